This is an optimization exercise on Yosys and OpenROAD, whose aim is small area, a short achievable clock period and few clock cycles per item, not a production implementation. Function was checked by simulation only, so behaviour that the tests miss may differ from the original. The runs stand in the order in which they began. Some may have run side by side, so a run need not build on the results above it, and the first need not be the original design. Not every run is shown, and edits may drop behaviour that the tests do not exercise. No activity file was given, so power comes from the tool's default toggle rates.

**flow/design.v**
```verilog
module cpre_round_pack #(
    parameter W = 50
) (
    input  wire [W-1:0]       sig,
    input  wire signed [11:0] exp_lsb,
    output reg  [31:0]        y
);
    integer            i;
    reg  [6:0]         lead;       
    reg  signed [11:0] lsbexp;     
    reg  signed [11:0] rs;         
    reg  [6:0]         rsh;        
    reg  [W-1:0]       shifted;
    reg  [W-1:0]       lost_mask;
    reg                rbit;
    reg                sticky;
    reg  [24:0]        m;
    always @(*) begin
        lead = 7'd0;
        for (i = 0; i < W; i = i + 1)
            if (sig[i]) lead = i[6:0];
        lsbexp = exp_lsb + $signed({5'd0, lead}) - 12'sd23;
        if (lsbexp < 0) lsbexp = 12'sd0;
        rs = lsbexp - exp_lsb;
        rsh       = 7'd0;
        shifted   = {W{1'b0}};
        lost_mask = {W{1'b0}};
        rbit      = 1'b0;
        sticky    = 1'b0;
        m         = 25'd0;
        if (sig == {W{1'b0}}) begin
            y = 32'h0000_0000;
        end else if (rs <= 0) begin
            rsh = -rs;
            m = sig << rsh;
            y = {lsbexp[7:0], 23'd0} + {7'd0, m};
        end else begin
            rsh = (rs > W) ? (W + 1) : rs[6:0];
            shifted   = sig >> rsh;
            lost_mask = {W{1'b1}} >> (W + 1 - rsh);
            rbit      = (rsh <= W) ? sig[rsh-1] : 1'b0;
            sticky    = |(sig & lost_mask);
            m = shifted[24:0];
            if (rbit && (sticky || m[0]))
                m = m + 25'd1;
            y = {lsbexp[7:0], 23'd0} + {7'd0, m};
        end
    end
endmodule
module cpre_fmul (
    input  wire [31:0] a,
    input  wire [31:0] b,
    output wire [31:0] y
);
    wire [7:0]  ea = (a[30:23] == 8'd0) ? 8'd1 : a[30:23];
    wire [7:0]  eb = (b[30:23] == 8'd0) ? 8'd1 : b[30:23];
    wire [23:0] ma = {(a[30:23] != 8'd0), a[22:0]};
    wire [23:0] mb = {(b[30:23] != 8'd0), b[22:0]};
    wire [47:0] prod = ma * mb;
    wire signed [11:0] exp_lsb = $signed({4'd0, ea}) + $signed({4'd0, eb}) - 12'sd151;
    cpre_round_pack #(.W(48)) u_rp (.sig(prod), .exp_lsb(exp_lsb), .y(y));
endmodule
module cpre_fsub (
    input  wire [31:0] a,
    input  wire [31:0] b,
    output wire [31:0] y
);
    localparam G = 26;    
    wire [7:0]  ea = (a[30:23] == 8'd0) ? 8'd1 : a[30:23];
    wire [7:0]  eb = (b[30:23] == 8'd0) ? 8'd1 : b[30:23];
    wire [23:0] ma = {(a[30:23] != 8'd0), a[22:0]};
    wire [23:0] mb = {(b[30:23] != 8'd0), b[22:0]};
    wire [7:0]  d  = ea - eb;
    reg  [24+G-1:0] bx;
    reg             bsticky;
    always @(*) begin
        bx      = {mb, {G{1'b0}}} >> d;
        bsticky = (d > G) && (|(mb & ~({24{1'b1}} << (d - G))));
        if (d >= 24 + G) bsticky = |mb;
        bx[0]   = bx[0] | bsticky;
    end
    wire [24+G-1:0] diff = {ma, {G{1'b0}}} - bx;
    wire signed [11:0] exp_lsb = $signed({4'd0, ea}) - 12'sd27;
    cpre_round_pack #(.W(24+G)) u_rp (.sig(diff), .exp_lsb(exp_lsb), .y(y));
endmodule
module cpre_ffloor (
    input  wire [31:0] a,
    output reg  [31:0] y
);
    integer fbits;    
    always @(*) begin
        if (a[30:23] < 8'd127) begin
            y = 32'h0000_0000;
        end else if (a[30:23] >= 8'd150) begin
            y = a;
        end else begin
            fbits = 150 - a[30:23];
            y = a & ~((32'd1 << fbits) - 32'd1);
        end
    end
endmodule
module cpre_f2i (
    input  wire [31:0] a,
    output reg  [31:0] y
);
    wire [23:0] m = {1'b1, a[22:0]};
    always @(*) begin
        if (a[31] || a[30:23] < 8'd127)
            y = 32'd0;
        else if (a[30:23] >= 8'd159)
            y = 32'hFFFF_FFFF;
        else if (a[30:23] >= 8'd150)
            y = {8'd0, m} << (a[30:23] - 8'd150);
        else
            y = {8'd0, m} >> (8'd150 - a[30:23]);
    end
endmodule
module cpre_clamp01 (
    input  wire [31:0] a,
    output reg  [31:0] y
);
    wire is_nan = (a[30:23] == 8'hFF) && (a[22:0] != 23'd0);
    always @(*) begin
        if (is_nan || a[31] || a[30:0] == 31'd0)
            y = 32'h0000_0000;
        else if (a[30:0] >= 31'h3F80_0000)
            y = 32'h3F80_0000;
        else
            y = a;
    end
endmodule
module cpre_hsv2rgb (
    input  wire        clk,
    input  wire        rst,
    input  wire        in_valid,
    output wire        in_ready,
    input  wire [31:0] in_h,
    input  wire [31:0] in_s,
    input  wire [31:0] in_v,
    output reg         out_valid,
    input  wire        out_ready,
    output reg  [15:0] out_r,
    output reg  [15:0] out_g,
    output reg  [15:0] out_b
);
    localparam [31:0] F_ONE     = 32'h3F80_0000;   
    localparam [31:0] F_SIX     = 32'h40C0_0000;   
    localparam [31:0] F_CH_MAX  = 32'h477F_FF00;   
    localparam [3:0] ST_H6    = 4'd0,    
                     ST_F     = 4'd1,    
                     ST_OMS   = 4'd2,    
                     ST_P     = 4'd3,    
                     ST_SF    = 4'd4,    
                     ST_OMSF  = 4'd5,    
                     ST_Q     = 4'd6,    
                     ST_OMF   = 4'd7,    
                     ST_SOMF  = 4'd8,    
                     ST_OMSO  = 4'd9,    
                     ST_T     = 4'd10,   
                     ST_R     = 4'd11,   
                     ST_G     = 4'd12,   
                     ST_B     = 4'd13;   
    reg        busy;
    reg [3:0]  step;
    reg [31:0] h, s, v;                  
    reg [31:0] h6, f, p, q, t, tmp;      
    reg [2:0]  sector;
    assign in_ready = !busy && !out_valid;
    wire [31:0] h_c, s_c, v_c;
    cpre_clamp01 u_clamp_h (.a(in_h), .y(h_c));
    cpre_clamp01 u_clamp_s (.a(in_s), .y(s_c));
    cpre_clamp01 u_clamp_v (.a(in_v), .y(v_c));
    reg [31:0] rf, gf, bf;
    always @(*) begin
        case (sector)
            3'd0:    begin rf = v; gf = t; bf = p; end
            3'd1:    begin rf = q; gf = v; bf = p; end
            3'd2:    begin rf = p; gf = v; bf = t; end
            3'd3:    begin rf = p; gf = q; bf = v; end
            3'd4:    begin rf = t; gf = p; bf = v; end
            default: begin rf = v; gf = p; bf = q; end
        endcase
    end
    reg  [31:0] mul_a, mul_b, sub_a, sub_b;
    wire [31:0] mul_y, sub_y;
    wire [31:0] h6_floor, h6_floor_int, chan_int;
    always @(*) begin
        mul_a = v;
        mul_b = tmp;
        sub_a = F_ONE;
        sub_b = tmp;
        case (step)
            ST_H6:   begin mul_a = h;  mul_b = F_SIX;    end
            ST_F:    begin sub_a = h6; sub_b = h6_floor; end
            ST_OMS:  begin sub_b = s;                    end
            ST_SF:   begin mul_a = s;  mul_b = f;        end
            ST_OMF:  begin sub_b = f;                    end
            ST_SOMF: begin mul_a = s;  mul_b = tmp;      end
            ST_R:    begin mul_a = rf; mul_b = F_CH_MAX; end
            ST_G:    begin mul_a = gf; mul_b = F_CH_MAX; end
            ST_B:    begin mul_a = bf; mul_b = F_CH_MAX; end
            default: ;
        endcase
    end
    cpre_fmul   u_mul   (.a(mul_a), .b(mul_b), .y(mul_y));
    cpre_fsub   u_sub   (.a(sub_a), .b(sub_b), .y(sub_y));
    cpre_ffloor u_floor (.a(h6), .y(h6_floor));
    cpre_f2i    u_fli   (.a(h6_floor), .y(h6_floor_int));
    cpre_f2i    u_chan  (.a(mul_y), .y(chan_int));
    wire [15:0] chan = (chan_int > 32'd65535) ? 16'hFFFF : chan_int[15:0];
    always @(posedge clk) begin
        if (rst) begin
            busy      <= 1'b0;
            step      <= ST_H6;
            out_valid <= 1'b0;
        end else begin
            if (out_valid && out_ready)
                out_valid <= 1'b0;
            if (!busy) begin
                if (in_valid && in_ready) begin
                    busy <= 1'b1;
                    step <= ST_H6;
                end
            end else begin
                if (step == ST_B) begin
                    busy      <= 1'b0;
                    out_valid <= 1'b1;
                end
                step <= step + 4'd1;
            end
        end
    end
    always @(posedge clk) begin
        if (!busy) begin
            if (in_valid && in_ready) begin
                h <= h_c;
                s <= s_c;
                v <= v_c;
            end
        end else begin
            case (step)
                ST_H6:   h6  <= mul_y;
                ST_F:    begin f <= sub_y; sector <= h6_floor_int % 6; end
                ST_OMS:  tmp <= sub_y;
                ST_P:    p   <= mul_y;
                ST_SF:   tmp <= mul_y;
                ST_OMSF: tmp <= sub_y;
                ST_Q:    q   <= mul_y;
                ST_OMF:  tmp <= sub_y;
                ST_SOMF: tmp <= mul_y;
                ST_OMSO: tmp <= sub_y;
                ST_T:    t   <= mul_y;
                ST_R:    out_r <= chan;
                ST_G:    out_g <= chan;
                ST_B:    out_b <= chan;
                default: ;
            endcase
        end
    end
endmodule
```
**flow/constraint.sdc**
```tcl
create_clock -name core_clock -period 30.0 [get_ports {clk}]
set_input_delay 6.0000 -clock core_clock [delete_from_list [all_inputs] [get_ports {clk}]]
set_output_delay 6.0000 -clock core_clock [all_outputs]
set_load 0.01 [all_outputs]
```
**flow/run.sh**
```bash
#!/bin/bash
# synth_recipe.tcl (not shown) runs the flow's synth.tcl, then flattens the netlist and writes it again
# the make line also repeats each setting of config.mk as NAME=value (left out here)
make -C /OpenROAD-flow-scripts/flow DESIGN_CONFIG=/design/flow/config.mk WORK_HOME=/design/flow/orfs CLKGATE_MAP_FILE= SYNTH_SCRIPT=/design/flow/synth_recipe.tcl finish
```
**flow/config.mk**
```make
export PLATFORM = sky130hd
export DESIGN_NAME = cpre_hsv2rgb
export DESIGN_NICKNAME = cpre_hsv2rgb
export VERILOG_FILES = /design/flow/design.v
export SDC_FILE = /design/flow/constraint.sdc
export NUM_CORES = 4
export LEC_CHECK = 0
export ABC_AREA = 1
export CAP_MARGIN = 20
export CORE_MARGIN = 2
export CORE_UTILIZATION = 30
export SLEW_MARGIN = 20
```
==> implementation parameters, run 1 <==
Parameter                              Value

Run status
  Outcome    finished clean

Timing
  Number of pins with negative max-slew slack in the final report    0
  Total setup violations reported at the end of the flow    0
  Pin slew with the least headroom to its limit    ~1.2 ns
  Maximum frequency from static timing analysis    roughly 36 MHz
  Largest clock skew in the final design    ~0.044 ns
  Total count of hold-check failures in the final report    0
  Setup tns final    0 ns
  Setup repair after global routing missed its margin    no
  Min Tclk post-route    around 28 ns
  Slew HR    roughly 17%
  Final hold slack    ~0.53 ns
  Portion of the clock cycle consumed by the worst path in the final layout    around 93%

Critical path
  CP delay by family, top    compound AO/OA/AOI/OAI gates
  Arrival time at the worst endpoint    roughly 28 ns
  Element type at the critical path start    flop
  Peak fanout along the critical path    47
  Critical path buffers and inverters    31
  Crit-path slowest cell    sky130_fd_sc_hd__edfxtp_1
  CP peak stage delay    approximately 0.67 ns
  Most frequent cell on the critical path    sky130_fd_sc_hd__nand2_1
  Critical Setup Path Class    flop to flop
  Endpoint type of the worst setup path    flop
  Critical Path RT    30.43 ns

Logic synthesis
  Number of cells produced by synthesis    9402
  Most common library cells after synthesis    sky130_fd_sc_hd__nand2_1 (2246), sky130_fd_sc_hd__inv_1 (1533), sky130_fd_sc_hd__nor2_1 (877)
  Leading cell type by number of instances after synthesis    sky130_fd_sc_hd__nand2_1
  Synth Flop Type    sky130_fd_sc_hd__edfxtp_1
  Count of cell types in the netlist    between 90 and 100
  Post-synthesis cell area    between 0.06 and 0.07 mm^2
  Avg Synthesized Cell Area    about 6.7 um^2
  Asr flop ratio synth    0%
  Count of state elements after synthesis    roughly 340
  Part of the Yosys area used for sequential elements    between 10% and 20%
  Synth area leaders    sky130_fd_sc_hd__edfxtp_1 (16%), sky130_fd_sc_hd__fa_1 (16%), sky130_fd_sc_hd__nand2_1 (13%)
  Number of synthesized flops with an enable pin    ~330
  Number of warnings printed during yosys synthesis    7
  Dominant cell type by area after synthesis    sky130_fd_sc_hd__edfxtp_1
  Yosys top cell area share    15.8%

Job
  Max-capacitance violation count    0

Final layout
  Share of cells above drive strength 1    roughly 6.6%
  Non-Filler Instances    12257
  Post-route standard cell area excluding fillers    0.0693 mm^2
  Final net count    a little over 10000
  Total of fill cells in the finished design    about 23000
  Layout Area Growth over Synthesis    9.98%

CTS
  Buffers from clock root to sink, at most    3
  Clock transition at path regs    approximately 0.06 ns
  Clock tree from TritonCTS    done
  Clock root buffer    sky130_fd_sc_hd__clkbuf_16
  Num CTS Buffers    39
  CTS H-tree lvls    2
  Clock Sink Count    337
  Insertion delay to the later sink of the worst-skew pair    approximately 0.63 ns
  Cts-stage hold buffer count    0

GRT
  Pin count of the biggest net entering global routing    82
  Via count of the first global-routing pass    around 65000
  Total congestion overflow after global routing    0
  Global-route wire length before repair    approximately 420000 um
  Overall global routing resource usage    roughly a quarter
  Number of antenna violations at the first check in global routing    8

Drt
  Antenna violation net count after detailed routing    0
  First-pass iteration count of the detailed router    7
  Average detailed-routed wire length per instance    23.7 um
  Vias per cell    around 5.5
  Overall via count from detail_route    slightly below 70000
  Wire length reported by the detailed router    291000 um
  Drt initial violations    between 8000 and 9000
  Residual DRC count    0

Place
  PortBufs    about 150
  Cells after DPL    approximately 12000
  Cell Area, Placed    a little under 0.07 mm^2
  DP Wirelength    between 200000 and 250000 um
  Routability-driven placement congestion ratio    1.02

Die
  Count of boundary I/O pins    150
  Core box area    ~0.21 mm^2
  Row count    ~170
  Die Area    roughly 0.21 mm^2
  Floorplan die width    roughly 460 um
  Starting Density    a little under a third
  Die height    ~460 um

Worst hold path
  Path class of the lowest-slack min-delay path    flop to flop
-- layout by cell type (no fill, tap or decap), types with 34 or more instances in the layout --
cell type	n
sky130_fd_sc_hd__a21oi_1	415
sky130_fd_sc_hd__a221oi_1	70
sky130_fd_sc_hd__a31oi_1	52
sky130_fd_sc_hd__buf_4	236
sky130_fd_sc_hd__clkbuf_16	39
sky130_fd_sc_hd__clkdlybuf4s50_1	149
sky130_fd_sc_hd__edfxtp_1	331
sky130_fd_sc_hd__fa_1	490
sky130_fd_sc_hd__ha_1	292
sky130_fd_sc_hd__inv_1	1528
sky130_fd_sc_hd__inv_2	37
sky130_fd_sc_hd__mux2i_1	68
sky130_fd_sc_hd__nand2_1	2244
sky130_fd_sc_hd__nand2_2	36
sky130_fd_sc_hd__nand3_1	436
sky130_fd_sc_hd__nand3_2	37
sky130_fd_sc_hd__nand4_1	89
sky130_fd_sc_hd__nor2_1	856
sky130_fd_sc_hd__nor2_2	40
sky130_fd_sc_hd__nor3_1	79
sky130_fd_sc_hd__nor4_1	37
sky130_fd_sc_hd__o2111ai_1	50
sky130_fd_sc_hd__o211ai_1	134
sky130_fd_sc_hd__o21ai_0	849
sky130_fd_sc_hd__o21ai_1	55
sky130_fd_sc_hd__o221ai_1	61
sky130_fd_sc_hd__o22ai_1	143
sky130_fd_sc_hd__or2_2	34
sky130_fd_sc_hd__xnor2_1	49
sky130_fd_sc_hd__xor2_1	110
-- flip-flops by register name, indices dropped and copies added, names as in the netlist, 31 cells and up --
name  cells
q        31
h6       32
h        31
tmp      31
p        31
t        31
s        31
v        31
f        31
-- per-layer routing --
metal  global-route usage (%)  part of all wire [%]
met1                     34.7                    41
met2                     42.6                    45
met3                     3.56                   7.6
met4                     12.7                   5.8
met5                        0                 0.012
-- cell type report --
| type | instances | area, um^2 | area share (%) |
|---|---|---|---|
| Timing Repair inverter | 1 | 5.00 | 0.00722 |
| Clock buffer | 41 | 983 | 1.42 |
| Clock inverter | 31 | 360 | 0.520 |
| Inverter | 1601 | 6040 | 8.71 |
| Multi-Input combinational cell | 7043 | 44900 | 64.8 |
| Tap cell | 2805 | 3510 | 5.07 |
| Sequential cell | 337 | 10100 | 14.5 |
| Antenna cell | 5 | 12.5 | 0.0181 |
| Timing Repair Buffer | 393 | 3400 | 4.91 |
-- worst reg2reg max path, delay by kind of cell, from the launching register on --
family	cells	cell delay [ns]
adder cells (fa/ha/maj)	8	2.42
XOR/XNOR	5	1.58
AO/OA/AOI/OAI	49	9.28
buffers and inverters	31	4.77
AND/OR/NAND/NOR	62	9.05
flip-flops	1	0.67
-- worst paths after layout --
check / from / end / slack [ns] / cells after the start
setup / recovery: h6[23] / tmp[29] / 2.12 / 155
hold / removal: step[1] / step[1] / 0.53 / 2
hold reg to reg: step[1] / step[1] / 0.53 / 2
setup reg to reg: h6[23] / tmp[29] / 2.12 / 155
-- logic make-up (layout without fill, tap and decap cells) --
kind of cell / Yosys count / after routing / synth area share (%)
adders and majority gates: 782 / 782 / 21.4
and+or+nand+nor: 3966 / 3966 / 26.6
DFF: 337 / 337 / 16.0
xor gates and xnor gates: 164 / 164 / 2.34
muxes: 68 / 68 / 1.08
other: 1 / 9 / 0.00595
buffers and inverters: 2025 / 2067 / 13.2
AOI/OAI and AO/OA: 2059 / 2059 / 19.5
-- repair_timing --
| item | 4_1_cts | 5_1_grt |
|---|---|---|
| resized for setup | 0 | 14 |
| setup buffers | 0 | 6 |
| hold endpoints to repair | 0 | 0 |
| setup endpoints to repair | 0 | 50 |
-- per-stage QoR --
stage / worst slack [ns] / utilization, %
after global routing: 0.00881 / 33.1
after detailed placement: 2.08 / 32.4
after CTS: 1.88 / 33.1
final: 2.12 / 33.1
after floorplan: 5.73 / -
after global placement: 1.87 / 32.4
Testbench counts, summed over its fixed seeds: cycles 256,000, items 16,000.
Power of run 1 is not shown: default switching activity piles up to over one toggle a cycle in this logic, so the estimate is an artifact.
==> run 2, diff against run 1 <==
==> flow/design.v (replaced) <==
module cpre_clamp01 (
    input  wire [31:0] a,
    output wire [30:0] y
);
    wire [7:0] e   = a[30:23];
    wire       big = (e >= 8'd127);
    wire       nan = (e == 8'hFF) && (a[22:0] != 23'd0);
    assign y = (a[31] || e == 8'd0 || nan) ? 31'd0 :
               big                          ? 31'h3F80_0000 : a[30:0];
endmodule
module cpre_rne_shr25 (
    input  wire [24:0] v,
    input  wire [4:0]  d,        
    output wire [24:0] y
);
    wire [49:0] w  = {v, 25'd0} >> d;
    wire        rb = w[24];
    wire        st = |w[23:0];
    wire [24:0] q  = w[49:25];
    assign y = q + {24'd0, rb & (st | q[0])};
endmodule
module cpre_norm25 (
    input  wire [24:0] a,
    output wire [23:0] y,
    output reg  [4:0]  lz
);
    integer i;
    always @(*) begin
        lz = 5'd0;
        for (i = 0; i < 25; i = i + 1)
            if (a[i]) lz = 5'd24 - i[4:0];
    end
    wire [24:0] sh = a << lz;
    assign y = sh[24:1];
endmodule
module cpre_hsec (
    input  wire [30:0] h,
    output wire [2:0]  sector,
    output wire [24:0] g
);
    wire [7:0]  e  = h[30:23];
    wire [23:0] m  = {1'b1, h[22:0]};
    wire [25:0] p3 = {2'b00, m} + {1'b0, m, 1'b0};
    wire        hi = p3[25];
    wire [23:0] kept = hi ? p3[25:2] : p3[24:1];
    wire        rb   = hi ? p3[1] : p3[0];
    wire        st   = hi ? p3[0] : 1'b0;
    wire [24:0] r    = {1'b0, kept} + {24'd0, rb & (st | kept[0])};
    wire [8:0]  k    = {1'b0, e} + {8'd0, hi};           
    wire        left = (k >= 9'd124);
    wire [8:0]  dr   = 9'd124 - k;
    wire [4:0]  d    = (dr > 9'd31) ? 5'd31 : dr[4:0];
    wire [24:0] rs;
    cpre_rne_shr25 u_sh (.v(r), .d(d), .y(rs));
    wire [1:0]  kl   = k[1:0];                           
    wire [26:0] xl   = {2'b00, r} << kl;
    wire [26:0] x    = (e <= 8'd98) ? 27'd0 : left ? xl : {2'b00, rs};
    wire [2:0]  in   = x[26:24];
    wire [23:0] fr   = x[23:0];
    assign sector = (in == 3'd6) ? 3'd0 : in;
    assign g = in[0] ? {1'b0, fr} : (25'h100_0000 - {1'b0, fr});
endmodule
module cpre_oms (
    input  wire [30:0] s,
    output wire [24:0] a
);
    wire [7:0]  e  = s[30:23];
    wire [8:0]  dr = 9'd126 - {1'b0, e};
    wire [4:0]  d  = (e == 8'd0 || dr > 9'd31) ? 5'd31 : dr[4:0];
    wire [24:0] xs;
    cpre_rne_shr25 u_sh (.v({2'b01, s[22:0]}), .d(d), .y(xs));
    wire [24:0] x  = (e == 8'd127) ? 25'h100_0000 : xs;
    assign a = 25'h100_0000 - x;
endmodule
module cpre_rnd48 (
    input  wire [47:22] p,
    input  wire         st21,
    output wire [24:0]  r,
    output wire         hi
);
    assign hi = p[47];
    wire [23:0] kept = hi ? p[47:24] : p[46:23];
    wire        rb   = hi ? p[23] : p[22];
    wire        st   = hi ? (p[22] | st21) : st21;
    assign r = {1'b0, kept} + {24'd0, rb & (st | kept[0])};
endmodule
module cpre_sga_post (
    input  wire [47:22] pm,
    input  wire        st21,
    input  wire [7:0]  e,
    input  wire [4:0]  lz,
    input  wire        zero,
    output wire [24:0] a
);
    wire [24:0] r;
    wire        hi;
    cpre_rnd48 u_r (.p(pm), .st21(st21), .r(r), .hi(hi));
    wire [9:0]  dr = 10'd125 - {2'd0, e} + {5'd0, lz} + {9'd0, ~hi};
    wire [4:0]  d  = (dr > 10'd31) ? 5'd31 : dr[4:0];
    wire [24:0] x;
    cpre_rne_shr25 u_sh (.v(r), .d(d), .y(x));
    wire        one = dr[9];
    assign a = zero ? 25'h100_0000 : one ? 25'd0 : 25'h100_0000 - x;
endmodule
module cpre_mul_post (
    input  wire [47:22]      pm,
    input  wire              st21,
    input  wire [7:0]        e,
    input  wire [4:0]        lz,
    input  wire              zero,
    output wire [23:0]       ym,
    output wire signed [9:0] ye,
    output wire              yz
);
    wire [24:0] r;
    wire        hi;
    cpre_rnd48 u_r (.p(pm), .st21(st21), .r(r), .hi(hi));
    assign yz = zero;
    assign ym = r[24] ? r[24:1] : r[23:0];
    assign ye = $signed({2'b00, e}) + 10'sd1 - $signed({5'd0, lz})
                - $signed({9'd0, ~hi}) + $signed({9'd0, r[24]});
endmodule
module cpre_chan (
    input  wire [23:0]       ym,
    input  wire signed [9:0] ye,
    input  wire              yz,
    output wire [15:0]       c
);
    wire [39:0] p  = {ym, 16'd0} - {16'd0, ym};
    wire        hi = p[39];
    wire [23:0] kept = hi ? p[39:16] : p[38:15];
    wire        rb   = hi ? p[15] : p[14];
    wire        st   = hi ? (|p[14:0]) : (|p[13:0]);
    wire [24:0] z    = {1'b0, kept} + {24'd0, rb & (st | kept[0])};
    wire [9:0]  sh   = 10'd134 - ye[9:0] + {9'd0, ~hi};
    wire [24:0] zs   = z >> sh[4:0];
    assign c = (yz || ye < 10'sd111) ? 16'd0 : zs[15:0];
endmodule
module cpre_perm (
    input  wire [2:0]  sector,
    input  wire [15:0] cv,
    input  wire [15:0] cp,
    input  wire [15:0] cx,       
    output reg  [15:0] r,
    output reg  [15:0] g,
    output reg  [15:0] b
);
    always @(*) begin
        case (sector)
            3'd0:    begin r = cv; g = cx; b = cp; end
            3'd1:    begin r = cx; g = cv; b = cp; end
            3'd2:    begin r = cp; g = cv; b = cx; end
            3'd3:    begin r = cp; g = cx; b = cv; end
            3'd4:    begin r = cx; g = cp; b = cv; end
            default: begin r = cv; g = cp; b = cx; end
        endcase
    end
endmodule
module cpre_hsv2rgb (
    input  wire        clk,
    input  wire        rst,
    input  wire        in_valid,
    output wire        in_ready,
    input  wire [31:0] in_h,
    input  wire [31:0] in_s,
    input  wire [31:0] in_v,
    output reg         out_valid,
    input  wire        out_ready,
    output reg  [15:0] out_r,
    output reg  [15:0] out_g,
    output reg  [15:0] out_b
);
    reg  skid_v;
    wire adv = !skid_v;
    assign in_ready = adv;
    reg vld0, vld1, vld2, vld3, vld4;
    wire [30:0] h_c, s_c, v_c;
    cpre_clamp01 u_ch (.a(in_h), .y(h_c));
    cpre_clamp01 u_cs (.a(in_s), .y(s_c));
    cpre_clamp01 u_cv (.a(in_v), .y(v_c));
    reg [30:0] h0, s0, v0;
    always @(posedge clk)
        if (adv) begin
            h0 <= h_c;
            s0 <= s_c;
            v0 <= v_c;
        end
    wire [2:0]  sec_w;
    wire [24:0] g_w, as_w;
    wire [15:0] cv_w;
    cpre_hsec u_hsec (.h(h0), .sector(sec_w), .g(g_w));
    cpre_oms  u_oms  (.s(s0), .a(as_w));
    cpre_chan u_chv  (.ym({1'b1, v0[22:0]}), .ye($signed({2'b00, v0[30:23]})),
                      .yz(v0[30:23] == 8'd0), .c(cv_w));
    reg [2:0]  sec1;
    reg [24:0] g1, as1;
    reg [30:0] s1, v1;
    reg [15:0] cv1;
    always @(posedge clk)
        if (adv) begin
            sec1 <= sec_w;
            g1   <= g_w;
            as1  <= as_w;
            s1   <= s0;
            v1   <= v0;
            cv1  <= cv_w;
        end
    wire [23:0] gn, asn;
    wire [4:0]  lzg, lzp;
    cpre_norm25 u_ng (.a(g1),  .y(gn),  .lz(lzg));
    cpre_norm25 u_np (.a(as1), .y(asn), .lz(lzp));
    wire [47:0] pmg = {1'b1, s1[22:0]} * gn;
    wire [47:0] pmp = {1'b1, v1[22:0]} * asn;
    reg [2:0]   sec2;
    reg [47:22] pmg2, pmp2;
    reg         stg2, stp2;
    reg [4:0]   lzg2, lzp2;
    reg         zg2, zp2;
    reg [7:0]   es2;
    reg [30:0]  v2;
    reg [15:0]  cv2;
    always @(posedge clk)
        if (adv) begin
            sec2 <= sec1;
            pmg2 <= pmg[47:22];
            stg2 <= |pmg[21:0];
            lzg2 <= lzg;
            zg2  <= (s1[30:23] == 8'd0) || (g1 == 25'd0);
            es2  <= s1[30:23];
            pmp2 <= pmp[47:22];
            stp2 <= |pmp[21:0];
            lzp2 <= lzp;
            zp2  <= (v1[30:23] == 8'd0) || (as1 == 25'd0);
            v2   <= v1;
            cv2  <= cv1;
        end
    wire [24:0] ax;
    cpre_sga_post u_sgp (.pm(pmg2), .st21(stg2), .e(es2), .lz(lzg2), .zero(zg2), .a(ax));
    wire [23:0] axn;
    wire [4:0]  lzx;
    cpre_norm25 u_nx (.a(ax), .y(axn), .lz(lzx));
    wire [23:0]       pym;
    wire signed [9:0] pye;
    wire              pyz;
    wire [15:0]       cp_w;
    cpre_mul_post u_pp (.pm(pmp2), .st21(stp2), .e(v2[30:23]), .lz(lzp2), .zero(zp2),
                        .ym(pym), .ye(pye), .yz(pyz));
    cpre_chan u_chp (.ym(pym), .ye(pye), .yz(pyz), .c(cp_w));
    reg [2:0]  sec3;
    reg [23:0] axn3;
    reg [4:0]  lzx3;
    reg        zx3;
    reg [30:0] v3;
    reg [15:0] cv3, cp3;
    always @(posedge clk)
        if (adv) begin
            sec3 <= sec2;
            axn3 <= axn;
            lzx3 <= lzx;
            zx3  <= (v2[30:23] == 8'd0) || (ax == 25'd0);
            v3   <= v2;
            cv3  <= cv2;
            cp3  <= cp_w;
        end
    wire [47:0] pmx = {1'b1, v3[22:0]} * axn3;
    reg [2:0]   sec4;
    reg [47:22] pmx4;
    reg         stx4;
    reg [4:0]   lzx4;
    reg         zx4;
    reg [7:0]   ev4;
    reg [15:0]  cv4, cp4;
    always @(posedge clk)
        if (adv) begin
            sec4 <= sec3;
            pmx4 <= pmx[47:22];
            stx4 <= |pmx[21:0];
            lzx4 <= lzx3;
            zx4  <= zx3;
            ev4  <= v3[30:23];
            cv4  <= cv3;
            cp4  <= cp3;
        end
    wire [23:0]       xym;
    wire signed [9:0] xye;
    wire              xyz;
    wire [15:0]       cx_w;
    cpre_mul_post u_px (.pm(pmx4), .st21(stx4), .e(ev4), .lz(lzx4), .zero(zx4),
                        .ym(xym), .ye(xye), .yz(xyz));
    cpre_chan u_chx (.ym(xym), .ye(xye), .yz(xyz), .c(cx_w));
    wire [15:0] r_w, g_w2, b_w;
    cpre_perm u_perm (.sector(sec4), .cv(cv4), .cp(cp4), .cx(cx_w),
                      .r(r_w), .g(g_w2), .b(b_w));
    reg [47:0] skid;
    wire arrive = adv && vld4;
    wire out_free = !out_valid || out_ready;
    always @(posedge clk) begin
        if (skid_v ? out_ready : (arrive && out_free))
            {out_r, out_g, out_b} <= skid_v ? skid : {r_w, g_w2, b_w};
        if (adv && arrive && !out_free)
            skid <= {r_w, g_w2, b_w};
    end
    always @(posedge clk) begin
        if (rst) begin
            vld0 <= 1'b0; vld1 <= 1'b0; vld2 <= 1'b0; vld3 <= 1'b0; vld4 <= 1'b0;
            skid_v    <= 1'b0;
            out_valid <= 1'b0;
        end else begin
            if (adv) begin
                vld0 <= in_valid;
                vld1 <= vld0;
                vld2 <= vld1;
                vld3 <= vld2;
                vld4 <= vld3;
            end
            if (skid_v) begin
                if (out_ready) skid_v <= 1'b0;
            end else if (arrive) begin
                if (out_free) out_valid <= 1'b1;
                else          skid_v    <= 1'b1;
            end else if (out_ready) begin
                out_valid <= 1'b0;
            end
        end
    end
endmodule
--- a/flow/config.mk
+++ b/flow/config.mk
@@ -8,5 +8,5 @@
 export ABC_AREA = 1
 export CAP_MARGIN = 20
 export CORE_MARGIN = 2
-export CORE_UTILIZATION = 30
+export CORE_UTILIZATION = 45
 export SLEW_MARGIN = 20
==> run 2 against run 1 <==
  * Clock skew fell by 0.0074 ns
  * Count of clock-buffer cells in the layout rose by 40
  * First-iteration DRC count fell by 14%
  * Critical path type unchanged
  * Maximum frequency rose by 130%
==> implementation parameters, run 2 <==
Parameter                              Value

Logic synthesis
  Synthesized-area fraction occupied by ao, oa, aoi and oai cells    6.76% (-13 points)
  Number of synthesized flops with an enable pin    616 (+86%)
  Leading cell type by number of instances after synthesis    sky130_fd_sc_hd__nand2_1
  Avg Synthesized Cell Area    7.54 um^2 (+13%)
  Dominant cell type by area after synthesis    sky130_fd_sc_hd__fa_1
  XOR/XNOR share of the synthesized area    2.75% (+0.41 points)
  Count of cell types in the netlist    79 (-14%)
  Part of the Yosys area used for sequential elements    17.8% (+1.8 points)
  Number of cells produced by synthesis    13872 (+48%)
  Simple-Gate Fraction of Synth Area    24.5% (-2.0 points)
  Mux share of post-synthesis cell area    0.239% (-0.84 points)
  Post-synthesis cell area    0.105 mm^2 (+66%)
  Synth area leaders    sky130_fd_sc_hd__fa_1 (28%), sky130_fd_sc_hd__edfxtp_1 (18%), sky130_fd_sc_hd__nand2_1 (13%)
  Asr flop ratio synth    0% (unchanged)
  Combinational family with the most area after synthesis    adder cells
  Adder and majority cell fraction of the synthesized area    35.7% (+14 points)
  Yosys top cell area share    27.8% (+12 points)
  Most common library cells after synthesis    sky130_fd_sc_hd__nand2_1 (3606), sky130_fd_sc_hd__inv_1 (2760), sky130_fd_sc_hd__fa_1 (1455)
  Number of warnings printed during yosys synthesis    3 (-4)
  Count of state elements after synthesis    623 (+85%)
  Synth Flop Type    sky130_fd_sc_hd__edfxtp_1

Timing
  Setup tns final    0 ns (unchanged)
  Pin slew with the least headroom to its limit    1.13 ns (-0.109 ns)
  Largest clock skew in the final design    0.0362 ns (-0.00736 ns)
  Final critical-path setup slack    18.08 ns (+15.96 ns)
  Final hold slack    0.411 ns (-0.119 ns)
  Portion of the clock cycle consumed by the worst path in the final layout    39.7% (-53 points)
  Maximum frequency from static timing analysis    83.9 MHz (+130%)
  Total setup violations reported at the end of the flow    0 (unchanged)
  Slew HR    24.8% (+7.5 points)
  Number of pins with negative max-slew slack in the final report    0 (unchanged)
  Total count of hold-check failures in the final report    0 (unchanged)
  Setup repair after global routing missed its margin    no
  Min Tclk post-route    11.92 ns (-15.96 ns)

Die
  Die height    486 um (+5.2%)
  Count of boundary I/O pins    150 (unchanged)
  Die Area    0.236 mm^2 (+11%)
  Starting Density    45.1% (+15 points)
  Core box area    0.232 mm^2 (+11%)
  Row count    177 (+5.4%)
  Floorplan die width    486 um (+5.2%)

Critical path
  Peak fanout along the critical path    39 (-17%)
  Critical Path RT    30.47 ns (+0.04 ns)
  Critical path buffers and inverters    8 (-74%)
  Endpoint type of the worst setup path    flop
  Arrival time at the worst endpoint    12.39 ns (-15.91 ns)
  Startpoint of the worst-slack reg-to-reg timing path    as1[2]
  Element type at the critical path start    flop
  Path length in cells of the critical path    55 (-65%)
  Launch point of the critical path    as1[2]
  CP peak stage delay    0.57 ns (-0.10 ns)
  Worst R2R Path Depth    55 (-65%)
  Critical Setup Path Class    flop to flop
  Most frequent cell on the critical path    sky130_fd_sc_hd__nand2_1
  Crit-path slowest cell    sky130_fd_sc_hd__o21ai_0
  CP delay by family, top    compound AO/OA/AOI/OAI gates

Final layout
  Layout Area Growth over Synthesis    6.70%
  Most common cell after layout, fill and taps aside    sky130_fd_sc_hd__nand2_1
  Most frequent cells in the layout    sky130_fd_sc_hd__nand2_1 (3605), sky130_fd_sc_hd__inv_1 (2760), sky130_fd_sc_hd__fa_1 (1455)
  Share of cells above drive strength 1    3.54% (-3.1 points)
  Post-route standard cell area excluding fillers    0.112 mm^2 (+61%)
  Final net count    15956 (+55%)
  Non-Filler Instances    16851 (+37%)
  Top register by number of flip-flops    skid
  Utilization after layout    48.1% (+15 points)
  Max reg flops    48 (+50%)

CTS
  CTS resizes    0 (unchanged)
  CTS H-tree lvls    3 (+1)
  Clock transition at path regs    0.06 ns (about the same)
  Insertion delay to the later sink of the worst-skew pair    0.75 ns (+0.12 ns)
  Clock Sink Count    623 (+85%)
  Clock tree from TritonCTS    done
  Num CTS Buffers    75 (+92%)
  Clock root buffer    sky130_fd_sc_hd__clkbuf_16
  Cts-stage hold buffer count    0 (unchanged)
  Buffers from clock root to sink, at most    3 (unchanged)
  Setup Fix Bufs, Post-CTS    0 (unchanged)

Place
  DP Wirelength    245000 um (+3.5%)
  Routability-driven placement congestion ratio    0.954 (-6.4%)
  Pre-CTS setup slack    18.18 ns (+16.11 ns)
  PortBufs    149 (unchanged)
  Cells after DPL    16710 (+37%)
  Cell Area, Placed    0.109 mm^2 (+61%)

GRT
  Global-route wire length before repair    493000 um (+16%)
  Number of antenna violations at the first check in global routing    4 (-4)
  Overall global routing resource usage    26.5% (+0.073 points)
  Total congestion overflow after global routing    0 (unchanged)
  Via count of the first global-routing pass    87645 (+35%)
  Pin count of the biggest net entering global routing    170 (+110%)

Drt
  First-pass iteration count of the detailed router    7 (unchanged)
  Residual DRC count    0 (unchanged)
  Wire length reported by the detailed router    311000 um (+7.0%)
  Overall via count from detail_route    88683 (+32%)
  Drt initial violations    6983 (-14%)
  Antenna violation net count after detailed routing    0 (unchanged)
  Vias per cell    5.26 (-4.3%)
  Average detailed-routed wire length per instance    18.5 um (-22%)

Pwr
  Worst IR Drop VDD    between 0.1 and 0.15 mV
  Static Leak    around 55 nW
  Power density over the cells    roughly 100 mW/mm^2
  Overall power of the completed layout    roughly 11 mW

Worst hold path
  Path class of the lowest-slack min-delay path    flop to flop
  Worst Min Path Start    v2[5]
  Hold path cells    0 (-2)

Run status
  Outcome    finished clean

Job
  Max-capacitance violation count    0 (unchanged)
==> run 2: cell count changes after synthesis, moves of 123 or more <==
cell / previous run / this run
sky130_fd_sc_hd__o22ai_1: 152 / 29
sky130_fd_sc_hd__o21ai_0: 853 / 565
sky130_fd_sc_hd__nand2_1: 2246 / 3606
sky130_fd_sc_hd__edfxtp_1: 331 / 616
sky130_fd_sc_hd__nand3_1: 436 / 878
sky130_fd_sc_hd__inv_1: 1533 / 2760
sky130_fd_sc_hd__ha_1: 292 / 656
sky130_fd_sc_hd__nor2_1: 877 / 1199
sky130_fd_sc_hd__xor2_1: 112 / 236
sky130_fd_sc_hd__fa_1: 490 / 1455
==> run 2: kinds of logic after synthesis <==
kind of cell / Yosys count
XOR/XNOR: 329
adder cells (fa/ha/maj): 2111
buffers and inverters: 3334
other: 1
multiplexers: 25
AO/OA/AOI/OAI: 1263
AND/OR/NAND/NOR: 6186
flip-flops: 623
==> run 2: final cells by class <==
| type | count | area, um^2 |
|---|---|---|
| well taps | 3043 | 3810 |
| multi-input cells | 9917 | 73300 |
| clock buffers | 81 | 1920 |
| repair buffers | 310 | 2710 |
| diodes | 4 | 10.0 |
| clock inverters | 55 | 634 |
| inverters | 2818 | 10600 |
| fillers | 23142 | 120000 |
| flip-flops and latches | 623 | 18600 |
==> run 2: worst register-to-register path: cells and delay by family (launching register included) <==
kind            cells  cell delay [ns]
flops               1             0.42
compound gates     22             4.31
buf+inv             8             0.92
simple gates       16             2.34
fa+ha+maj           8             3.62
xor+xnor            1             0.06
==> run 2: worst paths after layout <==
path / end / slack, ns
setup / recovery: pmp2[46] / 18.08
hold / removal: v3[5] / 0.41
setup reg to reg: pmp2[46] / 18.08
hold reg to reg: v3[5] / 0.41
==> run 2: power breakdown <==
part	internal, mW	total [mW]	switching, mW
Combinational	2.90	8.54	5.64
Clock	0.542	0.962	0.420
Sequential	1.31	1.43	0.120
Total	4.76	10.9	6.18
==> run 2: routing by layer <==
layer  GRT usage (%)  vias up  share of wire [%]
li1                -    42582                  -
met1            36.7    42779                 44
met2            42.9     2833                 46
met3            3.68      487                7.0
met4            8.24        2                3.3
met5               0        -             0.0042
Testbench counts for the RTL of run 2, summed over its fixed seeds: cycles 16,048, items 16,000.
==> run 3, diff against run 2 <==
--- a/flow/design.v
+++ b/flow/design.v
@@ -62,15 +62,23 @@
 endmodule
 module cpre_oms (
     input  wire [30:0] s,
-    output wire [24:0] a
+    output wire [23:0] an,
+    output wire [4:0]  lz,
+    output wire        zero
 );
     wire [7:0]  e  = s[30:23];
+    wire [23:0] nn;
+    wire [4:0]  nlz;
+    cpre_norm25 u_n (.a(25'h80_0000 - {2'b00, s[22:0]}), .y(nn), .lz(nlz));
     wire [8:0]  dr = 9'd126 - {1'b0, e};
     wire [4:0]  d  = (e == 8'd0 || dr > 9'd31) ? 5'd31 : dr[4:0];
     wire [24:0] xs;
     cpre_rne_shr25 u_sh (.v({2'b01, s[22:0]}), .d(d), .y(xs));
-    wire [24:0] x  = (e == 8'd127) ? 25'h100_0000 : xs;
-    assign a = 25'h100_0000 - x;
+    wire [24:0] af = 25'h100_0000 - xs;
+    wire        near = (e == 8'd126);
+    assign zero = (e == 8'd127);
+    assign an = near ? nn : (af[24] ? 24'h80_0000 : af[23:0]);
+    assign lz = near ? nlz : (af[24] ? 5'd0 : 5'd1);
 endmodule
 module cpre_rnd48 (
     input  wire [47:22] p,
@@ -86,21 +94,31 @@
 endmodule
 module cpre_sga_post (
     input  wire [47:22] pm,
-    input  wire        st21,
-    input  wire [7:0]  e,
-    input  wire [4:0]  lz,
-    input  wire        zero,
-    output wire [24:0] a
+    input  wire         st21,
+    input  wire [7:0]   e,
+    input  wire [4:0]   lz,
+    input  wire         zero,
+    output wire [23:0]  an,
+    output wire [4:0]   alz,
+    output wire         az
 );
     wire [24:0] r;
     wire        hi;
     cpre_rnd48 u_r (.p(pm), .st21(st21), .r(r), .hi(hi));
-    wire [9:0]  dr = 10'd125 - {2'd0, e} + {5'd0, lz} + {9'd0, ~hi};
+    wire [9:0]  dr   = 10'd125 - {2'd0, e} + {5'd0, lz} + {9'd0, ~hi};
+    wire        one  = dr[9];                  
+    wire        near = (dr == 10'd0);          
+    wire [24:0] an_a = 25'h100_0000 - r;
+    wire [23:0] nn;
+    wire [4:0]  nlz;
+    cpre_norm25 u_n (.a(an_a), .y(nn), .lz(nlz));
     wire [4:0]  d  = (dr > 10'd31) ? 5'd31 : dr[4:0];
     wire [24:0] x;
     cpre_rne_shr25 u_sh (.v(r), .d(d), .y(x));
-    wire        one = dr[9];
-    assign a = zero ? 25'h100_0000 : one ? 25'd0 : 25'h100_0000 - x;
+    wire [24:0] af = 25'h100_0000 - x;
+    assign az  = !zero && (one || (near && an_a == 25'd0));
+    assign an  = zero ? 24'h80_0000 : near ? nn  : (af[24] ? 24'h80_0000 : af[23:0]);
+    assign alz = zero ? 5'd0        : near ? nlz : (af[24] ? 5'd0 : 5'd1);
 endmodule
 module cpre_mul_post (
     input  wire [47:22]      pm,
@@ -173,7 +191,7 @@
     reg  skid_v;
     wire adv = !skid_v;
     assign in_ready = adv;
-    reg vld0, vld1, vld2, vld3, vld4;
+    reg vld0, vld1, vld2, vld3, vld4, vld5;
     wire [30:0] h_c, s_c, v_c;
     cpre_clamp01 u_ch (.a(in_h), .y(h_c));
     cpre_clamp01 u_cs (.a(in_s), .y(s_c));
@@ -186,59 +204,55 @@
             v0 <= v_c;
         end
     wire [2:0]  sec_w;
-    wire [24:0] g_w, as_w;
-    wire [15:0] cv_w;
+    wire [24:0] g_w;
+    wire [23:0] asn_w;
+    wire [4:0]  lzp_w;
+    wire        asz_w;
     cpre_hsec u_hsec (.h(h0), .sector(sec_w), .g(g_w));
-    cpre_oms  u_oms  (.s(s0), .a(as_w));
-    cpre_chan u_chv  (.ym({1'b1, v0[22:0]}), .ye($signed({2'b00, v0[30:23]})),
-                      .yz(v0[30:23] == 8'd0), .c(cv_w));
+    cpre_oms  u_oms  (.s(s0), .an(asn_w), .lz(lzp_w), .zero(asz_w));
     reg [2:0]  sec1;
-    reg [24:0] g1, as1;
+    reg [24:0] g1;
+    reg [23:0] asn1;
+    reg [4:0]  lzp1;
+    reg        zp1;
     reg [30:0] s1, v1;
-    reg [15:0] cv1;
     always @(posedge clk)
         if (adv) begin
             sec1 <= sec_w;
             g1   <= g_w;
-            as1  <= as_w;
+            asn1 <= asn_w;
+            lzp1 <= lzp_w;
+            zp1  <= asz_w || (v0[30:23] == 8'd0);
             s1   <= s0;
             v1   <= v0;
-            cv1  <= cv_w;
         end
-    wire [23:0] gn, asn;
-    wire [4:0]  lzg, lzp;
-    cpre_norm25 u_ng (.a(g1),  .y(gn),  .lz(lzg));
-    cpre_norm25 u_np (.a(as1), .y(asn), .lz(lzp));
-    wire [47:0] pmg = {1'b1, s1[22:0]} * gn;
-    wire [47:0] pmp = {1'b1, v1[22:0]} * asn;
+    wire [23:0] gn;
+    wire [4:0]  lzg;
+    cpre_norm25 u_ng (.a(g1), .y(gn), .lz(lzg));
+    wire [47:0] pmp = {1'b1, v1[22:0]} * asn1;
     reg [2:0]   sec2;
-    reg [47:22] pmg2, pmp2;
-    reg         stg2, stp2;
-    reg [4:0]   lzg2, lzp2;
-    reg         zg2, zp2;
-    reg [7:0]   es2;
-    reg [30:0]  v2;
-    reg [15:0]  cv2;
+    reg [23:0]  gn2;
+    reg [4:0]   lzg2;
+    reg         zg2;
+    reg [30:0]  s2, v2;
+    reg [47:22] pmp2;
+    reg         stp2;
+    reg [4:0]   lzp2;
+    reg         zp2;
     always @(posedge clk)
         if (adv) begin
             sec2 <= sec1;
-            pmg2 <= pmg[47:22];
-            stg2 <= |pmg[21:0];
+            gn2  <= gn;
             lzg2 <= lzg;
             zg2  <= (s1[30:23] == 8'd0) || (g1 == 25'd0);
-            es2  <= s1[30:23];
+            s2   <= s1;
+            v2   <= v1;
             pmp2 <= pmp[47:22];
             stp2 <= |pmp[21:0];
-            lzp2 <= lzp;
-            zp2  <= (v1[30:23] == 8'd0) || (as1 == 25'd0);
-            v2   <= v1;
-            cv2  <= cv1;
+            lzp2 <= lzp1;
+            zp2  <= zp1;
         end
-    wire [24:0] ax;
-    cpre_sga_post u_sgp (.pm(pmg2), .st21(stg2), .e(es2), .lz(lzg2), .zero(zg2), .a(ax));
-    wire [23:0] axn;
-    wire [4:0]  lzx;
-    cpre_norm25 u_nx (.a(ax), .y(axn), .lz(lzx));
+    wire [47:0] pmg = {1'b1, s2[22:0]} * gn2;
     wire [23:0]       pym;
     wire signed [9:0] pye;
     wire              pyz;
@@ -246,63 +260,90 @@
     cpre_mul_post u_pp (.pm(pmp2), .st21(stp2), .e(v2[30:23]), .lz(lzp2), .zero(zp2),
                         .ym(pym), .ye(pye), .yz(pyz));
     cpre_chan u_chp (.ym(pym), .ye(pye), .yz(pyz), .c(cp_w));
-    reg [2:0]  sec3;
-    reg [23:0] axn3;
-    reg [4:0]  lzx3;
-    reg        zx3;
-    reg [30:0] v3;
-    reg [15:0] cv3, cp3;
+    reg [2:0]   sec3;
+    reg [47:22] pmg3;
+    reg         stg3;
+    reg [4:0]   lzg3;
+    reg         zg3;
+    reg [7:0]   es3;
+    reg [30:0]  v3;
+    reg [15:0]  cp3;
     always @(posedge clk)
         if (adv) begin
             sec3 <= sec2;
-            axn3 <= axn;
-            lzx3 <= lzx;
-            zx3  <= (v2[30:23] == 8'd0) || (ax == 25'd0);
+            pmg3 <= pmg[47:22];
+            stg3 <= |pmg[21:0];
+            lzg3 <= lzg2;
+            zg3  <= zg2;
+            es3  <= s2[30:23];
             v3   <= v2;
-            cv3  <= cv2;
             cp3  <= cp_w;
         end
-    wire [47:0] pmx = {1'b1, v3[22:0]} * axn3;
-    reg [2:0]   sec4;
-    reg [47:22] pmx4;
-    reg         stx4;
-    reg [4:0]   lzx4;
-    reg         zx4;
-    reg [7:0]   ev4;
-    reg [15:0]  cv4, cp4;
+    wire [23:0] axn;
+    wire [4:0]  lzx;
+    wire        axz;
+    cpre_sga_post u_sgp (.pm(pmg3), .st21(stg3), .e(es3), .lz(lzg3), .zero(zg3),
+                         .an(axn), .alz(lzx), .az(axz));
+    reg [2:0]  sec4;
+    reg [23:0] axn4;
+    reg [4:0]  lzx4;
+    reg        zx4;
+    reg [30:0] v4;
+    reg [15:0] cp4;
     always @(posedge clk)
         if (adv) begin
             sec4 <= sec3;
-            pmx4 <= pmx[47:22];
-            stx4 <= |pmx[21:0];
-            lzx4 <= lzx3;
-            zx4  <= zx3;
-            ev4  <= v3[30:23];
-            cv4  <= cv3;
+            axn4 <= axn;
+            lzx4 <= lzx;
+            zx4  <= axz || (v3[30:23] == 8'd0);
+            v4   <= v3;
             cp4  <= cp3;
         end
+    wire [47:0] pmx = {1'b1, v4[22:0]} * axn4;
+    wire [15:0] cv_w;
+    cpre_chan u_chv (.ym({1'b1, v4[22:0]}), .ye($signed({2'b00, v4[30:23]})),
+                     .yz(v4[30:23] == 8'd0), .c(cv_w));
+    reg [2:0]   sec5;
+    reg [47:22] pmx5;
+    reg         stx5;
+    reg [4:0]   lzx5;
+    reg         zx5;
+    reg [7:0]   ev5;
+    reg [15:0]  cv5, cp5;
+    always @(posedge clk)
+        if (adv) begin
+            sec5 <= sec4;
+            pmx5 <= pmx[47:22];
+            stx5 <= |pmx[21:0];
+            lzx5 <= lzx4;
+            zx5  <= zx4;
+            ev5  <= v4[30:23];
+            cv5  <= cv_w;
+            cp5  <= cp4;
+        end
     wire [23:0]       xym;
     wire signed [9:0] xye;
     wire              xyz;
     wire [15:0]       cx_w;
-    cpre_mul_post u_px (.pm(pmx4), .st21(stx4), .e(ev4), .lz(lzx4), .zero(zx4),
+    cpre_mul_post u_px (.pm(pmx5), .st21(stx5), .e(ev5), .lz(lzx5), .zero(zx5),
                         .ym(xym), .ye(xye), .yz(xyz));
     cpre_chan u_chx (.ym(xym), .ye(xye), .yz(xyz), .c(cx_w));
     wire [15:0] r_w, g_w2, b_w;
-    cpre_perm u_perm (.sector(sec4), .cv(cv4), .cp(cp4), .cx(cx_w),
+    cpre_perm u_perm (.sector(sec5), .cv(cv5), .cp(cp5), .cx(cx_w),
                       .r(r_w), .g(g_w2), .b(b_w));
     reg [47:0] skid;
-    wire arrive = adv && vld4;
+    wire arrive = adv && vld5;
     wire out_free = !out_valid || out_ready;
     always @(posedge clk) begin
         if (skid_v ? out_ready : (arrive && out_free))
             {out_r, out_g, out_b} <= skid_v ? skid : {r_w, g_w2, b_w};
-        if (adv && arrive && !out_free)
+        if (arrive && !out_free)
             skid <= {r_w, g_w2, b_w};
     end
     always @(posedge clk) begin
         if (rst) begin
-            vld0 <= 1'b0; vld1 <= 1'b0; vld2 <= 1'b0; vld3 <= 1'b0; vld4 <= 1'b0;
+            vld0 <= 1'b0; vld1 <= 1'b0; vld2 <= 1'b0;
+            vld3 <= 1'b0; vld4 <= 1'b0; vld5 <= 1'b0;
             skid_v    <= 1'b0;
             out_valid <= 1'b0;
         end else begin
@@ -312,6 +353,7 @@
                 vld2 <= vld1;
                 vld3 <= vld2;
                 vld4 <= vld3;
+                vld5 <= vld4;
             end
             if (skid_v) begin
                 if (out_ready) skid_v <= 1'b0;
==> run 3 against run 2 <==
  * Clock skew rose by 0.030 ns
  * Setup slack better by 2.4 ns
  * Still clean on timing, DRC and antenna
  * Die area grew 6.7%
  * Sequential power grew 3%
  * Synthesized cell count is 8.3% higher
  * Worst hold slack worse by 0.036 ns
  * Clock power up 3.0%
  * Critical endpoint is now pmg3[46]
  * Largest power group unchanged
  * Sequential cell count increased by 69
==> implementation parameters, run 3 <==
Parameter                              Value

Run status
  Outcome    finished clean

Pwr
  Static Leak    61.5 nW (+11%)
  Worst IR Drop VDD    0.111 mV (-9.7%)
  Power density over the cells    75.6 mW/mm^2 (-23%)

Timing
  Total count of hold-check failures in the final report    0 (unchanged)
  Portion of the clock cycle consumed by the worst path in the final layout    31.8% (-8.0 points)
  Min Tclk post-route    9.53 ns (-2.39 ns)
  Total setup violations reported at the end of the flow    0 (unchanged)
  Largest clock skew in the final design    0.0661 ns (+0.0299 ns)
  Setup repair after global routing missed its margin    no
  Maximum frequency from static timing analysis    105 MHz (+25%)
  Number of pins with negative max-slew slack in the final report    0 (unchanged)
  Setup tns final    0 ns (unchanged)
  Slew HR    21.2% (-3.6 points)
  Pin slew with the least headroom to its limit    1.18 ns (+0.0544 ns)
  Final hold slack    0.375 ns (-0.0356 ns)
  Final critical-path setup slack    20.47 ns (+2.39 ns)

Drt
  Drt initial violations    7261 (+4.0%)
  Residual DRC count    0 (unchanged)
  Vias per cell    5.16 (-2.0%)
  Wire length reported by the detailed router    314000 um (+0.95%)
  Antenna violation net count after detailed routing    0 (unchanged)
  First-pass iteration count of the detailed router    6 (-1)
  Average detailed-routed wire length per instance    17.2 um (-6.8%)
  Overall via count from detail_route    94175 (+6.2%)

Logic synthesis
  Part of the Yosys area used for sequential elements    18.5% (+0.72 points)
  Count of cell types in the netlist    81 (+2.5%)
  Number of warnings printed during yosys synthesis    3 (unchanged)
  Count of state elements after synthesis    692 (+11%)
  Number of synthesized flops with an enable pin    684 (+11%)
  Leading cell type by number of instances after synthesis    sky130_fd_sc_hd__nand2_1
  Synth area leaders    sky130_fd_sc_hd__fa_1 (26%), sky130_fd_sc_hd__edfxtp_1 (18%), sky130_fd_sc_hd__nand2_1 (15%)
  Number of cells produced by synthesis    15027 (+8.3%)
  Yosys top cell area share    26.1% (-1.8 points)
  Post-synthesis cell area    0.112 mm^2 (+6.8%)
  Dominant cell type by area after synthesis    sky130_fd_sc_hd__fa_1
  Most common library cells after synthesis    sky130_fd_sc_hd__nand2_1 (4455), sky130_fd_sc_hd__inv_1 (3118), sky130_fd_sc_hd__fa_1 (1455)
  Asr flop ratio synth    0% (unchanged)
  Avg Synthesized Cell Area    7.43 um^2 (-1.4%)
  Synth Flop Type    sky130_fd_sc_hd__edfxtp_1

Worst hold path
  Path class of the lowest-slack min-delay path    flop to flop
  Worst Min Path Start    sec3[1]

Place
  DP Wirelength    248000 um (+1.1%)
  Pre-CTS setup slack    20.52 ns (+2.34 ns)
  PortBufs    149 (unchanged)
  Cells after DPL    18099 (+8.3%)
  Routability-driven placement congestion ratio    0.955 (+0.12%)

Critical path
  Arrival time at the worst endpoint    10.00 ns (-2.39 ns)
  Peak fanout along the critical path    24 (-38%)
  Element type at the critical path start    flop
  CP peak stage delay    1.00 ns (+0.43 ns)
  Launch point of the critical path    gn2[3]
  Endpoint type of the worst setup path    flop
  Crit-path slowest cell    sky130_fd_sc_hd__edfxtp_1
  Startpoint of the worst-slack reg-to-reg timing path    gn2[3]
  Critical Setup Path Class    flop to flop
  Critical Path RT    30.47 ns (about the same)

CTS
  Setup Fix Bufs, Post-CTS    0 (unchanged)
  Clock root buffer    sky130_fd_sc_hd__clkbuf_16
  Num CTS Buffers    82 (+9.3%)
  Buffers from clock root to sink, at most    3 (unchanged)
  Insertion delay to the later sink of the worst-skew pair    0.74 ns (about the same)
  CTS H-tree lvls    3 (unchanged)
  Clock tree from TritonCTS    done
  Cts-stage hold buffer count    0 (unchanged)
  CTS resizes    0 (unchanged)
  Clock transition at path regs    0.06 ns (about the same)
  Clock Sink Count    692 (+11%)

GRT
  Pin count of the biggest net entering global routing    156 (-8.2%)
  Total congestion overflow after global routing    0 (unchanged)
  Global-route wire length before repair    508000 um (+3.0%)
  Number of antenna violations at the first check in global routing    8 (+4)
  Overall global routing resource usage    25.2% (-1.3 points)
  Via count of the first global-routing pass    93863 (+7.1%)

Die
  Count of boundary I/O pins    150 (unchanged)
  Core box area    0.246 mm^2 (+6.3%)
  Row count    182 (+2.8%)
  Starting Density    45.3% (+0.21 points)
  Die height    502 um (+3.3%)
  Die Area    0.252 mm^2 (+6.7%)
  Floorplan die width    502 um (+3.3%)

Job
  Max-capacitance violation count    0 (unchanged)

Final layout
  Final net count    17115 (+7.3%)
  Most frequent cells in the layout    sky130_fd_sc_hd__nand2_1 (4455), sky130_fd_sc_hd__inv_1 (3117), sky130_fd_sc_hd__fa_1 (1455)
  Max reg flops    48 (unchanged)
  Top register by number of flip-flops    skid
  Utilization after layout    48.3% (+0.18 points)
  Share of cells above drive strength 1    3.87% (+0.33 points)
  Non-Filler Instances    18252 (+8.3%)
  Most common cell after layout, fill and taps aside    sky130_fd_sc_hd__nand2_1
  Layout Area Growth over Synthesis    6.60% (about the same)
[run 3: changes by cell type in the layout (fill, tap and decap cells not counted), sizes merged, moves of 15 or more]
cell    delta
nand2    +887
clkbuf    +15
nand3    +141
edfxtp    +68
o21ai     -46
clkinv    -22
ha        +31
a21oi     +22
xor2      -16
inv      +369
nor2     -408
[run 3: area by class of cell]
type | instances | area (um^2)
multi-input combinational | 10616 | 76900
sequential | 692 | 20700
clock inverter | 54 | 577
inverter | 3166 | 11900
antenna | 1 | 2.50
tap | 3312 | 4140
clock buffer | 96 | 2100
timing repair buffer | 315 | 2770
fill | 24901 | 127000
[run 3: power breakdown]
part | internal [mW] | total, mW | switching [mW]
Clock | 0.555 | 0.991 | 0.436
Sequential | 1.34 | 1.48 | 0.147
Combinational | 2.21 | 6.52 | 4.31
[run 3: final timing paths]
path / slack (ns) / cells after the start / to
worst max-delay path: 20.47 / 28 / pmg3[46]
worst max register to register: 20.47 / 28 / pmg3[46]
worst min-delay path: 0.38 / 0 / sec4[1]
worst min register to register: 0.38 / 0 / sec4[1]
[run 3: layer usage]
metal	track usage [%]	share of wire, %
met1	33.9	44
met2	42.4	47
met3	3.06	5.7
met4	7.25	3.1
met5	0	0.0083
[run 3: stage by stage]
step	instance area [um^2]	power, mW
CTS	119000	9.01
detailed placement	116000	7.96
global route	119000	10.0
floorplan	112000	6.28
finish	119000	9.00
global placement	116000	7.95
[run 3: cell families (layout without fill, tap and decap cells)]
group | Yosys count | in the layout | synth area share [%]
XOR/XNOR | 326 | 326 | 2.56
buffers and inverters | 3721 | 3631 | 12.7
flip-flops | 692 | 692 | 18.5
other | 1 | 4 | 0.00336
adder cells (fa/ha/maj) | 2142 | 2142 | 33.8
AND/OR/NAND/NOR | 6833 | 6833 | 25.7
AO/OA/AOI/OAI | 1283 | 1283 | 6.51
multiplexers | 29 | 29 | 0.260
[run 3: critical path, delay by kind of cell (launching register included)]
| family | cells | cell delay, ns |
|---|---|---|
| XOR/XNOR | 1 | 0.15 |
| buffers and inverters | 3 | 0.17 |
| flip-flops | 1 | 1.00 |
| AO/OA/AOI/OAI | 14 | 4.17 |
| adder cells (fa/ha/maj) | 8 | 3.56 |
| AND/OR/NAND/NOR | 2 | 0.25 |
Testbench counts for the RTL of run 3, summed over its fixed seeds: cycles 16,056, items 16,000.
==> run 4, diff against run 3 <==
--- a/flow/design.v
+++ b/flow/design.v
@@ -13,6 +13,24 @@
     input  wire [4:0]  d,        
     output wire [24:0] y
 );
+    integer i;
+    reg [4:0] tz;                
+    always @(*) begin
+        tz = 5'd25;
+        for (i = 24; i >= 0; i = i - 1)
+            if (v[i]) tz = i[4:0];
+    end
+    wire [24:0] q  = v >> d;
+    wire [25:0] vr = {v, 1'b0} >> d;             
+    wire        rb = vr[0];
+    wire        st = ({1'b0, tz} + 6'd2) <= {1'b0, d};    
+    assign y = q + {24'd0, rb & (st | q[0])};
+endmodule
+module cpre_rne_shr25f (
+    input  wire [24:0] v,
+    input  wire [4:0]  d,
+    output wire [24:0] y
+);
     wire [49:0] w  = {v, 25'd0} >> d;
     wire        rb = w[24];
     wire        st = |w[23:0];
@@ -33,32 +51,48 @@
     wire [24:0] sh = a << lz;
     assign y = sh[24:1];
 endmodule
-module cpre_hsec (
+module cpre_hfront (
     input  wire [30:0] h,
-    output wire [2:0]  sector,
-    output wire [24:0] g
+    output wire [24:0] r,
+    output wire        hi
 );
-    wire [7:0]  e  = h[30:23];
     wire [23:0] m  = {1'b1, h[22:0]};
     wire [25:0] p3 = {2'b00, m} + {1'b0, m, 1'b0};
-    wire        hi = p3[25];
+    assign hi = p3[25];
     wire [23:0] kept = hi ? p3[25:2] : p3[24:1];
     wire        rb   = hi ? p3[1] : p3[0];
     wire        st   = hi ? p3[0] : 1'b0;
-    wire [24:0] r    = {1'b0, kept} + {24'd0, rb & (st | kept[0])};
-    wire [8:0]  k    = {1'b0, e} + {8'd0, hi};           
-    wire        left = (k >= 9'd124);
-    wire [8:0]  dr   = 9'd124 - k;
-    wire [4:0]  d    = (dr > 9'd31) ? 5'd31 : dr[4:0];
-    wire [24:0] rs;
-    cpre_rne_shr25 u_sh (.v(r), .d(d), .y(rs));
-    wire [1:0]  kl   = k[1:0];                           
-    wire [26:0] xl   = {2'b00, r} << kl;
-    wire [26:0] x    = (e <= 8'd98) ? 27'd0 : left ? xl : {2'b00, rs};
+    assign r = {1'b0, kept} + {24'd0, rb & (st | kept[0])};
+endmodule
+module cpre_hback (
+    input  wire [24:0] r,
+    input  wire [7:0]  e,
+    input  wire        hi,
+    output wire [2:0]  sector,
+    output wire [23:0] gn,
+    output wire [4:0]  lz,
+    output wire        gz
+);
+    wire [8:0]  k    = {1'b0, e} + {8'd0, hi};
+    wire        tiny = (e <= 8'd98);            
+    wire        near = (k >= 9'd124);           
+    wire [26:0] x    = {2'b00, r} << k[1:0];
     wire [2:0]  in   = x[26:24];
     wire [23:0] fr   = x[23:0];
-    assign sector = (in == 3'd6) ? 3'd0 : in;
-    assign g = in[0] ? {1'b0, fr} : (25'h100_0000 - {1'b0, fr});
+    wire [24:0] gnear = in[0] ? {1'b0, fr} : (25'h100_0000 - {1'b0, fr});
+    wire [23:0] nn;
+    wire [4:0]  nlz;
+    cpre_norm25 u_n (.a(gnear), .y(nn), .lz(nlz));
+    wire [8:0]  dr   = 9'd124 - k;
+    wire [4:0]  d    = (dr > 9'd31) ? 5'd31 : dr[4:0];
+    wire [24:0] xs;
+    cpre_rne_shr25 u_sh (.v(r), .d(d), .y(xs));
+    wire [24:0] gfar = 25'h100_0000 - xs;
+    wire        one  = tiny || (!near && gfar[24]);
+    assign sector = (tiny || !near || in == 3'd6) ? 3'd0 : in;
+    assign gn = one ? 24'h80_0000 : near ? nn  : gfar[23:0];
+    assign lz = one ? 5'd0        : near ? nlz : 5'd1;
+    assign gz = !tiny && near && (gnear == 25'd0);
 endmodule
 module cpre_oms (
     input  wire [30:0] s,
@@ -114,7 +148,7 @@
     cpre_norm25 u_n (.a(an_a), .y(nn), .lz(nlz));
     wire [4:0]  d  = (dr > 10'd31) ? 5'd31 : dr[4:0];
     wire [24:0] x;
-    cpre_rne_shr25 u_sh (.v(r), .d(d), .y(x));
+    cpre_rne_shr25f u_sh (.v(r), .d(d), .y(x));
     wire [24:0] af = 25'h100_0000 - x;
     assign az  = !zero && (one || (near && an_a == 25'd0));
     assign an  = zero ? 24'h80_0000 : near ? nn  : (af[24] ? 24'h80_0000 : af[23:0]);
@@ -144,11 +178,16 @@
     input  wire              yz,
     output wire [15:0]       c
 );
-    wire [39:0] p  = {ym, 16'd0} - {16'd0, ym};
-    wire        hi = p[39];
-    wire [23:0] kept = hi ? p[39:16] : p[38:15];
-    wire        rb   = hi ? p[15] : p[14];
-    wire        st   = hi ? (|p[14:0]) : (|p[13:0]);
+    wire [7:0]  yh  = ym[23:16];
+    wire [15:0] yl  = ym[15:0];
+    wire        lnz = (yl != 16'd0);
+    wire [23:0] ph  = ym - {16'd0, yh} - {23'd0, lnz};     
+    wire        l13 = (yl[13:0] != 16'd0);                 
+    wire [1:0]  n15 = ~yl[15:14] + {1'b0, ~l13};           
+    wire        hi  = ph[23];
+    wire [23:0] kept = hi ? ph : {ph[22:0], n15[1]};
+    wire        rb   = hi ? n15[1] : n15[0];
+    wire        st   = hi ? (n15[0] | l13) : l13;
     wire [24:0] z    = {1'b0, kept} + {24'd0, rb & (st | kept[0])};
     wire [9:0]  sh   = 10'd134 - ye[9:0] + {9'd0, ~hi};
     wire [24:0] zs   = z >> sh[4:0];
@@ -174,6 +213,51 @@
         endcase
     end
 endmodule
+module cpre_benc (
+    input  wire [23:0] b,
+    output reg  [38:0] e         
+);
+    wire [26:0] bx = {2'b00, b, 1'b0};
+    integer i;
+    reg [2:0] t;
+    always @(*) begin
+        for (i = 0; i < 13; i = i + 1) begin
+            t = bx[2*i +: 3];
+            e[3*i]   = t[1] ^ t[0];
+            e[3*i+1] = (t == 3'b100) || (t == 3'b011);
+            e[3*i+2] = t[2];
+        end
+    end
+endmodule
+module cpre_mul24e (
+    input  wire [23:0] a,
+    input  wire [38:0] e,
+    output wire [47:0] y
+);
+    reg  [47:0] rows [0:12];
+    integer i;
+    reg        one, two, neg, negp;
+    reg [24:0] mag, pp;
+    always @(*) begin
+        negp = 1'b0;
+        for (i = 0; i < 13; i = i + 1) begin
+            one = e[3*i];
+            two = e[3*i+1];
+            neg = e[3*i+2];
+            mag = ({25{one}} & {1'b0, a}) | ({25{two}} & {a, 1'b0});
+            pp  = mag ^ {25{neg}};
+            if (i == 0)
+                rows[i] = {20'd0, ~neg, neg, neg, pp};
+            else if (i <= 10)
+                rows[i] = {19'd0, 1'b1, ~neg, pp, 1'b0, negp} << (2 * i - 2);
+            else
+                rows[i] = {20'd0, ~neg, pp, 1'b0, negp} << (2 * i - 2);
+            negp = neg;
+        end
+    end
+    assign y = rows[0] + rows[1] + rows[2] + rows[3] + rows[4] + rows[5] + rows[6]
+             + rows[7] + rows[8] + rows[9] + rows[10] + rows[11] + rows[12];
+endmodule
 module cpre_hsv2rgb (
     input  wire        clk,
     input  wire        rst,
@@ -189,70 +273,85 @@
     output reg  [15:0] out_b
 );
     reg  skid_v;
+    reg  rdy;                    
     wire adv = !skid_v;
-    assign in_ready = adv;
+    assign in_ready = rdy;
     reg vld0, vld1, vld2, vld3, vld4, vld5;
-    wire [30:0] h_c, s_c, v_c;
-    cpre_clamp01 u_ch (.a(in_h), .y(h_c));
-    cpre_clamp01 u_cs (.a(in_s), .y(s_c));
-    cpre_clamp01 u_cv (.a(in_v), .y(v_c));
-    reg [30:0] h0, s0, v0;
+    reg [31:0] ih0, is0, iv0;
     always @(posedge clk)
         if (adv) begin
-            h0 <= h_c;
-            s0 <= s_c;
-            v0 <= v_c;
+            ih0 <= in_h;
+            is0 <= in_s;
+            iv0 <= in_v;
         end
-    wire [2:0]  sec_w;
-    wire [24:0] g_w;
+    wire [30:0] h0, s0, v0;
+    cpre_clamp01 u_ch (.a(ih0), .y(h0));
+    cpre_clamp01 u_cs (.a(is0), .y(s0));
+    cpre_clamp01 u_cv (.a(iv0), .y(v0));
+    wire [24:0] hr_w;
+    wire        hhi_w;
+    cpre_hfront u_hf (.h(h0), .r(hr_w), .hi(hhi_w));
     wire [23:0] asn_w;
     wire [4:0]  lzp_w;
     wire        asz_w;
-    cpre_hsec u_hsec (.h(h0), .sector(sec_w), .g(g_w));
-    cpre_oms  u_oms  (.s(s0), .an(asn_w), .lz(lzp_w), .zero(asz_w));
-    reg [2:0]  sec1;
-    reg [24:0] g1;
-    reg [23:0] asn1;
+    wire [38:0] ase_w;
+    cpre_oms  u_oms (.s(s0), .an(asn_w), .lz(lzp_w), .zero(asz_w));
+    cpre_benc u_eas (.b(asn_w), .e(ase_w));
+    reg [24:0] hr1;
+    reg        hhi1;
+    reg [7:0]  he1;
+    reg [38:0] ase1;
     reg [4:0]  lzp1;
     reg        zp1;
     reg [30:0] s1, v1;
     always @(posedge clk)
         if (adv) begin
-            sec1 <= sec_w;
-            g1   <= g_w;
-            asn1 <= asn_w;
+            hr1  <= hr_w;
+            hhi1 <= hhi_w;
+            he1  <= h0[30:23];
+            ase1 <= ase_w;
             lzp1 <= lzp_w;
             zp1  <= asz_w || (v0[30:23] == 8'd0);
             s1   <= s0;
             v1   <= v0;
         end
-    wire [23:0] gn;
-    wire [4:0]  lzg;
-    cpre_norm25 u_ng (.a(g1), .y(gn), .lz(lzg));
-    wire [47:0] pmp = {1'b1, v1[22:0]} * asn1;
+    wire [2:0]  sec_w;
+    wire [23:0] gn_w;
+    wire [4:0]  lzg_w;
+    wire        gz_w;
+    cpre_hback u_hb (.r(hr1), .e(he1), .hi(hhi1),
+                     .sector(sec_w), .gn(gn_w), .lz(lzg_w), .gz(gz_w));
+    wire [47:0] pmp;
+    cpre_mul24e u_mp (.a({1'b1, v1[22:0]}), .e(ase1), .y(pmp));
+    wire [38:0] se_w;
+    cpre_benc u_es (.b({1'b1, s1[22:0]}), .e(se_w));
     reg [2:0]   sec2;
     reg [23:0]  gn2;
     reg [4:0]   lzg2;
     reg         zg2;
-    reg [30:0]  s2, v2;
+    reg [38:0]  se2;
+    reg [7:0]   es2;
+    reg [30:0]  v2;
     reg [47:22] pmp2;
     reg         stp2;
     reg [4:0]   lzp2;
     reg         zp2;
     always @(posedge clk)
         if (adv) begin
-            sec2 <= sec1;
-            gn2  <= gn;
-            lzg2 <= lzg;
-            zg2  <= (s1[30:23] == 8'd0) || (g1 == 25'd0);
-            s2   <= s1;
+            sec2 <= sec_w;
+            gn2  <= gn_w;
+            lzg2 <= lzg_w;
+            zg2  <= (s1[30:23] == 8'd0) || gz_w;
+            se2  <= se_w;
+            es2  <= s1[30:23];
             v2   <= v1;
             pmp2 <= pmp[47:22];
             stp2 <= |pmp[21:0];
             lzp2 <= lzp1;
             zp2  <= zp1;
         end
-    wire [47:0] pmg = {1'b1, s2[22:0]} * gn2;
+    wire [47:0] pmg;
+    cpre_mul24e u_mg (.a(gn2), .e(se2), .y(pmg));
     wire [23:0]       pym;
     wire signed [9:0] pye;
     wire              pyz;
@@ -275,7 +374,7 @@
             stg3 <= |pmg[21:0];
             lzg3 <= lzg2;
             zg3  <= zg2;
-            es3  <= s2[30:23];
+            es3  <= es2;
             v3   <= v2;
             cp3  <= cp_w;
         end
@@ -284,25 +383,31 @@
     wire        axz;
     cpre_sga_post u_sgp (.pm(pmg3), .st21(stg3), .e(es3), .lz(lzg3), .zero(zg3),
                          .an(axn), .alz(lzx), .az(axz));
+    wire [38:0] ve_w;
+    cpre_benc u_ev (.b({1'b1, v3[22:0]}), .e(ve_w));
+    wire [15:0] cv_w;
+    cpre_chan u_chv (.ym({1'b1, v3[22:0]}), .ye($signed({2'b00, v3[30:23]})),
+                     .yz(v3[30:23] == 8'd0), .c(cv_w));
     reg [2:0]  sec4;
     reg [23:0] axn4;
     reg [4:0]  lzx4;
     reg        zx4;
-    reg [30:0] v4;
-    reg [15:0] cp4;
+    reg [38:0] ve4;
+    reg [7:0]  ev4;
+    reg [15:0] cv4, cp4;
     always @(posedge clk)
         if (adv) begin
             sec4 <= sec3;
             axn4 <= axn;
             lzx4 <= lzx;
             zx4  <= axz || (v3[30:23] == 8'd0);
-            v4   <= v3;
+            ve4  <= ve_w;
+            ev4  <= v3[30:23];
+            cv4  <= cv_w;
             cp4  <= cp3;
         end
-    wire [47:0] pmx = {1'b1, v4[22:0]} * axn4;
-    wire [15:0] cv_w;
-    cpre_chan u_chv (.ym({1'b1, v4[22:0]}), .ye($signed({2'b00, v4[30:23]})),
-                     .yz(v4[30:23] == 8'd0), .c(cv_w));
+    wire [47:0] pmx;
+    cpre_mul24e u_mx (.a(axn4), .e(ve4), .y(pmx));
     reg [2:0]   sec5;
     reg [47:22] pmx5;
     reg         stx5;
@@ -317,8 +422,8 @@
             stx5 <= |pmx[21:0];
             lzx5 <= lzx4;
             zx5  <= zx4;
-            ev5  <= v4[30:23];
-            cv5  <= cv_w;
+            ev5  <= ev4;
+            cv5  <= cv4;
             cp5  <= cp4;
         end
     wire [23:0]       xym;
@@ -332,7 +437,7 @@
     cpre_perm u_perm (.sector(sec5), .cv(cv5), .cp(cp5), .cx(cx_w),
                       .r(r_w), .g(g_w2), .b(b_w));
     reg [47:0] skid;
-    wire arrive = adv && vld5;
+    wire arrive   = adv && vld5;
     wire out_free = !out_valid || out_ready;
     always @(posedge clk) begin
         if (skid_v ? out_ready : (arrive && out_free))
@@ -340,11 +445,13 @@
         if (arrive && !out_free)
             skid <= {r_w, g_w2, b_w};
     end
+    wire skid_n = skid_v ? !out_ready : (arrive && !out_free);
     always @(posedge clk) begin
         if (rst) begin
             vld0 <= 1'b0; vld1 <= 1'b0; vld2 <= 1'b0;
             vld3 <= 1'b0; vld4 <= 1'b0; vld5 <= 1'b0;
             skid_v    <= 1'b0;
+            rdy       <= 1'b1;
             out_valid <= 1'b0;
         end else begin
             if (adv) begin
@@ -355,13 +462,11 @@
                 vld4 <= vld3;
                 vld5 <= vld4;
             end
-            if (skid_v) begin
-                if (out_ready) skid_v <= 1'b0;
-            end else if (arrive) begin
-                if (out_free) out_valid <= 1'b1;
-                else          skid_v    <= 1'b1;
-            end else if (out_ready) begin
-                out_valid <= 1'b0;
+            skid_v <= skid_n;
+            rdy    <= !skid_n;
+            if (!skid_v) begin
+                if (arrive && out_free) out_valid <= 1'b1;
+                else if (out_ready)     out_valid <= 1'b0;
             end
         end
     end
==> run 4 against run 3 <==
  * Still clean on timing, DRC and antenna
  * Count of clock-buffer cells in the layout increased by 3
  * Register-to-register slack got worse by 0.02 ns
  * Clock skew grew 0.012 ns
  * Design area decreased by 9.6%
  * Critical path type unchanged
  * Largest cell class unchanged
==> implementation parameters, run 4 <==
Parameter                              Value

Logic synthesis
  Number of warnings printed during yosys synthesis    7 (+4)
  Avg Synthesized Cell Area    7.72 um^2 (+3.9%)
  Leading cell type by number of instances after synthesis    sky130_fd_sc_hd__nand2_1
  Synth Flop Type    sky130_fd_sc_hd__edfxtp_1
  Number of cells produced by synthesis    13085 (-13%)
  Part of the Yosys area used for sequential elements    22.3% (+3.8 points)
  Asr flop ratio synth    0% (unchanged)
  Number of synthesized flops with an enable pin    745 (+8.9%)
  Count of cell types in the netlist    76 (-6.2%)
  Post-synthesis cell area    0.101 mm^2 (-9.6%)
  Count of state elements after synthesis    754 (+9.0%)
  Most common library cells after synthesis    sky130_fd_sc_hd__nand2_1 (2600), sky130_fd_sc_hd__inv_1 (1840), sky130_fd_sc_hd__xor2_1 (1151)
  Yosys top cell area share    22.1% (-3.9 points)
  Synth area leaders    sky130_fd_sc_hd__edfxtp_1 (22%), sky130_fd_sc_hd__fa_1 (15%), sky130_fd_sc_hd__xor2_1 (10%)
  Dominant cell type by area after synthesis    sky130_fd_sc_hd__edfxtp_1

Timing
  Number of pins with negative max-slew slack in the final report    0 (unchanged)
  Setup repair after global routing missed its margin    no
  Total setup violations reported at the end of the flow    0 (unchanged)
  Total count of hold-check failures in the final report    0 (unchanged)
  Portion of the clock cycle consumed by the worst path in the final layout    31.8% (+0.054 points)
  Slew HR    25.0% (+3.9 points)
  Min Tclk post-route    9.55 ns (+0.0162 ns)
  Setup tns final    0 ns (unchanged)
  Maximum frequency from static timing analysis    105 MHz (-0.17%)
  Largest clock skew in the final design    0.0777 ns (+0.0116 ns)
  Pin slew with the least headroom to its limit    1.12 ns (-0.0583 ns)

Die
  Die Area    0.228 mm^2 (-9.5%)
  Starting Density    45.4% (about the same)
  Core box area    0.223 mm^2 (-9.6%)
  Floorplan die width    478 um (-4.9%)
  Die height    478 um (-4.9%)
  Count of boundary I/O pins    150 (unchanged)
  Row count    173 (-4.9%)

CTS
  Clock Sink Count    754 (+9.0%)
  Clock transition at path regs    0.06 ns (about the same)
  Setup Fix Bufs, Post-CTS    0 (unchanged)
  Clock root buffer    sky130_fd_sc_hd__clkbuf_16
  Clock tree from TritonCTS    done
  CTS H-tree lvls    3 (unchanged)
  Insertion delay to the later sink of the worst-skew pair    0.76 ns (+0.02 ns)
  Buffers from clock root to sink, at most    3 (unchanged)
  Cts-stage hold buffer count    0 (unchanged)
  CTS resizes    0 (unchanged)
  Num CTS Buffers    87 (+6.1%)

Drt
  Drt initial violations    7495 (+3.2%)
  First-pass iteration count of the detailed router    7 (+1)
  Wire length reported by the detailed router    321000 um (+2.4%)
  Vias per cell    5.65 (+9.5%)
  Antenna violation net count after detailed routing    0 (unchanged)
  Average detailed-routed wire length per instance    20.2 um (+18%)
  Residual DRC count    0 (unchanged)
  Overall via count from detail_route    89749 (-4.7%)

Final layout
  Most common cell after layout, fill and taps aside    sky130_fd_sc_hd__nand2_1
  Top register by number of flip-flops    skid
  Non-Filler Instances    15882 (-13%)
  Most frequent cells in the layout    sky130_fd_sc_hd__nand2_1 (2600), sky130_fd_sc_hd__inv_1 (1839), sky130_fd_sc_hd__xor2_1 (1150)
  Share of cells above drive strength 1    4.60% (+0.73 points)
  Layout Area Growth over Synthesis    6.60% (about the same)
  Max reg flops    48 (unchanged)
  Registers with the most flip-flops    skid: 48 flops, ase1: 36 flops
  Final net count    14374 (-16%)
  Total of fill cells in the finished design    22044 (-11%)

Place
  Cells after DPL    15724 (-13%)
  DP Wirelength    251000 um (+1.0%)
  Routability-driven placement congestion ratio    0.956 (about the same)
  PortBufs    149 (unchanged)

Critical path
  Arrival time at the worst endpoint    10.05 ns (+0.05 ns)
  Critical Setup Path Class    flop to flop
  Peak fanout along the critical path    58 (+140%)
  Endpoint type of the worst setup path    flop
  Critical Path RT    30.51 ns (+0.04 ns)
  Crit-path slowest cell    sky130_fd_sc_hd__clkinv_1
  Element type at the critical path start    flop
  Most frequent cell on the critical path    sky130_fd_sc_hd__nand2_1
  CP peak stage delay    0.93 ns (-0.07 ns)

Run status
  Outcome    finished clean

GRT
  Number of antenna violations at the first check in global routing    3 (-5)
  Global-route wire length before repair    505000 um (-0.73%)
  Pin count of the biggest net entering global routing    150 (-3.8%)
  Overall global routing resource usage    27.6% (+2.4 points)
  Met1 demand-to-capacity share in global routing    35.4% (+1.5 points)
  Total congestion overflow after global routing    0 (unchanged)
  Met3 routing resource usage after global routing    3.71% (+0.65 points)
  Highest-utilization routing layer at the global route stage    met2
  Via count of the first global-routing pass    90190 (-3.9%)
  Met2 Use GR    47.1% (+4.6 points)

Worst hold path
  Path class of the lowest-slack min-delay path    flop to flop

Job
  Max-capacitance violation count    0 (unchanged)
-- run 4: cell count changes in the layout (fill, tap and decap cells not counted), sizes merged, moves of 61 or more --
cell    before   now
nand3     1026   953
fa        1455   747
edfxtp     684   745
nand2     4519  2640
o21ai      594   712
inv       3155  1928
o22ai       38   824
xor2       220  1152
-- run 4: logic make-up (layout without fill, tap and decap cells) --
kind of cell,count (synthesis),count (layout),share of synthesized area [%]
buffers and inverters,2593,2412,9.89
and+or+nand+nor,4791,4791,20.4
muxes,42,42,0.424
AOI/OAI and AO/OA,2215,2215,12.7
other,1,4,0.00371
adders and majority gates,1435,1435,23.3
DFF,754,754,22.3
xor gates and xnor gates,1254,1254,10.9
-- run 4: worst paths after layout --
kind	endpoint	cells after the start	from	slack [ns]
min reg2reg	cp5[7]	0	cp4[7]	0.41
max	out_g[1]	41	pmx5[47]	20.45
min	cp5[7]	0	cp4[7]	0.41
max reg2reg	out_g[1]	41	pmx5[47]	20.45
-- run 4: critical path, delay by kind of cell, from the launching register on --
| kind | cells | cell delay (ns) |
|---|---|---|
| compound gates | 5 | 0.82 |
| simple gates | 25 | 4.20 |
| fa+ha+maj | 5 | 2.04 |
| buf+inv | 6 | 1.80 |
| flops | 1 | 0.36 |
-- run 4: metrics by stage --
stage | util [%] | worst slack (ns) | area, um^2 | hold slack, ns
2_1_floorplan | - | 20.04 | 101000 | 0.400
3_3_place_gp | 47.0 | 19.98 | 105000 | 0.401
3_5_place_dp | 47.1 | 20.10 | 105000 | 0.405
4_1_cts | 48.3 | 20.11 | 108000 | 0.409
5_1_grt | 48.4 | 19.32 | 108000 | 0.418
6_report | 48.4 | 20.45 | 108000 | 0.409
-- run 4: final cells by class --
| type | instances | area, um^2 | area share (%) |
|---|---|---|---|
| inverters | 1959 | 7360 | 6.84 |
| clock buffers | 99 | 2220 | 2.06 |
| repair buffers | 297 | 2640 | 2.45 |
| multi-input cells | 9740 | 68600 | 63.7 |
| well taps | 2975 | 3720 | 3.46 |
| flip-flops and latches | 754 | 22600 | 20.9 |
| diodes | 1 | 2.50 | 0.00232 |
| clock inverters | 57 | 627 | 0.582 |
-- run 4: routing by layer --
metal / up-vias / part of all wire (%)
met1: 42915 / 42
met5: - / 0
li1: 42704 / -
met4: 0 / 4.0
met2: 3375 / 48
met3: 755 / 6.4
Testbench counts for the RTL of run 4, summed over its fixed seeds: cycles 16,056, items 16,000.
Power of run 4 is left out: the tool's default activity adds up to more than one toggle a clock period on the data nets, which glitch-free logic cannot reach.
==> run 5, diff against run 4 <==
--- a/flow/design.v
+++ b/flow/design.v
@@ -136,21 +136,44 @@
     output wire [4:0]   alz,
     output wire         az
 );
-    wire [24:0] r;
-    wire        hi;
-    cpre_rnd48 u_r (.p(pm), .st21(st21), .r(r), .hi(hi));
+    wire        hi   = pm[47];
+    wire [23:0] kept = hi ? pm[47:24] : pm[46:23];
+    wire        rb   = hi ? pm[23] : pm[22];
+    wire        st   = hi ? (pm[22] | st21) : st21;
+    wire        inc  = rb & (st | kept[0]);
     wire [9:0]  dr   = 10'd125 - {2'd0, e} + {5'd0, lz} + {9'd0, ~hi};
     wire        one  = dr[9];                  
-    wire        near = (dr == 10'd0);          
-    wire [24:0] an_a = 25'h100_0000 - r;
-    wire [23:0] nn;
-    wire [4:0]  nlz;
-    cpre_norm25 u_n (.a(an_a), .y(nn), .lz(nlz));
-    wire [4:0]  d  = (dr > 10'd31) ? 5'd31 : dr[4:0];
-    wire [24:0] x;
-    cpre_rne_shr25f u_sh (.v(r), .d(d), .y(x));
-    wire [24:0] af = 25'h100_0000 - x;
-    assign az  = !zero && (one || (near && an_a == 25'd0));
+    wire        near = (dr == 10'd0);
+    wire [23:0] c    = {1'b0, ~kept[22:0]};
+    wire [24:0] ci   = {1'b0, c} + {24'd0, ~inc};
+    integer i;
+    reg [4:0] nl;                              
+    always @(*) begin
+        nl = 5'd24;
+        for (i = 0; i < 24; i = i + 1)
+            if (c[i]) nl = 5'd23 - i[4:0];
+    end
+    wire        cout = !inc && ((c & (c + 24'd1)) == 24'd0);    
+    wire [23:0] cs   = ci[23:0] << nl;
+    wire [23:0] nn   = cout ? 24'h80_0000 : cs;
+    wire [4:0]  nlz  = cout ? nl : nl + 5'd1;
+    wire        nz   = inc && (c == 24'd0);
+    wire [4:0]  d    = (dr > 10'd31) ? 5'd31 : dr[4:0];      
+    wire [4:0]  d1   = d - 5'd1;
+    wire [23:0] q0   = kept >> d;
+    wire [23:0] md   = ~(24'hFF_FFFF << d);                   
+    wire [23:0] md1  = ~(24'hFF_FFFF << d1);                  
+    wire        on_d  = (d <= 5'd24) && ((kept & md) == md);
+    wire        on_d1 = (kept & md1) == md1;                   
+    wire        ze_d1 = (kept & md1) == 24'd0;
+    wire [23:0] ks   = kept >> d1;
+    wire        tbit = (d1 <= 5'd23) && ks[0];
+    wire        a1   = inc && on_d;
+    wire        rbit = tbit ^ (inc && on_d1);
+    wire        stk  = !(inc ? on_d1 : ze_d1);
+    wire        cc   = a1 || (rbit && (stk || q0[0]));
+    wire [24:0] af   = {1'b0, ~q0} + {24'd0, ~cc};
+    assign az  = !zero && (one || (near && nz));
     assign an  = zero ? 24'h80_0000 : near ? nn  : (af[24] ? 24'h80_0000 : af[23:0]);
     assign alz = zero ? 5'd0        : near ? nlz : (af[24] ? 5'd0 : 5'd1);
 endmodule
@@ -294,13 +317,14 @@
     wire [23:0] asn_w;
     wire [4:0]  lzp_w;
     wire        asz_w;
-    wire [38:0] ase_w;
     cpre_oms  u_oms (.s(s0), .an(asn_w), .lz(lzp_w), .zero(asz_w));
-    cpre_benc u_eas (.b(asn_w), .e(ase_w));
+    wire [38:0] ve_w1;
+    cpre_benc u_ev1 (.b({1'b1, v0[22:0]}), .e(ve_w1));
     reg [24:0] hr1;
     reg        hhi1;
     reg [7:0]  he1;
-    reg [38:0] ase1;
+    reg [23:0] asn1;
+    reg [38:0] ve1;
     reg [4:0]  lzp1;
     reg        zp1;
     reg [30:0] s1, v1;
@@ -309,7 +333,8 @@
             hr1  <= hr_w;
             hhi1 <= hhi_w;
             he1  <= h0[30:23];
-            ase1 <= ase_w;
+            asn1 <= asn_w;
+            ve1  <= ve_w1;
             lzp1 <= lzp_w;
             zp1  <= asz_w || (v0[30:23] == 8'd0);
             s1   <= s0;
@@ -322,7 +347,7 @@
     cpre_hback u_hb (.r(hr1), .e(he1), .hi(hhi1),
                      .sector(sec_w), .gn(gn_w), .lz(lzg_w), .gz(gz_w));
     wire [47:0] pmp;
-    cpre_mul24e u_mp (.a({1'b1, v1[22:0]}), .e(ase1), .y(pmp));
+    cpre_mul24e u_mp (.a(asn1), .e(ve1), .y(pmp));
     wire [38:0] se_w;
     cpre_benc u_es (.b({1'b1, s1[22:0]}), .e(se_w));
     reg [2:0]   sec2;
--- a/flow/config.mk
+++ b/flow/config.mk
@@ -8,5 +8,5 @@
 export ABC_AREA = 1
 export CAP_MARGIN = 20
 export CORE_MARGIN = 2
-export CORE_UTILIZATION = 45
+export CORE_UTILIZATION = 65
 export SLEW_MARGIN = 20
==> run 5 against run 4 <==
  * Final cell count decreased by 7.7%
  * Maximum frequency increased by 5.8%
  * Still clean
  * Routed wire length decreased by 3.7%
  * Via count increased by 3.0%
==> implementation parameters, run 5 <==
Parameter                              Value

Run status
  Outcome    finished clean

Job
  Max-capacitance violation count    0 (unchanged)

Drt
  Vias per cell    6.30 (+12%)
  Average detailed-routed wire length per instance    21.1 um (+4.3%)
  Drt initial violations    11829 (+58%)
  Wire length reported by the detailed router    309000 um (-3.7%)
  First-pass iteration count of the detailed router    13 (+6)
  Overall via count from detail_route    92445 (+3.0%)
  Residual DRC count    0 (unchanged)
  Antenna violation net count after detailed routing    0 (unchanged)

Final layout
  Layout Area Growth over Synthesis    5.54%
  Most frequent cells in the layout    sky130_fd_sc_hd__nand2_1 (2546), sky130_fd_sc_hd__inv_1 (1752), sky130_fd_sc_hd__xor2_1 (1085)
  Registers with the most flip-flops    skid: 48 flops, se2: 35 flops, ve4: 35 flops
  Share of cells above drive strength 1    4.22% (-0.38 points)
  Top register by number of flip-flops    skid
  Final net count    14071 (-2.1%)
  Most common cell after layout, fill and taps aside    sky130_fd_sc_hd__nand2_1
  Max reg flops    48 (unchanged)

Timing
  Setup tns final    0 ns (unchanged)
  Total count of hold-check failures in the final report    0 (unchanged)
  Total setup violations reported at the end of the flow    0 (unchanged)
  Pin slew with the least headroom to its limit    1.16 ns (+0.0406 ns)
  Slew HR    21.8% (-3.2 points)
  Maximum frequency from static timing analysis    111 MHz (+5.8%)
  Min Tclk post-route    9.02 ns (-0.527 ns)
  Setup repair after global routing missed its margin    no
  Portion of the clock cycle consumed by the worst path in the final layout    30.1% (-1.8 points)
  Number of pins with negative max-slew slack in the final report    0 (unchanged)
  Final hold slack    0.388 ns (-0.0204 ns)
  Largest clock skew in the final design    0.0600 ns (-0.0177 ns)

Critical path
  Register-to-register setup slack    20.98 ns (+0.53 ns)
  Arrival time at the worst endpoint    9.49 ns (-0.56 ns)
  Endpoint type of the worst setup path    flop
  Critical Setup Path Class    flop to flop
  Peak fanout along the critical path    15 (-74%)
  Element type at the critical path start    flop
  Worst R2R Path Depth    26 (-37%)
  Critical Path RT    30.47 ns (-0.04 ns)

Place
  PortBufs    149 (unchanged)
  Routability-driven placement congestion ratio    1.02 (+6.6%)
  DP Wirelength    234000 um (-6.6%)

Logic synthesis
  Dominant cell type by area after synthesis    sky130_fd_sc_hd__edfxtp_1
  Asr flop ratio synth    0% (unchanged)
  Number of warnings printed during yosys synthesis    8 (+1)
  Synth Flop Type    sky130_fd_sc_hd__edfxtp_1
  Post-synthesis cell area    0.0997 mm^2 (-1.3%)
  Leading cell type by number of instances after synthesis    sky130_fd_sc_hd__nand2_1
  Count of state elements after synthesis    765 (+1.5%)
  Synth area leaders    sky130_fd_sc_hd__edfxtp_1 (23%), sky130_fd_sc_hd__fa_1 (15%), sky130_fd_sc_hd__nand2_1 (9.6%)
  Avg Synthesized Cell Area    7.78 um^2 (+0.81%)
  Number of synthesized flops with an enable pin    756 (+1.5%)
  Part of the Yosys area used for sequential elements    22.9% (+0.62 points)
  Most common library cells after synthesis    sky130_fd_sc_hd__nand2_1 (2546), sky130_fd_sc_hd__inv_1 (1752), sky130_fd_sc_hd__xor2_1 (1086)
  Count of cell types in the netlist    78 (+2.6%)
  Number of cells produced by synthesis    12815 (-2.1%)
  Yosys top cell area share    22.8% (+0.62 points)

CTS
  CTS resizes    0 (unchanged)
  Num CTS Buffers    85 (-2.3%)
  Setup Fix Bufs, Post-CTS    0 (unchanged)
  Clock root buffer    sky130_fd_sc_hd__clkbuf_16
  CTS H-tree lvls    3 (unchanged)
  Cts-stage hold buffer count    0 (unchanged)
  Clock transition at path regs    0.07 ns (about the same)
  Clock Sink Count    765 (+1.5%)
  Clock tree from TritonCTS    done
  Insertion delay to the later sink of the worst-skew pair    0.73 ns (-0.03 ns)
  Buffers from clock root to sink, at most    3 (unchanged)

Die
  Core box area    0.152 mm^2 (-32%)
  Die height    396 um (-17%)
  Die Area    0.157 mm^2 (-31%)
  Count of boundary I/O pins    150 (unchanged)
  Row count    143 (-17%)
  Starting Density    65.6% (+20 points)
  Floorplan die width    396 um (-17%)

GRT
  Pin count of the biggest net entering global routing    150 (unchanged)
  Overall global routing resource usage    38.9% (+11 points)
  Total congestion overflow after global routing    0 (unchanged)
  Global-route wire length before repair    489000 um (-3.1%)
  Via count of the first global-routing pass    91595 (+1.6%)
  Number of antenna violations at the first check in global routing    18 (+15)

Worst hold path
  Path class of the lowest-slack min-delay path    flop to flop
  Hold path cells    0 (unchanged)
run 5: cell types whose count changed after synthesis, moves of 35 or more:
cell	delta
sky130_fd_sc_hd__nand4_1	-36
sky130_fd_sc_hd__o22ai_1	+37
sky130_fd_sc_hd__nand2_1	-54
sky130_fd_sc_hd__xor2_1	-65
sky130_fd_sc_hd__xnor2_1	+35
sky130_fd_sc_hd__inv_1	-88
sky130_fd_sc_hd__clkbuf_1	+52
run 5: layout make-up:
cell class / instances / area, um^2
multi-input cells: 9560 / 67400
fillers: 12273 / 46800
flip-flops and latches: 765 / 22900
inverters: 1879 / 7070
well taps: 2030 / 2540
repair buffers: 265 / 2360
clock buffers: 96 / 2250
clock inverters: 63 / 772
diodes: 8 / 20.0
run 5: worst max-delay path, cell delays in order, from the launching register on:
cell,delay [ns]
sky130_fd_sc_hd__edfxtp_1,0.72
sky130_fd_sc_hd__clkinv_1,0.75
sky130_fd_sc_hd__xor2_1,0.45
sky130_fd_sc_hd__fa_1,0.47
sky130_fd_sc_hd__fa_1,0.50
sky130_fd_sc_hd__inv_1,0.05
sky130_fd_sc_hd__fa_1,0.44
sky130_fd_sc_hd__ha_1,0.29
sky130_fd_sc_hd__ha_1,0.28
sky130_fd_sc_hd__ha_1,0.33
sky130_fd_sc_hd__nand2_1,0.12
sky130_fd_sc_hd__o21ai_0,0.32
sky130_fd_sc_hd__a21boi_0,0.26
sky130_fd_sc_hd__o21ai_0,0.30
sky130_fd_sc_hd__a21oi_1,0.17
sky130_fd_sc_hd__o21ai_0,0.44
sky130_fd_sc_hd__a21oi_1,0.18
sky130_fd_sc_hd__o21ai_0,0.51
sky130_fd_sc_hd__a21oi_1,0.25
sky130_fd_sc_hd__o21bai_1,0.30
sky130_fd_sc_hd__a31oi_1,0.17
sky130_fd_sc_hd__o21ai_0,0.42
sky130_fd_sc_hd__a21boi_0,0.25
sky130_fd_sc_hd__o21ai_0,0.31
sky130_fd_sc_hd__a21boi_0,0.19
sky130_fd_sc_hd__o21ai_0,0.22
sky130_fd_sc_hd__xor2_1,0.09
run 5: through the flow:
stage	utilization [%]	worst slack, ns	instance area [um^2]	std cells
after floorplan	-	20.04	99800	12817
after global placement	67.2	21.58	102000	14498
after detailed placement	67.2	21.24	102000	14499
after CTS	69.2	21.11	105000	14658
after global routing	69.2	20.31	105000	14662
final	69.2	20.98	105000	14666
run 5: cell families after synthesis:
logic type	count (synthesis)	share of synthesized area (%)
simple gates	4634	19.8
buf+inv	2492	9.57
compound gates	2256	13.2
fa+ha+maj	1415	23.4
xor+xnor	1223	10.7
flops	765	22.9
mux	29	0.299
other cells	1	0.00376
run 5: per-layer routing:
layer | vias up | track usage, % | share of wire, %
li1 | 41974 | - | -
met1 | 42862 | 49.8 | 38
met2 | 6036 | 61.0 | 44
met3 | 1563 | 9.76 | 12
met4 | 10 | 20.5 | 6.5
met5 | - | 0 | 0.024
run 5: path summary, 6_finish.rpt:
kind	start	to
setup reg to reg	v1[5]	pmp2[45]
hold reg to reg	v2[1]	v3[1]
hold / removal	v2[1]	v3[1]
setup / recovery	v1[5]	pmp2[45]
Testbench counts for the RTL of run 5, summed over its fixed seeds: cycles 16,056, items 16,000.
Power of run 5 is not shown: the default activity estimate is doubtful for this run.
==> run 6, diff against run 5 <==
--- a/flow/design.v
+++ b/flow/design.v
@@ -26,6 +26,25 @@
     wire        st = ({1'b0, tz} + 6'd2) <= {1'b0, d};    
     assign y = q + {24'd0, rb & (st | q[0])};
 endmodule
+module cpre_rne_shr25n (
+    input  wire [24:0] v,
+    input  wire [4:0]  d,        
+    output wire [24:0] y
+);
+    integer i;
+    reg [4:0] tz;
+    always @(*) begin
+        tz = 5'd25;
+        for (i = 24; i >= 0; i = i - 1)
+            if (v[i]) tz = i[4:0];
+    end
+    wire [24:0] q   = v >> d;
+    wire [25:0] vr  = {v, 1'b0} >> d;
+    wire        rb  = vr[0];
+    wire        st  = ({1'b0, tz} + 6'd2) <= {1'b0, d};
+    wire        inc = rb & (st | q[0]);
+    assign y = {1'b0, ~q[23:0]} + {24'd0, ~inc};
+endmodule
 module cpre_rne_shr25f (
     input  wire [24:0] v,
     input  wire [4:0]  d,
@@ -54,7 +73,11 @@
 module cpre_hfront (
     input  wire [30:0] h,
     output wire [24:0] r,
-    output wire        hi
+    output wire        hi,
+    output wire [1:0]  kl,
+    output wire [4:0]  d,
+    output wire        tiny,
+    output wire        near
 );
     wire [23:0] m  = {1'b1, h[22:0]};
     wire [25:0] p3 = {2'b00, m} + {1'b0, m, 1'b0};
@@ -63,36 +86,48 @@
     wire        rb   = hi ? p3[1] : p3[0];
     wire        st   = hi ? p3[0] : 1'b0;
     assign r = {1'b0, kept} + {24'd0, rb & (st | kept[0])};
+    wire [8:0]  k  = {1'b0, h[30:23]} + {8'd0, hi};
+    wire [8:0]  dr = 9'd124 - k;
+    assign kl   = k[1:0];
+    assign d    = (dr > 9'd31) ? 5'd31 : dr[4:0];
+    assign tiny = (h[30:23] <= 8'd98);
+    assign near = (k >= 9'd124);
 endmodule
 module cpre_hback (
     input  wire [24:0] r,
-    input  wire [7:0]  e,
-    input  wire        hi,
+    input  wire [1:0]  kl,       
+    input  wire [4:0]  d,        
+    input  wire        tiny,     
+    input  wire        near,     
     output wire [2:0]  sector,
     output wire [23:0] gn,
     output wire [4:0]  lz,
     output wire        gz
 );
-    wire [8:0]  k    = {1'b0, e} + {8'd0, hi};
-    wire        tiny = (e <= 8'd98);            
-    wire        near = (k >= 9'd124);           
-    wire [26:0] x    = {2'b00, r} << k[1:0];
+    wire [26:0] x    = {2'b00, r} << kl;
     wire [2:0]  in   = x[26:24];
     wire [23:0] fr   = x[23:0];
-    wire [24:0] gnear = in[0] ? {1'b0, fr} : (25'h100_0000 - {1'b0, fr});
-    wire [23:0] nn;
-    wire [4:0]  nlz;
-    cpre_norm25 u_n (.a(gnear), .y(nn), .lz(nlz));
-    wire [8:0]  dr   = 9'd124 - k;
-    wire [4:0]  d    = (dr > 9'd31) ? 5'd31 : dr[4:0];
-    wire [24:0] xs;
-    cpre_rne_shr25 u_sh (.v(r), .d(d), .y(xs));
-    wire [24:0] gfar = 25'h100_0000 - xs;
+    wire        odd  = in[0];
+    wire [23:0] fc   = odd ? fr : ~fr;
+    integer i;
+    reg [4:0] nl;                               
+    always @(*) begin
+        nl = 5'd24;
+        for (i = 0; i < 24; i = i + 1)
+            if (fc[i]) nl = 5'd23 - i[4:0];
+    end
+    wire [24:0] gi   = {1'b0, fc} + {24'd0, ~odd};            
+    wire        cout = !odd && ((fc & (fc + 24'd1)) == 24'd0);
+    wire [23:0] ns   = gi[23:0] << nl;
+    wire [23:0] nn   = cout ? 24'h80_0000 : ns;
+    wire [4:0]  nlz  = cout ? (gi[24] ? 5'd0 : nl) : nl + 5'd1;
+    wire [24:0] gfar;
+    cpre_rne_shr25n u_sh (.v(r), .d(d), .y(gfar));
     wire        one  = tiny || (!near && gfar[24]);
     assign sector = (tiny || !near || in == 3'd6) ? 3'd0 : in;
     assign gn = one ? 24'h80_0000 : near ? nn  : gfar[23:0];
     assign lz = one ? 5'd0        : near ? nlz : 5'd1;
-    assign gz = !tiny && near && (gnear == 25'd0);
+    assign gz = !tiny && near && odd && (fr == 24'd0);
 endmodule
 module cpre_oms (
     input  wire [30:0] s,
@@ -106,9 +141,8 @@
     cpre_norm25 u_n (.a(25'h80_0000 - {2'b00, s[22:0]}), .y(nn), .lz(nlz));
     wire [8:0]  dr = 9'd126 - {1'b0, e};
     wire [4:0]  d  = (e == 8'd0 || dr > 9'd31) ? 5'd31 : dr[4:0];
-    wire [24:0] xs;
-    cpre_rne_shr25 u_sh (.v({2'b01, s[22:0]}), .d(d), .y(xs));
-    wire [24:0] af = 25'h100_0000 - xs;
+    wire [24:0] af;
+    cpre_rne_shr25n u_sh (.v({2'b01, s[22:0]}), .d(d), .y(af));
     wire        near = (e == 8'd126);
     assign zero = (e == 8'd127);
     assign an = near ? nn : (af[24] ? 24'h80_0000 : af[23:0]);
@@ -205,15 +239,15 @@
     wire [15:0] yl  = ym[15:0];
     wire        lnz = (yl != 16'd0);
     wire [23:0] ph  = ym - {16'd0, yh} - {23'd0, lnz};     
-    wire        l13 = (yl[13:0] != 16'd0);                 
+    wire        l13 = (yl[13:0] != 14'd0);                 
     wire [1:0]  n15 = ~yl[15:14] + {1'b0, ~l13};           
     wire        hi  = ph[23];
     wire [23:0] kept = hi ? ph : {ph[22:0], n15[1]};
     wire        rb   = hi ? n15[1] : n15[0];
     wire        st   = hi ? (n15[0] | l13) : l13;
     wire [24:0] z    = {1'b0, kept} + {24'd0, rb & (st | kept[0])};
-    wire [9:0]  sh   = 10'd134 - ye[9:0] + {9'd0, ~hi};
-    wire [24:0] zs   = z >> sh[4:0];
+    wire [9:0]  t    = 10'd127 - ye[9:0] + {9'd0, ~hi};     
+    wire [17:0] zs   = z[24:7] >> t[4:0];
     assign c = (yz || ye < 10'sd111) ? 16'd0 : zs[15:0];
 endmodule
 module cpre_perm (
@@ -300,20 +334,24 @@
     wire adv = !skid_v;
     assign in_ready = rdy;
     reg vld0, vld1, vld2, vld3, vld4, vld5;
-    reg [31:0] ih0, is0, iv0;
+    wire [30:0] h_c, s_c, v_c;
+    cpre_clamp01 u_ch (.a(in_h), .y(h_c));
+    cpre_clamp01 u_cs (.a(in_s), .y(s_c));
+    cpre_clamp01 u_cv (.a(in_v), .y(v_c));
+    reg [30:0] h0, s0, v0;
     always @(posedge clk)
         if (adv) begin
-            ih0 <= in_h;
-            is0 <= in_s;
-            iv0 <= in_v;
+            h0 <= h_c;
+            s0 <= s_c;
+            v0 <= v_c;
         end
-    wire [30:0] h0, s0, v0;
-    cpre_clamp01 u_ch (.a(ih0), .y(h0));
-    cpre_clamp01 u_cs (.a(is0), .y(s0));
-    cpre_clamp01 u_cv (.a(iv0), .y(v0));
     wire [24:0] hr_w;
     wire        hhi_w;
-    cpre_hfront u_hf (.h(h0), .r(hr_w), .hi(hhi_w));
+    wire [1:0]  hkl_w;
+    wire [4:0]  hd_w;
+    wire        htiny_w, hnear_w;
+    cpre_hfront u_hf (.h(h0), .r(hr_w), .hi(hhi_w), .kl(hkl_w), .d(hd_w),
+                      .tiny(htiny_w), .near(hnear_w));
     wire [23:0] asn_w;
     wire [4:0]  lzp_w;
     wire        asz_w;
@@ -321,8 +359,9 @@
     wire [38:0] ve_w1;
     cpre_benc u_ev1 (.b({1'b1, v0[22:0]}), .e(ve_w1));
     reg [24:0] hr1;
-    reg        hhi1;
-    reg [7:0]  he1;
+    reg [1:0]  hkl1;
+    reg [4:0]  hd1;
+    reg        htiny1, hnear1;
     reg [23:0] asn1;
     reg [38:0] ve1;
     reg [4:0]  lzp1;
@@ -330,9 +369,11 @@
     reg [30:0] s1, v1;
     always @(posedge clk)
         if (adv) begin
-            hr1  <= hr_w;
-            hhi1 <= hhi_w;
-            he1  <= h0[30:23];
+            hr1    <= hr_w;
+            hkl1   <= hkl_w;
+            hd1    <= hd_w;
+            htiny1 <= htiny_w;
+            hnear1 <= hnear_w;
             asn1 <= asn_w;
             ve1  <= ve_w1;
             lzp1 <= lzp_w;
@@ -344,7 +385,7 @@
     wire [23:0] gn_w;
     wire [4:0]  lzg_w;
     wire        gz_w;
-    cpre_hback u_hb (.r(hr1), .e(he1), .hi(hhi1),
+    cpre_hback u_hb (.r(hr1), .kl(hkl1), .d(hd1), .tiny(htiny1), .near(hnear1),
                      .sector(sec_w), .gn(gn_w), .lz(lzg_w), .gz(gz_w));
     wire [47:0] pmp;
     cpre_mul24e u_mp (.a(asn1), .e(ve1), .y(pmp));
==> run 6 against run 5 <==
  * Register-to-register slack gained 0.34 ns
  * Global-route usage is 1.0 points lower
  * Critical path depth rose by 4
  * Design area shrank 1.4%
  * Count of clock-buffer cells in the layout rose by 1
  * Die area down 1.2%
  * Synthesized area down 1.2%
  * Final cell count is 0.93% lower
  * Via count decreased by 2.5%
  * Synthesized cell count shrank 0.95%
==> implementation parameters, run 6 <==
Parameter                              Value

Place
  Routability-driven placement congestion ratio    0.979 (-3.9%)
  DP Wirelength    225000 um (-3.9%)
  Cells after DPL    14375 (-0.86%)
  PortBufs    149 (unchanged)
  Pre-CTS setup slack    21.51 ns (+0.269 ns)

Timing
  Pin slew with the least headroom to its limit    1.26 ns (+0.0932 ns)
  Total setup violations reported at the end of the flow    0 (unchanged)
  Largest clock skew in the final design    0.0717 ns (+0.0118 ns)
  Number of pins with negative max-slew slack in the final report    0 (unchanged)
  Final hold slack    0.385 ns (-0.00337 ns)
  Setup tns final    0 ns (unchanged)
  Portion of the clock cycle consumed by the worst path in the final layout    28.9% (-1.1 points)
  Maximum frequency from static timing analysis    115 MHz (+3.9%)
  Slew HR    15.6% (-6.3 points)
  Setup repair after global routing missed its margin    no
  Min Tclk post-route    8.68 ns (-0.336 ns)
  Total count of hold-check failures in the final report    0 (unchanged)
  Final critical-path setup slack    21.32 ns (+0.336 ns)

CTS
  CTS resizes    0 (unchanged)
  Setup Fix Bufs, Post-CTS    0 (unchanged)
  Clock transition at path regs    0.06 ns (about the same)
  CTS H-tree lvls    3 (unchanged)
  Clock tree from TritonCTS    done
  Clock Sink Count    762 (-0.39%)
  Num CTS Buffers    83 (-2.4%)
  Clock root buffer    sky130_fd_sc_hd__clkbuf_16
  Cts-stage hold buffer count    0 (unchanged)
  Buffers from clock root to sink, at most    3 (unchanged)
  Insertion delay to the later sink of the worst-skew pair    0.73 ns (about the same)

Worst hold path
  Worst Min Path Start    v1[20]
  Hold path cells    0 (unchanged)
  Path class of the lowest-slack min-delay path    flop to flop
  Hold Path Sink    v2[20]

Logic synthesis
  Number of synthesized flops with an enable pin    753 (-0.40%)
  Avg Synthesized Cell Area    7.77 um^2 (-0.21%)
  Asr flop ratio synth    0% (unchanged)
  Count of cell types in the netlist    79 (+1.3%)
  Part of the Yosys area used for sequential elements    23.1% (+0.18 points)
  Post-synthesis cell area    0.0986 mm^2 (-1.2%)
  Number of warnings printed during yosys synthesis    9 (+1)
  Count of state elements after synthesis    762 (-0.39%)
  Number of cells produced by synthesis    12693 (-0.95%)
  Synth area leaders    sky130_fd_sc_hd__edfxtp_1 (23%), sky130_fd_sc_hd__fa_1 (15%), sky130_fd_sc_hd__nand2_1 (9.9%)
  Dominant cell type by area after synthesis    sky130_fd_sc_hd__edfxtp_1
  Leading cell type by number of instances after synthesis    sky130_fd_sc_hd__nand2_1
  Yosys top cell area share    22.9% (+0.18 points)
  Most common library cells after synthesis    sky130_fd_sc_hd__nand2_1 (2606), sky130_fd_sc_hd__inv_1 (1854), sky130_fd_sc_hd__xor2_1 (1110)
  Synth Flop Type    sky130_fd_sc_hd__edfxtp_1

Run status
  Outcome    finished clean

Final layout
  Most frequent cells in the layout    sky130_fd_sc_hd__nand2_1 (2605), sky130_fd_sc_hd__inv_1 (1852), sky130_fd_sc_hd__xor2_1 (1109)
  Non-Filler Instances    14530 (-0.93%)
  Final net count    13908 (-1.2%)
  Top register by number of flip-flops    skid
  Share of cells above drive strength 1    4.18% (-0.040 points)
  Max reg flops    48 (unchanged)
  Registers with the most flip-flops    skid: 48 flops, se2: 35 flops, ve4: 35 flops
  Layout Area Growth over Synthesis    5.25%
  Total of fill cells in the finished design    12238 (-0.29%)
  Most common cell after layout, fill and taps aside    sky130_fd_sc_hd__nand2_1

Drt
  Vias per cell    6.20 (-1.6%)
  First-pass iteration count of the detailed router    7 (-6)
  Residual DRC count    0 (unchanged)
  Wire length reported by the detailed router    298000 um (-3.6%)
  Drt initial violations    10466 (-12%)
  Average detailed-routed wire length per instance    20.5 um (-2.7%)
  Overall via count from detail_route    90120 (-2.5%)
  Antenna violation net count after detailed routing    0 (unchanged)

Die
  Die Area    0.155 mm^2 (-1.2%)
  Count of boundary I/O pins    150 (unchanged)
  Core box area    0.150 mm^2 (-1.3%)
  Die height    393 um (-0.58%)
  Row count    142 (-0.70%)
  Starting Density    65.7% (+0.079 points)
  Floorplan die width    393 um (-0.58%)

GRT
  Via count of the first global-routing pass    89508 (-2.3%)
  Total congestion overflow after global routing    0 (unchanged)
  Number of antenna violations at the first check in global routing    13 (-5)
  Pin count of the biggest net entering global routing    172 (+15%)
  Global-route wire length before repair    474000 um (-3.1%)
  Overall global routing resource usage    37.9% (-1.0 points)

Critical path
  Capturing point of the worst reg2reg path    pmp2[46]
  Endpoint type of the worst setup path    flop
  Element type at the critical path start    flop
  Register-to-register setup slack    21.32 ns (+0.34 ns)
  Most frequent cell on the critical path    sky130_fd_sc_hd__nand2_1
  Startpoint of the worst-slack reg-to-reg timing path    v1[5]
  Arrival time at the worst endpoint    9.13 ns (-0.36 ns)
  Crit-path slowest cell    sky130_fd_sc_hd__clkinv_1
  CP peak stage delay    0.80 ns (+0.05 ns)
  Peak fanout along the critical path    15 (unchanged)
  Critical Setup Path Class    flop to flop
  Critical Path RT    30.45 ns (-0.02 ns)
  Worst R2R Path Depth    30 (+15%)

Job
  Max-capacitance violation count    0 (unchanged)
-- run 6: cell types whose count changed after synthesis, moves of 28 or more --
cell	before	now
sky130_fd_sc_hd__nand3_1	898	683
sky130_fd_sc_hd__inv_1	1752	1854
sky130_fd_sc_hd__nand2_1	2546	2606
sky130_fd_sc_hd__ha_1	668	617
sky130_fd_sc_hd__nor2_1	732	781
sky130_fd_sc_hd__xnor2_1	137	102
sky130_fd_sc_hd__a21oi_1	401	371
sky130_fd_sc_hd__o211ai_1	61	89
sky130_fd_sc_hd__or2_2	25	53
-- run 6: critical path, delay by kind of cell, from the launching register on --
kind | cells | cell delay [ns]
AND/OR/NAND/NOR | 8 | 0.75
adder cells (fa/ha/maj) | 6 | 2.34
XOR/XNOR | 2 | 0.59
buffers and inverters | 2 | 0.85
flip-flops | 1 | 0.75
AO/OA/AOI/OAI | 12 | 3.16
-- run 6: layout make-up --
type                            instances  area [um^2]  share of cell area (%)
Clock inverter                         54          579                   0.558
Timing Repair Buffer                  262         2360                    2.27
Antenna cell                            4         10.0                 0.00965
Clock buffer                           97         2130                    2.05
Multi-Input combinational cell       9371        66000                    63.6
Inverter                             1964         7390                    7.12
Sequential cell                       762        22800                    22.0
Tap cell                             2016         2520                    2.43
-- run 6: logic make-up after synthesis --
| kind of cell | after synthesis | share of synthesized area, % |
|---|---|---|
| simple gates | 4581 | 19.8 |
| buf+inv | 2562 | 10.0 |
| compound gates | 2185 | 13.1 |
| fa+ha+maj | 1364 | 23.0 |
| xor+xnor | 1212 | 10.8 |
| flops | 762 | 23.1 |
| mux | 26 | 0.272 |
| other cells | 1 | 0.00380 |
-- run 6: routing by layer --
metal	global-route usage, %	part of all wire, %	vias to the layer above
li1	-	-	41330
met1	48.6	38	42115
met5	0	0.068	-
met3	9.28	11	1336
met4	18.2	5.5	22
met2	60.1	44	5317
-- run 6: through the flow --
step | util [%] | cell area [um^2]
6_report | 69.1 | 104000
2_1_floorplan | - | 98600
5_1_grt | 69.1 | 104000
3_5_place_dp | 67.3 | 101000
3_3_place_gp | 67.3 | 101000
4_1_cts | 69.1 | 104000
-- run 6: how the worst max path moves through the flow --
stage | endpoint | slack, ns | cells after the start | start
floorplan | out_b[0] | 20.04 | 2 | out_ready
global placement | cp3[1] | 21.68 | 37 | pmp2[47]
detailed placement | pmp2[46] | 21.51 | 30 | v1[5]
CTS | pmp2[46] | 21.50 | 30 | v1[5]
global route | pmp2[46] | 20.90 | 30 | v1[5]
finish | pmp2[46] | 21.32 | 30 | v1[5]
Testbench counts for the RTL of run 6, summed over its fixed seeds: cycles 16,056, items 16,000.
Power of run 6 is not shown: the default activity estimate is doubtful for this run.
==> run 7, diff against run 6 <==
--- a/flow/design.v
+++ b/flow/design.v
@@ -250,6 +250,39 @@
     wire [17:0] zs   = z[24:7] >> t[4:0];
     assign c = (yz || ye < 10'sd111) ? 16'd0 : zs[15:0];
 endmodule
+module cpre_postchan (
+    input  wire [47:22]      pm,
+    input  wire              st21,
+    input  wire [7:0]        e,
+    input  wire [4:0]        lz,
+    input  wire              zero,
+    output wire [15:0]       c
+);
+    wire        hi   = pm[47];
+    wire [23:0] kept = hi ? pm[47:24] : pm[46:23];
+    wire        rb   = hi ? pm[23] : pm[22];
+    wire        st   = hi ? (pm[22] | st21) : st21;
+    wire        inc  = rb & (st | kept[0]);
+    wire signed [9:0] ye = $signed({2'b00, e}) + 10'sd1 - $signed({5'd0, lz})
+                           - $signed({9'd0, ~hi});
+    wire [15:0] kl   = kept[15:0];
+    wire        lnz  = (kl != 16'd0);
+    wire [23:0] dd   = kept - {16'd0, kept[23:16]};
+    wire [23:0] dd1  = kept + {16'hFFFF, ~kept[23:16]};      
+    wire [23:0] ph   = (!inc && lnz) ? dd1 : dd;              
+    wire        k13o = (kl[13:0] == 14'h3FFF);
+    wire        k13z = (kl[13:0] == 14'd0);
+    wire        l13  = inc ? !k13o : !k13z;                   
+    wire [1:0]  n15  = ~kl[15:14] + {1'b0, !inc && k13z};     
+    wire        hi2  = ph[23];
+    wire [23:0] kept2 = hi2 ? ph : {ph[22:0], n15[1]};
+    wire        rb2  = hi2 ? n15[1] : n15[0];
+    wire        st2  = hi2 ? (n15[0] | l13) : l13;
+    wire [24:0] z    = {1'b0, kept2} + {24'd0, rb2 & (st2 | kept2[0])};
+    wire [9:0]  t    = 10'd127 - ye[9:0] + {9'd0, ~hi2};
+    wire [17:0] zs   = z[24:7] >> t[4:0];
+    assign c = (zero || ye < 10'sd111) ? 16'd0 : zs[15:0];
+endmodule
 module cpre_perm (
     input  wire [2:0]  sector,
     input  wire [15:0] cv,
@@ -291,29 +324,1919 @@
     input  wire [38:0] e,
     output wire [47:0] y
 );
-    reg  [47:0] rows [0:12];
-    integer i;
-    reg        one, two, neg, negp;
-    reg [24:0] mag, pp;
-    always @(*) begin
-        negp = 1'b0;
-        for (i = 0; i < 13; i = i + 1) begin
-            one = e[3*i];
-            two = e[3*i+1];
-            neg = e[3*i+2];
-            mag = ({25{one}} & {1'b0, a}) | ({25{two}} & {a, 1'b0});
-            pp  = mag ^ {25{neg}};
-            if (i == 0)
-                rows[i] = {20'd0, ~neg, neg, neg, pp};
-            else if (i <= 10)
-                rows[i] = {19'd0, 1'b1, ~neg, pp, 1'b0, negp} << (2 * i - 2);
-            else
-                rows[i] = {20'd0, ~neg, pp, 1'b0, negp} << (2 * i - 2);
-            negp = neg;
-        end
-    end
-    assign y = rows[0] + rows[1] + rows[2] + rows[3] + rows[4] + rows[5] + rows[6]
-             + rows[7] + rows[8] + rows[9] + rows[10] + rows[11] + rows[12];
+    wire pp_0_0;
+    wire pp_0_1;
+    wire pp_0_2;
+    wire pp_0_3;
+    wire pp_0_4;
+    wire pp_0_5;
+    wire pp_0_6;
+    wire pp_0_7;
+    wire pp_0_8;
+    wire pp_0_9;
+    wire pp_0_10;
+    wire pp_0_11;
+    wire pp_0_12;
+    wire pp_0_13;
+    wire pp_0_14;
+    wire pp_0_15;
+    wire pp_0_16;
+    wire pp_0_17;
+    wire pp_0_18;
+    wire pp_0_19;
+    wire pp_0_20;
+    wire pp_0_21;
+    wire pp_0_22;
+    wire pp_0_23;
+    wire pp_0_24;
+    wire sx_0_25;
+    wire sx_0_26;
+    wire sx_0_27;
+    wire pp_1_0;
+    wire pp_1_1;
+    wire pp_1_2;
+    wire pp_1_3;
+    wire pp_1_4;
+    wire pp_1_5;
+    wire pp_1_6;
+    wire pp_1_7;
+    wire pp_1_8;
+    wire pp_1_9;
+    wire pp_1_10;
+    wire pp_1_11;
+    wire pp_1_12;
+    wire pp_1_13;
+    wire pp_1_14;
+    wire pp_1_15;
+    wire pp_1_16;
+    wire pp_1_17;
+    wire pp_1_18;
+    wire pp_1_19;
+    wire pp_1_20;
+    wire pp_1_21;
+    wire pp_1_22;
+    wire pp_1_23;
+    wire pp_1_24;
+    wire sx_1_n;
+    wire ng_1;
+    wire pp_2_0;
+    wire pp_2_1;
+    wire pp_2_2;
+    wire pp_2_3;
+    wire pp_2_4;
+    wire pp_2_5;
+    wire pp_2_6;
+    wire pp_2_7;
+    wire pp_2_8;
+    wire pp_2_9;
+    wire pp_2_10;
+    wire pp_2_11;
+    wire pp_2_12;
+    wire pp_2_13;
+    wire pp_2_14;
+    wire pp_2_15;
+    wire pp_2_16;
+    wire pp_2_17;
+    wire pp_2_18;
+    wire pp_2_19;
+    wire pp_2_20;
+    wire pp_2_21;
+    wire pp_2_22;
+    wire pp_2_23;
+    wire pp_2_24;
+    wire sx_2_n;
+    wire ng_2;
+    wire pp_3_0;
+    wire pp_3_1;
+    wire pp_3_2;
+    wire pp_3_3;
+    wire pp_3_4;
+    wire pp_3_5;
+    wire pp_3_6;
+    wire pp_3_7;
+    wire pp_3_8;
+    wire pp_3_9;
+    wire pp_3_10;
+    wire pp_3_11;
+    wire pp_3_12;
+    wire pp_3_13;
+    wire pp_3_14;
+    wire pp_3_15;
+    wire pp_3_16;
+    wire pp_3_17;
+    wire pp_3_18;
+    wire pp_3_19;
+    wire pp_3_20;
+    wire pp_3_21;
+    wire pp_3_22;
+    wire pp_3_23;
+    wire pp_3_24;
+    wire sx_3_n;
+    wire ng_3;
+    wire pp_4_0;
+    wire pp_4_1;
+    wire pp_4_2;
+    wire pp_4_3;
+    wire pp_4_4;
+    wire pp_4_5;
+    wire pp_4_6;
+    wire pp_4_7;
+    wire pp_4_8;
+    wire pp_4_9;
+    wire pp_4_10;
+    wire pp_4_11;
+    wire pp_4_12;
+    wire pp_4_13;
+    wire pp_4_14;
+    wire pp_4_15;
+    wire pp_4_16;
+    wire pp_4_17;
+    wire pp_4_18;
+    wire pp_4_19;
+    wire pp_4_20;
+    wire pp_4_21;
+    wire pp_4_22;
+    wire pp_4_23;
+    wire pp_4_24;
+    wire sx_4_n;
+    wire ng_4;
+    wire pp_5_0;
+    wire pp_5_1;
+    wire pp_5_2;
+    wire pp_5_3;
+    wire pp_5_4;
+    wire pp_5_5;
+    wire pp_5_6;
+    wire pp_5_7;
+    wire pp_5_8;
+    wire pp_5_9;
+    wire pp_5_10;
+    wire pp_5_11;
+    wire pp_5_12;
+    wire pp_5_13;
+    wire pp_5_14;
+    wire pp_5_15;
+    wire pp_5_16;
+    wire pp_5_17;
+    wire pp_5_18;
+    wire pp_5_19;
+    wire pp_5_20;
+    wire pp_5_21;
+    wire pp_5_22;
+    wire pp_5_23;
+    wire pp_5_24;
+    wire sx_5_n;
+    wire ng_5;
+    wire pp_6_0;
+    wire pp_6_1;
+    wire pp_6_2;
+    wire pp_6_3;
+    wire pp_6_4;
+    wire pp_6_5;
+    wire pp_6_6;
+    wire pp_6_7;
+    wire pp_6_8;
+    wire pp_6_9;
+    wire pp_6_10;
+    wire pp_6_11;
+    wire pp_6_12;
+    wire pp_6_13;
+    wire pp_6_14;
+    wire pp_6_15;
+    wire pp_6_16;
+    wire pp_6_17;
+    wire pp_6_18;
+    wire pp_6_19;
+    wire pp_6_20;
+    wire pp_6_21;
+    wire pp_6_22;
+    wire pp_6_23;
+    wire pp_6_24;
+    wire sx_6_n;
+    wire ng_6;
+    wire pp_7_0;
+    wire pp_7_1;
+    wire pp_7_2;
+    wire pp_7_3;
+    wire pp_7_4;
+    wire pp_7_5;
+    wire pp_7_6;
+    wire pp_7_7;
+    wire pp_7_8;
+    wire pp_7_9;
+    wire pp_7_10;
+    wire pp_7_11;
+    wire pp_7_12;
+    wire pp_7_13;
+    wire pp_7_14;
+    wire pp_7_15;
+    wire pp_7_16;
+    wire pp_7_17;
+    wire pp_7_18;
+    wire pp_7_19;
+    wire pp_7_20;
+    wire pp_7_21;
+    wire pp_7_22;
+    wire pp_7_23;
+    wire pp_7_24;
+    wire sx_7_n;
+    wire ng_7;
+    wire pp_8_0;
+    wire pp_8_1;
+    wire pp_8_2;
+    wire pp_8_3;
+    wire pp_8_4;
+    wire pp_8_5;
+    wire pp_8_6;
+    wire pp_8_7;
+    wire pp_8_8;
+    wire pp_8_9;
+    wire pp_8_10;
+    wire pp_8_11;
+    wire pp_8_12;
+    wire pp_8_13;
+    wire pp_8_14;
+    wire pp_8_15;
+    wire pp_8_16;
+    wire pp_8_17;
+    wire pp_8_18;
+    wire pp_8_19;
+    wire pp_8_20;
+    wire pp_8_21;
+    wire pp_8_22;
+    wire pp_8_23;
+    wire pp_8_24;
+    wire sx_8_n;
+    wire ng_8;
+    wire pp_9_0;
+    wire pp_9_1;
+    wire pp_9_2;
+    wire pp_9_3;
+    wire pp_9_4;
+    wire pp_9_5;
+    wire pp_9_6;
+    wire pp_9_7;
+    wire pp_9_8;
+    wire pp_9_9;
+    wire pp_9_10;
+    wire pp_9_11;
+    wire pp_9_12;
+    wire pp_9_13;
+    wire pp_9_14;
+    wire pp_9_15;
+    wire pp_9_16;
+    wire pp_9_17;
+    wire pp_9_18;
+    wire pp_9_19;
+    wire pp_9_20;
+    wire pp_9_21;
+    wire pp_9_22;
+    wire pp_9_23;
+    wire pp_9_24;
+    wire sx_9_n;
+    wire ng_9;
+    wire pp_10_0;
+    wire pp_10_1;
+    wire pp_10_2;
+    wire pp_10_3;
+    wire pp_10_4;
+    wire pp_10_5;
+    wire pp_10_6;
+    wire pp_10_7;
+    wire pp_10_8;
+    wire pp_10_9;
+    wire pp_10_10;
+    wire pp_10_11;
+    wire pp_10_12;
+    wire pp_10_13;
+    wire pp_10_14;
+    wire pp_10_15;
+    wire pp_10_16;
+    wire pp_10_17;
+    wire pp_10_18;
+    wire pp_10_19;
+    wire pp_10_20;
+    wire pp_10_21;
+    wire pp_10_22;
+    wire pp_10_23;
+    wire pp_10_24;
+    wire sx_10_n;
+    wire ng_10;
+    wire pp_11_0;
+    wire pp_11_1;
+    wire pp_11_2;
+    wire pp_11_3;
+    wire pp_11_4;
+    wire pp_11_5;
+    wire pp_11_6;
+    wire pp_11_7;
+    wire pp_11_8;
+    wire pp_11_9;
+    wire pp_11_10;
+    wire pp_11_11;
+    wire pp_11_12;
+    wire pp_11_13;
+    wire pp_11_14;
+    wire pp_11_15;
+    wire pp_11_16;
+    wire pp_11_17;
+    wire pp_11_18;
+    wire pp_11_19;
+    wire pp_11_20;
+    wire pp_11_21;
+    wire pp_11_22;
+    wire pp_11_23;
+    wire pp_11_24;
+    wire sx_11_n;
+    wire ng_11;
+    wire pp_12_0;
+    wire pp_12_1;
+    wire pp_12_2;
+    wire pp_12_3;
+    wire pp_12_4;
+    wire pp_12_5;
+    wire pp_12_6;
+    wire pp_12_7;
+    wire pp_12_8;
+    wire pp_12_9;
+    wire pp_12_10;
+    wire pp_12_11;
+    wire pp_12_12;
+    wire pp_12_13;
+    wire pp_12_14;
+    wire pp_12_15;
+    wire pp_12_16;
+    wire pp_12_17;
+    wire pp_12_18;
+    wire pp_12_19;
+    wire pp_12_20;
+    wire pp_12_21;
+    wire pp_12_22;
+    wire pp_12_23;
+    wire pp_12_24;
+    wire sx_12_n;
+    wire ng_12;
+    wire s1;
+    wire c2;
+    wire s3;
+    wire c4;
+    wire s5;
+    wire c6;
+    wire s7;
+    wire c8;
+    wire s9;
+    wire c10;
+    wire s11;
+    wire c12;
+    wire s13;
+    wire c14;
+    wire s15;
+    wire c16;
+    wire s17;
+    wire c18;
+    wire s19;
+    wire c20;
+    wire s21;
+    wire c22;
+    wire s23;
+    wire c24;
+    wire s25;
+    wire c26;
+    wire s27;
+    wire c28;
+    wire s29;
+    wire c30;
+    wire s31;
+    wire c32;
+    wire s33;
+    wire c34;
+    wire s35;
+    wire c36;
+    wire s37;
+    wire c38;
+    wire s39;
+    wire c40;
+    wire s41;
+    wire c42;
+    wire s43;
+    wire c44;
+    wire s45;
+    wire c46;
+    wire s47;
+    wire c48;
+    wire s49;
+    wire c50;
+    wire s51;
+    wire c52;
+    wire s53;
+    wire c54;
+    wire s55;
+    wire c56;
+    wire s57;
+    wire c58;
+    wire s59;
+    wire c60;
+    wire s61;
+    wire c62;
+    wire s63;
+    wire c64;
+    wire s65;
+    wire c66;
+    wire s67;
+    wire c68;
+    wire s69;
+    wire c70;
+    wire s71;
+    wire c72;
+    wire s73;
+    wire c74;
+    wire s75;
+    wire c76;
+    wire s77;
+    wire c78;
+    wire s79;
+    wire c80;
+    wire s81;
+    wire c82;
+    wire s83;
+    wire c84;
+    wire s85;
+    wire c86;
+    wire s87;
+    wire c88;
+    wire s89;
+    wire c90;
+    wire s91;
+    wire c92;
+    wire s93;
+    wire c94;
+    wire s95;
+    wire c96;
+    wire s97;
+    wire c98;
+    wire s99;
+    wire c100;
+    wire s101;
+    wire c102;
+    wire s103;
+    wire c104;
+    wire s105;
+    wire c106;
+    wire s107;
+    wire c108;
+    wire s109;
+    wire c110;
+    wire s111;
+    wire c112;
+    wire s113;
+    wire c114;
+    wire s115;
+    wire c116;
+    wire s117;
+    wire c118;
+    wire s119;
+    wire c120;
+    wire s121;
+    wire c122;
+    wire s123;
+    wire c124;
+    wire s125;
+    wire c126;
+    wire s127;
+    wire c128;
+    wire s129;
+    wire c130;
+    wire s131;
+    wire c132;
+    wire s133;
+    wire c134;
+    wire s135;
+    wire c136;
+    wire s137;
+    wire c138;
+    wire s139;
+    wire c140;
+    wire s141;
+    wire c142;
+    wire s143;
+    wire c144;
+    wire s145;
+    wire c146;
+    wire s147;
+    wire c148;
+    wire s149;
+    wire c150;
+    wire s151;
+    wire c152;
+    wire s153;
+    wire c154;
+    wire s155;
+    wire c156;
+    wire s157;
+    wire c158;
+    wire s159;
+    wire c160;
+    wire s161;
+    wire c162;
+    wire s163;
+    wire c164;
+    wire s165;
+    wire c166;
+    wire s167;
+    wire c168;
+    wire s169;
+    wire c170;
+    wire s171;
+    wire c172;
+    wire s173;
+    wire c174;
+    wire s175;
+    wire c176;
+    wire s177;
+    wire c178;
+    wire s179;
+    wire c180;
+    wire s181;
+    wire c182;
+    wire s183;
+    wire c184;
+    wire s185;
+    wire c186;
+    wire s187;
+    wire c188;
+    wire s189;
+    wire c190;
+    wire s191;
+    wire c192;
+    wire s193;
+    wire c194;
+    wire s195;
+    wire c196;
+    wire s197;
+    wire c198;
+    wire s199;
+    wire c200;
+    wire s201;
+    wire c202;
+    wire s203;
+    wire c204;
+    wire s205;
+    wire c206;
+    wire s207;
+    wire c208;
+    wire s209;
+    wire c210;
+    wire s211;
+    wire c212;
+    wire s213;
+    wire c214;
+    wire s215;
+    wire c216;
+    wire s217;
+    wire c218;
+    wire s219;
+    wire c220;
+    wire s221;
+    wire c222;
+    wire s223;
+    wire c224;
+    wire s225;
+    wire c226;
+    wire s227;
+    wire c228;
+    wire s229;
+    wire c230;
+    wire s231;
+    wire c232;
+    wire s233;
+    wire c234;
+    wire s235;
+    wire c236;
+    wire s237;
+    wire c238;
+    wire s239;
+    wire c240;
+    wire s241;
+    wire c242;
+    wire s243;
+    wire c244;
+    wire s245;
+    wire c246;
+    wire s247;
+    wire c248;
+    wire s249;
+    wire c250;
+    wire s251;
+    wire c252;
+    wire s253;
+    wire c254;
+    wire s255;
+    wire c256;
+    wire s257;
+    wire c258;
+    wire s259;
+    wire c260;
+    wire s261;
+    wire c262;
+    wire s263;
+    wire c264;
+    wire s265;
+    wire c266;
+    wire s267;
+    wire c268;
+    wire s269;
+    wire c270;
+    wire s271;
+    wire c272;
+    wire s273;
+    wire c274;
+    wire s275;
+    wire c276;
+    wire s277;
+    wire c278;
+    wire s279;
+    wire c280;
+    wire s281;
+    wire c282;
+    wire s283;
+    wire c284;
+    wire s285;
+    wire c286;
+    wire s287;
+    wire c288;
+    wire s289;
+    wire c290;
+    wire s291;
+    wire c292;
+    wire s293;
+    wire c294;
+    wire s295;
+    wire c296;
+    wire s297;
+    wire c298;
+    wire s299;
+    wire c300;
+    wire s301;
+    wire c302;
+    wire s303;
+    wire c304;
+    wire s305;
+    wire c306;
+    wire s307;
+    wire c308;
+    wire s309;
+    wire c310;
+    wire s311;
+    wire c312;
+    wire s313;
+    wire c314;
+    wire s315;
+    wire c316;
+    wire s317;
+    wire c318;
+    wire s319;
+    wire c320;
+    wire s321;
+    wire c322;
+    wire s323;
+    wire c324;
+    wire s325;
+    wire c326;
+    wire s327;
+    wire c328;
+    wire s329;
+    wire c330;
+    wire s331;
+    wire c332;
+    wire s333;
+    wire c334;
+    wire s335;
+    wire c336;
+    wire s337;
+    wire c338;
+    wire s339;
+    wire c340;
+    wire s341;
+    wire c342;
+    wire s343;
+    wire c344;
+    wire s345;
+    wire c346;
+    wire s347;
+    wire c348;
+    wire s349;
+    wire c350;
+    wire s351;
+    wire c352;
+    wire s353;
+    wire c354;
+    wire s355;
+    wire c356;
+    wire s357;
+    wire c358;
+    wire s359;
+    wire c360;
+    wire s361;
+    wire c362;
+    wire s363;
+    wire c364;
+    wire s365;
+    wire c366;
+    wire s367;
+    wire c368;
+    wire s369;
+    wire c370;
+    wire s371;
+    wire c372;
+    wire s373;
+    wire c374;
+    wire s375;
+    wire c376;
+    wire s377;
+    wire c378;
+    wire s379;
+    wire c380;
+    wire s381;
+    wire c382;
+    wire s383;
+    wire c384;
+    wire s385;
+    wire c386;
+    wire s387;
+    wire c388;
+    wire s389;
+    wire c390;
+    wire s391;
+    wire c392;
+    wire s393;
+    wire c394;
+    wire s395;
+    wire c396;
+    wire s397;
+    wire c398;
+    wire s399;
+    wire c400;
+    wire s401;
+    wire c402;
+    wire s403;
+    wire c404;
+    wire s405;
+    wire c406;
+    wire s407;
+    wire c408;
+    wire s409;
+    wire c410;
+    wire s411;
+    wire c412;
+    wire s413;
+    wire c414;
+    wire s415;
+    wire c416;
+    wire s417;
+    wire c418;
+    wire s419;
+    wire c420;
+    wire s421;
+    wire c422;
+    wire s423;
+    wire c424;
+    wire s425;
+    wire c426;
+    wire s427;
+    wire c428;
+    wire s429;
+    wire c430;
+    wire s431;
+    wire c432;
+    wire s433;
+    wire c434;
+    wire s435;
+    wire c436;
+    wire s437;
+    wire c438;
+    wire s439;
+    wire c440;
+    wire s441;
+    wire c442;
+    wire s443;
+    wire c444;
+    wire s445;
+    wire c446;
+    wire s447;
+    wire c448;
+    wire s449;
+    wire c450;
+    wire s451;
+    wire c452;
+    wire s453;
+    wire c454;
+    wire s455;
+    wire c456;
+    wire s457;
+    wire c458;
+    wire s459;
+    wire c460;
+    wire s461;
+    wire c462;
+    wire s463;
+    wire c464;
+    wire s465;
+    wire c466;
+    wire s467;
+    wire c468;
+    wire s469;
+    wire c470;
+    wire s471;
+    wire c472;
+    wire s473;
+    wire c474;
+    wire s475;
+    wire c476;
+    wire s477;
+    wire c478;
+    wire s479;
+    wire c480;
+    wire s481;
+    wire c482;
+    wire s483;
+    wire c484;
+    wire s485;
+    wire c486;
+    wire s487;
+    wire c488;
+    wire s489;
+    wire c490;
+    wire s491;
+    wire c492;
+    wire s493;
+    wire c494;
+    wire s495;
+    wire c496;
+    wire s497;
+    wire c498;
+    wire s499;
+    wire c500;
+    wire s501;
+    wire c502;
+    wire s503;
+    wire c504;
+    wire s505;
+    wire c506;
+    wire s507;
+    wire c508;
+    wire s509;
+    wire c510;
+    wire s511;
+    wire c512;
+    wire s513;
+    wire c514;
+    wire s515;
+    wire c516;
+    wire s517;
+    wire c518;
+    wire s519;
+    wire c520;
+    wire s521;
+    wire c522;
+    wire s523;
+    wire c524;
+    wire s525;
+    wire c526;
+    wire s527;
+    wire c528;
+    wire s529;
+    wire c530;
+    wire s531;
+    wire c532;
+    wire s533;
+    wire c534;
+    wire s535;
+    wire c536;
+    wire s537;
+    wire c538;
+    wire s539;
+    wire c540;
+    wire s541;
+    wire c542;
+    wire s543;
+    wire c544;
+    wire s545;
+    wire c546;
+    wire s547;
+    wire c548;
+    wire s549;
+    wire c550;
+    wire s551;
+    wire c552;
+    wire s553;
+    wire c554;
+    wire s555;
+    wire c556;
+    wire s557;
+    wire c558;
+    wire s559;
+    wire c560;
+    wire s561;
+    wire c562;
+    wire s563;
+    wire c564;
+    wire s565;
+    wire c566;
+    wire s567;
+    wire c568;
+    wire s569;
+    wire c570;
+    wire s571;
+    wire c572;
+    wire s573;
+    wire c574;
+    wire s575;
+    wire c576;
+    wire s577;
+    wire c578;
+    wire s579;
+    wire c580;
+    wire s581;
+    wire c582;
+    wire s583;
+    wire c584;
+    wire s585;
+    wire c586;
+    wire s587;
+    wire c588;
+    wire s589;
+    wire c590;
+    wire s591;
+    wire c592;
+    assign pp_0_0 = ((e[0] & a[0]) | (e[1] & 1'b0)) ^ e[2];
+    assign pp_0_1 = ((e[0] & a[1]) | (e[1] & a[0])) ^ e[2];
+    assign pp_0_2 = ((e[0] & a[2]) | (e[1] & a[1])) ^ e[2];
+    assign pp_0_3 = ((e[0] & a[3]) | (e[1] & a[2])) ^ e[2];
+    assign pp_0_4 = ((e[0] & a[4]) | (e[1] & a[3])) ^ e[2];
+    assign pp_0_5 = ((e[0] & a[5]) | (e[1] & a[4])) ^ e[2];
+    assign pp_0_6 = ((e[0] & a[6]) | (e[1] & a[5])) ^ e[2];
+    assign pp_0_7 = ((e[0] & a[7]) | (e[1] & a[6])) ^ e[2];
+    assign pp_0_8 = ((e[0] & a[8]) | (e[1] & a[7])) ^ e[2];
+    assign pp_0_9 = ((e[0] & a[9]) | (e[1] & a[8])) ^ e[2];
+    assign pp_0_10 = ((e[0] & a[10]) | (e[1] & a[9])) ^ e[2];
+    assign pp_0_11 = ((e[0] & a[11]) | (e[1] & a[10])) ^ e[2];
+    assign pp_0_12 = ((e[0] & a[12]) | (e[1] & a[11])) ^ e[2];
+    assign pp_0_13 = ((e[0] & a[13]) | (e[1] & a[12])) ^ e[2];
+    assign pp_0_14 = ((e[0] & a[14]) | (e[1] & a[13])) ^ e[2];
+    assign pp_0_15 = ((e[0] & a[15]) | (e[1] & a[14])) ^ e[2];
+    assign pp_0_16 = ((e[0] & a[16]) | (e[1] & a[15])) ^ e[2];
+    assign pp_0_17 = ((e[0] & a[17]) | (e[1] & a[16])) ^ e[2];
+    assign pp_0_18 = ((e[0] & a[18]) | (e[1] & a[17])) ^ e[2];
+    assign pp_0_19 = ((e[0] & a[19]) | (e[1] & a[18])) ^ e[2];
+    assign pp_0_20 = ((e[0] & a[20]) | (e[1] & a[19])) ^ e[2];
+    assign pp_0_21 = ((e[0] & a[21]) | (e[1] & a[20])) ^ e[2];
+    assign pp_0_22 = ((e[0] & a[22]) | (e[1] & a[21])) ^ e[2];
+    assign pp_0_23 = ((e[0] & a[23]) | (e[1] & a[22])) ^ e[2];
+    assign pp_0_24 = ((e[0] & 1'b0) | (e[1] & a[23])) ^ e[2];
+    assign sx_0_25 = e[2];
+    assign sx_0_26 = e[2];
+    assign sx_0_27 = ~e[2];
+    assign pp_1_0 = ((e[3] & a[0]) | (e[4] & 1'b0)) ^ e[5];
+    assign pp_1_1 = ((e[3] & a[1]) | (e[4] & a[0])) ^ e[5];
+    assign pp_1_2 = ((e[3] & a[2]) | (e[4] & a[1])) ^ e[5];
+    assign pp_1_3 = ((e[3] & a[3]) | (e[4] & a[2])) ^ e[5];
+    assign pp_1_4 = ((e[3] & a[4]) | (e[4] & a[3])) ^ e[5];
+    assign pp_1_5 = ((e[3] & a[5]) | (e[4] & a[4])) ^ e[5];
+    assign pp_1_6 = ((e[3] & a[6]) | (e[4] & a[5])) ^ e[5];
+    assign pp_1_7 = ((e[3] & a[7]) | (e[4] & a[6])) ^ e[5];
+    assign pp_1_8 = ((e[3] & a[8]) | (e[4] & a[7])) ^ e[5];
+    assign pp_1_9 = ((e[3] & a[9]) | (e[4] & a[8])) ^ e[5];
+    assign pp_1_10 = ((e[3] & a[10]) | (e[4] & a[9])) ^ e[5];
+    assign pp_1_11 = ((e[3] & a[11]) | (e[4] & a[10])) ^ e[5];
+    assign pp_1_12 = ((e[3] & a[12]) | (e[4] & a[11])) ^ e[5];
+    assign pp_1_13 = ((e[3] & a[13]) | (e[4] & a[12])) ^ e[5];
+    assign pp_1_14 = ((e[3] & a[14]) | (e[4] & a[13])) ^ e[5];
+    assign pp_1_15 = ((e[3] & a[15]) | (e[4] & a[14])) ^ e[5];
+    assign pp_1_16 = ((e[3] & a[16]) | (e[4] & a[15])) ^ e[5];
+    assign pp_1_17 = ((e[3] & a[17]) | (e[4] & a[16])) ^ e[5];
+    assign pp_1_18 = ((e[3] & a[18]) | (e[4] & a[17])) ^ e[5];
+    assign pp_1_19 = ((e[3] & a[19]) | (e[4] & a[18])) ^ e[5];
+    assign pp_1_20 = ((e[3] & a[20]) | (e[4] & a[19])) ^ e[5];
+    assign pp_1_21 = ((e[3] & a[21]) | (e[4] & a[20])) ^ e[5];
+    assign pp_1_22 = ((e[3] & a[22]) | (e[4] & a[21])) ^ e[5];
+    assign pp_1_23 = ((e[3] & a[23]) | (e[4] & a[22])) ^ e[5];
+    assign pp_1_24 = ((e[3] & 1'b0) | (e[4] & a[23])) ^ e[5];
+    assign sx_1_n = ~e[5];
+    assign ng_1 = e[2];
+    assign pp_2_0 = ((e[6] & a[0]) | (e[7] & 1'b0)) ^ e[8];
+    assign pp_2_1 = ((e[6] & a[1]) | (e[7] & a[0])) ^ e[8];
+    assign pp_2_2 = ((e[6] & a[2]) | (e[7] & a[1])) ^ e[8];
+    assign pp_2_3 = ((e[6] & a[3]) | (e[7] & a[2])) ^ e[8];
+    assign pp_2_4 = ((e[6] & a[4]) | (e[7] & a[3])) ^ e[8];
+    assign pp_2_5 = ((e[6] & a[5]) | (e[7] & a[4])) ^ e[8];
+    assign pp_2_6 = ((e[6] & a[6]) | (e[7] & a[5])) ^ e[8];
+    assign pp_2_7 = ((e[6] & a[7]) | (e[7] & a[6])) ^ e[8];
+    assign pp_2_8 = ((e[6] & a[8]) | (e[7] & a[7])) ^ e[8];
+    assign pp_2_9 = ((e[6] & a[9]) | (e[7] & a[8])) ^ e[8];
+    assign pp_2_10 = ((e[6] & a[10]) | (e[7] & a[9])) ^ e[8];
+    assign pp_2_11 = ((e[6] & a[11]) | (e[7] & a[10])) ^ e[8];
+    assign pp_2_12 = ((e[6] & a[12]) | (e[7] & a[11])) ^ e[8];
+    assign pp_2_13 = ((e[6] & a[13]) | (e[7] & a[12])) ^ e[8];
+    assign pp_2_14 = ((e[6] & a[14]) | (e[7] & a[13])) ^ e[8];
+    assign pp_2_15 = ((e[6] & a[15]) | (e[7] & a[14])) ^ e[8];
+    assign pp_2_16 = ((e[6] & a[16]) | (e[7] & a[15])) ^ e[8];
+    assign pp_2_17 = ((e[6] & a[17]) | (e[7] & a[16])) ^ e[8];
+    assign pp_2_18 = ((e[6] & a[18]) | (e[7] & a[17])) ^ e[8];
+    assign pp_2_19 = ((e[6] & a[19]) | (e[7] & a[18])) ^ e[8];
+    assign pp_2_20 = ((e[6] & a[20]) | (e[7] & a[19])) ^ e[8];
+    assign pp_2_21 = ((e[6] & a[21]) | (e[7] & a[20])) ^ e[8];
+    assign pp_2_22 = ((e[6] & a[22]) | (e[7] & a[21])) ^ e[8];
+    assign pp_2_23 = ((e[6] & a[23]) | (e[7] & a[22])) ^ e[8];
+    assign pp_2_24 = ((e[6] & 1'b0) | (e[7] & a[23])) ^ e[8];
+    assign sx_2_n = ~e[8];
+    assign ng_2 = e[5];
+    assign pp_3_0 = ((e[9] & a[0]) | (e[10] & 1'b0)) ^ e[11];
+    assign pp_3_1 = ((e[9] & a[1]) | (e[10] & a[0])) ^ e[11];
+    assign pp_3_2 = ((e[9] & a[2]) | (e[10] & a[1])) ^ e[11];
+    assign pp_3_3 = ((e[9] & a[3]) | (e[10] & a[2])) ^ e[11];
+    assign pp_3_4 = ((e[9] & a[4]) | (e[10] & a[3])) ^ e[11];
+    assign pp_3_5 = ((e[9] & a[5]) | (e[10] & a[4])) ^ e[11];
+    assign pp_3_6 = ((e[9] & a[6]) | (e[10] & a[5])) ^ e[11];
+    assign pp_3_7 = ((e[9] & a[7]) | (e[10] & a[6])) ^ e[11];
+    assign pp_3_8 = ((e[9] & a[8]) | (e[10] & a[7])) ^ e[11];
+    assign pp_3_9 = ((e[9] & a[9]) | (e[10] & a[8])) ^ e[11];
+    assign pp_3_10 = ((e[9] & a[10]) | (e[10] & a[9])) ^ e[11];
+    assign pp_3_11 = ((e[9] & a[11]) | (e[10] & a[10])) ^ e[11];
+    assign pp_3_12 = ((e[9] & a[12]) | (e[10] & a[11])) ^ e[11];
+    assign pp_3_13 = ((e[9] & a[13]) | (e[10] & a[12])) ^ e[11];
+    assign pp_3_14 = ((e[9] & a[14]) | (e[10] & a[13])) ^ e[11];
+    assign pp_3_15 = ((e[9] & a[15]) | (e[10] & a[14])) ^ e[11];
+    assign pp_3_16 = ((e[9] & a[16]) | (e[10] & a[15])) ^ e[11];
+    assign pp_3_17 = ((e[9] & a[17]) | (e[10] & a[16])) ^ e[11];
+    assign pp_3_18 = ((e[9] & a[18]) | (e[10] & a[17])) ^ e[11];
+    assign pp_3_19 = ((e[9] & a[19]) | (e[10] & a[18])) ^ e[11];
+    assign pp_3_20 = ((e[9] & a[20]) | (e[10] & a[19])) ^ e[11];
+    assign pp_3_21 = ((e[9] & a[21]) | (e[10] & a[20])) ^ e[11];
+    assign pp_3_22 = ((e[9] & a[22]) | (e[10] & a[21])) ^ e[11];
+    assign pp_3_23 = ((e[9] & a[23]) | (e[10] & a[22])) ^ e[11];
+    assign pp_3_24 = ((e[9] & 1'b0) | (e[10] & a[23])) ^ e[11];
+    assign sx_3_n = ~e[11];
+    assign ng_3 = e[8];
+    assign pp_4_0 = ((e[12] & a[0]) | (e[13] & 1'b0)) ^ e[14];
+    assign pp_4_1 = ((e[12] & a[1]) | (e[13] & a[0])) ^ e[14];
+    assign pp_4_2 = ((e[12] & a[2]) | (e[13] & a[1])) ^ e[14];
+    assign pp_4_3 = ((e[12] & a[3]) | (e[13] & a[2])) ^ e[14];
+    assign pp_4_4 = ((e[12] & a[4]) | (e[13] & a[3])) ^ e[14];
+    assign pp_4_5 = ((e[12] & a[5]) | (e[13] & a[4])) ^ e[14];
+    assign pp_4_6 = ((e[12] & a[6]) | (e[13] & a[5])) ^ e[14];
+    assign pp_4_7 = ((e[12] & a[7]) | (e[13] & a[6])) ^ e[14];
+    assign pp_4_8 = ((e[12] & a[8]) | (e[13] & a[7])) ^ e[14];
+    assign pp_4_9 = ((e[12] & a[9]) | (e[13] & a[8])) ^ e[14];
+    assign pp_4_10 = ((e[12] & a[10]) | (e[13] & a[9])) ^ e[14];
+    assign pp_4_11 = ((e[12] & a[11]) | (e[13] & a[10])) ^ e[14];
+    assign pp_4_12 = ((e[12] & a[12]) | (e[13] & a[11])) ^ e[14];
+    assign pp_4_13 = ((e[12] & a[13]) | (e[13] & a[12])) ^ e[14];
+    assign pp_4_14 = ((e[12] & a[14]) | (e[13] & a[13])) ^ e[14];
+    assign pp_4_15 = ((e[12] & a[15]) | (e[13] & a[14])) ^ e[14];
+    assign pp_4_16 = ((e[12] & a[16]) | (e[13] & a[15])) ^ e[14];
+    assign pp_4_17 = ((e[12] & a[17]) | (e[13] & a[16])) ^ e[14];
+    assign pp_4_18 = ((e[12] & a[18]) | (e[13] & a[17])) ^ e[14];
+    assign pp_4_19 = ((e[12] & a[19]) | (e[13] & a[18])) ^ e[14];
+    assign pp_4_20 = ((e[12] & a[20]) | (e[13] & a[19])) ^ e[14];
+    assign pp_4_21 = ((e[12] & a[21]) | (e[13] & a[20])) ^ e[14];
+    assign pp_4_22 = ((e[12] & a[22]) | (e[13] & a[21])) ^ e[14];
+    assign pp_4_23 = ((e[12] & a[23]) | (e[13] & a[22])) ^ e[14];
+    assign pp_4_24 = ((e[12] & 1'b0) | (e[13] & a[23])) ^ e[14];
+    assign sx_4_n = ~e[14];
+    assign ng_4 = e[11];
+    assign pp_5_0 = ((e[15] & a[0]) | (e[16] & 1'b0)) ^ e[17];
+    assign pp_5_1 = ((e[15] & a[1]) | (e[16] & a[0])) ^ e[17];
+    assign pp_5_2 = ((e[15] & a[2]) | (e[16] & a[1])) ^ e[17];
+    assign pp_5_3 = ((e[15] & a[3]) | (e[16] & a[2])) ^ e[17];
+    assign pp_5_4 = ((e[15] & a[4]) | (e[16] & a[3])) ^ e[17];
+    assign pp_5_5 = ((e[15] & a[5]) | (e[16] & a[4])) ^ e[17];
+    assign pp_5_6 = ((e[15] & a[6]) | (e[16] & a[5])) ^ e[17];
+    assign pp_5_7 = ((e[15] & a[7]) | (e[16] & a[6])) ^ e[17];
+    assign pp_5_8 = ((e[15] & a[8]) | (e[16] & a[7])) ^ e[17];
+    assign pp_5_9 = ((e[15] & a[9]) | (e[16] & a[8])) ^ e[17];
+    assign pp_5_10 = ((e[15] & a[10]) | (e[16] & a[9])) ^ e[17];
+    assign pp_5_11 = ((e[15] & a[11]) | (e[16] & a[10])) ^ e[17];
+    assign pp_5_12 = ((e[15] & a[12]) | (e[16] & a[11])) ^ e[17];
+    assign pp_5_13 = ((e[15] & a[13]) | (e[16] & a[12])) ^ e[17];
+    assign pp_5_14 = ((e[15] & a[14]) | (e[16] & a[13])) ^ e[17];
+    assign pp_5_15 = ((e[15] & a[15]) | (e[16] & a[14])) ^ e[17];
+    assign pp_5_16 = ((e[15] & a[16]) | (e[16] & a[15])) ^ e[17];
+    assign pp_5_17 = ((e[15] & a[17]) | (e[16] & a[16])) ^ e[17];
+    assign pp_5_18 = ((e[15] & a[18]) | (e[16] & a[17])) ^ e[17];
+    assign pp_5_19 = ((e[15] & a[19]) | (e[16] & a[18])) ^ e[17];
+    assign pp_5_20 = ((e[15] & a[20]) | (e[16] & a[19])) ^ e[17];
+    assign pp_5_21 = ((e[15] & a[21]) | (e[16] & a[20])) ^ e[17];
+    assign pp_5_22 = ((e[15] & a[22]) | (e[16] & a[21])) ^ e[17];
+    assign pp_5_23 = ((e[15] & a[23]) | (e[16] & a[22])) ^ e[17];
+    assign pp_5_24 = ((e[15] & 1'b0) | (e[16] & a[23])) ^ e[17];
+    assign sx_5_n = ~e[17];
+    assign ng_5 = e[14];
+    assign pp_6_0 = ((e[18] & a[0]) | (e[19] & 1'b0)) ^ e[20];
+    assign pp_6_1 = ((e[18] & a[1]) | (e[19] & a[0])) ^ e[20];
+    assign pp_6_2 = ((e[18] & a[2]) | (e[19] & a[1])) ^ e[20];
+    assign pp_6_3 = ((e[18] & a[3]) | (e[19] & a[2])) ^ e[20];
+    assign pp_6_4 = ((e[18] & a[4]) | (e[19] & a[3])) ^ e[20];
+    assign pp_6_5 = ((e[18] & a[5]) | (e[19] & a[4])) ^ e[20];
+    assign pp_6_6 = ((e[18] & a[6]) | (e[19] & a[5])) ^ e[20];
+    assign pp_6_7 = ((e[18] & a[7]) | (e[19] & a[6])) ^ e[20];
+    assign pp_6_8 = ((e[18] & a[8]) | (e[19] & a[7])) ^ e[20];
+    assign pp_6_9 = ((e[18] & a[9]) | (e[19] & a[8])) ^ e[20];
+    assign pp_6_10 = ((e[18] & a[10]) | (e[19] & a[9])) ^ e[20];
+    assign pp_6_11 = ((e[18] & a[11]) | (e[19] & a[10])) ^ e[20];
+    assign pp_6_12 = ((e[18] & a[12]) | (e[19] & a[11])) ^ e[20];
+    assign pp_6_13 = ((e[18] & a[13]) | (e[19] & a[12])) ^ e[20];
+    assign pp_6_14 = ((e[18] & a[14]) | (e[19] & a[13])) ^ e[20];
+    assign pp_6_15 = ((e[18] & a[15]) | (e[19] & a[14])) ^ e[20];
+    assign pp_6_16 = ((e[18] & a[16]) | (e[19] & a[15])) ^ e[20];
+    assign pp_6_17 = ((e[18] & a[17]) | (e[19] & a[16])) ^ e[20];
+    assign pp_6_18 = ((e[18] & a[18]) | (e[19] & a[17])) ^ e[20];
+    assign pp_6_19 = ((e[18] & a[19]) | (e[19] & a[18])) ^ e[20];
+    assign pp_6_20 = ((e[18] & a[20]) | (e[19] & a[19])) ^ e[20];
+    assign pp_6_21 = ((e[18] & a[21]) | (e[19] & a[20])) ^ e[20];
+    assign pp_6_22 = ((e[18] & a[22]) | (e[19] & a[21])) ^ e[20];
+    assign pp_6_23 = ((e[18] & a[23]) | (e[19] & a[22])) ^ e[20];
+    assign pp_6_24 = ((e[18] & 1'b0) | (e[19] & a[23])) ^ e[20];
+    assign sx_6_n = ~e[20];
+    assign ng_6 = e[17];
+    assign pp_7_0 = ((e[21] & a[0]) | (e[22] & 1'b0)) ^ e[23];
+    assign pp_7_1 = ((e[21] & a[1]) | (e[22] & a[0])) ^ e[23];
+    assign pp_7_2 = ((e[21] & a[2]) | (e[22] & a[1])) ^ e[23];
+    assign pp_7_3 = ((e[21] & a[3]) | (e[22] & a[2])) ^ e[23];
+    assign pp_7_4 = ((e[21] & a[4]) | (e[22] & a[3])) ^ e[23];
+    assign pp_7_5 = ((e[21] & a[5]) | (e[22] & a[4])) ^ e[23];
+    assign pp_7_6 = ((e[21] & a[6]) | (e[22] & a[5])) ^ e[23];
+    assign pp_7_7 = ((e[21] & a[7]) | (e[22] & a[6])) ^ e[23];
+    assign pp_7_8 = ((e[21] & a[8]) | (e[22] & a[7])) ^ e[23];
+    assign pp_7_9 = ((e[21] & a[9]) | (e[22] & a[8])) ^ e[23];
+    assign pp_7_10 = ((e[21] & a[10]) | (e[22] & a[9])) ^ e[23];
+    assign pp_7_11 = ((e[21] & a[11]) | (e[22] & a[10])) ^ e[23];
+    assign pp_7_12 = ((e[21] & a[12]) | (e[22] & a[11])) ^ e[23];
+    assign pp_7_13 = ((e[21] & a[13]) | (e[22] & a[12])) ^ e[23];
+    assign pp_7_14 = ((e[21] & a[14]) | (e[22] & a[13])) ^ e[23];
+    assign pp_7_15 = ((e[21] & a[15]) | (e[22] & a[14])) ^ e[23];
+    assign pp_7_16 = ((e[21] & a[16]) | (e[22] & a[15])) ^ e[23];
+    assign pp_7_17 = ((e[21] & a[17]) | (e[22] & a[16])) ^ e[23];
+    assign pp_7_18 = ((e[21] & a[18]) | (e[22] & a[17])) ^ e[23];
+    assign pp_7_19 = ((e[21] & a[19]) | (e[22] & a[18])) ^ e[23];
+    assign pp_7_20 = ((e[21] & a[20]) | (e[22] & a[19])) ^ e[23];
+    assign pp_7_21 = ((e[21] & a[21]) | (e[22] & a[20])) ^ e[23];
+    assign pp_7_22 = ((e[21] & a[22]) | (e[22] & a[21])) ^ e[23];
+    assign pp_7_23 = ((e[21] & a[23]) | (e[22] & a[22])) ^ e[23];
+    assign pp_7_24 = ((e[21] & 1'b0) | (e[22] & a[23])) ^ e[23];
+    assign sx_7_n = ~e[23];
+    assign ng_7 = e[20];
+    assign pp_8_0 = ((e[24] & a[0]) | (e[25] & 1'b0)) ^ e[26];
+    assign pp_8_1 = ((e[24] & a[1]) | (e[25] & a[0])) ^ e[26];
+    assign pp_8_2 = ((e[24] & a[2]) | (e[25] & a[1])) ^ e[26];
+    assign pp_8_3 = ((e[24] & a[3]) | (e[25] & a[2])) ^ e[26];
+    assign pp_8_4 = ((e[24] & a[4]) | (e[25] & a[3])) ^ e[26];
+    assign pp_8_5 = ((e[24] & a[5]) | (e[25] & a[4])) ^ e[26];
+    assign pp_8_6 = ((e[24] & a[6]) | (e[25] & a[5])) ^ e[26];
+    assign pp_8_7 = ((e[24] & a[7]) | (e[25] & a[6])) ^ e[26];
+    assign pp_8_8 = ((e[24] & a[8]) | (e[25] & a[7])) ^ e[26];
+    assign pp_8_9 = ((e[24] & a[9]) | (e[25] & a[8])) ^ e[26];
+    assign pp_8_10 = ((e[24] & a[10]) | (e[25] & a[9])) ^ e[26];
+    assign pp_8_11 = ((e[24] & a[11]) | (e[25] & a[10])) ^ e[26];
+    assign pp_8_12 = ((e[24] & a[12]) | (e[25] & a[11])) ^ e[26];
+    assign pp_8_13 = ((e[24] & a[13]) | (e[25] & a[12])) ^ e[26];
+    assign pp_8_14 = ((e[24] & a[14]) | (e[25] & a[13])) ^ e[26];
+    assign pp_8_15 = ((e[24] & a[15]) | (e[25] & a[14])) ^ e[26];
+    assign pp_8_16 = ((e[24] & a[16]) | (e[25] & a[15])) ^ e[26];
+    assign pp_8_17 = ((e[24] & a[17]) | (e[25] & a[16])) ^ e[26];
+    assign pp_8_18 = ((e[24] & a[18]) | (e[25] & a[17])) ^ e[26];
+    assign pp_8_19 = ((e[24] & a[19]) | (e[25] & a[18])) ^ e[26];
+    assign pp_8_20 = ((e[24] & a[20]) | (e[25] & a[19])) ^ e[26];
+    assign pp_8_21 = ((e[24] & a[21]) | (e[25] & a[20])) ^ e[26];
+    assign pp_8_22 = ((e[24] & a[22]) | (e[25] & a[21])) ^ e[26];
+    assign pp_8_23 = ((e[24] & a[23]) | (e[25] & a[22])) ^ e[26];
+    assign pp_8_24 = ((e[24] & 1'b0) | (e[25] & a[23])) ^ e[26];
+    assign sx_8_n = ~e[26];
+    assign ng_8 = e[23];
+    assign pp_9_0 = ((e[27] & a[0]) | (e[28] & 1'b0)) ^ e[29];
+    assign pp_9_1 = ((e[27] & a[1]) | (e[28] & a[0])) ^ e[29];
+    assign pp_9_2 = ((e[27] & a[2]) | (e[28] & a[1])) ^ e[29];
+    assign pp_9_3 = ((e[27] & a[3]) | (e[28] & a[2])) ^ e[29];
+    assign pp_9_4 = ((e[27] & a[4]) | (e[28] & a[3])) ^ e[29];
+    assign pp_9_5 = ((e[27] & a[5]) | (e[28] & a[4])) ^ e[29];
+    assign pp_9_6 = ((e[27] & a[6]) | (e[28] & a[5])) ^ e[29];
+    assign pp_9_7 = ((e[27] & a[7]) | (e[28] & a[6])) ^ e[29];
+    assign pp_9_8 = ((e[27] & a[8]) | (e[28] & a[7])) ^ e[29];
+    assign pp_9_9 = ((e[27] & a[9]) | (e[28] & a[8])) ^ e[29];
+    assign pp_9_10 = ((e[27] & a[10]) | (e[28] & a[9])) ^ e[29];
+    assign pp_9_11 = ((e[27] & a[11]) | (e[28] & a[10])) ^ e[29];
+    assign pp_9_12 = ((e[27] & a[12]) | (e[28] & a[11])) ^ e[29];
+    assign pp_9_13 = ((e[27] & a[13]) | (e[28] & a[12])) ^ e[29];
+    assign pp_9_14 = ((e[27] & a[14]) | (e[28] & a[13])) ^ e[29];
+    assign pp_9_15 = ((e[27] & a[15]) | (e[28] & a[14])) ^ e[29];
+    assign pp_9_16 = ((e[27] & a[16]) | (e[28] & a[15])) ^ e[29];
+    assign pp_9_17 = ((e[27] & a[17]) | (e[28] & a[16])) ^ e[29];
+    assign pp_9_18 = ((e[27] & a[18]) | (e[28] & a[17])) ^ e[29];
+    assign pp_9_19 = ((e[27] & a[19]) | (e[28] & a[18])) ^ e[29];
+    assign pp_9_20 = ((e[27] & a[20]) | (e[28] & a[19])) ^ e[29];
+    assign pp_9_21 = ((e[27] & a[21]) | (e[28] & a[20])) ^ e[29];
+    assign pp_9_22 = ((e[27] & a[22]) | (e[28] & a[21])) ^ e[29];
+    assign pp_9_23 = ((e[27] & a[23]) | (e[28] & a[22])) ^ e[29];
+    assign pp_9_24 = ((e[27] & 1'b0) | (e[28] & a[23])) ^ e[29];
+    assign sx_9_n = ~e[29];
+    assign ng_9 = e[26];
+    assign pp_10_0 = ((e[30] & a[0]) | (e[31] & 1'b0)) ^ e[32];
+    assign pp_10_1 = ((e[30] & a[1]) | (e[31] & a[0])) ^ e[32];
+    assign pp_10_2 = ((e[30] & a[2]) | (e[31] & a[1])) ^ e[32];
+    assign pp_10_3 = ((e[30] & a[3]) | (e[31] & a[2])) ^ e[32];
+    assign pp_10_4 = ((e[30] & a[4]) | (e[31] & a[3])) ^ e[32];
+    assign pp_10_5 = ((e[30] & a[5]) | (e[31] & a[4])) ^ e[32];
+    assign pp_10_6 = ((e[30] & a[6]) | (e[31] & a[5])) ^ e[32];
+    assign pp_10_7 = ((e[30] & a[7]) | (e[31] & a[6])) ^ e[32];
+    assign pp_10_8 = ((e[30] & a[8]) | (e[31] & a[7])) ^ e[32];
+    assign pp_10_9 = ((e[30] & a[9]) | (e[31] & a[8])) ^ e[32];
+    assign pp_10_10 = ((e[30] & a[10]) | (e[31] & a[9])) ^ e[32];
+    assign pp_10_11 = ((e[30] & a[11]) | (e[31] & a[10])) ^ e[32];
+    assign pp_10_12 = ((e[30] & a[12]) | (e[31] & a[11])) ^ e[32];
+    assign pp_10_13 = ((e[30] & a[13]) | (e[31] & a[12])) ^ e[32];
+    assign pp_10_14 = ((e[30] & a[14]) | (e[31] & a[13])) ^ e[32];
+    assign pp_10_15 = ((e[30] & a[15]) | (e[31] & a[14])) ^ e[32];
+    assign pp_10_16 = ((e[30] & a[16]) | (e[31] & a[15])) ^ e[32];
+    assign pp_10_17 = ((e[30] & a[17]) | (e[31] & a[16])) ^ e[32];
+    assign pp_10_18 = ((e[30] & a[18]) | (e[31] & a[17])) ^ e[32];
+    assign pp_10_19 = ((e[30] & a[19]) | (e[31] & a[18])) ^ e[32];
+    assign pp_10_20 = ((e[30] & a[20]) | (e[31] & a[19])) ^ e[32];
+    assign pp_10_21 = ((e[30] & a[21]) | (e[31] & a[20])) ^ e[32];
+    assign pp_10_22 = ((e[30] & a[22]) | (e[31] & a[21])) ^ e[32];
+    assign pp_10_23 = ((e[30] & a[23]) | (e[31] & a[22])) ^ e[32];
+    assign pp_10_24 = ((e[30] & 1'b0) | (e[31] & a[23])) ^ e[32];
+    assign sx_10_n = ~e[32];
+    assign ng_10 = e[29];
+    assign pp_11_0 = ((e[33] & a[0]) | (e[34] & 1'b0)) ^ e[35];
+    assign pp_11_1 = ((e[33] & a[1]) | (e[34] & a[0])) ^ e[35];
+    assign pp_11_2 = ((e[33] & a[2]) | (e[34] & a[1])) ^ e[35];
+    assign pp_11_3 = ((e[33] & a[3]) | (e[34] & a[2])) ^ e[35];
+    assign pp_11_4 = ((e[33] & a[4]) | (e[34] & a[3])) ^ e[35];
+    assign pp_11_5 = ((e[33] & a[5]) | (e[34] & a[4])) ^ e[35];
+    assign pp_11_6 = ((e[33] & a[6]) | (e[34] & a[5])) ^ e[35];
+    assign pp_11_7 = ((e[33] & a[7]) | (e[34] & a[6])) ^ e[35];
+    assign pp_11_8 = ((e[33] & a[8]) | (e[34] & a[7])) ^ e[35];
+    assign pp_11_9 = ((e[33] & a[9]) | (e[34] & a[8])) ^ e[35];
+    assign pp_11_10 = ((e[33] & a[10]) | (e[34] & a[9])) ^ e[35];
+    assign pp_11_11 = ((e[33] & a[11]) | (e[34] & a[10])) ^ e[35];
+    assign pp_11_12 = ((e[33] & a[12]) | (e[34] & a[11])) ^ e[35];
+    assign pp_11_13 = ((e[33] & a[13]) | (e[34] & a[12])) ^ e[35];
+    assign pp_11_14 = ((e[33] & a[14]) | (e[34] & a[13])) ^ e[35];
+    assign pp_11_15 = ((e[33] & a[15]) | (e[34] & a[14])) ^ e[35];
+    assign pp_11_16 = ((e[33] & a[16]) | (e[34] & a[15])) ^ e[35];
+    assign pp_11_17 = ((e[33] & a[17]) | (e[34] & a[16])) ^ e[35];
+    assign pp_11_18 = ((e[33] & a[18]) | (e[34] & a[17])) ^ e[35];
+    assign pp_11_19 = ((e[33] & a[19]) | (e[34] & a[18])) ^ e[35];
+    assign pp_11_20 = ((e[33] & a[20]) | (e[34] & a[19])) ^ e[35];
+    assign pp_11_21 = ((e[33] & a[21]) | (e[34] & a[20])) ^ e[35];
+    assign pp_11_22 = ((e[33] & a[22]) | (e[34] & a[21])) ^ e[35];
+    assign pp_11_23 = ((e[33] & a[23]) | (e[34] & a[22])) ^ e[35];
+    assign pp_11_24 = ((e[33] & 1'b0) | (e[34] & a[23])) ^ e[35];
+    assign sx_11_n = ~e[35];
+    assign ng_11 = e[32];
+    assign pp_12_0 = ((e[36] & a[0]) | (e[37] & 1'b0)) ^ e[38];
+    assign pp_12_1 = ((e[36] & a[1]) | (e[37] & a[0])) ^ e[38];
+    assign pp_12_2 = ((e[36] & a[2]) | (e[37] & a[1])) ^ e[38];
+    assign pp_12_3 = ((e[36] & a[3]) | (e[37] & a[2])) ^ e[38];
+    assign pp_12_4 = ((e[36] & a[4]) | (e[37] & a[3])) ^ e[38];
+    assign pp_12_5 = ((e[36] & a[5]) | (e[37] & a[4])) ^ e[38];
+    assign pp_12_6 = ((e[36] & a[6]) | (e[37] & a[5])) ^ e[38];
+    assign pp_12_7 = ((e[36] & a[7]) | (e[37] & a[6])) ^ e[38];
+    assign pp_12_8 = ((e[36] & a[8]) | (e[37] & a[7])) ^ e[38];
+    assign pp_12_9 = ((e[36] & a[9]) | (e[37] & a[8])) ^ e[38];
+    assign pp_12_10 = ((e[36] & a[10]) | (e[37] & a[9])) ^ e[38];
+    assign pp_12_11 = ((e[36] & a[11]) | (e[37] & a[10])) ^ e[38];
+    assign pp_12_12 = ((e[36] & a[12]) | (e[37] & a[11])) ^ e[38];
+    assign pp_12_13 = ((e[36] & a[13]) | (e[37] & a[12])) ^ e[38];
+    assign pp_12_14 = ((e[36] & a[14]) | (e[37] & a[13])) ^ e[38];
+    assign pp_12_15 = ((e[36] & a[15]) | (e[37] & a[14])) ^ e[38];
+    assign pp_12_16 = ((e[36] & a[16]) | (e[37] & a[15])) ^ e[38];
+    assign pp_12_17 = ((e[36] & a[17]) | (e[37] & a[16])) ^ e[38];
+    assign pp_12_18 = ((e[36] & a[18]) | (e[37] & a[17])) ^ e[38];
+    assign pp_12_19 = ((e[36] & a[19]) | (e[37] & a[18])) ^ e[38];
+    assign pp_12_20 = ((e[36] & a[20]) | (e[37] & a[19])) ^ e[38];
+    assign pp_12_21 = ((e[36] & a[21]) | (e[37] & a[20])) ^ e[38];
+    assign pp_12_22 = ((e[36] & a[22]) | (e[37] & a[21])) ^ e[38];
+    assign pp_12_23 = ((e[36] & a[23]) | (e[37] & a[22])) ^ e[38];
+    assign pp_12_24 = ((e[36] & 1'b0) | (e[37] & a[23])) ^ e[38];
+    assign sx_12_n = ~e[38];
+    assign ng_12 = e[35];
+    assign s1 = ng_9 ^ pp_0_16;
+    assign c2 = ng_9 & pp_0_16;
+    assign s3 = pp_0_17 ^ pp_1_15;
+    assign c4 = pp_0_17 & pp_1_15;
+    assign s5 = ng_10 ^ pp_0_18 ^ pp_1_16;
+    assign c6 = (ng_10 & pp_0_18) | (ng_10 & pp_1_16) | (pp_0_18 & pp_1_16);
+    assign s7 = pp_2_14 ^ pp_3_12;
+    assign c8 = pp_2_14 & pp_3_12;
+    assign s9 = pp_0_19 ^ pp_1_17 ^ pp_2_15;
+    assign c10 = (pp_0_19 & pp_1_17) | (pp_0_19 & pp_2_15) | (pp_1_17 & pp_2_15);
+    assign s11 = pp_3_13 ^ pp_4_11;
+    assign c12 = pp_3_13 & pp_4_11;
+    assign s13 = ng_11 ^ pp_0_20 ^ pp_1_18;
+    assign c14 = (ng_11 & pp_0_20) | (ng_11 & pp_1_18) | (pp_0_20 & pp_1_18);
+    assign s15 = pp_2_16 ^ pp_3_14 ^ pp_4_12;
+    assign c16 = (pp_2_16 & pp_3_14) | (pp_2_16 & pp_4_12) | (pp_3_14 & pp_4_12);
+    assign s17 = pp_5_10 ^ pp_6_8;
+    assign c18 = pp_5_10 & pp_6_8;
+    assign s19 = pp_0_21 ^ pp_1_19 ^ pp_2_17;
+    assign c20 = (pp_0_21 & pp_1_19) | (pp_0_21 & pp_2_17) | (pp_1_19 & pp_2_17);
+    assign s21 = pp_3_15 ^ pp_4_13 ^ pp_5_11;
+    assign c22 = (pp_3_15 & pp_4_13) | (pp_3_15 & pp_5_11) | (pp_4_13 & pp_5_11);
+    assign s23 = pp_6_9 ^ pp_7_7;
+    assign c24 = pp_6_9 & pp_7_7;
+    assign s25 = ng_12 ^ pp_0_22 ^ pp_1_20;
+    assign c26 = (ng_12 & pp_0_22) | (ng_12 & pp_1_20) | (pp_0_22 & pp_1_20);
+    assign s27 = pp_2_18 ^ pp_3_16 ^ pp_4_14;
+    assign c28 = (pp_2_18 & pp_3_16) | (pp_2_18 & pp_4_14) | (pp_3_16 & pp_4_14);
+    assign s29 = pp_5_12 ^ pp_6_10 ^ pp_7_8;
+    assign c30 = (pp_5_12 & pp_6_10) | (pp_5_12 & pp_7_8) | (pp_6_10 & pp_7_8);
+    assign s31 = pp_8_6 ^ pp_9_4;
+    assign c32 = pp_8_6 & pp_9_4;
+    assign s33 = pp_0_23 ^ pp_1_21 ^ pp_2_19;
+    assign c34 = (pp_0_23 & pp_1_21) | (pp_0_23 & pp_2_19) | (pp_1_21 & pp_2_19);
+    assign s35 = pp_3_17 ^ pp_4_15 ^ pp_5_13;
+    assign c36 = (pp_3_17 & pp_4_15) | (pp_3_17 & pp_5_13) | (pp_4_15 & pp_5_13);
+    assign s37 = pp_6_11 ^ pp_7_9 ^ pp_8_7;
+    assign c38 = (pp_6_11 & pp_7_9) | (pp_6_11 & pp_8_7) | (pp_7_9 & pp_8_7);
+    assign s39 = pp_9_5 ^ pp_10_3;
+    assign c40 = pp_9_5 & pp_10_3;
+    assign s41 = pp_0_24 ^ pp_1_22 ^ pp_2_20;
+    assign c42 = (pp_0_24 & pp_1_22) | (pp_0_24 & pp_2_20) | (pp_1_22 & pp_2_20);
+    assign s43 = pp_3_18 ^ pp_4_16 ^ pp_5_14;
+    assign c44 = (pp_3_18 & pp_4_16) | (pp_3_18 & pp_5_14) | (pp_4_16 & pp_5_14);
+    assign s45 = pp_6_12 ^ pp_7_10 ^ pp_8_8;
+    assign c46 = (pp_6_12 & pp_7_10) | (pp_6_12 & pp_8_8) | (pp_7_10 & pp_8_8);
+    assign s47 = pp_9_6 ^ pp_10_4 ^ pp_11_2;
+    assign c48 = (pp_9_6 & pp_10_4) | (pp_9_6 & pp_11_2) | (pp_10_4 & pp_11_2);
+    assign s49 = sx_0_25 ^ pp_1_23 ^ pp_2_21;
+    assign c50 = (sx_0_25 & pp_1_23) | (sx_0_25 & pp_2_21) | (pp_1_23 & pp_2_21);
+    assign s51 = pp_3_19 ^ pp_4_17 ^ pp_5_15;
+    assign c52 = (pp_3_19 & pp_4_17) | (pp_3_19 & pp_5_15) | (pp_4_17 & pp_5_15);
+    assign s53 = pp_6_13 ^ pp_7_11 ^ pp_8_9;
+    assign c54 = (pp_6_13 & pp_7_11) | (pp_6_13 & pp_8_9) | (pp_7_11 & pp_8_9);
+    assign s55 = pp_9_7 ^ pp_10_5 ^ pp_11_3;
+    assign c56 = (pp_9_7 & pp_10_5) | (pp_9_7 & pp_11_3) | (pp_10_5 & pp_11_3);
+    assign s57 = sx_0_26 ^ pp_1_24 ^ pp_2_22;
+    assign c58 = (sx_0_26 & pp_1_24) | (sx_0_26 & pp_2_22) | (pp_1_24 & pp_2_22);
+    assign s59 = pp_3_20 ^ pp_4_18 ^ pp_5_16;
+    assign c60 = (pp_3_20 & pp_4_18) | (pp_3_20 & pp_5_16) | (pp_4_18 & pp_5_16);
+    assign s61 = pp_6_14 ^ pp_7_12 ^ pp_8_10;
+    assign c62 = (pp_6_14 & pp_7_12) | (pp_6_14 & pp_8_10) | (pp_7_12 & pp_8_10);
+    assign s63 = pp_9_8 ^ pp_10_6 ^ pp_11_4;
+    assign c64 = (pp_9_8 & pp_10_6) | (pp_9_8 & pp_11_4) | (pp_10_6 & pp_11_4);
+    assign s65 = sx_0_27 ^ sx_1_n ^ pp_2_23;
+    assign c66 = (sx_0_27 & sx_1_n) | (sx_0_27 & pp_2_23) | (sx_1_n & pp_2_23);
+    assign s67 = pp_3_21 ^ pp_4_19 ^ pp_5_17;
+    assign c68 = (pp_3_21 & pp_4_19) | (pp_3_21 & pp_5_17) | (pp_4_19 & pp_5_17);
+    assign s69 = pp_6_15 ^ pp_7_13 ^ pp_8_11;
+    assign c70 = (pp_6_15 & pp_7_13) | (pp_6_15 & pp_8_11) | (pp_7_13 & pp_8_11);
+    assign s71 = pp_9_9 ^ pp_10_7 ^ pp_11_5;
+    assign c72 = (pp_9_9 & pp_10_7) | (pp_9_9 & pp_11_5) | (pp_10_7 & pp_11_5);
+    assign s73 = 1'b1 ^ pp_2_24 ^ pp_3_22;
+    assign c74 = (1'b1 & pp_2_24) | (1'b1 & pp_3_22) | (pp_2_24 & pp_3_22);
+    assign s75 = pp_4_20 ^ pp_5_18 ^ pp_6_16;
+    assign c76 = (pp_4_20 & pp_5_18) | (pp_4_20 & pp_6_16) | (pp_5_18 & pp_6_16);
+    assign s77 = pp_7_14 ^ pp_8_12 ^ pp_9_10;
+    assign c78 = (pp_7_14 & pp_8_12) | (pp_7_14 & pp_9_10) | (pp_8_12 & pp_9_10);
+    assign s79 = pp_10_8 ^ pp_11_6;
+    assign c80 = pp_10_8 & pp_11_6;
+    assign s81 = sx_2_n ^ pp_3_23 ^ pp_4_21;
+    assign c82 = (sx_2_n & pp_3_23) | (sx_2_n & pp_4_21) | (pp_3_23 & pp_4_21);
+    assign s83 = pp_5_19 ^ pp_6_17 ^ pp_7_15;
+    assign c84 = (pp_5_19 & pp_6_17) | (pp_5_19 & pp_7_15) | (pp_6_17 & pp_7_15);
+    assign s85 = pp_8_13 ^ pp_9_11 ^ pp_10_9;
+    assign c86 = (pp_8_13 & pp_9_11) | (pp_8_13 & pp_10_9) | (pp_9_11 & pp_10_9);
+    assign s87 = 1'b1 ^ pp_3_24 ^ pp_4_22;
+    assign c88 = (1'b1 & pp_3_24) | (1'b1 & pp_4_22) | (pp_3_24 & pp_4_22);
+    assign s89 = pp_5_20 ^ pp_6_18 ^ pp_7_16;
+    assign c90 = (pp_5_20 & pp_6_18) | (pp_5_20 & pp_7_16) | (pp_6_18 & pp_7_16);
+    assign s91 = pp_8_14 ^ pp_9_12;
+    assign c92 = pp_8_14 & pp_9_12;
+    assign s93 = sx_3_n ^ pp_4_23 ^ pp_5_21;
+    assign c94 = (sx_3_n & pp_4_23) | (sx_3_n & pp_5_21) | (pp_4_23 & pp_5_21);
+    assign s95 = pp_6_19 ^ pp_7_17 ^ pp_8_15;
+    assign c96 = (pp_6_19 & pp_7_17) | (pp_6_19 & pp_8_15) | (pp_7_17 & pp_8_15);
+    assign s97 = 1'b1 ^ pp_4_24 ^ pp_5_22;
+    assign c98 = (1'b1 & pp_4_24) | (1'b1 & pp_5_22) | (pp_4_24 & pp_5_22);
+    assign s99 = pp_6_20 ^ pp_7_18;
+    assign c100 = pp_6_20 & pp_7_18;
+    assign s101 = sx_4_n ^ pp_5_23 ^ pp_6_21;
+    assign c102 = (sx_4_n & pp_5_23) | (sx_4_n & pp_6_21) | (pp_5_23 & pp_6_21);
+    assign s103 = 1'b1 ^ pp_5_24;
+    assign c104 = 1'b1 & pp_5_24;
+    assign s105 = ng_6 ^ pp_0_10;
+    assign c106 = ng_6 & pp_0_10;
+    assign s107 = pp_0_11 ^ pp_1_9;
+    assign c108 = pp_0_11 & pp_1_9;
+    assign s109 = ng_7 ^ pp_0_12 ^ pp_1_10;
+    assign c110 = (ng_7 & pp_0_12) | (ng_7 & pp_1_10) | (pp_0_12 & pp_1_10);
+    assign s111 = pp_2_8 ^ pp_3_6;
+    assign c112 = pp_2_8 & pp_3_6;
+    assign s113 = pp_0_13 ^ pp_1_11 ^ pp_2_9;
+    assign c114 = (pp_0_13 & pp_1_11) | (pp_0_13 & pp_2_9) | (pp_1_11 & pp_2_9);
+    assign s115 = pp_3_7 ^ pp_4_5;
+    assign c116 = pp_3_7 & pp_4_5;
+    assign s117 = ng_8 ^ pp_0_14 ^ pp_1_12;
+    assign c118 = (ng_8 & pp_0_14) | (ng_8 & pp_1_12) | (pp_0_14 & pp_1_12);
+    assign s119 = pp_2_10 ^ pp_3_8 ^ pp_4_6;
+    assign c120 = (pp_2_10 & pp_3_8) | (pp_2_10 & pp_4_6) | (pp_3_8 & pp_4_6);
+    assign s121 = pp_5_4 ^ pp_6_2;
+    assign c122 = pp_5_4 & pp_6_2;
+    assign s123 = pp_0_15 ^ pp_1_13 ^ pp_2_11;
+    assign c124 = (pp_0_15 & pp_1_13) | (pp_0_15 & pp_2_11) | (pp_1_13 & pp_2_11);
+    assign s125 = pp_3_9 ^ pp_4_7 ^ pp_5_5;
+    assign c126 = (pp_3_9 & pp_4_7) | (pp_3_9 & pp_5_5) | (pp_4_7 & pp_5_5);
+    assign s127 = pp_6_3 ^ pp_7_1;
+    assign c128 = pp_6_3 & pp_7_1;
+    assign s129 = pp_1_14 ^ pp_2_12 ^ pp_3_10;
+    assign c130 = (pp_1_14 & pp_2_12) | (pp_1_14 & pp_3_10) | (pp_2_12 & pp_3_10);
+    assign s131 = pp_4_8 ^ pp_5_6 ^ pp_6_4;
+    assign c132 = (pp_4_8 & pp_5_6) | (pp_4_8 & pp_6_4) | (pp_5_6 & pp_6_4);
+    assign s133 = pp_7_2 ^ pp_8_0 ^ s1;
+    assign c134 = (pp_7_2 & pp_8_0) | (pp_7_2 & s1) | (pp_8_0 & s1);
+    assign s135 = pp_2_13 ^ pp_3_11 ^ pp_4_9;
+    assign c136 = (pp_2_13 & pp_3_11) | (pp_2_13 & pp_4_9) | (pp_3_11 & pp_4_9);
+    assign s137 = pp_5_7 ^ pp_6_5 ^ pp_7_3;
+    assign c138 = (pp_5_7 & pp_6_5) | (pp_5_7 & pp_7_3) | (pp_6_5 & pp_7_3);
+    assign s139 = pp_8_1 ^ c2 ^ s3;
+    assign c140 = (pp_8_1 & c2) | (pp_8_1 & s3) | (c2 & s3);
+    assign s141 = pp_4_10 ^ pp_5_8 ^ pp_6_6;
+    assign c142 = (pp_4_10 & pp_5_8) | (pp_4_10 & pp_6_6) | (pp_5_8 & pp_6_6);
+    assign s143 = pp_7_4 ^ pp_8_2 ^ pp_9_0;
+    assign c144 = (pp_7_4 & pp_8_2) | (pp_7_4 & pp_9_0) | (pp_8_2 & pp_9_0);
+    assign s145 = c4 ^ s7 ^ s5;
+    assign c146 = (c4 & s7) | (c4 & s5) | (s7 & s5);
+    assign s147 = pp_5_9 ^ pp_6_7 ^ pp_7_5;
+    assign c148 = (pp_5_9 & pp_6_7) | (pp_5_9 & pp_7_5) | (pp_6_7 & pp_7_5);
+    assign s149 = pp_8_3 ^ pp_9_1 ^ c8;
+    assign c150 = (pp_8_3 & pp_9_1) | (pp_8_3 & c8) | (pp_9_1 & c8);
+    assign s151 = s11 ^ c6 ^ s9;
+    assign c152 = (s11 & c6) | (s11 & s9) | (c6 & s9);
+    assign s153 = pp_7_6 ^ pp_8_4 ^ pp_9_2;
+    assign c154 = (pp_7_6 & pp_8_4) | (pp_7_6 & pp_9_2) | (pp_8_4 & pp_9_2);
+    assign s155 = pp_10_0 ^ c12 ^ s17;
+    assign c156 = (pp_10_0 & c12) | (pp_10_0 & s17) | (c12 & s17);
+    assign s157 = c10 ^ s13 ^ s15;
+    assign c158 = (c10 & s13) | (c10 & s15) | (s13 & s15);
+    assign s159 = pp_8_5 ^ pp_9_3 ^ pp_10_1;
+    assign c160 = (pp_8_5 & pp_9_3) | (pp_8_5 & pp_10_1) | (pp_9_3 & pp_10_1);
+    assign s161 = c18 ^ s23 ^ c14;
+    assign c162 = (c18 & s23) | (c18 & c14) | (s23 & c14);
+    assign s163 = c16 ^ s19 ^ s21;
+    assign c164 = (c16 & s19) | (c16 & s21) | (s19 & s21);
+    assign s165 = pp_10_2 ^ pp_11_0 ^ c24;
+    assign c166 = (pp_10_2 & pp_11_0) | (pp_10_2 & c24) | (pp_11_0 & c24);
+    assign s167 = s31 ^ c20 ^ c22;
+    assign c168 = (s31 & c20) | (s31 & c22) | (c20 & c22);
+    assign s169 = s25 ^ s27 ^ s29;
+    assign c170 = (s25 & s27) | (s25 & s29) | (s27 & s29);
+    assign s171 = pp_11_1 ^ c32 ^ s39;
+    assign c172 = (pp_11_1 & c32) | (pp_11_1 & s39) | (c32 & s39);
+    assign s173 = c26 ^ c28 ^ c30;
+    assign c174 = (c26 & c28) | (c26 & c30) | (c28 & c30);
+    assign s175 = s33 ^ s35 ^ s37;
+    assign c176 = (s33 & s35) | (s33 & s37) | (s35 & s37);
+    assign s177 = pp_12_0 ^ c40 ^ c34;
+    assign c178 = (pp_12_0 & c40) | (pp_12_0 & c34) | (c40 & c34);
+    assign s179 = c36 ^ c38 ^ s41;
+    assign c180 = (c36 & c38) | (c36 & s41) | (c38 & s41);
+    assign s181 = s43 ^ s45 ^ s47;
+    assign c182 = (s43 & s45) | (s43 & s47) | (s45 & s47);
+    assign s183 = pp_12_1 ^ c42 ^ c44;
+    assign c184 = (pp_12_1 & c42) | (pp_12_1 & c44) | (c42 & c44);
+    assign s185 = c46 ^ c48 ^ s49;
+    assign c186 = (c46 & c48) | (c46 & s49) | (c48 & s49);
+    assign s187 = s51 ^ s53 ^ s55;
+    assign c188 = (s51 & s53) | (s51 & s55) | (s53 & s55);
+    assign s189 = pp_12_2 ^ c50 ^ c52;
+    assign c190 = (pp_12_2 & c50) | (pp_12_2 & c52) | (c50 & c52);
+    assign s191 = c54 ^ c56 ^ s57;
+    assign c192 = (c54 & c56) | (c54 & s57) | (c56 & s57);
+    assign s193 = s59 ^ s61 ^ s63;
+    assign c194 = (s59 & s61) | (s59 & s63) | (s61 & s63);
+    assign s195 = pp_12_3 ^ c58 ^ c60;
+    assign c196 = (pp_12_3 & c58) | (pp_12_3 & c60) | (c58 & c60);
+    assign s197 = c62 ^ c64 ^ s65;
+    assign c198 = (c62 & c64) | (c62 & s65) | (c64 & s65);
+    assign s199 = s67 ^ s69 ^ s71;
+    assign c200 = (s67 & s69) | (s67 & s71) | (s69 & s71);
+    assign s201 = pp_12_4 ^ s79 ^ c66;
+    assign c202 = (pp_12_4 & s79) | (pp_12_4 & c66) | (s79 & c66);
+    assign s203 = c68 ^ c70 ^ c72;
+    assign c204 = (c68 & c70) | (c68 & c72) | (c70 & c72);
+    assign s205 = s73 ^ s75 ^ s77;
+    assign c206 = (s73 & s75) | (s73 & s77) | (s75 & s77);
+    assign s207 = pp_11_7 ^ pp_12_5 ^ c80;
+    assign c208 = (pp_11_7 & pp_12_5) | (pp_11_7 & c80) | (pp_12_5 & c80);
+    assign s209 = c74 ^ c76 ^ c78;
+    assign c210 = (c74 & c76) | (c74 & c78) | (c76 & c78);
+    assign s211 = s81 ^ s83 ^ s85;
+    assign c212 = (s81 & s83) | (s81 & s85) | (s83 & s85);
+    assign s213 = pp_10_10 ^ pp_11_8 ^ pp_12_6;
+    assign c214 = (pp_10_10 & pp_11_8) | (pp_10_10 & pp_12_6) | (pp_11_8 & pp_12_6);
+    assign s215 = s91 ^ c82 ^ c84;
+    assign c216 = (s91 & c82) | (s91 & c84) | (c82 & c84);
+    assign s217 = c86 ^ s87 ^ s89;
+    assign c218 = (c86 & s87) | (c86 & s89) | (s87 & s89);
+    assign s219 = pp_9_13 ^ pp_10_11 ^ pp_11_9;
+    assign c220 = (pp_9_13 & pp_10_11) | (pp_9_13 & pp_11_9) | (pp_10_11 & pp_11_9);
+    assign s221 = pp_12_7 ^ c92 ^ c88;
+    assign c222 = (pp_12_7 & c92) | (pp_12_7 & c88) | (c92 & c88);
+    assign s223 = c90 ^ s93 ^ s95;
+    assign c224 = (c90 & s93) | (c90 & s95) | (s93 & s95);
+    assign s225 = pp_8_16 ^ pp_9_14 ^ pp_10_12;
+    assign c226 = (pp_8_16 & pp_9_14) | (pp_8_16 & pp_10_12) | (pp_9_14 & pp_10_12);
+    assign s227 = pp_11_10 ^ pp_12_8 ^ s99;
+    assign c228 = (pp_11_10 & pp_12_8) | (pp_11_10 & s99) | (pp_12_8 & s99);
+    assign s229 = c94 ^ c96 ^ s97;
+    assign c230 = (c94 & c96) | (c94 & s97) | (c96 & s97);
+    assign s231 = pp_7_19 ^ pp_8_17 ^ pp_9_15;
+    assign c232 = (pp_7_19 & pp_8_17) | (pp_7_19 & pp_9_15) | (pp_8_17 & pp_9_15);
+    assign s233 = pp_10_13 ^ pp_11_11 ^ pp_12_9;
+    assign c234 = (pp_10_13 & pp_11_11) | (pp_10_13 & pp_12_9) | (pp_11_11 & pp_12_9);
+    assign s235 = c100 ^ c98 ^ s101;
+    assign c236 = (c100 & c98) | (c100 & s101) | (c98 & s101);
+    assign s237 = pp_6_22 ^ pp_7_20 ^ pp_8_18;
+    assign c238 = (pp_6_22 & pp_7_20) | (pp_6_22 & pp_8_18) | (pp_7_20 & pp_8_18);
+    assign s239 = pp_9_16 ^ pp_10_14 ^ pp_11_12;
+    assign c240 = (pp_9_16 & pp_10_14) | (pp_9_16 & pp_11_12) | (pp_10_14 & pp_11_12);
+    assign s241 = pp_12_10 ^ s103 ^ c102;
+    assign c242 = (pp_12_10 & s103) | (pp_12_10 & c102) | (s103 & c102);
+    assign s243 = sx_5_n ^ pp_6_23 ^ pp_7_21;
+    assign c244 = (sx_5_n & pp_6_23) | (sx_5_n & pp_7_21) | (pp_6_23 & pp_7_21);
+    assign s245 = pp_8_19 ^ pp_9_17 ^ pp_10_15;
+    assign c246 = (pp_8_19 & pp_9_17) | (pp_8_19 & pp_10_15) | (pp_9_17 & pp_10_15);
+    assign s247 = pp_11_13 ^ pp_12_11 ^ c104;
+    assign c248 = (pp_11_13 & pp_12_11) | (pp_11_13 & c104) | (pp_12_11 & c104);
+    assign s249 = 1'b1 ^ pp_6_24 ^ pp_7_22;
+    assign c250 = (1'b1 & pp_6_24) | (1'b1 & pp_7_22) | (pp_6_24 & pp_7_22);
+    assign s251 = pp_8_20 ^ pp_9_18 ^ pp_10_16;
+    assign c252 = (pp_8_20 & pp_9_18) | (pp_8_20 & pp_10_16) | (pp_9_18 & pp_10_16);
+    assign s253 = pp_11_14 ^ pp_12_12;
+    assign c254 = pp_11_14 & pp_12_12;
+    assign s255 = sx_6_n ^ pp_7_23 ^ pp_8_21;
+    assign c256 = (sx_6_n & pp_7_23) | (sx_6_n & pp_8_21) | (pp_7_23 & pp_8_21);
+    assign s257 = pp_9_19 ^ pp_10_17 ^ pp_11_15;
+    assign c258 = (pp_9_19 & pp_10_17) | (pp_9_19 & pp_11_15) | (pp_10_17 & pp_11_15);
+    assign s259 = 1'b1 ^ pp_7_24 ^ pp_8_22;
+    assign c260 = (1'b1 & pp_7_24) | (1'b1 & pp_8_22) | (pp_7_24 & pp_8_22);
+    assign s261 = pp_9_20 ^ pp_10_18;
+    assign c262 = pp_9_20 & pp_10_18;
+    assign s263 = sx_7_n ^ pp_8_23 ^ pp_9_21;
+    assign c264 = (sx_7_n & pp_8_23) | (sx_7_n & pp_9_21) | (pp_8_23 & pp_9_21);
+    assign s265 = 1'b1 ^ pp_8_24;
+    assign c266 = 1'b1 & pp_8_24;
+    assign s267 = ng_4 ^ pp_0_6;
+    assign c268 = ng_4 & pp_0_6;
+    assign s269 = pp_0_7 ^ pp_1_5;
+    assign c270 = pp_0_7 & pp_1_5;
+    assign s271 = ng_5 ^ pp_0_8 ^ pp_1_6;
+    assign c272 = (ng_5 & pp_0_8) | (ng_5 & pp_1_6) | (pp_0_8 & pp_1_6);
+    assign s273 = pp_2_4 ^ pp_3_2;
+    assign c274 = pp_2_4 & pp_3_2;
+    assign s275 = pp_0_9 ^ pp_1_7 ^ pp_2_5;
+    assign c276 = (pp_0_9 & pp_1_7) | (pp_0_9 & pp_2_5) | (pp_1_7 & pp_2_5);
+    assign s277 = pp_3_3 ^ pp_4_1;
+    assign c278 = pp_3_3 & pp_4_1;
+    assign s279 = pp_1_8 ^ pp_2_6 ^ pp_3_4;
+    assign c280 = (pp_1_8 & pp_2_6) | (pp_1_8 & pp_3_4) | (pp_2_6 & pp_3_4);
+    assign s281 = pp_4_2 ^ pp_5_0 ^ s105;
+    assign c282 = (pp_4_2 & pp_5_0) | (pp_4_2 & s105) | (pp_5_0 & s105);
+    assign s283 = pp_2_7 ^ pp_3_5 ^ pp_4_3;
+    assign c284 = (pp_2_7 & pp_3_5) | (pp_2_7 & pp_4_3) | (pp_3_5 & pp_4_3);
+    assign s285 = pp_5_1 ^ c106 ^ s107;
+    assign c286 = (pp_5_1 & c106) | (pp_5_1 & s107) | (c106 & s107);
+    assign s287 = pp_4_4 ^ pp_5_2 ^ pp_6_0;
+    assign c288 = (pp_4_4 & pp_5_2) | (pp_4_4 & pp_6_0) | (pp_5_2 & pp_6_0);
+    assign s289 = c108 ^ s111 ^ s109;
+    assign c290 = (c108 & s111) | (c108 & s109) | (s111 & s109);
+    assign s291 = pp_5_3 ^ pp_6_1 ^ c112;
+    assign c292 = (pp_5_3 & pp_6_1) | (pp_5_3 & c112) | (pp_6_1 & c112);
+    assign s293 = s115 ^ c110 ^ s113;
+    assign c294 = (s115 & c110) | (s115 & s113) | (c110 & s113);
+    assign s295 = pp_7_0 ^ c116 ^ s121;
+    assign c296 = (pp_7_0 & c116) | (pp_7_0 & s121) | (c116 & s121);
+    assign s297 = c114 ^ s117 ^ s119;
+    assign c298 = (c114 & s117) | (c114 & s119) | (s117 & s119);
+    assign s299 = c122 ^ s127 ^ c118;
+    assign c300 = (c122 & s127) | (c122 & c118) | (s127 & c118);
+    assign s301 = c120 ^ s123 ^ s125;
+    assign c302 = (c120 & s123) | (c120 & s125) | (s123 & s125);
+    assign s303 = c128 ^ c124 ^ c126;
+    assign c304 = (c128 & c124) | (c128 & c126) | (c124 & c126);
+    assign s305 = s129 ^ s131 ^ s133;
+    assign c306 = (s129 & s131) | (s129 & s133) | (s131 & s133);
+    assign s307 = c130 ^ c132 ^ s135;
+    assign c308 = (c130 & c132) | (c130 & s135) | (c132 & s135);
+    assign s309 = s137 ^ c134 ^ s139;
+    assign c310 = (s137 & c134) | (s137 & s139) | (c134 & s139);
+    assign s311 = c136 ^ c138 ^ s141;
+    assign c312 = (c136 & c138) | (c136 & s141) | (c138 & s141);
+    assign s313 = s143 ^ c140 ^ s145;
+    assign c314 = (s143 & c140) | (s143 & s145) | (c140 & s145);
+    assign s315 = c142 ^ c144 ^ s147;
+    assign c316 = (c142 & c144) | (c142 & s147) | (c144 & s147);
+    assign s317 = s149 ^ c146 ^ s151;
+    assign c318 = (s149 & c146) | (s149 & s151) | (c146 & s151);
+    assign s319 = c148 ^ s153 ^ c150;
+    assign c320 = (c148 & s153) | (c148 & c150) | (s153 & c150);
+    assign s321 = s155 ^ c152 ^ s157;
+    assign c322 = (s155 & c152) | (s155 & s157) | (c152 & s157);
+    assign s323 = c154 ^ s159 ^ c156;
+    assign c324 = (c154 & s159) | (c154 & c156) | (s159 & c156);
+    assign s325 = c158 ^ s161 ^ s163;
+    assign c326 = (c158 & s161) | (c158 & s163) | (s161 & s163);
+    assign s327 = c160 ^ s165 ^ c162;
+    assign c328 = (c160 & s165) | (c160 & c162) | (s165 & c162);
+    assign s329 = c164 ^ s167 ^ s169;
+    assign c330 = (c164 & s167) | (c164 & s169) | (s167 & s169);
+    assign s331 = c166 ^ s171 ^ c168;
+    assign c332 = (c166 & s171) | (c166 & c168) | (s171 & c168);
+    assign s333 = c170 ^ s173 ^ s175;
+    assign c334 = (c170 & s173) | (c170 & s175) | (s173 & s175);
+    assign s335 = c172 ^ c174 ^ c176;
+    assign c336 = (c172 & c174) | (c172 & c176) | (c174 & c176);
+    assign s337 = s177 ^ s179 ^ s181;
+    assign c338 = (s177 & s179) | (s177 & s181) | (s179 & s181);
+    assign s339 = c178 ^ c180 ^ c182;
+    assign c340 = (c178 & c180) | (c178 & c182) | (c180 & c182);
+    assign s341 = s183 ^ s185 ^ s187;
+    assign c342 = (s183 & s185) | (s183 & s187) | (s185 & s187);
+    assign s343 = c184 ^ c186 ^ c188;
+    assign c344 = (c184 & c186) | (c184 & c188) | (c186 & c188);
+    assign s345 = s189 ^ s191 ^ s193;
+    assign c346 = (s189 & s191) | (s189 & s193) | (s191 & s193);
+    assign s347 = c190 ^ c192 ^ c194;
+    assign c348 = (c190 & c192) | (c190 & c194) | (c192 & c194);
+    assign s349 = s195 ^ s197 ^ s199;
+    assign c350 = (s195 & s197) | (s195 & s199) | (s197 & s199);
+    assign s351 = c196 ^ c198 ^ c200;
+    assign c352 = (c196 & c198) | (c196 & c200) | (c198 & c200);
+    assign s353 = s201 ^ s203 ^ s205;
+    assign c354 = (s201 & s203) | (s201 & s205) | (s203 & s205);
+    assign s355 = s207 ^ c202 ^ c204;
+    assign c356 = (s207 & c202) | (s207 & c204) | (c202 & c204);
+    assign s357 = c206 ^ s209 ^ s211;
+    assign c358 = (c206 & s209) | (c206 & s211) | (s209 & s211);
+    assign s359 = s213 ^ c208 ^ c210;
+    assign c360 = (s213 & c208) | (s213 & c210) | (c208 & c210);
+    assign s361 = c212 ^ s215 ^ s217;
+    assign c362 = (c212 & s215) | (c212 & s217) | (s215 & s217);
+    assign s363 = c214 ^ s219 ^ c216;
+    assign c364 = (c214 & s219) | (c214 & c216) | (s219 & c216);
+    assign s365 = c218 ^ s221 ^ s223;
+    assign c366 = (c218 & s221) | (c218 & s223) | (s221 & s223);
+    assign s367 = c220 ^ s225 ^ s227;
+    assign c368 = (c220 & s225) | (c220 & s227) | (s225 & s227);
+    assign s369 = c222 ^ c224 ^ s229;
+    assign c370 = (c222 & c224) | (c222 & s229) | (c224 & s229);
+    assign s371 = c226 ^ s231 ^ s233;
+    assign c372 = (c226 & s231) | (c226 & s233) | (s231 & s233);
+    assign s373 = c228 ^ c230 ^ s235;
+    assign c374 = (c228 & c230) | (c228 & s235) | (c230 & s235);
+    assign s375 = c232 ^ c234 ^ s237;
+    assign c376 = (c232 & c234) | (c232 & s237) | (c234 & s237);
+    assign s377 = s239 ^ c236 ^ s241;
+    assign c378 = (s239 & c236) | (s239 & s241) | (c236 & s241);
+    assign s379 = c238 ^ c240 ^ s243;
+    assign c380 = (c238 & c240) | (c238 & s243) | (c240 & s243);
+    assign s381 = s245 ^ s247 ^ c242;
+    assign c382 = (s245 & s247) | (s245 & c242) | (s247 & c242);
+    assign s383 = s253 ^ c244 ^ c246;
+    assign c384 = (s253 & c244) | (s253 & c246) | (c244 & c246);
+    assign s385 = s249 ^ s251 ^ c248;
+    assign c386 = (s249 & s251) | (s249 & c248) | (s251 & c248);
+    assign s387 = pp_12_13 ^ c254 ^ c250;
+    assign c388 = (pp_12_13 & c254) | (pp_12_13 & c250) | (c254 & c250);
+    assign s389 = c252 ^ s255 ^ s257;
+    assign c390 = (c252 & s255) | (c252 & s257) | (s255 & s257);
+    assign s391 = pp_11_16 ^ pp_12_14 ^ s261;
+    assign c392 = (pp_11_16 & pp_12_14) | (pp_11_16 & s261) | (pp_12_14 & s261);
+    assign s393 = c256 ^ c258 ^ s259;
+    assign c394 = (c256 & c258) | (c256 & s259) | (c258 & s259);
+    assign s395 = pp_10_19 ^ pp_11_17 ^ pp_12_15;
+    assign c396 = (pp_10_19 & pp_11_17) | (pp_10_19 & pp_12_15) | (pp_11_17 & pp_12_15);
+    assign s397 = c262 ^ c260 ^ s263;
+    assign c398 = (c262 & c260) | (c262 & s263) | (c260 & s263);
+    assign s399 = pp_9_22 ^ pp_10_20 ^ pp_11_18;
+    assign c400 = (pp_9_22 & pp_10_20) | (pp_9_22 & pp_11_18) | (pp_10_20 & pp_11_18);
+    assign s401 = pp_12_16 ^ s265 ^ c264;
+    assign c402 = (pp_12_16 & s265) | (pp_12_16 & c264) | (s265 & c264);
+    assign s403 = sx_8_n ^ pp_9_23 ^ pp_10_21;
+    assign c404 = (sx_8_n & pp_9_23) | (sx_8_n & pp_10_21) | (pp_9_23 & pp_10_21);
+    assign s405 = pp_11_19 ^ pp_12_17 ^ c266;
+    assign c406 = (pp_11_19 & pp_12_17) | (pp_11_19 & c266) | (pp_12_17 & c266);
+    assign s407 = 1'b1 ^ pp_9_24 ^ pp_10_22;
+    assign c408 = (1'b1 & pp_9_24) | (1'b1 & pp_10_22) | (pp_9_24 & pp_10_22);
+    assign s409 = pp_11_20 ^ pp_12_18;
+    assign c410 = pp_11_20 & pp_12_18;
+    assign s411 = sx_9_n ^ pp_10_23 ^ pp_11_21;
+    assign c412 = (sx_9_n & pp_10_23) | (sx_9_n & pp_11_21) | (pp_10_23 & pp_11_21);
+    assign s413 = 1'b1 ^ pp_10_24;
+    assign c414 = 1'b1 & pp_10_24;
+    assign s415 = ng_3 ^ pp_0_4;
+    assign c416 = ng_3 & pp_0_4;
+    assign s417 = pp_0_5 ^ pp_1_3;
+    assign c418 = pp_0_5 & pp_1_3;
+    assign s419 = pp_1_4 ^ pp_2_2 ^ pp_3_0;
+    assign c420 = (pp_1_4 & pp_2_2) | (pp_1_4 & pp_3_0) | (pp_2_2 & pp_3_0);
+    assign s421 = pp_2_3 ^ pp_3_1 ^ c268;
+    assign c422 = (pp_2_3 & pp_3_1) | (pp_2_3 & c268) | (pp_3_1 & c268);
+    assign s423 = pp_4_0 ^ c270 ^ s273;
+    assign c424 = (pp_4_0 & c270) | (pp_4_0 & s273) | (c270 & s273);
+    assign s425 = c274 ^ s277 ^ c272;
+    assign c426 = (c274 & s277) | (c274 & c272) | (s277 & c272);
+    assign s427 = c278 ^ c276 ^ s279;
+    assign c428 = (c278 & c276) | (c278 & s279) | (c276 & s279);
+    assign s429 = c280 ^ s283 ^ c282;
+    assign c430 = (c280 & s283) | (c280 & c282) | (s283 & c282);
+    assign s431 = c284 ^ s287 ^ c286;
+    assign c432 = (c284 & s287) | (c284 & c286) | (s287 & c286);
+    assign s433 = c288 ^ s291 ^ c290;
+    assign c434 = (c288 & s291) | (c288 & c290) | (s291 & c290);
+    assign s435 = c292 ^ s295 ^ c294;
+    assign c436 = (c292 & s295) | (c292 & c294) | (s295 & c294);
+    assign s437 = c296 ^ c298 ^ s299;
+    assign c438 = (c296 & c298) | (c296 & s299) | (c298 & s299);
+    assign s439 = c300 ^ c302 ^ s303;
+    assign c440 = (c300 & c302) | (c300 & s303) | (c302 & s303);
+    assign s441 = c304 ^ s307 ^ c306;
+    assign c442 = (c304 & s307) | (c304 & c306) | (s307 & c306);
+    assign s443 = c308 ^ s311 ^ c310;
+    assign c444 = (c308 & s311) | (c308 & c310) | (s311 & c310);
+    assign s445 = c312 ^ s315 ^ c314;
+    assign c446 = (c312 & s315) | (c312 & c314) | (s315 & c314);
+    assign s447 = c316 ^ s319 ^ c318;
+    assign c448 = (c316 & s319) | (c316 & c318) | (s319 & c318);
+    assign s449 = c320 ^ s323 ^ c322;
+    assign c450 = (c320 & s323) | (c320 & c322) | (s323 & c322);
+    assign s451 = c324 ^ c326 ^ s327;
+    assign c452 = (c324 & c326) | (c324 & s327) | (c326 & s327);
+    assign s453 = c328 ^ c330 ^ s331;
+    assign c454 = (c328 & c330) | (c328 & s331) | (c330 & s331);
+    assign s455 = c332 ^ c334 ^ s335;
+    assign c456 = (c332 & c334) | (c332 & s335) | (c334 & s335);
+    assign s457 = c336 ^ c338 ^ s339;
+    assign c458 = (c336 & c338) | (c336 & s339) | (c338 & s339);
+    assign s459 = c340 ^ c342 ^ s343;
+    assign c460 = (c340 & c342) | (c340 & s343) | (c342 & s343);
+    assign s461 = c344 ^ c346 ^ s347;
+    assign c462 = (c344 & c346) | (c344 & s347) | (c346 & s347);
+    assign s463 = c348 ^ c350 ^ s351;
+    assign c464 = (c348 & c350) | (c348 & s351) | (c350 & s351);
+    assign s465 = c352 ^ c354 ^ s355;
+    assign c466 = (c352 & c354) | (c352 & s355) | (c354 & s355);
+    assign s467 = c356 ^ c358 ^ s359;
+    assign c468 = (c356 & c358) | (c356 & s359) | (c358 & s359);
+    assign s469 = c360 ^ c362 ^ s363;
+    assign c470 = (c360 & c362) | (c360 & s363) | (c362 & s363);
+    assign s471 = s367 ^ c364 ^ c366;
+    assign c472 = (s367 & c364) | (s367 & c366) | (c364 & c366);
+    assign s473 = s371 ^ c368 ^ c370;
+    assign c474 = (s371 & c368) | (s371 & c370) | (c368 & c370);
+    assign s475 = c372 ^ s375 ^ c374;
+    assign c476 = (c372 & s375) | (c372 & c374) | (s375 & c374);
+    assign s477 = c376 ^ s379 ^ c378;
+    assign c478 = (c376 & s379) | (c376 & c378) | (s379 & c378);
+    assign s479 = c380 ^ s383 ^ s385;
+    assign c480 = (c380 & s383) | (c380 & s385) | (s383 & s385);
+    assign s481 = c384 ^ s387 ^ s389;
+    assign c482 = (c384 & s387) | (c384 & s389) | (s387 & s389);
+    assign s483 = s391 ^ c388 ^ c390;
+    assign c484 = (s391 & c388) | (s391 & c390) | (c388 & c390);
+    assign s485 = s395 ^ c392 ^ c394;
+    assign c486 = (s395 & c392) | (s395 & c394) | (c392 & c394);
+    assign s487 = c396 ^ s399 ^ c398;
+    assign c488 = (c396 & s399) | (c396 & c398) | (s399 & c398);
+    assign s489 = c400 ^ s403 ^ s405;
+    assign c490 = (c400 & s403) | (c400 & s405) | (s403 & s405);
+    assign s491 = s409 ^ c404 ^ s407;
+    assign c492 = (s409 & c404) | (s409 & s407) | (c404 & s407);
+    assign s493 = pp_12_19 ^ c410 ^ c408;
+    assign c494 = (pp_12_19 & c410) | (pp_12_19 & c408) | (c410 & c408);
+    assign s495 = pp_11_22 ^ pp_12_20 ^ s413;
+    assign c496 = (pp_11_22 & pp_12_20) | (pp_11_22 & s413) | (pp_12_20 & s413);
+    assign s497 = sx_10_n ^ pp_11_23 ^ pp_12_21;
+    assign c498 = (sx_10_n & pp_11_23) | (sx_10_n & pp_12_21) | (pp_11_23 & pp_12_21);
+    assign s499 = 1'b1 ^ pp_11_24;
+    assign c500 = 1'b1 & pp_11_24;
+    assign s501 = ng_2 ^ pp_0_2;
+    assign c502 = ng_2 & pp_0_2;
+    assign s503 = pp_0_3 ^ pp_1_1;
+    assign c504 = pp_0_3 & pp_1_1;
+    assign s505 = pp_1_2 ^ pp_2_0 ^ s415;
+    assign c506 = (pp_1_2 & pp_2_0) | (pp_1_2 & s415) | (pp_2_0 & s415);
+    assign s507 = pp_2_1 ^ c416 ^ s417;
+    assign c508 = (pp_2_1 & c416) | (pp_2_1 & s417) | (c416 & s417);
+    assign s509 = c418 ^ s267 ^ s419;
+    assign c510 = (c418 & s267) | (c418 & s419) | (s267 & s419);
+    assign s511 = s269 ^ c420 ^ s421;
+    assign c512 = (s269 & c420) | (s269 & s421) | (c420 & s421);
+    assign s513 = s271 ^ c422 ^ s423;
+    assign c514 = (s271 & c422) | (s271 & s423) | (c422 & s423);
+    assign s515 = s275 ^ c424 ^ s425;
+    assign c516 = (s275 & c424) | (s275 & s425) | (c424 & s425);
+    assign s517 = s281 ^ c426 ^ s427;
+    assign c518 = (s281 & c426) | (s281 & s427) | (c426 & s427);
+    assign s519 = s285 ^ c428 ^ s429;
+    assign c520 = (s285 & c428) | (s285 & s429) | (c428 & s429);
+    assign s521 = s289 ^ c430 ^ s431;
+    assign c522 = (s289 & c430) | (s289 & s431) | (c430 & s431);
+    assign s523 = s293 ^ c432 ^ s433;
+    assign c524 = (s293 & c432) | (s293 & s433) | (c432 & s433);
+    assign s525 = s297 ^ c434 ^ s435;
+    assign c526 = (s297 & c434) | (s297 & s435) | (c434 & s435);
+    assign s527 = s301 ^ c436 ^ s437;
+    assign c528 = (s301 & c436) | (s301 & s437) | (c436 & s437);
+    assign s529 = s305 ^ c438 ^ s439;
+    assign c530 = (s305 & c438) | (s305 & s439) | (c438 & s439);
+    assign s531 = s309 ^ c440 ^ s441;
+    assign c532 = (s309 & c440) | (s309 & s441) | (c440 & s441);
+    assign s533 = s313 ^ c442 ^ s443;
+    assign c534 = (s313 & c442) | (s313 & s443) | (c442 & s443);
+    assign s535 = s317 ^ c444 ^ s445;
+    assign c536 = (s317 & c444) | (s317 & s445) | (c444 & s445);
+    assign s537 = s321 ^ c446 ^ s447;
+    assign c538 = (s321 & c446) | (s321 & s447) | (c446 & s447);
+    assign s539 = s325 ^ c448 ^ s449;
+    assign c540 = (s325 & c448) | (s325 & s449) | (c448 & s449);
+    assign s541 = s329 ^ c450 ^ s451;
+    assign c542 = (s329 & c450) | (s329 & s451) | (c450 & s451);
+    assign s543 = s333 ^ c452 ^ s453;
+    assign c544 = (s333 & c452) | (s333 & s453) | (c452 & s453);
+    assign s545 = s337 ^ c454 ^ s455;
+    assign c546 = (s337 & c454) | (s337 & s455) | (c454 & s455);
+    assign s547 = s341 ^ c456 ^ s457;
+    assign c548 = (s341 & c456) | (s341 & s457) | (c456 & s457);
+    assign s549 = s345 ^ c458 ^ s459;
+    assign c550 = (s345 & c458) | (s345 & s459) | (c458 & s459);
+    assign s551 = s349 ^ c460 ^ s461;
+    assign c552 = (s349 & c460) | (s349 & s461) | (c460 & s461);
+    assign s553 = s353 ^ c462 ^ s463;
+    assign c554 = (s353 & c462) | (s353 & s463) | (c462 & s463);
+    assign s555 = s357 ^ c464 ^ s465;
+    assign c556 = (s357 & c464) | (s357 & s465) | (c464 & s465);
+    assign s557 = s361 ^ c466 ^ s467;
+    assign c558 = (s361 & c466) | (s361 & s467) | (c466 & s467);
+    assign s559 = s365 ^ c468 ^ s469;
+    assign c560 = (s365 & c468) | (s365 & s469) | (c468 & s469);
+    assign s561 = s369 ^ c470 ^ s471;
+    assign c562 = (s369 & c470) | (s369 & s471) | (c470 & s471);
+    assign s563 = s373 ^ c472 ^ s473;
+    assign c564 = (s373 & c472) | (s373 & s473) | (c472 & s473);
+    assign s565 = s377 ^ c474 ^ s475;
+    assign c566 = (s377 & c474) | (s377 & s475) | (c474 & s475);
+    assign s567 = s381 ^ c476 ^ s477;
+    assign c568 = (s381 & c476) | (s381 & s477) | (c476 & s477);
+    assign s569 = c382 ^ s479 ^ c478;
+    assign c570 = (c382 & s479) | (c382 & c478) | (s479 & c478);
+    assign s571 = c386 ^ s481 ^ c480;
+    assign c572 = (c386 & s481) | (c386 & c480) | (s481 & c480);
+    assign s573 = s393 ^ c482 ^ s483;
+    assign c574 = (s393 & c482) | (s393 & s483) | (c482 & s483);
+    assign s575 = s397 ^ c484 ^ s485;
+    assign c576 = (s397 & c484) | (s397 & s485) | (c484 & s485);
+    assign s577 = s401 ^ c486 ^ s487;
+    assign c578 = (s401 & c486) | (s401 & s487) | (c486 & s487);
+    assign s579 = c402 ^ s489 ^ c488;
+    assign c580 = (c402 & s489) | (c402 & c488) | (s489 & c488);
+    assign s581 = c406 ^ s491 ^ c490;
+    assign c582 = (c406 & s491) | (c406 & c490) | (s491 & c490);
+    assign s583 = s411 ^ c492 ^ s493;
+    assign c584 = (s411 & c492) | (s411 & s493) | (c492 & s493);
+    assign s585 = c412 ^ s495 ^ c494;
+    assign c586 = (c412 & s495) | (c412 & c494) | (s495 & c494);
+    assign s587 = c414 ^ s497 ^ c496;
+    assign c588 = (c414 & s497) | (c414 & c496) | (s497 & c496);
+    assign s589 = pp_12_22 ^ s499 ^ c498;
+    assign c590 = (pp_12_22 & s499) | (pp_12_22 & c498) | (s499 & c498);
+    assign s591 = sx_11_n ^ pp_12_23 ^ c500;
+    assign c592 = (sx_11_n & pp_12_23) | (sx_11_n & c500) | (pp_12_23 & c500);
+    wire [47:0] ra = {c590, c588, c586, c584, c582, c580, c578, c576, c574, c572, c570, c568, c566, c564, c562, c560, c558, c556, c554, c552, c550, c548, c546, c544, c542, c540, c538, c536, c534, c532, c530, c528, c526, c524, c522, c520, c518, c516, c514, c512, c510, c508, c506, c504, c502, s501, pp_0_1, ng_1};
+    wire [47:0] rb = {s591, s589, s587, s585, s583, s581, s579, s577, s575, s573, s571, s569, s567, s565, s563, s561, s559, s557, s555, s553, s551, s549, s547, s545, s543, s541, s539, s537, s535, s533, s531, s529, s527, s525, s523, s521, s519, s517, s515, s513, s511, s509, s507, s505, s503, pp_1_0, 1'b0, pp_0_0};
+    wire [47:0] g0 = ra & rb;
+    wire [47:0] p0 = ra ^ rb;
+    wire [47:0] g1, p1;
+    assign g1 = g0 | (p0 & {g0[46:0], 1'd0});
+    assign p1 = p0 & {p0[46:0], {1{1'b1}}};
+    wire [47:0] g2, p2;
+    assign g2 = g1 | (p1 & {g1[45:0], 2'd0});
+    assign p2 = p1 & {p1[45:0], {2{1'b1}}};
+    wire [47:0] g3, p3;
+    assign g3 = g2 | (p2 & {g2[43:0], 4'd0});
+    assign p3 = p2 & {p2[43:0], {4{1'b1}}};
+    wire [47:0] g4, p4;
+    assign g4 = g3 | (p3 & {g3[39:0], 8'd0});
+    assign p4 = p3 & {p3[39:0], {8{1'b1}}};
+    wire [47:0] g5, p5;
+    assign g5 = g4 | (p4 & {g4[31:0], 16'd0});
+    assign p5 = p4 & {p4[31:0], {16{1'b1}}};
+    wire [47:0] g6, p6;
+    assign g6 = g5 | (p5 & {g5[15:0], 32'd0});
+    assign p6 = p5 & {p5[15:0], {32{1'b1}}};
+    wire [47:0] cy = {g6[46:0], 1'b0};
+    wire [47:0] sum = p0 ^ cy;
+    assign y = sum[47:0];
 endmodule
 module cpre_hsv2rgb (
     input  wire        clk,
@@ -418,13 +2341,9 @@
         end
     wire [47:0] pmg;
     cpre_mul24e u_mg (.a(gn2), .e(se2), .y(pmg));
-    wire [23:0]       pym;
-    wire signed [9:0] pye;
-    wire              pyz;
     wire [15:0]       cp_w;
-    cpre_mul_post u_pp (.pm(pmp2), .st21(stp2), .e(v2[30:23]), .lz(lzp2), .zero(zp2),
-                        .ym(pym), .ye(pye), .yz(pyz));
-    cpre_chan u_chp (.ym(pym), .ye(pye), .yz(pyz), .c(cp_w));
+    cpre_postchan u_pp (.pm(pmp2), .st21(stp2), .e(v2[30:23]), .lz(lzp2), .zero(zp2),
+                        .c(cp_w));
     reg [2:0]   sec3;
     reg [47:22] pmg3;
     reg         stg3;
@@ -492,13 +2411,9 @@
             cv5  <= cv4;
             cp5  <= cp4;
         end
-    wire [23:0]       xym;
-    wire signed [9:0] xye;
-    wire              xyz;
     wire [15:0]       cx_w;
-    cpre_mul_post u_px (.pm(pmx5), .st21(stx5), .e(ev5), .lz(lzx5), .zero(zx5),
-                        .ym(xym), .ye(xye), .yz(xyz));
-    cpre_chan u_chx (.ym(xym), .ye(xye), .yz(xyz), .c(cx_w));
+    cpre_postchan u_px (.pm(pmx5), .st21(stx5), .e(ev5), .lz(lzx5), .zero(zx5),
+                        .c(cx_w));
     wire [15:0] r_w, g_w2, b_w;
     cpre_perm u_perm (.sector(sec5), .cv(cv5), .cp(cp5), .cx(cx_w),
                       .r(r_w), .g(g_w2), .b(b_w));
--- a/flow/config.mk
+++ b/flow/config.mk
@@ -8,5 +8,5 @@
 export ABC_AREA = 1
 export CAP_MARGIN = 20
 export CORE_MARGIN = 2
-export CORE_UTILIZATION = 65
+export CORE_UTILIZATION = 55
 export SLEW_MARGIN = 20
==> run 7 against run 6 <==
  * Still clean on timing, DRC and antenna
  * Maximum frequency decreased by 8.2%
  * Setup slack got worse by 0.78 ns
  * Routed wire length increased by 5.6%
  * Utilization decreased by 10 points
  * Worst hold slack improved by 0.025 ns
  * Synthesized area decreased by 2.2%
  * Count of clock-buffer cells in the layout increased by 2
  * Clock skew decreased by 0.027 ns
  * Via count decreased by 2.4%
  * Design area decreased by 1.3%
  * Sequential share of layout area increased by 0.30 points
  * Register-to-register slack got worse by 0.78 ns
  * Largest cell class unchanged
  * Highest routed layer unchanged
==> implementation parameters, run 7 <==
Parameter                              Value

Critical path
  Crit-path slowest cell    sky130_fd_sc_hd__edfxtp_1
  Arrival time at the worst endpoint    9.93 ns (+0.80 ns)
  Endpoint type of the worst setup path    flop
  Peak fanout along the critical path    35 (+20)
  Critical Setup Path Class    flop to flop
  Element type at the critical path start    flop
  Critical Path RT    30.47 ns (+0.02 ns)
  CP peak stage delay    0.97 ns (+0.17 ns)
  Most frequent cell on the critical path    sky130_fd_sc_hd__nand2_1

Logic synthesis
  Count of cell types in the netlist    76 (-3.8%)
  Avg Synthesized Cell Area    7.76 um^2 (about the same)
  Part of the Yosys area used for sequential elements    23.6% (+0.52 points)
  Number of cells produced by synthesis    12422 (-2.1%)
  Number of warnings printed during yosys synthesis    7 (-2)
  Asr flop ratio synth    0% (unchanged)
  Number of synthesized flops with an enable pin    753 (unchanged)
  Most common library cells after synthesis    sky130_fd_sc_hd__nand2_1 (2314), sky130_fd_sc_hd__inv_1 (1983), sky130_fd_sc_hd__xor2_1 (1107)
  Post-synthesis cell area    0.0964 mm^2 (-2.2%)
  Dominant cell type by area after synthesis    sky130_fd_sc_hd__edfxtp_1
  Leading cell type by number of instances after synthesis    sky130_fd_sc_hd__nand2_1
  Yosys top cell area share    23.4% (+0.51 points)
  Count of state elements after synthesis    762 (unchanged)
  Synth area leaders    sky130_fd_sc_hd__edfxtp_1 (23%), sky130_fd_sc_hd__fa_1 (16%), sky130_fd_sc_hd__xor2_1 (10%)
  Synth Flop Type    sky130_fd_sc_hd__edfxtp_1

Final layout
  Most common cell after layout, fill and taps aside    sky130_fd_sc_hd__nand2_1
  Registers with the most flip-flops    skid: 48 flops, se2: 35 flops, ve4: 35 flops
  Utilization after layout    58.8% (-10 points)
  Total of fill cells in the finished design    15955 (+30%)
  Max reg flops    48 (unchanged)
  Top register by number of flip-flops    skid
  Area used by sequential logic in the layout    0.0228 mm^2 (unchanged)
  Area taken by multi-input logic gates    0.0636 mm^2 (-3.6%)
  Layout Area Growth over Synthesis    6.16%
  Most frequent cells in the layout    sky130_fd_sc_hd__nand2_1 (2314), sky130_fd_sc_hd__inv_1 (1980), sky130_fd_sc_hd__xor2_1 (1106)
  Final net count    13564 (-2.5%)
  Share of cells above drive strength 1    3.72% (-0.46 points)

GRT
  Via count of the first global-routing pass    86558 (-3.3%)
  Overall global routing resource usage    34.7% (-3.1 points)
  Number of antenna violations at the first check in global routing    3 (-10)
  Total congestion overflow after global routing    0 (unchanged)
  Global-route wire length before repair    492000 um (+3.7%)
  Pin count of the biggest net entering global routing    162 (-5.8%)

Drt
  Overall via count from detail_route    87939 (-2.4%)
  Vias per cell    6.01 (-3.0%)
  Residual DRC count    0 (unchanged)
  Drt initial violations    10227 (-2.3%)
  Wire length reported by the detailed router    315000 um (+5.6%)
  Average detailed-routed wire length per instance    21.6 um (+4.9%)
  Antenna violation net count after detailed routing    0 (unchanged)
  First-pass iteration count of the detailed router    9 (+2)

Place
  DP Wirelength    235000 um (+4.5%)
  Routability-driven placement congestion ratio    0.982 (+0.21%)
  PortBufs    149 (unchanged)

CTS
  Clock transition at path regs    0.06 ns (about the same)
  Insertion delay to the later sink of the worst-skew pair    0.72 ns (about the same)
  Setup Fix Bufs, Post-CTS    0 (unchanged)
  Clock tree from TritonCTS    done
  CTS resizes    0 (unchanged)
  Clock Sink Count    762 (unchanged)
  CTS H-tree lvls    3 (unchanged)
  Buffers from clock root to sink, at most    3 (unchanged)
  Num CTS Buffers    86 (+3.6%)
  Clock root buffer    sky130_fd_sc_hd__clkbuf_16
  Cts-stage hold buffer count    0 (unchanged)

Die
  Core box area    0.174 mm^2 (+16%)
  Row count    153 (+7.7%)
  Starting Density    55.4% (-10 points)
  Die Area    0.179 mm^2 (+15%)
  Count of boundary I/O pins    150 (unchanged)
  Floorplan die width    423 um (+7.4%)
  Die height    423 um (+7.4%)

Timing
  Total count of hold-check failures in the final report    0 (unchanged)
  Setup repair after global routing missed its margin    no
  Largest clock skew in the final design    0.0444 ns (-0.0273 ns)
  Setup tns final    0 ns (unchanged)
  Slew HR    21.8% (+6.3 points)
  Portion of the clock cycle consumed by the worst path in the final layout    31.5% (+2.6 points)
  Pin slew with the least headroom to its limit    1.17 ns (-0.0872 ns)
  Maximum frequency from static timing analysis    106 MHz (-8.2%)
  Final hold slack    0.409 ns (+0.0247 ns)
  Total setup violations reported at the end of the flow    0 (unchanged)
  Min Tclk post-route    9.46 ns (+0.777 ns)
  Number of pins with negative max-slew slack in the final report    0 (unchanged)

Run status
  Outcome    finished clean

Job
  Max-capacitance violation count    0 (unchanged)

Worst hold path
  Path class of the lowest-slack min-delay path    flop to flop
## run 7: cell count changes after synthesis, sizes merged, moves of 32 or more
cell,before,now
nand2,2638,2323
buf,128,185
clkbuf,470,396
a31oi,46,81
fa,747,779
inv,1936,2060
ha,617,464
a21oi,375,410
## run 7: per-layer routing
metal	wire [um]	vias up	track usage [%]	part of all wire [%]
met5	40	-	0	0.013
met4	16800	2	15.7	5.3
met1	127000	41651	46.4	40
met3	32700	1005	7.71	10
li1	-	40499	-	-
met2	139000	4782	53.9	44
## run 7: stage by stage
step	worst slack, ns	std cells	area (um^2)
2_1_floorplan	10.22	12424	96400
3_3_place_gp	20.86	14457	99700
3_5_place_dp	20.73	14457	99700
4_1_cts	20.71	14616	102000
5_1_grt	19.52	14617	102000
6_report	20.54	14620	102000
## run 7: final timing paths
path	start	endpoint	slack [ns]	cells after the start
setup / recovery	pmp2[47]	cp3[0]	20.54	32
hold / removal	ev4[2]	ev5[2]	0.41	0
setup reg to reg	pmp2[47]	cp3[0]	20.54	32
hold reg to reg	ev4[2]	ev5[2]	0.41	0
## run 7: final cells by class
| type | count | area share [%] |
|---|---|---|
| Timing Repair Buffer | 290 | 2.51 |
| Tap cell | 2325 | 2.84 |
| Clock buffer | 99 | 2.15 |
| Multi-Input combinational cell | 9004 | 62.1 |
| Sequential cell | 762 | 22.3 |
| Antenna cell | 3 | 0.00733 |
| Inverter | 2077 | 7.62 |
| Clock inverter | 60 | 0.457 |
## run 7: cell families after synthesis
kind of cell / synth area share (%)
simple gates: 18.4
buf+inv: 10.5
compound gates: 14.0
fa+ha+maj: 22.2
xor+xnor: 11.0
flops: 23.6
mux: 0.301
other cells: 0.00389
## run 7: critical path: cells and delay by family, from the launching register on
family                     cells  cell delay (ns)
DFF                            1             0.97
xor gates and xnor gates       1             0.76
buffers and inverters          5             1.72
and+or+nand+nor               17             3.62
adders and majority gates      3             1.04
AOI/OAI and AO/OA              6             1.08
Testbench counts for the RTL of run 7, summed over its fixed seeds: cycles 16,056, items 16,000.
Power of run 7 is not shown: the default activity estimate is doubtful for this run.
==> run 8, diff against run 7 <==
--- a/flow/design.v
+++ b/flow/design.v
@@ -283,26 +283,6 @@
     wire [17:0] zs   = z[24:7] >> t[4:0];
     assign c = (zero || ye < 10'sd111) ? 16'd0 : zs[15:0];
 endmodule
-module cpre_perm (
-    input  wire [2:0]  sector,
-    input  wire [15:0] cv,
-    input  wire [15:0] cp,
-    input  wire [15:0] cx,       
-    output reg  [15:0] r,
-    output reg  [15:0] g,
-    output reg  [15:0] b
-);
-    always @(*) begin
-        case (sector)
-            3'd0:    begin r = cv; g = cx; b = cp; end
-            3'd1:    begin r = cx; g = cv; b = cp; end
-            3'd2:    begin r = cp; g = cv; b = cx; end
-            3'd3:    begin r = cp; g = cx; b = cv; end
-            3'd4:    begin r = cx; g = cp; b = cv; end
-            default: begin r = cv; g = cp; b = cx; end
-        endcase
-    end
-endmodule
 module cpre_benc (
     input  wire [23:0] b,
     output reg  [38:0] e         
@@ -2393,7 +2373,18 @@
         end
     wire [47:0] pmx;
     cpre_mul24e u_mx (.a(axn4), .e(ve4), .y(pmx));
-    reg [2:0]   sec5;
+    reg [8:0] sel_w;
+    always @(*) begin
+        case (sec4)
+            3'd0:    sel_w = 9'b100_001_010;    
+            3'd1:    sel_w = 9'b001_100_010;    
+            3'd2:    sel_w = 9'b010_100_001;    
+            3'd3:    sel_w = 9'b010_001_100;    
+            3'd4:    sel_w = 9'b001_010_100;    
+            default: sel_w = 9'b100_010_001;    
+        endcase
+    end
+    reg [8:0]   sel5;
     reg [47:22] pmx5;
     reg         stx5;
     reg [4:0]   lzx5;
@@ -2402,7 +2393,7 @@
     reg [15:0]  cv5, cp5;
     always @(posedge clk)
         if (adv) begin
-            sec5 <= sec4;
+            sel5 <= sel_w;
             pmx5 <= pmx[47:22];
             stx5 <= |pmx[21:0];
             lzx5 <= lzx4;
@@ -2414,15 +2405,19 @@
     wire [15:0]       cx_w;
     cpre_postchan u_px (.pm(pmx5), .st21(stx5), .e(ev5), .lz(lzx5), .zero(zx5),
                         .c(cx_w));
-    wire [15:0] r_w, g_w2, b_w;
-    cpre_perm u_perm (.sector(sec5), .cv(cv5), .cp(cp5), .cx(cx_w),
-                      .r(r_w), .g(g_w2), .b(b_w));
+    wire [8:0]  sel = sel5 & {9{!skid_v}};
+    wire [15:0] r_w = ({16{sel[8]}} & cv5) | ({16{sel[7]}} & cp5) | ({16{sel[6]}} & cx_w)
+                    | ({16{skid_v}} & skid[47:32]);
+    wire [15:0] g_w2 = ({16{sel[5]}} & cv5) | ({16{sel[4]}} & cp5) | ({16{sel[3]}} & cx_w)
+                    | ({16{skid_v}} & skid[31:16]);
+    wire [15:0] b_w = ({16{sel[2]}} & cv5) | ({16{sel[1]}} & cp5) | ({16{sel[0]}} & cx_w)
+                    | ({16{skid_v}} & skid[15:0]);
     reg [47:0] skid;
     wire arrive   = adv && vld5;
     wire out_free = !out_valid || out_ready;
     always @(posedge clk) begin
         if (skid_v ? out_ready : (arrive && out_free))
-            {out_r, out_g, out_b} <= skid_v ? skid : {r_w, g_w2, b_w};
+            {out_r, out_g, out_b} <= {r_w, g_w2, b_w};
         if (arrive && !out_free)
             skid <= {r_w, g_w2, b_w};
     end
==> run 8 against run 7 <==
  * Still clean
  * Worst hold slack worse by 0.0034 ns
  * Register-to-register slack improved by 1.1 ns
  * Critical path depth shrank 6
  * Die area down 0.22%
  * Routed wire length decreased by 0.86%
  * Synthesized area shrank 0.22%
  * Sequential cell count up 6
  * Non-clock buffer count up 6
  * Sequential share of layout area grew 0.14 points
  * Count of clock-buffer cells in the layout is 5 higher
  * Largest cell class unchanged
==> implementation parameters, run 8 <==
Parameter                              Value

Logic synthesis
  Number of synthesized flops with an enable pin    759 (+0.80%)
  Dominant cell type by area after synthesis    sky130_fd_sc_hd__edfxtp_1
  Synth Flop Type    sky130_fd_sc_hd__edfxtp_1
  Number of warnings printed during yosys synthesis    6 (-1)
  Count of cell types in the netlist    81 (+6.6%)
  Yosys top cell area share    23.7% (+0.24 points)
  Asr flop ratio synth    0% (unchanged)
  Count of state elements after synthesis    768 (+0.79%)
  Number of cells produced by synthesis    12313 (-0.88%)
  Part of the Yosys area used for sequential elements    23.9% (+0.24 points)
  Post-synthesis cell area    0.0962 mm^2 (-0.22%)
  Most common library cells after synthesis    sky130_fd_sc_hd__nand2_1 (2234), sky130_fd_sc_hd__inv_1 (1969), sky130_fd_sc_hd__xor2_1 (1084)
  Leading cell type by number of instances after synthesis    sky130_fd_sc_hd__nand2_1
  Synth area leaders    sky130_fd_sc_hd__edfxtp_1 (24%), sky130_fd_sc_hd__fa_1 (16%), sky130_fd_sc_hd__xor2_1 (9.9%)
  Avg Synthesized Cell Area    7.81 um^2 (+0.66%)

Final layout
  Final net count    13473 (-0.67%)
  Post-route standard cell area excluding fillers    0.103 mm^2 (+0.15%)
  Area used by sequential logic in the layout    0.0230 mm^2 (+0.80%)
  Share of cells above drive strength 1    4.20% (+0.48 points)
  Total of fill cells in the finished design    16120 (+1.0%)
  Layout Area Growth over Synthesis    6.55%
  Most common cell after layout, fill and taps aside    sky130_fd_sc_hd__nand2_1
  Top register by number of flip-flops    skid
  Area taken by multi-input logic gates    0.0631 mm^2 (-0.77%)
  Most frequent cells in the layout    sky130_fd_sc_hd__nand2_1 (2234), sky130_fd_sc_hd__inv_1 (1968), sky130_fd_sc_hd__xor2_1 (1083)
  Max reg flops    48 (unchanged)
  Registers with the most flip-flops    skid: 48 flops, se2: 35 flops, ve4: 35 flops

CTS
  Cts-stage hold buffer count    0 (unchanged)
  Insertion delay to the later sink of the worst-skew pair    0.71 ns (about the same)
  Clock tree from TritonCTS    done
  CTS resizes    0 (unchanged)
  Clock transition at path regs    0.06 ns (about the same)
  Buffers from clock root to sink, at most    3 (unchanged)
  Clock Sink Count    768 (+0.79%)
  Num CTS Buffers    91 (+5.8%)
  CTS H-tree lvls    3 (unchanged)
  Clock root buffer    sky130_fd_sc_hd__clkbuf_16
  Setup Fix Bufs, Post-CTS    0 (unchanged)

Die
  Count of boundary I/O pins    150 (unchanged)
  Die height    422 um (-0.11%)
  Starting Density    55.4% (-0.063 points)
  Die Area    0.178 mm^2 (-0.22%)
  Floorplan die width    422 um (-0.11%)
  Row count    153 (unchanged)
  Core box area    0.174 mm^2 (-0.11%)

GRT
  Met2 Use GR    54.6% (+0.69 points)
  Met3 routing resource usage after global routing    7.23% (-0.48 points)
  Via count of the first global-routing pass    86199 (-0.41%)
  Highest-utilization routing layer at the global route stage    met2
  Pin count of the biggest net entering global routing    79 (-51%)
  Overall global routing resource usage    34.4% (-0.37 points)
  Met1 demand-to-capacity share in global routing    45.2% (-1.2 points)
  Number of antenna violations at the first check in global routing    6 (+3)
  Total congestion overflow after global routing    0 (unchanged)
  Global-route wire length before repair    485000 um (-1.3%)

Drt
  Wire length reported by the detailed router    312000 um (-0.86%)
  Average detailed-routed wire length per instance    21.5 um (-0.24%)
  Vias per cell    6.00 (-0.28%)
  Drt initial violations    9315 (-8.9%)
  First-pass iteration count of the detailed router    7 (-2)
  Residual DRC count    0 (unchanged)
  Overall via count from detail_route    87147 (-0.90%)
  Antenna violation net count after detailed routing    0 (unchanged)

Timing
  Total count of hold-check failures in the final report    0 (unchanged)
  Maximum frequency from static timing analysis    120 MHz (+13%)
  Setup repair after global routing missed its margin    no
  Final critical-path setup slack    21.65 ns (+1.11 ns)
  Portion of the clock cycle consumed by the worst path in the final layout    27.8% (-3.7 points)
  Min Tclk post-route    8.35 ns (-1.11 ns)
  Slew HR    21.5% (-0.40 points)
  Final hold slack    0.406 ns (-0.00342 ns)
  Pin slew with the least headroom to its limit    1.18 ns (+0.00594 ns)
  Largest clock skew in the final design    0.0297 ns (-0.0147 ns)
  Total setup violations reported at the end of the flow    0 (unchanged)
  Setup tns final    0 ns (unchanged)
  Number of pins with negative max-slew slack in the final report    0 (unchanged)

Critical path
  Critical path buffers and inverters    2 (-3)
  Critical Setup Path Class    flop to flop
  CP delay by family, top    simple AND/OR/NAND/NOR gates
  Element type at the critical path start    flop
  Crit-path slowest cell    sky130_fd_sc_hd__edfxtp_1
  Endpoint type of the worst setup path    flop
  Arrival time at the worst endpoint    8.90 ns (-1.03 ns)
  CP peak stage delay    1.01 ns (+0.04 ns)
  Critical Path RT    30.55 ns (+0.08 ns)
  Peak fanout along the critical path    32 (-8.6%)
  Most frequent cell on the critical path    sky130_fd_sc_hd__nand2_1

Job
  Max-capacitance violation count    0 (unchanged)

Run status
  Outcome    finished clean

Place
  PortBufs    149 (unchanged)
  Pre-CTS setup slack    21.52 ns (+0.790 ns)
  Cell Area, Placed    0.0994 mm^2 (-0.27%)
  Routability-driven placement congestion ratio    0.967 (-1.5%)
  DP Wirelength    232000 um (-1.4%)

Worst hold path
  Path class of the lowest-slack min-delay path    flop to flop
run 8: metrics by stage:
| stage | util, % | instances |
|---|---|---|
| 4_1_cts | 59.0 | 14527 |
| 3_5_place_dp | 57.2 | 14361 |
| 2_1_floorplan | - | 12315 |
| 5_1_grt | 59.0 | 14528 |
| 6_report | 59.0 | 14529 |
| 3_3_place_gp | 57.2 | 14361 |
run 8: layout make-up:
type / count / share of cell area (%)
Sequential cell: 768 / 22.4
Timing Repair Buffer: 296 / 2.54
Multi-Input combinational cell: 8896 / 61.6
Clock inverter: 62 / 0.736
Inverter: 2077 / 7.62
Tap cell: 2325 / 2.84
Antenna cell: 1 / 0.00244
Clock buffer: 104 / 2.29
run 8: metal layers:
layer / wire length (um) / share of wire [%] / vias to the layer above
met2: 140000 / 45 / 4554
li1: - / - / 40215
met1: 126000 / 40 / 41350
met4: 16100 / 5.2 / 10
met3: 30300 / 9.7 / 1018
met5: 68 / 0.022 / -
run 8: path summary, 6_finish.rpt:
path | from | to | slack, ns | cells after the start
setup reg to reg | pmp2[47] | cp3[1] | 21.65 | 26
hold / removal | v1[18] | v2[18] | 0.41 | 0
hold reg to reg | v1[18] | v2[18] | 0.41 | 0
setup / recovery | pmp2[47] | cp3[1] | 21.65 | 26
run 8: worst register-to-register path, cell delays in order (launching register included):
cell and delay, ns:
sky130_fd_sc_hd__edfxtp_1 1.01, sky130_fd_sc_hd__inv_2 0.33, sky130_fd_sc_hd__nand2_1 0.14, sky130_fd_sc_hd__nand2_1 0.10
sky130_fd_sc_hd__nor4_1 0.32, sky130_fd_sc_hd__nand4_1 0.19, sky130_fd_sc_hd__o21ai_2 0.41, sky130_fd_sc_hd__nand2_1 0.15
sky130_fd_sc_hd__nor3_1 0.28, sky130_fd_sc_hd__nand2_1 0.10, sky130_fd_sc_hd__nor2_1 0.24, sky130_fd_sc_hd__nand2_1 0.22
sky130_fd_sc_hd__ha_1 0.40, sky130_fd_sc_hd__a21oi_1 0.21, sky130_fd_sc_hd__o21a_1 0.15, sky130_fd_sc_hd__nor2_1 0.05
sky130_fd_sc_hd__a2111oi_0 0.46, sky130_fd_sc_hd__nand2_1 0.30, sky130_fd_sc_hd__xor2_2 0.82, sky130_fd_sc_hd__ha_1 0.31
sky130_fd_sc_hd__ha_1 0.55, sky130_fd_sc_hd__clkinv_1 0.63, sky130_fd_sc_hd__nand3_1 0.31, sky130_fd_sc_hd__nand3_1 0.14
sky130_fd_sc_hd__a21oi_1 0.17, sky130_fd_sc_hd__nand2_1 0.07, sky130_fd_sc_hd__a21oi_1 0.15
run 8: kinds of logic after synthesis:
kind of cell	after synthesis	share of synthesized area (%)
buffers and inverters	2651	10.6
AOI/OAI and AO/OA	2285	14.0
other	1	0.00390
and+or+nand+nor	4166	18.3
DFF	768	23.9
xor gates and xnor gates	1178	10.8
adders and majority gates	1243	22.2
muxes	21	0.218
Testbench counts for the RTL of run 8, summed over its fixed seeds: cycles 16,056, items 16,000.
Power of run 8 is not shown: the default activity estimate is doubtful for this run.
==> run 9, diff against run 8 <==
--- a/flow/design.v
+++ b/flow/design.v
@@ -8,24 +8,6 @@
     assign y = (a[31] || e == 8'd0 || nan) ? 31'd0 :
                big                          ? 31'h3F80_0000 : a[30:0];
 endmodule
-module cpre_rne_shr25 (
-    input  wire [24:0] v,
-    input  wire [4:0]  d,        
-    output wire [24:0] y
-);
-    integer i;
-    reg [4:0] tz;                
-    always @(*) begin
-        tz = 5'd25;
-        for (i = 24; i >= 0; i = i - 1)
-            if (v[i]) tz = i[4:0];
-    end
-    wire [24:0] q  = v >> d;
-    wire [25:0] vr = {v, 1'b0} >> d;             
-    wire        rb = vr[0];
-    wire        st = ({1'b0, tz} + 6'd2) <= {1'b0, d};    
-    assign y = q + {24'd0, rb & (st | q[0])};
-endmodule
 module cpre_rne_shr25n (
     input  wire [24:0] v,
     input  wire [4:0]  d,        
@@ -45,17 +27,6 @@
     wire        inc = rb & (st | q[0]);
     assign y = {1'b0, ~q[23:0]} + {24'd0, ~inc};
 endmodule
-module cpre_rne_shr25f (
-    input  wire [24:0] v,
-    input  wire [4:0]  d,
-    output wire [24:0] y
-);
-    wire [49:0] w  = {v, 25'd0} >> d;
-    wire        rb = w[24];
-    wire        st = |w[23:0];
-    wire [24:0] q  = w[49:25];
-    assign y = q + {24'd0, rb & (st | q[0])};
-endmodule
 module cpre_norm25 (
     input  wire [24:0] a,
     output wire [23:0] y,
@@ -148,21 +119,10 @@
     assign an = near ? nn : (af[24] ? 24'h80_0000 : af[23:0]);
     assign lz = near ? nlz : (af[24] ? 5'd0 : 5'd1);
 endmodule
-module cpre_rnd48 (
-    input  wire [47:22] p,
-    input  wire         st21,
-    output wire [24:0]  r,
-    output wire         hi
-);
-    assign hi = p[47];
-    wire [23:0] kept = hi ? p[47:24] : p[46:23];
-    wire        rb   = hi ? p[23] : p[22];
-    wire        st   = hi ? (p[22] | st21) : st21;
-    assign r = {1'b0, kept} + {24'd0, rb & (st | kept[0])};
-endmodule
 module cpre_sga_post (
-    input  wire [47:22] pm,
-    input  wire         st21,
+    input  wire [23:0]  kept,    
+    input  wire         inc,     
+    input  wire         hi,      
     input  wire [7:0]   e,
     input  wire [4:0]   lz,
     input  wire         zero,
@@ -170,11 +130,6 @@
     output wire [4:0]   alz,
     output wire         az
 );
-    wire        hi   = pm[47];
-    wire [23:0] kept = hi ? pm[47:24] : pm[46:23];
-    wire        rb   = hi ? pm[23] : pm[22];
-    wire        st   = hi ? (pm[22] | st21) : st21;
-    wire        inc  = rb & (st | kept[0]);
     wire [9:0]  dr   = 10'd125 - {2'd0, e} + {5'd0, lz} + {9'd0, ~hi};
     wire        one  = dr[9];                  
     wire        near = (dr == 10'd0);
@@ -211,24 +166,6 @@
     assign an  = zero ? 24'h80_0000 : near ? nn  : (af[24] ? 24'h80_0000 : af[23:0]);
     assign alz = zero ? 5'd0        : near ? nlz : (af[24] ? 5'd0 : 5'd1);
 endmodule
-module cpre_mul_post (
-    input  wire [47:22]      pm,
-    input  wire              st21,
-    input  wire [7:0]        e,
-    input  wire [4:0]        lz,
-    input  wire              zero,
-    output wire [23:0]       ym,
-    output wire signed [9:0] ye,
-    output wire              yz
-);
-    wire [24:0] r;
-    wire        hi;
-    cpre_rnd48 u_r (.p(pm), .st21(st21), .r(r), .hi(hi));
-    assign yz = zero;
-    assign ym = r[24] ? r[24:1] : r[23:0];
-    assign ye = $signed({2'b00, e}) + 10'sd1 - $signed({5'd0, lz})
-                - $signed({9'd0, ~hi}) + $signed({9'd0, r[24]});
-endmodule
 module cpre_chan (
     input  wire [23:0]       ym,
     input  wire signed [9:0] ye,
@@ -251,18 +188,14 @@
     assign c = (yz || ye < 10'sd111) ? 16'd0 : zs[15:0];
 endmodule
 module cpre_postchan (
-    input  wire [47:22]      pm,
-    input  wire              st21,
+    input  wire [23:0]       kept,    
+    input  wire              inc,     
+    input  wire              hi,      
     input  wire [7:0]        e,
     input  wire [4:0]        lz,
     input  wire              zero,
     output wire [15:0]       c
 );
-    wire        hi   = pm[47];
-    wire [23:0] kept = hi ? pm[47:24] : pm[46:23];
-    wire        rb   = hi ? pm[23] : pm[22];
-    wire        st   = hi ? (pm[22] | st21) : st21;
-    wire        inc  = rb & (st | kept[0]);
     wire signed [9:0] ye = $signed({2'b00, e}) + 10'sd1 - $signed({5'd0, lz})
                            - $signed({9'd0, ~hi});
     wire [15:0] kl   = kept[15:0];
@@ -283,6 +216,19 @@
     wire [17:0] zs   = z[24:7] >> t[4:0];
     assign c = (zero || ye < 10'sd111) ? 16'd0 : zs[15:0];
 endmodule
+module cpre_rnd48k (
+    input  wire [47:22] p,
+    input  wire         st21,
+    output wire [23:0]  kept,
+    output wire         inc,
+    output wire         hi
+);
+    assign hi   = p[47];
+    assign kept = hi ? p[47:24] : p[46:23];
+    wire   rb   = hi ? p[23] : p[22];
+    wire   st   = hi ? (p[22] | st21) : st21;
+    assign inc  = rb & (st | kept[0]);
+endmodule
 module cpre_benc (
     input  wire [23:0] b,
     output reg  [38:0] e         
@@ -302,7 +248,7 @@
 module cpre_mul24e (
     input  wire [23:0] a,
     input  wire [38:0] e,
-    output wire [47:0] y
+    output wire [47:22] y
 );
     wire pp_0_0;
     wire pp_0_1;
@@ -2216,7 +2162,18 @@
     assign p6 = p5 & {p5[15:0], {32{1'b1}}};
     wire [47:0] cy = {g6[46:0], 1'b0};
     wire [47:0] sum = p0 ^ cy;
-    assign y = sum[47:0];
+    assign y = sum[47:22];
+endmodule
+module cpre_tz24 (
+    input  wire [23:0] m,
+    output reg  [4:0]  tz
+);
+    integer i;
+    always @(*) begin
+        tz = 5'd0;
+        for (i = 23; i >= 0; i = i - 1)
+            if (m[i]) tz = i[4:0];
+    end
 endmodule
 module cpre_hsv2rgb (
     input  wire        clk,
@@ -2261,12 +2218,15 @@
     cpre_oms  u_oms (.s(s0), .an(asn_w), .lz(lzp_w), .zero(asz_w));
     wire [38:0] ve_w1;
     cpre_benc u_ev1 (.b({1'b1, v0[22:0]}), .e(ve_w1));
+    wire [4:0]  tzv_w;
+    cpre_tz24 u_tzv (.m({1'b1, v0[22:0]}), .tz(tzv_w));
     reg [24:0] hr1;
     reg [1:0]  hkl1;
     reg [4:0]  hd1;
     reg        htiny1, hnear1;
     reg [23:0] asn1;
     reg [38:0] ve1;
+    reg [4:0]  tzv1;
     reg [4:0]  lzp1;
     reg        zp1;
     reg [30:0] s1, v1;
@@ -2279,6 +2239,7 @@
             hnear1 <= hnear_w;
             asn1 <= asn_w;
             ve1  <= ve_w1;
+            tzv1 <= tzv_w;
             lzp1 <= lzp_w;
             zp1  <= asz_w || (v0[30:23] == 8'd0);
             s1   <= s0;
@@ -2290,19 +2251,28 @@
     wire        gz_w;
     cpre_hback u_hb (.r(hr1), .kl(hkl1), .d(hd1), .tiny(htiny1), .near(hnear1),
                      .sector(sec_w), .gn(gn_w), .lz(lzg_w), .gz(gz_w));
-    wire [47:0] pmp;
+    wire [47:22] pmp;
     cpre_mul24e u_mp (.a(asn1), .e(ve1), .y(pmp));
+    wire [4:0]  tzap;
+    cpre_tz24 u_tzap (.m(asn1), .tz(tzap));
+    wire [23:0] pkept_w;
+    wire        pinc_w, phi_w;
+    cpre_rnd48k u_rp (.p(pmp), .st21(({1'b0, tzap} + {1'b0, tzv1}) < 6'd22),
+                      .kept(pkept_w), .inc(pinc_w), .hi(phi_w));
     wire [38:0] se_w;
     cpre_benc u_es (.b({1'b1, s1[22:0]}), .e(se_w));
+    wire [4:0]  tzs_w;
+    cpre_tz24 u_tzs (.m({1'b1, s1[22:0]}), .tz(tzs_w));
     reg [2:0]   sec2;
     reg [23:0]  gn2;
     reg [4:0]   lzg2;
     reg         zg2;
     reg [38:0]  se2;
+    reg [4:0]   tzs2;
     reg [7:0]   es2;
     reg [30:0]  v2;
-    reg [47:22] pmp2;
-    reg         stp2;
+    reg [23:0]  pkept2;
+    reg         pinc2, phi2;
     reg [4:0]   lzp2;
     reg         zp2;
     always @(posedge clk)
@@ -2312,21 +2282,29 @@
             lzg2 <= lzg_w;
             zg2  <= (s1[30:23] == 8'd0) || gz_w;
             se2  <= se_w;
+            tzs2 <= tzs_w;
             es2  <= s1[30:23];
             v2   <= v1;
-            pmp2 <= pmp[47:22];
-            stp2 <= |pmp[21:0];
+            pkept2 <= pkept_w;
+            pinc2  <= pinc_w;
+            phi2   <= phi_w;
             lzp2 <= lzp1;
             zp2  <= zp1;
         end
-    wire [47:0] pmg;
+    wire [47:22] pmg;
     cpre_mul24e u_mg (.a(gn2), .e(se2), .y(pmg));
+    wire [4:0]  tzag;
+    cpre_tz24 u_tzag (.m(gn2), .tz(tzag));
+    wire [23:0] gkept_w;
+    wire        ginc_w, ghi_w;
+    cpre_rnd48k u_rg (.p(pmg), .st21(({1'b0, tzag} + {1'b0, tzs2}) < 6'd22),
+                      .kept(gkept_w), .inc(ginc_w), .hi(ghi_w));
     wire [15:0]       cp_w;
-    cpre_postchan u_pp (.pm(pmp2), .st21(stp2), .e(v2[30:23]), .lz(lzp2), .zero(zp2),
+    cpre_postchan u_pp (.kept(pkept2), .inc(pinc2), .hi(phi2), .e(v2[30:23]), .lz(lzp2), .zero(zp2),
                         .c(cp_w));
     reg [2:0]   sec3;
-    reg [47:22] pmg3;
-    reg         stg3;
+    reg [23:0]  gkept3;
+    reg         ginc3, ghi3;
     reg [4:0]   lzg3;
     reg         zg3;
     reg [7:0]   es3;
@@ -2335,8 +2313,9 @@
     always @(posedge clk)
         if (adv) begin
             sec3 <= sec2;
-            pmg3 <= pmg[47:22];
-            stg3 <= |pmg[21:0];
+            gkept3 <= gkept_w;
+            ginc3  <= ginc_w;
+            ghi3   <= ghi_w;
             lzg3 <= lzg2;
             zg3  <= zg2;
             es3  <= es2;
@@ -2346,10 +2325,12 @@
     wire [23:0] axn;
     wire [4:0]  lzx;
     wire        axz;
-    cpre_sga_post u_sgp (.pm(pmg3), .st21(stg3), .e(es3), .lz(lzg3), .zero(zg3),
+    cpre_sga_post u_sgp (.kept(gkept3), .inc(ginc3), .hi(ghi3), .e(es3), .lz(lzg3), .zero(zg3),
                          .an(axn), .alz(lzx), .az(axz));
     wire [38:0] ve_w;
     cpre_benc u_ev (.b({1'b1, v3[22:0]}), .e(ve_w));
+    wire [4:0]  tzv4_w;
+    cpre_tz24 u_tzv4 (.m({1'b1, v3[22:0]}), .tz(tzv4_w));
     wire [15:0] cv_w;
     cpre_chan u_chv (.ym({1'b1, v3[22:0]}), .ye($signed({2'b00, v3[30:23]})),
                      .yz(v3[30:23] == 8'd0), .c(cv_w));
@@ -2358,6 +2339,7 @@
     reg [4:0]  lzx4;
     reg        zx4;
     reg [38:0] ve4;
+    reg [4:0]  tzv4;
     reg [7:0]  ev4;
     reg [15:0] cv4, cp4;
     always @(posedge clk)
@@ -2367,12 +2349,19 @@
             lzx4 <= lzx;
             zx4  <= axz || (v3[30:23] == 8'd0);
             ve4  <= ve_w;
+            tzv4 <= tzv4_w;
             ev4  <= v3[30:23];
             cv4  <= cv_w;
             cp4  <= cp3;
         end
-    wire [47:0] pmx;
+    wire [47:22] pmx;
     cpre_mul24e u_mx (.a(axn4), .e(ve4), .y(pmx));
+    wire [4:0]  tzax;
+    cpre_tz24 u_tzax (.m(axn4), .tz(tzax));
+    wire [23:0] xkept_w;
+    wire        xinc_w, xhi_w;
+    cpre_rnd48k u_rx (.p(pmx), .st21(({1'b0, tzax} + {1'b0, tzv4}) < 6'd22),
+                      .kept(xkept_w), .inc(xinc_w), .hi(xhi_w));
     reg [8:0] sel_w;
     always @(*) begin
         case (sec4)
@@ -2385,8 +2374,8 @@
         endcase
     end
     reg [8:0]   sel5;
-    reg [47:22] pmx5;
-    reg         stx5;
+    reg [23:0]  xkept5;
+    reg         xinc5, xhi5;
     reg [4:0]   lzx5;
     reg         zx5;
     reg [7:0]   ev5;
@@ -2394,8 +2383,9 @@
     always @(posedge clk)
         if (adv) begin
             sel5 <= sel_w;
-            pmx5 <= pmx[47:22];
-            stx5 <= |pmx[21:0];
+            xkept5 <= xkept_w;
+            xinc5  <= xinc_w;
+            xhi5   <= xhi_w;
             lzx5 <= lzx4;
             zx5  <= zx4;
             ev5  <= ev4;
@@ -2403,7 +2393,7 @@
             cp5  <= cp4;
         end
     wire [15:0]       cx_w;
-    cpre_postchan u_px (.pm(pmx5), .st21(stx5), .e(ev5), .lz(lzx5), .zero(zx5),
+    cpre_postchan u_px (.kept(xkept5), .inc(xinc5), .hi(xhi5), .e(ev5), .lz(lzx5), .zero(zx5),
                         .c(cx_w));
     wire [8:0]  sel = sel5 & {9{!skid_v}};
     wire [15:0] r_w = ({16{sel[8]}} & cv5) | ({16{sel[7]}} & cp5) | ({16{sel[6]}} & cx_w)
==> run 9 against run 8 <==
  * Still clean on timing, DRC and antenna
  * First-iteration DRC count increased by 3.6%
  * Design area rose by 0.25%
  * Synthesized area is 0.62% higher
  * Final cell count is 0.14% lower
  * Global-route usage is 0.29 points higher
  * Setup slack got worse by 0.084 ns
  * Die area rose by 0.61%
  * Utilization hardly changed
  * Critical path depth decreased by 5
  * Count of clock-buffer cells in the layout decreased by 7
==> implementation parameters, run 9 <==
Parameter                              Value

Drt
  Wire length reported by the detailed router    316000 um (+1.0%)
  Drt initial violations    9647 (+3.6%)
  Antenna violation net count after detailed routing    0 (unchanged)
  Average detailed-routed wire length per instance    21.8 um (+1.2%)
  Residual DRC count    0 (unchanged)
  Vias per cell    6.02 (+0.44%)
  Overall via count from detail_route    87411 (+0.30%)
  First-pass iteration count of the detailed router    7 (unchanged)

Critical path
  Critical path buffers and inverters    3 (+1)
  Critical Path RT    30.48 ns (-0.07 ns)
  Crit-path slowest cell    sky130_fd_sc_hd__edfxtp_1
  CP delay by family, top    adder cells
  Element type at the critical path start    flop
  Capturing point of the worst reg2reg path    xinc5
  Arrival time at the worst endpoint    8.91 ns (about the same)
  Worst R2R Path Depth    21 (-19%)
  Path length in cells of the critical path    21 (-19%)
  CP peak stage delay    0.94 ns (-0.07 ns)
  Most frequent cell on the critical path    sky130_fd_sc_hd__fa_1
  Register-to-register setup slack    21.57 ns (-0.08 ns)
  Startpoint of the worst-slack reg-to-reg timing path    ve4[5]
  Endpoint type of the worst setup path    flop
  Termination of the worst setup path    xinc5
  Peak fanout along the critical path    26 (-19%)
  Critical Setup Path Class    flop to flop
  Critical-path cell list    inv_1 > xor2_1 > fa_1 > fa_1 > fa_1 > inv_1 > fa_1 > fa_1 > ha_1 > a21oi_1 > o21ai_0 > a21oi_1 > a21boi_0 > o21ai_0 > nand4_1 > nand3_1 > nand2_1 > inv_1 > nand2_1 > o21ai_0 > a21boi_0
  Launch point of the critical path    ve4[5]

Logic synthesis
  Post-synthesis cell area    0.0968 mm^2 (+0.62%)
  Count of state elements after synthesis    780 (+1.6%)
  Number of synthesized flops with an enable pin    771 (+1.6%)
  Number of cells produced by synthesis    12318 (+0.041%)
  Dominant cell type by area after synthesis    sky130_fd_sc_hd__edfxtp_1
  Count of cell types in the netlist    84 (+3.7%)
  Most common library cells after synthesis    sky130_fd_sc_hd__nand2_1 (2240), sky130_fd_sc_hd__inv_1 (1898), sky130_fd_sc_hd__xor2_1 (1061)
  Synth Flop Type    sky130_fd_sc_hd__edfxtp_1
  Asr flop ratio synth    0% (unchanged)
  Part of the Yosys area used for sequential elements    24.1% (+0.23 points)
  Avg Synthesized Cell Area    7.86 um^2 (+0.57%)
  Leading cell type by number of instances after synthesis    sky130_fd_sc_hd__nand2_1
  Synth area leaders    sky130_fd_sc_hd__edfxtp_1 (24%), sky130_fd_sc_hd__fa_1 (16%), sky130_fd_sc_hd__xor2_1 (9.6%)
  Number of warnings printed during yosys synthesis    7 (+1)
  Yosys top cell area share    23.9% (+0.23 points)

Final layout
  Utilization after layout    58.9% (about the same)
  Max reg flops    48 (unchanged)
  Registers with the most flip-flops    skid: 48 flops, se2: 35 flops, ve4: 35 flops
  Top register by number of flip-flops    skid
  Share of cells above drive strength 1    4.07% (-0.12 points)
  Final net count    13471 (-0.015%)
  Most common cell after layout, fill and taps aside    sky130_fd_sc_hd__nand2_1
  Layout Area Growth over Synthesis    6.17%
  Most frequent cells in the layout    sky130_fd_sc_hd__nand2_1 (2238), sky130_fd_sc_hd__inv_1 (1897), sky130_fd_sc_hd__xor2_1 (1060)

Worst hold path
  Path class of the lowest-slack min-delay path    flop to flop

GRT
  Overall global routing resource usage    34.7% (+0.29 points)
  Number of antenna violations at the first check in global routing    4 (-2)
  Global-route wire length before repair    491000 um (+1.1%)
  Via count of the first global-routing pass    85753 (-0.52%)
  Pin count of the biggest net entering global routing    185 (+130%)
  Total congestion overflow after global routing    0 (unchanged)

CTS
  CTS H-tree lvls    3 (unchanged)
  Setup Fix Bufs, Post-CTS    0 (unchanged)
  Clock transition at path regs    0.07 ns (about the same)
  Clock root buffer    sky130_fd_sc_hd__clkbuf_16
  Insertion delay to the later sink of the worst-skew pair    0.76 ns (+0.05 ns)
  Clock tree from TritonCTS    done
  Clock Sink Count    780 (+1.6%)
  Buffers from clock root to sink, at most    3 (unchanged)
  CTS resizes    0 (unchanged)
  Num CTS Buffers    86 (-5.5%)
  Cts-stage hold buffer count    0 (unchanged)

Run status
  Outcome    finished clean

Job
  Max-capacitance violation count    0 (unchanged)

Die
  Die Area    0.179 mm^2 (+0.61%)
  Row count    153 (unchanged)
  Count of boundary I/O pins    150 (unchanged)
  Core box area    0.174 mm^2 (+0.33%)
  Die height    424 um (+0.30%)
  Floorplan die width    424 um (+0.30%)
  Starting Density    55.5% (+0.16 points)

Timing
  Largest clock skew in the final design    0.0634 ns (+0.0337 ns)
  Min Tclk post-route    8.43 ns (+0.0845 ns)
  Total count of hold-check failures in the final report    0 (unchanged)
  Slew HR    22.3% (+0.81 points)
  Number of pins with negative max-slew slack in the final report    0 (unchanged)
  Portion of the clock cycle consumed by the worst path in the final layout    28.1% (+0.28 points)
  Pin slew with the least headroom to its limit    1.16 ns (-0.0180 ns)
  Setup tns final    0 ns (unchanged)
  Total setup violations reported at the end of the flow    0 (unchanged)
  Maximum frequency from static timing analysis    119 MHz (-1.0%)
  Setup repair after global routing missed its margin    no

Place
  DP Wirelength    240000 um (+3.5%)
  Routability-driven placement congestion ratio    0.960 (-0.67%)
  PortBufs    149 (unchanged)
-- run 9: cell types whose count changed after synthesis, sizes merged, moves of 16 or more --
cell	previous run	this run
clkbuf	365	411
xor2	1085	1066
nor2	861	809
buf	209	171
nor3	115	99
nand3	661	715
inv	2063	1973
a21oi	422	438
nor4	56	77
o21ai	671	696
clkinv	14	64
o21a	39	22
-- run 9: final cells by class --
class | count | area, um^2
Clock inverter | 56 | 668
Sequential cell | 780 | 23300
Timing Repair Buffer | 291 | 2570
Fill cell | 16075 | 71600
Clock buffer | 97 | 2190
Multi-Input combinational cell | 8921 | 63400
Tap cell | 2325 | 2910
Inverter | 2037 | 7660
Antenna cell | 2 | 5.00
-- run 9: metrics by stage --
stage / hold WS (ns) / cell area (um^2) / std cells / setup WS, ns
after floorplan: 0.400 / 96800 / 12320 / 12.08
after global placement: 0.402 / 99900 / 14354 / 21.50
after CTS: 0.374 / 103000 / 14507 / 21.67
after global routing: 0.390 / 103000 / 14507 / 20.91
after detailed placement: 0.405 / 99900 / 14354 / 21.42
final: 0.374 / 103000 / 14509 / 21.57
-- run 9: worst min-delay path by stage --
stage	depth (start not counted)	end	from	slack (ns)
floorplan	0	cp4[0]	cp3[0]	0.40
global placement	0	v2[28]	v1[28]	0.40
detailed placement	0	cp4[14]	cp3[14]	0.40
CTS	0	es3[3]	es2[3]	0.37
global route	0	cp4[6]	cp3[6]	0.39
finish	0	es3[3]	es2[3]	0.37
-- run 9: logic make-up after synthesis --
family,Yosys count,share of synthesized area [%]
AO/OA/AOI/OAI,2327,14.2
XOR/XNOR,1150,10.5
adder cells (fa/ha/maj),1254,22.3
buffers and inverters,2619,10.4
flip-flops,780,24.1
multiplexers,19,0.196
other,1,0.00387
AND/OR/NAND/NOR,4168,18.4
-- run 9: layer usage --
layer  track usage, %  vias up  wire [um]
li1                 -    40371          -
met1             46.0    41695     128000
met2             56.1     4456     145000
met3             6.05      885      28800
met4             14.1        4      14300
met5                0        -         22
Testbench counts for the RTL of run 9, summed over its fixed seeds: cycles 16,056, items 16,000.
Power of run 9 is not shown: the default activity estimate is doubtful for this run.
==> run 10, diff against run 9 <==
--- a/flow/design.v
+++ b/flow/design.v
@@ -2194,17 +2194,17 @@
     wire adv = !skid_v;
     assign in_ready = rdy;
     reg vld0, vld1, vld2, vld3, vld4, vld5;
-    wire [30:0] h_c, s_c, v_c;
-    cpre_clamp01 u_ch (.a(in_h), .y(h_c));
-    cpre_clamp01 u_cs (.a(in_s), .y(s_c));
-    cpre_clamp01 u_cv (.a(in_v), .y(v_c));
-    reg [30:0] h0, s0, v0;
+    reg [31:0] ih0, is0, iv0;
     always @(posedge clk)
         if (adv) begin
-            h0 <= h_c;
-            s0 <= s_c;
-            v0 <= v_c;
+            ih0 <= in_h;
+            is0 <= in_s;
+            iv0 <= in_v;
         end
+    wire [30:0] h0, s0, v0;
+    cpre_clamp01 u_ch (.a(ih0), .y(h0));
+    cpre_clamp01 u_cs (.a(is0), .y(s0));
+    cpre_clamp01 u_cv (.a(iv0), .y(v0));
     wire [24:0] hr_w;
     wire        hhi_w;
     wire [1:0]  hkl_w;
--- a/flow/config.mk
+++ b/flow/config.mk
@@ -8,5 +8,5 @@
 export ABC_AREA = 1
 export CAP_MARGIN = 20
 export CORE_MARGIN = 2
-export CORE_UTILIZATION = 55
+export CORE_UTILIZATION = 65
 export SLEW_MARGIN = 20
==> run 10 against run 9 <==
  * Still clean on timing, DRC and antenna
  * Critical path depth rose by 13
  * Non-clock buffer count fell by 27
  * Worst hold slack improved by 0.0038 ns
  * Utilization rose by 10 points
  * Highest routed layer unchanged
==> implementation parameters, run 10 <==
Parameter                              Value

Timing
  Number of pins with negative max-slew slack in the final report    0 (unchanged)
  Portion of the clock cycle consumed by the worst path in the final layout    29.9% (+1.7 points)
  Total count of hold-check failures in the final report    0 (unchanged)
  Setup tns final    0 ns (unchanged)
  Slew HR    20.3% (-2.0 points)
  Min Tclk post-route    8.96 ns (+0.525 ns)
  Largest clock skew in the final design    0.0688 ns (+0.00535 ns)
  Pin slew with the least headroom to its limit    1.19 ns (+0.0298 ns)
  Setup repair after global routing missed its margin    no
  Maximum frequency from static timing analysis    112 MHz (-5.9%)
  Total setup violations reported at the end of the flow    0 (unchanged)
  Final hold slack    0.378 ns (+0.00383 ns)

Final layout
  Layout Area Growth over Synthesis    5.73%
  Final net count    13466 (-0.037%)
  Registers with the most flip-flops    skid: 48 flops, se2: 35 flops, ve4: 35 flops
  Max reg flops    48 (unchanged)
  Share of cells above drive strength 1    3.54% (-0.53 points)
  Most common cell after layout, fill and taps aside    sky130_fd_sc_hd__nand2_1
  Utilization after layout    69.3% (+10 points)
  Top register by number of flip-flops    skid
  Most frequent cells in the layout    sky130_fd_sc_hd__nand2_1 (2231), sky130_fd_sc_hd__inv_1 (1844), sky130_fd_sc_hd__xor2_1 (1063)

GRT
  Global-route wire length before repair    494000 um (+0.71%)
  Total congestion overflow after global routing    0 (unchanged)
  Highest-utilization routing layer at the global route stage    met2
  Via count of the first global-routing pass    88674 (+3.4%)
  Overall global routing resource usage    41.4% (+6.8 points)
  Met3 routing resource usage after global routing    10.7% (+4.7 points)
  Pin count of the biggest net entering global routing    99 (-46%)
  Number of antenna violations at the first check in global routing    12 (+8)
  Met1 demand-to-capacity share in global routing    52.1% (+6.1 points)
  Met2 Use GR    64.7% (+8.6 points)

Drt
  Wire length reported by the detailed router    321000 um (+1.7%)
  Overall via count from detail_route    90676 (+3.7%)
  First-pass iteration count of the detailed router    13 (+6)
  Average detailed-routed wire length per instance    22.7 um (+4.6%)
  Vias per cell    6.42 (+6.6%)
  Drt initial violations    12408 (+29%)
  Residual DRC count    0 (unchanged)
  Antenna violation net count after detailed routing    0 (unchanged)

Critical path
  Startpoint of the worst-slack reg-to-reg timing path    asn1[8]
  Critical Path RT    30.45 ns (-0.03 ns)
  Capturing point of the worst reg2reg path    pinc2
  Element type at the critical path start    flop
  Endpoint type of the worst setup path    flop
  CP delay by family, top    simple AND/OR/NAND/NOR gates
  Register-to-register setup slack    21.04 ns (-0.52 ns)
  Critical Setup Path Class    flop to flop
  Path length in cells of the critical path    34 (+62%)
  Arrival time at the worst endpoint    9.41 ns (+0.50 ns)
  Critical path buffers and inverters    5 (+2)
  Peak fanout along the critical path    29 (+12%)
  Most frequent cell on the critical path    sky130_fd_sc_hd__nand2_1
  Worst R2R Path Depth    34 (+62%)
  Termination of the worst setup path    pinc2
  CP peak stage delay    0.88 ns (-0.06 ns)
  Launch point of the critical path    asn1[8]
  Crit-path slowest cell    sky130_fd_sc_hd__clkinv_1

Place
  PortBufs    149 (unchanged)
  DP Wirelength    237000 um (-0.93%)
  Routability-driven placement congestion ratio    1.05 (+9.6%)

Logic synthesis
  Number of cells produced by synthesis    12336 (+0.15%)
  Asr flop ratio synth    0% (unchanged)
  Count of state elements after synthesis    783 (+0.38%)
  Avg Synthesized Cell Area    7.85 um^2 (-0.11%)
  Number of warnings printed during yosys synthesis    7 (unchanged)
  Most common library cells after synthesis    sky130_fd_sc_hd__nand2_1 (2231), sky130_fd_sc_hd__inv_1 (1844), sky130_fd_sc_hd__xor2_1 (1063)
  Number of synthesized flops with an enable pin    774 (+0.39%)
  Leading cell type by number of instances after synthesis    sky130_fd_sc_hd__nand2_1
  Dominant cell type by area after synthesis    sky130_fd_sc_hd__edfxtp_1
  Yosys top cell area share    24.0% (+0.083 points)
  Count of cell types in the netlist    76 (-9.5%)
  Part of the Yosys area used for sequential elements    24.2% (+0.083 points)
  Synth area leaders    sky130_fd_sc_hd__edfxtp_1 (24%), sky130_fd_sc_hd__fa_1 (16%), sky130_fd_sc_hd__xor2_1 (9.6%)
  Post-synthesis cell area    0.0968 mm^2 (about the same)
  Synth Flop Type    sky130_fd_sc_hd__edfxtp_1

Run status
  Outcome    finished clean

CTS
  Cts-stage hold buffer count    0 (unchanged)
  Clock tree from TritonCTS    done
  CTS resizes    0 (unchanged)
  Setup Fix Bufs, Post-CTS    0 (unchanged)
  CTS H-tree lvls    3 (unchanged)
  Clock transition at path regs    0.07 ns (about the same)
  Num CTS Buffers    86 (unchanged)
  Insertion delay to the later sink of the worst-skew pair    0.74 ns (-0.02 ns)
  Clock root buffer    sky130_fd_sc_hd__clkbuf_16
  Clock Sink Count    783 (+0.38%)
  Buffers from clock root to sink, at most    3 (unchanged)

Die
  Die height    390 um (-7.9%)
  Starting Density    65.5% (+10 points)
  Core box area    0.148 mm^2 (-15%)
  Row count    141 (-7.8%)
  Floorplan die width    390 um (-7.9%)
  Die Area    0.152 mm^2 (-15%)
  Count of boundary I/O pins    150 (unchanged)

Worst hold path
  Path class of the lowest-slack min-delay path    flop to flop

Job
  Max-capacitance violation count    0 (unchanged)
## run 10: cell type report
type,count,area (um^2)
Timing Repair Buffer,264,2390
Clock inverter,63,868
Inverter,1981,7440
Clock buffer,97,2190
Tap cell,1930,2410
Multi-Input combinational cell,8992,63600
Fill cell,11784,45400
Antenna cell,10,25.0
Sequential cell,783,23400
## run 10: worst min-delay path by stage
stage               startpoint  slack, ns  cells after the start     end
finish                  cv4[6]       0.38                      0  cv5[6]
global route            cp3[0]       0.37                      0  cp4[0]
CTS                     cp3[0]       0.37                      0  cp4[0]
detailed placement      cp4[9]       0.40                      0  cp5[9]
global placement        cp4[4]       0.40                      0  cp5[4]
floorplan               cp3[0]       0.40                      0  cp4[0]
## run 10: worst register-to-register path: cells and delay by family (launching register included)
kind,cells,cell delay [ns]
adder cells (fa/ha/maj),6,2.68
XOR/XNOR,1,0.13
buffers and inverters,5,1.73
flip-flops,1,0.41
AND/OR/NAND/NOR,19,3.05
AO/OA/AOI/OAI,3,0.70
## run 10: kinds of logic after synthesis
| kind of cell | Yosys count | share of synthesized area [%] |
|---|---|---|
| AO/OA/AOI/OAI | 2257 | 13.7 |
| buffers and inverters | 2562 | 10.1 |
| XOR/XNOR | 1151 | 10.4 |
| AND/OR/NAND/NOR | 4295 | 19.0 |
| adder cells (fa/ha/maj) | 1258 | 22.3 |
| flip-flops | 783 | 24.2 |
| multiplexers | 29 | 0.300 |
| other | 1 | 0.00387 |
## run 10: stage by stage
step	cells	setup slack, ns	instance area, um^2
floorplan	12337	11.97	96800
global placement	13947	21.47	99200
detailed placement	13947	21.35	99200
CTS	14107	21.31	102000
global route	14120	20.62	102000
finish	14120	21.04	102000
## run 10: per-layer routing
layer  up-vias  wire, um
met5         -        48
met4         6     22900
met3      1585     39600
met2      6274    141000
met1     42334    117000
li1      40477         -
Testbench counts for the RTL of run 10, summed over its fixed seeds: cycles 16,056, items 16,000.
Power of run 10 is not shown: the default activity estimate is doubtful for this run.
==> run 11, diff against run 10 <==
--- a/flow/design.v
+++ b/flow/design.v
@@ -216,18 +216,26 @@
     wire [17:0] zs   = z[24:7] >> t[4:0];
     assign c = (zero || ye < 10'sd111) ? 16'd0 : zs[15:0];
 endmodule
-module cpre_rnd48k (
+module cpre_rnd48p (
     input  wire [47:22] p,
     input  wire         st21,
+    output wire         inc_hi,    
+    output wire         inc_lo     
+);
+    assign inc_hi = p[23] & (p[22] | st21 | p[24]);
+    assign inc_lo = p[22] & (st21 | p[23]);
+endmodule
+module cpre_rnd48s (
+    input  wire [47:22] p,
+    input  wire         inc_hi,
+    input  wire         inc_lo,
     output wire [23:0]  kept,
     output wire         inc,
     output wire         hi
 );
     assign hi   = p[47];
     assign kept = hi ? p[47:24] : p[46:23];
-    wire   rb   = hi ? p[23] : p[22];
-    wire   st   = hi ? (p[22] | st21) : st21;
-    assign inc  = rb & (st | kept[0]);
+    assign inc  = hi ? inc_hi : inc_lo;
 endmodule
 module cpre_benc (
     input  wire [23:0] b,
@@ -2255,10 +2263,9 @@
     cpre_mul24e u_mp (.a(asn1), .e(ve1), .y(pmp));
     wire [4:0]  tzap;
     cpre_tz24 u_tzap (.m(asn1), .tz(tzap));
-    wire [23:0] pkept_w;
-    wire        pinc_w, phi_w;
-    cpre_rnd48k u_rp (.p(pmp), .st21(({1'b0, tzap} + {1'b0, tzv1}) < 6'd22),
-                      .kept(pkept_w), .inc(pinc_w), .hi(phi_w));
+    wire        pih_w, pil_w;
+    cpre_rnd48p u_rp (.p(pmp), .st21(({1'b0, tzap} + {1'b0, tzv1}) < 6'd22),
+                      .inc_hi(pih_w), .inc_lo(pil_w));
     wire [38:0] se_w;
     cpre_benc u_es (.b({1'b1, s1[22:0]}), .e(se_w));
     wire [4:0]  tzs_w;
@@ -2271,8 +2278,8 @@
     reg [4:0]   tzs2;
     reg [7:0]   es2;
     reg [30:0]  v2;
-    reg [23:0]  pkept2;
-    reg         pinc2, phi2;
+    reg [47:22] ppm2;
+    reg         pih2, pil2;
     reg [4:0]   lzp2;
     reg         zp2;
     always @(posedge clk)
@@ -2285,9 +2292,9 @@
             tzs2 <= tzs_w;
             es2  <= s1[30:23];
             v2   <= v1;
-            pkept2 <= pkept_w;
-            pinc2  <= pinc_w;
-            phi2   <= phi_w;
+            ppm2 <= pmp;
+            pih2 <= pih_w;
+            pil2 <= pil_w;
             lzp2 <= lzp1;
             zp2  <= zp1;
         end
@@ -2295,16 +2302,18 @@
     cpre_mul24e u_mg (.a(gn2), .e(se2), .y(pmg));
     wire [4:0]  tzag;
     cpre_tz24 u_tzag (.m(gn2), .tz(tzag));
-    wire [23:0] gkept_w;
-    wire        ginc_w, ghi_w;
-    cpre_rnd48k u_rg (.p(pmg), .st21(({1'b0, tzag} + {1'b0, tzs2}) < 6'd22),
-                      .kept(gkept_w), .inc(ginc_w), .hi(ghi_w));
+    wire        gih_w, gil_w;
+    cpre_rnd48p u_rg (.p(pmg), .st21(({1'b0, tzag} + {1'b0, tzs2}) < 6'd22),
+                      .inc_hi(gih_w), .inc_lo(gil_w));
     wire [15:0]       cp_w;
+    wire [23:0] pkept2;
+    wire        pinc2, phi2;
+    cpre_rnd48s u_sp (.p(ppm2), .inc_hi(pih2), .inc_lo(pil2), .kept(pkept2), .inc(pinc2), .hi(phi2));
     cpre_postchan u_pp (.kept(pkept2), .inc(pinc2), .hi(phi2), .e(v2[30:23]), .lz(lzp2), .zero(zp2),
                         .c(cp_w));
     reg [2:0]   sec3;
-    reg [23:0]  gkept3;
-    reg         ginc3, ghi3;
+    reg [47:22] gpm3;
+    reg         gih3, gil3;
     reg [4:0]   lzg3;
     reg         zg3;
     reg [7:0]   es3;
@@ -2313,9 +2322,9 @@
     always @(posedge clk)
         if (adv) begin
             sec3 <= sec2;
-            gkept3 <= gkept_w;
-            ginc3  <= ginc_w;
-            ghi3   <= ghi_w;
+            gpm3 <= pmg;
+            gih3 <= gih_w;
+            gil3 <= gil_w;
             lzg3 <= lzg2;
             zg3  <= zg2;
             es3  <= es2;
@@ -2325,6 +2334,9 @@
     wire [23:0] axn;
     wire [4:0]  lzx;
     wire        axz;
+    wire [23:0] gkept3;
+    wire        ginc3, ghi3;
+    cpre_rnd48s u_sg (.p(gpm3), .inc_hi(gih3), .inc_lo(gil3), .kept(gkept3), .inc(ginc3), .hi(ghi3));
     cpre_sga_post u_sgp (.kept(gkept3), .inc(ginc3), .hi(ghi3), .e(es3), .lz(lzg3), .zero(zg3),
                          .an(axn), .alz(lzx), .az(axz));
     wire [38:0] ve_w;
@@ -2358,10 +2370,9 @@
     cpre_mul24e u_mx (.a(axn4), .e(ve4), .y(pmx));
     wire [4:0]  tzax;
     cpre_tz24 u_tzax (.m(axn4), .tz(tzax));
-    wire [23:0] xkept_w;
-    wire        xinc_w, xhi_w;
-    cpre_rnd48k u_rx (.p(pmx), .st21(({1'b0, tzax} + {1'b0, tzv4}) < 6'd22),
-                      .kept(xkept_w), .inc(xinc_w), .hi(xhi_w));
+    wire        xih_w, xil_w;
+    cpre_rnd48p u_rx (.p(pmx), .st21(({1'b0, tzax} + {1'b0, tzv4}) < 6'd22),
+                      .inc_hi(xih_w), .inc_lo(xil_w));
     reg [8:0] sel_w;
     always @(*) begin
         case (sec4)
@@ -2374,8 +2385,8 @@
         endcase
     end
     reg [8:0]   sel5;
-    reg [23:0]  xkept5;
-    reg         xinc5, xhi5;
+    reg [47:22] xpm5;
+    reg         xih5, xil5;
     reg [4:0]   lzx5;
     reg         zx5;
     reg [7:0]   ev5;
@@ -2383,9 +2394,9 @@
     always @(posedge clk)
         if (adv) begin
             sel5 <= sel_w;
-            xkept5 <= xkept_w;
-            xinc5  <= xinc_w;
-            xhi5   <= xhi_w;
+            xpm5 <= pmx;
+            xih5 <= xih_w;
+            xil5 <= xil_w;
             lzx5 <= lzx4;
             zx5  <= zx4;
             ev5  <= ev4;
@@ -2393,6 +2404,9 @@
             cp5  <= cp4;
         end
     wire [15:0]       cx_w;
+    wire [23:0] xkept5;
+    wire        xinc5, xhi5;
+    cpre_rnd48s u_sx (.p(xpm5), .inc_hi(xih5), .inc_lo(xil5), .kept(xkept5), .inc(xinc5), .hi(xhi5));
     cpre_postchan u_px (.kept(xkept5), .inc(xinc5), .hi(xhi5), .e(ev5), .lz(lzx5), .zero(zx5),
                         .c(cx_w));
     wire [8:0]  sel = sel5 & {9{!skid_v}};
==> run 11 against run 10 <==
  * Critical path type unchanged
  * First-iteration DRC count increased by 3.7%
  * Critical endpoint is now axn4[12]
  * Synthesized area increased by 0.49%
  * Routed wire length increased by 2.0%
  * Worst hold slack got worse by 0.032 ns
  * Via count increased by 1.8%
  * Non-clock buffer count increased by 38
  * Synthesized cell count about the same
  * Register-to-register slack improved by 0.65 ns
  * Setup slack improved by 0.65 ns
  * Largest cell class unchanged
==> implementation parameters, run 11 <==
Parameter                              Value

Die
  Core box area    0.148 mm^2 (+0.24%)
  Count of boundary I/O pins    150 (unchanged)
  Die Area    0.153 mm^2 (+0.48%)
  Die height    391 um (+0.24%)
  Row count    141 (unchanged)
  Floorplan die width    391 um (+0.24%)
  Starting Density    65.7% (+0.16 points)

CTS
  Clock transition at path regs    0.06 ns (about the same)
  Clock tree from TritonCTS    done
  Clock Sink Count    786 (+0.38%)
  Cts-stage hold buffer count    0 (unchanged)
  CTS H-tree lvls    3 (unchanged)
  Clock root buffer    sky130_fd_sc_hd__clkbuf_16
  Setup Fix Bufs, Post-CTS    0 (unchanged)
  CTS resizes    0 (unchanged)
  Num CTS Buffers    85 (-1.2%)
  Insertion delay to the later sink of the worst-skew pair    0.75 ns (about the same)
  Buffers from clock root to sink, at most    3 (unchanged)

Worst hold path
  Hold Path Sink    v2[26]
  Worst Min Path Start    v1[26]
  Path class of the lowest-slack min-delay path    flop to flop
  Hold path cells    0 (unchanged)

Logic synthesis
  Yosys top cell area share    24.0% (-0.024 points)
  Asr flop ratio synth    0% (unchanged)
  Part of the Yosys area used for sequential elements    24.2% (-0.025 points)
  Dominant cell type by area after synthesis    sky130_fd_sc_hd__edfxtp_1
  Number of warnings printed during yosys synthesis    7 (unchanged)
  Number of cells produced by synthesis    12345 (+0.073%)
  Avg Synthesized Cell Area    7.88 um^2 (+0.42%)
  Number of synthesized flops with an enable pin    777 (+0.39%)
  Synth Flop Type    sky130_fd_sc_hd__edfxtp_1
  Synth area leaders    sky130_fd_sc_hd__edfxtp_1 (24%), sky130_fd_sc_hd__fa_1 (16%), sky130_fd_sc_hd__xor2_1 (9.5%)
  Count of state elements after synthesis    786 (+0.38%)
  Post-synthesis cell area    0.0973 mm^2 (+0.49%)
  Leading cell type by number of instances after synthesis    sky130_fd_sc_hd__nand2_1
  Count of cell types in the netlist    83 (+9.2%)
  Most common library cells after synthesis    sky130_fd_sc_hd__nand2_1 (2133), sky130_fd_sc_hd__inv_1 (1879), sky130_fd_sc_hd__xor2_1 (1060)

Drt
  Drt initial violations    12871 (+3.7%)
  Antenna violation net count after detailed routing    0 (unchanged)
  Residual DRC count    0 (unchanged)
  Wire length reported by the detailed router    328000 um (+2.0%)
  Vias per cell    6.52 (+1.6%)
  First-pass iteration count of the detailed router    14 (+1)
  Overall via count from detail_route    92337 (+1.8%)
  Average detailed-routed wire length per instance    23.1 um (+1.7%)

Place
  Pre-CTS setup slack    21.89 ns (+0.539 ns)
  DP Wirelength    241000 um (+1.5%)
  PortBufs    149 (unchanged)
  Routability-driven placement congestion ratio    1.04 (-1.5%)

GRT
  Global-route wire length before repair    505000 um (+2.2%)
  Via count of the first global-routing pass    91370 (+3.0%)
  Pin count of the biggest net entering global routing    130 (+31%)
  Number of antenna violations at the first check in global routing    18 (+6)
  Overall global routing resource usage    42.3% (+0.90 points)
  Total congestion overflow after global routing    0 (unchanged)

Timing
  Largest clock skew in the final design    0.0781 ns (+0.00927 ns)
  Final critical-path setup slack    21.69 ns (+0.652 ns)
  Slew HR    16.1% (-4.2 points)
  Min Tclk post-route    8.31 ns (-0.652 ns)
  Setup tns final    0 ns (unchanged)
  Pin slew with the least headroom to its limit    1.26 ns (+0.0696 ns)
  Number of pins with negative max-slew slack in the final report    0 (unchanged)
  Portion of the clock cycle consumed by the worst path in the final layout    27.7% (-2.2 points)
  Maximum frequency from static timing analysis    120 MHz (+7.8%)
  Total setup violations reported at the end of the flow    0 (unchanged)
  Setup repair after global routing missed its margin    no
  Total count of hold-check failures in the final report    0 (unchanged)

Critical path
  Most frequent cell on the critical path    sky130_fd_sc_hd__nand2_1
  Arrival time at the worst endpoint    8.74 ns (-0.67 ns)
  CP delay by family, top    simple AND/OR/NAND/NOR gates
  Element type at the critical path start    flop
  Peak fanout along the critical path    43 (+48%)
  Critical path buffers and inverters    6 (+1)
  Critical Setup Path Class    flop to flop
  Register-to-register setup slack    21.69 ns (+0.65 ns)
  Capturing point of the worst reg2reg path    axn4[12]
  Worst R2R Path Depth    36 (+5.9%)
  Startpoint of the worst-slack reg-to-reg timing path    gpm3[47]
  CP peak stage delay    0.60 ns (-0.28 ns)
  Endpoint type of the worst setup path    flop
  Crit-path slowest cell    sky130_fd_sc_hd__nor2_4
  Critical Path RT    30.43 ns (-0.02 ns)

Final layout
  Top register by number of flip-flops    skid
  Layout Area Growth over Synthesis    5.75% (about the same)
  Most frequent cells in the layout    sky130_fd_sc_hd__nand2_1 (2133), sky130_fd_sc_hd__inv_1 (1878), sky130_fd_sc_hd__xor2_1 (1060)
  Final net count    13515 (+0.36%)
  Registers with the most flip-flops    skid: 48 flops, se2: 35 flops, ve4: 35 flops
  Max reg flops    48 (unchanged)
  Share of cells above drive strength 1    4.11% (+0.57 points)
  Most common cell after layout, fill and taps aside    sky130_fd_sc_hd__nand2_1

Run status
  Outcome    finished clean

Job
  Max-capacitance violation count    0 (unchanged)
run 11: changes by cell type after synthesis, moves of 21 or more:
cell | before | now
sky130_fd_sc_hd__inv_1 | 1844 | 1879
sky130_fd_sc_hd__nand3_1 | 843 | 767
sky130_fd_sc_hd__o21ai_1 | 43 | 103
sky130_fd_sc_hd__clkbuf_1 | 403 | 380
sky130_fd_sc_hd__a21oi_1 | 444 | 422
sky130_fd_sc_hd__nor3_1 | 110 | 131
sky130_fd_sc_hd__nand2_1 | 2231 | 2133
run 11: area by class of cell:
type	count	area [um^2]
Clock inverter	55	652
Timing Repair Buffer	302	2680
Antenna cell	5	12.5
Inverter	2006	7540
Fill cell	11691	45300
Tap cell	1930	2410
Multi-Input combinational cell	8976	63900
Sequential cell	786	23500
Clock buffer	98	2180
run 11: how the worst max path moves through the flow:
stage	slack [ns]	startpoint	depth (start not counted)	to
final	21.69	gpm3[47]	36	axn4[12]
after global routing	20.91	gpm3[47]	36	axn4[14]
after CTS	21.85	gpm3[47]	36	axn4[12]
after detailed placement	21.89	gpm3[47]	36	axn4[12]
after global placement	21.80	gpm3[47]	35	axn4[14]
after floorplan	11.94	skid_v	3	out_b[0]
run 11: metrics by stage:
stage               utilization, %  instances  hold slack, ns  instance area [um^2]
finish                        69.4      14158           0.345                103000
global route                  69.4      14155           0.353                103000
floorplan                        -      12346           0.400                 97300
global placement              67.5      13997           0.401                100000
CTS                           69.4      14150           0.343                103000
detailed placement            67.5      13997           0.405                100000
run 11: kinds of logic after synthesis:
kind of cell | count (synthesis) | share of synthesized area, %
buf+inv | 2584 | 10.2
fa+ha+maj | 1258 | 22.2
simple gates | 4199 | 18.6
other cells | 1 | 0.00385
xor+xnor | 1155 | 10.4
compound gates | 2339 | 14.2
flops | 786 | 24.2
mux | 23 | 0.237
run 11: routing by layer:
layer  wire length, um  GRT usage [%]  vias up
met3             44300           12.9     1985
li1                  -              -    40659
met2            142000           64.9     6811
met1            116000           52.7    42862
met4             24200           25.1       20
met5               168              0        -
Testbench counts for the RTL of run 11, summed over its fixed seeds: cycles 16,056, items 16,000.
Power of run 11 is not shown: the default activity estimate is doubtful for this run.
==> run 12, diff against run 11 <==
--- a/flow/design.v
+++ b/flow/design.v
@@ -57,12 +57,16 @@
     wire        rb   = hi ? p3[1] : p3[0];
     wire        st   = hi ? p3[0] : 1'b0;
     assign r = {1'b0, kept} + {24'd0, rb & (st | kept[0])};
-    wire [8:0]  k  = {1'b0, h[30:23]} + {8'd0, hi};
-    wire [8:0]  dr = 9'd124 - k;
-    assign kl   = k[1:0];
-    assign d    = (dr > 9'd31) ? 5'd31 : dr[4:0];
-    assign tiny = (h[30:23] <= 8'd98);
-    assign near = (k >= 9'd124);
+    wire [7:0]  e   = h[30:23];
+    wire [8:0]  k1  = {1'b0, e} + 9'd1;
+    wire [8:0]  dr0 = 9'd124 - {1'b0, e};
+    wire [8:0]  dr1 = 9'd123 - {1'b0, e};
+    wire [4:0]  d0  = (e > 8'd124 || dr0 > 9'd31) ? 5'd31 : dr0[4:0];
+    wire [4:0]  d1  = (e > 8'd123 || dr1 > 9'd31) ? 5'd31 : dr1[4:0];
+    assign kl   = hi ? k1[1:0] : e[1:0];
+    assign d    = hi ? d1 : d0;
+    assign tiny = (e <= 8'd98);
+    assign near = hi ? (e >= 8'd123) : (e >= 8'd124);
 endmodule
 module cpre_hback (
     input  wire [24:0] r,
--- a/flow/config.mk
+++ b/flow/config.mk
@@ -8,5 +8,5 @@
 export ABC_AREA = 1
 export CAP_MARGIN = 20
 export CORE_MARGIN = 2
-export CORE_UTILIZATION = 65
+export CORE_UTILIZATION = 55
 export SLEW_MARGIN = 20
==> run 12 against run 11 <==
  * Critical path depth is 1 lower
  * Die area is 18% higher
  * Maximum frequency is 6.2% lower
  * Final cell count is 2.9% higher
  * Clock skew is 0.034 ns lower
  * Sequential cell count stayed put
  * Via count is 4.2% lower
  * Design area is 0.71% higher
  * Sequential share of layout area is 0.16 points lower
  * Synthesized area stayed put
  * Critical endpoint is now axn4[22]
  * Highest routed layer unchanged
==> implementation parameters, run 12 <==
Parameter                              Value

GRT
  Pin count of the biggest net entering global routing    153 (+18%)
  Total congestion overflow after global routing    0 (unchanged)
  Overall global routing resource usage    35.3% (-7.0 points)
  Via count of the first global-routing pass    87139 (-4.6%)
  Global-route wire length before repair    500000 um (-1.1%)
  Number of antenna violations at the first check in global routing    3 (-15)

Critical path
  Critical Setup Path Class    flop to flop
  Arrival time at the worst endpoint    9.32 ns (+0.58 ns)
  Endpoint type of the worst setup path    flop
  CP peak stage delay    0.83 ns (+0.23 ns)
  Element type at the critical path start    flop
  CP delay by family, top    simple AND/OR/NAND/NOR gates
  Crit-path slowest cell    sky130_fd_sc_hd__nor2_1
  Peak fanout along the critical path    45 (+4.7%)
  Critical path buffers and inverters    7 (+1)
  Critical Path RT    30.47 ns (+0.04 ns)

Die
  Core box area    0.176 mm^2 (+19%)
  Die height    425 um (+8.6%)
  Row count    154 (+9.2%)
  Die Area    0.180 mm^2 (+18%)
  Floorplan die width    425 um (+8.6%)
  Starting Density    55.3% (-10 points)
  Count of boundary I/O pins    150 (unchanged)

Logic synthesis
  Synth area leaders    sky130_fd_sc_hd__edfxtp_1 (24%), sky130_fd_sc_hd__fa_1 (16%), sky130_fd_sc_hd__xor2_1 (9.8%)
  Count of cell types in the netlist    79 (-4.8%)
  Part of the Yosys area used for sequential elements    24.2% (unchanged)
  Post-synthesis cell area    0.0973 mm^2 (unchanged)
  Leading cell type by number of instances after synthesis    sky130_fd_sc_hd__nand2_1
  Most common library cells after synthesis    sky130_fd_sc_hd__nand2_1 (2184), sky130_fd_sc_hd__inv_1 (1870), sky130_fd_sc_hd__xor2_1 (1085)
  Avg Synthesized Cell Area    7.91 um^2 (+0.31%)
  Synth Flop Type    sky130_fd_sc_hd__edfxtp_1
  Number of synthesized flops with an enable pin    777 (unchanged)
  Count of state elements after synthesis    786 (unchanged)
  Asr flop ratio synth    0% (unchanged)
  Number of warnings printed during yosys synthesis    7 (unchanged)
  Number of cells produced by synthesis    12307 (-0.31%)
  Dominant cell type by area after synthesis    sky130_fd_sc_hd__edfxtp_1
  Yosys top cell area share    24.0% (unchanged)

Drt
  First-pass iteration count of the detailed router    8 (-6)
  Vias per cell    6.08 (-6.8%)
  Wire length reported by the detailed router    324000 um (-1.1%)
  Residual DRC count    0 (unchanged)
  Average detailed-routed wire length per instance    22.3 um (-3.8%)
  Antenna violation net count after detailed routing    0 (unchanged)
  Overall via count from detail_route    88486 (-4.2%)
  Drt initial violations    9523 (-26%)

Timing
  Total setup violations reported at the end of the flow    0 (unchanged)
  Number of pins with negative max-slew slack in the final report    0 (unchanged)
  Setup tns final    0 ns (unchanged)
  Largest clock skew in the final design    0.0445 ns (-0.0336 ns)
  Setup repair after global routing missed its margin    no
  Maximum frequency from static timing analysis    113 MHz (-6.2%)
  Slew HR    19.6% (+3.5 points)
  Min Tclk post-route    8.86 ns (+0.552 ns)
  Portion of the clock cycle consumed by the worst path in the final layout    29.5% (+1.8 points)
  Final critical-path setup slack    21.14 ns (-0.552 ns)
  Pin slew with the least headroom to its limit    1.20 ns (-0.0541 ns)
  Total count of hold-check failures in the final report    0 (unchanged)

CTS
  Insertion delay to the later sink of the worst-skew pair    0.74 ns (about the same)
  Setup Fix Bufs, Post-CTS    0 (unchanged)
  Clock Sink Count    786 (unchanged)
  CTS resizes    0 (unchanged)
  Clock root buffer    sky130_fd_sc_hd__clkbuf_16
  Buffers from clock root to sink, at most    3 (unchanged)
  Clock tree from TritonCTS    done
  Clock transition at path regs    0.06 ns (about the same)
  CTS H-tree lvls    3 (unchanged)
  Cts-stage hold buffer count    0 (unchanged)
  Num CTS Buffers    90 (+5.9%)

Place
  PortBufs    149 (unchanged)
  DP Wirelength    241000 um (+0.15%)
  Pre-CTS setup slack    21.33 ns (-0.563 ns)
  Routability-driven placement congestion ratio    0.977 (-5.8%)

Final layout
  Registers with the most flip-flops    skid: 48 flops, se2: 35 flops, ve4: 35 flops
  Most frequent cells in the layout    sky130_fd_sc_hd__nand2_1 (2184), sky130_fd_sc_hd__inv_1 (1869), sky130_fd_sc_hd__xor2_1 (1085)
  Share of cells above drive strength 1    4.58% (+0.48 points)
  Most common cell after layout, fill and taps aside    sky130_fd_sc_hd__nand2_1
  Utilization after layout    58.9% (-11 points)
  Top register by number of flip-flops    skid
  Layout Area Growth over Synthesis    6.51%
  Final net count    13508 (-0.052%)
  Total of fill cells in the finished design    16042 (+37%)
  Max reg flops    48 (unchanged)

Worst hold path
  Path class of the lowest-slack min-delay path    flop to flop

Job
  Max-capacitance violation count    0 (unchanged)

Run status
  Outcome    finished clean
==> run 12: stage by stage <==
step,instances,area [um^2],hold WS (ns)
2_1_floorplan,12308,97300,0.400
3_3_place_gp,14394,101000,0.401
3_5_place_dp,14394,101000,0.405
4_1_cts,14559,104000,0.401
5_1_grt,14560,104000,0.417
6_report,14563,104000,0.401
==> run 12: logic make-up after synthesis <==
logic type | after synthesis | synth area share (%)
and+or+nand+nor | 4236 | 18.9
AOI/OAI and AO/OA | 2245 | 13.7
muxes | 26 | 0.267
DFF | 786 | 24.2
other | 1 | 0.00385
adders and majority gates | 1261 | 22.2
xor gates and xnor gates | 1172 | 10.5
buffers and inverters | 2580 | 10.2
==> run 12: layout make-up <==
type | count | area (um^2) | share of cell area (%)
multi-input cells | 8942 | 63900 | 61.6
flip-flops and latches | 786 | 23500 | 22.7
inverters | 1998 | 7510 | 7.24
well taps | 2340 | 2930 | 2.82
repair buffers | 329 | 2860 | 2.76
clock buffers | 107 | 2320 | 2.23
clock inverters | 58 | 644 | 0.622
diodes | 3 | 7.51 | 0.00724
==> run 12: path summary, 6_finish.rpt <==
path,from,end,slack [ns],cells past startpoint
max,gpm3[47],axn4[22],21.14,35
min,v2[17],v3[17],0.40,0
max reg2reg,gpm3[47],axn4[22],21.14,35
min reg2reg,v2[17],v3[17],0.40,0
==> run 12: per-layer routing <==
metal / wire length, um / GRT usage, %
met5: 15 / 0
met2: 143000 / 55.1
met1: 130000 / 47.0
met4: 17900 / 16.9
met3: 32900 / 7.33
Testbench counts for the RTL of run 12, summed over its fixed seeds: cycles 16,056, items 16,000.
Power of run 12 is not shown: the default activity estimate is doubtful for this run.
==> run 13, diff against run 12 <==
--- a/flow/design.v
+++ b/flow/design.v
@@ -2206,17 +2206,17 @@
     wire adv = !skid_v;
     assign in_ready = rdy;
     reg vld0, vld1, vld2, vld3, vld4, vld5;
-    reg [31:0] ih0, is0, iv0;
+    wire [30:0] h_c, s_c, v_c;
+    cpre_clamp01 u_ch (.a(in_h), .y(h_c));
+    cpre_clamp01 u_cs (.a(in_s), .y(s_c));
+    cpre_clamp01 u_cv (.a(in_v), .y(v_c));
+    reg [30:0] h0, s0, v0;
     always @(posedge clk)
         if (adv) begin
-            ih0 <= in_h;
-            is0 <= in_s;
-            iv0 <= in_v;
+            h0 <= h_c;
+            s0 <= s_c;
+            v0 <= v_c;
         end
-    wire [30:0] h0, s0, v0;
-    cpre_clamp01 u_ch (.a(ih0), .y(h0));
-    cpre_clamp01 u_cs (.a(is0), .y(s0));
-    cpre_clamp01 u_cv (.a(iv0), .y(v0));
     wire [24:0] hr_w;
     wire        hhi_w;
     wire [1:0]  hkl_w;
==> run 13 against run 12 <==
  * Synthesized area fell by 0.51%
  * First-iteration DRC count rose by 4.5%
  * Sequential share of layout area hardly changed
  * Non-clock buffer count down 13
  * Sequential cell count is 3 lower
  * Utilization is 0.25 points higher
  * Global-route usage up 0.49 points
  * Critical path depth fell by 1
  * Worst hold slack gained 0.0043 ns
  * Routed wire length grew 0.73%
  * Synthesized cell count barely moved
==> implementation parameters, run 13 <==
Parameter                              Value

CTS
  CTS H-tree lvls    3 (unchanged)
  Clock root buffer    sky130_fd_sc_hd__clkbuf_16
  Num CTS Buffers    88 (-2.2%)
  Insertion delay to the later sink of the worst-skew pair    0.72 ns (-0.02 ns)
  Clock tree from TritonCTS    done
  Buffers from clock root to sink, at most    3 (unchanged)
  Clock transition at path regs    0.07 ns (about the same)
  Cts-stage hold buffer count    0 (unchanged)
  CTS resizes    0 (unchanged)
  Setup Fix Bufs, Post-CTS    0 (unchanged)
  Clock Sink Count    783 (-0.38%)

GRT
  Overall global routing resource usage    35.8% (+0.49 points)
  Global-route wire length before repair    503000 um (+0.71%)
  Via count of the first global-routing pass    87408 (+0.31%)
  Pin count of the biggest net entering global routing    202 (+32%)
  Number of antenna violations at the first check in global routing    0 (-3)
  Total congestion overflow after global routing    0 (unchanged)

Drt
  Vias per cell    6.07 (about the same)
  Top layer used by detailed routing    met4
  Antenna violation net count after detailed routing    0 (unchanged)
  Detailed route wirelength on metal2    147000 um (+2.9%)
  Wire length reported by the detailed router    326000 um (+0.73%)
  Detail Route met3 WL    31900 um (-3.1%)
  Drt initial violations    9953 (+4.5%)
  First-pass iteration count of the detailed router    7 (-1)
  Overall via count from detail_route    88315 (-0.19%)
  Met1 routed wirelength after detailed routing    127000 um (-2.5%)
  Average detailed-routed wire length per instance    22.4 um (+0.87%)
  Residual DRC count    0 (unchanged)

Critical path
  Endpoint type of the worst setup path    flop
  Capturing point of the worst reg2reg path    out_r[3]
  Arrival time at the worst endpoint    8.45 ns (-0.87 ns)
  Critical Setup Path Class    flop to flop
  Critical Path RT    30.43 ns (-0.04 ns)
  Peak fanout along the critical path    35 (-22%)
  Element type at the critical path start    flop
  Most frequent cell on the critical path    sky130_fd_sc_hd__nand2_1
  CP peak stage delay    1.02 ns (+0.19 ns)
  Worst R2R Path Depth    34 (-2.9%)
  Crit-path slowest cell    sky130_fd_sc_hd__edfxtp_1
  Startpoint of the worst-slack reg-to-reg timing path    xpm5[47]
  Register-to-register setup slack    21.98 ns (+0.84 ns)

Logic synthesis
  Count of state elements after synthesis    783 (-0.38%)
  Leading cell type by number of instances after synthesis    sky130_fd_sc_hd__nand2_1
  Yosys top cell area share    24.0% (+0.031 points)
  Synth area leaders    sky130_fd_sc_hd__edfxtp_1 (24%), sky130_fd_sc_hd__fa_1 (16%), sky130_fd_sc_hd__xor2_1 (9.8%)
  Number of warnings printed during yosys synthesis    7 (unchanged)
  Synth Flop Type    sky130_fd_sc_hd__edfxtp_1
  Asr flop ratio synth    0% (unchanged)
  Most common library cells after synthesis    sky130_fd_sc_hd__nand2_1 (2064), sky130_fd_sc_hd__inv_1 (1926), sky130_fd_sc_hd__xor2_1 (1078)
  Post-synthesis cell area    0.0968 mm^2 (-0.51%)
  Avg Synthesized Cell Area    7.87 um^2 (-0.52%)
  Number of cells produced by synthesis    12308 (+0.0081%)
  Dominant cell type by area after synthesis    sky130_fd_sc_hd__edfxtp_1
  Number of synthesized flops with an enable pin    774 (-0.39%)
  Part of the Yosys area used for sequential elements    24.2% (+0.032 points)
  Count of cell types in the netlist    76 (-3.8%)

Timing
  Final hold slack    0.405 ns (+0.00431 ns)
  Setup repair after global routing missed its margin    no
  Maximum frequency from static timing analysis    125 MHz (+10%)
  Final critical-path setup slack    21.98 ns (+0.840 ns)
  Largest clock skew in the final design    0.0442 ns (-0.000268 ns)
  Number of pins with negative max-slew slack in the final report    0 (unchanged)
  Total count of hold-check failures in the final report    0 (unchanged)
  Setup tns final    0 ns (unchanged)
  Min Tclk post-route    8.02 ns (-0.840 ns)
  Pin slew with the least headroom to its limit    1.17 ns (-0.0318 ns)
  Slew HR    21.4% (+1.7 points)
  Portion of the clock cycle consumed by the worst path in the final layout    26.7% (-2.8 points)
  Total setup violations reported at the end of the flow    0 (unchanged)

Final layout
  Most common cell after layout, fill and taps aside    sky130_fd_sc_hd__nand2_1
  Non-Filler Instances    14543 (-0.14%)
  Registers with the most flip-flops    skid: 48 flops, se2: 35 flops, ve4: 35 flops
  Total of fill cells in the finished design    15962 (-0.50%)
  Most frequent cells in the layout    sky130_fd_sc_hd__nand2_1 (2064), sky130_fd_sc_hd__inv_1 (1923), sky130_fd_sc_hd__xor2_1 (1078)
  Top register by number of flip-flops    skid
  Layout Area Growth over Synthesis    6.57% (about the same)
  Number of antenna repair diodes    0 (-3)
  Max reg flops    48 (unchanged)
  Final net count    13507 (-0.0074%)
  Share of cells above drive strength 1    4.08% (-0.50 points)

Die
  Die height    424 um (-0.25%)
  Floorplan die width    424 um (-0.25%)
  Die Area    0.179 mm^2 (-0.51%)
  Count of boundary I/O pins    150 (unchanged)
  Starting Density    55.5% (+0.20 points)
  Row count    153 (-0.65%)
  Core box area    0.174 mm^2 (-0.87%)

Place
  Cells after DPL    14384 (-0.069%)
  DP Wirelength    243000 um (+0.78%)
  Pre-CTS setup slack    21.77 ns (+0.448 ns)
  PortBufs    149 (unchanged)
  Routability-driven placement congestion ratio    0.987 (+1.0%)

Worst hold path
  Path class of the lowest-slack min-delay path    flop to flop
  Hold Path Sink    cv5[12]
  Hold path cells    0 (unchanged)
  Worst Min Path Start    cv4[12]

Run status
  Outcome    finished clean

Job
  Max-capacitance violation count    0 (unchanged)
==> run 13: area by class of cell <==
class,count,area (um^2),share of cell area [%]
clock buffer,101,2270,2.20
tap,2325,2910,2.82
timing repair buffer,316,2790,2.70
multi-input combinational,8918,63400,61.5
clock inverter,57,661,0.640
inverter,2043,7680,7.44
sequential,783,23400,22.7
==> run 13: worst max-delay path, delay by kind of cell (launching register included) <==
family | cells | cell delay, ns
and+or+nand+nor | 23 | 3.09
AOI/OAI and AO/OA | 2 | 0.80
DFF | 1 | 1.02
adders and majority gates | 3 | 1.30
xor gates and xnor gates | 1 | 0.17
buffers and inverters | 5 | 1.30
==> run 13: metal layers <==
| metal | up-vias | GRT usage (%) |
|---|---|---|
| met3 | 1149 | 7.87 |
| met1 | 41971 | 45.4 |
| met4 | 0 | 19.0 |
| li1 | 40479 | - |
| met5 | - | 0 |
| met2 | 4716 | 57.2 |
==> run 13: how the worst max path moves through the flow <==
| stage | from | end | cells past startpoint |
|---|---|---|---|
| after floorplan | skid_v | out_b[0] | 3 |
| after global placement | in_h[24] | h0[1] | 6 |
| after detailed placement | in_h[28] | h0[12] | 6 |
| after CTS | xpm5[47] | skid[2] | 28 |
| after global routing | xpm5[47] | out_r[6] | 32 |
| final | xpm5[47] | out_r[3] | 34 |
==> run 13: cell families (layout without fill, tap and decap cells) <==
kind of cell    count (synthesis)  after routing  share of synthesized area [%]
fa+ha+maj                    1257           1257                           22.3
mux                            17             17                          0.176
buf+inv                      2609           2517                           10.3
simple gates                 4067           4067                           17.9
xor+xnor                     1165           1165                           10.5
compound gates               2409           2409                           14.6
flops                         783            783                           24.2
other cells                     1              3                        0.00387
==> run 13: stage by stage <==
stage                     utilization [%]  area (um^2)
after floorplan                         -        96800
after global placement               57.5       100000
after detailed placement             57.5       100000
after CTS                            59.1       103000
after global routing                 59.2       103000
final                                59.2       103000
Testbench counts for the RTL of run 13, summed over its fixed seeds: cycles 16,056, items 16,000.
Power of run 13 is not shown: the default activity estimate is doubtful for this run.

-- port drivers added, routing unchanged --
No port has a modelled driver above. Below, the same layouts with a new extraction and two added sets of constraints.
Step 1 (the two cells are an assumption about what drives the block):
set clk [get_ports {clk}]
set_driving_cell -lib_cell sky130_fd_sc_hd__clkbuf_16 $clk
set_driving_cell -lib_cell sky130_fd_sc_hd__buf_2 [delete_from_list [all_inputs] $clk]
Step 2, shift: input delay + t, output delay - t, t = (earliest + latest rising clock arrival at the registers) / 2. This alone moves slack from input paths to output paths.
a / b / c = ideal ports / drivers / drivers and shift; a / b = the first two.
run | t (ns) | setup slack, ns | cell pins on the clock port's net
run 1 | 0.667 | 2.124 / 2.124 / 2.124 | 1
run 2 | 0.818 | 18.079 / 18.079 / 18.079 | 1
run 3 | 0.800 | 20.470 / 20.470 / 20.470 | 1
run 4 | 0.803 | 20.454 / 20.454 / 20.454 | 1
run 5 | 0.785 | 20.981 / 20.981 / 20.981 | 1
run 6 | 0.788 | 21.316 / 21.316 / 21.316 | 1
run 7 | 0.798 | 20.539 / 20.539 / 20.539 | 1
run 8 | 0.798 | 21.651 / 21.651 / 21.551 | 1
run 9 | 0.817 | 21.567 / 21.567 / 21.445 | 1
run 10 | 0.787 | 21.042 / 21.042 / 21.042 | 1
run 11 | 0.800 | 21.694 / 21.694 / 21.694 | 1
run 12 | 0.804 | 21.142 / 21.142 / 21.142 | 1
run 13 | 0.793 | 21.982 / 21.982 / 21.777 | 1
After both steps every run listed still meets setup and hold. For run 13, which loses most, drivers alone change the setup slack by 0.000 ns; drivers and shift together by -0.205 ns.
